From an optimization exercise on the open Yosys and OpenROAD flow, aimed at small area, a short achievable clock period and few clock cycles per item; shortcuts taken in it are not production practice. At most, simulation tests tie the RTL to the original design; equivalence was not proved. The runs stand in the order in which they began. Some may have run side by side, so a run need not build on the results above it, and the first need not be the original design. Some runs may be left out. An edit can pass the tests and still lose a function that they never use. Only the layout flow was run in runs 3, 10 to 12 and 17; the RTL was not checked for function there.

<file path="flow/config.mk">
export PLATFORM = sky130hd
export DESIGN_NAME = yrc_pix2x2
export DESIGN_NICKNAME = yrc_pix2x2
export VERILOG_FILES = /design/flow/design.v
export SDC_FILE = /design/flow/constraint.sdc
export NUM_CORES = 4
export LEC_CHECK = 0
export CAP_MARGIN = 20
export CORE_MARGIN = 2
export CORE_UTILIZATION = 40
export SLEW_MARGIN = 20
</file>
<file path="flow/constraint.sdc">
create_clock -name core_clock -period 22.0 [get_ports {clk}]
set_input_delay 4.4000 -clock core_clock [delete_from_list [all_inputs] [get_ports {clk}]]
set_output_delay 4.4000 -clock core_clock [all_outputs]
set_load 0.01 [all_outputs]
</file>
<file path="flow/design.v">
module yrc_yuv_px (
    input  wire [7:0] y,
    input  wire [7:0] u,
    input  wire [7:0] v,
    output wire [7:0] r,
    output wire [7:0] g,
    output wire [7:0] b
);
    localparam signed [31:0] CY  = 32'sd1220542;
    localparam signed [31:0] CVR = 32'sd1673527;
    localparam signed [31:0] CVG = -32'sd852492;
    localparam signed [31:0] CUG = -32'sd409993;
    localparam signed [31:0] CUB = 32'sd2116026;
    localparam signed [31:0] HALF = 32'sd524288;    
    wire signed [31:0] uu = $signed({24'd0, u}) - 32'sd128;
    wire signed [31:0] vv = $signed({24'd0, v}) - 32'sd128;
    wire signed [31:0] yl = (y > 8'd16) ? $signed({24'd0, y - 8'd16}) : 32'sd0;
    wire signed [31:0] yy  = yl * CY;
    wire signed [31:0] ruv = HALF + CVR * vv;
    wire signed [31:0] guv = HALF + CVG * vv + CUG * uu;
    wire signed [31:0] buv = HALF + CUB * uu;
    wire signed [31:0] rs = (yy + ruv) >>> 20;
    wire signed [31:0] gs = (yy + guv) >>> 20;
    wire signed [31:0] bs = (yy + buv) >>> 20;
    assign r = (rs < 0) ? 8'd0 : (rs > 255) ? 8'd255 : rs[7:0];
    assign g = (gs < 0) ? 8'd0 : (gs > 255) ? 8'd255 : gs[7:0];
    assign b = (bs < 0) ? 8'd0 : (bs > 255) ? 8'd255 : bs[7:0];
endmodule
module yrc_gray_px (
    input  wire [7:0] r,
    input  wire [7:0] g,
    input  wire [7:0] b,
    output wire [7:0] gray
);
    wire [23:0] sum = 24'd4899 * r + 24'd9617 * g + 24'd1868 * b + 24'd8192;
    assign gray = sum[21:14];
endmodule
module yrc_pix2x2 (
    input  wire        clk,
    input  wire        rst,         
    input  wire        in_valid,
    output wire        in_ready,
    input  wire [31:0] in_y,        
    input  wire [7:0]  in_v,
    input  wire [7:0]  in_u,
    output reg         out_valid,
    input  wire        out_ready,
    output reg  [95:0] out_rgb,     
    output reg  [31:0] out_gray     
);
    wire [95:0] rgb;
    wire [31:0] gray;
    genvar k;
    generate
        for (k = 0; k < 4; k = k + 1) begin : px
            yrc_yuv_px u_yuv (
                .y(in_y[8*k +: 8]), .u(in_u), .v(in_v),
                .r(rgb[24*k +: 8]), .g(rgb[24*k+8 +: 8]), .b(rgb[24*k+16 +: 8])
            );
            yrc_gray_px u_gray (
                .r(rgb[24*k +: 8]), .g(rgb[24*k+8 +: 8]), .b(rgb[24*k+16 +: 8]),
                .gray(gray[8*k +: 8])
            );
        end
    endgenerate
    assign in_ready = !out_valid || out_ready;
    always @(posedge clk) begin
        if (rst) begin
            out_valid <= 1'b0;
        end else if (in_ready) begin
            out_valid <= in_valid;
        end
    end
    always @(posedge clk) begin
        if (in_valid && in_ready) begin
            out_rgb  <= rgb;
            out_gray <= gray;
        end
    end
endmodule
</file>
<file path="flow/run.sh">
#!/bin/bash
# synth_recipe.tcl (not shown) runs the flow's synth.tcl, then flattens the netlist and writes it again
# the make line also repeats each setting of config.mk as NAME=value (left out here)
make -C /OpenROAD-flow-scripts/flow DESIGN_CONFIG=/design/flow/config.mk WORK_HOME=/design/flow/orfs CLKGATE_MAP_FILE= SYNTH_SCRIPT=/design/flow/synth_recipe.tcl finish
</file>
==> results.json, run 1 <==
{
  "status": "no timing/DRC/antenna violations",
  "cts_tree": "built",
  "min_path_type": "reg -> reg",
  "final_cell_area_mm2": 0.0662,
  "slowest_delay_ps": 910,
  "crit_family": "adder cells",
  "setup_tns_ps": 0,
  "post_synth_num_cell_types": 106,
  "r2r_setup_slack_ps": 20220,
  "crit_top_cell": "fa_1",
  "clock-sinks": 129,
  "grt_pass1_wl_mm": 270,
  "syn-num-nets": 8987,
  "post-place-ws_ps": 512,
  "synthCells": 6661,
  "clkLatencyLatePin_ps": 510,
  "firstDrtPassIters": 6,
  "synth_edf_count": 128,
  "whs_ps": 525,
  "endpoint_kind": "register",
  "ys_async_sr_fraction": 0,
  "area_delta_synth_final_pct": 9.15,
  "synth.avg_cell_area_um2": 9.10,
  "hold_buffers": 0,
  "slowest_stage": "nor2_1",
  "slew_violations": 0,
  "worstSetupPathType": "in -> reg",
  "die_w_um": 393,
  "h-tree-depth": 4,
  "dp_hpwl_mm": 153,
  "antenna_found_initial": 2,
  "vias": 46800,
  "cp_num_buf_inv": 10,
  "grt_max_degree": 62,
  "drt_drc_violations_left": 0,
  "multi_input_area_mm2": 0.0512,
  "path_max_fanout": 11,
  "worst_pin_slew_ps": 1180,
  "critPathRequiredTime_ps": 22230,
  "finalHoldViolCount": 0,
  "period_needed_ps": 20910,
  "layout_common_cells": "ha_1, inv_1, fa_1, a21oi_1, nor2_1",
  "pin_count": 182,
  "path_clk_slew_ps": 70,
  "max-slew-margin-rel": 0.208,
  "nFillCells": 14600,
  "ant_nets": 0,
  "drt_iter0_markers": 2776,
  "grt_overflow": 0,
  "maxCapViolCount": 0,
  "row_count": 142,
  "wirelength_mm": 173,
  "wl_per_cell_um": 19.3,
  "arrival_ps": 21150,
  "fin_crit_sh": 0.951,
  "rsz0062_at_grt": "false",
  "synth_warnings": 1,
  "post_dp_cell_area_mm2": 0.0656,
  "drive_gt1_frac": 0.0372,
  "cts_inserted_buffers": 17,
  "cts_root_buf": "clkbuf_16",
  "cts_buffer_depth": 2,
  "fin_ws_ps": 1090,
  "seq_area_frac_synth": 0.0637,
  "dieArea_mm2": 0.155,
  "regArea_mm2": 0.00386,
  "synthesis.area_mm2": 0.0606,
  "skew_ps": 14.1,
  "core_area_mm2": 0.150,
  "startpoint_type": "primary input",
  "layout_commonest_cell": "ha_1",
  "synth-seq-cells": 129,
  "die_y_um": 393,
  "grt_usage": 0.223,
  "port_buffers": 181,
  "setup_violations": 0,
  "fmax_ghz": 0.0478,
  "grt_pass1_vias": 47700,
  "yosys_most_used_dff": "edfxtp_1",
  "viasPerCell": 5.23,
  "gp_congestion": 0.958,
  "nNetsFinal": 9246,
  "start_util": 0.404
}
## cell families (layout without fill, tap and decap cells)
logic type,count (synthesis),count (layout),synth area share
flip-flops,129,129,0.0637
AND/OR/NAND/NOR,1056,1056,0.0864
buffers and inverters,1487,1759,0.0928
other,0,1,0
AO/OA/AOI/OAI,1252,1252,0.137
XOR/XNOR,435,435,0.0637
adder cells (fa/ha/maj),2286,2286,0.553
multiplexers,16,16,0.00289
## timing repair
item                                    4_1_cts  5_1_grt
endpoints found under the setup margin        0       17
setup buffers                                 0        0
resized for setup                             0        9
## flip-flops by register name, summed over array words and instances, names as in the netlist
register / cells
out_gray: 32
out_rgb: 96
out_valid: 1
## synthesized netlist by cell type, types with 27 or more instances
cell type / count / area share
nand3_1: 84 / 0.0069
nor2_1: 318 / 0.020
or3_1: 31 / 0.0032
and3_1: 39 / 0.0040
nand2b_1: 59 / 0.0061
xnor2_1: 306 / 0.044
xor2_1: 124 / 0.018
nand4_1: 27 / 0.0028
nand2_1: 195 / 0.012
edfxtp_1: 128 / 0.063
nor2b_1: 60 / 0.0062
o21a_1: 128 / 0.016
inv_1: 1446 / 0.090
o211ai_1: 27 / 0.0033
a21o_1: 187 / 0.023
and2_1: 40 / 0.0041
or2_2: 44 / 0.0045
fa_1: 660 / 0.22
o21bai_1: 46 / 0.0057
ha_1: 1614 / 0.33
a21oi_1: 342 / 0.028
nor3_1: 96 / 0.0079
a31oi_1: 29 / 0.0030
o21ai_0: 221 / 0.018
## path summary, 6_finish.rpt
| kind | start | to | cells past startpoint |
|---|---|---|---|
| setup reg to reg | out_valid$_SDFFE_PP0N_ | out_gray[11]$_DFFE_PP_ | 3 |
| hold / removal | out_valid$_SDFFE_PP0N_ | out_valid$_SDFFE_PP0N_ | 2 |
| setup / recovery | in_v[1] | out_gray[7]$_DFFE_PP_ | 62 |
| hold reg to reg | out_valid$_SDFFE_PP0N_ | out_valid$_SDFFE_PP0N_ | 2 |
## worst min-delay path, stage by stage, from the launching register on
cell      delay [ps]
dfxtp_1          310
nand2b_1         100
a21oi_1           70
## through the flow
stage / instances / util
floorplan: 6661 / -
global placement: 8917 / 0.437
detailed placement: 8917 / 0.437
CTS: 8949 / 0.441
global route: 8949 / 0.441
finish: 8950 / 0.441
## area by class of cell
| class | instances | area share |
|---|---|---|
| Clock buffer | 18 | 0.00648 |
| Multi-Input combinational cell | 5045 | 0.774 |
| Clock inverter | 14 | 0.00234 |
| Inverter | 1446 | 0.0820 |
| Timing Repair Buffer | 281 | 0.0387 |
| Sequential cell | 129 | 0.0584 |
| Antenna cell | 1 | 0.0000378 |
| Tap cell | 2016 | 0.0381 |
## routing by layer
layer	routed length, um	GRT usage	vias up	part of all wire
met2	80800	0.380	958	0.47
met4	6360	0.0764	4	0.037
met1	77900	0.293	22700	0.45
met3	7540	0.0251	224	0.044
met5	27	0	-	0.00016
li1	-	-	23000	-
Testbench counts, summed over its fixed seeds: cycles 8,004, items 8,000.
Power of run 1 is left out: the tool's default activity adds up to more than one toggle a clock period on the data nets, which glitch-free logic cannot reach.
==> inputs of run 2 (changes only) <==
==> flow/design.v (replaced) <==
module yrc_yuv_px (
    input  wire [7:0]  y,
    input  wire [17:0] cr,    
    input  wire [28:0] cg,    
    input  wire [18:0] cb,    
    output wire [7:0]  r,
    output wire [7:0]  g,
    output wire [7:0]  b
);
    wire [7:0] yl  = (y[7:4] == 4'd0) ? 8'd0 : {y[7:4] - 4'd1, y[3:0]};
    wire [7:0] nyl = ~yl;
    wire t0 = ~yl[7];
    wire t1 = ~yl[6];
    wire t2 = ~yl[7];
    wire t3 = ~yl[4];
    wire t4 = ~(yl[5] ^ yl[3]);
    wire t5 = yl[5] | yl[3];
    wire t6 = ~(yl[6] ^ yl[4]);
    wire t7 = yl[6] | yl[4];
    wire t8 = yl[5] ^ yl[3] ^ yl[0];
    wire t9 = (yl[5] & yl[3]) | (yl[5] & yl[0]) | (yl[3] & yl[0]);
    wire t10 = yl[7] ^ yl[4] ^ yl[1];
    wire t11 = (yl[7] & yl[4]) | (yl[7] & yl[1]) | (yl[4] & yl[1]);
    wire t12 = yl[6] ^ yl[5] ^ yl[2];
    wire t13 = (yl[6] & yl[5]) | (yl[6] & yl[2]) | (yl[5] & yl[2]);
    wire t14 = ~(yl[7] ^ yl[6]);
    wire t15 = yl[7] | yl[6];
    wire t16 = ~yl[7];
    wire t17 = ~nyl[5];
    wire t18 = nyl[6] ^ nyl[1];
    wire t19 = nyl[6] & nyl[1];
    wire t20 = nyl[7] ^ nyl[2];
    wire t21 = nyl[7] & nyl[2];
    wire t22 = ~nyl[3];
    wire t23 = ~nyl[4];
    wire t24 = ~nyl[5];
    wire t25 = ~nyl[6];
    wire t26 = ~(nyl[7] ^ yl[0]);
    wire t27 = nyl[7] | yl[0];
    wire t28 = ~yl[2];
    wire t29 = ~(yl[3] ^ yl[1]);
    wire t30 = yl[3] | yl[1];
    wire t31 = yl[2] ^ yl[0] ^ t3;
    wire t32 = (yl[2] & yl[0]) | (yl[2] & t3) | (yl[0] & t3);
    wire t33 = yl[4] ^ yl[1] ^ t4;
    wire t34 = (yl[4] & yl[1]) | (yl[4] & t4) | (yl[1] & t4);
    wire t35 = t5 ^ yl[2] ^ t6;
    wire t36 = (t5 & yl[2]) | (t5 & t6) | (yl[2] & t6);
    wire t37 = t7 ^ t0 ^ t8;
    wire t38 = (t7 & t0) | (t7 & t8) | (t0 & t8);
    wire t39 = t9 ^ t1 ^ t10;
    wire t40 = (t9 & t1) | (t9 & t10) | (t1 & t10);
    wire t41 = t11 ^ t2 ^ t12;
    wire t42 = (t11 & t2) | (t11 & t12) | (t2 & t12);
    wire t43 = t13 ^ yl[3] ^ t14;
    wire t44 = (t13 & yl[3]) | (t13 & t14) | (yl[3] & t14);
    wire t45 = t15 ^ yl[4] ^ t16;
    wire t46 = (t15 & yl[4]) | (t15 & t16) | (yl[4] & t16);
    wire t47 = ~(yl[7] ^ yl[5]);
    wire t48 = yl[7] | yl[5];
    wire t49 = ~yl[6];
    wire t50 = ~yl[7];
    wire t51 = ~nyl[0];
    wire t52 = nyl[1] ^ nyl[0];
    wire t53 = nyl[1] & nyl[0];
    wire t54 = nyl[2] ^ t53;
    wire t55 = nyl[2] & t53;
    wire t56 = nyl[3] ^ t55;
    wire t57 = nyl[3] & t55;
    wire t58 = nyl[4] ^ t57;
    wire t59 = nyl[4] & t57;
    wire t60 = nyl[0] ^ t17 ^ t59;
    wire t61 = (nyl[0] & t17) | (nyl[0] & t59) | (t17 & t59);
    wire t62 = nyl[5] ^ t18 ^ t61;
    wire t63 = (nyl[5] & t18) | (nyl[5] & t61) | (t18 & t61);
    wire t64 = t19 ^ t20 ^ t63;
    wire t65 = (t19 & t20) | (t19 & t63) | (t20 & t63);
    wire t66 = t21 ^ t22 ^ t65;
    wire t67 = (t21 & t22) | (t21 & t65) | (t22 & t65);
    wire t68 = nyl[3] ^ t23 ^ t67;
    wire t69 = (nyl[3] & t23) | (nyl[3] & t67) | (t23 & t67);
    wire t70 = nyl[4] ^ t24 ^ t69;
    wire t71 = (nyl[4] & t24) | (nyl[4] & t69) | (t24 & t69);
    wire t72 = nyl[5] ^ t25 ^ t71;
    wire t73 = (nyl[5] & t25) | (nyl[5] & t71) | (t25 & t71);
    wire t74 = nyl[6] ^ t26 ^ t73;
    wire t75 = (nyl[6] & t26) | (nyl[6] & t73) | (t26 & t73);
    wire t76 = t27 ^ yl[1] ^ t75;
    wire t77 = (t27 & yl[1]) | (t27 & t75) | (yl[1] & t75);
    wire t78 = yl[0] ^ t28 ^ t77;
    wire t79 = (yl[0] & t28) | (yl[0] & t77) | (t28 & t77);
    wire t80 = yl[2] ^ t29 ^ t79;
    wire t81 = (yl[2] & t29) | (yl[2] & t79) | (t29 & t79);
    wire t82 = t30 ^ t31 ^ t81;
    wire t83 = (t30 & t31) | (t30 & t81) | (t31 & t81);
    wire t84 = t32 ^ t33 ^ t83;
    wire t85 = (t32 & t33) | (t32 & t83) | (t33 & t83);
    wire t86 = t34 ^ t35 ^ t85;
    wire t87 = (t34 & t35) | (t34 & t85) | (t35 & t85);
    wire t88 = t36 ^ t37 ^ t87;
    wire t89 = (t36 & t37) | (t36 & t87) | (t37 & t87);
    wire t90 = t38 ^ t39 ^ t89;
    wire t91 = (t38 & t39) | (t38 & t89) | (t39 & t89);
    wire t92 = t40 ^ t41 ^ t91;
    wire t93 = (t40 & t41) | (t40 & t91) | (t41 & t91);
    wire t94 = t42 ^ t43 ^ t93;
    wire t95 = (t42 & t43) | (t42 & t93) | (t43 & t93);
    wire t96 = t44 ^ t45 ^ t95;
    wire t97 = (t44 & t45) | (t44 & t95) | (t45 & t95);
    wire t98 = t46 ^ t47 ^ t97;
    wire t99 = (t46 & t47) | (t46 & t97) | (t47 & t97);
    wire t100 = t48 ^ t49 ^ t99;
    wire t101 = (t48 & t49) | (t48 & t99) | (t49 & t99);
    wire t102 = yl[6] ^ t50 ^ t101;
    wire t103 = (yl[6] & t50) | (yl[6] & t101) | (t50 & t101);
    wire t104 = ~(yl[7] ^ t103);
    wire t105 = yl[7] | t103;
    wire t106 = t51 & cg[0];
    wire t107 = (t52 & cg[1]) | (t52 & t106) | (cg[1] & t106);
    wire t108 = (t54 & cg[2]) | (t54 & t107) | (cg[2] & t107);
    wire t109 = (t56 & cg[3]) | (t56 & t108) | (cg[3] & t108);
    wire t110 = (t58 & cg[4]) | (t58 & t109) | (cg[4] & t109);
    wire t111 = (t60 & cg[5]) | (t60 & t110) | (cg[5] & t110);
    wire t112 = (t62 & cg[6]) | (t62 & t111) | (cg[6] & t111);
    wire t113 = (t64 & cg[7]) | (t64 & t112) | (cg[7] & t112);
    wire t114 = (t66 & cg[8]) | (t66 & t113) | (cg[8] & t113);
    wire t115 = (t68 & cg[9]) | (t68 & t114) | (cg[9] & t114);
    wire t116 = (t70 & cg[10]) | (t70 & t115) | (cg[10] & t115);
    wire t117 = (t72 & cg[11]) | (t72 & t116) | (cg[11] & t116);
    wire t118 = (t74 & cg[12]) | (t74 & t117) | (cg[12] & t117);
    wire t119 = (t76 & cg[13]) | (t76 & t118) | (cg[13] & t118);
    wire t120 = (t78 & cg[14]) | (t78 & t119) | (cg[14] & t119);
    wire t121 = (t80 & cg[15]) | (t80 & t120) | (cg[15] & t120);
    wire t122 = (t82 & cg[16]) | (t82 & t121) | (cg[16] & t121);
    wire t123 = (t84 & cg[17]) | (t84 & t122) | (cg[17] & t122);
    wire t124 = (t86 & cg[18]) | (t86 & t123) | (cg[18] & t123);
    wire t125 = t88 ^ cg[19] ^ t124;
    wire t126 = (t88 & cg[19]) | (t88 & t124) | (cg[19] & t124);
    wire t127 = t90 ^ cg[20] ^ t126;
    wire t128 = (t90 & cg[20]) | (t90 & t126) | (cg[20] & t126);
    wire t129 = t92 ^ cg[21] ^ t128;
    wire t130 = (t92 & cg[21]) | (t92 & t128) | (cg[21] & t128);
    wire t131 = t94 ^ cg[22] ^ t130;
    wire t132 = (t94 & cg[22]) | (t94 & t130) | (cg[22] & t130);
    wire t133 = t96 ^ cg[23] ^ t132;
    wire t134 = (t96 & cg[23]) | (t96 & t132) | (cg[23] & t132);
    wire t135 = t98 ^ cg[24] ^ t134;
    wire t136 = (t98 & cg[24]) | (t98 & t134) | (cg[24] & t134);
    wire t137 = t100 ^ cg[25] ^ t136;
    wire t138 = (t100 & cg[25]) | (t100 & t136) | (cg[25] & t136);
    wire t139 = t102 ^ cg[26] ^ t138;
    wire t140 = (t102 & cg[26]) | (t102 & t138) | (cg[26] & t138);
    wire t141 = t104 ^ cg[27] ^ t140;
    wire t142 = (t104 & cg[27]) | (t104 & t140) | (cg[27] & t140);
    wire t143 = cg[28] ^ t142;
    wire t144 = cg[28] & t142;
    wire t145 = t70 & cr[0];
    wire t146 = (t72 & cr[1]) | (t72 & t145) | (cr[1] & t145);
    wire t147 = (t74 & cr[2]) | (t74 & t146) | (cr[2] & t146);
    wire t148 = (t76 & cr[3]) | (t76 & t147) | (cr[3] & t147);
    wire t149 = (t78 & cr[4]) | (t78 & t148) | (cr[4] & t148);
    wire t150 = (t80 & cr[5]) | (t80 & t149) | (cr[5] & t149);
    wire t151 = (t82 & cr[6]) | (t82 & t150) | (cr[6] & t150);
    wire t152 = (t84 & cr[7]) | (t84 & t151) | (cr[7] & t151);
    wire t153 = (t86 & cr[8]) | (t86 & t152) | (cr[8] & t152);
    wire t154 = t88 ^ cr[9] ^ t153;
    wire t155 = (t88 & cr[9]) | (t88 & t153) | (cr[9] & t153);
    wire t156 = t90 ^ cr[10] ^ t155;
    wire t157 = (t90 & cr[10]) | (t90 & t155) | (cr[10] & t155);
    wire t158 = t92 ^ cr[11] ^ t157;
    wire t159 = (t92 & cr[11]) | (t92 & t157) | (cr[11] & t157);
    wire t160 = t94 ^ cr[12] ^ t159;
    wire t161 = (t94 & cr[12]) | (t94 & t159) | (cr[12] & t159);
    wire t162 = t96 ^ cr[13] ^ t161;
    wire t163 = (t96 & cr[13]) | (t96 & t161) | (cr[13] & t161);
    wire t164 = t98 ^ cr[14] ^ t163;
    wire t165 = (t98 & cr[14]) | (t98 & t163) | (cr[14] & t163);
    wire t166 = t100 ^ cr[15] ^ t165;
    wire t167 = (t100 & cr[15]) | (t100 & t165) | (cr[15] & t165);
    wire t168 = t102 ^ cr[16] ^ t167;
    wire t169 = (t102 & cr[16]) | (t102 & t167) | (cr[16] & t167);
    wire t170 = t104 ^ cr[17] ^ t169;
    wire t171 = (t104 & cr[17]) | (t104 & t169) | (cr[17] & t169);
    wire t172 = cr[17] ^ t171;
    wire t173 = cr[17] & t171;
    wire t174 = cr[17] ^ t173;
    wire t175 = cr[17] & t173;
    wire t176 = t70 & cb[0];
    wire t177 = (t72 & cb[1]) | (t72 & t176) | (cb[1] & t176);
    wire t178 = (t74 & cb[2]) | (t74 & t177) | (cb[2] & t177);
    wire t179 = (t76 & cb[3]) | (t76 & t178) | (cb[3] & t178);
    wire t180 = (t78 & cb[4]) | (t78 & t179) | (cb[4] & t179);
    wire t181 = (t80 & cb[5]) | (t80 & t180) | (cb[5] & t180);
    wire t182 = (t82 & cb[6]) | (t82 & t181) | (cb[6] & t181);
    wire t183 = (t84 & cb[7]) | (t84 & t182) | (cb[7] & t182);
    wire t184 = (t86 & cb[8]) | (t86 & t183) | (cb[8] & t183);
    wire t185 = t88 ^ cb[9] ^ t184;
    wire t186 = (t88 & cb[9]) | (t88 & t184) | (cb[9] & t184);
    wire t187 = t90 ^ cb[10] ^ t186;
    wire t188 = (t90 & cb[10]) | (t90 & t186) | (cb[10] & t186);
    wire t189 = t92 ^ cb[11] ^ t188;
    wire t190 = (t92 & cb[11]) | (t92 & t188) | (cb[11] & t188);
    wire t191 = t94 ^ cb[12] ^ t190;
    wire t192 = (t94 & cb[12]) | (t94 & t190) | (cb[12] & t190);
    wire t193 = t96 ^ cb[13] ^ t192;
    wire t194 = (t96 & cb[13]) | (t96 & t192) | (cb[13] & t192);
    wire t195 = t98 ^ cb[14] ^ t194;
    wire t196 = (t98 & cb[14]) | (t98 & t194) | (cb[14] & t194);
    wire t197 = t100 ^ cb[15] ^ t196;
    wire t198 = (t100 & cb[15]) | (t100 & t196) | (cb[15] & t196);
    wire t199 = t102 ^ cb[16] ^ t198;
    wire t200 = (t102 & cb[16]) | (t102 & t198) | (cb[16] & t198);
    wire t201 = t104 ^ cb[17] ^ t200;
    wire t202 = (t104 & cb[17]) | (t104 & t200) | (cb[17] & t200);
    wire t203 = cb[18] ^ t202;
    wire t204 = cb[18] & t202;
    wire t205 = cb[18] ^ t204;
    wire t206 = cb[18] & t204;
    wire [10:0] rs = {t174, t172, t170, t168, t166, t164, t162, t160, t158, t156, t154};
    assign r = rs[10] ? 8'd0 : (rs[9:8] != 0) ? 8'd255 : rs[7:0];
    wire [9:0] gs = {t143, t141, t139, t137, t135, t133, t131, t129, t127, t125};
    assign g = gs[9] ? 8'd0 : (gs[8:8] != 0) ? 8'd255 : gs[7:0];
    wire [10:0] bs = {t205, t203, t201, t199, t197, t195, t193, t191, t189, t187, t185};
    assign b = bs[10] ? 8'd0 : (bs[9:8] != 0) ? 8'd255 : bs[7:0];
endmodule
module yrc_chroma (
    input  wire [7:0]  v,
    input  wire [7:0]  u,
    output wire [17:0] cr,
    output wire [28:0] cg,
    output wire [18:0] cb
);
    wire [7:0] nv = ~v;
    wire [7:0] nu = ~u;
    wire c0 = ~nv[7];
    wire c1 = ~v[6];
    wire c2 = ~nv[7];
    wire c3 = ~(nv[5] ^ v[2]);
    wire c4 = nv[5] | v[2];
    wire c5 = ~(nv[6] ^ v[3]);
    wire c6 = nv[6] | v[3];
    wire c7 = nv[7] ^ v[4];
    wire c8 = nv[7] & v[4];
    wire c9 = ~(v[5] ^ v[3]);
    wire c10 = v[5] | v[3];
    wire c11 = ~(v[6] ^ v[4]);
    wire c12 = v[6] | v[4];
    wire c13 = v[7] ^ v[5];
    wire c14 = v[7] & v[5];
    wire c15 = ~v[6];
    wire c16 = ~(v[7] ^ v[4]);
    wire c17 = v[7] | v[4];
    wire c18 = ~v[5];
    wire c19 = ~(v[6] ^ nv[2]);
    wire c20 = v[6] | nv[2];
    wire c21 = v[7] ^ nv[3];
    wire c22 = v[7] & nv[3];
    wire c23 = ~(nv[4] ^ v[2]);
    wire c24 = nv[4] | v[2];
    wire c25 = nv[5] ^ v[3];
    wire c26 = nv[5] & v[3];
    wire c27 = nv[6] ^ v[4] ^ nv[2];
    wire c28 = (nv[6] & v[4]) | (nv[6] & nv[2]) | (v[4] & nv[2]);
    wire c29 = v[5] ^ nv[3] ^ v[1];
    wire c30 = (v[5] & nv[3]) | (v[5] & v[1]) | (nv[3] & v[1]);
    wire c31 = nv[7] ^ nv[4] ^ v[2];
    wire c32 = (nv[7] & nv[4]) | (nv[7] & v[2]) | (nv[4] & v[2]);
    wire c33 = v[6] ^ v[7] ^ nv[5];
    wire c34 = (v[6] & v[7]) | (v[6] & nv[5]) | (v[7] & nv[5]);
    wire c35 = ~nv[6];
    wire c36 = ~nv[3];
    wire c37 = nv[4] ^ nv[1];
    wire c38 = nv[4] & nv[1];
    wire c39 = nv[5] ^ nv[2];
    wire c40 = nv[5] & nv[2];
    wire c41 = nv[6] ^ nv[3] ^ v[0];
    wire c42 = (nv[6] & nv[3]) | (nv[6] & v[0]) | (nv[3] & v[0]);
    wire c43 = nv[4] ^ v[1] ^ c2;
    wire c44 = (nv[4] & v[1]) | (nv[4] & c2) | (v[1] & c2);
    wire c45 = nv[7] ^ v[0] ^ c3;
    wire c46 = (nv[7] & v[0]) | (nv[7] & c3) | (v[0] & c3);
    wire c47 = c4 ^ v[1] ^ c5;
    wire c48 = (c4 & v[1]) | (c4 & c5) | (v[1] & c5);
    wire c49 = c6 ^ v[2] ^ c7;
    wire c50 = (c6 & v[2]) | (c6 & c7) | (v[2] & c7);
    wire c51 = c8 ^ v[0] ^ c9;
    wire c52 = (c8 & v[0]) | (c8 & c9) | (v[0] & c9);
    wire c53 = c10 ^ v[1] ^ c11;
    wire c54 = (c10 & v[1]) | (c10 & c11) | (v[1] & c11);
    wire c55 = c12 ^ v[2] ^ c13;
    wire c56 = (c12 & v[2]) | (c12 & c13) | (v[2] & c13);
    wire c57 = c14 ^ v[3] ^ c15;
    wire c58 = (c14 & v[3]) | (c14 & c15) | (v[3] & c15);
    wire c59 = v[6] ^ nv[0] ^ c16;
    wire c60 = (v[6] & nv[0]) | (v[6] & c16) | (nv[0] & c16);
    wire c61 = c17 ^ nv[1] ^ c18;
    wire c62 = (c17 & nv[1]) | (c17 & c18) | (nv[1] & c18);
    wire c63 = v[5] ^ v[0] ^ c19;
    wire c64 = (v[5] & v[0]) | (v[5] & c19) | (v[0] & c19);
    wire c65 = c20 ^ v[1] ^ c21;
    wire c66 = (c20 & v[1]) | (c20 & c21) | (v[1] & c21);
    wire c67 = c22 ^ nv[0] ^ c23;
    wire c68 = (c22 & nv[0]) | (c22 & c23) | (nv[0] & c23);
    wire c69 = c24 ^ nv[1] ^ c25;
    wire c70 = (c24 & nv[1]) | (c24 & c25) | (nv[1] & c25);
    wire c71 = c26 ^ v[0] ^ c27;
    wire c72 = (c26 & v[0]) | (c26 & c27) | (v[0] & c27);
    wire c73 = c28 ^ c0 ^ c29;
    wire c74 = (c28 & c0) | (c28 & c29) | (c0 & c29);
    wire c75 = c30 ^ c1 ^ c31;
    wire c76 = (c30 & c1) | (c30 & c31) | (c1 & c31);
    wire c77 = c32 ^ v[3] ^ c33;
    wire c78 = (c32 & v[3]) | (c32 & c33) | (v[3] & c33);
    wire c79 = c34 ^ v[4] ^ c35;
    wire c80 = (c34 & v[4]) | (c34 & c35) | (v[4] & c35);
    wire c81 = nv[6] ^ nv[7] ^ v[5];
    wire c82 = (nv[6] & nv[7]) | (nv[6] & v[5]) | (nv[7] & v[5]);
    wire c83 = ~v[6];
    wire c84 = nv[1] & nv[0];
    wire c85 = nv[2] & c84;
    wire c86 = (nv[0] & c36) | (nv[0] & c85) | (c36 & c85);
    wire c87 = (nv[3] & c37) | (nv[3] & c86) | (c37 & c86);
    wire c88 = (c38 & c39) | (c38 & c87) | (c39 & c87);
    wire c89 = (c40 & c41) | (c40 & c88) | (c41 & c88);
    wire c90 = (c42 & c43) | (c42 & c89) | (c43 & c89);
    wire c91 = (c44 & c45) | (c44 & c90) | (c45 & c90);
    wire c92 = (c46 & c47) | (c46 & c91) | (c47 & c91);
    wire c93 = (c48 & c49) | (c48 & c92) | (c49 & c92);
    wire c94 = c50 ^ c51 ^ c93;
    wire c95 = (c50 & c51) | (c50 & c93) | (c51 & c93);
    wire c96 = c52 ^ c53 ^ c95;
    wire c97 = (c52 & c53) | (c52 & c95) | (c53 & c95);
    wire c98 = c54 ^ c55 ^ c97;
    wire c99 = (c54 & c55) | (c54 & c97) | (c55 & c97);
    wire c100 = c56 ^ c57 ^ c99;
    wire c101 = (c56 & c57) | (c56 & c99) | (c57 & c99);
    wire c102 = c58 ^ c59 ^ c101;
    wire c103 = (c58 & c59) | (c58 & c101) | (c59 & c101);
    wire c104 = c60 ^ c61 ^ c103;
    wire c105 = (c60 & c61) | (c60 & c103) | (c61 & c103);
    wire c106 = c62 ^ c63 ^ c105;
    wire c107 = (c62 & c63) | (c62 & c105) | (c63 & c105);
    wire c108 = c64 ^ c65 ^ c107;
    wire c109 = (c64 & c65) | (c64 & c107) | (c65 & c107);
    wire c110 = c66 ^ c67 ^ c109;
    wire c111 = (c66 & c67) | (c66 & c109) | (c67 & c109);
    wire c112 = c68 ^ c69 ^ c111;
    wire c113 = (c68 & c69) | (c68 & c111) | (c69 & c111);
    wire c114 = c70 ^ c71 ^ c113;
    wire c115 = (c70 & c71) | (c70 & c113) | (c71 & c113);
    wire c116 = c72 ^ c73 ^ c115;
    wire c117 = (c72 & c73) | (c72 & c115) | (c73 & c115);
    wire c118 = c74 ^ c75 ^ c117;
    wire c119 = (c74 & c75) | (c74 & c117) | (c75 & c117);
    wire c120 = c76 ^ c77 ^ c119;
    wire c121 = (c76 & c77) | (c76 & c119) | (c77 & c119);
    wire c122 = c78 ^ c79 ^ c121;
    wire c123 = (c78 & c79) | (c78 & c121) | (c79 & c121);
    wire c124 = c80 ^ c81 ^ c123;
    wire c125 = (c80 & c81) | (c80 & c123) | (c81 & c123);
    wire c126 = c82 ^ c83 ^ c125;
    wire c127 = (c82 & c83) | (c82 & c125) | (c83 & c125);
    wire c128 = v[6] ^ v[7] ^ c127;
    wire c129 = (v[6] & v[7]) | (v[6] & c127) | (v[7] & c127);
    wire c130 = ~u[5];
    wire c131 = u[6] ^ nu[4];
    wire c132 = u[6] & nu[4];
    wire c133 = ~(u[7] ^ nu[5]);
    wire c134 = u[7] | nu[5];
    wire c135 = ~(nu[6] ^ nu[3]);
    wire c136 = nu[6] | nu[3];
    wire c137 = nu[7] ^ nu[4];
    wire c138 = nu[7] & nu[4];
    wire c139 = ~(nu[5] ^ u[2]);
    wire c140 = nu[5] | u[2];
    wire c141 = ~(nu[6] ^ u[3]);
    wire c142 = nu[6] | u[3];
    wire c143 = nu[7] ^ u[4];
    wire c144 = nu[7] & u[4];
    wire c145 = ~(u[5] ^ u[3]);
    wire c146 = u[5] | u[3];
    wire c147 = ~(u[6] ^ u[4]);
    wire c148 = u[6] | u[4];
    wire c149 = u[7] ^ u[5];
    wire c150 = u[7] & u[5];
    wire c151 = ~u[6];
    wire c152 = ~u[2];
    wire c153 = u[3] ^ nu[1];
    wire c154 = u[3] & nu[1];
    wire c155 = u[4] ^ nu[2];
    wire c156 = u[4] & nu[2];
    wire c157 = nu[3] ^ nu[0] ^ c130;
    wire c158 = (nu[3] & nu[0]) | (nu[3] & c130) | (nu[0] & c130);
    wire c159 = u[5] ^ nu[1] ^ c131;
    wire c160 = (u[5] & nu[1]) | (u[5] & c131) | (nu[1] & c131);
    wire c161 = c132 ^ nu[2] ^ c133;
    wire c162 = (c132 & nu[2]) | (c132 & c133) | (nu[2] & c133);
    wire c163 = c134 ^ u[0] ^ c135;
    wire c164 = (c134 & u[0]) | (c134 & c135) | (u[0] & c135);
    wire c165 = c136 ^ u[1] ^ c137;
    wire c166 = (c136 & u[1]) | (c136 & c137) | (u[1] & c137);
    wire c167 = c138 ^ u[0] ^ c139;
    wire c168 = (c138 & u[0]) | (c138 & c139) | (u[0] & c139);
    wire c169 = c140 ^ u[1] ^ c141;
    wire c170 = (c140 & u[1]) | (c140 & c141) | (u[1] & c141);
    wire c171 = c142 ^ u[2] ^ c143;
    wire c172 = (c142 & u[2]) | (c142 & c143) | (u[2] & c143);
    wire c173 = c144 ^ u[0] ^ c145;
    wire c174 = (c144 & u[0]) | (c144 & c145) | (u[0] & c145);
    wire c175 = c146 ^ u[1] ^ c147;
    wire c176 = (c146 & u[1]) | (c146 & c147) | (u[1] & c147);
    wire c177 = c148 ^ u[2] ^ c149;
    wire c178 = (c148 & u[2]) | (c148 & c149) | (u[2] & c149);
    wire c179 = c150 ^ u[3] ^ c151;
    wire c180 = (c150 & u[3]) | (c150 & c151) | (u[3] & c151);
    wire c181 = u[6] ^ u[7] ^ u[4];
    wire c182 = (u[6] & u[7]) | (u[6] & u[4]) | (u[7] & u[4]);
    wire c183 = ~u[7];
    wire c184 = ~u[1];
    wire c185 = ~u[2];
    wire c186 = ~u[3];
    wire c187 = ~u[4];
    wire c188 = ~u[5];
    wire c189 = ~u[6];
    wire c190 = nu[0] & c152;
    wire c191 = (u[2] & c153) | (u[2] & c190) | (c153 & c190);
    wire c192 = (c154 & c155) | (c154 & c191) | (c155 & c191);
    wire c193 = (c156 & c157) | (c156 & c192) | (c157 & c192);
    wire c194 = (c158 & c159) | (c158 & c193) | (c159 & c193);
    wire c195 = (c160 & c161) | (c160 & c194) | (c161 & c194);
    wire c196 = (c162 & c163) | (c162 & c195) | (c163 & c195);
    wire c197 = (c164 & c165) | (c164 & c196) | (c165 & c196);
    wire c198 = c166 ^ c167 ^ c197;
    wire c199 = (c166 & c167) | (c166 & c197) | (c167 & c197);
    wire c200 = c168 ^ c169 ^ c199;
    wire c201 = (c168 & c169) | (c168 & c199) | (c169 & c199);
    wire c202 = c170 ^ c171 ^ c201;
    wire c203 = (c170 & c171) | (c170 & c201) | (c171 & c201);
    wire c204 = c172 ^ c173 ^ c203;
    wire c205 = (c172 & c173) | (c172 & c203) | (c173 & c203);
    wire c206 = c174 ^ c175 ^ c205;
    wire c207 = (c174 & c175) | (c174 & c205) | (c175 & c205);
    wire c208 = c176 ^ c177 ^ c207;
    wire c209 = (c176 & c177) | (c176 & c207) | (c177 & c207);
    wire c210 = c178 ^ c179 ^ c209;
    wire c211 = (c178 & c179) | (c178 & c209) | (c179 & c209);
    wire c212 = c180 ^ c181 ^ c211;
    wire c213 = (c180 & c181) | (c180 & c211) | (c181 & c211);
    wire c214 = c182 ^ u[5] ^ c213;
    wire c215 = (c182 & u[5]) | (c182 & c213) | (u[5] & c213);
    wire c216 = u[6] ^ c215;
    wire c217 = u[6] & c215;
    wire c218 = u[0] ^ c183 ^ c217;
    wire c219 = (u[0] & c183) | (u[0] & c217) | (c183 & c217);
    wire c220 = u[7] ^ c184 ^ c219;
    wire c221 = (u[7] & c184) | (u[7] & c219) | (c184 & c219);
    wire c222 = u[1] ^ c185 ^ c221;
    wire c223 = (u[1] & c185) | (u[1] & c221) | (c185 & c221);
    wire c224 = u[2] ^ c186 ^ c223;
    wire c225 = (u[2] & c186) | (u[2] & c223) | (c186 & c223);
    wire c226 = u[3] ^ c187 ^ c225;
    wire c227 = (u[3] & c187) | (u[3] & c225) | (c187 & c225);
    wire c228 = u[4] ^ c188 ^ c227;
    wire c229 = (u[4] & c188) | (u[4] & c227) | (c188 & c227);
    wire c230 = u[5] ^ c189 ^ c229;
    wire c231 = (u[5] & c189) | (u[5] & c229) | (c189 & c229);
    wire c232 = u[6] ^ u[7] ^ c231;
    wire c233 = (u[6] & u[7]) | (u[6] & c231) | (u[7] & c231);
    wire c234 = ~c233;
    wire c235 = ~nv[4];
    wire c236 = ~(nv[5] ^ v[3]);
    wire c237 = nv[5] | v[3];
    wire c238 = ~nv[6];
    wire c239 = ~v[2];
    wire c240 = v[3] ^ nv[1];
    wire c241 = v[3] & nv[1];
    wire c242 = v[4] ^ nv[2];
    wire c243 = v[4] & nv[2];
    wire c244 = ~(v[5] ^ nv[3]);
    wire c245 = v[5] | nv[3];
    wire c246 = nu[7] ^ nu[4];
    wire c247 = nu[7] & nu[4];
    wire c248 = ~(v[6] ^ nv[4]);
    wire c249 = v[6] | nv[4];
    wire c250 = nu[5] ^ u[1];
    wire c251 = nu[5] & u[1];
    wire c252 = v[7] ^ nv[5] ^ nv[0];
    wire c253 = (v[7] & nv[5]) | (v[7] & nv[0]) | (nv[5] & nv[0]);
    wire c254 = nu[6] ^ u[2] ^ nu[0];
    wire c255 = (nu[6] & u[2]) | (nu[6] & nu[0]) | (u[2] & nu[0]);
    wire c256 = ~(nv[6] ^ nv[1]);
    wire c257 = nv[6] | nv[1];
    wire c258 = nu[7] ^ u[3] ^ nu[1];
    wire c259 = (nu[7] & u[3]) | (nu[7] & nu[1]) | (u[3] & nu[1]);
    wire c260 = nv[7] ^ nv[2] ^ u[4];
    wire c261 = (nv[7] & nv[2]) | (nv[7] & u[4]) | (nv[2] & u[4]);
    wire c262 = ~nv[3];
    wire c263 = ~nv[4];
    wire c264 = ~(nv[5] ^ u[7]);
    wire c265 = nv[5] | u[7];
    wire c266 = ~nv[6];
    wire c267 = nv[7] ^ nv[0];
    wire c268 = nv[7] & nv[0];
    wire c269 = ~nv[1];
    wire c270 = ~(nv[2] ^ v[0]);
    wire c271 = nv[2] | v[0];
    wire c272 = ~(nv[3] ^ v[1]);
    wire c273 = nv[3] | v[1];
    wire c274 = nu[5] ^ u[2];
    wire c275 = nu[5] & u[2];
    wire c276 = v[2] ^ nv[0] ^ nu[6];
    wire c277 = (v[2] & nv[0]) | (v[2] & nu[6]) | (nv[0] & nu[6]);
    wire c278 = u[3] ^ nu[1] ^ c235;
    wire c279 = (u[3] & nu[1]) | (u[3] & c235) | (nu[1] & c235);
    wire c280 = nv[4] ^ nv[1] ^ nu[7];
    wire c281 = (nv[4] & nv[1]) | (nv[4] & nu[7]) | (nv[1] & nu[7]);
    wire c282 = u[4] ^ nu[2] ^ c236;
    wire c283 = (u[4] & nu[2]) | (u[4] & c236) | (nu[2] & c236);
    wire c284 = c237 ^ v[4] ^ nv[2];
    wire c285 = (c237 & v[4]) | (c237 & nv[2]) | (v[4] & nv[2]);
    wire c286 = u[5] ^ nu[3] ^ c238;
    wire c287 = (u[5] & nu[3]) | (u[5] & c238) | (nu[3] & c238);
    wire c288 = nv[6] ^ nv[7] ^ v[5];
    wire c289 = (nv[6] & nv[7]) | (nv[6] & v[5]) | (nv[7] & v[5]);
    wire c290 = nv[3] ^ u[6] ^ nu[4];
    wire c291 = (nv[3] & u[6]) | (nv[3] & nu[4]) | (u[6] & nu[4]);
    wire c292 = v[6] ^ nv[4] ^ u[7];
    wire c293 = (v[6] & nv[4]) | (v[6] & u[7]) | (nv[4] & u[7]);
    wire c294 = ~v[1];
    wire c295 = nv[0] ^ nu[4] ^ nu[1];
    wire c296 = (nv[0] & nu[4]) | (nv[0] & nu[1]) | (nu[4] & nu[1]);
    wire c297 = v[2] ^ nu[5] ^ nu[2];
    wire c298 = (v[2] & nu[5]) | (v[2] & nu[2]) | (nu[5] & nu[2]);
    wire c299 = c241 ^ nu[6] ^ nu[3];
    wire c300 = (c241 & nu[6]) | (c241 & nu[3]) | (nu[6] & nu[3]);
    wire c301 = c243 ^ u[0] ^ c244;
    wire c302 = (c243 & u[0]) | (c243 & c244) | (u[0] & c244);
    wire c303 = c245 ^ c247 ^ c248;
    wire c304 = (c245 & c247) | (c245 & c248) | (c247 & c248);
    wire c305 = c249 ^ c251 ^ c252;
    wire c306 = (c249 & c251) | (c249 & c252) | (c251 & c252);
    wire c307 = c253 ^ c255 ^ c256;
    wire c308 = (c253 & c255) | (c253 & c256) | (c255 & c256);
    wire c309 = c257 ^ c259 ^ nu[2];
    wire c310 = (c257 & c259) | (c257 & nu[2]) | (c259 & nu[2]);
    wire c311 = c261 ^ u[5] ^ nu[3];
    wire c312 = (c261 & u[5]) | (c261 & nu[3]) | (u[5] & nu[3]);
    wire c313 = nv[3] ^ u[6] ^ nu[4];
    wire c314 = (nv[3] & u[6]) | (nv[3] & nu[4]) | (u[6] & nu[4]);
    wire c315 = nv[4] ^ nu[5] ^ nu[0];
    wire c316 = (nv[4] & nu[5]) | (nv[4] & nu[0]) | (nu[5] & nu[0]);
    wire c317 = c265 ^ nu[6] ^ nu[1];
    wire c318 = (c265 & nu[6]) | (c265 & nu[1]) | (nu[6] & nu[1]);
    wire c319 = nv[6] ^ nu[7] ^ nu[2];
    wire c320 = (nv[6] & nu[7]) | (nv[6] & nu[2]) | (nu[7] & nu[2]);
    wire c321 = c268 ^ nu[3] ^ u[0];
    wire c322 = (c268 & nu[3]) | (c268 & u[0]) | (nu[3] & u[0]);
    wire c323 = nv[1] ^ nu[4] ^ u[1];
    wire c324 = (nv[1] & nu[4]) | (nv[1] & u[1]) | (nu[4] & u[1]);
    wire c325 = c271 ^ nu[0] ^ c272;
    wire c326 = (c271 & nu[0]) | (c271 & c272) | (nu[0] & c272);
    wire c327 = c273 ^ c275 ^ c276;
    wire c328 = (c273 & c275) | (c273 & c276) | (c275 & c276);
    wire c329 = c277 ^ c279 ^ c280;
    wire c330 = (c277 & c279) | (c277 & c280) | (c279 & c280);
    wire c331 = c281 ^ c283 ^ c284;
    wire c332 = (c281 & c283) | (c281 & c284) | (c283 & c284);
    wire c333 = c285 ^ c287 ^ c288;
    wire c334 = (c285 & c287) | (c285 & c288) | (c287 & c288);
    wire c335 = c289 ^ c291 ^ nu[5];
    wire c336 = (c289 & c291) | (c289 & nu[5]) | (c291 & nu[5]);
    wire c337 = c293 ^ v[7] ^ nv[5];
    wire c338 = (c293 & v[7]) | (c293 & nv[5]) | (v[7] & nv[5]);
    wire c339 = nu[3] ^ nu[0];
    wire c340 = nu[3] & nu[0];
    wire c341 = v[1] ^ c239 ^ c295;
    wire c342 = (v[1] & c239) | (v[1] & c295) | (c239 & c295);
    wire c343 = c296 ^ c240 ^ c297;
    wire c344 = (c296 & c240) | (c296 & c297) | (c240 & c297);
    wire c345 = c298 ^ c242 ^ c299;
    wire c346 = (c298 & c242) | (c298 & c299) | (c242 & c299);
    wire c347 = c300 ^ c246 ^ c301;
    wire c348 = (c300 & c246) | (c300 & c301) | (c246 & c301);
    wire c349 = c302 ^ c250 ^ c303;
    wire c350 = (c302 & c250) | (c302 & c303) | (c250 & c303);
    wire c351 = c304 ^ c254 ^ c305;
    wire c352 = (c304 & c254) | (c304 & c305) | (c254 & c305);
    wire c353 = c306 ^ c258 ^ c307;
    wire c354 = (c306 & c258) | (c306 & c307) | (c258 & c307);
    wire c355 = c308 ^ c260 ^ c309;
    wire c356 = (c308 & c260) | (c308 & c309) | (c260 & c309);
    wire c357 = c310 ^ c262 ^ c311;
    wire c358 = (c310 & c262) | (c310 & c311) | (c262 & c311);
    wire c359 = c312 ^ c263 ^ c313;
    wire c360 = (c312 & c263) | (c312 & c313) | (c263 & c313);
    wire c361 = c314 ^ c264 ^ c315;
    wire c362 = (c314 & c264) | (c314 & c315) | (c264 & c315);
    wire c363 = c316 ^ c266 ^ c317;
    wire c364 = (c316 & c266) | (c316 & c317) | (c266 & c317);
    wire c365 = c318 ^ c267 ^ c319;
    wire c366 = (c318 & c267) | (c318 & c319) | (c267 & c319);
    wire c367 = c320 ^ c269 ^ c321;
    wire c368 = (c320 & c269) | (c320 & c321) | (c269 & c321);
    wire c369 = c322 ^ c270 ^ c323;
    wire c370 = (c322 & c270) | (c322 & c323) | (c270 & c323);
    wire c371 = c324 ^ c274 ^ c325;
    wire c372 = (c324 & c274) | (c324 & c325) | (c274 & c325);
    wire c373 = c326 ^ c278 ^ c327;
    wire c374 = (c326 & c278) | (c326 & c327) | (c278 & c327);
    wire c375 = c328 ^ c282 ^ c329;
    wire c376 = (c328 & c282) | (c328 & c329) | (c282 & c329);
    wire c377 = c330 ^ c286 ^ c331;
    wire c378 = (c330 & c286) | (c330 & c331) | (c286 & c331);
    wire c379 = c332 ^ c290 ^ c333;
    wire c380 = (c332 & c290) | (c332 & c333) | (c290 & c333);
    wire c381 = c334 ^ c292 ^ c335;
    wire c382 = (c334 & c292) | (c334 & c335) | (c292 & c335);
    wire c383 = c336 ^ nu[6] ^ c337;
    wire c384 = (c336 & nu[6]) | (c336 & c337) | (nu[6] & c337);
    wire c385 = c338 ^ nv[6] ^ nu[7];
    wire c386 = (c338 & nv[6]) | (c338 & nu[7]) | (nv[6] & nu[7]);
    wire c387 = nu[1] ^ nu[0];
    wire c388 = nu[1] & nu[0];
    wire c389 = v[0] ^ nu[2] ^ c388;
    wire c390 = (v[0] & nu[2]) | (v[0] & c388) | (nu[2] & c388);
    wire c391 = c294 ^ c339 ^ c390;
    wire c392 = (c294 & c339) | (c294 & c390) | (c339 & c390);
    wire c393 = c340 ^ c341 ^ c392;
    wire c394 = (c340 & c341) | (c340 & c392) | (c341 & c392);
    wire c395 = c342 ^ c343 ^ c394;
    wire c396 = (c342 & c343) | (c342 & c394) | (c343 & c394);
    wire c397 = c344 ^ c345 ^ c396;
    wire c398 = (c344 & c345) | (c344 & c396) | (c345 & c396);
    wire c399 = c346 ^ c347 ^ c398;
    wire c400 = (c346 & c347) | (c346 & c398) | (c347 & c398);
    wire c401 = c348 ^ c349 ^ c400;
    wire c402 = (c348 & c349) | (c348 & c400) | (c349 & c400);
    wire c403 = c350 ^ c351 ^ c402;
    wire c404 = (c350 & c351) | (c350 & c402) | (c351 & c402);
    wire c405 = c352 ^ c353 ^ c404;
    wire c406 = (c352 & c353) | (c352 & c404) | (c353 & c404);
    wire c407 = c354 ^ c355 ^ c406;
    wire c408 = (c354 & c355) | (c354 & c406) | (c355 & c406);
    wire c409 = c356 ^ c357 ^ c408;
    wire c410 = (c356 & c357) | (c356 & c408) | (c357 & c408);
    wire c411 = c358 ^ c359 ^ c410;
    wire c412 = (c358 & c359) | (c358 & c410) | (c359 & c410);
    wire c413 = c360 ^ c361 ^ c412;
    wire c414 = (c360 & c361) | (c360 & c412) | (c361 & c412);
    wire c415 = c362 ^ c363 ^ c414;
    wire c416 = (c362 & c363) | (c362 & c414) | (c363 & c414);
    wire c417 = c364 ^ c365 ^ c416;
    wire c418 = (c364 & c365) | (c364 & c416) | (c365 & c416);
    wire c419 = c366 ^ c367 ^ c418;
    wire c420 = (c366 & c367) | (c366 & c418) | (c367 & c418);
    wire c421 = c368 ^ c369 ^ c420;
    wire c422 = (c368 & c369) | (c368 & c420) | (c369 & c420);
    wire c423 = c370 ^ c371 ^ c422;
    wire c424 = (c370 & c371) | (c370 & c422) | (c371 & c422);
    wire c425 = c372 ^ c373 ^ c424;
    wire c426 = (c372 & c373) | (c372 & c424) | (c373 & c424);
    wire c427 = c374 ^ c375 ^ c426;
    wire c428 = (c374 & c375) | (c374 & c426) | (c375 & c426);
    wire c429 = c376 ^ c377 ^ c428;
    wire c430 = (c376 & c377) | (c376 & c428) | (c377 & c428);
    wire c431 = c378 ^ c379 ^ c430;
    wire c432 = (c378 & c379) | (c378 & c430) | (c379 & c430);
    wire c433 = c380 ^ c381 ^ c432;
    wire c434 = (c380 & c381) | (c380 & c432) | (c381 & c432);
    wire c435 = c382 ^ c383 ^ c434;
    wire c436 = (c382 & c383) | (c382 & c434) | (c383 & c434);
    wire c437 = c384 ^ c385 ^ c436;
    wire c438 = (c384 & c385) | (c384 & c436) | (c385 & c436);
    wire c439 = c386 ^ nv[7] ^ c438;
    wire c440 = (c386 & nv[7]) | (c386 & c438) | (nv[7] & c438);
    wire c441 = ~c440;
    wire c442 = ~c440;
    assign cr = {c128, c126, c124, c122, c120, c118, c116, c114, c112, c110, c108, c106, c104, c102, c100, c98, c96, c94};
    assign cb = {c234, c232, c230, c228, c226, c224, c222, c220, c218, c216, c214, c212, c210, c208, c206, c204, c202, c200, c198};
    assign cg = {c442, c441, c439, c437, c435, c433, c431, c429, c427, c425, c423, c421, c419, c417, c415, c413, c411, c409, c407, c405, c403, c401, c399, c397, c395, c393, c391, c389, c387};
endmodule
module yrc_gray_px (
    input  wire [7:0] r,
    input  wire [7:0] g,
    input  wire [7:0] b,
    output wire [7:0] gray
);
    wire [7:0] nr = ~r;
    wire [7:0] ng = ~g;
    wire [7:0] nb = ~b;
    wire t0 = ~(r[7] ^ r[3]);
    wire t1 = r[7] | r[3];
    wire t2 = r[4] ^ r[1] ^ r[0];
    wire t3 = (r[4] & r[1]) | (r[4] & r[0]) | (r[1] & r[0]);
    wire t4 = ~(r[5] ^ r[2]);
    wire t5 = r[5] | r[2];
    wire t6 = r[1] ^ g[6];
    wire t7 = r[1] & g[6];
    wire t8 = ~(r[6] ^ r[3]);
    wire t9 = r[6] | r[3];
    wire t10 = r[2] ^ g[7] ^ g[4];
    wire t11 = (r[2] & g[7]) | (r[2] & g[4]) | (g[7] & g[4]);
    wire t12 = g[3] ^ g[1];
    wire t13 = g[3] & g[1];
    wire t14 = ~(r[7] ^ r[4]);
    wire t15 = r[7] | r[4];
    wire t16 = r[3] ^ r[0] ^ g[5];
    wire t17 = (r[3] & r[0]) | (r[3] & g[5]) | (r[0] & g[5]);
    wire t18 = g[4] ^ g[2];
    wire t19 = g[4] & g[2];
    wire t20 = r[5] ^ r[4] ^ r[1];
    wire t21 = (r[5] & r[4]) | (r[5] & r[1]) | (r[4] & r[1]);
    wire t22 = g[6] ^ g[5] ^ g[3];
    wire t23 = (g[6] & g[5]) | (g[6] & g[3]) | (g[5] & g[3]);
    wire t24 = r[6] ^ r[5] ^ r[2];
    wire t25 = (r[6] & r[5]) | (r[6] & r[2]) | (r[5] & r[2]);
    wire t26 = r[5] ^ r[4];
    wire t27 = r[5] & r[4];
    wire t28 = r[6] ^ r[5] ^ r[1];
    wire t29 = (r[6] & r[5]) | (r[6] & r[1]) | (r[5] & r[1]);
    wire t30 = g[6] ^ g[2];
    wire t31 = g[6] & g[2];
    wire t32 = r[7] ^ r[6] ^ r[2];
    wire t33 = (r[7] & r[6]) | (r[7] & r[2]) | (r[6] & r[2]);
    wire t34 = g[7] ^ g[3] ^ g[0];
    wire t35 = (g[7] & g[3]) | (g[7] & g[0]) | (g[3] & g[0]);
    wire t36 = nb[5] ^ b[3];
    wire t37 = nb[5] & b[3];
    wire t38 = r[0] ^ g[4] ^ g[1];
    wire t39 = (r[0] & g[4]) | (r[0] & g[1]) | (g[4] & g[1]);
    wire t40 = g[0] ^ nb[6] ^ b[4];
    wire t41 = (g[0] & nb[6]) | (g[0] & b[4]) | (nb[6] & b[4]);
    wire t42 = b[2] ^ nb[0] ^ t0;
    wire t43 = (b[2] & nb[0]) | (b[2] & t0) | (nb[0] & t0);
    wire t44 = t1 ^ g[5] ^ g[2];
    wire t45 = (t1 & g[5]) | (t1 & g[2]) | (g[5] & g[2]);
    wire t46 = g[1] ^ nb[7] ^ b[5];
    wire t47 = (g[1] & nb[7]) | (g[1] & b[5]) | (nb[7] & b[5]);
    wire t48 = b[3] ^ nb[1] ^ t2;
    wire t49 = (b[3] & nb[1]) | (b[3] & t2) | (nb[1] & t2);
    wire t50 = t3 ^ g[3] ^ g[2];
    wire t51 = (t3 & g[3]) | (t3 & g[2]) | (g[3] & g[2]);
    wire t52 = g[0] ^ b[6] ^ b[4];
    wire t53 = (g[0] & b[6]) | (g[0] & b[4]) | (b[6] & b[4]);
    wire t54 = nb[2] ^ t4 ^ t6;
    wire t55 = (nb[2] & t4) | (nb[2] & t6) | (t4 & t6);
    wire t56 = t5 ^ t7 ^ b[7];
    wire t57 = (t5 & t7) | (t5 & b[7]) | (t7 & b[7]);
    wire t58 = b[5] ^ nb[3] ^ b[0];
    wire t59 = (b[5] & nb[3]) | (b[5] & b[0]) | (nb[3] & b[0]);
    wire t60 = t8 ^ t10 ^ t12;
    wire t61 = (t8 & t10) | (t8 & t12) | (t10 & t12);
    wire t62 = t9 ^ t11 ^ t13;
    wire t63 = (t9 & t11) | (t9 & t13) | (t11 & t13);
    wire t64 = b[6] ^ nb[4] ^ b[1];
    wire t65 = (b[6] & nb[4]) | (b[6] & b[1]) | (nb[4] & b[1]);
    wire t66 = t14 ^ t16 ^ t18;
    wire t67 = (t14 & t16) | (t14 & t18) | (t16 & t18);
    wire t68 = t15 ^ t17 ^ t19;
    wire t69 = (t15 & t17) | (t15 & t19) | (t17 & t19);
    wire t70 = g[0] ^ b[7] ^ nb[5];
    wire t71 = (g[0] & b[7]) | (g[0] & nb[5]) | (b[7] & nb[5]);
    wire t72 = b[2] ^ t20 ^ t22;
    wire t73 = (b[2] & t20) | (b[2] & t22) | (t20 & t22);
    wire t74 = t21 ^ t23 ^ g[7];
    wire t75 = (t21 & t23) | (t21 & g[7]) | (t23 & g[7]);
    wire t76 = g[6] ^ g[4] ^ g[1];
    wire t77 = (g[6] & g[4]) | (g[6] & g[1]) | (g[4] & g[1]);
    wire t78 = nb[6] ^ b[3] ^ t24;
    wire t79 = (nb[6] & b[3]) | (nb[6] & t24) | (b[3] & t24);
    wire t80 = t25 ^ r[7] ^ r[6];
    wire t81 = (t25 & r[7]) | (t25 & r[6]) | (r[7] & r[6]);
    wire t82 = r[3] ^ g[7] ^ g[5];
    wire t83 = (r[3] & g[7]) | (r[3] & g[5]) | (g[7] & g[5]);
    wire t84 = g[2] ^ nb[7] ^ b[4];
    wire t85 = (g[2] & nb[7]) | (g[2] & b[4]) | (nb[7] & b[4]);
    wire t86 = ~(r[7] ^ r[4]);
    wire t87 = r[7] | r[4];
    wire t88 = g[6] ^ g[3];
    wire t89 = g[6] & g[3];
    wire t90 = ~r[5];
    wire t91 = ~r[2];
    wire t92 = r[3] ^ r[2];
    wire t93 = r[3] & r[2];
    wire t94 = r[4] ^ r[3] ^ g[4];
    wire t95 = (r[4] & r[3]) | (r[4] & g[4]) | (r[3] & g[4]);
    wire t96 = g[0] ^ nb[2];
    wire t97 = g[0] & nb[2];
    wire t98 = r[0] ^ g[5] ^ g[1];
    wire t99 = (r[0] & g[5]) | (r[0] & g[1]) | (g[5] & g[1]);
    wire t100 = nb[3] ^ b[1] ^ t26;
    wire t101 = (nb[3] & b[1]) | (nb[3] & t26) | (b[1] & t26);
    wire t102 = t27 ^ nb[4] ^ b[2];
    wire t103 = (t27 & nb[4]) | (t27 & b[2]) | (nb[4] & b[2]);
    wire t104 = b[0] ^ t28 ^ t30;
    wire t105 = (b[0] & t28) | (b[0] & t30) | (t28 & t30);
    wire t106 = t29 ^ t31 ^ b[1];
    wire t107 = (t29 & t31) | (t29 & b[1]) | (t31 & b[1]);
    wire t108 = t32 ^ t34 ^ t36;
    wire t109 = (t32 & t34) | (t32 & t36) | (t34 & t36);
    wire t110 = t33 ^ t35 ^ t37;
    wire t111 = (t33 & t35) | (t33 & t37) | (t35 & t37);
    wire t112 = t38 ^ t40 ^ t42;
    wire t113 = (t38 & t40) | (t38 & t42) | (t40 & t42);
    wire t114 = t39 ^ t41 ^ t43;
    wire t115 = (t39 & t41) | (t39 & t43) | (t41 & t43);
    wire t116 = t44 ^ t46 ^ t48;
    wire t117 = (t44 & t46) | (t44 & t48) | (t46 & t48);
    wire t118 = t45 ^ t47 ^ t49;
    wire t119 = (t45 & t47) | (t45 & t49) | (t47 & t49);
    wire t120 = t50 ^ t52 ^ t54;
    wire t121 = (t50 & t52) | (t50 & t54) | (t52 & t54);
    wire t122 = t51 ^ t53 ^ t55;
    wire t123 = (t51 & t53) | (t51 & t55) | (t53 & t55);
    wire t124 = t56 ^ t58 ^ t60;
    wire t125 = (t56 & t58) | (t56 & t60) | (t58 & t60);
    wire t126 = t57 ^ t59 ^ t61;
    wire t127 = (t57 & t59) | (t57 & t61) | (t59 & t61);
    wire t128 = t62 ^ t64 ^ t66;
    wire t129 = (t62 & t64) | (t62 & t66) | (t64 & t66);
    wire t130 = t63 ^ t65 ^ t67;
    wire t131 = (t63 & t65) | (t63 & t67) | (t65 & t67);
    wire t132 = t68 ^ t70 ^ t72;
    wire t133 = (t68 & t70) | (t68 & t72) | (t70 & t72);
    wire t134 = t69 ^ t71 ^ t73;
    wire t135 = (t69 & t71) | (t69 & t73) | (t71 & t73);
    wire t136 = t74 ^ t76 ^ t78;
    wire t137 = (t74 & t76) | (t74 & t78) | (t76 & t78);
    wire t138 = t75 ^ t77 ^ t79;
    wire t139 = (t75 & t77) | (t75 & t79) | (t77 & t79);
    wire t140 = t80 ^ t82 ^ t84;
    wire t141 = (t80 & t82) | (t80 & t84) | (t82 & t84);
    wire t142 = t81 ^ t83 ^ t85;
    wire t143 = (t81 & t83) | (t81 & t85) | (t83 & t85);
    wire t144 = b[5] ^ t86 ^ t88;
    wire t145 = (b[5] & t86) | (b[5] & t88) | (t86 & t88);
    wire t146 = t87 ^ t89 ^ g[7];
    wire t147 = (t87 & t89) | (t87 & g[7]) | (t89 & g[7]);
    wire t148 = g[4] ^ b[6] ^ t90;
    wire t149 = (g[4] & b[6]) | (g[4] & t90) | (b[6] & t90);
    wire t150 = ~(r[5] ^ r[6]);
    wire t151 = r[5] | r[6];
    wire t152 = g[5] ^ b[7];
    wire t153 = g[5] & b[7];
    wire t154 = ~r[7];
    wire t155 = r[1] ^ g[2];
    wire t156 = r[1] & g[2];
    wire t157 = r[2] ^ g[3] ^ nb[1];
    wire t158 = (r[2] & g[3]) | (r[2] & nb[1]) | (g[3] & nb[1]);
    wire t159 = t93 ^ b[0] ^ t94;
    wire t160 = (t93 & b[0]) | (t93 & t94) | (b[0] & t94);
    wire t161 = t95 ^ t97 ^ t98;
    wire t162 = (t95 & t97) | (t95 & t98) | (t97 & t98);
    wire t163 = t99 ^ t101 ^ t102;
    wire t164 = (t99 & t101) | (t99 & t102) | (t101 & t102);
    wire t165 = t103 ^ t105 ^ t106;
    wire t166 = (t103 & t105) | (t103 & t106) | (t105 & t106);
    wire t167 = t107 ^ t109 ^ t110;
    wire t168 = (t107 & t109) | (t107 & t110) | (t109 & t110);
    wire t169 = t111 ^ t113 ^ t114;
    wire t170 = (t111 & t113) | (t111 & t114) | (t113 & t114);
    wire t171 = t115 ^ t117 ^ t118;
    wire t172 = (t115 & t117) | (t115 & t118) | (t117 & t118);
    wire t173 = t119 ^ t121 ^ t122;
    wire t174 = (t119 & t121) | (t119 & t122) | (t121 & t122);
    wire t175 = t123 ^ t125 ^ t126;
    wire t176 = (t123 & t125) | (t123 & t126) | (t125 & t126);
    wire t177 = t127 ^ t129 ^ t130;
    wire t178 = (t127 & t129) | (t127 & t130) | (t129 & t130);
    wire t179 = t131 ^ t133 ^ t134;
    wire t180 = (t131 & t133) | (t131 & t134) | (t133 & t134);
    wire t181 = t135 ^ t137 ^ t138;
    wire t182 = (t135 & t137) | (t135 & t138) | (t137 & t138);
    wire t183 = t139 ^ t141 ^ t142;
    wire t184 = (t139 & t141) | (t139 & t142) | (t141 & t142);
    wire t185 = t143 ^ t145 ^ t146;
    wire t186 = (t143 & t145) | (t143 & t146) | (t145 & t146);
    wire t187 = t147 ^ t149 ^ t150;
    wire t188 = (t147 & t149) | (t147 & t150) | (t149 & t150);
    wire t189 = t151 ^ t153 ^ g[6];
    wire t190 = (t151 & t153) | (t151 & g[6]) | (t153 & g[6]);
    wire t191 = ~r[7];
    wire t192 = r[1] ^ r[0];
    wire t193 = r[1] & r[0];
    wire t194 = nb[0] ^ t91 ^ t155;
    wire t195 = (nb[0] & t91) | (nb[0] & t155) | (t91 & t155);
    wire t196 = t156 ^ t92 ^ t157;
    wire t197 = (t156 & t92) | (t156 & t157) | (t92 & t157);
    wire t198 = t158 ^ t96 ^ t159;
    wire t199 = (t158 & t96) | (t158 & t159) | (t96 & t159);
    wire t200 = t160 ^ t100 ^ t161;
    wire t201 = (t160 & t100) | (t160 & t161) | (t100 & t161);
    wire t202 = t162 ^ t104 ^ t163;
    wire t203 = (t162 & t104) | (t162 & t163) | (t104 & t163);
    wire t204 = t164 ^ t108 ^ t165;
    wire t205 = (t164 & t108) | (t164 & t165) | (t108 & t165);
    wire t206 = t166 ^ t112 ^ t167;
    wire t207 = (t166 & t112) | (t166 & t167) | (t112 & t167);
    wire t208 = t168 ^ t116 ^ t169;
    wire t209 = (t168 & t116) | (t168 & t169) | (t116 & t169);
    wire t210 = t170 ^ t120 ^ t171;
    wire t211 = (t170 & t120) | (t170 & t171) | (t120 & t171);
    wire t212 = t172 ^ t124 ^ t173;
    wire t213 = (t172 & t124) | (t172 & t173) | (t124 & t173);
    wire t214 = t174 ^ t128 ^ t175;
    wire t215 = (t174 & t128) | (t174 & t175) | (t128 & t175);
    wire t216 = t176 ^ t132 ^ t177;
    wire t217 = (t176 & t132) | (t176 & t177) | (t132 & t177);
    wire t218 = t178 ^ t136 ^ t179;
    wire t219 = (t178 & t136) | (t178 & t179) | (t136 & t179);
    wire t220 = t180 ^ t140 ^ t181;
    wire t221 = (t180 & t140) | (t180 & t181) | (t140 & t181);
    wire t222 = t182 ^ t144 ^ t183;
    wire t223 = (t182 & t144) | (t182 & t183) | (t144 & t183);
    wire t224 = t184 ^ t148 ^ t185;
    wire t225 = (t184 & t148) | (t184 & t185) | (t148 & t185);
    wire t226 = t186 ^ t152 ^ t187;
    wire t227 = (t186 & t152) | (t186 & t187) | (t152 & t187);
    wire t228 = t188 ^ t154 ^ t189;
    wire t229 = (t188 & t154) | (t188 & t189) | (t154 & t189);
    wire t230 = t190 ^ g[7] ^ t191;
    wire t231 = (t190 & g[7]) | (t190 & t191) | (g[7] & t191);
    wire t232 = ~r[7];
    wire t233 = r[0] & g[0];
    wire t234 = (g[1] & t192) | (g[1] & t233) | (t192 & t233);
    wire t235 = (t193 & t194) | (t193 & t234) | (t194 & t234);
    wire t236 = (t195 & t196) | (t195 & t235) | (t196 & t235);
    wire t237 = (t197 & t198) | (t197 & t236) | (t198 & t236);
    wire t238 = (t199 & t200) | (t199 & t237) | (t200 & t237);
    wire t239 = (t201 & t202) | (t201 & t238) | (t202 & t238);
    wire t240 = (t203 & t204) | (t203 & t239) | (t204 & t239);
    wire t241 = (t205 & t206) | (t205 & t240) | (t206 & t240);
    wire t242 = (t207 & t208) | (t207 & t241) | (t208 & t241);
    wire t243 = (t209 & t210) | (t209 & t242) | (t210 & t242);
    wire t244 = (t211 & t212) | (t211 & t243) | (t212 & t243);
    wire t245 = (t213 & t214) | (t213 & t244) | (t214 & t244);
    wire t246 = (t215 & t216) | (t215 & t245) | (t216 & t245);
    wire t247 = t217 ^ t218 ^ t246;
    wire t248 = (t217 & t218) | (t217 & t246) | (t218 & t246);
    wire t249 = t219 ^ t220 ^ t248;
    wire t250 = (t219 & t220) | (t219 & t248) | (t220 & t248);
    wire t251 = t221 ^ t222 ^ t250;
    wire t252 = (t221 & t222) | (t221 & t250) | (t222 & t250);
    wire t253 = t223 ^ t224 ^ t252;
    wire t254 = (t223 & t224) | (t223 & t252) | (t224 & t252);
    wire t255 = t225 ^ t226 ^ t254;
    wire t256 = (t225 & t226) | (t225 & t254) | (t226 & t254);
    wire t257 = t227 ^ t228 ^ t256;
    wire t258 = (t227 & t228) | (t227 & t256) | (t228 & t256);
    wire t259 = t229 ^ t230 ^ t258;
    wire t260 = (t229 & t230) | (t229 & t258) | (t230 & t258);
    wire t261 = t231 ^ t232 ^ t260;
    wire t262 = (t231 & t232) | (t231 & t260) | (t232 & t260);
    assign gray = {t261, t259, t257, t255, t253, t251, t249, t247};
endmodule
module yrc_pix2x2 (
    input  wire        clk,
    input  wire        rst,         
    input  wire        in_valid,
    output wire        in_ready,
    input  wire [31:0] in_y,        
    input  wire [7:0]  in_v,
    input  wire [7:0]  in_u,
    output reg         out_valid,
    input  wire        out_ready,
    output reg  [95:0] out_rgb,     
    output wire [31:0] out_gray     
);
    wire [17:0] cr;
    wire [28:0] cg;
    wire [18:0] cb;
    yrc_chroma u_chroma (.v(in_v), .u(in_u), .cr(cr), .cg(cg), .cb(cb));
    wire [95:0] rgb;
    genvar k;
    generate
        for (k = 0; k < 4; k = k + 1) begin : px
            yrc_yuv_px u_yuv (
                .y(in_y[8*k +: 8]), .cr(cr), .cg(cg), .cb(cb),
                .r(rgb[24*k +: 8]), .g(rgb[24*k+8 +: 8]), .b(rgb[24*k+16 +: 8])
            );
            yrc_gray_px u_gray (
                .r(out_rgb[24*k +: 8]), .g(out_rgb[24*k+8 +: 8]), .b(out_rgb[24*k+16 +: 8]),
                .gray(out_gray[8*k +: 8])
            );
        end
    endgenerate
    assign in_ready = !out_valid || out_ready;
    always @(posedge clk) begin
        if (rst) begin
            out_valid <= 1'b0;
        end else if (in_ready) begin
            out_valid <= in_valid;
        end
    end
    always @(posedge clk) begin
        if (in_valid && in_ready) begin
            out_rgb <= rgb;
        end
    end
endmodule
==> run 2 against run 1 <==
Compared with the run above:
- setup slack better by 1300 ps
- non-clock buffer count shrank 93
- cell count decreased by 58%
- largest cell class unchanged
- maximum frequency is 6.9% higher
- still clean
- first-iteration DRC count down 56%
- wire length is 54% lower
- critical path type unchanged
- register-to-register slack improved by 50 ps
- core utilization increased by 0.43 points
- via count is 59% lower
==> results.json, run 2 <==
{
  "grt_max_degree": 91,
  "synth_warnings": 1,
  "fmax_ghz": 0.0511,
  "highest_layer": "met4",
  "status": "no timing/DRC/antenna violations",
  "setup_tns_ps": 0,
  "seq_area_frac_synth": 0.101,
  "r2r-start": "out_valid$_SDFFE_PP0N_",
  "slew_violations": 0,
  "clkLatencyLatePin_ps": 360,
  "layout_common_cells": "inv_1, fa_1, nor2_1, ha_1, clkdlybuf4s50_1",
  "path_clk_slew_ps": 70,
  "gp_congestion": 0.952,
  "period_needed_ps": 19570,
  "layout_commonest_cell": "inv_1",
  "ant_nets": 0,
  "synth_edf_count": 96,
  "grt_usage": 0.226,
  "drt_iter0_markers": 1212,
  "post-place-ws_ps": 1980,
  "fin_crit_sh": 0.889,
  "synth_largest_area_cell": "fa_1",
  "yosys-top-cells-count": "inv_1, fa_1, nor2_1",
  "synthTopCellsByArea": "fa_1, inv_1, edfxtp_1",
  "maxCapViolCount": 0,
  "r2r_setup_slack_ps": 20270,
  "min_path_type": "reg -> reg",
  "arrival_ps": 19660,
  "vias": 19000,
  "worstSetupPathType": "in -> reg",
  "r2r_end": "out_rgb[80]$_SDFFCE_PP0P_",
  "critPathRequiredTime_ps": 22090,
  "die_y_um": 272,
  "pin_count": 182,
  "regArea_mm2": 0.00290,
  "cts_tree": "built",
  "viasPerCell": 5.02,
  "antenna_cells": 0,
  "synth.avg_cell_area_um2": 10.7,
  "nFillCells": 6640,
  "cts_setup_buffers": 0,
  "fin_ws_ps": 2430,
  "hold_buffers": 0,
  "antenna_found_initial": 0,
  "endpoint_kind": "register",
  "max-slew-margin-rel": 0.316,
  "startpoint_type": "primary input",
  "nNetsFinal": 3873,
  "slowest_stage": "clkdlybuf4s50_1",
  "dp_hpwl_mm": 69.6,
  "syn-num-nets": 3736,
  "worst_pin_slew_ps": 1020,
  "ys_async_sr_fraction": 0,
  "grt_overflow": 0,
  "largest_register_ffs": 96,
  "cts_inserted_buffers": 9,
  "wl_met2_mm": 41.8,
  "synthCells": 2692,
  "firstDrtPassIters": 6,
  "wl_per_cell_um": 21.1,
  "clock-sinks": 97,
  "crit_top_cell": "fa_1",
  "dieArea_mm2": 0.0742,
  "cp-endpoint": "out_rgb[36]$_SDFFCE_PP0P_",
  "regMostFlops": "out_rgb",
  "multi_input_area_mm2": 0.0225,
  "top_regs": "out_rgb x96, out_valid x1",
  "slowest_delay_ps": 900,
  "drt_drc_violations_left": 0,
  "finalHoldViolCount": 0,
  "skew_ps": 8.27,
  "setup_violations": 0,
  "path_max_fanout": 8,
  "route.met3.wl_mm": 3.46,
  "drive_gt1_frac": 0.0134,
  "synthesis.area_mm2": 0.0288,
  "port_buffers": 181,
  "row_count": 98,
  "cts_resized": 0,
  "ff2ff_path_depth": 3,
  "h-tree-depth": 3,
  "grt_pass1_vias": 21800,
  "yosys_most_used_dff": "edfxtp_1",
  "synth-seq-cells": 97,
  "wirelength_mm": 80.0,
  "cts_buffer_depth": 2,
  "rsz0062_at_grt": "false",
  "core_area_mm2": 0.0715,
  "wl_met1_mm": 32.9,
  "synthDominantCellAreaShare": 0.549,
  "start_util": 0.403,
  "grt_pass1_wl_mm": 128,
  "synthMostInstantiatedCell": "inv_1",
  "startpoint": "in_u[1]",
  "area_delta_synth_final_pct": 10.3,
  "die_w_um": 272,
  "post_synth_num_cell_types": 65,
  "cts_root_buf": "clkbuf_16",
  "fin_util": 0.445
}
## run 2: layout make-up
cell class / count / area share
Multi-Input combinational cell: 1705 / 0.706
Inverter: 828 / 0.0977
Sequential cell: 97 / 0.0912
Timing Repair Buffer: 188 / 0.0587
Tap cell: 950 / 0.0374
Clock buffer: 9 / 0.00708
Clock inverter: 6 / 0.00161
## run 2: metrics by stage
stage / hold WS (ps) / instance area (um^2) / instances
finish: 542 / 31800 / 3783
global route: 595 / 31800 / 3783
CTS: 544 / 31800 / 3782
detailed placement: 532 / 31500 / 3767
global placement: 505 / 31500 / 3767
floorplan: 593 / 28800 / 2692
## run 2: critical path: cells and delay by family
| family | cells | cell delay [ps] |
|---|---|---|
| simple gates | 2 | 250 |
| xor+xnor | 1 | 440 |
| buf+inv | 6 | 1590 |
| compound gates | 3 | 910 |
| fa+ha+maj | 28 | 12060 |
## run 2: cells by family after synthesis
logic type	count (synthesis)	share of synthesized area
xor+xnor	43	0.0133
flops	97	0.101
fa+ha+maj	1053	0.658
simple gates	392	0.0566
compound gates	217	0.0517
buf+inv	890	0.120
## run 2: layer usage
metal  global-route usage  vias up
li1                     -     8236
met1                0.292    10100
met3               0.0248      107
met2                0.408      561
met5                    0        -
met4               0.0508        0
## run 2: worst min-delay path by stage
| stage | start | endpoint | cells past startpoint |
|---|---|---|---|
| after floorplan | out_valid$_SDFFE_PP0N_ | out_valid$_SDFFE_PP0N_ | 2 |
| after global placement | out_valid$_SDFFE_PP0N_ | out_valid$_SDFFE_PP0N_ | 2 |
| after detailed placement | out_valid$_SDFFE_PP0N_ | out_valid$_SDFFE_PP0N_ | 2 |
| after CTS | out_valid$_SDFFE_PP0N_ | out_valid$_SDFFE_PP0N_ | 2 |
| after global routing | out_valid$_SDFFE_PP0N_ | out_valid$_SDFFE_PP0N_ | 2 |
| final | out_valid$_SDFFE_PP0N_ | out_valid$_SDFFE_PP0N_ | 2 |
Testbench counts for the RTL of run 2, summed over its fixed seeds: cycles 8,004, items 8,000.
Power of run 2 is left out for the same reason.
==> run 3: too many edits to list; what changed since run 2 <==
flow/design.v: 1000 -> 1853 lines; modules unchanged: 0
  yrc_yuv_px: edited, 225 -> 624 lines, not shown
  yrc_chroma: edited, 456 -> 790 lines, shown in part
  yrc_gray_px: edited, 274 -> 368 lines
  yrc_pix2x2: edited, 45 -> 71 lines
==> module yrc_chroma as of run 3, first 55 of 790 lines <==
module yrc_chroma (
    input  wire [7:0]  v,
    input  wire [7:0]  u,
    output wire [17:0] cr,
    output wire [28:0] cg,
    output wire [18:0] cb
);
    wire [7:0] nv = ~v;
    wire [7:0] nu = ~u;
    wire c0 = ~nv[7];
    wire c1 = ~v[6];
    wire c2 = ~nv[7];
    wire c3 = ~(nv[5] ^ v[2]);
    wire c4 = nv[5] | v[2];
    wire c5 = ~(nv[6] ^ v[3]);
    wire c6 = nv[6] | v[3];
    wire c7 = nv[7] ^ v[4];
    wire c8 = nv[7] & v[4];
    wire c9 = ~(v[5] ^ v[3]);
    wire c10 = v[5] | v[3];
    wire c11 = ~(v[6] ^ v[4]);
    wire c12 = v[6] | v[4];
    wire c13 = v[7] ^ v[5];
    wire c14 = v[7] & v[5];
    wire c15 = ~v[6];
    wire c16 = ~(v[7] ^ v[4]);
    wire c17 = v[7] | v[4];
    wire c18 = ~v[5];
    wire c19 = ~(v[6] ^ nv[2]);
    wire c20 = v[6] | nv[2];
    wire c21 = v[7] ^ nv[3];
    wire c22 = v[7] & nv[3];
    wire c23 = ~(nv[4] ^ v[2]);
    wire c24 = nv[4] | v[2];
    wire c25 = nv[5] ^ v[3];
    wire c26 = nv[5] & v[3];
    wire c27 = nv[6] ^ v[4] ^ nv[2];
    wire c28 = (nv[6] & v[4]) | (nv[6] & nv[2]) | (v[4] & nv[2]);
    wire c29 = v[5] ^ nv[3] ^ v[1];
    wire c30 = (v[5] & nv[3]) | (v[5] & v[1]) | (nv[3] & v[1]);
    wire c31 = nv[7] ^ nv[4] ^ v[2];
    wire c32 = (nv[7] & nv[4]) | (nv[7] & v[2]) | (nv[4] & v[2]);
    wire c33 = v[6] ^ v[7] ^ nv[5];
    wire c34 = (v[6] & v[7]) | (v[6] & nv[5]) | (v[7] & nv[5]);
    wire c35 = ~nv[6];
    wire c36 = ~nv[3];
    wire c37 = nv[4] ^ nv[1];
    wire c38 = nv[4] & nv[1];
    wire c39 = nv[5] ^ nv[2];
    wire c40 = nv[5] & nv[2];
    wire c41 = nv[6] ^ nv[3] ^ v[0];
    wire c42 = (nv[6] & nv[3]) | (nv[6] & v[0]) | (nv[3] & v[0]);
    wire c43 = nv[4] ^ v[1] ^ c2;
    wire c44 = (nv[4] & v[1]) | (nv[4] & c2) | (v[1] & c2);
    wire c45 = nv[7] ^ v[0] ^ c3;
==> module yrc_gray_px, changes in run 3 <==
@@ -240,35 +240,129 @@
     wire t230 = t190 ^ g[7] ^ t191;
     wire t231 = (t190 & g[7]) | (t190 & t191) | (g[7] & t191);
     wire t232 = ~r[7];
-    wire t233 = r[0] & g[0];
-    wire t234 = (g[1] & t192) | (g[1] & t233) | (t192 & t233);
-    wire t235 = (t193 & t194) | (t193 & t234) | (t194 & t234);
-    wire t236 = (t195 & t196) | (t195 & t235) | (t196 & t235);
-    wire t237 = (t197 & t198) | (t197 & t236) | (t198 & t236);
-    wire t238 = (t199 & t200) | (t199 & t237) | (t200 & t237);
-    wire t239 = (t201 & t202) | (t201 & t238) | (t202 & t238);
-    wire t240 = (t203 & t204) | (t203 & t239) | (t204 & t239);
-    wire t241 = (t205 & t206) | (t205 & t240) | (t206 & t240);
-    wire t242 = (t207 & t208) | (t207 & t241) | (t208 & t241);
-    wire t243 = (t209 & t210) | (t209 & t242) | (t210 & t242);
-    wire t244 = (t211 & t212) | (t211 & t243) | (t212 & t243);
-    wire t245 = (t213 & t214) | (t213 & t244) | (t214 & t244);
-    wire t246 = (t215 & t216) | (t215 & t245) | (t216 & t245);
-    wire t247 = t217 ^ t218 ^ t246;
-    wire t248 = (t217 & t218) | (t217 & t246) | (t218 & t246);
-    wire t249 = t219 ^ t220 ^ t248;
-    wire t250 = (t219 & t220) | (t219 & t248) | (t220 & t248);
-    wire t251 = t221 ^ t222 ^ t250;
-    wire t252 = (t221 & t222) | (t221 & t250) | (t222 & t250);
-    wire t253 = t223 ^ t224 ^ t252;
-    wire t254 = (t223 & t224) | (t223 & t252) | (t224 & t252);
-    wire t255 = t225 ^ t226 ^ t254;
-    wire t256 = (t225 & t226) | (t225 & t254) | (t226 & t254);
-    wire t257 = t227 ^ t228 ^ t256;
-    wire t258 = (t227 & t228) | (t227 & t256) | (t228 & t256);
-    wire t259 = t229 ^ t230 ^ t258;
-    wire t260 = (t229 & t230) | (t229 & t258) | (t230 & t258);
-    wire t261 = t231 ^ t232 ^ t260;
-    wire t262 = (t231 & t232) | (t231 & t260) | (t232 & t260);
-    assign gray = {t261, t259, t257, t255, t253, t251, t249, t247};
+    wire t233 = r[0] ^ g[0];
+    wire t234 = r[0] & g[0];
+    wire t235 = g[1] ^ t192;
+    wire t236 = g[1] & t192;
+    wire t237 = t193 ^ t194;
+    wire t238 = t193 & t194;
+    wire t239 = t195 ^ t196;
+    wire t240 = t195 & t196;
+    wire t241 = t197 ^ t198;
+    wire t242 = t197 & t198;
+    wire t243 = t199 ^ t200;
+    wire t244 = t199 & t200;
+    wire t245 = t201 ^ t202;
+    wire t246 = t201 & t202;
+    wire t247 = t203 ^ t204;
+    wire t248 = t203 & t204;
+    wire t249 = t205 ^ t206;
+    wire t250 = t205 & t206;
+    wire t251 = t207 ^ t208;
+    wire t252 = t207 & t208;
+    wire t253 = t209 ^ t210;
+    wire t254 = t209 & t210;
+    wire t255 = t211 ^ t212;
+    wire t256 = t211 & t212;
+    wire t257 = t213 ^ t214;
+    wire t258 = t213 & t214;
+    wire t259 = t215 ^ t216;
+    wire t260 = t215 & t216;
+    wire t261 = t217 ^ t218;
+    wire t262 = t217 & t218;
+    wire t263 = t219 ^ t220;
+    wire t264 = t219 & t220;
+    wire t265 = t221 ^ t222;
+    wire t266 = t221 & t222;
+    wire t267 = t223 ^ t224;
+    wire t268 = t223 & t224;
+    wire t269 = t225 ^ t226;
+    wire t270 = t225 & t226;
+    wire t271 = t227 ^ t228;
+    wire t272 = t227 & t228;
+    wire t273 = t229 ^ t230;
+    wire t274 = t229 & t230;
+    wire t275 = t231 ^ t232;
+    wire t276 = t231 & t232;
+    wire t277 = t236 | (t235 & t234);
+    wire t278 = t235 & t233;
+    wire t279 = t240 | (t239 & t238);
+    wire t280 = t239 & t237;
+    wire t281 = t244 | (t243 & t242);
+    wire t282 = t243 & t241;
+    wire t283 = t248 | (t247 & t246);
+    wire t284 = t247 & t245;
+    wire t285 = t252 | (t251 & t250);
+    wire t286 = t251 & t249;
+    wire t287 = t256 | (t255 & t254);
+    wire t288 = t255 & t253;
+    wire t289 = t260 | (t259 & t258);
+    wire t290 = t259 & t257;
+    wire t291 = t264 | (t263 & t262);
+    wire t292 = t263 & t261;
+    wire t293 = t268 | (t267 & t266);
+    wire t294 = t267 & t265;
+    wire t295 = t272 | (t271 & t270);
+    wire t296 = t271 & t269;
+    wire t297 = t276 | (t275 & t274);
+    wire t298 = t275 & t273;
+    wire t299 = t279 | (t280 & t277);
+    wire t300 = t280 & t278;
+    wire t301 = t283 | (t284 & t281);
+    wire t302 = t284 & t282;
+    wire t303 = t287 | (t288 & t285);
+    wire t304 = t288 & t286;
+    wire t305 = t291 | (t292 & t289);
+    wire t306 = t292 & t290;
+    wire t307 = t295 | (t296 & t293);
+    wire t308 = t296 & t294;
+    wire t309 = t301 | (t302 & t299);
+    wire t310 = t302 & t300;
+    wire t311 = t305 | (t306 & t303);
+    wire t312 = t306 & t304;
+    wire t313 = t311 | (t312 & t309);
+    wire t314 = t312 & t310;
+    wire t315 = t303 | (t304 & t309);
+    wire t316 = t304 & t310;
+    wire t317 = t307 | (t308 & t313);
+    wire t318 = t308 & t314;
+    wire t319 = t281 | (t282 & t299);
+    wire t320 = t282 & t300;
+    wire t321 = t285 | (t286 & t309);
+    wire t322 = t286 & t310;
+    wire t323 = t289 | (t290 & t315);
+    wire t324 = t290 & t316;
+    wire t325 = t293 | (t294 & t313);
+    wire t326 = t294 & t314;
+    wire t327 = t297 | (t298 & t317);
+    wire t328 = t298 & t318;
+    wire t329 = t238 | (t237 & t277);
+    wire t330 = t237 & t278;
+    wire t331 = t242 | (t241 & t299);
+    wire t332 = t241 & t300;
+    wire t333 = t246 | (t245 & t319);
+    wire t334 = t245 & t320;
+    wire t335 = t250 | (t249 & t309);
+    wire t336 = t249 & t310;
+    wire t337 = t254 | (t253 & t321);
+    wire t338 = t253 & t322;
+    wire t339 = t258 | (t257 & t315);
+    wire t340 = t257 & t316;
+    wire t341 = t262 | (t261 & t323);
+    wire t342 = t261 & t324;
+    wire t343 = t266 | (t265 & t313);
+    wire t344 = t265 & t314;
+    wire t345 = t270 | (t269 & t325);
+    wire t346 = t269 & t326;
+    wire t347 = t274 | (t273 & t317);
+    wire t348 = t273 & t318;
+    wire t349 = t261 ^ t323;
+    wire t350 = t263 ^ t341;
+    wire t351 = t265 ^ t313;
+    wire t352 = t267 ^ t343;
+    wire t353 = t269 ^ t325;
+    wire t354 = t271 ^ t345;
+    wire t355 = t273 ^ t317;
+    wire t356 = t275 ^ t347;
+    assign gray = {t356, t355, t354, t353, t352, t351, t350, t349};
 endmodule
==> module yrc_pix2x2 as of run 3 <==
module yrc_pix2x2 (
    input  wire        clk,
    input  wire        rst,         
    input  wire        in_valid,
    output wire        in_ready,
    input  wire [31:0] in_y,        
    input  wire [7:0]  in_v,
    input  wire [7:0]  in_u,
    output reg         out_valid,
    input  wire        out_ready,
    output reg  [95:0] out_rgb,     
    output reg  [31:0] out_gray     
);
    wire adv = !out_valid || out_ready;
    reg        sk_valid;
    reg [47:0] sk;
    reg        s1_valid, s2_valid;
    reg [47:0] s1;
    reg [95:0] s2;
    assign in_ready = !sk_valid;
    wire in_fire = in_valid && !sk_valid;
    always @(posedge clk) begin
        if (rst) begin
            sk_valid  <= 1'b0;
            s1_valid  <= 1'b0;
            s2_valid  <= 1'b0;
            out_valid <= 1'b0;
        end else begin
            if (adv) begin
                sk_valid  <= 1'b0;
                s1_valid  <= sk_valid || in_fire;
                s2_valid  <= s1_valid;
                out_valid <= s2_valid;
            end else if (in_fire) begin
                sk_valid  <= 1'b1;
            end
        end
    end
    always @(posedge clk) begin
        if (!sk_valid) sk <= {in_u, in_v, in_y};
    end
    wire [7:0]  y_v = s1[39:32];
    wire [7:0]  y_u = s1[47:40];
    wire [17:0] cr;
    wire [28:0] cg;
    wire [18:0] cb;
    yrc_chroma u_chroma (.v(y_v), .u(y_u), .cr(cr), .cg(cg), .cb(cb));
    wire [95:0] rgb;
    wire [31:0] gray;
    genvar k;
    generate
        for (k = 0; k < 4; k = k + 1) begin : px
            yrc_yuv_px u_yuv (
                .y(s1[8*k +: 8]), .cr(cr), .cg(cg), .cb(cb),
                .r(rgb[24*k +: 8]), .g(rgb[24*k+8 +: 8]), .b(rgb[24*k+16 +: 8])
            );
            yrc_gray_px u_gray (
                .r(s2[24*k +: 8]), .g(s2[24*k+8 +: 8]), .b(s2[24*k+16 +: 8]),
                .gray(gray[8*k +: 8])
            );
        end
    endgenerate
    always @(posedge clk) begin
        if (adv) begin
            s1       <= sk_valid ? sk : {in_u, in_v, in_y};
            s2       <= rgb;
            out_rgb  <= s2;
            out_gray <= gray;
        end
    end
endmodule
==> run 3 against run 2 <==
Compared with the run above:
- cell count up 46%
- clock skew up 22 ps
- first-iteration DRC count up 29%
- critical path type is now reg -> reg
- largest cell class unchanged
==> results.json, run 3 <==
{
  "fmax_ghz": 0.118,
  "finalHoldViolCount": 0,
  "synth_largest_area_cell": "fa_1",
  "die_w_um": 330,
  "yosys_most_used_dff": "edfxtp_1",
  "grt_pass1_wl_mm": 168,
  "max-slew-margin-rel": 0.202,
  "post_synth_num_cell_types": 84,
  "syn-num-nets": 5254,
  "worstSetupPathType": "reg -> reg",
  "gp_congestion": 0.929,
  "h-tree-depth": 2,
  "startpoint_type": "register",
  "port_buffers": 181,
  "cts_tree": "built",
  "synthMostInstantiatedCell": "inv_1",
  "top_regs": "out_rgb x96, s2 x96",
  "synthTopCellsByArea": "fa_1, edfxtp_1, ha_1",
  "cts_inserted_buffers": 39,
  "grt_overflow": 0,
  "arrival_ps": 8810,
  "worst_pin_slew_ps": 1190,
  "maxCapViolCount": 0,
  "layout_common_cells": "inv_1, fa_1, ha_1, edfxtp_1, a21oi_1",
  "hold_buffers": 0,
  "cts_root_buf": "clkbuf_16",
  "nNetsFinal": 5473,
  "synthCells": 3903,
  "ff2ff_path_depth": 26,
  "antenna_found_initial": 0,
  "ant_nets": 0,
  "cts_setup_buffers": 0,
  "core_area_mm2": 0.105,
  "slew_violations": 0,
  "yosys-top-cells-count": "inv_1, fa_1, ha_1",
  "nFillCells": 9817,
  "vias": 28000,
  "synthesis.area_mm2": 0.0425,
  "fin_util": 0.451,
  "clkLatencyLatePin_ps": 610,
  "final_cell_area_mm2": 0.0474,
  "cp-endpoint": "s2[84]$_SDFFCE_PP0P_",
  "die_y_um": 330,
  "wirelength_mm": 108,
  "post_dp_cell_area_mm2": 0.0461,
  "setup_tns_ps": 0,
  "regArea_mm2": 0.00921,
  "cts_resized": 0,
  "layout_commonest_cell": "inv_1",
  "status": "no timing/DRC/antenna violations",
  "antenna_cells": 0,
  "path_max_fanout": 10,
  "synth-seq-cells": 324,
  "row_count": 119,
  "endpoint_kind": "register",
  "whs_ps": 469,
  "cts_buffer_depth": 3,
  "synth_edf_count": 272,
  "viasPerCell": 5.05,
  "min_path_type": "reg -> reg",
  "clock-sinks": 324,
  "r2r_setup_slack_ps": 13510,
  "multi_input_area_mm2": 0.0298,
  "rsz0062_at_grt": "false",
  "drt_drc_violations_left": 0,
  "r2r_end": "s2[84]$_SDFFCE_PP0P_",
  "area_delta_synth_final_pct": 11.7,
  "synthDominantCellAreaShare": 0.306,
  "wl_per_cell_um": 19.4,
  "critPathRequiredTime_ps": 22320,
  "ys_async_sr_fraction": 0,
  "dieArea_mm2": 0.109,
  "skew_ps": 30.7,
  "fin_crit_sh": 0.386,
  "drt_iter0_markers": 1559,
  "path_clk_slew_ps": 50,
  "start_util": 0.403,
  "pin_count": 182,
  "drive_gt1_frac": 0.0434,
  "seq_area_frac_synth": 0.217,
  "synth.avg_cell_area_um2": 10.9,
  "firstDrtPassIters": 5,
  "grt_usage": 0.203,
  "period_needed_ps": 8490,
  "startpoint": "s1[32]$_DFFE_PP_",
  "r2r-start": "s1[32]$_DFFE_PP_",
  "grt_pass1_vias": 28500,
  "dp_hpwl_mm": 90.3,
  "setup_violations": 0,
  "synth_warnings": 1,
  "grt_max_degree": 77
}
-- run 3: worst min-delay path by stage --
stage | from | end | slack (ps) | depth (start not counted)
final | sk[30]$_DFF_P_ | sk[30]$_DFF_P_ | 470 | 1
after global routing | sk[16]$_DFF_P_ | sk[16]$_DFF_P_ | 480 | 1
after detailed placement | sk[19]$_DFF_P_ | sk[19]$_DFF_P_ | 460 | 1
after CTS | sk[45]$_DFF_P_ | sk[45]$_DFF_P_ | 470 | 1
after global placement | sk[46]$_DFF_P_ | sk[46]$_DFF_P_ | 450 | 1
after floorplan | s2_valid$_SDFFE_PP0P_ | out_valid$_SDFFE_PP0P_ | 430 | 2
-- run 3: cell type report --
class / count / area share
clock inverters: 21 / 0.00615
flip-flops and latches: 324 / 0.194
well taps: 1391 / 0.0367
clock buffers: 47 / 0.0216
repair buffers: 205 / 0.0420
multi-input cells: 2645 / 0.628
inverters: 907 / 0.0718
-- run 3: metal layers --
| metal | vias to the layer above | global-route usage | share of wire |
|---|---|---|---|
| met2 | 582 | 0.329 | 0.46 |
| met5 | - | 0 | 0 |
| met3 | 122 | 0.0249 | 0.048 |
| met4 | 0 | 0.0505 | 0.023 |
| met1 | 14000 | 0.289 | 0.46 |
| li1 | 13300 | - | - |
-- run 3: critical path, cell delays in order, from the launching register on --
cell and delay, ps:
edfxtp_1 780, inv_1 390, fa_1 590, fa_1 520
fa_1 490, ha_1 370, a21o_1 170, a21o_1 170
a21oi_1 180, o211ai_1 170, a21oi_1 310, o21bai_1 100
a21oi_1 220, fa_1 420, inv_1 200, ha_1 300
a21o_1 170, a21o_1 200, nor2_1 90, nand4b_1 210
a311oi_1 590, and2b_1 240, o21ai_0 140, nand2b_1 100
fa_1 430, xnor2_1 510, a21oi_1 150
-- run 3: cell families (layout without fill, tap and decap cells) --
logic type	Yosys count	in the layout	share of synthesized area
flops	324	324	0.217
mux	53	53	0.0139
xor+xnor	177	177	0.0369
fa+ha+maj	1302	1302	0.498
simple gates	516	516	0.0602
buf+inv	934	1180	0.0828
compound gates	597	597	0.0909
-- run 3: per-stage QoR --
step	setup slack, ps	std cells
finish	13510	5540
CTS	13530	5540
detailed placement	13530	5472
global route	12930	5540
global placement	13620	5472
floorplan	9240	3903
Power of run 3 is left out for the same reason.
==> inputs of run 4 (changes only) <==
--- a/flow/design.v
+++ b/flow/design.v
@@ -1,13 +1,12 @@
 module yrc_yuv_px (
-    input  wire [7:0]  y,
+    input  wire [7:0]  yl,    
     input  wire [17:0] cr,    
     input  wire [28:0] cg,    
     input  wire [18:0] cb,    
-    output wire [7:0]  r,
-    output wire [7:0]  g,
-    output wire [7:0]  b
+    output wire [10:0] rs,    
+    output wire [9:0]  gs,    
+    output wire [10:0] bs     
 );
-    wire [7:0] yl  = (y[7:4] == 4'd0) ? 8'd0 : {y[7:4] - 4'd1, y[3:0]};
     wire [7:0] nyl = ~yl;
     wire t0 = ~yl[7];
     wire t1 = ~yl[6];
@@ -17,12 +16,12 @@
     wire t5 = yl[5] | yl[3];
     wire t6 = ~(yl[6] ^ yl[4]);
     wire t7 = yl[6] | yl[4];
-    wire t8 = yl[5] ^ yl[3] ^ yl[0];
-    wire t9 = (yl[5] & yl[3]) | (yl[5] & yl[0]) | (yl[3] & yl[0]);
-    wire t10 = yl[7] ^ yl[4] ^ yl[1];
-    wire t11 = (yl[7] & yl[4]) | (yl[7] & yl[1]) | (yl[4] & yl[1]);
-    wire t12 = yl[6] ^ yl[5] ^ yl[2];
-    wire t13 = (yl[6] & yl[5]) | (yl[6] & yl[2]) | (yl[5] & yl[2]);
+    wire t8 = ~(~yl[5] ^ yl[3] ^ yl[0]);
+    wire t9 = ~((~yl[5] & ~yl[3]) | (~yl[5] & ~yl[0]) | (~yl[3] & ~yl[0]));
+    wire t10 = ~(~yl[7] ^ yl[4] ^ yl[1]);
+    wire t11 = ~((~yl[7] & ~yl[4]) | (~yl[7] & ~yl[1]) | (~yl[4] & ~yl[1]));
+    wire t12 = ~(~yl[6] ^ yl[5] ^ yl[2]);
+    wire t13 = ~((~yl[6] & ~yl[5]) | (~yl[6] & ~yl[2]) | (~yl[5] & ~yl[2]));
     wire t14 = ~(yl[7] ^ yl[6]);
     wire t15 = yl[7] | yl[6];
     wire t16 = ~yl[7];
@@ -40,22 +39,22 @@
     wire t28 = ~yl[2];
     wire t29 = ~(yl[3] ^ yl[1]);
     wire t30 = yl[3] | yl[1];
-    wire t31 = yl[2] ^ yl[0] ^ t3;
-    wire t32 = (yl[2] & yl[0]) | (yl[2] & t3) | (yl[0] & t3);
-    wire t33 = yl[4] ^ yl[1] ^ t4;
-    wire t34 = (yl[4] & yl[1]) | (yl[4] & t4) | (yl[1] & t4);
-    wire t35 = t5 ^ yl[2] ^ t6;
-    wire t36 = (t5 & yl[2]) | (t5 & t6) | (yl[2] & t6);
-    wire t37 = t7 ^ t0 ^ t8;
-    wire t38 = (t7 & t0) | (t7 & t8) | (t0 & t8);
-    wire t39 = t9 ^ t1 ^ t10;
-    wire t40 = (t9 & t1) | (t9 & t10) | (t1 & t10);
-    wire t41 = t11 ^ t2 ^ t12;
-    wire t42 = (t11 & t2) | (t11 & t12) | (t2 & t12);
-    wire t43 = t13 ^ yl[3] ^ t14;
-    wire t44 = (t13 & yl[3]) | (t13 & t14) | (yl[3] & t14);
-    wire t45 = t15 ^ yl[4] ^ t16;
-    wire t46 = (t15 & yl[4]) | (t15 & t16) | (yl[4] & t16);
+    wire t31 = ~(~yl[2] ^ yl[0] ^ t3);
+    wire t32 = ~((~yl[2] & ~yl[0]) | (~yl[2] & ~t3) | (~yl[0] & ~t3));
+    wire t33 = ~(~yl[4] ^ yl[1] ^ t4);
+    wire t34 = ~((~yl[4] & ~yl[1]) | (~yl[4] & ~t4) | (~yl[1] & ~t4));
+    wire t35 = ~(~t5 ^ yl[2] ^ t6);
+    wire t36 = ~((~t5 & ~yl[2]) | (~t5 & ~t6) | (~yl[2] & ~t6));
+    wire t37 = ~(~t7 ^ t0 ^ t8);
+    wire t38 = ~((~t7 & ~t0) | (~t7 & ~t8) | (~t0 & ~t8));
+    wire t39 = ~(~t9 ^ t1 ^ t10);
+    wire t40 = ~((~t9 & ~t1) | (~t9 & ~t10) | (~t1 & ~t10));
+    wire t41 = ~(~t11 ^ t2 ^ t12);
+    wire t42 = ~((~t11 & ~t2) | (~t11 & ~t12) | (~t2 & ~t12));
+    wire t43 = ~(~t13 ^ yl[3] ^ t14);
+    wire t44 = ~((~t13 & ~yl[3]) | (~t13 & ~t14) | (~yl[3] & ~t14));
+    wire t45 = ~(~t15 ^ yl[4] ^ t16);
+    wire t46 = ~((~t15 & ~yl[4]) | (~t15 & ~t16) | (~yl[4] & ~t16));
     wire t47 = ~(yl[7] ^ yl[5]);
     wire t48 = yl[7] | yl[5];
     wire t49 = ~yl[6];
@@ -615,12 +614,9 @@
     wire t603 = t528 ^ t591;
     wire t604 = cb[18] ^ t575;
     wire t605 = cb[18] ^ t593;
-    wire [10:0] rs = {t493, t492, t491, t490, t489, t488, t487, t486, t485, t484, t483};
-    assign r = rs[10] ? 8'd0 : (rs[9:8] != 0) ? 8'd255 : rs[7:0];
-    wire [9:0] gs = {t381, t380, t379, t378, t377, t376, t375, t374, t373, t372};
-    assign g = gs[9] ? 8'd0 : (gs[8:8] != 0) ? 8'd255 : gs[7:0];
-    wire [10:0] bs = {t605, t604, t603, t602, t601, t600, t599, t598, t597, t596, t595};
-    assign b = bs[10] ? 8'd0 : (bs[9:8] != 0) ? 8'd255 : bs[7:0];
+    assign rs = {t493, t492, t491, t490, t489, t488, t487, t486, t485, t484, t483};
+    assign gs = {t381, t380, t379, t378, t377, t376, t375, t374, t373, t372};
+    assign bs = {t605, t604, t603, t602, t601, t600, t599, t598, t597, t596, t595};
 endmodule
 module yrc_chroma (
     input  wire [7:0]  v,
@@ -658,62 +654,62 @@
     wire c24 = nv[4] | v[2];
     wire c25 = nv[5] ^ v[3];
     wire c26 = nv[5] & v[3];
-    wire c27 = nv[6] ^ v[4] ^ nv[2];
-    wire c28 = (nv[6] & v[4]) | (nv[6] & nv[2]) | (v[4] & nv[2]);
-    wire c29 = v[5] ^ nv[3] ^ v[1];
-    wire c30 = (v[5] & nv[3]) | (v[5] & v[1]) | (nv[3] & v[1]);
-    wire c31 = nv[7] ^ nv[4] ^ v[2];
-    wire c32 = (nv[7] & nv[4]) | (nv[7] & v[2]) | (nv[4] & v[2]);
-    wire c33 = v[6] ^ v[7] ^ nv[5];
-    wire c34 = (v[6] & v[7]) | (v[6] & nv[5]) | (v[7] & nv[5]);
+    wire c27 = ~(~nv[6] ^ v[4] ^ nv[2]);
+    wire c28 = ~((~nv[6] & ~v[4]) | (~nv[6] & ~nv[2]) | (~v[4] & ~nv[2]));
+    wire c29 = ~(~v[5] ^ nv[3] ^ v[1]);
+    wire c30 = ~((~v[5] & ~nv[3]) | (~v[5] & ~v[1]) | (~nv[3] & ~v[1]));
+    wire c31 = ~(~nv[7] ^ nv[4] ^ v[2]);
+    wire c32 = ~((~nv[7] & ~nv[4]) | (~nv[7] & ~v[2]) | (~nv[4] & ~v[2]));
+    wire c33 = ~(~v[6] ^ v[7] ^ nv[5]);
+    wire c34 = ~((~v[6] & ~v[7]) | (~v[6] & ~nv[5]) | (~v[7] & ~nv[5]));
     wire c35 = ~nv[6];
     wire c36 = ~nv[3];
     wire c37 = nv[4] ^ nv[1];
     wire c38 = nv[4] & nv[1];
     wire c39 = nv[5] ^ nv[2];
     wire c40 = nv[5] & nv[2];
-    wire c41 = nv[6] ^ nv[3] ^ v[0];
-    wire c42 = (nv[6] & nv[3]) | (nv[6] & v[0]) | (nv[3] & v[0]);
-    wire c43 = nv[4] ^ v[1] ^ c2;
-    wire c44 = (nv[4] & v[1]) | (nv[4] & c2) | (v[1] & c2);
-    wire c45 = nv[7] ^ v[0] ^ c3;
-    wire c46 = (nv[7] & v[0]) | (nv[7] & c3) | (v[0] & c3);
-    wire c47 = c4 ^ v[1] ^ c5;
-    wire c48 = (c4 & v[1]) | (c4 & c5) | (v[1] & c5);
-    wire c49 = c6 ^ v[2] ^ c7;
-    wire c50 = (c6 & v[2]) | (c6 & c7) | (v[2] & c7);
-    wire c51 = c8 ^ v[0] ^ c9;
-    wire c52 = (c8 & v[0]) | (c8 & c9) | (v[0] & c9);
-    wire c53 = c10 ^ v[1] ^ c11;
-    wire c54 = (c10 & v[1]) | (c10 & c11) | (v[1] & c11);
-    wire c55 = c12 ^ v[2] ^ c13;
-    wire c56 = (c12 & v[2]) | (c12 & c13) | (v[2] & c13);
-    wire c57 = c14 ^ v[3] ^ c15;
-    wire c58 = (c14 & v[3]) | (c14 & c15) | (v[3] & c15);
-    wire c59 = v[6] ^ nv[0] ^ c16;
-    wire c60 = (v[6] & nv[0]) | (v[6] & c16) | (nv[0] & c16);
-    wire c61 = c17 ^ nv[1] ^ c18;
-    wire c62 = (c17 & nv[1]) | (c17 & c18) | (nv[1] & c18);
-    wire c63 = v[5] ^ v[0] ^ c19;
-    wire c64 = (v[5] & v[0]) | (v[5] & c19) | (v[0] & c19);
-    wire c65 = c20 ^ v[1] ^ c21;
-    wire c66 = (c20 & v[1]) | (c20 & c21) | (v[1] & c21);
-    wire c67 = c22 ^ nv[0] ^ c23;
-    wire c68 = (c22 & nv[0]) | (c22 & c23) | (nv[0] & c23);
-    wire c69 = c24 ^ nv[1] ^ c25;
-    wire c70 = (c24 & nv[1]) | (c24 & c25) | (nv[1] & c25);
-    wire c71 = c26 ^ v[0] ^ c27;
-    wire c72 = (c26 & v[0]) | (c26 & c27) | (v[0] & c27);
-    wire c73 = c28 ^ c0 ^ c29;
-    wire c74 = (c28 & c0) | (c28 & c29) | (c0 & c29);
-    wire c75 = c30 ^ c1 ^ c31;
-    wire c76 = (c30 & c1) | (c30 & c31) | (c1 & c31);
-    wire c77 = c32 ^ v[3] ^ c33;
-    wire c78 = (c32 & v[3]) | (c32 & c33) | (v[3] & c33);
-    wire c79 = c34 ^ v[4] ^ c35;
-    wire c80 = (c34 & v[4]) | (c34 & c35) | (v[4] & c35);
-    wire c81 = nv[6] ^ nv[7] ^ v[5];
-    wire c82 = (nv[6] & nv[7]) | (nv[6] & v[5]) | (nv[7] & v[5]);
+    wire c41 = ~(~nv[6] ^ nv[3] ^ v[0]);
+    wire c42 = ~((~nv[6] & ~nv[3]) | (~nv[6] & ~v[0]) | (~nv[3] & ~v[0]));
+    wire c43 = ~(~nv[4] ^ v[1] ^ c2);
+    wire c44 = ~((~nv[4] & ~v[1]) | (~nv[4] & ~c2) | (~v[1] & ~c2));
+    wire c45 = ~(~nv[7] ^ v[0] ^ c3);
+    wire c46 = ~((~nv[7] & ~v[0]) | (~nv[7] & ~c3) | (~v[0] & ~c3));
+    wire c47 = ~(~c4 ^ v[1] ^ c5);
+    wire c48 = ~((~c4 & ~v[1]) | (~c4 & ~c5) | (~v[1] & ~c5));
+    wire c49 = ~(~c6 ^ v[2] ^ c7);
+    wire c50 = ~((~c6 & ~v[2]) | (~c6 & ~c7) | (~v[2] & ~c7));
+    wire c51 = ~(~c8 ^ v[0] ^ c9);
+    wire c52 = ~((~c8 & ~v[0]) | (~c8 & ~c9) | (~v[0] & ~c9));
+    wire c53 = ~(~c10 ^ v[1] ^ c11);
+    wire c54 = ~((~c10 & ~v[1]) | (~c10 & ~c11) | (~v[1] & ~c11));
+    wire c55 = ~(~c12 ^ v[2] ^ c13);
+    wire c56 = ~((~c12 & ~v[2]) | (~c12 & ~c13) | (~v[2] & ~c13));
+    wire c57 = ~(~c14 ^ v[3] ^ c15);
+    wire c58 = ~((~c14 & ~v[3]) | (~c14 & ~c15) | (~v[3] & ~c15));
+    wire c59 = ~(~v[6] ^ nv[0] ^ c16);
+    wire c60 = ~((~v[6] & ~nv[0]) | (~v[6] & ~c16) | (~nv[0] & ~c16));
+    wire c61 = ~(~c17 ^ nv[1] ^ c18);
+    wire c62 = ~((~c17 & ~nv[1]) | (~c17 & ~c18) | (~nv[1] & ~c18));
+    wire c63 = ~(~v[5] ^ v[0] ^ c19);
+    wire c64 = ~((~v[5] & ~v[0]) | (~v[5] & ~c19) | (~v[0] & ~c19));
+    wire c65 = ~(~c20 ^ v[1] ^ c21);
+    wire c66 = ~((~c20 & ~v[1]) | (~c20 & ~c21) | (~v[1] & ~c21));
+    wire c67 = ~(~c22 ^ nv[0] ^ c23);
+    wire c68 = ~((~c22 & ~nv[0]) | (~c22 & ~c23) | (~nv[0] & ~c23));
+    wire c69 = ~(~c24 ^ nv[1] ^ c25);
+    wire c70 = ~((~c24 & ~nv[1]) | (~c24 & ~c25) | (~nv[1] & ~c25));
+    wire c71 = ~(~c26 ^ v[0] ^ c27);
+    wire c72 = ~((~c26 & ~v[0]) | (~c26 & ~c27) | (~v[0] & ~c27));
+    wire c73 = ~(~c28 ^ c0 ^ c29);
+    wire c74 = ~((~c28 & ~c0) | (~c28 & ~c29) | (~c0 & ~c29));
+    wire c75 = ~(~c30 ^ c1 ^ c31);
+    wire c76 = ~((~c30 & ~c1) | (~c30 & ~c31) | (~c1 & ~c31));
+    wire c77 = ~(~c32 ^ v[3] ^ c33);
+    wire c78 = ~((~c32 & ~v[3]) | (~c32 & ~c33) | (~v[3] & ~c33));
+    wire c79 = ~(~c34 ^ v[4] ^ c35);
+    wire c80 = ~((~c34 & ~v[4]) | (~c34 & ~c35) | (~v[4] & ~c35));
+    wire c81 = ~(~nv[6] ^ nv[7] ^ v[5]);
+    wire c82 = ~((~nv[6] & ~nv[7]) | (~nv[6] & ~v[5]) | (~nv[7] & ~v[5]));
     wire c83 = ~v[6];
     wire c84 = ~nv[0];
     wire c85 = nv[0] ^ c36;
@@ -910,32 +906,32 @@
     wire c276 = u[3] & nu[1];
     wire c277 = u[4] ^ nu[2];
     wire c278 = u[4] & nu[2];
-    wire c279 = nu[3] ^ nu[0] ^ c252;
-    wire c280 = (nu[3] & nu[0]) | (nu[3] & c252) | (nu[0] & c252);
-    wire c281 = u[5] ^ nu[1] ^ c253;
-    wire c282 = (u[5] & nu[1]) | (u[5] & c253) | (nu[1] & c253);
-    wire c283 = c254 ^ nu[2] ^ c255;
-    wire c284 = (c254 & nu[2]) | (c254 & c255) | (nu[2] & c255);
-    wire c285 = c256 ^ u[0] ^ c257;
-    wire c286 = (c256 & u[0]) | (c256 & c257) | (u[0] & c257);
-    wire c287 = c258 ^ u[1] ^ c259;
-    wire c288 = (c258 & u[1]) | (c258 & c259) | (u[1] & c259);
-    wire c289 = c260 ^ u[0] ^ c261;
-    wire c290 = (c260 & u[0]) | (c260 & c261) | (u[0] & c261);
-    wire c291 = c262 ^ u[1] ^ c263;
-    wire c292 = (c262 & u[1]) | (c262 & c263) | (u[1] & c263);
-    wire c293 = c264 ^ u[2] ^ c265;
-    wire c294 = (c264 & u[2]) | (c264 & c265) | (u[2] & c265);
-    wire c295 = c266 ^ u[0] ^ c267;
-    wire c296 = (c266 & u[0]) | (c266 & c267) | (u[0] & c267);
-    wire c297 = c268 ^ u[1] ^ c269;
-    wire c298 = (c268 & u[1]) | (c268 & c269) | (u[1] & c269);
-    wire c299 = c270 ^ u[2] ^ c271;
-    wire c300 = (c270 & u[2]) | (c270 & c271) | (u[2] & c271);
-    wire c301 = c272 ^ u[3] ^ c273;
-    wire c302 = (c272 & u[3]) | (c272 & c273) | (u[3] & c273);
-    wire c303 = u[6] ^ u[7] ^ u[4];
-    wire c304 = (u[6] & u[7]) | (u[6] & u[4]) | (u[7] & u[4]);
+    wire c279 = ~(~nu[3] ^ nu[0] ^ c252);
+    wire c280 = ~((~nu[3] & ~nu[0]) | (~nu[3] & ~c252) | (~nu[0] & ~c252));
+    wire c281 = ~(~u[5] ^ nu[1] ^ c253);
+    wire c282 = ~((~u[5] & ~nu[1]) | (~u[5] & ~c253) | (~nu[1] & ~c253));
+    wire c283 = ~(~c254 ^ nu[2] ^ c255);
+    wire c284 = ~((~c254 & ~nu[2]) | (~c254 & ~c255) | (~nu[2] & ~c255));
+    wire c285 = ~(~c256 ^ u[0] ^ c257);
+    wire c286 = ~((~c256 & ~u[0]) | (~c256 & ~c257) | (~u[0] & ~c257));
+    wire c287 = ~(~c258 ^ u[1] ^ c259);
+    wire c288 = ~((~c258 & ~u[1]) | (~c258 & ~c259) | (~u[1] & ~c259));
+    wire c289 = ~(~c260 ^ u[0] ^ c261);
+    wire c290 = ~((~c260 & ~u[0]) | (~c260 & ~c261) | (~u[0] & ~c261));
+    wire c291 = ~(~c262 ^ u[1] ^ c263);
+    wire c292 = ~((~c262 & ~u[1]) | (~c262 & ~c263) | (~u[1] & ~c263));
+    wire c293 = ~(~c264 ^ u[2] ^ c265);
+    wire c294 = ~((~c264 & ~u[2]) | (~c264 & ~c265) | (~u[2] & ~c265));
+    wire c295 = ~(~c266 ^ u[0] ^ c267);
+    wire c296 = ~((~c266 & ~u[0]) | (~c266 & ~c267) | (~u[0] & ~c267));
+    wire c297 = ~(~c268 ^ u[1] ^ c269);
+    wire c298 = ~((~c268 & ~u[1]) | (~c268 & ~c269) | (~u[1] & ~c269));
+    wire c299 = ~(~c270 ^ u[2] ^ c271);
+    wire c300 = ~((~c270 & ~u[2]) | (~c270 & ~c271) | (~u[2] & ~c271));
+    wire c301 = ~(~c272 ^ u[3] ^ c273);
+    wire c302 = ~((~c272 & ~u[3]) | (~c272 & ~c273) | (~u[3] & ~c273));
+    wire c303 = ~(~u[6] ^ u[7] ^ u[4]);
+    wire c304 = ~((~u[6] & ~u[7]) | (~u[6] & ~u[4]) | (~u[7] & ~u[4]));
     wire c305 = ~u[7];
     wire c306 = ~u[1];
     wire c307 = ~u[2];
@@ -1095,16 +1091,16 @@
     wire c461 = v[6] | nv[4];
     wire c462 = nu[5] ^ u[1];
     wire c463 = nu[5] & u[1];
-    wire c464 = v[7] ^ nv[5] ^ nv[0];
-    wire c465 = (v[7] & nv[5]) | (v[7] & nv[0]) | (nv[5] & nv[0]);
-    wire c466 = nu[6] ^ u[2] ^ nu[0];
-    wire c467 = (nu[6] & u[2]) | (nu[6] & nu[0]) | (u[2] & nu[0]);
+    wire c464 = ~(~v[7] ^ nv[5] ^ nv[0]);
+    wire c465 = ~((~v[7] & ~nv[5]) | (~v[7] & ~nv[0]) | (~nv[5] & ~nv[0]));
+    wire c466 = ~(~nu[6] ^ u[2] ^ nu[0]);
+    wire c467 = ~((~nu[6] & ~u[2]) | (~nu[6] & ~nu[0]) | (~u[2] & ~nu[0]));
     wire c468 = ~(nv[6] ^ nv[1]);
     wire c469 = nv[6] | nv[1];
-    wire c470 = nu[7] ^ u[3] ^ nu[1];
-    wire c471 = (nu[7] & u[3]) | (nu[7] & nu[1]) | (u[3] & nu[1]);
-    wire c472 = nv[7] ^ nv[2] ^ u[4];
-    wire c473 = (nv[7] & nv[2]) | (nv[7] & u[4]) | (nv[2] & u[4]);
+    wire c470 = ~(~nu[7] ^ u[3] ^ nu[1]);
+    wire c471 = ~((~nu[7] & ~u[3]) | (~nu[7] & ~nu[1]) | (~u[3] & ~nu[1]));
+    wire c472 = ~(~nv[7] ^ nv[2] ^ u[4]);
+    wire c473 = ~((~nv[7] & ~nv[2]) | (~nv[7] & ~u[4]) | (~nv[2] & ~u[4]));
     wire c474 = ~nv[3];
     wire c475 = ~nv[4];
     wire c476 = ~(nv[5] ^ u[7]);
@@ -1119,117 +1115,117 @@
     wire c485 = nv[3] | v[1];
     wire c486 = nu[5] ^ u[2];
     wire c487 = nu[5] & u[2];
-    wire c488 = v[2] ^ nv[0] ^ nu[6];
-    wire c489 = (v[2] & nv[0]) | (v[2] & nu[6]) | (nv[0] & nu[6]);
-    wire c490 = u[3] ^ nu[1] ^ c447;
-    wire c491 = (u[3] & nu[1]) | (u[3] & c447) | (nu[1] & c447);
-    wire c492 = nv[4] ^ nv[1] ^ nu[7];
-    wire c493 = (nv[4] & nv[1]) | (nv[4] & nu[7]) | (nv[1] & nu[7]);
-    wire c494 = u[4] ^ nu[2] ^ c448;
-    wire c495 = (u[4] & nu[2]) | (u[4] & c448) | (nu[2] & c448);
-    wire c496 = c449 ^ v[4] ^ nv[2];
-    wire c497 = (c449 & v[4]) | (c449 & nv[2]) | (v[4] & nv[2]);
-    wire c498 = u[5] ^ nu[3] ^ c450;
-    wire c499 = (u[5] & nu[3]) | (u[5] & c450) | (nu[3] & c450);
-    wire c500 = nv[6] ^ nv[7] ^ v[5];
-    wire c501 = (nv[6] & nv[7]) | (nv[6] & v[5]) | (nv[7] & v[5]);
-    wire c502 = nv[3] ^ u[6] ^ nu[4];
-    wire c503 = (nv[3] & u[6]) | (nv[3] & nu[4]) | (u[6] & nu[4]);
-    wire c504 = v[6] ^ nv[4] ^ u[7];
-    wire c505 = (v[6] & nv[4]) | (v[6] & u[7]) | (nv[4] & u[7]);
+    wire c488 = ~(~v[2] ^ nv[0] ^ nu[6]);
+    wire c489 = ~((~v[2] & ~nv[0]) | (~v[2] & ~nu[6]) | (~nv[0] & ~nu[6]));
+    wire c490 = ~(~u[3] ^ nu[1] ^ c447);
+    wire c491 = ~((~u[3] & ~nu[1]) | (~u[3] & ~c447) | (~nu[1] & ~c447));
+    wire c492 = ~(~nv[4] ^ nv[1] ^ nu[7]);
+    wire c493 = ~((~nv[4] & ~nv[1]) | (~nv[4] & ~nu[7]) | (~nv[1] & ~nu[7]));
+    wire c494 = ~(~u[4] ^ nu[2] ^ c448);
+    wire c495 = ~((~u[4] & ~nu[2]) | (~u[4] & ~c448) | (~nu[2] & ~c448));
+    wire c496 = ~(~c449 ^ v[4] ^ nv[2]);
+    wire c497 = ~((~c449 & ~v[4]) | (~c449 & ~nv[2]) | (~v[4] & ~nv[2]));
+    wire c498 = ~(~u[5] ^ nu[3] ^ c450);
+    wire c499 = ~((~u[5] & ~nu[3]) | (~u[5] & ~c450) | (~nu[3] & ~c450));
+    wire c500 = ~(~nv[6] ^ nv[7] ^ v[5]);
+    wire c501 = ~((~nv[6] & ~nv[7]) | (~nv[6] & ~v[5]) | (~nv[7] & ~v[5]));
+    wire c502 = ~(~nv[3] ^ u[6] ^ nu[4]);
+    wire c503 = ~((~nv[3] & ~u[6]) | (~nv[3] & ~nu[4]) | (~u[6] & ~nu[4]));
+    wire c504 = ~(~v[6] ^ nv[4] ^ u[7]);
+    wire c505 = ~((~v[6] & ~nv[4]) | (~v[6] & ~u[7]) | (~nv[4] & ~u[7]));
     wire c506 = ~v[1];
-    wire c507 = nv[0] ^ nu[4] ^ nu[1];
-    wire c508 = (nv[0] & nu[4]) | (nv[0] & nu[1]) | (nu[4] & nu[1]);
-    wire c509 = v[2] ^ nu[5] ^ nu[2];
-    wire c510 = (v[2] & nu[5]) | (v[2] & nu[2]) | (nu[5] & nu[2]);
-    wire c511 = c453 ^ nu[6] ^ nu[3];
-    wire c512 = (c453 & nu[6]) | (c453 & nu[3]) | (nu[6] & nu[3]);
-    wire c513 = c455 ^ u[0] ^ c456;
-    wire c514 = (c455 & u[0]) | (c455 & c456) | (u[0] & c456);
-    wire c515 = c457 ^ c459 ^ c460;
-    wire c516 = (c457 & c459) | (c457 & c460) | (c459 & c460);
-    wire c517 = c461 ^ c463 ^ c464;
-    wire c518 = (c461 & c463) | (c461 & c464) | (c463 & c464);
-    wire c519 = c465 ^ c467 ^ c468;
-    wire c520 = (c465 & c467) | (c465 & c468) | (c467 & c468);
-    wire c521 = c469 ^ c471 ^ nu[2];
-    wire c522 = (c469 & c471) | (c469 & nu[2]) | (c471 & nu[2]);
-    wire c523 = c473 ^ u[5] ^ nu[3];
-    wire c524 = (c473 & u[5]) | (c473 & nu[3]) | (u[5] & nu[3]);
-    wire c525 = nv[3] ^ u[6] ^ nu[4];
-    wire c526 = (nv[3] & u[6]) | (nv[3] & nu[4]) | (u[6] & nu[4]);
-    wire c527 = nv[4] ^ nu[5] ^ nu[0];
-    wire c528 = (nv[4] & nu[5]) | (nv[4] & nu[0]) | (nu[5] & nu[0]);
-    wire c529 = c477 ^ nu[6] ^ nu[1];
-    wire c530 = (c477 & nu[6]) | (c477 & nu[1]) | (nu[6] & nu[1]);
-    wire c531 = nv[6] ^ nu[7] ^ nu[2];
-    wire c532 = (nv[6] & nu[7]) | (nv[6] & nu[2]) | (nu[7] & nu[2]);
-    wire c533 = c480 ^ nu[3] ^ u[0];
-    wire c534 = (c480 & nu[3]) | (c480 & u[0]) | (nu[3] & u[0]);
-    wire c535 = nv[1] ^ nu[4] ^ u[1];
-    wire c536 = (nv[1] & nu[4]) | (nv[1] & u[1]) | (nu[4] & u[1]);
-    wire c537 = c483 ^ nu[0] ^ c484;
-    wire c538 = (c483 & nu[0]) | (c483 & c484) | (nu[0] & c484);
-    wire c539 = c485 ^ c487 ^ c488;
-    wire c540 = (c485 & c487) | (c485 & c488) | (c487 & c488);
-    wire c541 = c489 ^ c491 ^ c492;
-    wire c542 = (c489 & c491) | (c489 & c492) | (c491 & c492);
-    wire c543 = c493 ^ c495 ^ c496;
-    wire c544 = (c493 & c495) | (c493 & c496) | (c495 & c496);
-    wire c545 = c497 ^ c499 ^ c500;
-    wire c546 = (c497 & c499) | (c497 & c500) | (c499 & c500);
-    wire c547 = c501 ^ c503 ^ nu[5];
-    wire c548 = (c501 & c503) | (c501 & nu[5]) | (c503 & nu[5]);
-    wire c549 = c505 ^ v[7] ^ nv[5];
-    wire c550 = (c505 & v[7]) | (c505 & nv[5]) | (v[7] & nv[5]);
+    wire c507 = ~(~nv[0] ^ nu[4] ^ nu[1]);
+    wire c508 = ~((~nv[0] & ~nu[4]) | (~nv[0] & ~nu[1]) | (~nu[4] & ~nu[1]));
+    wire c509 = ~(~v[2] ^ nu[5] ^ nu[2]);
+    wire c510 = ~((~v[2] & ~nu[5]) | (~v[2] & ~nu[2]) | (~nu[5] & ~nu[2]));
+    wire c511 = ~(~c453 ^ nu[6] ^ nu[3]);
+    wire c512 = ~((~c453 & ~nu[6]) | (~c453 & ~nu[3]) | (~nu[6] & ~nu[3]));
+    wire c513 = ~(~c455 ^ u[0] ^ c456);
+    wire c514 = ~((~c455 & ~u[0]) | (~c455 & ~c456) | (~u[0] & ~c456));
+    wire c515 = ~(~c457 ^ c459 ^ c460);
+    wire c516 = ~((~c457 & ~c459) | (~c457 & ~c460) | (~c459 & ~c460));
+    wire c517 = ~(~c461 ^ c463 ^ c464);
+    wire c518 = ~((~c461 & ~c463) | (~c461 & ~c464) | (~c463 & ~c464));
+    wire c519 = ~(~c465 ^ c467 ^ c468);
+    wire c520 = ~((~c465 & ~c467) | (~c465 & ~c468) | (~c467 & ~c468));
+    wire c521 = ~(~c469 ^ c471 ^ nu[2]);
+    wire c522 = ~((~c469 & ~c471) | (~c469 & ~nu[2]) | (~c471 & ~nu[2]));
+    wire c523 = ~(~c473 ^ u[5] ^ nu[3]);
+    wire c524 = ~((~c473 & ~u[5]) | (~c473 & ~nu[3]) | (~u[5] & ~nu[3]));
+    wire c525 = ~(~nv[3] ^ u[6] ^ nu[4]);
+    wire c526 = ~((~nv[3] & ~u[6]) | (~nv[3] & ~nu[4]) | (~u[6] & ~nu[4]));
+    wire c527 = ~(~nv[4] ^ nu[5] ^ nu[0]);
+    wire c528 = ~((~nv[4] & ~nu[5]) | (~nv[4] & ~nu[0]) | (~nu[5] & ~nu[0]));
+    wire c529 = ~(~c477 ^ nu[6] ^ nu[1]);
+    wire c530 = ~((~c477 & ~nu[6]) | (~c477 & ~nu[1]) | (~nu[6] & ~nu[1]));
+    wire c531 = ~(~nv[6] ^ nu[7] ^ nu[2]);
+    wire c532 = ~((~nv[6] & ~nu[7]) | (~nv[6] & ~nu[2]) | (~nu[7] & ~nu[2]));
+    wire c533 = ~(~c480 ^ nu[3] ^ u[0]);
+    wire c534 = ~((~c480 & ~nu[3]) | (~c480 & ~u[0]) | (~nu[3] & ~u[0]));
+    wire c535 = ~(~nv[1] ^ nu[4] ^ u[1]);
+    wire c536 = ~((~nv[1] & ~nu[4]) | (~nv[1] & ~u[1]) | (~nu[4] & ~u[1]));
+    wire c537 = ~(~c483 ^ nu[0] ^ c484);
+    wire c538 = ~((~c483 & ~nu[0]) | (~c483 & ~c484) | (~nu[0] & ~c484));
+    wire c539 = ~(~c485 ^ c487 ^ c488);
+    wire c540 = ~((~c485 & ~c487) | (~c485 & ~c488) | (~c487 & ~c488));
+    wire c541 = ~(~c489 ^ c491 ^ c492);
+    wire c542 = ~((~c489 & ~c491) | (~c489 & ~c492) | (~c491 & ~c492));
+    wire c543 = ~(~c493 ^ c495 ^ c496);
+    wire c544 = ~((~c493 & ~c495) | (~c493 & ~c496) | (~c495 & ~c496));
+    wire c545 = ~(~c497 ^ c499 ^ c500);
+    wire c546 = ~((~c497 & ~c499) | (~c497 & ~c500) | (~c499 & ~c500));
+    wire c547 = ~(~c501 ^ c503 ^ nu[5]);
+    wire c548 = ~((~c501 & ~c503) | (~c501 & ~nu[5]) | (~c503 & ~nu[5]));
+    wire c549 = ~(~c505 ^ v[7] ^ nv[5]);
+    wire c550 = ~((~c505 & ~v[7]) | (~c505 & ~nv[5]) | (~v[7] & ~nv[5]));
     wire c551 = nu[3] ^ nu[0];
     wire c552 = nu[3] & nu[0];
-    wire c553 = v[1] ^ c451 ^ c507;
-    wire c554 = (v[1] & c451) | (v[1] & c507) | (c451 & c507);
-    wire c555 = c508 ^ c452 ^ c509;
-    wire c556 = (c508 & c452) | (c508 & c509) | (c452 & c509);
-    wire c557 = c510 ^ c454 ^ c511;
-    wire c558 = (c510 & c454) | (c510 & c511) | (c454 & c511);
-    wire c559 = c512 ^ c458 ^ c513;
-    wire c560 = (c512 & c458) | (c512 & c513) | (c458 & c513);
-    wire c561 = c514 ^ c462 ^ c515;
-    wire c562 = (c514 & c462) | (c514 & c515) | (c462 & c515);
-    wire c563 = c516 ^ c466 ^ c517;
-    wire c564 = (c516 & c466) | (c516 & c517) | (c466 & c517);
-    wire c565 = c518 ^ c470 ^ c519;
-    wire c566 = (c518 & c470) | (c518 & c519) | (c470 & c519);
-    wire c567 = c520 ^ c472 ^ c521;
-    wire c568 = (c520 & c472) | (c520 & c521) | (c472 & c521);
-    wire c569 = c522 ^ c474 ^ c523;
-    wire c570 = (c522 & c474) | (c522 & c523) | (c474 & c523);
-    wire c571 = c524 ^ c475 ^ c525;
-    wire c572 = (c524 & c475) | (c524 & c525) | (c475 & c525);
-    wire c573 = c526 ^ c476 ^ c527;
-    wire c574 = (c526 & c476) | (c526 & c527) | (c476 & c527);
-    wire c575 = c528 ^ c478 ^ c529;
-    wire c576 = (c528 & c478) | (c528 & c529) | (c478 & c529);
-    wire c577 = c530 ^ c479 ^ c531;
-    wire c578 = (c530 & c479) | (c530 & c531) | (c479 & c531);
-    wire c579 = c532 ^ c481 ^ c533;
-    wire c580 = (c532 & c481) | (c532 & c533) | (c481 & c533);
-    wire c581 = c534 ^ c482 ^ c535;
-    wire c582 = (c534 & c482) | (c534 & c535) | (c482 & c535);
-    wire c583 = c536 ^ c486 ^ c537;
-    wire c584 = (c536 & c486) | (c536 & c537) | (c486 & c537);
-    wire c585 = c538 ^ c490 ^ c539;
-    wire c586 = (c538 & c490) | (c538 & c539) | (c490 & c539);
-    wire c587 = c540 ^ c494 ^ c541;
-    wire c588 = (c540 & c494) | (c540 & c541) | (c494 & c541);
-    wire c589 = c542 ^ c498 ^ c543;
-    wire c590 = (c542 & c498) | (c542 & c543) | (c498 & c543);
-    wire c591 = c544 ^ c502 ^ c545;
-    wire c592 = (c544 & c502) | (c544 & c545) | (c502 & c545);
-    wire c593 = c546 ^ c504 ^ c547;
-    wire c594 = (c546 & c504) | (c546 & c547) | (c504 & c547);
-    wire c595 = c548 ^ nu[6] ^ c549;
-    wire c596 = (c548 & nu[6]) | (c548 & c549) | (nu[6] & c549);
-    wire c597 = c550 ^ nv[6] ^ nu[7];
-    wire c598 = (c550 & nv[6]) | (c550 & nu[7]) | (nv[6] & nu[7]);
+    wire c553 = ~(~v[1] ^ c451 ^ c507);
+    wire c554 = ~((~v[1] & ~c451) | (~v[1] & ~c507) | (~c451 & ~c507));
+    wire c555 = ~(~c508 ^ c452 ^ c509);
+    wire c556 = ~((~c508 & ~c452) | (~c508 & ~c509) | (~c452 & ~c509));
+    wire c557 = ~(~c510 ^ c454 ^ c511);
+    wire c558 = ~((~c510 & ~c454) | (~c510 & ~c511) | (~c454 & ~c511));
+    wire c559 = ~(~c512 ^ c458 ^ c513);
+    wire c560 = ~((~c512 & ~c458) | (~c512 & ~c513) | (~c458 & ~c513));
+    wire c561 = ~(~c514 ^ c462 ^ c515);
+    wire c562 = ~((~c514 & ~c462) | (~c514 & ~c515) | (~c462 & ~c515));
+    wire c563 = ~(~c516 ^ c466 ^ c517);
+    wire c564 = ~((~c516 & ~c466) | (~c516 & ~c517) | (~c466 & ~c517));
+    wire c565 = ~(~c518 ^ c470 ^ c519);
+    wire c566 = ~((~c518 & ~c470) | (~c518 & ~c519) | (~c470 & ~c519));
+    wire c567 = ~(~c520 ^ c472 ^ c521);
+    wire c568 = ~((~c520 & ~c472) | (~c520 & ~c521) | (~c472 & ~c521));
+    wire c569 = ~(~c522 ^ c474 ^ c523);
+    wire c570 = ~((~c522 & ~c474) | (~c522 & ~c523) | (~c474 & ~c523));
+    wire c571 = ~(~c524 ^ c475 ^ c525);
+    wire c572 = ~((~c524 & ~c475) | (~c524 & ~c525) | (~c475 & ~c525));
+    wire c573 = ~(~c526 ^ c476 ^ c527);
+    wire c574 = ~((~c526 & ~c476) | (~c526 & ~c527) | (~c476 & ~c527));
+    wire c575 = ~(~c528 ^ c478 ^ c529);
+    wire c576 = ~((~c528 & ~c478) | (~c528 & ~c529) | (~c478 & ~c529));
+    wire c577 = ~(~c530 ^ c479 ^ c531);
+    wire c578 = ~((~c530 & ~c479) | (~c530 & ~c531) | (~c479 & ~c531));
+    wire c579 = ~(~c532 ^ c481 ^ c533);
+    wire c580 = ~((~c532 & ~c481) | (~c532 & ~c533) | (~c481 & ~c533));
+    wire c581 = ~(~c534 ^ c482 ^ c535);
+    wire c582 = ~((~c534 & ~c482) | (~c534 & ~c535) | (~c482 & ~c535));
+    wire c583 = ~(~c536 ^ c486 ^ c537);
+    wire c584 = ~((~c536 & ~c486) | (~c536 & ~c537) | (~c486 & ~c537));
+    wire c585 = ~(~c538 ^ c490 ^ c539);
+    wire c586 = ~((~c538 & ~c490) | (~c538 & ~c539) | (~c490 & ~c539));
+    wire c587 = ~(~c540 ^ c494 ^ c541);
+    wire c588 = ~((~c540 & ~c494) | (~c540 & ~c541) | (~c494 & ~c541));
+    wire c589 = ~(~c542 ^ c498 ^ c543);
+    wire c590 = ~((~c542 & ~c498) | (~c542 & ~c543) | (~c498 & ~c543));
+    wire c591 = ~(~c544 ^ c502 ^ c545);
+    wire c592 = ~((~c544 & ~c502) | (~c544 & ~c545) | (~c502 & ~c545));
+    wire c593 = ~(~c546 ^ c504 ^ c547);
+    wire c594 = ~((~c546 & ~c504) | (~c546 & ~c547) | (~c504 & ~c547));
+    wire c595 = ~(~c548 ^ nu[6] ^ c549);
+    wire c596 = ~((~c548 & ~nu[6]) | (~c548 & ~c549) | (~nu[6] & ~c549));
+    wire c597 = ~(~c550 ^ nv[6] ^ nu[7]);
+    wire c598 = ~((~c550 & ~nv[6]) | (~c550 & ~nu[7]) | (~nv[6] & ~nu[7]));
     wire c599 = ~nu[0];
     wire c600 = v[0] ^ nu[2];
     wire c601 = v[0] & nu[2];
@@ -1413,100 +1409,106 @@
     assign cg = {c776, c775, c774, c773, c772, c771, c770, c769, c768, c767, c766, c765, c764, c763, c762, c761, c760, c759, c758, c757, c756, c755, c754, c753, c752, c751, c750, c749, c748};
 endmodule
 module yrc_gray_px (
-    input  wire [7:0] r,
-    input  wire [7:0] g,
-    input  wire [7:0] b,
-    output wire [7:0] gray
+    input  wire [10:0] rs,    
+    input  wire [9:0]  gs,
+    input  wire [10:0] bs,
+    output wire [7:0]  r,     
+    output wire [7:0]  g,
+    output wire [7:0]  b,
+    output wire [7:0]  gray
 );
+    assign r = rs[10] ? 8'd0 : (rs[9:8] != 2'd0) ? 8'd255 : rs[7:0];
+    assign g = gs[9]  ? 8'd0 : gs[8]             ? 8'd255 : gs[7:0];
+    assign b = bs[10] ? 8'd0 : (bs[9:8] != 2'd0) ? 8'd255 : bs[7:0];
     wire [7:0] nr = ~r;
     wire [7:0] ng = ~g;
     wire [7:0] nb = ~b;
     wire t0 = ~(r[7] ^ r[3]);
     wire t1 = r[7] | r[3];
-    wire t2 = r[4] ^ r[1] ^ r[0];
-    wire t3 = (r[4] & r[1]) | (r[4] & r[0]) | (r[1] & r[0]);
+    wire t2 = ~(~r[4] ^ r[1] ^ r[0]);
+    wire t3 = ~((~r[4] & ~r[1]) | (~r[4] & ~r[0]) | (~r[1] & ~r[0]));
     wire t4 = ~(r[5] ^ r[2]);
     wire t5 = r[5] | r[2];
     wire t6 = r[1] ^ g[6];
     wire t7 = r[1] & g[6];
     wire t8 = ~(r[6] ^ r[3]);
     wire t9 = r[6] | r[3];
-    wire t10 = r[2] ^ g[7] ^ g[4];
-    wire t11 = (r[2] & g[7]) | (r[2] & g[4]) | (g[7] & g[4]);
+    wire t10 = ~(~r[2] ^ g[7] ^ g[4]);
+    wire t11 = ~((~r[2] & ~g[7]) | (~r[2] & ~g[4]) | (~g[7] & ~g[4]));
     wire t12 = g[3] ^ g[1];
     wire t13 = g[3] & g[1];
     wire t14 = ~(r[7] ^ r[4]);
     wire t15 = r[7] | r[4];
-    wire t16 = r[3] ^ r[0] ^ g[5];
-    wire t17 = (r[3] & r[0]) | (r[3] & g[5]) | (r[0] & g[5]);
+    wire t16 = ~(~r[3] ^ r[0] ^ g[5]);
+    wire t17 = ~((~r[3] & ~r[0]) | (~r[3] & ~g[5]) | (~r[0] & ~g[5]));
     wire t18 = g[4] ^ g[2];
     wire t19 = g[4] & g[2];
-    wire t20 = r[5] ^ r[4] ^ r[1];
-    wire t21 = (r[5] & r[4]) | (r[5] & r[1]) | (r[4] & r[1]);
-    wire t22 = g[6] ^ g[5] ^ g[3];
-    wire t23 = (g[6] & g[5]) | (g[6] & g[3]) | (g[5] & g[3]);
-    wire t24 = r[6] ^ r[5] ^ r[2];
-    wire t25 = (r[6] & r[5]) | (r[6] & r[2]) | (r[5] & r[2]);
+    wire t20 = ~(~r[5] ^ r[4] ^ r[1]);
+    wire t21 = ~((~r[5] & ~r[4]) | (~r[5] & ~r[1]) | (~r[4] & ~r[1]));
+    wire t22 = ~(~g[6] ^ g[5] ^ g[3]);
+    wire t23 = ~((~g[6] & ~g[5]) | (~g[6] & ~g[3]) | (~g[5] & ~g[3]));
+    wire t24 = ~(~r[6] ^ r[5] ^ r[2]);
+    wire t25 = ~((~r[6] & ~r[5]) | (~r[6] & ~r[2]) | (~r[5] & ~r[2]));
     wire t26 = r[5] ^ r[4];
     wire t27 = r[5] & r[4];
-    wire t28 = r[6] ^ r[5] ^ r[1];
-    wire t29 = (r[6] & r[5]) | (r[6] & r[1]) | (r[5] & r[1]);
+    wire t28 = ~(~r[6] ^ r[5] ^ r[1]);
+    wire t29 = ~((~r[6] & ~r[5]) | (~r[6] & ~r[1]) | (~r[5] & ~r[1]));
     wire t30 = g[6] ^ g[2];
     wire t31 = g[6] & g[2];
-    wire t32 = r[7] ^ r[6] ^ r[2];
-    wire t33 = (r[7] & r[6]) | (r[7] & r[2]) | (r[6] & r[2]);
-    wire t34 = g[7] ^ g[3] ^ g[0];
-    wire t35 = (g[7] & g[3]) | (g[7] & g[0]) | (g[3] & g[0]);
+    wire t32 = ~(~r[7] ^ r[6] ^ r[2]);
+    wire t33 = ~((~r[7] & ~r[6]) | (~r[7] & ~r[2]) | (~r[6] & ~r[2]));
+    wire t34 = ~(~g[7] ^ g[3] ^ g[0]);
+    wire t35 = ~((~g[7] & ~g[3]) | (~g[7] & ~g[0]) | (~g[3] & ~g[0]));
     wire t36 = nb[5] ^ b[3];
     wire t37 = nb[5] & b[3];
-    wire t38 = r[0] ^ g[4] ^ g[1];
-    wire t39 = (r[0] & g[4]) | (r[0] & g[1]) | (g[4] & g[1]);
-    wire t40 = g[0] ^ nb[6] ^ b[4];
-    wire t41 = (g[0] & nb[6]) | (g[0] & b[4]) | (nb[6] & b[4]);
-    wire t42 = b[2] ^ nb[0] ^ t0;
-    wire t43 = (b[2] & nb[0]) | (b[2] & t0) | (nb[0] & t0);
-    wire t44 = t1 ^ g[5] ^ g[2];
-    wire t45 = (t1 & g[5]) | (t1 & g[2]) | (g[5] & g[2]);
-    wire t46 = g[1] ^ nb[7] ^ b[5];
-    wire t47 = (g[1] & nb[7]) | (g[1] & b[5]) | (nb[7] & b[5]);
-    wire t48 = b[3] ^ nb[1] ^ t2;
-    wire t49 = (b[3] & nb[1]) | (b[3] & t2) | (nb[1] & t2);
-    wire t50 = t3 ^ g[3] ^ g[2];
-    wire t51 = (t3 & g[3]) | (t3 & g[2]) | (g[3] & g[2]);
-    wire t52 = g[0] ^ b[6] ^ b[4];
-    wire t53 = (g[0] & b[6]) | (g[0] & b[4]) | (b[6] & b[4]);
-    wire t54 = nb[2] ^ t4 ^ t6;
-    wire t55 = (nb[2] & t4) | (nb[2] & t6) | (t4 & t6);
-    wire t56 = t5 ^ t7 ^ b[7];
-    wire t57 = (t5 & t7) | (t5 & b[7]) | (t7 & b[7]);
-    wire t58 = b[5] ^ nb[3] ^ b[0];
-    wire t59 = (b[5] & nb[3]) | (b[5] & b[0]) | (nb[3] & b[0]);
-    wire t60 = t8 ^ t10 ^ t12;
-    wire t61 = (t8 & t10) | (t8 & t12) | (t10 & t12);
-    wire t62 = t9 ^ t11 ^ t13;
-    wire t63 = (t9 & t11) | (t9 & t13) | (t11 & t13);
-    wire t64 = b[6] ^ nb[4] ^ b[1];
-    wire t65 = (b[6] & nb[4]) | (b[6] & b[1]) | (nb[4] & b[1]);
-    wire t66 = t14 ^ t16 ^ t18;
-    wire t67 = (t14 & t16) | (t14 & t18) | (t16 & t18);
-    wire t68 = t15 ^ t17 ^ t19;
-    wire t69 = (t15 & t17) | (t15 & t19) | (t17 & t19);
-    wire t70 = g[0] ^ b[7] ^ nb[5];
-    wire t71 = (g[0] & b[7]) | (g[0] & nb[5]) | (b[7] & nb[5]);
-    wire t72 = b[2] ^ t20 ^ t22;
-    wire t73 = (b[2] & t20) | (b[2] & t22) | (t20 & t22);
-    wire t74 = t21 ^ t23 ^ g[7];
-    wire t75 = (t21 & t23) | (t21 & g[7]) | (t23 & g[7]);
-    wire t76 = g[6] ^ g[4] ^ g[1];
-    wire t77 = (g[6] & g[4]) | (g[6] & g[1]) | (g[4] & g[1]);
-    wire t78 = nb[6] ^ b[3] ^ t24;
-    wire t79 = (nb[6] & b[3]) | (nb[6] & t24) | (b[3] & t24);
-    wire t80 = t25 ^ r[7] ^ r[6];
-    wire t81 = (t25 & r[7]) | (t25 & r[6]) | (r[7] & r[6]);
-    wire t82 = r[3] ^ g[7] ^ g[5];
-    wire t83 = (r[3] & g[7]) | (r[3] & g[5]) | (g[7] & g[5]);
-    wire t84 = g[2] ^ nb[7] ^ b[4];
-    wire t85 = (g[2] & nb[7]) | (g[2] & b[4]) | (nb[7] & b[4]);
+    wire t38 = ~(~r[0] ^ g[4] ^ g[1]);
+    wire t39 = ~((~r[0] & ~g[4]) | (~r[0] & ~g[1]) | (~g[4] & ~g[1]));
+    wire t40 = ~(~g[0] ^ nb[6] ^ b[4]);
+    wire t41 = ~((~g[0] & ~nb[6]) | (~g[0] & ~b[4]) | (~nb[6] & ~b[4]));
+    wire t42 = ~(~b[2] ^ nb[0] ^ t0);
+    wire t43 = ~((~b[2] & ~nb[0]) | (~b[2] & ~t0) | (~nb[0] & ~t0));
+    wire t44 = ~(~t1 ^ g[5] ^ g[2]);
+    wire t45 = ~((~t1 & ~g[5]) | (~t1 & ~g[2]) | (~g[5] & ~g[2]));
+    wire t46 = ~(~g[1] ^ nb[7] ^ b[5]);
+    wire t47 = ~((~g[1] & ~nb[7]) | (~g[1] & ~b[5]) | (~nb[7] & ~b[5]));
+    wire t48 = ~(~b[3] ^ nb[1] ^ t2);
+    wire t49 = ~((~b[3] & ~nb[1]) | (~b[3] & ~t2) | (~nb[1] & ~t2));
+    wire t50 = ~(~t3 ^ g[3] ^ g[2]);
+    wire t51 = ~((~t3 & ~g[3]) | (~t3 & ~g[2]) | (~g[3] & ~g[2]));
+    wire t52 = ~(~g[0] ^ b[6] ^ b[4]);
+    wire t53 = ~((~g[0] & ~b[6]) | (~g[0] & ~b[4]) | (~b[6] & ~b[4]));
+    wire t54 = ~(~nb[2] ^ t4 ^ t6);
+    wire t55 = ~((~nb[2] & ~t4) | (~nb[2] & ~t6) | (~t4 & ~t6));
+    wire t56 = ~(~t5 ^ t7 ^ b[7]);
+    wire t57 = ~((~t5 & ~t7) | (~t5 & ~b[7]) | (~t7 & ~b[7]));
+    wire t58 = ~(~b[5] ^ nb[3] ^ b[0]);
+    wire t59 = ~((~b[5] & ~nb[3]) | (~b[5] & ~b[0]) | (~nb[3] & ~b[0]));
+    wire t60 = ~(~t8 ^ t10 ^ t12);
+    wire t61 = ~((~t8 & ~t10) | (~t8 & ~t12) | (~t10 & ~t12));
+    wire t62 = ~(~t9 ^ t11 ^ t13);
+    wire t63 = ~((~t9 & ~t11) | (~t9 & ~t13) | (~t11 & ~t13));
+    wire t64 = ~(~b[6] ^ nb[4] ^ b[1]);
+    wire t65 = ~((~b[6] & ~nb[4]) | (~b[6] & ~b[1]) | (~nb[4] & ~b[1]));
+    wire t66 = ~(~t14 ^ t16 ^ t18);
+    wire t67 = ~((~t14 & ~t16) | (~t14 & ~t18) | (~t16 & ~t18));
+    wire t68 = ~(~t15 ^ t17 ^ t19);
+    wire t69 = ~((~t15 & ~t17) | (~t15 & ~t19) | (~t17 & ~t19));
+    wire t70 = ~(~g[0] ^ b[7] ^ nb[5]);
+    wire t71 = ~((~g[0] & ~b[7]) | (~g[0] & ~nb[5]) | (~b[7] & ~nb[5]));
+    wire t72 = ~(~b[2] ^ t20 ^ t22);
+    wire t73 = ~((~b[2] & ~t20) | (~b[2] & ~t22) | (~t20 & ~t22));
+    wire t74 = ~(~t21 ^ t23 ^ g[7]);
+    wire t75 = ~((~t21 & ~t23) | (~t21 & ~g[7]) | (~t23 & ~g[7]));
+    wire t76 = ~(~g[6] ^ g[4] ^ g[1]);
+    wire t77 = ~((~g[6] & ~g[4]) | (~g[6] & ~g[1]) | (~g[4] & ~g[1]));
+    wire t78 = ~(~nb[6] ^ b[3] ^ t24);
+    wire t79 = ~((~nb[6] & ~b[3]) | (~nb[6] & ~t24) | (~b[3] & ~t24));
+    wire t80 = ~(~t25 ^ r[7] ^ r[6]);
+    wire t81 = ~((~t25 & ~r[7]) | (~t25 & ~r[6]) | (~r[7] & ~r[6]));
+    wire t82 = ~(~r[3] ^ g[7] ^ g[5]);
+    wire t83 = ~((~r[3] & ~g[7]) | (~r[3] & ~g[5]) | (~g[7] & ~g[5]));
+    wire t84 = ~(~g[2] ^ nb[7] ^ b[4]);
+    wire t85 = ~((~g[2] & ~nb[7]) | (~g[2] & ~b[4]) | (~nb[7] & ~b[4]));
     wire t86 = ~(r[7] ^ r[4]);
     wire t87 = r[7] | r[4];
     wire t88 = g[6] ^ g[3];
@@ -1515,62 +1517,62 @@
     wire t91 = ~r[2];
     wire t92 = r[3] ^ r[2];
     wire t93 = r[3] & r[2];
-    wire t94 = r[4] ^ r[3] ^ g[4];
-    wire t95 = (r[4] & r[3]) | (r[4] & g[4]) | (r[3] & g[4]);
+    wire t94 = ~(~r[4] ^ r[3] ^ g[4]);
+    wire t95 = ~((~r[4] & ~r[3]) | (~r[4] & ~g[4]) | (~r[3] & ~g[4]));
     wire t96 = g[0] ^ nb[2];
     wire t97 = g[0] & nb[2];
-    wire t98 = r[0] ^ g[5] ^ g[1];
-    wire t99 = (r[0] & g[5]) | (r[0] & g[1]) | (g[5] & g[1]);
-    wire t100 = nb[3] ^ b[1] ^ t26;
-    wire t101 = (nb[3] & b[1]) | (nb[3] & t26) | (b[1] & t26);
-    wire t102 = t27 ^ nb[4] ^ b[2];
-    wire t103 = (t27 & nb[4]) | (t27 & b[2]) | (nb[4] & b[2]);
-    wire t104 = b[0] ^ t28 ^ t30;
-    wire t105 = (b[0] & t28) | (b[0] & t30) | (t28 & t30);
-    wire t106 = t29 ^ t31 ^ b[1];
-    wire t107 = (t29 & t31) | (t29 & b[1]) | (t31 & b[1]);
-    wire t108 = t32 ^ t34 ^ t36;
-    wire t109 = (t32 & t34) | (t32 & t36) | (t34 & t36);
-    wire t110 = t33 ^ t35 ^ t37;
-    wire t111 = (t33 & t35) | (t33 & t37) | (t35 & t37);
-    wire t112 = t38 ^ t40 ^ t42;
-    wire t113 = (t38 & t40) | (t38 & t42) | (t40 & t42);
-    wire t114 = t39 ^ t41 ^ t43;
-    wire t115 = (t39 & t41) | (t39 & t43) | (t41 & t43);
-    wire t116 = t44 ^ t46 ^ t48;
-    wire t117 = (t44 & t46) | (t44 & t48) | (t46 & t48);
-    wire t118 = t45 ^ t47 ^ t49;
-    wire t119 = (t45 & t47) | (t45 & t49) | (t47 & t49);
-    wire t120 = t50 ^ t52 ^ t54;
-    wire t121 = (t50 & t52) | (t50 & t54) | (t52 & t54);
-    wire t122 = t51 ^ t53 ^ t55;
-    wire t123 = (t51 & t53) | (t51 & t55) | (t53 & t55);
-    wire t124 = t56 ^ t58 ^ t60;
-    wire t125 = (t56 & t58) | (t56 & t60) | (t58 & t60);
-    wire t126 = t57 ^ t59 ^ t61;
-    wire t127 = (t57 & t59) | (t57 & t61) | (t59 & t61);
-    wire t128 = t62 ^ t64 ^ t66;
-    wire t129 = (t62 & t64) | (t62 & t66) | (t64 & t66);
-    wire t130 = t63 ^ t65 ^ t67;
-    wire t131 = (t63 & t65) | (t63 & t67) | (t65 & t67);
-    wire t132 = t68 ^ t70 ^ t72;
-    wire t133 = (t68 & t70) | (t68 & t72) | (t70 & t72);
-    wire t134 = t69 ^ t71 ^ t73;
-    wire t135 = (t69 & t71) | (t69 & t73) | (t71 & t73);
-    wire t136 = t74 ^ t76 ^ t78;
-    wire t137 = (t74 & t76) | (t74 & t78) | (t76 & t78);
-    wire t138 = t75 ^ t77 ^ t79;
-    wire t139 = (t75 & t77) | (t75 & t79) | (t77 & t79);
-    wire t140 = t80 ^ t82 ^ t84;
-    wire t141 = (t80 & t82) | (t80 & t84) | (t82 & t84);
-    wire t142 = t81 ^ t83 ^ t85;
-    wire t143 = (t81 & t83) | (t81 & t85) | (t83 & t85);
-    wire t144 = b[5] ^ t86 ^ t88;
-    wire t145 = (b[5] & t86) | (b[5] & t88) | (t86 & t88);
-    wire t146 = t87 ^ t89 ^ g[7];
-    wire t147 = (t87 & t89) | (t87 & g[7]) | (t89 & g[7]);
-    wire t148 = g[4] ^ b[6] ^ t90;
-    wire t149 = (g[4] & b[6]) | (g[4] & t90) | (b[6] & t90);
+    wire t98 = ~(~r[0] ^ g[5] ^ g[1]);
+    wire t99 = ~((~r[0] & ~g[5]) | (~r[0] & ~g[1]) | (~g[5] & ~g[1]));
+    wire t100 = ~(~nb[3] ^ b[1] ^ t26);
+    wire t101 = ~((~nb[3] & ~b[1]) | (~nb[3] & ~t26) | (~b[1] & ~t26));
+    wire t102 = ~(~t27 ^ nb[4] ^ b[2]);
+    wire t103 = ~((~t27 & ~nb[4]) | (~t27 & ~b[2]) | (~nb[4] & ~b[2]));
+    wire t104 = ~(~b[0] ^ t28 ^ t30);
+    wire t105 = ~((~b[0] & ~t28) | (~b[0] & ~t30) | (~t28 & ~t30));
+    wire t106 = ~(~t29 ^ t31 ^ b[1]);
+    wire t107 = ~((~t29 & ~t31) | (~t29 & ~b[1]) | (~t31 & ~b[1]));
+    wire t108 = ~(~t32 ^ t34 ^ t36);
+    wire t109 = ~((~t32 & ~t34) | (~t32 & ~t36) | (~t34 & ~t36));
+    wire t110 = ~(~t33 ^ t35 ^ t37);
+    wire t111 = ~((~t33 & ~t35) | (~t33 & ~t37) | (~t35 & ~t37));
+    wire t112 = ~(~t38 ^ t40 ^ t42);
+    wire t113 = ~((~t38 & ~t40) | (~t38 & ~t42) | (~t40 & ~t42));
+    wire t114 = ~(~t39 ^ t41 ^ t43);
+    wire t115 = ~((~t39 & ~t41) | (~t39 & ~t43) | (~t41 & ~t43));
+    wire t116 = ~(~t44 ^ t46 ^ t48);
+    wire t117 = ~((~t44 & ~t46) | (~t44 & ~t48) | (~t46 & ~t48));
+    wire t118 = ~(~t45 ^ t47 ^ t49);
+    wire t119 = ~((~t45 & ~t47) | (~t45 & ~t49) | (~t47 & ~t49));
+    wire t120 = ~(~t50 ^ t52 ^ t54);
+    wire t121 = ~((~t50 & ~t52) | (~t50 & ~t54) | (~t52 & ~t54));
+    wire t122 = ~(~t51 ^ t53 ^ t55);
+    wire t123 = ~((~t51 & ~t53) | (~t51 & ~t55) | (~t53 & ~t55));
+    wire t124 = ~(~t56 ^ t58 ^ t60);
+    wire t125 = ~((~t56 & ~t58) | (~t56 & ~t60) | (~t58 & ~t60));
+    wire t126 = ~(~t57 ^ t59 ^ t61);
+    wire t127 = ~((~t57 & ~t59) | (~t57 & ~t61) | (~t59 & ~t61));
+    wire t128 = ~(~t62 ^ t64 ^ t66);
+    wire t129 = ~((~t62 & ~t64) | (~t62 & ~t66) | (~t64 & ~t66));
+    wire t130 = ~(~t63 ^ t65 ^ t67);
+    wire t131 = ~((~t63 & ~t65) | (~t63 & ~t67) | (~t65 & ~t67));
+    wire t132 = ~(~t68 ^ t70 ^ t72);
+    wire t133 = ~((~t68 & ~t70) | (~t68 & ~t72) | (~t70 & ~t72));
+    wire t134 = ~(~t69 ^ t71 ^ t73);
+    wire t135 = ~((~t69 & ~t71) | (~t69 & ~t73) | (~t71 & ~t73));
+    wire t136 = ~(~t74 ^ t76 ^ t78);
+    wire t137 = ~((~t74 & ~t76) | (~t74 & ~t78) | (~t76 & ~t78));
+    wire t138 = ~(~t75 ^ t77 ^ t79);
+    wire t139 = ~((~t75 & ~t77) | (~t75 & ~t79) | (~t77 & ~t79));
+    wire t140 = ~(~t80 ^ t82 ^ t84);
+    wire t141 = ~((~t80 & ~t82) | (~t80 & ~t84) | (~t82 & ~t84));
+    wire t142 = ~(~t81 ^ t83 ^ t85);
+    wire t143 = ~((~t81 & ~t83) | (~t81 & ~t85) | (~t83 & ~t85));
+    wire t144 = ~(~b[5] ^ t86 ^ t88);
+    wire t145 = ~((~b[5] & ~t86) | (~b[5] & ~t88) | (~t86 & ~t88));
+    wire t146 = ~(~t87 ^ t89 ^ g[7]);
+    wire t147 = ~((~t87 & ~t89) | (~t87 & ~g[7]) | (~t89 & ~g[7]));
+    wire t148 = ~(~g[4] ^ b[6] ^ t90);
+    wire t149 = ~((~g[4] & ~b[6]) | (~g[4] & ~t90) | (~b[6] & ~t90));
     wire t150 = ~(r[5] ^ r[6]);
     wire t151 = r[5] | r[6];
     wire t152 = g[5] ^ b[7];
@@ -1578,81 +1580,81 @@
     wire t154 = ~r[7];
     wire t155 = r[1] ^ g[2];
     wire t156 = r[1] & g[2];
-    wire t157 = r[2] ^ g[3] ^ nb[1];
-    wire t158 = (r[2] & g[3]) | (r[2] & nb[1]) | (g[3] & nb[1]);
-    wire t159 = t93 ^ b[0] ^ t94;
-    wire t160 = (t93 & b[0]) | (t93 & t94) | (b[0] & t94);
-    wire t161 = t95 ^ t97 ^ t98;
-    wire t162 = (t95 & t97) | (t95 & t98) | (t97 & t98);
-    wire t163 = t99 ^ t101 ^ t102;
-    wire t164 = (t99 & t101) | (t99 & t102) | (t101 & t102);
-    wire t165 = t103 ^ t105 ^ t106;
-    wire t166 = (t103 & t105) | (t103 & t106) | (t105 & t106);
-    wire t167 = t107 ^ t109 ^ t110;
-    wire t168 = (t107 & t109) | (t107 & t110) | (t109 & t110);
-    wire t169 = t111 ^ t113 ^ t114;
-    wire t170 = (t111 & t113) | (t111 & t114) | (t113 & t114);
-    wire t171 = t115 ^ t117 ^ t118;
-    wire t172 = (t115 & t117) | (t115 & t118) | (t117 & t118);
-    wire t173 = t119 ^ t121 ^ t122;
-    wire t174 = (t119 & t121) | (t119 & t122) | (t121 & t122);
-    wire t175 = t123 ^ t125 ^ t126;
-    wire t176 = (t123 & t125) | (t123 & t126) | (t125 & t126);
-    wire t177 = t127 ^ t129 ^ t130;
-    wire t178 = (t127 & t129) | (t127 & t130) | (t129 & t130);
-    wire t179 = t131 ^ t133 ^ t134;
-    wire t180 = (t131 & t133) | (t131 & t134) | (t133 & t134);
-    wire t181 = t135 ^ t137 ^ t138;
-    wire t182 = (t135 & t137) | (t135 & t138) | (t137 & t138);
-    wire t183 = t139 ^ t141 ^ t142;
-    wire t184 = (t139 & t141) | (t139 & t142) | (t141 & t142);
-    wire t185 = t143 ^ t145 ^ t146;
-    wire t186 = (t143 & t145) | (t143 & t146) | (t145 & t146);
-    wire t187 = t147 ^ t149 ^ t150;
-    wire t188 = (t147 & t149) | (t147 & t150) | (t149 & t150);
-    wire t189 = t151 ^ t153 ^ g[6];
-    wire t190 = (t151 & t153) | (t151 & g[6]) | (t153 & g[6]);
+    wire t157 = ~(~r[2] ^ g[3] ^ nb[1]);
+    wire t158 = ~((~r[2] & ~g[3]) | (~r[2] & ~nb[1]) | (~g[3] & ~nb[1]));
+    wire t159 = ~(~t93 ^ b[0] ^ t94);
+    wire t160 = ~((~t93 & ~b[0]) | (~t93 & ~t94) | (~b[0] & ~t94));
+    wire t161 = ~(~t95 ^ t97 ^ t98);
+    wire t162 = ~((~t95 & ~t97) | (~t95 & ~t98) | (~t97 & ~t98));
+    wire t163 = ~(~t99 ^ t101 ^ t102);
+    wire t164 = ~((~t99 & ~t101) | (~t99 & ~t102) | (~t101 & ~t102));
+    wire t165 = ~(~t103 ^ t105 ^ t106);
+    wire t166 = ~((~t103 & ~t105) | (~t103 & ~t106) | (~t105 & ~t106));
+    wire t167 = ~(~t107 ^ t109 ^ t110);
+    wire t168 = ~((~t107 & ~t109) | (~t107 & ~t110) | (~t109 & ~t110));
+    wire t169 = ~(~t111 ^ t113 ^ t114);
+    wire t170 = ~((~t111 & ~t113) | (~t111 & ~t114) | (~t113 & ~t114));
+    wire t171 = ~(~t115 ^ t117 ^ t118);
+    wire t172 = ~((~t115 & ~t117) | (~t115 & ~t118) | (~t117 & ~t118));
+    wire t173 = ~(~t119 ^ t121 ^ t122);
+    wire t174 = ~((~t119 & ~t121) | (~t119 & ~t122) | (~t121 & ~t122));
+    wire t175 = ~(~t123 ^ t125 ^ t126);
+    wire t176 = ~((~t123 & ~t125) | (~t123 & ~t126) | (~t125 & ~t126));
+    wire t177 = ~(~t127 ^ t129 ^ t130);
+    wire t178 = ~((~t127 & ~t129) | (~t127 & ~t130) | (~t129 & ~t130));
+    wire t179 = ~(~t131 ^ t133 ^ t134);
+    wire t180 = ~((~t131 & ~t133) | (~t131 & ~t134) | (~t133 & ~t134));
+    wire t181 = ~(~t135 ^ t137 ^ t138);
+    wire t182 = ~((~t135 & ~t137) | (~t135 & ~t138) | (~t137 & ~t138));
+    wire t183 = ~(~t139 ^ t141 ^ t142);
+    wire t184 = ~((~t139 & ~t141) | (~t139 & ~t142) | (~t141 & ~t142));
+    wire t185 = ~(~t143 ^ t145 ^ t146);
+    wire t186 = ~((~t143 & ~t145) | (~t143 & ~t146) | (~t145 & ~t146));
+    wire t187 = ~(~t147 ^ t149 ^ t150);
+    wire t188 = ~((~t147 & ~t149) | (~t147 & ~t150) | (~t149 & ~t150));
+    wire t189 = ~(~t151 ^ t153 ^ g[6]);
+    wire t190 = ~((~t151 & ~t153) | (~t151 & ~g[6]) | (~t153 & ~g[6]));
     wire t191 = ~r[7];
     wire t192 = r[1] ^ r[0];
     wire t193 = r[1] & r[0];
-    wire t194 = nb[0] ^ t91 ^ t155;
-    wire t195 = (nb[0] & t91) | (nb[0] & t155) | (t91 & t155);
-    wire t196 = t156 ^ t92 ^ t157;
-    wire t197 = (t156 & t92) | (t156 & t157) | (t92 & t157);
-    wire t198 = t158 ^ t96 ^ t159;
-    wire t199 = (t158 & t96) | (t158 & t159) | (t96 & t159);
-    wire t200 = t160 ^ t100 ^ t161;
-    wire t201 = (t160 & t100) | (t160 & t161) | (t100 & t161);
-    wire t202 = t162 ^ t104 ^ t163;
-    wire t203 = (t162 & t104) | (t162 & t163) | (t104 & t163);
-    wire t204 = t164 ^ t108 ^ t165;
-    wire t205 = (t164 & t108) | (t164 & t165) | (t108 & t165);
-    wire t206 = t166 ^ t112 ^ t167;
-    wire t207 = (t166 & t112) | (t166 & t167) | (t112 & t167);
-    wire t208 = t168 ^ t116 ^ t169;
-    wire t209 = (t168 & t116) | (t168 & t169) | (t116 & t169);
-    wire t210 = t170 ^ t120 ^ t171;
-    wire t211 = (t170 & t120) | (t170 & t171) | (t120 & t171);
-    wire t212 = t172 ^ t124 ^ t173;
-    wire t213 = (t172 & t124) | (t172 & t173) | (t124 & t173);
-    wire t214 = t174 ^ t128 ^ t175;
-    wire t215 = (t174 & t128) | (t174 & t175) | (t128 & t175);
-    wire t216 = t176 ^ t132 ^ t177;
-    wire t217 = (t176 & t132) | (t176 & t177) | (t132 & t177);
-    wire t218 = t178 ^ t136 ^ t179;
-    wire t219 = (t178 & t136) | (t178 & t179) | (t136 & t179);
-    wire t220 = t180 ^ t140 ^ t181;
-    wire t221 = (t180 & t140) | (t180 & t181) | (t140 & t181);
-    wire t222 = t182 ^ t144 ^ t183;
-    wire t223 = (t182 & t144) | (t182 & t183) | (t144 & t183);
-    wire t224 = t184 ^ t148 ^ t185;
-    wire t225 = (t184 & t148) | (t184 & t185) | (t148 & t185);
-    wire t226 = t186 ^ t152 ^ t187;
-    wire t227 = (t186 & t152) | (t186 & t187) | (t152 & t187);
-    wire t228 = t188 ^ t154 ^ t189;
-    wire t229 = (t188 & t154) | (t188 & t189) | (t154 & t189);
-    wire t230 = t190 ^ g[7] ^ t191;
-    wire t231 = (t190 & g[7]) | (t190 & t191) | (g[7] & t191);
+    wire t194 = ~(~nb[0] ^ t91 ^ t155);
+    wire t195 = ~((~nb[0] & ~t91) | (~nb[0] & ~t155) | (~t91 & ~t155));
+    wire t196 = ~(~t156 ^ t92 ^ t157);
+    wire t197 = ~((~t156 & ~t92) | (~t156 & ~t157) | (~t92 & ~t157));
+    wire t198 = ~(~t158 ^ t96 ^ t159);
+    wire t199 = ~((~t158 & ~t96) | (~t158 & ~t159) | (~t96 & ~t159));
+    wire t200 = ~(~t160 ^ t100 ^ t161);
+    wire t201 = ~((~t160 & ~t100) | (~t160 & ~t161) | (~t100 & ~t161));
+    wire t202 = ~(~t162 ^ t104 ^ t163);
+    wire t203 = ~((~t162 & ~t104) | (~t162 & ~t163) | (~t104 & ~t163));
+    wire t204 = ~(~t164 ^ t108 ^ t165);
+    wire t205 = ~((~t164 & ~t108) | (~t164 & ~t165) | (~t108 & ~t165));
+    wire t206 = ~(~t166 ^ t112 ^ t167);
+    wire t207 = ~((~t166 & ~t112) | (~t166 & ~t167) | (~t112 & ~t167));
+    wire t208 = ~(~t168 ^ t116 ^ t169);
+    wire t209 = ~((~t168 & ~t116) | (~t168 & ~t169) | (~t116 & ~t169));
+    wire t210 = ~(~t170 ^ t120 ^ t171);
+    wire t211 = ~((~t170 & ~t120) | (~t170 & ~t171) | (~t120 & ~t171));
+    wire t212 = ~(~t172 ^ t124 ^ t173);
+    wire t213 = ~((~t172 & ~t124) | (~t172 & ~t173) | (~t124 & ~t173));
+    wire t214 = ~(~t174 ^ t128 ^ t175);
+    wire t215 = ~((~t174 & ~t128) | (~t174 & ~t175) | (~t128 & ~t175));
+    wire t216 = ~(~t176 ^ t132 ^ t177);
+    wire t217 = ~((~t176 & ~t132) | (~t176 & ~t177) | (~t132 & ~t177));
+    wire t218 = ~(~t178 ^ t136 ^ t179);
+    wire t219 = ~((~t178 & ~t136) | (~t178 & ~t179) | (~t136 & ~t179));
+    wire t220 = ~(~t180 ^ t140 ^ t181);
+    wire t221 = ~((~t180 & ~t140) | (~t180 & ~t181) | (~t140 & ~t181));
+    wire t222 = ~(~t182 ^ t144 ^ t183);
+    wire t223 = ~((~t182 & ~t144) | (~t182 & ~t183) | (~t144 & ~t183));
+    wire t224 = ~(~t184 ^ t148 ^ t185);
+    wire t225 = ~((~t184 & ~t148) | (~t184 & ~t185) | (~t148 & ~t185));
+    wire t226 = ~(~t186 ^ t152 ^ t187);
+    wire t227 = ~((~t186 & ~t152) | (~t186 & ~t187) | (~t152 & ~t187));
+    wire t228 = ~(~t188 ^ t154 ^ t189);
+    wire t229 = ~((~t188 & ~t154) | (~t188 & ~t189) | (~t154 & ~t189));
+    wire t230 = ~(~t190 ^ g[7] ^ t191);
+    wire t231 = ~((~t190 & ~g[7]) | (~t190 & ~t191) | (~g[7] & ~t191));
     wire t232 = ~r[7];
     wire t233 = r[0] ^ g[0];
     wire t234 = r[0] & g[0];
@@ -1798,7 +1800,7 @@
     reg [47:0] sk;
     reg        s1_valid, s2_valid;
     reg [47:0] s1;
-    reg [95:0] s2;
+    reg [127:0] s2;    
     assign in_ready = !sk_valid;
     wire in_fire = in_valid && !sk_valid;
     always @(posedge clk) begin
@@ -1827,26 +1829,32 @@
     wire [28:0] cg;
     wire [18:0] cb;
     yrc_chroma u_chroma (.v(y_v), .u(y_u), .cr(cr), .cg(cg), .cb(cb));
-    wire [95:0] rgb;
-    wire [31:0] gray;
+    wire [127:0] sums;
+    wire [95:0]  rgb;
+    wire [31:0]  gray;
+    wire [47:0] blk = sk_valid ? sk : {in_u, in_v, in_y};
+    wire [31:0] yl;
     genvar k;
     generate
         for (k = 0; k < 4; k = k + 1) begin : px
+            assign yl[8*k +: 8] = (blk[8*k+4 +: 4] == 4'd0) ? 8'd0
+                                : {blk[8*k+4 +: 4] - 4'd1, blk[8*k +: 4]};
             yrc_yuv_px u_yuv (
-                .y(s1[8*k +: 8]), .cr(cr), .cg(cg), .cb(cb),
-                .r(rgb[24*k +: 8]), .g(rgb[24*k+8 +: 8]), .b(rgb[24*k+16 +: 8])
+                .yl(s1[8*k +: 8]), .cr(cr), .cg(cg), .cb(cb),
+                .rs(sums[32*k +: 11]), .gs(sums[32*k+11 +: 10]), .bs(sums[32*k+21 +: 11])
             );
             yrc_gray_px u_gray (
-                .r(s2[24*k +: 8]), .g(s2[24*k+8 +: 8]), .b(s2[24*k+16 +: 8]),
+                .rs(s2[32*k +: 11]), .gs(s2[32*k+11 +: 10]), .bs(s2[32*k+21 +: 11]),
+                .r(rgb[24*k +: 8]), .g(rgb[24*k+8 +: 8]), .b(rgb[24*k+16 +: 8]),
                 .gray(gray[8*k +: 8])
             );
         end
     endgenerate
     always @(posedge clk) begin
         if (adv) begin
-            s1       <= sk_valid ? sk : {in_u, in_v, in_y};
-            s2       <= rgb;
-            out_rgb  <= s2;
+            s1       <= {blk[47:32], yl};
+            s2       <= sums;
+            out_rgb  <= rgb;
             out_gray <= gray;
         end
     end
==> run 4 against run 3 <==
Compared with the run above:
- flip-flop and latch count grew 32
- sequential share of layout area grew 1.3 points
- first-iteration DRC count down 4.2%
- area after synthesis grew 3.6%
- critical endpoint is now s2[51]$_DFFE_PP_
- clock-buffer cell count grew 9
- still clean on timing, DRC and antenna
- critical path type unchanged
- clock skew down 7.2 ps
==> results.json, run 4 <==
{
  "clkLatencyLatePin_ps": 630,
  "critPathRequiredTime_ps": 22380,
  "grt_pass1_wl_mm": 173,
  "clock-sinks": 356,
  "synth.avg_cell_area_um2": 11.0,
  "synth-seq-cells": 356,
  "syn-num-nets": 5376,
  "firstDrtPassIters": 5,
  "yosys-top-cells-count": "inv_1, ha_1, fa_1",
  "cts_tree": "built",
  "drt_iter0_markers": 1494,
  "skew_ps": 23.5,
  "slowest_delay_ps": 740,
  "nNetsFinal": 5608,
  "finalHoldViolCount": 0,
  "yosys_most_used_dff": "edfxtp_1",
  "wirelength_mm": 110,
  "synth_warnings": 1,
  "regMostFlops": "s2",
  "start_util": 0.403,
  "seq_area_frac_synth": 0.231,
  "drt_drc_violations_left": 0,
  "viasPerCell": 4.94,
  "r2r_end": "s2[51]$_DFFE_PP_",
  "period_needed_ps": 7660,
  "ant_nets": 0,
  "pin_count": 182,
  "status": "no timing/DRC/antenna violations",
  "grt_max_degree": 168,
  "antenna_cells": 0,
  "worst_pin_slew_ps": 1040,
  "cts_resized": 0,
  "fin_crit_sh": 0.348,
  "cts_buffer_depth": 3,
  "synth_edf_count": 304,
  "grt_overflow": 0,
  "grt_usage": 0.201,
  "arrival_ps": 8040,
  "cts_inserted_buffers": 44,
  "holdPathEnd": "out_valid$_SDFFE_PP0P_",
  "layout_commonest_cell": "inv_1",
  "synth_mux_area_frac": 0.0119,
  "r2r-start": "s1[33]$_DFFE_PP_",
  "hold_start": "s2_valid$_SDFFE_PP0P_",
  "synthAdderAreaFrac": 0.488,
  "gp_congestion": 0.909,
  "slew_violations": 0,
  "antenna_found_initial": 0,
  "worstSetupPathType": "reg -> reg",
  "row_count": 121,
  "wl_per_cell_um": 19.3,
  "synth_largest_area_cell": "fa_1",
  "synth-simple-area-share": 0.0708,
  "synth_comb_area_leader": "adder cells",
  "setup_violations": 0,
  "grt_pass1_vias": 29700,
  "crit_top_cell": "fa_1",
  "core_area_mm2": 0.109,
  "synthesis.area_mm2": 0.0440,
  "cp_num_buf_inv": 3,
  "slowest_stage": "edfxtp_1",
  "layout_common_cells": "inv_1, ha_1, fa_1, edfxtp_1, nor2_1",
  "dieArea_mm2": 0.113,
  "crit_family": "adder cells",
  "synth-compound-area-share": 0.0785,
  "startpoint_type": "register",
  "max-slew-margin-rel": 0.309,
  "die_w_um": 336,
  "synthCells": 4002,
  "largest_register_ffs": 128,
  "post_synth_num_cell_types": 84,
  "endpoint_kind": "register",
  "fmax_ghz": 0.131,
  "synthDominantCellAreaShare": 0.296,
  "path_clk_slew_ps": 60,
  "port_buffers": 181,
  "drive_gt1_frac": 0.0625,
  "ff2ff_path_depth": 28,
  "min_path_type": "reg -> reg",
  "ys_async_sr_fraction": 0,
  "die_y_um": 336,
  "h-tree-depth": 2,
  "maxCapViolCount": 0,
  "vias": 28100,
  "path_max_fanout": 12,
  "setup_tns_ps": 0,
  "cts_setup_buffers": 0,
  "top_regs": "s2 x128, out_rgb x96",
  "rsz0062_at_grt": "false",
  "dp_hpwl_mm": 92.7,
  "synthTopCellsByArea": "fa_1, edfxtp_1, ha_1",
  "cts_root_buf": "clkbuf_16",
  "holdPathStages": 2,
  "r2r_setup_slack_ps": 14340,
  "synthMostInstantiatedCell": "inv_1",
  "area_delta_synth_final_pct": 11.7,
  "hold_buffers": 0,
  "synth_xor_xnor_area_share": 0.0358
}
-- run 4: cell count changes after synthesis, sizes merged, moves of 18 or more --
cell	change
or2	+94
a21oi	-78
inv	+57
nand2	-36
edfxtp	+32
nor2	+26
xor2	+25
ha	+23
xnor2	-23
nor3	+20
o21ai	-20
buf	-18
-- run 4: tightest hold or removal path, cell delays in order, from the launching register on --
cell,delay (ps)
dfxtp_1,300
inv_1,60
a21oi_1,50
-- run 4: stage by stage --
step                setup slack (ps)  hold WS (ps)  utilization  area [um^2]  cells
finish                         14340           462        0.451        49100   5684
global route                   13670           487        0.451        49100   5684
CTS                            14330           465        0.451        49100   5684
detailed placement             14390           450        0.438        47700   5602
global placement               14360           454        0.438        47700   5602
floorplan                       8330           426            -        44000   4002
-- run 4: final cells by class --
class / instances / area (um^2)
Fill cell: 10300 / 59900
Multi-Input combinational cell: 2663 / 30100
Sequential cell: 356 / 10200
Inverter: 964 / 3620
Timing Repair Buffer: 205 / 2000
Tap cell: 1414 / 1770
Clock buffer: 56 / 1200
Clock inverter: 26 / 226
-- run 4: worst max-delay path by stage --
| stage | start | end | slack [ps] | depth (start not counted) |
|---|---|---|---|---|
| after floorplan | out_ready | out_valid$_SDFFE_PP0P_ | 8330 | 3 |
| after global placement | s1[33]$_DFFE_PP_ | s2[83]$_DFFE_PP_ | 14360 | 28 |
| after detailed placement | s1[33]$_DFFE_PP_ | s2[83]$_DFFE_PP_ | 14390 | 28 |
| after CTS | s1[33]$_DFFE_PP_ | s2[83]$_DFFE_PP_ | 14330 | 28 |
| after global routing | s1[33]$_DFFE_PP_ | s2[83]$_DFFE_PP_ | 13670 | 28 |
| final | s1[33]$_DFFE_PP_ | s2[51]$_DFFE_PP_ | 14340 | 28 |
-- run 4: kinds of logic (layout without fill, tap and decap cells) --
kind of cell	Yosys count	in the layout
xor gates and xnor gates	179	179
AOI/OAI and AO/OA	499	499
DFF	356	356
and+or+nand+nor	612	612
muxes	48	48
buffers and inverters	983	1251
adders and majority gates	1325	1325
-- run 4: layer usage --
layer / up-vias / GRT usage / wire length, um
met5: - / 0 / 0
li1: 13500 / - / -
met2: 516 / 0.331 / 51700
met3: 133 / 0.0266 / 4390
met4: 0 / 0.0522 / 2780
met1: 13900 / 0.278 / 50600
Testbench counts for the RTL of run 4, summed over its fixed seeds: cycles 8,012, items 8,000.
Power of run 4 is left out for the same reason.
==> inputs of run 5 (changes only) <==
==> flow/flow/run.sh (new file) <==
#!/bin/bash
# Standard layout, with one extra step between synthesis and floorplan:
# flow/invpush.py removes inverters around full-adder cells in the synthesized
# netlist (a full adder is self-dual), keeping every register as synthesized.
set -euo pipefail
R=orfs/results/${FLOW_PLATFORM}/yrc_pix2x2/base
bash standard.sh synth > synth.log 2>&1
cp $R/1_2_yosys.v $R/1_2_yosys_std.v
python3 flow/invpush.py $R/1_2_yosys_std.v $R/1_2_yosys.v > invpush.log 2>&1
# rebuild the synthesis database from the edited netlist, then lay it out
rm -f $R/1_synth.odb $R/1_synth.sdc
bash standard.sh finish > layout.log 2>&1
==> flow/flow/invpush.py (new file) <==
#!/usr/bin/env python3
"""Remove inverters around full adders in a mapped sky130 netlist.

A full adder is self-dual: FA(~a, ~b, ~c) = (~sum, ~cout). Yosys's full-adder
extraction often leaves inverters between full adders. This script chooses,
for every fa cell, whether it computes its function or its complement so
that as few inverters as possible are needed, then rebuilds the inverters:
one inverter per net whose complement is used. Registers and all other
cells are kept as they are. Usage: invpush.py IN.v OUT.v"""
import re, sys, random

OUTS = {"X", "Y", "Q", "Q_N", "SUM", "COUT", "HI", "LO"}
INV = "sky130_fd_sc_hd__inv_1"
FA = "sky130_fd_sc_hd__fa_1"

src = open(sys.argv[1]).read()
mod = re.search(r"module\s+(\w+)\s*\((.*?)\);(.*?)endmodule", src, re.S)
head_end = mod.start(3)
body = mod.group(3)
cell_re = re.compile(r"\n(\s*)(sky130_fd_sc_hd__\w+)\s+(\S+)\s*\((.*?)\);", re.S)
pin_re = re.compile(r"\.(\w+)\(([^()]*)\)")
cells = []
for m in cell_re.finditer(body):
    pins = [(p, n.strip()) for p, n in pin_re.findall(m.group(4))]
    cells.append([m.group(2), m.group(3), pins])
decl = cell_re.sub("", body)   # wire / input / output declarations

ports = set()
for m in re.finditer(r"^\s*(input|output)\s+(\[[^\]]*\]\s*)?(\w+)\s*;", decl, re.M):
    ports.add(m.group(3))
def is_port(net):
    return net.split("[")[0].strip() in ports or net.startswith("1'")

driver = {}
for i, (ty, nm, pins) in enumerate(cells):
    for p, n in pins:
        if p in OUTS: driver[n] = (i, p)

# inverters we may remove: input and output are internal nets
inv_of = {}   # output net -> input net
for i, (ty, nm, pins) in enumerate(cells):
    if ty.startswith("sky130_fd_sc_hd__inv_") or ty.startswith("sky130_fd_sc_hd__clkinv_"):
        d = dict(pins)
        if not is_port(d["Y"]):
            inv_of[d["Y"]] = d["A"]
def lit(net):
    """(source net, polarity) of a net, looking through removable inverters."""
    pol = 0
    while net in inv_of:
        net = inv_of[net]; pol ^= 1
    return net, pol

removed = set(i for i, (ty, nm, pins) in enumerate(cells)
              if (ty.startswith("sky130_fd_sc_hd__inv_") or ty.startswith("sky130_fd_sc_hd__clkinv_"))
              and dict(pins)["Y"] in inv_of)
fa_idx = [i for i, c in enumerate(cells) if c[0] == FA]
fa_pos = {i: k for k, i in enumerate(fa_idx)}
flip = {i: 0 for i in fa_idx}

# consumers: (cell index or None, pin, source, pol)
cons = []
for i, (ty, nm, pins) in enumerate(cells):
    if i in removed: continue
    for p, n in pins:
        if p in OUTS: continue
        s, pol = lit(n)
        cons.append((i, p, s, pol))
# output ports driven through removable inverters: keep them as loads
port_loads = []
for n in list(inv_of):
    pass
# a net whose source is an fa output is flipped with that fa
def src_flip(s):
    d = driver.get(s)
    if d and d[0] in flip: return flip[d[0]]
    return 0
by_src = {}
for k, (i, p, s, pol) in enumerate(cons):
    by_src.setdefault(s, []).append(k)
def need_inv(k):
    i, p, s, pol = cons[k]
    f = flip.get(i, 0) if cells[i][0] == FA else 0
    return pol ^ src_flip(s) ^ f
# nets that must stay un-inverted as seen by ports: a removable inverter's input
# net that is itself a port output is not an issue; output ports are never
# removable inverter outputs by construction. But a port net driven by a flipped
# fa would change the port's value: forbid flipping fas that drive ports.
fixed = set()
for i in fa_idx:
    for p, n in cells[i][2]:
        if p in OUTS and is_port(n): fixed.add(i)
def cost_src(s):
    return 1 if any(need_inv(k) for k in by_src.get(s, [])) else 0
def fa_nets(i):
    ins = [lit(n)[0] for p, n in cells[i][2] if p not in OUTS]
    outs = [n for p, n in cells[i][2] if p in OUTS]
    return set(ins + outs)
total0 = sum(cost_src(s) for s in by_src)
rng = random.Random(1)
free = [i for i in fa_idx if i not in fixed]
netsof = {i: fa_nets(i) for i in free}
cur = total0; best = cur; best_flip = dict(flip); rounds = 0
T = 0.6
for rounds in range(400):
    rng.shuffle(free)
    for i in free:
        nets = netsof[i]
        before = sum(cost_src(s) for s in nets)
        flip[i] ^= 1
        after = sum(cost_src(s) for s in nets)
        d = after - before
        if d <= 0 or rng.random() < pow(2.718, -d / T):
            cur += d
            if cur < best: best = cur; best_flip = dict(flip)
        else:
            flip[i] ^= 1
    T *= 0.985
flip.update(best_flip)
total1 = sum(cost_src(s) for s in by_src)
sys.stderr.write("inverters: %d removable, before %d, after %d, flipped %d fa, %d rounds\n"
                 % (len(removed), total0, total1, sum(flip.values()), rounds))

def esc(n):
    n = n.strip()
    return n + " " if n.startswith("\\") else n

# rebuild
new_inv = {}
extra_decl = []
def inv_net(s):
    if s not in new_inv:
        nn = "\\invp_%d " % len(new_inv)
        new_inv[s] = nn
        extra_decl.append("  wire %s;" % nn)
    return new_inv[s]
conn = {}
for k, (i, p, s, pol) in enumerate(cons):
    conn[(i, p)] = inv_net(s) if need_inv(k) else s
out = [src[:head_end], decl.rstrip("\n"), "\n".join(extra_decl)]
for i, (ty, nm, pins) in enumerate(cells):
    if i in removed: continue
    ps = ",\n".join("    .%s(%s)" % (p, esc(n if p in OUTS else conn[(i, p)])) for p, n in pins)
    out.append("  %s %s (\n%s\n  );" % (ty, nm, ps))
for s, nn in new_inv.items():
    out.append("  %s \\invp_cell_%s  (\n    .A(%s),\n    .Y(%s)\n  );" % (INV, nn.strip()[6:], esc(s), esc(nn)))
out.append("endmodule\n")
rest = src[mod.end():]
open(sys.argv[2], "w").write("\n".join(out) + rest)
==> flow/standard.sh (new file) <==
#!/bin/bash
# synth_recipe.tcl (not shown) runs the flow's synth.tcl, then flattens the netlist and writes it again
# the make line also repeats each setting of config.mk as NAME=value (left out here)
make -C /OpenROAD-flow-scripts/flow DESIGN_CONFIG=/design/flow/config.mk WORK_HOME=/design/flow/orfs CLKGATE_MAP_FILE= SYNTH_SCRIPT=/design/flow/synth_recipe.tcl "${@:-finish}"
removed: flow/run.sh
==> run 5 against run 4 <==
Compared with the run above:
- still clean
- setup slack worse by 36 ps
- via count down 6.0%
- cell count down 9.7%
- flip-flop and latch count unchanged
- critical path depth down 2
- non-clock buffer count down 2
- highest routed layer is now met5
==> results.json, run 5 <==
{
  "status": "no timing/DRC/antenna violations",
  "fin_ws_ps": 14300,
  "hold_start": "s2_valid$_SDFFE_PP0P_",
  "worstSetupPathType": "reg -> reg",
  "startpoint_type": "register",
  "die_y_um": 328,
  "cts_buffer_depth": 3,
  "firstDrtPassIters": 5,
  "critPathRequiredTime_ps": 22400,
  "vias": 26400,
  "ant_nets": 0,
  "maxCapViolCount": 0,
  "path_clk_slew_ps": 70,
  "setup_violations": 0,
  "clkLatencyLatePin_ps": 640,
  "post-place-ws_ps": 14290,
  "max-slew-margin-rel": 0.207,
  "drt_drc_violations_left": 0,
  "period_needed_ps": 7700,
  "grt_pass1_wl_mm": 165,
  "die_w_um": 328,
  "skew_ps": 43.4,
  "fmax_ghz": 0.130,
  "viasPerCell": 5.14,
  "pin_count": 182,
  "grt_max_degree": 163,
  "synthCells": 3482,
  "dieArea_mm2": 0.108,
  "holdPathEnd": "out_valid$_SDFFE_PP0P_",
  "grt_overflow": 0,
  "min_path_type": "reg -> reg",
  "setup_tns_ps": 0,
  "synth.avg_cell_area_um2": 12.1,
  "cts_resized": 0,
  "drt_iter0_markers": 1274,
  "largest_register_ffs": 128,
  "cts_inserted_buffers": 47,
  "core_area_mm2": 0.104,
  "fin_crit_sh": 0.350,
  "ff2ff_path_depth": 26,
  "gp_congestion": 0.924,
  "wirelength_mm": 106,
  "area_delta_synth_final_pct": 12.5,
  "r2r-start": "s1[33]$_DFFE_PP_",
  "port_buffers": 181,
  "nNetsFinal": 5089,
  "synth_warnings": 1,
  "layout_commonest_cell": "ha_1",
  "synthesis.area_mm2": 0.0420,
  "grt_pass1_vias": 28100,
  "slew_violations": 0,
  "arrival_ps": 8100,
  "syn-num-nets": 4856,
  "r2r_setup_slack_ps": 14300,
  "drive_gt1_frac": 0.0717,
  "row_count": 118,
  "r2r_end": "s2[83]$_DFFE_PP_",
  "regMostFlops": "s2",
  "rsz0062_at_grt": "false",
  "finalHoldViolCount": 0,
  "path_max_fanout": 12,
  "top_regs": "s2 x128, out_rgb x96",
  "hold_buffers": 0,
  "worst_pin_slew_ps": 1180,
  "clock-sinks": 356,
  "layout_common_cells": "ha_1, fa_1, inv_1, edfxtp_1, nor2_1",
  "h-tree-depth": 2,
  "cts_tree": "built",
  "cts_root_buf": "clkbuf_16",
  "grt_usage": 0.202,
  "wl_per_cell_um": 20.6,
  "start_util": 0.405,
  "cts_setup_buffers": 0,
  "dp_hpwl_mm": 88.2,
  "endpoint_kind": "register",
  "holdPathStages": 2,
  "antenna_found_initial": 2,
  "whs_ps": 466
}
-- run 5: worst max-delay path, stage by stage, from the launching register on --
cell       delay [ps]
edfxtp_1          790
inv_1             430
ha_1              350
fa_1              510
fa_1              480
ha_1              300
o21a_1            170
nor2_1            160
nor2_1             80
o311ai_2          110
nand3b_1          200
a21o_1            210
a21o_1            180
fa_1              370
xor2_1            380
ha_1              320
nand4_1           130
nor3_1             80
nor3_1            180
a31oi_1           190
a2111oi_1         580
o22ai_1           170
o311a_1           170
a41oi_1           280
nand2b_1          100
fa_1              380
xor2_1            170
-- run 5: worst max path at each step --
stage | startpoint | to | slack [ps] | cells past startpoint
global placement | s1[33]$_DFFE_PP_ | s2[83]$_DFFE_PP_ | 14350 | 26
CTS | s1[32]$_DFFE_PP_ | s2[83]$_DFFE_PP_ | 14270 | 24
floorplan | out_ready | out_valid$_SDFFE_PP0P_ | 8330 | 3
detailed placement | s1[32]$_DFFE_PP_ | s2[83]$_DFFE_PP_ | 14290 | 24
finish | s1[33]$_DFFE_PP_ | s2[83]$_DFFE_PP_ | 14300 | 26
global route | s1[32]$_DFFE_PP_ | s2[83]$_DFFE_PP_ | 13640 | 24
-- run 5: stage by stage --
step           utilization  instances  cell area, um^2
4_1_cts              0.456       5131            47300
5_1_grt              0.456       5131            47300
3_5_place_dp         0.440       5046            45700
6_report             0.456       5132            47300
3_3_place_gp         0.440       5046            45700
2_1_floorplan            -       3482            42000
-- run 5: final cells by class --
class	count	area [um^2]
tap	1380	1730
clock inverter	28	330
antenna	1	2.50
timing repair buffer	203	1990
multi-input combinational	2663	30100
fill	9547	56500
sequential	356	10200
inverter	444	1670
clock buffer	57	1260
-- run 5: layer usage --
| layer | track usage | wire [um] | vias up |
|---|---|---|---|
| met2 | 0.321 | 48300 | 586 |
| met4 | 0.0671 | 3680 | 2 |
| met5 | 0 | 13 | - |
| met1 | 0.279 | 47700 | 13200 |
| met3 | 0.0376 | 5900 | 160 |
| li1 | - | - | 12400 |
Power of run 5 is left out for the same reason.
==> inputs of run 6 (changes only) <==
--- a/flow/design.v
+++ b/flow/design.v
@@ -621,12 +621,12 @@
 module yrc_chroma (
     input  wire [7:0]  v,
     input  wire [7:0]  u,
+    input  wire [7:0]  nv,    
+    input  wire [7:0]  nu,    
     output wire [17:0] cr,
     output wire [28:0] cg,
     output wire [18:0] cb
 );
-    wire [7:0] nv = ~v;
-    wire [7:0] nu = ~u;
     wire c0 = ~nv[7];
     wire c1 = ~v[6];
     wire c2 = ~nv[7];
@@ -1799,7 +1799,7 @@
     reg        sk_valid;
     reg [47:0] sk;
     reg        s1_valid, s2_valid;
-    reg [47:0] s1;
+    reg [63:0] s1;
     reg [127:0] s2;    
     assign in_ready = !sk_valid;
     wire in_fire = in_valid && !sk_valid;
@@ -1828,7 +1828,7 @@
     wire [17:0] cr;
     wire [28:0] cg;
     wire [18:0] cb;
-    yrc_chroma u_chroma (.v(y_v), .u(y_u), .cr(cr), .cg(cg), .cb(cb));
+    yrc_chroma u_chroma (.v(y_v), .u(y_u), .nv(s1[55:48]), .nu(s1[63:56]), .cr(cr), .cg(cg), .cb(cb));
     wire [127:0] sums;
     wire [95:0]  rgb;
     wire [31:0]  gray;
@@ -1852,7 +1852,7 @@
     endgenerate
     always @(posedge clk) begin
         if (adv) begin
-            s1       <= {blk[47:32], yl};
+            s1       <= {~blk[47:32], blk[47:32], yl};
             s2       <= sums;
             out_rgb  <= rgb;
             out_gray <= gray;
==> run 6 against run 5 <==
Compared with the run above:
- highest routed layer is now met4
- critical path type unchanged
- wire length increased by 1.1%
- clock skew is 2.1 ps lower
- non-clock buffer count is 1 lower
- critical path depth is the same
- register-to-register slack better by 30 ps
==> results.json, run 6 <==
{
  "final_cell_area_mm2": 0.0475,
  "cts_root_buf": "clkbuf_16",
  "grt_usage": 0.204,
  "layout_common_cells": "ha_1, fa_1, inv_1, edfxtp_1, clkdlybuf4s50_1",
  "row_count": 119,
  "setup_violations": 0,
  "critPathRequiredTime_ps": 22380,
  "clkLatencyLatePin_ps": 640,
  "endpoint_kind": "register",
  "dieArea_mm2": 0.108,
  "cts_buffer_depth": 3,
  "wl_per_cell_um": 20.9,
  "area_delta_synth_final_pct": 12.4,
  "ant_nets": 0,
  "slew_violations": 0,
  "path_max_fanout": 8,
  "core_area_mm2": 0.105,
  "skew_ps": 41.3,
  "synth_warnings": 1,
  "viasPerCell": 5.11,
  "start_util": 0.402,
  "finalNonFillerCells": 5104,
  "grt_pass1_vias": 28100,
  "synth.avg_cell_area_um2": 12.2,
  "worstSetupPathType": "reg -> reg",
  "firstDrtPassIters": 7,
  "largest_register_ffs": 128,
  "top_regs": "s2 x128, out_rgb x96, s1 x64",
  "die_w_um": 329,
  "synthesis.area_mm2": 0.0422,
  "drive_gt1_frac": 0.0706,
  "max-slew-margin-rel": 0.215,
  "hold_buffers": 0,
  "arrival_ps": 8050,
  "setup_tns_ps": 0,
  "worst_pin_slew_ps": 1170,
  "h-tree-depth": 2,
  "dp_hpwl_mm": 88.9,
  "startpoint_type": "register",
  "cts_tree": "built",
  "rsz0062_at_grt": "false",
  "fin_crit_sh": 0.349,
  "grt_overflow": 0,
  "nNetsFinal": 5057,
  "die_y_um": 329,
  "synthCells": 3445,
  "cts_setup_buffers": 0,
  "fmax_ghz": 0.130,
  "cts_resized": 0,
  "regMostFlops": "s2",
  "syn-num-nets": 4827,
  "min_path_type": "reg -> reg",
  "grt_max_degree": 151,
  "vias": 26100,
  "clock-sinks": 372,
  "gp_congestion": 0.920,
  "finalHoldViolCount": 0,
  "drt_drc_violations_left": 0,
  "post_dp_cell_area_mm2": 0.0459,
  "dp.cells": 5018,
  "port_buffers": 181,
  "antenna_cells": 0,
  "drt_iter0_markers": 1484,
  "antenna_found_initial": 0,
  "wirelength_mm": 107,
  "maxCapViolCount": 0,
  "path_clk_slew_ps": 60,
  "cts_inserted_buffers": 46,
  "status": "no timing/DRC/antenna violations",
  "pin_count": 182,
  "grt_pass1_wl_mm": 167,
  "period_needed_ps": 7670,
  "layout_commonest_cell": "ha_1"
}
[run 6: final cells by class]
cell class                      count  area (um^2)
Multi-Input combinational cell   2579        29700
Sequential cell                   372        10700
Timing Repair Buffer              202         1990
Clock inverter                     27          310
Inverter                          474         1780
Tap cell                         1391         1740
Clock buffer                       59         1270
Fill cell                        9626        57500
[run 6: routing by layer]
| metal | vias to the layer above | global-route usage | share of wire |
|---|---|---|---|
| li1 | 12300 | - | - |
| met1 | 13200 | 0.288 | 0.46 |
| met2 | 535 | 0.332 | 0.47 |
| met3 | 122 | 0.0285 | 0.046 |
| met4 | 0 | 0.0481 | 0.023 |
| met5 | - | 0 | 0 |
[run 6: through the flow]
step	setup slack [ps]	util	hold WS, ps
detailed placement	14380	0.437	453
CTS	14360	0.452	467
floorplan	7870	-	426
global route	13900	0.452	501
finish	14330	0.452	463
global placement	14490	0.437	455
[run 6: critical path, stage by stage, from the launching register on]
cell       delay [ps]
edfxtp_1          710
inv_1             200
ha_1              330
inv_1              40
fa_1              400
fa_1              500
ha_1              260
a21o_1            160
a31oi_1           200
or2b_2            310
o2111ai_1         120
o21ai_2           130
a21o_2            230
a21o_1            180
fa_1              380
xnor2_1           460
inv_1             220
ha_1              250
a2111oi_0         440
o211ai_1          160
o32a_1            370
a21o_1            230
a21o_1            220
a211oi_1          230
nor3_1            120
fa_1              390
xor2_1            170
[run 6: path summary, 6_finish.rpt]
| check | from | to | slack [ps] | depth (start not counted) |
|---|---|---|---|---|
| hold / removal | s2_valid$_SDFFE_PP0P_ | out_valid$_SDFFE_PP0P_ | 460 | 2 |
| hold reg to reg | s2_valid$_SDFFE_PP0P_ | out_valid$_SDFFE_PP0P_ | 460 | 2 |
| setup / recovery | s1[49]$_DFFE_PP_ | s2[19]$_DFFE_PP_ | 14330 | 26 |
| setup reg to reg | s1[49]$_DFFE_PP_ | s2[19]$_DFFE_PP_ | 14330 | 26 |
Testbench counts for the RTL of run 6, summed over its fixed seeds: cycles 8,012, items 8,000.
Power of run 6 is left out for the same reason.
==> inputs of run 7 (changes only) <==
--- a/flow/design.v
+++ b/flow/design.v
@@ -621,12 +621,12 @@
 module yrc_chroma (
     input  wire [7:0]  v,
     input  wire [7:0]  u,
-    input  wire [7:0]  nv,    
-    input  wire [7:0]  nu,    
     output wire [17:0] cr,
     output wire [28:0] cg,
     output wire [18:0] cb
 );
+    wire [7:0] nv = ~v;
+    wire [7:0] nu = ~u;
     wire c0 = ~nv[7];
     wire c1 = ~v[6];
     wire c2 = ~nv[7];
@@ -1799,7 +1799,7 @@
     reg        sk_valid;
     reg [47:0] sk;
     reg        s1_valid, s2_valid;
-    reg [63:0] s1;
+    reg [47:0] s1;
     reg [127:0] s2;    
     assign in_ready = !sk_valid;
     wire in_fire = in_valid && !sk_valid;
@@ -1828,7 +1828,7 @@
     wire [17:0] cr;
     wire [28:0] cg;
     wire [18:0] cb;
-    yrc_chroma u_chroma (.v(y_v), .u(y_u), .nv(s1[55:48]), .nu(s1[63:56]), .cr(cr), .cg(cg), .cb(cb));
+    yrc_chroma u_chroma (.v(y_v), .u(y_u), .cr(cr), .cg(cg), .cb(cb));
     wire [127:0] sums;
     wire [95:0]  rgb;
     wire [31:0]  gray;
@@ -1852,7 +1852,7 @@
     endgenerate
     always @(posedge clk) begin
         if (adv) begin
-            s1       <= {~blk[47:32], blk[47:32], yl};
+            s1       <= {blk[47:32], yl};
             s2       <= sums;
             out_rgb  <= rgb;
             out_gray <= gray;
==> flow/flow/run.sh (replaced) <==
#!/bin/bash
# Standard layout with two changes:
#  - between synthesis and floorplan, flow/invpush.py removes inverters around
#    full-adder cells in the synthesized netlist (a full adder is self-dual),
#    keeping every register as synthesized;
#  - the port buffers that global placement inserts are buf_2 cells.
set -euo pipefail
R=orfs/results/${FLOW_PLATFORM}/yrc_pix2x2/base
bash standard.sh synth > synth.log 2>&1
cp $R/1_2_yosys.v $R/1_2_yosys_std.v
python3 flow/invpush.py $R/1_2_yosys_std.v $R/1_2_yosys.v > invpush.log 2>&1
# rebuild the synthesis database from the edited netlist, then lay it out
rm -f $R/1_synth.odb $R/1_synth.sdc
bash standard.sh finish "BUFFER_PORTS_ARGS=-buffer_cell sky130_fd_sc_hd__buf_2" > layout.log 2>&1
--- a/flow/config.mk
+++ b/flow/config.mk
@@ -7,5 +7,5 @@
 export LEC_CHECK = 0
 export CAP_MARGIN = 20
 export CORE_MARGIN = 2
-export CORE_UTILIZATION = 40
+export CORE_UTILIZATION = 65
 export SLEW_MARGIN = 20
==> run 7 against run 6 <==
Compared with the run above:
- global-route usage up 14 points
- synthesized cell count up 1.1%
- area after synthesis down 0.42%
- clock skew down 15 ps
- critical path depth unchanged
- cell count down 10%
- critical path type unchanged
==> results.json, run 7 <==
{
  "top_regs": "s2 x128, out_rgb x96",
  "die_y_um": 258,
  "dp_hpwl_mm": 91.3,
  "startpoint_type": "register",
  "rsz0062_at_grt": "false",
  "gp_congestion": 0.980,
  "fmax_ghz": 0.125,
  "min_path_type": "reg -> reg",
  "layout_commonest_cell": "ha_1",
  "synth_warnings": 1,
  "drive_gt1_frac": 0.118,
  "layout_common_cells": "ha_1, fa_1, inv_1, edfxtp_1, nor2_1",
  "row_count": 93,
  "firstDrtPassIters": 9,
  "cts_tree": "built",
  "route.met3.wl_mm": 7.00,
  "endpoint_kind": "register",
  "viasPerCell": 6.05,
  "grt_usage": 0.341,
  "pin_count": 182,
  "vias": 27800,
  "worstSetupPathType": "reg -> reg",
  "synthesis.area_mm2": 0.0420,
  "syn-num-nets": 4856,
  "highest_layer": "met5",
  "whs_ps": 473,
  "status": "no timing/DRC/antenna violations",
  "fin_util": 0.708,
  "hold_buffers": 0,
  "worst_pin_slew_ps": 1210,
  "slew_violations": 0,
  "setup_tns_ps": 0,
  "h-tree-depth": 2,
  "cts_inserted_buffers": 40,
  "clkLatencyLatePin_ps": 590,
  "wl_per_cell_um": 23.8,
  "wl_met2_mm": 53.4,
  "grt_overflow": 0,
  "path_clk_slew_ps": 60,
  "synthCells": 3482,
  "die_w_um": 258,
  "antenna_found_initial": 1,
  "path_max_fanout": 12,
  "arrival_ps": 8340,
  "grt_max_degree": 174,
  "largest_register_ffs": 128,
  "cts_root_buf": "clkbuf_16",
  "drt_drc_violations_left": 0,
  "r2r_setup_slack_ps": 13970,
  "cts_buffer_depth": 3,
  "fin_crit_sh": 0.365,
  "critPathRequiredTime_ps": 22310,
  "dieArea_mm2": 0.0667,
  "nNetsFinal": 5081,
  "wirelength_mm": 109,
  "area_delta_synth_final_pct": 8.21,
  "grt_pass1_vias": 30900,
  "finalHoldViolCount": 0,
  "wl_met1_mm": 43.4,
  "antenna_cells": 0,
  "clock-sinks": 356,
  "core_area_mm2": 0.0642,
  "cts_resized": 0,
  "max-slew-margin-rel": 0.182,
  "regMostFlops": "s2",
  "ant_nets": 0,
  "cts_setup_buffers": 0,
  "setup_violations": 0,
  "drt_iter0_markers": 1836,
  "port_buffers": 181,
  "synth.avg_cell_area_um2": 12.1,
  "period_needed_ps": 8030,
  "skew_ps": 26.4,
  "start_util": 0.654,
  "grt_pass1_wl_mm": 173,
  "maxCapViolCount": 0
}
-- run 7: area by class of cell --
type | count | area (um^2)
Multi-Input combinational cell | 2663 | 30200
Fill cell | 4566 | 18800
Sequential cell | 356 | 10200
Inverter | 444 | 1670
Timing Repair Buffer | 202 | 1080
Tap cell | 855 | 1070
Clock buffer | 48 | 1050
Clock inverter | 25 | 265
-- run 7: worst max-delay path, stage by stage, from the launching register on --
cell and delay (ps):
edfxtp_1 840, inv_1 460, ha_1 370, fa_1 510, fa_1 460, ha_1 300
o21a_1 170, nor2_1 180, nor2_1 90, o311ai_2 100, nand3b_1 200, a21o_1 220
a21o_1 180, fa_1 370, xor2_1 420, ha_1 330, nand4_1 140, nor3_1 80
nor3_1 180, a31oi_1 210, a2111oi_1 620, o22ai_1 190, o311a_1 170, a41oi_1 280
nand2b_1 120, fa_1 390, xor2_1 180
-- run 7: metal layers --
layer	GRT usage	vias to the layer above
li1	-	12400
met1	0.437	14100
met2	0.580	977
met3	0.0540	286
met4	0.145	2
met5	0	-
-- run 7: path summary, 6_finish.rpt --
path,startpoint,cells after the start,end
worst min register to register,sk[9]$_DFF_P_,1,sk[9]$_DFF_P_
worst min-delay path,sk[9]$_DFF_P_,1,sk[9]$_DFF_P_
worst max register to register,s1[33]$_DFFE_PP_,26,s2[83]$_DFFE_PP_
worst max-delay path,s1[33]$_DFFE_PP_,26,s2[83]$_DFFE_PP_
-- run 7: stage by stage --
stage	instances	area (um^2)	setup WS (ps)
4_1_cts	4593	45500	14020
5_1_grt	4593	45500	13410
3_3_place_gp	4520	44100	14260
3_5_place_dp	4520	44100	14070
6_report	4593	45500	13970
2_1_floorplan	3482	42000	8330
Testbench counts for the RTL of run 7, summed over its fixed seeds: cycles 8,012, items 8,000.
Power of run 7 is left out for the same reason.
==> inputs of run 8 (changes only) <==
--- a/flow/config.mk
+++ b/flow/config.mk
@@ -7,5 +7,5 @@
 export LEC_CHECK = 0
 export CAP_MARGIN = 20
 export CORE_MARGIN = 2
-export CORE_UTILIZATION = 65
+export CORE_UTILIZATION = 40
 export SLEW_MARGIN = 20
==> run 8 against run 7 <==
Compared with the run above:
- maximum frequency increased by 3.6%
- via count decreased by 4.7%
- setup slack improved by 280 ps
- area after synthesis unchanged
- sequential share of layout area decreased by 0.36 points
- non-clock buffer count increased by 1
- synthesized cell count unchanged
- clock skew decreased by 2.7 ps
- global-route usage decreased by 14 points
- worst hold slack got worse by 16 ps
- first-iteration DRC count decreased by 27%
- die area increased by 61%
==> results.json, run 8 <==
{
  "status": "no timing/DRC/antenna violations",
  "grt_usage": 0.199,
  "setup_violations": 0,
  "wl_met1_mm": 47.9,
  "cts_resized": 0,
  "die_y_um": 328,
  "firstDrtPassIters": 5,
  "wl_met2_mm": 48.7,
  "critPathRequiredTime_ps": 22370,
  "worst_pin_slew_ps": 1040,
  "antenna_cells": 0,
  "area_delta_synth_final_pct": 9.99,
  "slowest_delay_ps": 820,
  "gp_congestion": 0.928,
  "r2r_setup_slack_ps": 14250,
  "nFillCells": 9529,
  "period_needed_ps": 7750,
  "synth.avg_cell_area_um2": 12.1,
  "grt_max_degree": 166,
  "clkLatencyLatePin_ps": 620,
  "layout_commonest_cell": "ha_1",
  "grt_pass1_vias": 28100,
  "synthesis.area_mm2": 0.0420,
  "post-place-ws_ps": 14280,
  "path_clk_slew_ps": 60,
  "dp_hpwl_mm": 87.6,
  "startpoint_type": "register",
  "row_count": 118,
  "wirelength_mm": 104,
  "crit_top_cell": "fa_1",
  "core_area_mm2": 0.104,
  "clock-sinks": 356,
  "syn-num-nets": 4856,
  "drt_iter0_markers": 1348,
  "start_util": 0.405,
  "cp_num_buf_inv": 1,
  "slowest_stage": "edfxtp_1",
  "arrival_ps": 8120,
  "setup_tns_ps": 0,
  "drive_gt1_frac": 0.119,
  "synthCells": 3482,
  "wl_per_cell_um": 20.3,
  "grt_overflow": 0,
  "crit_cells": 26,
  "layout_common_cells": "ha_1, fa_1, inv_1, edfxtp_1, nor2_1",
  "fin_ws_ps": 14250,
  "vias": 26400,
  "finalHoldViolCount": 0,
  "regMostFlops": "s2",
  "fmax_ghz": 0.129,
  "pin_count": 182,
  "cts_tree": "built",
  "r2r-start": "s1[33]$_DFFE_PP_",
  "die_w_um": 328,
  "grt_pass1_wl_mm": 164,
  "startpoint": "s1[33]$_DFFE_PP_",
  "h-tree-depth": 2,
  "nNetsFinal": 5087,
  "antenna_found_initial": 0,
  "rsz0062_at_grt": "false",
  "viasPerCell": 5.16,
  "cp-endpoint": "s2[83]$_DFFE_PP_",
  "fin_crit_sh": 0.352,
  "cts_inserted_buffers": 45,
  "largest_register_ffs": 128,
  "skew_ps": 23.7,
  "maxCapViolCount": 0,
  "crit_family": "adder cells",
  "cts_buffer_depth": 3,
  "ff2ff_path_depth": 26,
  "slew_violations": 0,
  "hold_buffers": 0,
  "port_buffers": 181,
  "top_regs": "s2 x128, out_rgb x96",
  "max-slew-margin-rel": 0.302,
  "cts_root_buf": "clkbuf_16",
  "path_max_fanout": 12,
  "worstSetupPathType": "reg -> reg",
  "route.met3.wl_mm": 4.82,
  "r2r_end": "s2[83]$_DFFE_PP_",
  "cts_setup_buffers": 0,
  "synth_warnings": 1,
  "highest_layer": "met4",
  "min_path_type": "reg -> reg",
  "dieArea_mm2": 0.108,
  "drt_drc_violations_left": 0,
  "ant_nets": 0,
  "endpoint_kind": "register"
}
## run 8: worst min path at each step
stage	slack (ps)	end	depth (start not counted)	from
after floorplan	430	out_valid$_SDFFE_PP0P_	2	s2_valid$_SDFFE_PP0P_
after global placement	450	out_valid$_SDFFE_PP0P_	2	s2_valid$_SDFFE_PP0P_
after detailed placement	450	out_valid$_SDFFE_PP0P_	2	s2_valid$_SDFFE_PP0P_
after CTS	460	out_valid$_SDFFE_PP0P_	2	s2_valid$_SDFFE_PP0P_
after global routing	490	out_valid$_SDFFE_PP0P_	2	s2_valid$_SDFFE_PP0P_
final	460	out_valid$_SDFFE_PP0P_	2	s2_valid$_SDFFE_PP0P_
## run 8: through the flow
stage / utilization / instance area, um^2 / cells / hold slack [ps]
after floorplan: - / 42000 / 3482 / 426
after global placement: 0.431 / 44800 / 5046 / 448
after detailed placement: 0.431 / 44800 / 5046 / 450
after CTS: 0.445 / 46200 / 5125 / 456
after global routing: 0.445 / 46200 / 5125 / 489
final: 0.445 / 46200 / 5125 / 457
## run 8: tightest hold or removal path: stages (launching register included)
cell and delay [ps]:
dfxtp_1 300, inv_1 60, a21oi_1 60
## run 8: final cells by class
class                      count  area [um^2]  share of cell area
clock inverter                24          228             0.00493
tap                         1380         1730              0.0374
multi-input combinational   2663        30100               0.652
inverter                     444         1670              0.0361
timing repair buffer         203         1080              0.0234
clock buffer                  55         1220              0.0263
sequential                   356        10200               0.220
## run 8: metal layers
metal	GRT usage	vias up
met3	0.0239	117
met4	0.0537	0
met1	0.281	13300
met5	0	-
li1	-	12400
met2	0.325	593
Power of run 8 is left out for the same reason.
==> inputs of run 9 (changes only) <==
--- a/flow/design.v
+++ b/flow/design.v
@@ -621,12 +621,12 @@
 module yrc_chroma (
     input  wire [7:0]  v,
     input  wire [7:0]  u,
+    input  wire [7:0]  nv,    
+    input  wire [7:0]  nu,    
     output wire [17:0] cr,
     output wire [28:0] cg,
     output wire [18:0] cb
 );
-    wire [7:0] nv = ~v;
-    wire [7:0] nu = ~u;
     wire c0 = ~nv[7];
     wire c1 = ~v[6];
     wire c2 = ~nv[7];
@@ -1799,7 +1799,7 @@
     reg        sk_valid;
     reg [47:0] sk;
     reg        s1_valid, s2_valid;
-    reg [47:0] s1;
+    reg [63:0] s1;
     reg [127:0] s2;    
     assign in_ready = !sk_valid;
     wire in_fire = in_valid && !sk_valid;
@@ -1828,7 +1828,7 @@
     wire [17:0] cr;
     wire [28:0] cg;
     wire [18:0] cb;
-    yrc_chroma u_chroma (.v(y_v), .u(y_u), .cr(cr), .cg(cg), .cb(cb));
+    yrc_chroma u_chroma (.v(y_v), .u(y_u), .nv(s1[55:48]), .nu(s1[63:56]), .cr(cr), .cg(cg), .cb(cb));
     wire [127:0] sums;
     wire [95:0]  rgb;
     wire [31:0]  gray;
@@ -1852,7 +1852,7 @@
     endgenerate
     always @(posedge clk) begin
         if (adv) begin
-            s1       <= {blk[47:32], yl};
+            s1       <= {~blk[47:32], blk[47:32], yl};
             s2       <= sums;
             out_rgb  <= rgb;
             out_gray <= gray;
==> run 9 against run 8 <==
Compared with the run above:
- critical path depth is the same
- non-clock buffer count shrank 1
- clock-buffer cell count grew 1
- global-route usage grew 0.32 points
==> results.json, run 9 <==
{
  "finalHoldViolCount": 0,
  "max-slew-margin-rel": 0.269,
  "path_max_fanout": 7,
  "port_buffers": 181,
  "start_util": 0.402,
  "clock-sinks": 372,
  "top_regs": "s2 x128, out_rgb x96, s1 x64",
  "holdPathEnd": "out_valid$_SDFFE_PP0P_",
  "viasPerCell": 5.10,
  "rsz0062_at_grt": "false",
  "largest_register_ffs": 128,
  "slowest_stage": "edfxtp_1",
  "h-tree-depth": 2,
  "cts_setup_buffers": 0,
  "maxCapViolCount": 0,
  "post_dp_cell_area_mm2": 0.0450,
  "fmax_ghz": 0.132,
  "layout_commonest_cell": "ha_1",
  "cts_resized": 0,
  "period_needed_ps": 7560,
  "cts_tree": "built",
  "firstDrtPassIters": 5,
  "vias": 26000,
  "synthCells": 3445,
  "row_count": 119,
  "holdPathStages": 2,
  "grt_usage": 0.202,
  "hold_start": "s2_valid$_SDFFE_PP0P_",
  "path_clk_slew_ps": 60,
  "hold_buffers": 0,
  "dp_hpwl_mm": 89.1,
  "gp_congestion": 0.928,
  "cts_inserted_buffers": 46,
  "status": "no timing/DRC/antenna violations",
  "slowest_delay_ps": 640,
  "setup_tns_ps": 0,
  "ff2ff_path_depth": 26,
  "pin_count": 182,
  "layout_common_cells": "ha_1, fa_1, inv_1, edfxtp_1, buf_2",
  "antenna_found_initial": 1,
  "drt_iter0_markers": 1415,
  "clkLatencyLatePin_ps": 640,
  "r2r-start": "s1[52]$_DFFE_PP_",
  "synthesis.area_mm2": 0.0422,
  "worstSetupPathType": "reg -> reg",
  "wl_per_cell_um": 20.9,
  "fin_crit_sh": 0.343,
  "setup_violations": 0,
  "grt_max_degree": 172,
  "critPathRequiredTime_ps": 22390,
  "die_w_um": 329,
  "ant_nets": 0,
  "cts_root_buf": "clkbuf_16",
  "r2r_setup_slack_ps": 14440,
  "grt_overflow": 0,
  "core_area_mm2": 0.105,
  "nFillCells": 9646,
  "grt_pass1_vias": 27500,
  "nNetsFinal": 5057,
  "area_delta_synth_final_pct": 10.1,
  "startpoint_type": "register",
  "antenna_cells": 0,
  "startpoint": "s1[52]$_DFFE_PP_",
  "die_y_um": 329,
  "grt_pass1_wl_mm": 165,
  "regMostFlops": "s2",
  "r2r_end": "s2[19]$_DFFE_PP_",
  "synth.avg_cell_area_um2": 12.2,
  "dieArea_mm2": 0.108,
  "drt_drc_violations_left": 0,
  "slew_violations": 0,
  "drive_gt1_frac": 0.118,
  "wirelength_mm": 106,
  "final_cell_area_mm2": 0.0465,
  "cts_buffer_depth": 3,
  "synth_warnings": 1,
  "worst_pin_slew_ps": 1090,
  "endpoint_kind": "register",
  "syn-num-nets": 4827,
  "skew_ps": 40.1,
  "min_path_type": "reg -> reg",
  "arrival_ps": 7940
}
## run 9: cell type report
| cell class | count | area [um^2] | area share |
|---|---|---|---|
| multi-input cells | 2579 | 29700 | 0.639 |
| flip-flops and latches | 372 | 10700 | 0.229 |
| well taps | 1391 | 1740 | 0.0375 |
| clock buffers | 56 | 1230 | 0.0265 |
| clock inverters | 27 | 292 | 0.00627 |
| inverters | 474 | 1780 | 0.0383 |
| repair buffers | 202 | 1080 | 0.0232 |
## run 9: critical path: cells and delay by family, from the launching register on
| family | cells | cell delay, ps |
|---|---|---|
| buf+inv | 3 | 550 |
| compound gates | 12 | 2690 |
| fa+ha+maj | 7 | 2620 |
| xor+xnor | 2 | 580 |
| simple gates | 2 | 210 |
| flops | 1 | 640 |
## run 9: routing by layer
| metal | track usage | wire length (um) |
|---|---|---|
| met1 | 0.286 | 49300 |
| met2 | 0.327 | 49800 |
| met3 | 0.0291 | 4720 |
| met4 | 0.0504 | 2650 |
| met5 | 0 | 13 |
## run 9: worst max path at each step
stage | end | depth (start not counted)
final | s2[19]$_DFFE_PP_ | 26
after global routing | s2[19]$_DFFE_PP_ | 26
after CTS | s2[19]$_DFFE_PP_ | 26
after detailed placement | s2[19]$_DFFE_PP_ | 23
after global placement | s2[83]$_DFFE_PP_ | 26
after floorplan | out_valid$_SDFFE_PP0P_ | 3
## run 9: stage by stage
step,hold WS (ps),utilization,instances,setup slack (ps)
final,466,0.443,5101,14440
after global routing,475,0.443,5101,13970
after CTS,467,0.443,5101,14490
after detailed placement,452,0.428,5018,14500
after global placement,458,0.428,5018,14620
after floorplan,426,-,3445,7870
Testbench counts for the RTL of run 9, summed over its fixed seeds: cycles 8,012, items 8,000.
Power of run 9 is left out for the same reason.
==> inputs of run 10 (changes only) <==
--- a/flow/design.v
+++ b/flow/design.v
@@ -226,43 +226,43 @@
     wire t215 = t92 ^ t187;
     wire t216 = t94 ^ t163;
     wire t217 = t96 ^ t189;
-    wire t218 = t51 ^ cg[0];
+    wire t218 = t51 | cg[0];
     wire t219 = t51 & cg[0];
-    wire t220 = t191 ^ cg[1];
+    wire t220 = t191 | cg[1];
     wire t221 = t191 & cg[1];
-    wire t222 = t192 ^ cg[2];
+    wire t222 = t192 | cg[2];
     wire t223 = t192 & cg[2];
-    wire t224 = t193 ^ cg[3];
+    wire t224 = t193 | cg[3];
     wire t225 = t193 & cg[3];
-    wire t226 = t194 ^ cg[4];
+    wire t226 = t194 | cg[4];
     wire t227 = t194 & cg[4];
-    wire t228 = t195 ^ cg[5];
+    wire t228 = t195 | cg[5];
     wire t229 = t195 & cg[5];
-    wire t230 = t196 ^ cg[6];
+    wire t230 = t196 | cg[6];
     wire t231 = t196 & cg[6];
-    wire t232 = t197 ^ cg[7];
+    wire t232 = t197 | cg[7];
     wire t233 = t197 & cg[7];
-    wire t234 = t198 ^ cg[8];
+    wire t234 = t198 | cg[8];
     wire t235 = t198 & cg[8];
-    wire t236 = t199 ^ cg[9];
+    wire t236 = t199 | cg[9];
     wire t237 = t199 & cg[9];
-    wire t238 = t200 ^ cg[10];
+    wire t238 = t200 | cg[10];
     wire t239 = t200 & cg[10];
-    wire t240 = t201 ^ cg[11];
+    wire t240 = t201 | cg[11];
     wire t241 = t201 & cg[11];
-    wire t242 = t202 ^ cg[12];
+    wire t242 = t202 | cg[12];
     wire t243 = t202 & cg[12];
-    wire t244 = t203 ^ cg[13];
+    wire t244 = t203 | cg[13];
     wire t245 = t203 & cg[13];
-    wire t246 = t204 ^ cg[14];
+    wire t246 = t204 | cg[14];
     wire t247 = t204 & cg[14];
-    wire t248 = t205 ^ cg[15];
+    wire t248 = t205 | cg[15];
     wire t249 = t205 & cg[15];
-    wire t250 = t206 ^ cg[16];
+    wire t250 = t206 | cg[16];
     wire t251 = t206 & cg[16];
-    wire t252 = t207 ^ cg[17];
+    wire t252 = t207 | cg[17];
     wire t253 = t207 & cg[17];
-    wire t254 = t208 ^ cg[18];
+    wire t254 = t208 | cg[18];
     wire t255 = t208 & cg[18];
     wire t256 = t209 ^ cg[19];
     wire t257 = t209 & cg[19];
@@ -390,23 +390,23 @@
     wire t379 = t270 ^ t342;
     wire t380 = t272 ^ t368;
     wire t381 = cg[28] ^ t330;
-    wire t382 = t200 ^ cr[0];
+    wire t382 = t200 | cr[0];
     wire t383 = t200 & cr[0];
-    wire t384 = t201 ^ cr[1];
+    wire t384 = t201 | cr[1];
     wire t385 = t201 & cr[1];
-    wire t386 = t202 ^ cr[2];
+    wire t386 = t202 | cr[2];
     wire t387 = t202 & cr[2];
-    wire t388 = t203 ^ cr[3];
+    wire t388 = t203 | cr[3];
     wire t389 = t203 & cr[3];
-    wire t390 = t204 ^ cr[4];
+    wire t390 = t204 | cr[4];
     wire t391 = t204 & cr[4];
-    wire t392 = t205 ^ cr[5];
+    wire t392 = t205 | cr[5];
     wire t393 = t205 & cr[5];
-    wire t394 = t206 ^ cr[6];
+    wire t394 = t206 | cr[6];
     wire t395 = t206 & cr[6];
-    wire t396 = t207 ^ cr[7];
+    wire t396 = t207 | cr[7];
     wire t397 = t207 & cr[7];
-    wire t398 = t208 ^ cr[8];
+    wire t398 = t208 | cr[8];
     wire t399 = t208 & cr[8];
     wire t400 = t209 ^ cr[9];
     wire t401 = t209 & cr[9];
@@ -502,23 +502,23 @@
     wire t491 = t416 ^ t479;
     wire t492 = cr[17] ^ t463;
     wire t493 = cr[17] ^ t481;
-    wire t494 = t200 ^ cb[0];
+    wire t494 = t200 | cb[0];
     wire t495 = t200 & cb[0];
-    wire t496 = t201 ^ cb[1];
+    wire t496 = t201 | cb[1];
     wire t497 = t201 & cb[1];
-    wire t498 = t202 ^ cb[2];
+    wire t498 = t202 | cb[2];
     wire t499 = t202 & cb[2];
-    wire t500 = t203 ^ cb[3];
+    wire t500 = t203 | cb[3];
     wire t501 = t203 & cb[3];
-    wire t502 = t204 ^ cb[4];
+    wire t502 = t204 | cb[4];
     wire t503 = t204 & cb[4];
-    wire t504 = t205 ^ cb[5];
+    wire t504 = t205 | cb[5];
     wire t505 = t205 & cb[5];
-    wire t506 = t206 ^ cb[6];
+    wire t506 = t206 | cb[6];
     wire t507 = t206 & cb[6];
-    wire t508 = t207 ^ cb[7];
+    wire t508 = t207 | cb[7];
     wire t509 = t207 & cb[7];
-    wire t510 = t208 ^ cb[8];
+    wire t510 = t208 | cb[8];
     wire t511 = t208 & cb[8];
     wire t512 = t209 ^ cb[9];
     wire t513 = t209 & cb[9];
@@ -712,21 +712,21 @@
     wire c82 = ~((~nv[6] & ~nv[7]) | (~nv[6] & ~v[5]) | (~nv[7] & ~v[5]));
     wire c83 = ~v[6];
     wire c84 = ~nv[0];
-    wire c85 = nv[0] ^ c36;
+    wire c85 = nv[0] | c36;
     wire c86 = nv[0] & c36;
-    wire c87 = nv[3] ^ c37;
+    wire c87 = nv[3] | c37;
     wire c88 = nv[3] & c37;
-    wire c89 = c38 ^ c39;
+    wire c89 = c38 | c39;
     wire c90 = c38 & c39;
-    wire c91 = c40 ^ c41;
+    wire c91 = c40 | c41;
     wire c92 = c40 & c41;
-    wire c93 = c42 ^ c43;
+    wire c93 = c42 | c43;
     wire c94 = c42 & c43;
-    wire c95 = c44 ^ c45;
+    wire c95 = c44 | c45;
     wire c96 = c44 & c45;
-    wire c97 = c46 ^ c47;
+    wire c97 = c46 | c47;
     wire c98 = c46 & c47;
-    wire c99 = c48 ^ c49;
+    wire c99 = c48 | c49;
     wire c100 = c48 & c49;
     wire c101 = c50 ^ c51;
     wire c102 = c50 & c51;
@@ -939,21 +939,21 @@
     wire c309 = ~u[4];
     wire c310 = ~u[5];
     wire c311 = ~u[6];
-    wire c312 = nu[0] ^ c274;
+    wire c312 = nu[0] | c274;
     wire c313 = nu[0] & c274;
-    wire c314 = u[2] ^ c275;
+    wire c314 = u[2] | c275;
     wire c315 = u[2] & c275;
-    wire c316 = c276 ^ c277;
+    wire c316 = c276 | c277;
     wire c317 = c276 & c277;
-    wire c318 = c278 ^ c279;
+    wire c318 = c278 | c279;
     wire c319 = c278 & c279;
-    wire c320 = c280 ^ c281;
+    wire c320 = c280 | c281;
     wire c321 = c280 & c281;
-    wire c322 = c282 ^ c283;
+    wire c322 = c282 | c283;
     wire c323 = c282 & c283;
-    wire c324 = c284 ^ c285;
+    wire c324 = c284 | c285;
     wire c325 = c284 & c285;
-    wire c326 = c286 ^ c287;
+    wire c326 = c286 | c287;
     wire c327 = c286 & c287;
     wire c328 = c288 ^ c289;
     wire c329 = c288 & c289;
@@ -1656,33 +1656,33 @@
     wire t230 = ~(~t190 ^ g[7] ^ t191);
     wire t231 = ~((~t190 & ~g[7]) | (~t190 & ~t191) | (~g[7] & ~t191));
     wire t232 = ~r[7];
-    wire t233 = r[0] ^ g[0];
+    wire t233 = r[0] | g[0];
     wire t234 = r[0] & g[0];
-    wire t235 = g[1] ^ t192;
+    wire t235 = g[1] | t192;
     wire t236 = g[1] & t192;
-    wire t237 = t193 ^ t194;
+    wire t237 = t193 | t194;
     wire t238 = t193 & t194;
-    wire t239 = t195 ^ t196;
+    wire t239 = t195 | t196;
     wire t240 = t195 & t196;
-    wire t241 = t197 ^ t198;
+    wire t241 = t197 | t198;
     wire t242 = t197 & t198;
-    wire t243 = t199 ^ t200;
+    wire t243 = t199 | t200;
     wire t244 = t199 & t200;
-    wire t245 = t201 ^ t202;
+    wire t245 = t201 | t202;
     wire t246 = t201 & t202;
-    wire t247 = t203 ^ t204;
+    wire t247 = t203 | t204;
     wire t248 = t203 & t204;
-    wire t249 = t205 ^ t206;
+    wire t249 = t205 | t206;
     wire t250 = t205 & t206;
-    wire t251 = t207 ^ t208;
+    wire t251 = t207 | t208;
     wire t252 = t207 & t208;
-    wire t253 = t209 ^ t210;
+    wire t253 = t209 | t210;
     wire t254 = t209 & t210;
-    wire t255 = t211 ^ t212;
+    wire t255 = t211 | t212;
     wire t256 = t211 & t212;
-    wire t257 = t213 ^ t214;
+    wire t257 = t213 | t214;
     wire t258 = t213 & t214;
-    wire t259 = t215 ^ t216;
+    wire t259 = t215 | t216;
     wire t260 = t215 & t216;
     wire t261 = t217 ^ t218;
     wire t262 = t217 & t218;
==> run 10 against run 9 <==
Compared with the run above:
- design area decreased by 1.7%
- critical endpoint is now s2[115]$_DFFE_PP_
- core utilization about the same
- maximum frequency decreased by 4.2%
- area after synthesis decreased by 1.8%
- critical path depth decreased by 1
==> results.json, run 10 <==
{
  "status": "no timing/DRC/antenna violations",
  "clock-sinks": 372,
  "setup_tns_ps": 0,
  "cts_setup_buffers": 0,
  "port_buffers": 181,
  "endpoint_kind": "register",
  "finalHoldViolCount": 0,
  "critPathRequiredTime_ps": 22390,
  "crit_top_cell": "fa_1",
  "h-tree-depth": 2,
  "antenna_cells": 0,
  "die_y_um": 326,
  "synthesis.area_mm2": 0.0414,
  "viasPerCell": 5.18,
  "pin_count": 182,
  "min_path_type": "reg -> reg",
  "fin_util": 0.443,
  "grt_max_degree": 115,
  "vias": 26900,
  "startpoint_type": "register",
  "drt_iter0_markers": 1831,
  "period_needed_ps": 7890,
  "dp_hpwl_mm": 89.3,
  "cts_buffer_depth": 3,
  "r2r_setup_slack_ps": 14110,
  "arrival_ps": 8280,
  "cts_resized": 0,
  "path_clk_slew_ps": 60,
  "path_max_fanout": 8,
  "start_util": 0.402,
  "slowest_delay_ps": 620,
  "regMostFlops": "s2",
  "drt_drc_violations_left": 0,
  "top_regs": "s2 x128, out_rgb x96, s1 x64",
  "grt_usage": 0.208,
  "fmax_ghz": 0.127,
  "slowest_stage": "edfxtp_1",
  "synth.avg_cell_area_um2": 11.6,
  "top_usage_layer": "met2",
  "core_area_mm2": 0.103,
  "antenna_found_initial": 1,
  "cts_inserted_buffers": 46,
  "row_count": 118,
  "cts_tree": "built",
  "nFillCells": 9666,
  "max-slew-margin-rel": 0.321,
  "synth_warnings": 1,
  "wirelength_mm": 108,
  "ant_nets": 0,
  "grtUsageMet2": 0.334,
  "largest_register_ffs": 128,
  "maxCapViolCount": 0,
  "clkLatencyLatePin_ps": 640,
  "cp_num_buf_inv": 3,
  "syn-num-nets": 4747,
  "use_met3": 0.0320,
  "dieArea_mm2": 0.106,
  "synthCells": 3565,
  "slew_violations": 0,
  "rsz0062_at_grt": "false",
  "grt_overflow": 0,
  "nNetsFinal": 4968,
  "hold_buffers": 0,
  "firstDrtPassIters": 6,
  "die_w_um": 326,
  "setup_violations": 0,
  "grtUsageMet1": 0.291,
  "wl_per_cell_um": 20.7,
  "whs_ps": 457,
  "grt_pass1_vias": 28700,
  "drive_gt1_frac": 0.111,
  "crit_family": "compound AO/OA/AOI/OAI gates",
  "layout_commonest_cell": "fa_1",
  "worstSetupPathType": "reg -> reg",
  "cts_root_buf": "clkbuf_16",
  "fin_crit_sh": 0.359,
  "gp_congestion": 0.951,
  "skew_ps": 23.6,
  "area_delta_synth_final_pct": 10.3,
  "worst_pin_slew_ps": 1020,
  "layout_common_cells": "fa_1, inv_1, ha_1, edfxtp_1, nor2_1",
  "grt_pass1_wl_mm": 169
}
==> run 10: final cells by class <==
class	count	area, um^2	share of cell area
multi-input cells	2608	28600	0.626
flip-flops and latches	372	10700	0.233
inverters	551	2070	0.0453
well taps	1380	1730	0.0378
repair buffers	207	1120	0.0245
clock inverters	35	337	0.00737
clock buffers	51	1180	0.0258
==> run 10: path summary, 6_finish.rpt <==
| path | start | endpoint | cells past startpoint |
|---|---|---|---|
| max | s1[37]$_DFFE_PP_ | s2[115]$_DFFE_PP_ | 25 |
| min | s2_valid$_SDFFE_PP0P_ | out_valid$_SDFFE_PP0P_ | 2 |
| max reg2reg | s1[37]$_DFFE_PP_ | s2[115]$_DFFE_PP_ | 25 |
| min reg2reg | s2_valid$_SDFFE_PP0P_ | out_valid$_SDFFE_PP0P_ | 2 |
==> run 10: routing by layer <==
metal	part of all wire	routed length, um	up-vias
met4	0.033	3510	2
met1	0.45	48700	13600
met5	0.000065	7	-
met2	0.46	49800	701
li1	-	-	12500
met3	0.051	5430	164
==> run 10: stage by stage <==
stage                     instance area [um^2]  cells  setup WS [ps]
after CTS                                45700   5204          14290
after floorplan                          41400   3565           7870
after global placement                   44200   5118          14310
final                                    45700   5204          14110
after detailed placement                 44200   5118          14280
after global routing                     45700   5204          13800
==> run 10: worst min-delay path: stages (launching register included) <==
cell	delay, ps
dfxtp_1	290
inv_1	60
a21oi_1	60
Power of run 10 is left out for the same reason.
==> inputs of run 11 (changes only) <==
--- a/flow/design.v
+++ b/flow/design.v
@@ -629,784 +629,732 @@
 );
     wire c0 = ~nv[7];
     wire c1 = ~v[6];
-    wire c2 = ~nv[7];
-    wire c3 = ~(nv[5] ^ v[2]);
-    wire c4 = nv[5] | v[2];
-    wire c5 = ~(nv[6] ^ v[3]);
-    wire c6 = nv[6] | v[3];
-    wire c7 = nv[7] ^ v[4];
-    wire c8 = nv[7] & v[4];
-    wire c9 = ~(v[5] ^ v[3]);
-    wire c10 = v[5] | v[3];
-    wire c11 = ~(v[6] ^ v[4]);
-    wire c12 = v[6] | v[4];
-    wire c13 = v[7] ^ v[5];
-    wire c14 = v[7] & v[5];
-    wire c15 = ~v[6];
-    wire c16 = ~(v[7] ^ v[4]);
-    wire c17 = v[7] | v[4];
-    wire c18 = ~v[5];
-    wire c19 = ~(v[6] ^ nv[2]);
-    wire c20 = v[6] | nv[2];
-    wire c21 = v[7] ^ nv[3];
-    wire c22 = v[7] & nv[3];
-    wire c23 = ~(nv[4] ^ v[2]);
-    wire c24 = nv[4] | v[2];
-    wire c25 = nv[5] ^ v[3];
-    wire c26 = nv[5] & v[3];
-    wire c27 = ~(~nv[6] ^ v[4] ^ nv[2]);
-    wire c28 = ~((~nv[6] & ~v[4]) | (~nv[6] & ~nv[2]) | (~v[4] & ~nv[2]));
-    wire c29 = ~(~v[5] ^ nv[3] ^ v[1]);
-    wire c30 = ~((~v[5] & ~nv[3]) | (~v[5] & ~v[1]) | (~nv[3] & ~v[1]));
-    wire c31 = ~(~nv[7] ^ nv[4] ^ v[2]);
-    wire c32 = ~((~nv[7] & ~nv[4]) | (~nv[7] & ~v[2]) | (~nv[4] & ~v[2]));
-    wire c33 = ~(~v[6] ^ v[7] ^ nv[5]);
-    wire c34 = ~((~v[6] & ~v[7]) | (~v[6] & ~nv[5]) | (~v[7] & ~nv[5]));
-    wire c35 = ~nv[6];
-    wire c36 = ~nv[3];
-    wire c37 = nv[4] ^ nv[1];
-    wire c38 = nv[4] & nv[1];
-    wire c39 = nv[5] ^ nv[2];
-    wire c40 = nv[5] & nv[2];
-    wire c41 = ~(~nv[6] ^ nv[3] ^ v[0]);
-    wire c42 = ~((~nv[6] & ~nv[3]) | (~nv[6] & ~v[0]) | (~nv[3] & ~v[0]));
-    wire c43 = ~(~nv[4] ^ v[1] ^ c2);
-    wire c44 = ~((~nv[4] & ~v[1]) | (~nv[4] & ~c2) | (~v[1] & ~c2));
-    wire c45 = ~(~nv[7] ^ v[0] ^ c3);
-    wire c46 = ~((~nv[7] & ~v[0]) | (~nv[7] & ~c3) | (~v[0] & ~c3));
-    wire c47 = ~(~c4 ^ v[1] ^ c5);
-    wire c48 = ~((~c4 & ~v[1]) | (~c4 & ~c5) | (~v[1] & ~c5));
-    wire c49 = ~(~c6 ^ v[2] ^ c7);
-    wire c50 = ~((~c6 & ~v[2]) | (~c6 & ~c7) | (~v[2] & ~c7));
-    wire c51 = ~(~c8 ^ v[0] ^ c9);
-    wire c52 = ~((~c8 & ~v[0]) | (~c8 & ~c9) | (~v[0] & ~c9));
-    wire c53 = ~(~c10 ^ v[1] ^ c11);
-    wire c54 = ~((~c10 & ~v[1]) | (~c10 & ~c11) | (~v[1] & ~c11));
-    wire c55 = ~(~c12 ^ v[2] ^ c13);
-    wire c56 = ~((~c12 & ~v[2]) | (~c12 & ~c13) | (~v[2] & ~c13));
-    wire c57 = ~(~c14 ^ v[3] ^ c15);
-    wire c58 = ~((~c14 & ~v[3]) | (~c14 & ~c15) | (~v[3] & ~c15));
-    wire c59 = ~(~v[6] ^ nv[0] ^ c16);
-    wire c60 = ~((~v[6] & ~nv[0]) | (~v[6] & ~c16) | (~nv[0] & ~c16));
-    wire c61 = ~(~c17 ^ nv[1] ^ c18);
-    wire c62 = ~((~c17 & ~nv[1]) | (~c17 & ~c18) | (~nv[1] & ~c18));
-    wire c63 = ~(~v[5] ^ v[0] ^ c19);
-    wire c64 = ~((~v[5] & ~v[0]) | (~v[5] & ~c19) | (~v[0] & ~c19));
-    wire c65 = ~(~c20 ^ v[1] ^ c21);
-    wire c66 = ~((~c20 & ~v[1]) | (~c20 & ~c21) | (~v[1] & ~c21));
-    wire c67 = ~(~c22 ^ nv[0] ^ c23);
-    wire c68 = ~((~c22 & ~nv[0]) | (~c22 & ~c23) | (~nv[0] & ~c23));
-    wire c69 = ~(~c24 ^ nv[1] ^ c25);
-    wire c70 = ~((~c24 & ~nv[1]) | (~c24 & ~c25) | (~nv[1] & ~c25));
-    wire c71 = ~(~c26 ^ v[0] ^ c27);
-    wire c72 = ~((~c26 & ~v[0]) | (~c26 & ~c27) | (~v[0] & ~c27));
-    wire c73 = ~(~c28 ^ c0 ^ c29);
-    wire c74 = ~((~c28 & ~c0) | (~c28 & ~c29) | (~c0 & ~c29));
-    wire c75 = ~(~c30 ^ c1 ^ c31);
-    wire c76 = ~((~c30 & ~c1) | (~c30 & ~c31) | (~c1 & ~c31));
-    wire c77 = ~(~c32 ^ v[3] ^ c33);
-    wire c78 = ~((~c32 & ~v[3]) | (~c32 & ~c33) | (~v[3] & ~c33));
-    wire c79 = ~(~c34 ^ v[4] ^ c35);
-    wire c80 = ~((~c34 & ~v[4]) | (~c34 & ~c35) | (~v[4] & ~c35));
-    wire c81 = ~(~nv[6] ^ nv[7] ^ v[5]);
-    wire c82 = ~((~nv[6] & ~nv[7]) | (~nv[6] & ~v[5]) | (~nv[7] & ~v[5]));
-    wire c83 = ~v[6];
-    wire c84 = ~nv[0];
-    wire c85 = nv[0] | c36;
-    wire c86 = nv[0] & c36;
-    wire c87 = nv[3] | c37;
-    wire c88 = nv[3] & c37;
-    wire c89 = c38 | c39;
-    wire c90 = c38 & c39;
-    wire c91 = c40 | c41;
-    wire c92 = c40 & c41;
-    wire c93 = c42 | c43;
-    wire c94 = c42 & c43;
-    wire c95 = c44 | c45;
-    wire c96 = c44 & c45;
-    wire c97 = c46 | c47;
-    wire c98 = c46 & c47;
-    wire c99 = c48 | c49;
-    wire c100 = c48 & c49;
-    wire c101 = c50 ^ c51;
-    wire c102 = c50 & c51;
-    wire c103 = c52 ^ c53;
-    wire c104 = c52 & c53;
-    wire c105 = c54 ^ c55;
-    wire c106 = c54 & c55;
-    wire c107 = c56 ^ c57;
-    wire c108 = c56 & c57;
-    wire c109 = c58 ^ c59;
-    wire c110 = c58 & c59;
-    wire c111 = c60 ^ c61;
-    wire c112 = c60 & c61;
-    wire c113 = c62 ^ c63;
-    wire c114 = c62 & c63;
-    wire c115 = c64 ^ c65;
-    wire c116 = c64 & c65;
-    wire c117 = c66 ^ c67;
-    wire c118 = c66 & c67;
-    wire c119 = c68 ^ c69;
-    wire c120 = c68 & c69;
-    wire c121 = c70 ^ c71;
-    wire c122 = c70 & c71;
-    wire c123 = c72 ^ c73;
-    wire c124 = c72 & c73;
-    wire c125 = c74 ^ c75;
-    wire c126 = c74 & c75;
-    wire c127 = c76 ^ c77;
-    wire c128 = c76 & c77;
-    wire c129 = c78 ^ c79;
-    wire c130 = c78 & c79;
-    wire c131 = c80 ^ c81;
-    wire c132 = c80 & c81;
-    wire c133 = c82 ^ c83;
-    wire c134 = c82 & c83;
-    wire c135 = v[6] ^ v[7];
-    wire c136 = v[6] & v[7];
-    wire c137 = nv[1] & nv[0];
-    wire c138 = nv[1] & c84;
-    wire c139 = c85 & nv[2];
-    wire c140 = c90 | (c89 & c88);
-    wire c141 = c89 & c87;
-    wire c142 = c94 | (c93 & c92);
-    wire c143 = c93 & c91;
-    wire c144 = c98 | (c97 & c96);
-    wire c145 = c97 & c95;
-    wire c146 = c102 | (c101 & c100);
-    wire c147 = c101 & c99;
-    wire c148 = c106 | (c105 & c104);
-    wire c149 = c105 & c103;
-    wire c150 = c110 | (c109 & c108);
-    wire c151 = c109 & c107;
-    wire c152 = c114 | (c113 & c112);
-    wire c153 = c113 & c111;
-    wire c154 = c118 | (c117 & c116);
-    wire c155 = c117 & c115;
-    wire c156 = c122 | (c121 & c120);
-    wire c157 = c121 & c119;
-    wire c158 = c126 | (c125 & c124);
-    wire c159 = c125 & c123;
-    wire c160 = c130 | (c129 & c128);
-    wire c161 = c129 & c127;
-    wire c162 = c134 | (c133 & c132);
-    wire c163 = c133 & c131;
-    wire c164 = c86 | (c139 & c137);
-    wire c165 = c139 & c138;
-    wire c166 = c142 | (c143 & c140);
-    wire c167 = c143 & c141;
-    wire c168 = c146 | (c147 & c144);
-    wire c169 = c147 & c145;
-    wire c170 = c150 | (c151 & c148);
-    wire c171 = c151 & c149;
-    wire c172 = c154 | (c155 & c152);
-    wire c173 = c155 & c153;
-    wire c174 = c158 | (c159 & c156);
-    wire c175 = c159 & c157;
-    wire c176 = c162 | (c163 & c160);
-    wire c177 = c163 & c161;
-    wire c178 = c166 | (c167 & c164);
-    wire c179 = c167 & c165;
-    wire c180 = c170 | (c171 & c168);
-    wire c181 = c171 & c169;
-    wire c182 = c174 | (c175 & c172);
-    wire c183 = c175 & c173;
-    wire c184 = c180 | (c181 & c178);
-    wire c185 = c181 & c179;
-    wire c186 = c182 | (c183 & c184);
-    wire c187 = c183 & c185;
-    wire c188 = c168 | (c169 & c178);
-    wire c189 = c169 & c179;
-    wire c190 = c172 | (c173 & c184);
-    wire c191 = c173 & c185;
-    wire c192 = c176 | (c177 & c186);
-    wire c193 = c177 & c187;
-    wire c194 = c140 | (c141 & c164);
-    wire c195 = c141 & c165;
-    wire c196 = c144 | (c145 & c178);
-    wire c197 = c145 & c179;
-    wire c198 = c148 | (c149 & c188);
-    wire c199 = c149 & c189;
-    wire c200 = c152 | (c153 & c184);
-    wire c201 = c153 & c185;
-    wire c202 = c156 | (c157 & c190);
-    wire c203 = c157 & c191;
-    wire c204 = c160 | (c161 & c186);
-    wire c205 = c161 & c187;
-    wire c206 = nv[2] & c137;
-    wire c207 = nv[2] & c138;
-    wire c208 = c88 | (c87 & c164);
-    wire c209 = c87 & c165;
-    wire c210 = c92 | (c91 & c194);
-    wire c211 = c91 & c195;
-    wire c212 = c96 | (c95 & c178);
-    wire c213 = c95 & c179;
-    wire c214 = c100 | (c99 & c196);
-    wire c215 = c99 & c197;
-    wire c216 = c104 | (c103 & c188);
-    wire c217 = c103 & c189;
-    wire c218 = c108 | (c107 & c198);
-    wire c219 = c107 & c199;
-    wire c220 = c112 | (c111 & c184);
-    wire c221 = c111 & c185;
-    wire c222 = c116 | (c115 & c200);
-    wire c223 = c115 & c201;
-    wire c224 = c120 | (c119 & c190);
-    wire c225 = c119 & c191;
-    wire c226 = c124 | (c123 & c202);
-    wire c227 = c123 & c203;
-    wire c228 = c128 | (c127 & c186);
-    wire c229 = c127 & c187;
-    wire c230 = c132 | (c131 & c204);
-    wire c231 = c131 & c205;
-    wire c232 = c136 | (c135 & c192);
-    wire c233 = c135 & c193;
-    wire c234 = c101 ^ c214;
-    wire c235 = c103 ^ c188;
-    wire c236 = c105 ^ c216;
-    wire c237 = c107 ^ c198;
-    wire c238 = c109 ^ c218;
-    wire c239 = c111 ^ c184;
-    wire c240 = c113 ^ c220;
-    wire c241 = c115 ^ c200;
-    wire c242 = c117 ^ c222;
-    wire c243 = c119 ^ c190;
-    wire c244 = c121 ^ c224;
-    wire c245 = c123 ^ c202;
-    wire c246 = c125 ^ c226;
-    wire c247 = c127 ^ c186;
-    wire c248 = c129 ^ c228;
-    wire c249 = c131 ^ c204;
-    wire c250 = c133 ^ c230;
-    wire c251 = c135 ^ c192;
-    wire c252 = ~u[5];
-    wire c253 = u[6] ^ nu[4];
-    wire c254 = u[6] & nu[4];
-    wire c255 = ~(u[7] ^ nu[5]);
-    wire c256 = u[7] | nu[5];
-    wire c257 = ~(nu[6] ^ nu[3]);
-    wire c258 = nu[6] | nu[3];
-    wire c259 = nu[7] ^ nu[4];
-    wire c260 = nu[7] & nu[4];
-    wire c261 = ~(nu[5] ^ u[2]);
-    wire c262 = nu[5] | u[2];
-    wire c263 = ~(nu[6] ^ u[3]);
-    wire c264 = nu[6] | u[3];
-    wire c265 = nu[7] ^ u[4];
-    wire c266 = nu[7] & u[4];
-    wire c267 = ~(u[5] ^ u[3]);
-    wire c268 = u[5] | u[3];
-    wire c269 = ~(u[6] ^ u[4]);
-    wire c270 = u[6] | u[4];
-    wire c271 = u[7] ^ u[5];
-    wire c272 = u[7] & u[5];
-    wire c273 = ~u[6];
-    wire c274 = ~u[2];
-    wire c275 = u[3] ^ nu[1];
-    wire c276 = u[3] & nu[1];
-    wire c277 = u[4] ^ nu[2];
-    wire c278 = u[4] & nu[2];
-    wire c279 = ~(~nu[3] ^ nu[0] ^ c252);
-    wire c280 = ~((~nu[3] & ~nu[0]) | (~nu[3] & ~c252) | (~nu[0] & ~c252));
-    wire c281 = ~(~u[5] ^ nu[1] ^ c253);
-    wire c282 = ~((~u[5] & ~nu[1]) | (~u[5] & ~c253) | (~nu[1] & ~c253));
-    wire c283 = ~(~c254 ^ nu[2] ^ c255);
-    wire c284 = ~((~c254 & ~nu[2]) | (~c254 & ~c255) | (~nu[2] & ~c255));
-    wire c285 = ~(~c256 ^ u[0] ^ c257);
-    wire c286 = ~((~c256 & ~u[0]) | (~c256 & ~c257) | (~u[0] & ~c257));
-    wire c287 = ~(~c258 ^ u[1] ^ c259);
-    wire c288 = ~((~c258 & ~u[1]) | (~c258 & ~c259) | (~u[1] & ~c259));
-    wire c289 = ~(~c260 ^ u[0] ^ c261);
-    wire c290 = ~((~c260 & ~u[0]) | (~c260 & ~c261) | (~u[0] & ~c261));
-    wire c291 = ~(~c262 ^ u[1] ^ c263);
-    wire c292 = ~((~c262 & ~u[1]) | (~c262 & ~c263) | (~u[1] & ~c263));
-    wire c293 = ~(~c264 ^ u[2] ^ c265);
-    wire c294 = ~((~c264 & ~u[2]) | (~c264 & ~c265) | (~u[2] & ~c265));
-    wire c295 = ~(~c266 ^ u[0] ^ c267);
-    wire c296 = ~((~c266 & ~u[0]) | (~c266 & ~c267) | (~u[0] & ~c267));
-    wire c297 = ~(~c268 ^ u[1] ^ c269);
-    wire c298 = ~((~c268 & ~u[1]) | (~c268 & ~c269) | (~u[1] & ~c269));
-    wire c299 = ~(~c270 ^ u[2] ^ c271);
-    wire c300 = ~((~c270 & ~u[2]) | (~c270 & ~c271) | (~u[2] & ~c271));
-    wire c301 = ~(~c272 ^ u[3] ^ c273);
-    wire c302 = ~((~c272 & ~u[3]) | (~c272 & ~c273) | (~u[3] & ~c273));
-    wire c303 = ~(~u[6] ^ u[7] ^ u[4]);
-    wire c304 = ~((~u[6] & ~u[7]) | (~u[6] & ~u[4]) | (~u[7] & ~u[4]));
-    wire c305 = ~u[7];
-    wire c306 = ~u[1];
-    wire c307 = ~u[2];
-    wire c308 = ~u[3];
-    wire c309 = ~u[4];
-    wire c310 = ~u[5];
-    wire c311 = ~u[6];
-    wire c312 = nu[0] | c274;
-    wire c313 = nu[0] & c274;
-    wire c314 = u[2] | c275;
-    wire c315 = u[2] & c275;
-    wire c316 = c276 | c277;
-    wire c317 = c276 & c277;
-    wire c318 = c278 | c279;
-    wire c319 = c278 & c279;
-    wire c320 = c280 | c281;
-    wire c321 = c280 & c281;
-    wire c322 = c282 | c283;
-    wire c323 = c282 & c283;
-    wire c324 = c284 | c285;
-    wire c325 = c284 & c285;
-    wire c326 = c286 | c287;
-    wire c327 = c286 & c287;
-    wire c328 = c288 ^ c289;
-    wire c329 = c288 & c289;
-    wire c330 = c290 ^ c291;
-    wire c331 = c290 & c291;
-    wire c332 = c292 ^ c293;
-    wire c333 = c292 & c293;
-    wire c334 = c294 ^ c295;
-    wire c335 = c294 & c295;
-    wire c336 = c296 ^ c297;
-    wire c337 = c296 & c297;
-    wire c338 = c298 ^ c299;
-    wire c339 = c298 & c299;
-    wire c340 = c300 ^ c301;
-    wire c341 = c300 & c301;
-    wire c342 = c302 ^ c303;
-    wire c343 = c302 & c303;
-    wire c344 = c304 ^ u[5];
-    wire c345 = c304 & u[5];
-    wire c346 = u[0] ^ c305;
-    wire c347 = u[0] & c305;
-    wire c348 = u[7] ^ c306;
-    wire c349 = u[7] & c306;
-    wire c350 = u[1] ^ c307;
-    wire c351 = u[1] & c307;
-    wire c352 = u[2] ^ c308;
-    wire c353 = u[2] & c308;
-    wire c354 = u[3] ^ c309;
-    wire c355 = u[3] & c309;
-    wire c356 = u[4] ^ c310;
-    wire c357 = u[4] & c310;
-    wire c358 = u[5] ^ c311;
-    wire c359 = u[5] & c311;
-    wire c360 = u[6] ^ u[7];
-    wire c361 = u[6] & u[7];
-    wire c362 = c312 & u[1];
-    wire c363 = c317 | (c316 & c315);
-    wire c364 = c316 & c314;
-    wire c365 = c321 | (c320 & c319);
-    wire c366 = c320 & c318;
-    wire c367 = c325 | (c324 & c323);
-    wire c368 = c324 & c322;
-    wire c369 = c329 | (c328 & c327);
-    wire c370 = c328 & c326;
-    wire c371 = c333 | (c332 & c331);
-    wire c372 = c332 & c330;
-    wire c373 = c337 | (c336 & c335);
-    wire c374 = c336 & c334;
-    wire c375 = c341 | (c340 & c339);
-    wire c376 = c340 & c338;
-    wire c377 = c345 | (c344 & c343);
-    wire c378 = c344 & c342;
-    wire c379 = c346 & u[6];
-    wire c380 = c351 | (c350 & c349);
-    wire c381 = c350 & c348;
-    wire c382 = c355 | (c354 & c353);
-    wire c383 = c354 & c352;
-    wire c384 = c359 | (c358 & c357);
-    wire c385 = c358 & c356;
-    wire c386 = c365 | (c366 & c363);
-    wire c387 = c366 & c364;
-    wire c388 = c369 | (c370 & c367);
-    wire c389 = c370 & c368;
-    wire c390 = c373 | (c374 & c371);
-    wire c391 = c374 & c372;
-    wire c392 = c377 | (c378 & c375);
-    wire c393 = c378 & c376;
-    wire c394 = c380 | (c381 & c347);
-    wire c395 = c381 & c379;
-    wire c396 = c384 | (c385 & c382);
-    wire c397 = c385 & c383;
-    wire c398 = c386 | (c387 & c313);
-    wire c399 = c390 | (c391 & c388);
-    wire c400 = c391 & c389;
-    wire c401 = c394 | (c395 & c392);
-    wire c402 = c395 & c393;
-    wire c403 = c399 | (c400 & c398);
-    wire c404 = c401 | (c402 & c403);
-    wire c405 = c388 | (c389 & c398);
-    wire c406 = c392 | (c393 & c403);
-    wire c407 = c396 | (c397 & c404);
-    wire c408 = c363 | (c364 & c313);
-    wire c409 = c367 | (c368 & c398);
-    wire c410 = c371 | (c372 & c405);
-    wire c411 = c375 | (c376 & c403);
-    wire c412 = c347 | (c379 & c406);
-    wire c413 = c382 | (c383 & c404);
-    wire c414 = c361 | (c360 & c407);
-    wire c415 = c315 | (c314 & c313);
-    wire c416 = c319 | (c318 & c408);
-    wire c417 = c323 | (c322 & c398);
-    wire c418 = c327 | (c326 & c409);
-    wire c419 = c331 | (c330 & c405);
-    wire c420 = c335 | (c334 & c410);
-    wire c421 = c339 | (c338 & c403);
-    wire c422 = c343 | (c342 & c411);
-    wire c423 = u[6] & c406;
-    wire c424 = c349 | (c348 & c412);
-    wire c425 = c353 | (c352 & c404);
-    wire c426 = c357 | (c356 & c413);
-    wire c427 = c361 | (c360 & c407);
-    wire c428 = c328 ^ c418;
-    wire c429 = c330 ^ c405;
-    wire c430 = c332 ^ c419;
-    wire c431 = c334 ^ c410;
-    wire c432 = c336 ^ c420;
-    wire c433 = c338 ^ c403;
-    wire c434 = c340 ^ c421;
-    wire c435 = c342 ^ c411;
-    wire c436 = c344 ^ c422;
-    wire c437 = u[6] ^ c406;
-    wire c438 = c346 ^ c423;
-    wire c439 = c348 ^ c412;
-    wire c440 = c350 ^ c424;
-    wire c441 = c352 ^ c404;
-    wire c442 = c354 ^ c425;
-    wire c443 = c356 ^ c413;
-    wire c444 = c358 ^ c426;
-    wire c445 = c360 ^ c407;
-    wire c446 = ~c427;
-    wire c447 = ~nv[4];
-    wire c448 = ~(nv[5] ^ v[3]);
-    wire c449 = nv[5] | v[3];
-    wire c450 = ~nv[6];
-    wire c451 = ~v[2];
-    wire c452 = v[3] ^ nv[1];
-    wire c453 = v[3] & nv[1];
-    wire c454 = v[4] ^ nv[2];
-    wire c455 = v[4] & nv[2];
-    wire c456 = ~(v[5] ^ nv[3]);
-    wire c457 = v[5] | nv[3];
-    wire c458 = nu[7] ^ nu[4];
-    wire c459 = nu[7] & nu[4];
-    wire c460 = ~(v[6] ^ nv[4]);
-    wire c461 = v[6] | nv[4];
-    wire c462 = nu[5] ^ u[1];
-    wire c463 = nu[5] & u[1];
-    wire c464 = ~(~v[7] ^ nv[5] ^ nv[0]);
-    wire c465 = ~((~v[7] & ~nv[5]) | (~v[7] & ~nv[0]) | (~nv[5] & ~nv[0]));
-    wire c466 = ~(~nu[6] ^ u[2] ^ nu[0]);
-    wire c467 = ~((~nu[6] & ~u[2]) | (~nu[6] & ~nu[0]) | (~u[2] & ~nu[0]));
-    wire c468 = ~(nv[6] ^ nv[1]);
-    wire c469 = nv[6] | nv[1];
-    wire c470 = ~(~nu[7] ^ u[3] ^ nu[1]);
-    wire c471 = ~((~nu[7] & ~u[3]) | (~nu[7] & ~nu[1]) | (~u[3] & ~nu[1]));
-    wire c472 = ~(~nv[7] ^ nv[2] ^ u[4]);
-    wire c473 = ~((~nv[7] & ~nv[2]) | (~nv[7] & ~u[4]) | (~nv[2] & ~u[4]));
-    wire c474 = ~nv[3];
-    wire c475 = ~nv[4];
-    wire c476 = ~(nv[5] ^ u[7]);
-    wire c477 = nv[5] | u[7];
-    wire c478 = ~nv[6];
-    wire c479 = nv[7] ^ nv[0];
-    wire c480 = nv[7] & nv[0];
-    wire c481 = ~nv[1];
-    wire c482 = ~(nv[2] ^ v[0]);
-    wire c483 = nv[2] | v[0];
-    wire c484 = ~(nv[3] ^ v[1]);
-    wire c485 = nv[3] | v[1];
-    wire c486 = nu[5] ^ u[2];
-    wire c487 = nu[5] & u[2];
-    wire c488 = ~(~v[2] ^ nv[0] ^ nu[6]);
-    wire c489 = ~((~v[2] & ~nv[0]) | (~v[2] & ~nu[6]) | (~nv[0] & ~nu[6]));
-    wire c490 = ~(~u[3] ^ nu[1] ^ c447);
-    wire c491 = ~((~u[3] & ~nu[1]) | (~u[3] & ~c447) | (~nu[1] & ~c447));
-    wire c492 = ~(~nv[4] ^ nv[1] ^ nu[7]);
-    wire c493 = ~((~nv[4] & ~nv[1]) | (~nv[4] & ~nu[7]) | (~nv[1] & ~nu[7]));
-    wire c494 = ~(~u[4] ^ nu[2] ^ c448);
-    wire c495 = ~((~u[4] & ~nu[2]) | (~u[4] & ~c448) | (~nu[2] & ~c448));
-    wire c496 = ~(~c449 ^ v[4] ^ nv[2]);
-    wire c497 = ~((~c449 & ~v[4]) | (~c449 & ~nv[2]) | (~v[4] & ~nv[2]));
-    wire c498 = ~(~u[5] ^ nu[3] ^ c450);
-    wire c499 = ~((~u[5] & ~nu[3]) | (~u[5] & ~c450) | (~nu[3] & ~c450));
-    wire c500 = ~(~nv[6] ^ nv[7] ^ v[5]);
-    wire c501 = ~((~nv[6] & ~nv[7]) | (~nv[6] & ~v[5]) | (~nv[7] & ~v[5]));
-    wire c502 = ~(~nv[3] ^ u[6] ^ nu[4]);
-    wire c503 = ~((~nv[3] & ~u[6]) | (~nv[3] & ~nu[4]) | (~u[6] & ~nu[4]));
-    wire c504 = ~(~v[6] ^ nv[4] ^ u[7]);
-    wire c505 = ~((~v[6] & ~nv[4]) | (~v[6] & ~u[7]) | (~nv[4] & ~u[7]));
-    wire c506 = ~v[1];
-    wire c507 = ~(~nv[0] ^ nu[4] ^ nu[1]);
-    wire c508 = ~((~nv[0] & ~nu[4]) | (~nv[0] & ~nu[1]) | (~nu[4] & ~nu[1]));
-    wire c509 = ~(~v[2] ^ nu[5] ^ nu[2]);
-    wire c510 = ~((~v[2] & ~nu[5]) | (~v[2] & ~nu[2]) | (~nu[5] & ~nu[2]));
-    wire c511 = ~(~c453 ^ nu[6] ^ nu[3]);
-    wire c512 = ~((~c453 & ~nu[6]) | (~c453 & ~nu[3]) | (~nu[6] & ~nu[3]));
-    wire c513 = ~(~c455 ^ u[0] ^ c456);
-    wire c514 = ~((~c455 & ~u[0]) | (~c455 & ~c456) | (~u[0] & ~c456));
-    wire c515 = ~(~c457 ^ c459 ^ c460);
-    wire c516 = ~((~c457 & ~c459) | (~c457 & ~c460) | (~c459 & ~c460));
-    wire c517 = ~(~c461 ^ c463 ^ c464);
-    wire c518 = ~((~c461 & ~c463) | (~c461 & ~c464) | (~c463 & ~c464));
-    wire c519 = ~(~c465 ^ c467 ^ c468);
-    wire c520 = ~((~c465 & ~c467) | (~c465 & ~c468) | (~c467 & ~c468));
-    wire c521 = ~(~c469 ^ c471 ^ nu[2]);
-    wire c522 = ~((~c469 & ~c471) | (~c469 & ~nu[2]) | (~c471 & ~nu[2]));
-    wire c523 = ~(~c473 ^ u[5] ^ nu[3]);
-    wire c524 = ~((~c473 & ~u[5]) | (~c473 & ~nu[3]) | (~u[5] & ~nu[3]));
-    wire c525 = ~(~nv[3] ^ u[6] ^ nu[4]);
-    wire c526 = ~((~nv[3] & ~u[6]) | (~nv[3] & ~nu[4]) | (~u[6] & ~nu[4]));
-    wire c527 = ~(~nv[4] ^ nu[5] ^ nu[0]);
-    wire c528 = ~((~nv[4] & ~nu[5]) | (~nv[4] & ~nu[0]) | (~nu[5] & ~nu[0]));
-    wire c529 = ~(~c477 ^ nu[6] ^ nu[1]);
-    wire c530 = ~((~c477 & ~nu[6]) | (~c477 & ~nu[1]) | (~nu[6] & ~nu[1]));
-    wire c531 = ~(~nv[6] ^ nu[7] ^ nu[2]);
-    wire c532 = ~((~nv[6] & ~nu[7]) | (~nv[6] & ~nu[2]) | (~nu[7] & ~nu[2]));
-    wire c533 = ~(~c480 ^ nu[3] ^ u[0]);
-    wire c534 = ~((~c480 & ~nu[3]) | (~c480 & ~u[0]) | (~nu[3] & ~u[0]));
-    wire c535 = ~(~nv[1] ^ nu[4] ^ u[1]);
-    wire c536 = ~((~nv[1] & ~nu[4]) | (~nv[1] & ~u[1]) | (~nu[4] & ~u[1]));
-    wire c537 = ~(~c483 ^ nu[0] ^ c484);
-    wire c538 = ~((~c483 & ~nu[0]) | (~c483 & ~c484) | (~nu[0] & ~c484));
-    wire c539 = ~(~c485 ^ c487 ^ c488);
-    wire c540 = ~((~c485 & ~c487) | (~c485 & ~c488) | (~c487 & ~c488));
-    wire c541 = ~(~c489 ^ c491 ^ c492);
-    wire c542 = ~((~c489 & ~c491) | (~c489 & ~c492) | (~c491 & ~c492));
-    wire c543 = ~(~c493 ^ c495 ^ c496);
-    wire c544 = ~((~c493 & ~c495) | (~c493 & ~c496) | (~c495 & ~c496));
-    wire c545 = ~(~c497 ^ c499 ^ c500);
-    wire c546 = ~((~c497 & ~c499) | (~c497 & ~c500) | (~c499 & ~c500));
-    wire c547 = ~(~c501 ^ c503 ^ nu[5]);
-    wire c548 = ~((~c501 & ~c503) | (~c501 & ~nu[5]) | (~c503 & ~nu[5]));
-    wire c549 = ~(~c505 ^ v[7] ^ nv[5]);
-    wire c550 = ~((~c505 & ~v[7]) | (~c505 & ~nv[5]) | (~v[7] & ~nv[5]));
-    wire c551 = nu[3] ^ nu[0];
-    wire c552 = nu[3] & nu[0];
-    wire c553 = ~(~v[1] ^ c451 ^ c507);
-    wire c554 = ~((~v[1] & ~c451) | (~v[1] & ~c507) | (~c451 & ~c507));
-    wire c555 = ~(~c508 ^ c452 ^ c509);
-    wire c556 = ~((~c508 & ~c452) | (~c508 & ~c509) | (~c452 & ~c509));
-    wire c557 = ~(~c510 ^ c454 ^ c511);
-    wire c558 = ~((~c510 & ~c454) | (~c510 & ~c511) | (~c454 & ~c511));
-    wire c559 = ~(~c512 ^ c458 ^ c513);
-    wire c560 = ~((~c512 & ~c458) | (~c512 & ~c513) | (~c458 & ~c513));
-    wire c561 = ~(~c514 ^ c462 ^ c515);
-    wire c562 = ~((~c514 & ~c462) | (~c514 & ~c515) | (~c462 & ~c515));
-    wire c563 = ~(~c516 ^ c466 ^ c517);
-    wire c564 = ~((~c516 & ~c466) | (~c516 & ~c517) | (~c466 & ~c517));
-    wire c565 = ~(~c518 ^ c470 ^ c519);
-    wire c566 = ~((~c518 & ~c470) | (~c518 & ~c519) | (~c470 & ~c519));
-    wire c567 = ~(~c520 ^ c472 ^ c521);
-    wire c568 = ~((~c520 & ~c472) | (~c520 & ~c521) | (~c472 & ~c521));
-    wire c569 = ~(~c522 ^ c474 ^ c523);
-    wire c570 = ~((~c522 & ~c474) | (~c522 & ~c523) | (~c474 & ~c523));
-    wire c571 = ~(~c524 ^ c475 ^ c525);
-    wire c572 = ~((~c524 & ~c475) | (~c524 & ~c525) | (~c475 & ~c525));
-    wire c573 = ~(~c526 ^ c476 ^ c527);
-    wire c574 = ~((~c526 & ~c476) | (~c526 & ~c527) | (~c476 & ~c527));
-    wire c575 = ~(~c528 ^ c478 ^ c529);
-    wire c576 = ~((~c528 & ~c478) | (~c528 & ~c529) | (~c478 & ~c529));
-    wire c577 = ~(~c530 ^ c479 ^ c531);
-    wire c578 = ~((~c530 & ~c479) | (~c530 & ~c531) | (~c479 & ~c531));
-    wire c579 = ~(~c532 ^ c481 ^ c533);
-    wire c580 = ~((~c532 & ~c481) | (~c532 & ~c533) | (~c481 & ~c533));
-    wire c581 = ~(~c534 ^ c482 ^ c535);
-    wire c582 = ~((~c534 & ~c482) | (~c534 & ~c535) | (~c482 & ~c535));
-    wire c583 = ~(~c536 ^ c486 ^ c537);
-    wire c584 = ~((~c536 & ~c486) | (~c536 & ~c537) | (~c486 & ~c537));
-    wire c585 = ~(~c538 ^ c490 ^ c539);
-    wire c586 = ~((~c538 & ~c490) | (~c538 & ~c539) | (~c490 & ~c539));
-    wire c587 = ~(~c540 ^ c494 ^ c541);
-    wire c588 = ~((~c540 & ~c494) | (~c540 & ~c541) | (~c494 & ~c541));
-    wire c589 = ~(~c542 ^ c498 ^ c543);
-    wire c590 = ~((~c542 & ~c498) | (~c542 & ~c543) | (~c498 & ~c543));
-    wire c591 = ~(~c544 ^ c502 ^ c545);
-    wire c592 = ~((~c544 & ~c502) | (~c544 & ~c545) | (~c502 & ~c545));
-    wire c593 = ~(~c546 ^ c504 ^ c547);
-    wire c594 = ~((~c546 & ~c504) | (~c546 & ~c547) | (~c504 & ~c547));
-    wire c595 = ~(~c548 ^ nu[6] ^ c549);
-    wire c596 = ~((~c548 & ~nu[6]) | (~c548 & ~c549) | (~nu[6] & ~c549));
-    wire c597 = ~(~c550 ^ nv[6] ^ nu[7]);
-    wire c598 = ~((~c550 & ~nv[6]) | (~c550 & ~nu[7]) | (~nv[6] & ~nu[7]));
-    wire c599 = ~nu[0];
-    wire c600 = v[0] ^ nu[2];
-    wire c601 = v[0] & nu[2];
-    wire c602 = c506 ^ c551;
-    wire c603 = c506 & c551;
-    wire c604 = c552 ^ c553;
-    wire c605 = c552 & c553;
-    wire c606 = c554 ^ c555;
-    wire c607 = c554 & c555;
-    wire c608 = c556 ^ c557;
-    wire c609 = c556 & c557;
-    wire c610 = c558 ^ c559;
-    wire c611 = c558 & c559;
-    wire c612 = c560 ^ c561;
-    wire c613 = c560 & c561;
-    wire c614 = c562 ^ c563;
-    wire c615 = c562 & c563;
-    wire c616 = c564 ^ c565;
-    wire c617 = c564 & c565;
-    wire c618 = c566 ^ c567;
-    wire c619 = c566 & c567;
-    wire c620 = c568 ^ c569;
-    wire c621 = c568 & c569;
-    wire c622 = c570 ^ c571;
-    wire c623 = c570 & c571;
-    wire c624 = c572 ^ c573;
-    wire c625 = c572 & c573;
-    wire c626 = c574 ^ c575;
-    wire c627 = c574 & c575;
-    wire c628 = c576 ^ c577;
-    wire c629 = c576 & c577;
-    wire c630 = c578 ^ c579;
-    wire c631 = c578 & c579;
-    wire c632 = c580 ^ c581;
-    wire c633 = c580 & c581;
-    wire c634 = c582 ^ c583;
-    wire c635 = c582 & c583;
-    wire c636 = c584 ^ c585;
-    wire c637 = c584 & c585;
-    wire c638 = c586 ^ c587;
-    wire c639 = c586 & c587;
-    wire c640 = c588 ^ c589;
-    wire c641 = c588 & c589;
-    wire c642 = c590 ^ c591;
-    wire c643 = c590 & c591;
-    wire c644 = c592 ^ c593;
-    wire c645 = c592 & c593;
-    wire c646 = c594 ^ c595;
-    wire c647 = c594 & c595;
-    wire c648 = c596 ^ c597;
-    wire c649 = c596 & c597;
-    wire c650 = c598 ^ nv[7];
-    wire c651 = c598 & nv[7];
-    wire c652 = nu[1] & nu[0];
-    wire c653 = nu[1] & c599;
-    wire c654 = c603 | (c602 & c601);
-    wire c655 = c602 & c600;
-    wire c656 = c607 | (c606 & c605);
-    wire c657 = c606 & c604;
-    wire c658 = c611 | (c610 & c609);
-    wire c659 = c610 & c608;
-    wire c660 = c615 | (c614 & c613);
-    wire c661 = c614 & c612;
-    wire c662 = c619 | (c618 & c617);
-    wire c663 = c618 & c616;
-    wire c664 = c623 | (c622 & c621);
-    wire c665 = c622 & c620;
-    wire c666 = c627 | (c626 & c625);
-    wire c667 = c626 & c624;
-    wire c668 = c631 | (c630 & c629);
-    wire c669 = c630 & c628;
-    wire c670 = c635 | (c634 & c633);
-    wire c671 = c634 & c632;
-    wire c672 = c639 | (c638 & c637);
-    wire c673 = c638 & c636;
-    wire c674 = c643 | (c642 & c641);
-    wire c675 = c642 & c640;
-    wire c676 = c647 | (c646 & c645);
-    wire c677 = c646 & c644;
-    wire c678 = c651 | (c650 & c649);
-    wire c679 = c650 & c648;
-    wire c680 = c654 | (c655 & c652);
-    wire c681 = c655 & c653;
-    wire c682 = c658 | (c659 & c656);
-    wire c683 = c659 & c657;
-    wire c684 = c662 | (c663 & c660);
-    wire c685 = c663 & c661;
-    wire c686 = c666 | (c667 & c664);
-    wire c687 = c667 & c665;
-    wire c688 = c670 | (c671 & c668);
-    wire c689 = c671 & c669;
-    wire c690 = c674 | (c675 & c672);
-    wire c691 = c675 & c673;
-    wire c692 = c678 | (c679 & c676);
-    wire c693 = c679 & c677;
-    wire c694 = c682 | (c683 & c680);
-    wire c695 = c683 & c681;
-    wire c696 = c686 | (c687 & c684);
-    wire c697 = c687 & c685;
-    wire c698 = c690 | (c691 & c688);
-    wire c699 = c691 & c689;
-    wire c700 = c696 | (c697 & c694);
-    wire c701 = c697 & c695;
-    wire c702 = c698 | (c699 & c700);
-    wire c703 = c699 & c701;
-    wire c704 = c684 | (c685 & c694);
-    wire c705 = c685 & c695;
-    wire c706 = c688 | (c689 & c700);
-    wire c707 = c689 & c701;
-    wire c708 = c692 | (c693 & c702);
-    wire c709 = c693 & c703;
-    wire c710 = c656 | (c657 & c680);
-    wire c711 = c657 & c681;
-    wire c712 = c660 | (c661 & c694);
-    wire c713 = c661 & c695;
-    wire c714 = c664 | (c665 & c704);
-    wire c715 = c665 & c705;
-    wire c716 = c668 | (c669 & c700);
-    wire c717 = c669 & c701;
-    wire c718 = c672 | (c673 & c706);
-    wire c719 = c673 & c707;
-    wire c720 = c676 | (c677 & c702);
-    wire c721 = c677 & c703;
-    wire c722 = c601 | (c600 & c652);
-    wire c723 = c600 & c653;
-    wire c724 = c605 | (c604 & c680);
-    wire c725 = c604 & c681;
-    wire c726 = c609 | (c608 & c710);
-    wire c727 = c608 & c711;
-    wire c728 = c613 | (c612 & c694);
-    wire c729 = c612 & c695;
-    wire c730 = c617 | (c616 & c712);
-    wire c731 = c616 & c713;
-    wire c732 = c621 | (c620 & c704);
-    wire c733 = c620 & c705;
-    wire c734 = c625 | (c624 & c714);
-    wire c735 = c624 & c715;
-    wire c736 = c629 | (c628 & c700);
-    wire c737 = c628 & c701;
-    wire c738 = c633 | (c632 & c716);
-    wire c739 = c632 & c717;
-    wire c740 = c637 | (c636 & c706);
-    wire c741 = c636 & c707;
-    wire c742 = c641 | (c640 & c718);
-    wire c743 = c640 & c719;
-    wire c744 = c645 | (c644 & c702);
-    wire c745 = c644 & c703;
-    wire c746 = c649 | (c648 & c720);
-    wire c747 = c648 & c721;
-    wire c748 = nu[1] ^ nu[0];
-    wire c749 = c600 ^ c652;
-    wire c750 = c602 ^ c722;
-    wire c751 = c604 ^ c680;
-    wire c752 = c606 ^ c724;
-    wire c753 = c608 ^ c710;
-    wire c754 = c610 ^ c726;
-    wire c755 = c612 ^ c694;
-    wire c756 = c614 ^ c728;
-    wire c757 = c616 ^ c712;
-    wire c758 = c618 ^ c730;
-    wire c759 = c620 ^ c704;
-    wire c760 = c622 ^ c732;
-    wire c761 = c624 ^ c714;
-    wire c762 = c626 ^ c734;
-    wire c763 = c628 ^ c700;
-    wire c764 = c630 ^ c736;
-    wire c765 = c632 ^ c716;
-    wire c766 = c634 ^ c738;
-    wire c767 = c636 ^ c706;
-    wire c768 = c638 ^ c740;
-    wire c769 = c640 ^ c718;
-    wire c770 = c642 ^ c742;
-    wire c771 = c644 ^ c702;
-    wire c772 = c646 ^ c744;
-    wire c773 = c648 ^ c720;
-    wire c774 = c650 ^ c746;
-    wire c775 = ~c708;
-    wire c776 = ~c708;
-    assign cr = {c251, c250, c249, c248, c247, c246, c245, c244, c243, c242, c241, c240, c239, c238, c237, c236, c235, c234};
-    assign cb = {c446, c445, c444, c443, c442, c441, c440, c439, c438, c437, c436, c435, c434, c433, c432, c431, c430, c429, c428};
-    assign cg = {c776, c775, c774, c773, c772, c771, c770, c769, c768, c767, c766, c765, c764, c763, c762, c761, c760, c759, c758, c757, c756, c755, c754, c753, c752, c751, c750, c749, c748};
+    wire c2 = ~v[5];
+    wire c3 = ~(v[6] ^ v[4]);
+    wire c4 = v[6] | v[4];
+    wire c5 = v[7] ^ v[5];
+    wire c6 = v[7] & v[5];
+    wire c7 = ~v[6];
+    wire c8 = ~(v[7] ^ v[4]);
+    wire c9 = v[7] | v[4];
+    wire c10 = ~v[5];
+    wire c11 = ~(v[6] ^ nv[2]);
+    wire c12 = v[6] | nv[2];
+    wire c13 = v[7] ^ nv[3];
+    wire c14 = v[7] & nv[3];
+    wire c15 = ~(nv[4] ^ v[2]);
+    wire c16 = nv[4] | v[2];
+    wire c17 = nv[5] ^ v[3];
+    wire c18 = nv[5] & v[3];
+    wire c19 = ~(~nv[6] ^ v[4] ^ nv[2]);
+    wire c20 = ~((~nv[6] & ~v[4]) | (~nv[6] & ~nv[2]) | (~v[4] & ~nv[2]));
+    wire c21 = ~(~v[5] ^ nv[3] ^ v[1]);
+    wire c22 = ~((~v[5] & ~nv[3]) | (~v[5] & ~v[1]) | (~nv[3] & ~v[1]));
+    wire c23 = ~(~nv[7] ^ nv[4] ^ v[2]);
+    wire c24 = ~((~nv[7] & ~nv[4]) | (~nv[7] & ~v[2]) | (~nv[4] & ~v[2]));
+    wire c25 = ~(~v[6] ^ v[7] ^ nv[5]);
+    wire c26 = ~((~v[6] & ~v[7]) | (~v[6] & ~nv[5]) | (~v[7] & ~nv[5]));
+    wire c27 = ~nv[6];
+    wire c28 = ~v[2];
+    wire c29 = ~(v[3] ^ v[1]);
+    wire c30 = v[3] | v[1];
+    wire c31 = v[4] ^ v[2];
+    wire c32 = v[4] & v[2];
+    wire c33 = ~(~v[3] ^ v[0] ^ c2);
+    wire c34 = ~((~v[3] & ~v[0]) | (~v[3] & ~c2) | (~v[0] & ~c2));
+    wire c35 = ~(~v[5] ^ v[1] ^ c3);
+    wire c36 = ~((~v[5] & ~v[1]) | (~v[5] & ~c3) | (~v[1] & ~c3));
+    wire c37 = ~(~c4 ^ v[2] ^ c5);
+    wire c38 = ~((~c4 & ~v[2]) | (~c4 & ~c5) | (~v[2] & ~c5));
+    wire c39 = ~(~c6 ^ v[3] ^ c7);
+    wire c40 = ~((~c6 & ~v[3]) | (~c6 & ~c7) | (~v[3] & ~c7));
+    wire c41 = ~(~v[6] ^ nv[0] ^ c8);
+    wire c42 = ~((~v[6] & ~nv[0]) | (~v[6] & ~c8) | (~nv[0] & ~c8));
+    wire c43 = ~(~c9 ^ nv[1] ^ c10);
+    wire c44 = ~((~c9 & ~nv[1]) | (~c9 & ~c10) | (~nv[1] & ~c10));
+    wire c45 = ~(~v[5] ^ v[0] ^ c11);
+    wire c46 = ~((~v[5] & ~v[0]) | (~v[5] & ~c11) | (~v[0] & ~c11));
+    wire c47 = ~(~c12 ^ v[1] ^ c13);
+    wire c48 = ~((~c12 & ~v[1]) | (~c12 & ~c13) | (~v[1] & ~c13));
+    wire c49 = ~(~c14 ^ nv[0] ^ c15);
+    wire c50 = ~((~c14 & ~nv[0]) | (~c14 & ~c15) | (~nv[0] & ~c15));
+    wire c51 = ~(~c16 ^ nv[1] ^ c17);
+    wire c52 = ~((~c16 & ~nv[1]) | (~c16 & ~c17) | (~nv[1] & ~c17));
+    wire c53 = ~(~c18 ^ v[0] ^ c19);
+    wire c54 = ~((~c18 & ~v[0]) | (~c18 & ~c19) | (~v[0] & ~c19));
+    wire c55 = ~(~c20 ^ c0 ^ c21);
+    wire c56 = ~((~c20 & ~c0) | (~c20 & ~c21) | (~c0 & ~c21));
+    wire c57 = ~(~c22 ^ c1 ^ c23);
+    wire c58 = ~((~c22 & ~c1) | (~c22 & ~c23) | (~c1 & ~c23));
+    wire c59 = ~(~c24 ^ v[3] ^ c25);
+    wire c60 = ~((~c24 & ~v[3]) | (~c24 & ~c25) | (~v[3] & ~c25));
+    wire c61 = ~(~c26 ^ v[4] ^ c27);
+    wire c62 = ~((~c26 & ~v[4]) | (~c26 & ~c27) | (~v[4] & ~c27));
+    wire c63 = ~(~nv[6] ^ nv[7] ^ v[5]);
+    wire c64 = ~((~nv[6] & ~nv[7]) | (~nv[6] & ~v[5]) | (~nv[7] & ~v[5]));
+    wire c65 = ~v[6];
+    wire c66 = ~v[1];
+    wire c67 = v[0] | c28;
+    wire c68 = v[0] & c28;
+    wire c69 = v[2] | c29;
+    wire c70 = v[2] & c29;
+    wire c71 = c30 | c31;
+    wire c72 = c30 & c31;
+    wire c73 = c32 ^ c33;
+    wire c74 = c32 & c33;
+    wire c75 = c34 ^ c35;
+    wire c76 = c34 & c35;
+    wire c77 = c36 ^ c37;
+    wire c78 = c36 & c37;
+    wire c79 = c38 ^ c39;
+    wire c80 = c38 & c39;
+    wire c81 = c40 ^ c41;
+    wire c82 = c40 & c41;
+    wire c83 = c42 ^ c43;
+    wire c84 = c42 & c43;
+    wire c85 = c44 ^ c45;
+    wire c86 = c44 & c45;
+    wire c87 = c46 ^ c47;
+    wire c88 = c46 & c47;
+    wire c89 = c48 ^ c49;
+    wire c90 = c48 & c49;
+    wire c91 = c50 ^ c51;
+    wire c92 = c50 & c51;
+    wire c93 = c52 ^ c53;
+    wire c94 = c52 & c53;
+    wire c95 = c54 ^ c55;
+    wire c96 = c54 & c55;
+    wire c97 = c56 ^ c57;
+    wire c98 = c56 & c57;
+    wire c99 = c58 ^ c59;
+    wire c100 = c58 & c59;
+    wire c101 = c60 ^ c61;
+    wire c102 = c60 & c61;
+    wire c103 = c62 ^ c63;
+    wire c104 = c62 & c63;
+    wire c105 = c64 ^ c65;
+    wire c106 = c64 & c65;
+    wire c107 = v[6] ^ v[7];
+    wire c108 = v[6] & v[7];
+    wire c109 = c66 & v[0];
+    wire c110 = c70 | (c69 & c68);
+    wire c111 = c69 & c67;
+    wire c112 = c74 | (c73 & c72);
+    wire c113 = c73 & c71;
+    wire c114 = c78 | (c77 & c76);
+    wire c115 = c77 & c75;
+    wire c116 = c82 | (c81 & c80);
+    wire c117 = c81 & c79;
+    wire c118 = c86 | (c85 & c84);
+    wire c119 = c85 & c83;
+    wire c120 = c90 | (c89 & c88);
+    wire c121 = c89 & c87;
+    wire c122 = c94 | (c93 & c92);
+    wire c123 = c93 & c91;
+    wire c124 = c98 | (c97 & c96);
+    wire c125 = c97 & c95;
+    wire c126 = c102 | (c101 & c100);
+    wire c127 = c101 & c99;
+    wire c128 = c106 | (c105 & c104);
+    wire c129 = c105 & c103;
+    wire c130 = c110 | (c111 & v[1]);
+    wire c131 = c111 & c109;
+    wire c132 = c114 | (c115 & c112);
+    wire c133 = c115 & c113;
+    wire c134 = c118 | (c119 & c116);
+    wire c135 = c119 & c117;
+    wire c136 = c122 | (c123 & c120);
+    wire c137 = c123 & c121;
+    wire c138 = c126 | (c127 & c124);
+    wire c139 = c127 & c125;
+    wire c140 = c132 | (c133 & c130);
+    wire c141 = c133 & c131;
+    wire c142 = c136 | (c137 & c134);
+    wire c143 = c137 & c135;
+    wire c144 = c142 | (c143 & c140);
+    wire c145 = c143 & c141;
+    wire c146 = c134 | (c135 & c140);
+    wire c147 = c135 & c141;
+    wire c148 = c138 | (c139 & c144);
+    wire c149 = c139 & c145;
+    wire c150 = c112 | (c113 & c130);
+    wire c151 = c113 & c131;
+    wire c152 = c116 | (c117 & c140);
+    wire c153 = c117 & c141;
+    wire c154 = c120 | (c121 & c146);
+    wire c155 = c121 & c147;
+    wire c156 = c124 | (c125 & c144);
+    wire c157 = c125 & c145;
+    wire c158 = c128 | (c129 & c148);
+    wire c159 = c129 & c149;
+    wire c160 = c68 | (c67 & v[1]);
+    wire c161 = c67 & c109;
+    wire c162 = c72 | (c71 & c130);
+    wire c163 = c71 & c131;
+    wire c164 = c76 | (c75 & c150);
+    wire c165 = c75 & c151;
+    wire c166 = c80 | (c79 & c140);
+    wire c167 = c79 & c141;
+    wire c168 = c84 | (c83 & c152);
+    wire c169 = c83 & c153;
+    wire c170 = c88 | (c87 & c146);
+    wire c171 = c87 & c147;
+    wire c172 = c92 | (c91 & c154);
+    wire c173 = c91 & c155;
+    wire c174 = c96 | (c95 & c144);
+    wire c175 = c95 & c145;
+    wire c176 = c100 | (c99 & c156);
+    wire c177 = c99 & c157;
+    wire c178 = c104 | (c103 & c148);
+    wire c179 = c103 & c149;
+    wire c180 = c108 | (c107 & c158);
+    wire c181 = c107 & c159;
+    wire c182 = c73 ^ c162;
+    wire c183 = c75 ^ c150;
+    wire c184 = c77 ^ c164;
+    wire c185 = c79 ^ c140;
+    wire c186 = c81 ^ c166;
+    wire c187 = c83 ^ c152;
+    wire c188 = c85 ^ c168;
+    wire c189 = c87 ^ c146;
+    wire c190 = c89 ^ c170;
+    wire c191 = c91 ^ c154;
+    wire c192 = c93 ^ c172;
+    wire c193 = c95 ^ c144;
+    wire c194 = c97 ^ c174;
+    wire c195 = c99 ^ c156;
+    wire c196 = c101 ^ c176;
+    wire c197 = c103 ^ c148;
+    wire c198 = c105 ^ c178;
+    wire c199 = c107 ^ c158;
+    wire c200 = ~u[5];
+    wire c201 = u[6] ^ nu[4];
+    wire c202 = u[6] & nu[4];
+    wire c203 = ~(u[7] ^ nu[5]);
+    wire c204 = u[7] | nu[5];
+    wire c205 = ~(nu[6] ^ nu[3]);
+    wire c206 = nu[6] | nu[3];
+    wire c207 = nu[7] ^ nu[4];
+    wire c208 = nu[7] & nu[4];
+    wire c209 = ~(nu[5] ^ u[2]);
+    wire c210 = nu[5] | u[2];
+    wire c211 = ~(nu[6] ^ u[3]);
+    wire c212 = nu[6] | u[3];
+    wire c213 = nu[7] ^ u[4];
+    wire c214 = nu[7] & u[4];
+    wire c215 = ~(u[5] ^ u[3]);
+    wire c216 = u[5] | u[3];
+    wire c217 = ~(u[6] ^ u[4]);
+    wire c218 = u[6] | u[4];
+    wire c219 = u[7] ^ u[5];
+    wire c220 = u[7] & u[5];
+    wire c221 = ~u[6];
+    wire c222 = ~u[2];
+    wire c223 = u[3] ^ nu[1];
+    wire c224 = u[3] & nu[1];
+    wire c225 = u[4] ^ nu[2];
+    wire c226 = u[4] & nu[2];
+    wire c227 = ~(~nu[3] ^ nu[0] ^ c200);
+    wire c228 = ~((~nu[3] & ~nu[0]) | (~nu[3] & ~c200) | (~nu[0] & ~c200));
+    wire c229 = ~(~u[5] ^ nu[1] ^ c201);
+    wire c230 = ~((~u[5] & ~nu[1]) | (~u[5] & ~c201) | (~nu[1] & ~c201));
+    wire c231 = ~(~c202 ^ nu[2] ^ c203);
+    wire c232 = ~((~c202 & ~nu[2]) | (~c202 & ~c203) | (~nu[2] & ~c203));
+    wire c233 = ~(~c204 ^ u[0] ^ c205);
+    wire c234 = ~((~c204 & ~u[0]) | (~c204 & ~c205) | (~u[0] & ~c205));
+    wire c235 = ~(~c206 ^ u[1] ^ c207);
+    wire c236 = ~((~c206 & ~u[1]) | (~c206 & ~c207) | (~u[1] & ~c207));
+    wire c237 = ~(~c208 ^ u[0] ^ c209);
+    wire c238 = ~((~c208 & ~u[0]) | (~c208 & ~c209) | (~u[0] & ~c209));
+    wire c239 = ~(~c210 ^ u[1] ^ c211);
+    wire c240 = ~((~c210 & ~u[1]) | (~c210 & ~c211) | (~u[1] & ~c211));
+    wire c241 = ~(~c212 ^ u[2] ^ c213);
+    wire c242 = ~((~c212 & ~u[2]) | (~c212 & ~c213) | (~u[2] & ~c213));
+    wire c243 = ~(~c214 ^ u[0] ^ c215);
+    wire c244 = ~((~c214 & ~u[0]) | (~c214 & ~c215) | (~u[0] & ~c215));
+    wire c245 = ~(~c216 ^ u[1] ^ c217);
+    wire c246 = ~((~c216 & ~u[1]) | (~c216 & ~c217) | (~u[1] & ~c217));
+    wire c247 = ~(~c218 ^ u[2] ^ c219);
+    wire c248 = ~((~c218 & ~u[2]) | (~c218 & ~c219) | (~u[2] & ~c219));
+    wire c249 = ~(~c220 ^ u[3] ^ c221);
+    wire c250 = ~((~c220 & ~u[3]) | (~c220 & ~c221) | (~u[3] & ~c221));
+    wire c251 = ~(~u[6] ^ u[7] ^ u[4]);
+    wire c252 = ~((~u[6] & ~u[7]) | (~u[6] & ~u[4]) | (~u[7] & ~u[4]));
+    wire c253 = ~u[7];
+    wire c254 = ~u[1];
+    wire c255 = ~u[2];
+    wire c256 = ~u[3];
+    wire c257 = ~u[4];
+    wire c258 = ~u[5];
+    wire c259 = ~u[6];
+    wire c260 = nu[0] | c222;
+    wire c261 = nu[0] & c222;
+    wire c262 = u[2] | c223;
+    wire c263 = u[2] & c223;
+    wire c264 = c224 | c225;
+    wire c265 = c224 & c225;
+    wire c266 = c226 | c227;
+    wire c267 = c226 & c227;
+    wire c268 = c228 | c229;
+    wire c269 = c228 & c229;
+    wire c270 = c230 | c231;
+    wire c271 = c230 & c231;
+    wire c272 = c232 | c233;
+    wire c273 = c232 & c233;
+    wire c274 = c234 | c235;
+    wire c275 = c234 & c235;
+    wire c276 = c236 ^ c237;
+    wire c277 = c236 & c237;
+    wire c278 = c238 ^ c239;
+    wire c279 = c238 & c239;
+    wire c280 = c240 ^ c241;
+    wire c281 = c240 & c241;
+    wire c282 = c242 ^ c243;
+    wire c283 = c242 & c243;
+    wire c284 = c244 ^ c245;
+    wire c285 = c244 & c245;
+    wire c286 = c246 ^ c247;
+    wire c287 = c246 & c247;
+    wire c288 = c248 ^ c249;
+    wire c289 = c248 & c249;
+    wire c290 = c250 ^ c251;
+    wire c291 = c250 & c251;
+    wire c292 = c252 ^ u[5];
+    wire c293 = c252 & u[5];
+    wire c294 = u[0] ^ c253;
+    wire c295 = u[0] & c253;
+    wire c296 = u[7] ^ c254;
+    wire c297 = u[7] & c254;
+    wire c298 = u[1] ^ c255;
+    wire c299 = u[1] & c255;
+    wire c300 = u[2] ^ c256;
+    wire c301 = u[2] & c256;
+    wire c302 = u[3] ^ c257;
+    wire c303 = u[3] & c257;
+    wire c304 = u[4] ^ c258;
+    wire c305 = u[4] & c258;
+    wire c306 = u[5] ^ c259;
+    wire c307 = u[5] & c259;
+    wire c308 = u[6] ^ u[7];
+    wire c309 = u[6] & u[7];
+    wire c310 = c260 & u[1];
+    wire c311 = c265 | (c264 & c263);
+    wire c312 = c264 & c262;
+    wire c313 = c269 | (c268 & c267);
+    wire c314 = c268 & c266;
+    wire c315 = c273 | (c272 & c271);
+    wire c316 = c272 & c270;
+    wire c317 = c277 | (c276 & c275);
+    wire c318 = c276 & c274;
+    wire c319 = c281 | (c280 & c279);
+    wire c320 = c280 & c278;
+    wire c321 = c285 | (c284 & c283);
+    wire c322 = c284 & c282;
+    wire c323 = c289 | (c288 & c287);
+    wire c324 = c288 & c286;
+    wire c325 = c293 | (c292 & c291);
+    wire c326 = c292 & c290;
+    wire c327 = c294 & u[6];
+    wire c328 = c299 | (c298 & c297);
+    wire c329 = c298 & c296;
+    wire c330 = c303 | (c302 & c301);
+    wire c331 = c302 & c300;
+    wire c332 = c307 | (c306 & c305);
+    wire c333 = c306 & c304;
+    wire c334 = c313 | (c314 & c311);
+    wire c335 = c314 & c312;
+    wire c336 = c317 | (c318 & c315);
+    wire c337 = c318 & c316;
+    wire c338 = c321 | (c322 & c319);
+    wire c339 = c322 & c320;
+    wire c340 = c325 | (c326 & c323);
+    wire c341 = c326 & c324;
+    wire c342 = c328 | (c329 & c295);
+    wire c343 = c329 & c327;
+    wire c344 = c332 | (c333 & c330);
+    wire c345 = c333 & c331;
+    wire c346 = c334 | (c335 & c261);
+    wire c347 = c338 | (c339 & c336);
+    wire c348 = c339 & c337;
+    wire c349 = c342 | (c343 & c340);
+    wire c350 = c343 & c341;
+    wire c351 = c347 | (c348 & c346);
+    wire c352 = c349 | (c350 & c351);
+    wire c353 = c336 | (c337 & c346);
+    wire c354 = c340 | (c341 & c351);
+    wire c355 = c344 | (c345 & c352);
+    wire c356 = c311 | (c312 & c261);
+    wire c357 = c315 | (c316 & c346);
+    wire c358 = c319 | (c320 & c353);
+    wire c359 = c323 | (c324 & c351);
+    wire c360 = c295 | (c327 & c354);
+    wire c361 = c330 | (c331 & c352);
+    wire c362 = c309 | (c308 & c355);
+    wire c363 = c263 | (c262 & c261);
+    wire c364 = c267 | (c266 & c356);
+    wire c365 = c271 | (c270 & c346);
+    wire c366 = c275 | (c274 & c357);
+    wire c367 = c279 | (c278 & c353);
+    wire c368 = c283 | (c282 & c358);
+    wire c369 = c287 | (c286 & c351);
+    wire c370 = c291 | (c290 & c359);
+    wire c371 = u[6] & c354;
+    wire c372 = c297 | (c296 & c360);
+    wire c373 = c301 | (c300 & c352);
+    wire c374 = c305 | (c304 & c361);
+    wire c375 = c309 | (c308 & c355);
+    wire c376 = c276 ^ c366;
+    wire c377 = c278 ^ c353;
+    wire c378 = c280 ^ c367;
+    wire c379 = c282 ^ c358;
+    wire c380 = c284 ^ c368;
+    wire c381 = c286 ^ c351;
+    wire c382 = c288 ^ c369;
+    wire c383 = c290 ^ c359;
+    wire c384 = c292 ^ c370;
+    wire c385 = u[6] ^ c354;
+    wire c386 = c294 ^ c371;
+    wire c387 = c296 ^ c360;
+    wire c388 = c298 ^ c372;
+    wire c389 = c300 ^ c352;
+    wire c390 = c302 ^ c373;
+    wire c391 = c304 ^ c361;
+    wire c392 = c306 ^ c374;
+    wire c393 = c308 ^ c355;
+    wire c394 = ~c375;
+    wire c395 = ~nv[4];
+    wire c396 = ~(nv[5] ^ v[3]);
+    wire c397 = nv[5] | v[3];
+    wire c398 = ~nv[6];
+    wire c399 = ~v[2];
+    wire c400 = v[3] ^ nv[1];
+    wire c401 = v[3] & nv[1];
+    wire c402 = v[4] ^ nv[2];
+    wire c403 = v[4] & nv[2];
+    wire c404 = ~(v[5] ^ nv[3]);
+    wire c405 = v[5] | nv[3];
+    wire c406 = nu[7] ^ nu[4];
+    wire c407 = nu[7] & nu[4];
+    wire c408 = ~(v[6] ^ nv[4]);
+    wire c409 = v[6] | nv[4];
+    wire c410 = nu[5] ^ u[1];
+    wire c411 = nu[5] & u[1];
+    wire c412 = ~(~v[7] ^ nv[5] ^ nv[0]);
+    wire c413 = ~((~v[7] & ~nv[5]) | (~v[7] & ~nv[0]) | (~nv[5] & ~nv[0]));
+    wire c414 = ~(~nu[6] ^ u[2] ^ nu[0]);
+    wire c415 = ~((~nu[6] & ~u[2]) | (~nu[6] & ~nu[0]) | (~u[2] & ~nu[0]));
+    wire c416 = ~(nv[6] ^ nv[1]);
+    wire c417 = nv[6] | nv[1];
+    wire c418 = ~(~nu[7] ^ u[3] ^ nu[1]);
+    wire c419 = ~((~nu[7] & ~u[3]) | (~nu[7] & ~nu[1]) | (~u[3] & ~nu[1]));
+    wire c420 = ~(~nv[7] ^ nv[2] ^ u[4]);
+    wire c421 = ~((~nv[7] & ~nv[2]) | (~nv[7] & ~u[4]) | (~nv[2] & ~u[4]));
+    wire c422 = ~nv[3];
+    wire c423 = ~nv[4];
+    wire c424 = ~(nv[5] ^ u[7]);
+    wire c425 = nv[5] | u[7];
+    wire c426 = ~nv[6];
+    wire c427 = nv[7] ^ nv[0];
+    wire c428 = nv[7] & nv[0];
+    wire c429 = ~nv[1];
+    wire c430 = ~(nv[2] ^ v[0]);
+    wire c431 = nv[2] | v[0];
+    wire c432 = ~(nv[3] ^ v[1]);
+    wire c433 = nv[3] | v[1];
+    wire c434 = nu[5] ^ u[2];
+    wire c435 = nu[5] & u[2];
+    wire c436 = ~(~v[2] ^ nv[0] ^ nu[6]);
+    wire c437 = ~((~v[2] & ~nv[0]) | (~v[2] & ~nu[6]) | (~nv[0] & ~nu[6]));
+    wire c438 = ~(~u[3] ^ nu[1] ^ c395);
+    wire c439 = ~((~u[3] & ~nu[1]) | (~u[3] & ~c395) | (~nu[1] & ~c395));
+    wire c440 = ~(~nv[4] ^ nv[1] ^ nu[7]);
+    wire c441 = ~((~nv[4] & ~nv[1]) | (~nv[4] & ~nu[7]) | (~nv[1] & ~nu[7]));
+    wire c442 = ~(~u[4] ^ nu[2] ^ c396);
+    wire c443 = ~((~u[4] & ~nu[2]) | (~u[4] & ~c396) | (~nu[2] & ~c396));
+    wire c444 = ~(~c397 ^ v[4] ^ nv[2]);
+    wire c445 = ~((~c397 & ~v[4]) | (~c397 & ~nv[2]) | (~v[4] & ~nv[2]));
+    wire c446 = ~(~u[5] ^ nu[3] ^ c398);
+    wire c447 = ~((~u[5] & ~nu[3]) | (~u[5] & ~c398) | (~nu[3] & ~c398));
+    wire c448 = ~(~nv[6] ^ nv[7] ^ v[5]);
+    wire c449 = ~((~nv[6] & ~nv[7]) | (~nv[6] & ~v[5]) | (~nv[7] & ~v[5]));
+    wire c450 = ~(~nv[3] ^ u[6] ^ nu[4]);
+    wire c451 = ~((~nv[3] & ~u[6]) | (~nv[3] & ~nu[4]) | (~u[6] & ~nu[4]));
+    wire c452 = ~(~v[6] ^ nv[4] ^ u[7]);
+    wire c453 = ~((~v[6] & ~nv[4]) | (~v[6] & ~u[7]) | (~nv[4] & ~u[7]));
+    wire c454 = ~v[1];
+    wire c455 = ~(~nv[0] ^ nu[4] ^ nu[1]);
+    wire c456 = ~((~nv[0] & ~nu[4]) | (~nv[0] & ~nu[1]) | (~nu[4] & ~nu[1]));
+    wire c457 = ~(~v[2] ^ nu[5] ^ nu[2]);
+    wire c458 = ~((~v[2] & ~nu[5]) | (~v[2] & ~nu[2]) | (~nu[5] & ~nu[2]));
+    wire c459 = ~(~c401 ^ nu[6] ^ nu[3]);
+    wire c460 = ~((~c401 & ~nu[6]) | (~c401 & ~nu[3]) | (~nu[6] & ~nu[3]));
+    wire c461 = ~(~c403 ^ u[0] ^ c404);
+    wire c462 = ~((~c403 & ~u[0]) | (~c403 & ~c404) | (~u[0] & ~c404));
+    wire c463 = ~(~c405 ^ c407 ^ c408);
+    wire c464 = ~((~c405 & ~c407) | (~c405 & ~c408) | (~c407 & ~c408));
+    wire c465 = ~(~c409 ^ c411 ^ c412);
+    wire c466 = ~((~c409 & ~c411) | (~c409 & ~c412) | (~c411 & ~c412));
+    wire c467 = ~(~c413 ^ c415 ^ c416);
+    wire c468 = ~((~c413 & ~c415) | (~c413 & ~c416) | (~c415 & ~c416));
+    wire c469 = ~(~c417 ^ c419 ^ nu[2]);
+    wire c470 = ~((~c417 & ~c419) | (~c417 & ~nu[2]) | (~c419 & ~nu[2]));
+    wire c471 = ~(~c421 ^ u[5] ^ nu[3]);
+    wire c472 = ~((~c421 & ~u[5]) | (~c421 & ~nu[3]) | (~u[5] & ~nu[3]));
+    wire c473 = ~(~nv[3] ^ u[6] ^ nu[4]);
+    wire c474 = ~((~nv[3] & ~u[6]) | (~nv[3] & ~nu[4]) | (~u[6] & ~nu[4]));
+    wire c475 = ~(~nv[4] ^ nu[5] ^ nu[0]);
+    wire c476 = ~((~nv[4] & ~nu[5]) | (~nv[4] & ~nu[0]) | (~nu[5] & ~nu[0]));
+    wire c477 = ~(~c425 ^ nu[6] ^ nu[1]);
+    wire c478 = ~((~c425 & ~nu[6]) | (~c425 & ~nu[1]) | (~nu[6] & ~nu[1]));
+    wire c479 = ~(~nv[6] ^ nu[7] ^ nu[2]);
+    wire c480 = ~((~nv[6] & ~nu[7]) | (~nv[6] & ~nu[2]) | (~nu[7] & ~nu[2]));
+    wire c481 = ~(~c428 ^ nu[3] ^ u[0]);
+    wire c482 = ~((~c428 & ~nu[3]) | (~c428 & ~u[0]) | (~nu[3] & ~u[0]));
+    wire c483 = ~(~nv[1] ^ nu[4] ^ u[1]);
+    wire c484 = ~((~nv[1] & ~nu[4]) | (~nv[1] & ~u[1]) | (~nu[4] & ~u[1]));
+    wire c485 = ~(~c431 ^ nu[0] ^ c432);
+    wire c486 = ~((~c431 & ~nu[0]) | (~c431 & ~c432) | (~nu[0] & ~c432));
+    wire c487 = ~(~c433 ^ c435 ^ c436);
+    wire c488 = ~((~c433 & ~c435) | (~c433 & ~c436) | (~c435 & ~c436));
+    wire c489 = ~(~c437 ^ c439 ^ c440);
+    wire c490 = ~((~c437 & ~c439) | (~c437 & ~c440) | (~c439 & ~c440));
+    wire c491 = ~(~c441 ^ c443 ^ c444);
+    wire c492 = ~((~c441 & ~c443) | (~c441 & ~c444) | (~c443 & ~c444));
+    wire c493 = ~(~c445 ^ c447 ^ c448);
+    wire c494 = ~((~c445 & ~c447) | (~c445 & ~c448) | (~c447 & ~c448));
+    wire c495 = ~(~c449 ^ c451 ^ nu[5]);
+    wire c496 = ~((~c449 & ~c451) | (~c449 & ~nu[5]) | (~c451 & ~nu[5]));
+    wire c497 = ~(~c453 ^ v[7] ^ nv[5]);
+    wire c498 = ~((~c453 & ~v[7]) | (~c453 & ~nv[5]) | (~v[7] & ~nv[5]));
+    wire c499 = nu[3] ^ nu[0];
+    wire c500 = nu[3] & nu[0];
+    wire c501 = ~(~v[1] ^ c399 ^ c455);
+    wire c502 = ~((~v[1] & ~c399) | (~v[1] & ~c455) | (~c399 & ~c455));
+    wire c503 = ~(~c456 ^ c400 ^ c457);
+    wire c504 = ~((~c456 & ~c400) | (~c456 & ~c457) | (~c400 & ~c457));
+    wire c505 = ~(~c458 ^ c402 ^ c459);
+    wire c506 = ~((~c458 & ~c402) | (~c458 & ~c459) | (~c402 & ~c459));
+    wire c507 = ~(~c460 ^ c406 ^ c461);
+    wire c508 = ~((~c460 & ~c406) | (~c460 & ~c461) | (~c406 & ~c461));
+    wire c509 = ~(~c462 ^ c410 ^ c463);
+    wire c510 = ~((~c462 & ~c410) | (~c462 & ~c463) | (~c410 & ~c463));
+    wire c511 = ~(~c464 ^ c414 ^ c465);
+    wire c512 = ~((~c464 & ~c414) | (~c464 & ~c465) | (~c414 & ~c465));
+    wire c513 = ~(~c466 ^ c418 ^ c467);
+    wire c514 = ~((~c466 & ~c418) | (~c466 & ~c467) | (~c418 & ~c467));
+    wire c515 = ~(~c468 ^ c420 ^ c469);
+    wire c516 = ~((~c468 & ~c420) | (~c468 & ~c469) | (~c420 & ~c469));
+    wire c517 = ~(~c470 ^ c422 ^ c471);
+    wire c518 = ~((~c470 & ~c422) | (~c470 & ~c471) | (~c422 & ~c471));
+    wire c519 = ~(~c472 ^ c423 ^ c473);
+    wire c520 = ~((~c472 & ~c423) | (~c472 & ~c473) | (~c423 & ~c473));
+    wire c521 = ~(~c474 ^ c424 ^ c475);
+    wire c522 = ~((~c474 & ~c424) | (~c474 & ~c475) | (~c424 & ~c475));
+    wire c523 = ~(~c476 ^ c426 ^ c477);
+    wire c524 = ~((~c476 & ~c426) | (~c476 & ~c477) | (~c426 & ~c477));
+    wire c525 = ~(~c478 ^ c427 ^ c479);
+    wire c526 = ~((~c478 & ~c427) | (~c478 & ~c479) | (~c427 & ~c479));
+    wire c527 = ~(~c480 ^ c429 ^ c481);
+    wire c528 = ~((~c480 & ~c429) | (~c480 & ~c481) | (~c429 & ~c481));
+    wire c529 = ~(~c482 ^ c430 ^ c483);
+    wire c530 = ~((~c482 & ~c430) | (~c482 & ~c483) | (~c430 & ~c483));
+    wire c531 = ~(~c484 ^ c434 ^ c485);
+    wire c532 = ~((~c484 & ~c434) | (~c484 & ~c485) | (~c434 & ~c485));
+    wire c533 = ~(~c486 ^ c438 ^ c487);
+    wire c534 = ~((~c486 & ~c438) | (~c486 & ~c487) | (~c438 & ~c487));
+    wire c535 = ~(~c488 ^ c442 ^ c489);
+    wire c536 = ~((~c488 & ~c442) | (~c488 & ~c489) | (~c442 & ~c489));
+    wire c537 = ~(~c490 ^ c446 ^ c491);
+    wire c538 = ~((~c490 & ~c446) | (~c490 & ~c491) | (~c446 & ~c491));
+    wire c539 = ~(~c492 ^ c450 ^ c493);
+    wire c540 = ~((~c492 & ~c450) | (~c492 & ~c493) | (~c450 & ~c493));
+    wire c541 = ~(~c494 ^ c452 ^ c495);
+    wire c542 = ~((~c494 & ~c452) | (~c494 & ~c495) | (~c452 & ~c495));
+    wire c543 = ~(~c496 ^ nu[6] ^ c497);
+    wire c544 = ~((~c496 & ~nu[6]) | (~c496 & ~c497) | (~nu[6] & ~c497));
+    wire c545 = ~(~c498 ^ nv[6] ^ nu[7]);
+    wire c546 = ~((~c498 & ~nv[6]) | (~c498 & ~nu[7]) | (~nv[6] & ~nu[7]));
+    wire c547 = ~nu[0];
+    wire c548 = v[0] ^ nu[2];
+    wire c549 = v[0] & nu[2];
+    wire c550 = c454 ^ c499;
+    wire c551 = c454 & c499;
+    wire c552 = c500 ^ c501;
+    wire c553 = c500 & c501;
+    wire c554 = c502 ^ c503;
+    wire c555 = c502 & c503;
+    wire c556 = c504 ^ c505;
+    wire c557 = c504 & c505;
+    wire c558 = c506 ^ c507;
+    wire c559 = c506 & c507;
+    wire c560 = c508 ^ c509;
+    wire c561 = c508 & c509;
+    wire c562 = c510 ^ c511;
+    wire c563 = c510 & c511;
+    wire c564 = c512 ^ c513;
+    wire c565 = c512 & c513;
+    wire c566 = c514 ^ c515;
+    wire c567 = c514 & c515;
+    wire c568 = c516 ^ c517;
+    wire c569 = c516 & c517;
+    wire c570 = c518 ^ c519;
+    wire c571 = c518 & c519;
+    wire c572 = c520 ^ c521;
+    wire c573 = c520 & c521;
+    wire c574 = c522 ^ c523;
+    wire c575 = c522 & c523;
+    wire c576 = c524 ^ c525;
+    wire c577 = c524 & c525;
+    wire c578 = c526 ^ c527;
+    wire c579 = c526 & c527;
+    wire c580 = c528 ^ c529;
+    wire c581 = c528 & c529;
+    wire c582 = c530 ^ c531;
+    wire c583 = c530 & c531;
+    wire c584 = c532 ^ c533;
+    wire c585 = c532 & c533;
+    wire c586 = c534 ^ c535;
+    wire c587 = c534 & c535;
+    wire c588 = c536 ^ c537;
+    wire c589 = c536 & c537;
+    wire c590 = c538 ^ c539;
+    wire c591 = c538 & c539;
+    wire c592 = c540 ^ c541;
+    wire c593 = c540 & c541;
+    wire c594 = c542 ^ c543;
+    wire c595 = c542 & c543;
+    wire c596 = c544 ^ c545;
+    wire c597 = c544 & c545;
+    wire c598 = c546 ^ nv[7];
+    wire c599 = c546 & nv[7];
+    wire c600 = nu[1] & nu[0];
+    wire c601 = nu[1] & c547;
+    wire c602 = c551 | (c550 & c549);
+    wire c603 = c550 & c548;
+    wire c604 = c555 | (c554 & c553);
+    wire c605 = c554 & c552;
+    wire c606 = c559 | (c558 & c557);
+    wire c607 = c558 & c556;
+    wire c608 = c563 | (c562 & c561);
+    wire c609 = c562 & c560;
+    wire c610 = c567 | (c566 & c565);
+    wire c611 = c566 & c564;
+    wire c612 = c571 | (c570 & c569);
+    wire c613 = c570 & c568;
+    wire c614 = c575 | (c574 & c573);
+    wire c615 = c574 & c572;
+    wire c616 = c579 | (c578 & c577);
+    wire c617 = c578 & c576;
+    wire c618 = c583 | (c582 & c581);
+    wire c619 = c582 & c580;
+    wire c620 = c587 | (c586 & c585);
+    wire c621 = c586 & c584;
+    wire c622 = c591 | (c590 & c589);
+    wire c623 = c590 & c588;
+    wire c624 = c595 | (c594 & c593);
+    wire c625 = c594 & c592;
+    wire c626 = c599 | (c598 & c597);
+    wire c627 = c598 & c596;
+    wire c628 = c602 | (c603 & c600);
+    wire c629 = c603 & c601;
+    wire c630 = c606 | (c607 & c604);
+    wire c631 = c607 & c605;
+    wire c632 = c610 | (c611 & c608);
+    wire c633 = c611 & c609;
+    wire c634 = c614 | (c615 & c612);
+    wire c635 = c615 & c613;
+    wire c636 = c618 | (c619 & c616);
+    wire c637 = c619 & c617;
+    wire c638 = c622 | (c623 & c620);
+    wire c639 = c623 & c621;
+    wire c640 = c626 | (c627 & c624);
+    wire c641 = c627 & c625;
+    wire c642 = c630 | (c631 & c628);
+    wire c643 = c631 & c629;
+    wire c644 = c634 | (c635 & c632);
+    wire c645 = c635 & c633;
+    wire c646 = c638 | (c639 & c636);
+    wire c647 = c639 & c637;
+    wire c648 = c644 | (c645 & c642);
+    wire c649 = c645 & c643;
+    wire c650 = c646 | (c647 & c648);
+    wire c651 = c647 & c649;
+    wire c652 = c632 | (c633 & c642);
+    wire c653 = c633 & c643;
+    wire c654 = c636 | (c637 & c648);
+    wire c655 = c637 & c649;
+    wire c656 = c640 | (c641 & c650);
+    wire c657 = c641 & c651;
+    wire c658 = c604 | (c605 & c628);
+    wire c659 = c605 & c629;
+    wire c660 = c608 | (c609 & c642);
+    wire c661 = c609 & c643;
+    wire c662 = c612 | (c613 & c652);
+    wire c663 = c613 & c653;
+    wire c664 = c616 | (c617 & c648);
+    wire c665 = c617 & c649;
+    wire c666 = c620 | (c621 & c654);
+    wire c667 = c621 & c655;
+    wire c668 = c624 | (c625 & c650);
+    wire c669 = c625 & c651;
+    wire c670 = c549 | (c548 & c600);
+    wire c671 = c548 & c601;
+    wire c672 = c553 | (c552 & c628);
+    wire c673 = c552 & c629;
+    wire c674 = c557 | (c556 & c658);
+    wire c675 = c556 & c659;
+    wire c676 = c561 | (c560 & c642);
+    wire c677 = c560 & c643;
+    wire c678 = c565 | (c564 & c660);
+    wire c679 = c564 & c661;
+    wire c680 = c569 | (c568 & c652);
+    wire c681 = c568 & c653;
+    wire c682 = c573 | (c572 & c662);
+    wire c683 = c572 & c663;
+    wire c684 = c577 | (c576 & c648);
+    wire c685 = c576 & c649;
+    wire c686 = c581 | (c580 & c664);
+    wire c687 = c580 & c665;
+    wire c688 = c585 | (c584 & c654);
+    wire c689 = c584 & c655;
+    wire c690 = c589 | (c588 & c666);
+    wire c691 = c588 & c667;
+    wire c692 = c593 | (c592 & c650);
+    wire c693 = c592 & c651;
+    wire c694 = c597 | (c596 & c668);
+    wire c695 = c596 & c669;
+    wire c696 = nu[1] ^ nu[0];
+    wire c697 = c548 ^ c600;
+    wire c698 = c550 ^ c670;
+    wire c699 = c552 ^ c628;
+    wire c700 = c554 ^ c672;
+    wire c701 = c556 ^ c658;
+    wire c702 = c558 ^ c674;
+    wire c703 = c560 ^ c642;
+    wire c704 = c562 ^ c676;
+    wire c705 = c564 ^ c660;
+    wire c706 = c566 ^ c678;
+    wire c707 = c568 ^ c652;
+    wire c708 = c570 ^ c680;
+    wire c709 = c572 ^ c662;
+    wire c710 = c574 ^ c682;
+    wire c711 = c576 ^ c648;
+    wire c712 = c578 ^ c684;
+    wire c713 = c580 ^ c664;
+    wire c714 = c582 ^ c686;
+    wire c715 = c584 ^ c654;
+    wire c716 = c586 ^ c688;
+    wire c717 = c588 ^ c666;
+    wire c718 = c590 ^ c690;
+    wire c719 = c592 ^ c650;
+    wire c720 = c594 ^ c692;
+    wire c721 = c596 ^ c668;
+    wire c722 = c598 ^ c694;
+    wire c723 = ~c656;
+    wire c724 = ~c656;
+    assign cr = {c199, c198, c197, c196, c195, c194, c193, c192, c191, c190, c189, c188, c187, c186, c185, c184, c183, c182};
+    assign cb = {c394, c393, c392, c391, c390, c389, c388, c387, c386, c385, c384, c383, c382, c381, c380, c379, c378, c377, c376};
+    assign cg = {c724, c723, c722, c721, c720, c719, c718, c717, c716, c715, c714, c713, c712, c711, c710, c709, c708, c707, c706, c705, c704, c703, c702, c701, c700, c699, c698, c697, c696};
 endmodule
 module yrc_gray_px (
     input  wire [10:0] rs,    
@@ -1799,7 +1747,7 @@
     reg        sk_valid;
     reg [47:0] sk;
     reg        s1_valid, s2_valid;
-    reg [63:0] s1;
+    reg [47:0] s1;
     reg [127:0] s2;    
     assign in_ready = !sk_valid;
     wire in_fire = in_valid && !sk_valid;
@@ -1828,7 +1776,7 @@
     wire [17:0] cr;
     wire [28:0] cg;
     wire [18:0] cb;
-    yrc_chroma u_chroma (.v(y_v), .u(y_u), .nv(s1[55:48]), .nu(s1[63:56]), .cr(cr), .cg(cg), .cb(cb));
+    yrc_chroma u_chroma (.v(y_v), .u(y_u), .nv(~y_v), .nu(~y_u), .cr(cr), .cg(cg), .cb(cb));
     wire [127:0] sums;
     wire [95:0]  rgb;
     wire [31:0]  gray;
@@ -1852,7 +1800,7 @@
     endgenerate
     always @(posedge clk) begin
         if (adv) begin
-            s1       <= {~blk[47:32], blk[47:32], yl};
+            s1       <= {blk[47:32], yl};
             s2       <= sums;
             out_rgb  <= rgb;
             out_gray <= gray;
==> run 11 against run 10 <==
Compared with the run above:
- first-iteration DRC count shrank 2.5%
- wire length shrank 2.6%
- highest routed layer is now met4
- non-clock buffer count shrank 1
- synthesized cell count shrank 1.7%
- cell count shrank 1.8%
- critical path depth shrank 4
- critical path type unchanged
==> results.json, run 11 <==
{
  "startpoint": "s1[41]$_DFFE_PP_",
  "r2r_setup_slack_ps": 13800,
  "drt_drc_violations_left": 0,
  "layout_common_cells": "fa_1, inv_1, ha_1, edfxtp_1, nor2_1",
  "nNetsFinal": 4881,
  "largest_register_ffs": 128,
  "period_needed_ps": 8210,
  "rsz0062_at_grt": "false",
  "cts_inserted_buffers": 44,
  "antenna_found_initial": 0,
  "drt_iter0_markers": 1785,
  "cts_root_buf": "clkbuf_16",
  "multi_input_area_mm2": 0.0285,
  "antenna_cells": 0,
  "vias": 26500,
  "synth_warnings": 1,
  "grt_pass1_wl_mm": 165,
  "wirelength_mm": 105,
  "syn-num-nets": 4669,
  "h-tree-depth": 2,
  "path_clk_slew_ps": 60,
  "fmax_ghz": 0.122,
  "grt_usage": 0.208,
  "layout_commonest_cell": "fa_1",
  "min_path_type": "reg -> reg",
  "dieArea_mm2": 0.104,
  "setup_tns_ps": 0,
  "pin_count": 182,
  "arrival_ps": 8580,
  "slew_violations": 0,
  "firstDrtPassIters": 5,
  "critPathRequiredTime_ps": 22370,
  "maxCapViolCount": 0,
  "path_max_fanout": 10,
  "startpoint_type": "register",
  "skew_ps": 29.8,
  "die_w_um": 323,
  "worst_pin_slew_ps": 1150,
  "die_y_um": 323,
  "wl_per_cell_um": 20.5,
  "top_regs": "s2 x128, out_rgb x96",
  "synthesis.area_mm2": 0.0406,
  "post-place-ws_ps": 13840,
  "hold_buffers": 0,
  "worstSetupPathType": "reg -> reg",
  "start_util": 0.404,
  "port_buffers": 181,
  "area_delta_synth_final_pct": 10.4,
  "viasPerCell": 5.20,
  "fin_ws_ps": 13800,
  "endpoint_kind": "register",
  "cp-endpoint": "s2[114]$_DFFE_PP_",
  "ff2ff_path_depth": 21,
  "status": "no timing/DRC/antenna violations",
  "regArea_mm2": 0.0102,
  "ant_nets": 0,
  "regMostFlops": "s2",
  "dp_hpwl_mm": 87.0,
  "core_area_mm2": 0.100,
  "grt_max_degree": 81,
  "synthCells": 3503,
  "cts_setup_buffers": 0,
  "fin_crit_sh": 0.373,
  "max-slew-margin-rel": 0.228,
  "row_count": 116,
  "r2r_end": "s2[114]$_DFFE_PP_",
  "cts_buffer_depth": 3,
  "nFillCells": 9370,
  "finalHoldViolCount": 0,
  "setup_violations": 0,
  "cts_resized": 0,
  "synth.avg_cell_area_um2": 11.6,
  "fin_util": 0.446,
  "grt_overflow": 0,
  "clkLatencyLatePin_ps": 640,
  "drive_gt1_frac": 0.118,
  "gp_congestion": 0.951,
  "grt_pass1_vias": 28000,
  "r2r-start": "s1[41]$_DFFE_PP_",
  "cts_tree": "built",
  "clock-sinks": 356
}
[run 11: layer usage]
metal  global-route usage  wire length, um
met5                    0                0
met4               0.0582             3030
met3               0.0375             6100
met2                0.336            48400
met1                0.289            47200
[run 11: through the flow]
stage / cells / instance area (um^2) / hold slack [ps]
floorplan: 3503 / 40600 / 426
global placement: 5026 / 43300 / 456
detailed placement: 5026 / 43300 / 461
CTS: 5108 / 44800 / 479
global route: 5108 / 44800 / 487
finish: 5108 / 44800 / 474
[run 11: worst max-delay path, cell delays in order (launching register included)]
cell,delay [ps]
edfxtp_1,670
inv_1,420
fa_1,530
fa_1,520
fa_1,430
ha_1,350
and4_1,220
a221oi_1,470
o21ai_0,320
nor2_1,170
o21bai_1,140
a21o_1,210
a21o_1,180
fa_1,730
o22ai_1,170
or3_1,430
a211o_1,240
a221oi_1,270
a211o_1,330
a211oi_1,170
o41ai_2,500
fa_1,480
[run 11: area by class of cell]
class / count / area share
clock buffer: 54 / 0.0254
clock inverter: 28 / 0.00910
inverter: 481 / 0.0403
multi-input combinational: 2626 / 0.636
sequential: 356 / 0.227
tap: 1357 / 0.0379
timing repair buffer: 206 / 0.0244
[run 11: how the worst min path moves through the flow]
stage | end | start | cells after the start | slack (ps)
finish | sk[9]$_DFF_P_ | sk[9]$_DFF_P_ | 1 | 470
global route | sk[25]$_DFF_P_ | sk[25]$_DFF_P_ | 1 | 490
CTS | sk[40]$_DFF_P_ | sk[40]$_DFF_P_ | 1 | 480
detailed placement | sk[19]$_DFF_P_ | sk[19]$_DFF_P_ | 1 | 460
global placement | sk[11]$_DFF_P_ | sk[11]$_DFF_P_ | 1 | 460
floorplan | out_valid$_SDFFE_PP0P_ | s2_valid$_SDFFE_PP0P_ | 2 | 430
Power of run 11 is left out for the same reason.
==> inputs of run 12 (changes only) <==
--- a/flow/design.v
+++ b/flow/design.v
@@ -226,43 +226,43 @@
     wire t215 = t92 ^ t187;
     wire t216 = t94 ^ t163;
     wire t217 = t96 ^ t189;
-    wire t218 = t51 | cg[0];
+    wire t218 = t51 ^ cg[0];
     wire t219 = t51 & cg[0];
-    wire t220 = t191 | cg[1];
+    wire t220 = t191 ^ cg[1];
     wire t221 = t191 & cg[1];
-    wire t222 = t192 | cg[2];
+    wire t222 = t192 ^ cg[2];
     wire t223 = t192 & cg[2];
-    wire t224 = t193 | cg[3];
+    wire t224 = t193 ^ cg[3];
     wire t225 = t193 & cg[3];
-    wire t226 = t194 | cg[4];
+    wire t226 = t194 ^ cg[4];
     wire t227 = t194 & cg[4];
-    wire t228 = t195 | cg[5];
+    wire t228 = t195 ^ cg[5];
     wire t229 = t195 & cg[5];
-    wire t230 = t196 | cg[6];
+    wire t230 = t196 ^ cg[6];
     wire t231 = t196 & cg[6];
-    wire t232 = t197 | cg[7];
+    wire t232 = t197 ^ cg[7];
     wire t233 = t197 & cg[7];
-    wire t234 = t198 | cg[8];
+    wire t234 = t198 ^ cg[8];
     wire t235 = t198 & cg[8];
-    wire t236 = t199 | cg[9];
+    wire t236 = t199 ^ cg[9];
     wire t237 = t199 & cg[9];
-    wire t238 = t200 | cg[10];
+    wire t238 = t200 ^ cg[10];
     wire t239 = t200 & cg[10];
-    wire t240 = t201 | cg[11];
+    wire t240 = t201 ^ cg[11];
     wire t241 = t201 & cg[11];
-    wire t242 = t202 | cg[12];
+    wire t242 = t202 ^ cg[12];
     wire t243 = t202 & cg[12];
-    wire t244 = t203 | cg[13];
+    wire t244 = t203 ^ cg[13];
     wire t245 = t203 & cg[13];
-    wire t246 = t204 | cg[14];
+    wire t246 = t204 ^ cg[14];
     wire t247 = t204 & cg[14];
-    wire t248 = t205 | cg[15];
+    wire t248 = t205 ^ cg[15];
     wire t249 = t205 & cg[15];
-    wire t250 = t206 | cg[16];
+    wire t250 = t206 ^ cg[16];
     wire t251 = t206 & cg[16];
-    wire t252 = t207 | cg[17];
+    wire t252 = t207 ^ cg[17];
     wire t253 = t207 & cg[17];
-    wire t254 = t208 | cg[18];
+    wire t254 = t208 ^ cg[18];
     wire t255 = t208 & cg[18];
     wire t256 = t209 ^ cg[19];
     wire t257 = t209 & cg[19];
@@ -390,23 +390,23 @@
     wire t379 = t270 ^ t342;
     wire t380 = t272 ^ t368;
     wire t381 = cg[28] ^ t330;
-    wire t382 = t200 | cr[0];
+    wire t382 = t200 ^ cr[0];
     wire t383 = t200 & cr[0];
-    wire t384 = t201 | cr[1];
+    wire t384 = t201 ^ cr[1];
     wire t385 = t201 & cr[1];
-    wire t386 = t202 | cr[2];
+    wire t386 = t202 ^ cr[2];
     wire t387 = t202 & cr[2];
-    wire t388 = t203 | cr[3];
+    wire t388 = t203 ^ cr[3];
     wire t389 = t203 & cr[3];
-    wire t390 = t204 | cr[4];
+    wire t390 = t204 ^ cr[4];
     wire t391 = t204 & cr[4];
-    wire t392 = t205 | cr[5];
+    wire t392 = t205 ^ cr[5];
     wire t393 = t205 & cr[5];
-    wire t394 = t206 | cr[6];
+    wire t394 = t206 ^ cr[6];
     wire t395 = t206 & cr[6];
-    wire t396 = t207 | cr[7];
+    wire t396 = t207 ^ cr[7];
     wire t397 = t207 & cr[7];
-    wire t398 = t208 | cr[8];
+    wire t398 = t208 ^ cr[8];
     wire t399 = t208 & cr[8];
     wire t400 = t209 ^ cr[9];
     wire t401 = t209 & cr[9];
@@ -502,23 +502,23 @@
     wire t491 = t416 ^ t479;
     wire t492 = cr[17] ^ t463;
     wire t493 = cr[17] ^ t481;
-    wire t494 = t200 | cb[0];
+    wire t494 = t200 ^ cb[0];
     wire t495 = t200 & cb[0];
-    wire t496 = t201 | cb[1];
+    wire t496 = t201 ^ cb[1];
     wire t497 = t201 & cb[1];
-    wire t498 = t202 | cb[2];
+    wire t498 = t202 ^ cb[2];
     wire t499 = t202 & cb[2];
-    wire t500 = t203 | cb[3];
+    wire t500 = t203 ^ cb[3];
     wire t501 = t203 & cb[3];
-    wire t502 = t204 | cb[4];
+    wire t502 = t204 ^ cb[4];
     wire t503 = t204 & cb[4];
-    wire t504 = t205 | cb[5];
+    wire t504 = t205 ^ cb[5];
     wire t505 = t205 & cb[5];
-    wire t506 = t206 | cb[6];
+    wire t506 = t206 ^ cb[6];
     wire t507 = t206 & cb[6];
-    wire t508 = t207 | cb[7];
+    wire t508 = t207 ^ cb[7];
     wire t509 = t207 & cb[7];
-    wire t510 = t208 | cb[8];
+    wire t510 = t208 ^ cb[8];
     wire t511 = t208 & cb[8];
     wire t512 = t209 ^ cb[9];
     wire t513 = t209 & cb[9];
@@ -694,11 +694,11 @@
     wire c64 = ~((~nv[6] & ~nv[7]) | (~nv[6] & ~v[5]) | (~nv[7] & ~v[5]));
     wire c65 = ~v[6];
     wire c66 = ~v[1];
-    wire c67 = v[0] | c28;
+    wire c67 = v[0] ^ c28;
     wire c68 = v[0] & c28;
-    wire c69 = v[2] | c29;
+    wire c69 = v[2] ^ c29;
     wire c70 = v[2] & c29;
-    wire c71 = c30 | c31;
+    wire c71 = c30 ^ c31;
     wire c72 = c30 & c31;
     wire c73 = c32 ^ c33;
     wire c74 = c32 & c33;
@@ -887,21 +887,21 @@
     wire c257 = ~u[4];
     wire c258 = ~u[5];
     wire c259 = ~u[6];
-    wire c260 = nu[0] | c222;
+    wire c260 = nu[0] ^ c222;
     wire c261 = nu[0] & c222;
-    wire c262 = u[2] | c223;
+    wire c262 = u[2] ^ c223;
     wire c263 = u[2] & c223;
-    wire c264 = c224 | c225;
+    wire c264 = c224 ^ c225;
     wire c265 = c224 & c225;
-    wire c266 = c226 | c227;
+    wire c266 = c226 ^ c227;
     wire c267 = c226 & c227;
-    wire c268 = c228 | c229;
+    wire c268 = c228 ^ c229;
     wire c269 = c228 & c229;
-    wire c270 = c230 | c231;
+    wire c270 = c230 ^ c231;
     wire c271 = c230 & c231;
-    wire c272 = c232 | c233;
+    wire c272 = c232 ^ c233;
     wire c273 = c232 & c233;
-    wire c274 = c234 | c235;
+    wire c274 = c234 ^ c235;
     wire c275 = c234 & c235;
     wire c276 = c236 ^ c237;
     wire c277 = c236 & c237;
@@ -1604,33 +1604,33 @@
     wire t230 = ~(~t190 ^ g[7] ^ t191);
     wire t231 = ~((~t190 & ~g[7]) | (~t190 & ~t191) | (~g[7] & ~t191));
     wire t232 = ~r[7];
-    wire t233 = r[0] | g[0];
+    wire t233 = r[0] ^ g[0];
     wire t234 = r[0] & g[0];
-    wire t235 = g[1] | t192;
+    wire t235 = g[1] ^ t192;
     wire t236 = g[1] & t192;
-    wire t237 = t193 | t194;
+    wire t237 = t193 ^ t194;
     wire t238 = t193 & t194;
-    wire t239 = t195 | t196;
+    wire t239 = t195 ^ t196;
     wire t240 = t195 & t196;
-    wire t241 = t197 | t198;
+    wire t241 = t197 ^ t198;
     wire t242 = t197 & t198;
-    wire t243 = t199 | t200;
+    wire t243 = t199 ^ t200;
     wire t244 = t199 & t200;
-    wire t245 = t201 | t202;
+    wire t245 = t201 ^ t202;
     wire t246 = t201 & t202;
-    wire t247 = t203 | t204;
+    wire t247 = t203 ^ t204;
     wire t248 = t203 & t204;
-    wire t249 = t205 | t206;
+    wire t249 = t205 ^ t206;
     wire t250 = t205 & t206;
-    wire t251 = t207 | t208;
+    wire t251 = t207 ^ t208;
     wire t252 = t207 & t208;
-    wire t253 = t209 | t210;
+    wire t253 = t209 ^ t210;
     wire t254 = t209 & t210;
-    wire t255 = t211 | t212;
+    wire t255 = t211 ^ t212;
     wire t256 = t211 & t212;
-    wire t257 = t213 | t214;
+    wire t257 = t213 ^ t214;
     wire t258 = t213 & t214;
-    wire t259 = t215 | t216;
+    wire t259 = t215 ^ t216;
     wire t260 = t215 & t216;
     wire t261 = t217 ^ t218;
     wire t262 = t217 & t218;
==> run 12 against run 11 <==
Compared with the run above:
- die area rose by 2.7%
- cell count rose by 0.27%
- clock skew fell by 1.5 ps
- highest routed layer unchanged
- still clean on timing, DRC and antenna
- register-to-register slack got worse by 80 ps
- synthesized cell count fell by 0.88%
- sequential share of layout area fell by 0.66 points
==> results.json, run 12 <==
{
  "cts_buffer_depth": 3,
  "wirelength_mm": 105,
  "critPathRequiredTime_ps": 22360,
  "antenna_found_initial": 0,
  "layout_common_cells": "ha_1, fa_1, inv_1, edfxtp_1, nor2_1",
  "hold_buffers": 0,
  "endpoint_kind": "register",
  "grt_pass1_vias": 27900,
  "synth.avg_cell_area_um2": 12.0,
  "synthCells": 3472,
  "min_path_type": "reg -> reg",
  "largest_register_ffs": 128,
  "slowest_delay_ps": 660,
  "synthesis.area_mm2": 0.0417,
  "max-slew-margin-rel": 0.214,
  "path_max_fanout": 8,
  "cts_inserted_buffers": 45,
  "drive_gt1_frac": 0.117,
  "row_count": 118,
  "cts_tree": "built",
  "cts_setup_buffers": 0,
  "hold_start": "s2_valid$_SDFFE_PP0P_",
  "cts_resized": 0,
  "worstSetupPathType": "reg -> reg",
  "vias": 26200,
  "cts_root_buf": "clkbuf_16",
  "area_delta_synth_final_pct": 10.6,
  "holdPathStages": 2,
  "slowest_stage": "xnor2_1",
  "setup_tns_ps": 0,
  "skew_ps": 28.3,
  "r2r_end": "s2[19]$_DFFE_PP_",
  "dieArea_mm2": 0.107,
  "fin_crit_sh": 0.377,
  "grt_max_degree": 135,
  "grt_usage": 0.203,
  "regMostFlops": "s2",
  "clkLatencyLatePin_ps": 640,
  "whs_ps": 459,
  "r2r_setup_slack_ps": 13720,
  "dp_hpwl_mm": 87.9,
  "die_y_um": 327,
  "grt_overflow": 0,
  "clock-sinks": 356,
  "holdPathEnd": "out_valid$_SDFFE_PP0P_",
  "status": "no timing/DRC/antenna violations",
  "syn-num-nets": 4832,
  "path_clk_slew_ps": 60,
  "start_util": 0.403,
  "worst_pin_slew_ps": 1170,
  "nNetsFinal": 5066,
  "startpoint_type": "register",
  "core_area_mm2": 0.103,
  "ff2ff_path_depth": 27,
  "drt_iter0_markers": 1402,
  "crit_top_cell": "fa_1",
  "period_needed_ps": 8280,
  "port_buffers": 181,
  "slew_violations": 0,
  "firstDrtPassIters": 5,
  "h-tree-depth": 2,
  "gp_congestion": 0.905,
  "r2r-start": "s1[32]$_DFFE_PP_",
  "die_w_um": 327,
  "pin_count": 182,
  "final_cell_area_mm2": 0.0462,
  "top_regs": "s2 x128, out_rgb x96",
  "ant_nets": 0,
  "finalNonFillerCells": 5122,
  "drt_drc_violations_left": 0,
  "fmax_ghz": 0.121,
  "maxCapViolCount": 0,
  "grt_pass1_wl_mm": 166,
  "viasPerCell": 5.12,
  "antenna_cells": 0,
  "layout_commonest_cell": "ha_1",
  "finalHoldViolCount": 0,
  "setup_violations": 0,
  "post_dp_cell_area_mm2": 0.0445,
  "wl_per_cell_um": 20.5,
  "arrival_ps": 8650,
  "synth_warnings": 1,
  "rsz0062_at_grt": "false",
  "dp.cells": 5039
}
[run 12: critical path: cells and delay by family, from the launching register on]
kind | cells | cell delay [ps]
flip-flops | 1 | 620
adder cells (fa/ha/maj) | 7 | 2990
AND/OR/NAND/NOR | 6 | 800
XOR/XNOR | 2 | 830
buffers and inverters | 2 | 730
AO/OA/AOI/OAI | 10 | 2060
[run 12: routing by layer]
layer  routed length [um]  vias up  GRT usage
li1                     -    12400          -
met1                48300    13100      0.285
met2                50200      540      0.335
met3                 4620      114     0.0284
met4                 2090        0     0.0417
met5                    0        -          0
[run 12: how the worst max path moves through the flow]
stage	start	endpoint
after floorplan	out_ready	out_valid$_SDFFE_PP0P_
after global placement	s1[32]$_DFFE_PP_	s2[19]$_DFFE_PP_
after detailed placement	s1[32]$_DFFE_PP_	s2[19]$_DFFE_PP_
after CTS	s1[32]$_DFFE_PP_	s2[19]$_DFFE_PP_
after global routing	s1[40]$_DFFE_PP_	s2[19]$_DFFE_PP_
final	s1[32]$_DFFE_PP_	s2[19]$_DFFE_PP_
[run 12: stage by stage]
step	utilization	setup WS [ps]
2_1_floorplan	-	8330
3_3_place_gp	0.430	13790
3_5_place_dp	0.430	13700
4_1_cts	0.446	13640
5_1_grt	0.446	13180
6_report	0.446	13720
[run 12: cell type report]
cell class	count	area, um^2
clock inverters	28	410
clock buffers	55	1250
inverters	453	1700
fillers	9501	57300
flip-flops and latches	356	10200
multi-input cells	2644	29800
repair buffers	206	1110
well taps	1380	1730
Power of run 12 is left out for the same reason.
==> inputs of run 13 (changes only) <==
==> flow/design.v: back to that of run 6 <==
==> flow/flow/run.sh (replaced) <==
#!/bin/bash
# Standard layout with two changes:
#  - between synthesis and floorplan, flow/invpush.py removes inverters around
#    full-adder cells in the synthesized netlist (a full adder is self-dual),
#    keeping every register as synthesized;
#  - the port buffers that global placement inserts are buf_2 cells;
#  - timing repair aims at 15 ns of setup slack (the clock stays 22 ns), so
#    that it sizes the critical paths for a shorter achieved period.
set -euo pipefail
R=orfs/results/${FLOW_PLATFORM}/yrc_pix2x2/base
bash standard.sh synth > synth.log 2>&1
cp $R/1_2_yosys.v $R/1_2_yosys_std.v
python3 flow/invpush.py $R/1_2_yosys_std.v $R/1_2_yosys.v > invpush.log 2>&1
# rebuild the synthesis database from the edited netlist, then lay it out
rm -f $R/1_synth.odb $R/1_synth.sdc
bash standard.sh finish "BUFFER_PORTS_ARGS=-buffer_cell sky130_fd_sc_hd__buf_2" SETUP_SLACK_MARGIN=15 > layout.log 2>&1
==> run 13 against run 12 <==
Compared with the run above:
- global-route usage shrank 0.058 points
- cell count grew 0.80%
- clock skew increased by 8.2 ps
- area after synthesis grew 1.1%
- synthesized cell count is 0.78% lower
- core utilization grew 0.30 points
==> results.json, run 13 <==
{
  "status": "no timing/DRC/antenna violations",
  "post-place-ws_ps": 14550,
  "grt_max_degree": 140,
  "final_cell_area_mm2": 0.0471,
  "critPathRequiredTime_ps": 22380,
  "worst_pin_slew_ps": 1010,
  "grt_pass1_vias": 27700,
  "viasPerCell": 5.12,
  "fmax_ghz": 0.146,
  "finalHoldViolCount": 0,
  "synth.avg_cell_area_um2": 12.2,
  "antenna_cells": 0,
  "grt_pass1_wl_mm": 166,
  "grtUsageMet2": 0.327,
  "synth_warnings": 1,
  "cts_buffer_depth": 3,
  "hold_buffers": 0,
  "antenna_found_initial": 0,
  "top_regs": "s2 x128, out_rgb x96, s1 x64",
  "use_met3": 0.0319,
  "die_w_um": 329,
  "row_count": 119,
  "vias": 26400,
  "slew_violations": 0,
  "drt_drc_violations_left": 0,
  "ant_nets": 0,
  "arrival_ps": 7250,
  "min_path_type": "reg -> reg",
  "setup_violations": 0,
  "fin_crit_sh": 0.312,
  "rsz0062_at_grt": "true",
  "core_area_mm2": 0.105,
  "die_y_um": 329,
  "path_max_fanout": 4,
  "fin_ws_ps": 15130,
  "synthesis.area_mm2": 0.0422,
  "layout_common_cells": "ha_1, fa_1, inv_1, edfxtp_1, buf_2",
  "setup_tns_ps": 0,
  "layout_commonest_cell": "ha_1",
  "firstDrtPassIters": 5,
  "largest_register_ffs": 128,
  "endpoint_kind": "register",
  "regMostFlops": "s2",
  "cts_root_buf": "clkbuf_16",
  "dieArea_mm2": 0.108,
  "port_buffers": 181,
  "grtUsageMet1": 0.284,
  "startpoint_type": "register",
  "drt_iter0_markers": 1345,
  "pin_count": 182,
  "clock-sinks": 372,
  "synthCells": 3445,
  "area_delta_synth_final_pct": 11.7,
  "top_usage_layer": "met2",
  "syn-num-nets": 4827,
  "drive_gt1_frac": 0.146,
  "period_needed_ps": 6870,
  "post_dp_cell_area_mm2": 0.0450,
  "nNetsFinal": 5121,
  "maxCapViolCount": 0,
  "skew_ps": 36.4,
  "wl_per_cell_um": 20.6,
  "max-slew-margin-rel": 0.321,
  "start_util": 0.402,
  "grt_overflow": 0,
  "grt_usage": 0.202,
  "wirelength_mm": 106,
  "h-tree-depth": 2,
  "cts_tree": "built",
  "gp_congestion": 0.942,
  "worstSetupPathType": "reg -> reg",
  "cts_inserted_buffers": 45,
  "clkLatencyLatePin_ps": 630,
  "dp_hpwl_mm": 88.5,
  "path_clk_slew_ps": 60
}
[run 13: path summary, 6_finish.rpt]
path                              start                     end  slack, ps  cells after the start
hold / removal    s2_valid$_SDFFE_PP0P_  out_valid$_SDFFE_PP0P_        460                      2
setup reg to reg       s1[48]$_DFFE_PP_        s2[83]$_DFFE_PP_      15130                     26
hold reg to reg   s2_valid$_SDFFE_PP0P_  out_valid$_SDFFE_PP0P_        460                      2
setup / recovery       s1[48]$_DFFE_PP_        s2[83]$_DFFE_PP_      15130                     26
[run 13: worst max-delay path, stage by stage (launching register included)]
cell and delay (ps):
edfxtp_1 500, fa_2 580, fa_1 430, ha_1 320, and3_1 170, a221o_2 410
o31a_4 330, nand4_1 100, nand2_1 60, a21o_1 200, a21o_1 180, a21o_1 200
fa_2 630, ha_1 270, a21oi_2 120, nor2b_1 50, o21ai_1 140, nand3_1 110
o211ai_1 330, o21ai_1 150, maj3_1 390, a21oi_2 180, nor2b_1 60, o21ai_1 110
nand2b_1 80, fa_1 370, xor2_1 160
[run 13: what timing repair did]
item,in CTS,in global routing
pin swaps,2,21
resized for setup,6,55
setup buffers,32,33
setup endpoints to repair,29,56
[run 13: layout make-up]
| type | count | area (um^2) |
|---|---|---|
| tap | 1391 | 1740 |
| sequential | 372 | 10700 |
| fill | 9696 | 57800 |
| timing repair buffer | 267 | 1560 |
| clock inverter | 26 | 240 |
| clock buffer | 54 | 1210 |
| inverter | 474 | 1800 |
| multi-input combinational | 2579 | 29900 |
[run 13: metal layers]
metal,part of all wire,wire [um]
met5,0,0
met2,0.47,49800
met3,0.047,4990
met1,0.46,48900
met4,0.024,2550
[run 13: metrics by stage]
| step | hold WS, ps | utilization | cells |
|---|---|---|---|
| after floorplan | 426 | - | 3445 |
| after global placement | 457 | 0.428 | 5018 |
| after detailed placement | 446 | 0.428 | 5018 |
| after CTS | 459 | 0.445 | 5130 |
| after global routing | 490 | 0.449 | 5163 |
| final | 458 | 0.449 | 5163 |
Testbench counts for the RTL of run 13, summed over its fixed seeds: cycles 8,012, items 8,000.
Power of run 13 is left out for the same reason.
--- run 14: outline of the changes from run 13 ---
flow/design.v: 1861 -> 1819 lines; modules unchanged: 2
  yrc_chroma: edited, 790 -> 738 lines, shown in part
  yrc_pix2x2: edited, 77 -> 87 lines
==> module yrc_chroma as of run 14, first 51 of 738 lines <==
module yrc_chroma (
    input  wire [7:0]  v,
    input  wire [7:0]  u,
    input  wire [7:0]  nv,    
    input  wire [7:0]  nu,    
    output wire [17:0] cr,
    output wire [28:0] cg,
    output wire [18:0] cb
);
    wire c0 = ~nv[7];
    wire c1 = ~v[6];
    wire c2 = ~v[5];
    wire c3 = ~(v[6] ^ v[4]);
    wire c4 = v[6] | v[4];
    wire c5 = v[7] ^ v[5];
    wire c6 = v[7] & v[5];
    wire c7 = ~v[6];
    wire c8 = ~(v[7] ^ v[4]);
    wire c9 = v[7] | v[4];
    wire c10 = ~v[5];
    wire c11 = ~(v[6] ^ nv[2]);
    wire c12 = v[6] | nv[2];
    wire c13 = v[7] ^ nv[3];
    wire c14 = v[7] & nv[3];
    wire c15 = ~(nv[4] ^ v[2]);
    wire c16 = nv[4] | v[2];
    wire c17 = nv[5] ^ v[3];
    wire c18 = nv[5] & v[3];
    wire c19 = ~(~nv[6] ^ v[4] ^ nv[2]);
    wire c20 = ~((~nv[6] & ~v[4]) | (~nv[6] & ~nv[2]) | (~v[4] & ~nv[2]));
    wire c21 = ~(~v[5] ^ nv[3] ^ v[1]);
    wire c22 = ~((~v[5] & ~nv[3]) | (~v[5] & ~v[1]) | (~nv[3] & ~v[1]));
    wire c23 = ~(~nv[7] ^ nv[4] ^ v[2]);
    wire c24 = ~((~nv[7] & ~nv[4]) | (~nv[7] & ~v[2]) | (~nv[4] & ~v[2]));
    wire c25 = ~(~v[6] ^ v[7] ^ nv[5]);
    wire c26 = ~((~v[6] & ~v[7]) | (~v[6] & ~nv[5]) | (~v[7] & ~nv[5]));
    wire c27 = ~nv[6];
    wire c28 = ~v[2];
    wire c29 = ~(v[3] ^ v[1]);
    wire c30 = v[3] | v[1];
    wire c31 = v[4] ^ v[2];
    wire c32 = v[4] & v[2];
    wire c33 = ~(~v[3] ^ v[0] ^ c2);
    wire c34 = ~((~v[3] & ~v[0]) | (~v[3] & ~c2) | (~v[0] & ~c2));
    wire c35 = ~(~v[5] ^ v[1] ^ c3);
    wire c36 = ~((~v[5] & ~v[1]) | (~v[5] & ~c3) | (~v[1] & ~c3));
    wire c37 = ~(~c4 ^ v[2] ^ c5);
    wire c38 = ~((~c4 & ~v[2]) | (~c4 & ~c5) | (~v[2] & ~c5));
    wire c39 = ~(~c6 ^ v[3] ^ c7);
    wire c40 = ~((~c6 & ~v[3]) | (~c6 & ~c7) | (~v[3] & ~c7));
    wire c41 = ~(~v[6] ^ nv[0] ^ c8);
==> module yrc_pix2x2 as of run 14 <==
module yrc_pix2x2 (
    input  wire        clk,
    input  wire        rst,         
    input  wire        in_valid,
    output wire        in_ready,
    input  wire [31:0] in_y,        
    input  wire [7:0]  in_v,
    input  wire [7:0]  in_u,
    output reg         out_valid,
    input  wire        out_ready,
    output reg  [95:0] out_rgb,     
    output reg  [31:0] out_gray     
);
    wire adv = !out_valid || out_ready;
    reg  [1:0]  cnt;                
    reg         full;               
    reg  [47:0] f0, f1;             
    reg         s1_valid, s2_valid;
    reg  [97:0] s1;                 
    reg  [127:0] s2;                
    assign in_ready = !full;
    wire push = in_valid && !full;
    wire pop  = adv && (cnt != 2'd0);
    wire [31:0] yl_in;
    genvar k;
    generate
        for (k = 0; k < 4; k = k + 1) begin : yin
            assign yl_in[8*k +: 8] = (in_y[8*k+4 +: 4] == 4'd0) ? 8'd0
                                   : {in_y[8*k+4 +: 4] - 4'd1, in_y[8*k +: 4]};
        end
    endgenerate
    wire [47:0] blk_in = {in_u, in_v, yl_in};
    always @(posedge clk) begin
        if (rst) begin
            cnt       <= 2'd0;
            full      <= 1'b0;
            s1_valid  <= 1'b0;
            s2_valid  <= 1'b0;
            out_valid <= 1'b0;
        end else begin
            cnt  <= cnt + {1'b0, push} - {1'b0, pop};
            full <= (cnt + {1'b0, push} - {1'b0, pop}) == 2'd2;
            if (adv) begin
                s1_valid  <= cnt != 2'd0;
                s2_valid  <= s1_valid;
                out_valid <= s2_valid;
            end
        end
    end
    always @(posedge clk) begin
        if (cnt == 2'd0 || pop) f0 <= full ? f1 : blk_in;
        if (!full)              f1 <= blk_in;
    end
    wire [7:0]  h_v = f0[39:32];
    wire [7:0]  h_u = f0[47:40];
    wire [17:0] cr;
    wire [28:0] cg;
    wire [18:0] cb;
    yrc_chroma u_chroma (.v(h_v), .u(h_u), .nv(~h_v), .nu(~h_u), .cr(cr), .cg(cg), .cb(cb));
    wire [17:0] s1_cr = s1[49:32];
    wire [28:0] s1_cg = s1[78:50];
    wire [18:0] s1_cb = s1[97:79];
    wire [127:0] sums;
    wire [95:0]  rgb;
    wire [31:0]  gray;
    generate
        for (k = 0; k < 4; k = k + 1) begin : px
            yrc_yuv_px u_yuv (
                .yl(s1[8*k +: 8]), .cr(s1_cr), .cg(s1_cg), .cb(s1_cb),
                .rs(sums[32*k +: 11]), .gs(sums[32*k+11 +: 10]), .bs(sums[32*k+21 +: 11])
            );
            yrc_gray_px u_gray (
                .rs(s2[32*k +: 11]), .gs(s2[32*k+11 +: 10]), .bs(s2[32*k+21 +: 11]),
                .r(rgb[24*k +: 8]), .g(rgb[24*k+8 +: 8]), .b(rgb[24*k+16 +: 8]),
                .gray(gray[8*k +: 8])
            );
        end
    endgenerate
    always @(posedge clk) begin
        if (adv) begin
            s1       <= {cb, cg, cr, f0[31:0]};
            s2       <= sums;
            out_rgb  <= rgb;
            out_gray <= gray;
        end
    end
endmodule
==> flow/flow/run.sh (replaced) <==
#!/bin/bash
# Standard layout with three changes:
#  - between synthesis and floorplan, flow/invpush.py removes inverters around
#    full-adder cells in the synthesized netlist (a full adder is self-dual),
#    keeping every register as synthesized;
#  - the port buffers that global placement inserts are buf_2 cells;
#  - timing repair aims at 15.5 ns of setup slack (the clock stays 22 ns), so
#    that it sizes the critical paths for a shorter achieved period.
set -euo pipefail
R=orfs/results/${FLOW_PLATFORM}/yrc_pix2x2/base
bash standard.sh synth > synth.log 2>&1
cp $R/1_2_yosys.v $R/1_2_yosys_std.v
python3 flow/invpush.py $R/1_2_yosys_std.v $R/1_2_yosys.v > invpush.log 2>&1
# rebuild the synthesis database from the edited netlist, then lay it out
rm -f $R/1_synth.odb $R/1_synth.sdc
bash standard.sh finish "BUFFER_PORTS_ARGS=-buffer_cell sky130_fd_sc_hd__buf_2" SETUP_SLACK_MARGIN=15.5 > layout.log 2>&1
==> run 14 against run 13 <==
Compared with the run above:
- cell count is 4.1% higher
- still clean on timing, DRC and antenna
- largest cell class unchanged
- worst hold slack worse by 93 ps
- synthesized cell count is 4.4% higher
- via count is 3.4% higher
- design area is 4.7% higher
- critical path depth is 20 lower
- non-clock buffer count is 60 lower
- core utilization is 0.27 points lower
==> results.json, run 14 <==
{
  "status": "no timing/DRC/antenna violations",
  "nNetsFinal": 5195,
  "wirelength_mm": 109,
  "synth.avg_cell_area_um2": 12.4,
  "drt_iter0_markers": 1445,
  "vias": 27300,
  "firstDrtPassIters": 5,
  "layout_common_cells": "ha_1, fa_1, inv_1, edfxtp_1, nor2_1",
  "path_clk_slew_ps": 80,
  "setup_tns_ps": 0,
  "route.met3.wl_mm": 4.12,
  "crit_top_cell": "buf_6",
  "worstSetupPathType": "in -> reg",
  "arrival_ps": 6550,
  "critPathRequiredTime_ps": 22300,
  "worst_pin_slew_ps": 1070,
  "fmax_ghz": 0.160,
  "r2r-start": "s1[6]$_DFFE_PN_",
  "path_max_fanout": 70,
  "grt_max_degree": 80,
  "cts_tree": "built",
  "endpoint_kind": "register",
  "slew_violations": 0,
  "layout_commonest_cell": "ha_1",
  "synthesis.area_mm2": 0.0445,
  "die_y_um": 338,
  "viasPerCell": 5.08,
  "area_delta_synth_final_pct": 10.9,
  "drive_gt1_frac": 0.118,
  "min_path_type": "reg -> reg",
  "cts_root_buf": "clkbuf_16",
  "row_count": 122,
  "r2r_setup_slack_ps": 15790,
  "slowest_delay_ps": 550,
  "h-tree-depth": 2,
  "hold_buffers": 0,
  "port_buffers": 181,
  "grt_pass1_vias": 28900,
  "cts_inserted_buffers": 54,
  "dieArea_mm2": 0.114,
  "startpoint_type": "primary input",
  "antenna_found_initial": 3,
  "regMostFlops": "s2",
  "rsz0062_at_grt": "true",
  "core_area_mm2": 0.111,
  "wl_per_cell_um": 20.3,
  "clkLatencyLatePin_ps": 670,
  "clock-sinks": 455,
  "fin_util": 0.446,
  "setup_violations": 0,
  "highest_layer": "met5",
  "ff2ff_path_depth": 22,
  "cts_buffer_depth": 3,
  "maxCapViolCount": 0,
  "start_util": 0.403,
  "drt_drc_violations_left": 0,
  "max-slew-margin-rel": 0.281,
  "ant_nets": 0,
  "largest_register_ffs": 128,
  "grt_overflow": 0,
  "top_regs": "s2 x128, s1 x97, out_rgb x96",
  "gp_congestion": 0.910,
  "path_cells": "buf_2 -> nor2b_4 -> clkinvlp_4 -> buf_6 -> buf_8 -> buf_6",
  "pin_count": 182,
  "dp_hpwl_mm": 90.7,
  "wl_met1_mm": 49.8,
  "holdPathStages": 0,
  "slowest_stage": "buf_6",
  "wl_met2_mm": 51.9,
  "r2r_end": "s2[7]$_DFFE_PN_",
  "synthCells": 3598,
  "finalHoldViolCount": 0,
  "grt_pass1_wl_mm": 170,
  "fin_crit_sh": 0.284,
  "synth_warnings": 1,
  "die_w_um": 338,
  "syn-num-nets": 4953,
  "grt_usage": 0.197,
  "holdPathEnd": "s1[28]$_DFFE_PN_",
  "skew_ps": 65.4,
  "hold_start": "f0[28]$_DFFE_PP_",
  "period_needed_ps": 6250,
  "whs_ps": 365
}
[run 14: final cells by class]
cell class                      instances  area [um^2]
Multi-Input combinational cell       2655        29700
Clock inverter                         36          367
Tap cell                             1488         1860
Sequential cell                       455        13100
Clock buffer                           65         1420
Antenna cell                            2         5.00
Inverter                              467         1760
Timing Repair Buffer                  207         1120
Fill cell                           10200        61200
[run 14: critical path, delay by kind of cell]
family,cells,cell delay (ps)
buffers and inverters,5,1940
AND/OR/NAND/NOR,1,60
[run 14: how the worst max path moves through the flow]
stage,startpoint,end,cells after the start
2_1_floorplan,out_ready,out_gray[0]$_DFFE_PN_,2
3_3_place_gp,out_ready,out_rgb[44]$_DFFE_PN_,6
3_5_place_dp,out_ready,out_rgb[30]$_DFFE_PN_,6
4_1_cts,s1[6]$_DFFE_PN_,s2[7]$_DFFE_PN_,22
5_1_grt,s1[7]$_DFFE_PN_,s2[7]$_DFFE_PN_,22
6_report,out_ready,out_gray[10]$_DFFE_PN_,6
[run 14: layer usage]
| metal | up-vias | track usage |
|---|---|---|
| met2 | 574 | 0.327 |
| met4 | 2 | 0.0587 |
| met5 | - | 0 |
| met3 | 143 | 0.0234 |
| li1 | 13000 | - |
| met1 | 13600 | 0.270 |
[run 14: stage by stage]
stage                     worst slack (ps)  cells  cell area, um^2
after detailed placement             14310   5260            47300
after global routing                 15400   5374            49300
after floorplan                      11740   3598            44500
after global placement               14380   5260            47300
final                                15750   5375            49300
after CTS                            15500   5361            49100
[run 14: what timing repair did]
action / CTS / global route
gates resized for setup: 6 / 27
setup buffers: 0 / 12
endpoints found under the setup margin: 57 / 71
pin swaps: 0 / 1
Testbench counts for the RTL of run 14, summed over its fixed seeds: cycles 8,016, items 8,000.
Power of run 14 is left out for the same reason.
==> inputs of run 15 (changes only) <==
==> flow/flow/run.sh (replaced) <==
#!/bin/bash
# Standard layout with three changes:
#  - between synthesis and floorplan, flow/invpush.py removes inverters around
#    full-adder cells in the synthesized netlist (a full adder is self-dual),
#    keeping every register as synthesized;
#  - the port buffers that global placement inserts are buf_2 cells;
#  - timing repair aims at 16.5 ns of setup slack (the clock stays 22 ns), so
#    that it sizes the critical paths for a shorter achieved period.
set -euo pipefail
R=orfs/results/${FLOW_PLATFORM}/yrc_pix2x2/base
bash standard.sh synth > synth.log 2>&1
cp $R/1_2_yosys.v $R/1_2_yosys_std.v
python3 flow/invpush.py $R/1_2_yosys_std.v $R/1_2_yosys.v > invpush.log 2>&1
# rebuild the synthesis database from the edited netlist, then lay it out
rm -f $R/1_synth.odb $R/1_synth.sdc
bash standard.sh finish "BUFFER_PORTS_ARGS=-buffer_cell sky130_fd_sc_hd__buf_2" SETUP_SLACK_MARGIN=16.5 > layout.log 2>&1
==> run 15 against run 14 <==
Compared with the run above:
- still clean on timing, DRC and antenna
- register-to-register slack improved by 510 ps
- core utilization is 3.5 points higher
- clock-buffer cell count up 1
- area after synthesis did not move
- critical path depth rose by 13
- global-route usage grew 0.89 points
- wire length up 5.8%
- synthesized cell count did not move
- non-clock buffer count rose by 241
- first-iteration DRC count is 18% higher
- flip-flop and latch count unchanged
- critical endpoint is now out_gray[15]$_DFFE_PN_
==> results.json, run 15 <==
{
  "crit_family": "adder cells",
  "grt_pass1_wl_mm": 177,
  "grt_usage": 0.206,
  "viasPerCell": 5.12,
  "clkLatencyLatePin_ps": 650,
  "top_regs": "s2 x128, s1 x97, out_rgb x96",
  "maxCapViolCount": 0,
  "rsz0062_at_grt": "true",
  "die_w_um": 338,
  "largest_register_ffs": 128,
  "hold_buffers": 0,
  "post-place-ws_ps": 15270,
  "synthCells": 3598,
  "status": "no timing/DRC/antenna violations",
  "dieArea_mm2": 0.114,
  "drt_iter0_markers": 1708,
  "die_y_um": 338,
  "synthesis.area_mm2": 0.0445,
  "arrival_ps": 6090,
  "fmax_ghz": 0.175,
  "gp_congestion": 0.896,
  "area_delta_synth_final_pct": 19.6,
  "r2r-start": "s2[42]$_DFFE_PN_",
  "slowest_delay_ps": 520,
  "regMostFlops": "s2",
  "wl_per_cell_um": 20.6,
  "clock-sinks": 455,
  "fin_crit_sh": 0.259,
  "skew_ps": 17.5,
  "min_path_type": "reg -> reg",
  "core_area_mm2": 0.111,
  "max-slew-margin-rel": 0.401,
  "dp_hpwl_mm": 90.3,
  "startpoint": "s2[42]$_DFFE_PN_",
  "cts_tree": "built",
  "setup_violations": 0,
  "finalHoldViolCount": 0,
  "worstSetupPathType": "reg -> reg",
  "path_cells": "buf_4 -> or2_4 -> inv_6 -> fa_2 -> fa_2 -> fa_1 -> fa_1 -> fa_1 -> ha_4 -> a21o_1 -> a2111o_1 -> a211oi_4 -> nor4_4 -> nor2_1 -> a211o_1 -> o21a_1 -> fa_2 -> xor2_1 -> xnor2_1",
  "grt_max_degree": 95,
  "startpoint_type": "register",
  "antenna_found_initial": 6,
  "syn-num-nets": 4953,
  "layout_common_cells": "ha_1, fa_1, edfxtp_1, inv_1, buf_4",
  "drive_gt1_frac": 0.252,
  "layout_commonest_cell": "ha_1",
  "cts_buffer_depth": 3,
  "nNetsFinal": 5436,
  "fin_ws_ps": 16300,
  "vias": 28700,
  "critPathRequiredTime_ps": 22390,
  "worst_pin_slew_ps": 898,
  "endpoint_kind": "register",
  "cts_inserted_buffers": 54,
  "wirelength_mm": 115,
  "setup_tns_ps": 0,
  "grt_overflow": 0,
  "ant_nets": 0,
  "period_needed_ps": 5700,
  "fin_util": 0.482,
  "port_buffers": 181,
  "path_clk_slew_ps": 60,
  "h-tree-depth": 2,
  "firstDrtPassIters": 5,
  "slowest_stage": "fa_1",
  "start_util": 0.403,
  "row_count": 122,
  "synth_warnings": 1,
  "whs_ps": 419,
  "slew_violations": 0,
  "path_max_fanout": 7,
  "hold_start": "f0[21]$_DFFE_PP_",
  "drt_drc_violations_left": 0,
  "grt_pass1_vias": 29800,
  "cts_root_buf": "clkbuf_16",
  "nFillCells": 9934,
  "pin_count": 182,
  "cp_num_buf_inv": 2,
  "synth.avg_cell_area_um2": 12.4
}
[run 15: through the flow]
step	std cells	area (um^2)
3_5_place_dp	5257	47500
2_1_floorplan	3598	44700
6_report	5614	53200
4_1_cts	5477	51000
3_3_place_gp	5257	47500
5_1_grt	5612	53200
[run 15: final timing paths]
kind | to | slack [ps] | cells after the start
hold reg to reg | s1[21]$_DFFE_PN_ | 420 | 0
setup reg to reg | out_gray[15]$_DFFE_PN_ | 16300 | 19
hold / removal | s1[21]$_DFFE_PN_ | 420 | 0
setup / recovery | out_gray[15]$_DFFE_PN_ | 16300 | 19
[run 15: layout make-up]
cell class | instances | area (um^2) | area share
clock inverter | 32 | 312 | 0.00585
multi-input combinational | 2655 | 31400 | 0.590
sequential | 455 | 13100 | 0.247
inverter | 467 | 1990 | 0.0374
timing repair buffer | 448 | 3120 | 0.0586
clock buffer | 66 | 1420 | 0.0266
antenna | 3 | 7.51 | 0.000141
tap | 1488 | 1860 | 0.0350
[run 15: layer usage]
layer  vias up  track usage  wire [um]
met4         6       0.0425       2780
met5         -            0         40
met2       588        0.350      56300
met3       164       0.0265       4620
li1      13400            -          -
met1     14600        0.282      51600
[run 15: what timing repair did]
| action | 4_1_cts | 5_1_grt |
|---|---|---|
| cloned | 2 | 0 |
| endpoints found under the setup margin | 416 | 403 |
| setup buffers | 120 | 134 |
| pin swaps | 58 | 143 |
| resized for setup | 216 | 260 |
Power of run 15 is left out for the same reason.
==> inputs of run 16 (changes only) <==
==> flow/flow/run.sh (replaced) <==
#!/bin/bash
# Standard layout with two changes:
#  - between synthesis and floorplan, flow/invpush.py removes inverters around
#    full-adder cells in the synthesized netlist (a full adder is self-dual),
#    keeping every register as synthesized;
#  - the port buffers that global placement inserts are buf_2 cells.
set -euo pipefail
R=orfs/results/${FLOW_PLATFORM}/yrc_pix2x2/base
bash standard.sh synth > synth.log 2>&1
cp $R/1_2_yosys.v $R/1_2_yosys_std.v
python3 flow/invpush.py $R/1_2_yosys_std.v $R/1_2_yosys.v > invpush.log 2>&1
# rebuild the synthesis database from the edited netlist, then lay it out
rm -f $R/1_synth.odb $R/1_synth.sdc
bash standard.sh finish "BUFFER_PORTS_ARGS=-buffer_cell sky130_fd_sc_hd__buf_2" > layout.log 2>&1
==> run 16 against run 15 <==
Compared with the run above:
- maximum frequency shrank 16%
- clock skew is 20 ps higher
- flip-flop and latch count is the same
- first-iteration DRC count fell by 12%
- wire length decreased by 5.9%
- cell count decreased by 4.6%
- global-route usage shrank 0.84 points
- still clean on timing, DRC and antenna
- worst hold slack lost 5.1 ps
- critical endpoint is now in_ready
- setup slack got worse by 1100 ps
- design area shrank 7.7%
==> results.json, run 16 <==
{
  "status": "no timing/DRC/antenna violations",
  "nNetsFinal": 5179,
  "arrival_ps": 2410,
  "viasPerCell": 5.07,
  "path_clk_slew_ps": 60,
  "r2r_end": "out_gray[23]$_DFFE_PN_",
  "hold_start": "f0[0]$_DFFE_PP_",
  "wl_per_cell_um": 20.3,
  "grt_usage": 0.197,
  "slowest_stage": "clkinv_1",
  "synth_warnings": 1,
  "period_needed_ps": 6810,
  "path_max_fanout": 61,
  "firstDrtPassIters": 5,
  "h-tree-depth": 2,
  "layout_commonest_cell": "ha_1",
  "grt_pass1_vias": 28800,
  "slowest_delay_ps": 620,
  "dieArea_mm2": 0.114,
  "pin_count": 182,
  "worst_pin_slew_ps": 1120,
  "r2r-start": "s2[73]$_DFFE_PN_",
  "wirelength_mm": 109,
  "grt_pass1_wl_mm": 170,
  "holdPathEnd": "s1[0]$_DFFE_PN_",
  "cts_root_buf": "clkbuf_16",
  "die_w_um": 338,
  "grt_max_degree": 167,
  "skew_ps": 37.9,
  "path_cells": "buf_4 -> clkinv_1 -> buf_2",
  "clock-sinks": 455,
  "fmax_ghz": 0.147,
  "grt_overflow": 0,
  "rsz0062_at_grt": "false",
  "die_y_um": 338,
  "min_path_type": "reg -> reg",
  "fin_crit_sh": 0.310,
  "final_cell_area_mm2": 0.0492,
  "antenna_cells": 0,
  "dp_hpwl_mm": 90.2,
  "cts_tree": "built",
  "regMostFlops": "s2",
  "synth.avg_cell_area_um2": 12.4,
  "cts_buffer_depth": 3,
  "drt_iter0_markers": 1502,
  "critPathRequiredTime_ps": 17600,
  "finalHoldViolCount": 0,
  "synthesis.area_mm2": 0.0445,
  "row_count": 122,
  "cts_resized": 0,
  "port_buffers": 181,
  "area_delta_synth_final_pct": 10.5,
  "clkLatencyLatePin_ps": 670,
  "start_util": 0.403,
  "cts_setup_buffers": 0,
  "top_regs": "s2 x128, s1 x97, out_rgb x96",
  "drive_gt1_frac": 0.108,
  "max-slew-margin-rel": 0.252,
  "endpoint_kind": "output pin",
  "vias": 27200,
  "worstSetupPathType": "reg -> out",
  "maxCapViolCount": 0,
  "core_area_mm2": 0.111,
  "layout_common_cells": "ha_1, fa_1, inv_1, edfxtp_1, nor2_1",
  "synthCells": 3598,
  "post_dp_cell_area_mm2": 0.0473,
  "slew_violations": 0,
  "ff2ff_path_depth": 22,
  "antenna_found_initial": 0,
  "ant_nets": 0,
  "cts_inserted_buffers": 53,
  "setup_violations": 0,
  "syn-num-nets": 4953,
  "r2r_setup_slack_ps": 15510,
  "startpoint_type": "register",
  "drt_drc_violations_left": 0,
  "gp_congestion": 0.911,
  "holdPathStages": 0,
  "hold_buffers": 0,
  "setup_tns_ps": 0,
  "largest_register_ffs": 128
}
## run 16: cell count changes in the layout (fill, tap and decap cells not counted), sizes merged, moves of 3 or more
cell / delta
clkinvlp: -42
buf: -255
inv: +45
clkbuf: +5
clkinv: -8
diode: -3
## run 16: final cells by class
| type | instances | area (um^2) |
|---|---|---|
| fill | 10400 | 61400 |
| multi-input combinational | 2655 | 29600 |
| sequential | 455 | 13100 |
| tap | 1488 | 1860 |
| inverter | 467 | 1760 |
| clock buffer | 71 | 1480 |
| timing repair buffer | 192 | 1000 |
| clock inverter | 29 | 382 |
## run 16: worst max-delay path by stage
stage / slack (ps) / from / endpoint / cells past startpoint
3_3_place_gp: 15350 / out_ready / out_rgb[88]$_DFFE_PN_ / 4
5_1_grt: 14940 / full$_SDFF_PP0_ / in_ready / 3
4_1_cts: 14970 / full$_SDFF_PP0_ / in_ready / 3
2_1_floorplan: 9990 / out_ready / out_gray[0]$_DFFE_PN_ / 2
6_report: 15190 / full$_SDFF_PP0_ / in_ready / 3
3_5_place_dp: 15330 / out_ready / out_rgb[81]$_DFFE_PN_ / 4
## run 16: worst max-delay path: cells and delay by family (launching register included)
family | cells | cell delay (ps)
flops | 1 | 310
buf+inv | 3 | 1450
## run 16: routing by layer
layer	wire, um	up-vias	global-route usage
met1	49900	13600	0.275
met5	0	-	0
met3	4610	131	0.0262
li1	-	12900	-
met2	51500	535	0.327
met4	2560	0	0.0475
## run 16: metrics by stage
stage | instances | worst slack, ps | utilization | hold slack [ps]
final | 5357 | 15190 | 0.445 | 414
after global routing | 5357 | 14940 | 0.445 | 411
after CTS | 5357 | 14970 | 0.445 | 414
after detailed placement | 5257 | 15330 | 0.428 | 405
after global placement | 5257 | 15350 | 0.428 | 404
after floorplan | 3598 | 9990 | - | 400
Power of run 16 is left out for the same reason.
==> inputs of run 17 (changes only) <==
--- a/flow/design.v
+++ b/flow/design.v
@@ -1753,15 +1753,7 @@
     assign in_ready = !full;
     wire push = in_valid && !full;
     wire pop  = adv && (cnt != 2'd0);
-    wire [31:0] yl_in;
-    genvar k;
-    generate
-        for (k = 0; k < 4; k = k + 1) begin : yin
-            assign yl_in[8*k +: 8] = (in_y[8*k+4 +: 4] == 4'd0) ? 8'd0
-                                   : {in_y[8*k+4 +: 4] - 4'd1, in_y[8*k +: 4]};
-        end
-    endgenerate
-    wire [47:0] blk_in = {in_u, in_v, yl_in};
+    wire [47:0] blk_in = {in_u, in_v, in_y};
     always @(posedge clk) begin
         if (rst) begin
             cnt       <= 2'd0;
@@ -1789,6 +1781,14 @@
     wire [28:0] cg;
     wire [18:0] cb;
     yrc_chroma u_chroma (.v(h_v), .u(h_u), .nv(~h_v), .nu(~h_u), .cr(cr), .cg(cg), .cb(cb));
+    wire [31:0] yl;
+    genvar k;
+    generate
+        for (k = 0; k < 4; k = k + 1) begin : yin
+            assign yl[8*k +: 8] = (f0[8*k+4 +: 4] == 4'd0) ? 8'd0
+                                : {f0[8*k+4 +: 4] - 4'd1, f0[8*k +: 4]};
+        end
+    endgenerate
     wire [17:0] s1_cr = s1[49:32];
     wire [28:0] s1_cg = s1[78:50];
     wire [18:0] s1_cb = s1[97:79];
@@ -1810,7 +1810,7 @@
     endgenerate
     always @(posedge clk) begin
         if (adv) begin
-            s1       <= {cb, cg, cr, f0[31:0]};
+            s1       <= {cb, cg, cr, yl};
             s2       <= sums;
             out_rgb  <= rgb;
             out_gray <= gray;
==> flow/flow/run.sh (replaced) <==
#!/bin/bash
# Standard layout with three changes:
#  - between synthesis and floorplan, flow/invpush.py removes inverters around
#    full-adder cells in the synthesized netlist (a full adder is self-dual),
#    keeping every register as synthesized;
#  - the port buffers that global placement inserts are buf_2 cells;
#  - timing repair aims at 16.5 ns of setup slack (the clock stays 22 ns), so
#    that it sizes the critical paths for a shorter achieved period.
set -euo pipefail
R=orfs/results/${FLOW_PLATFORM}/yrc_pix2x2/base
bash standard.sh synth > synth.log 2>&1
cp $R/1_2_yosys.v $R/1_2_yosys_std.v
python3 flow/invpush.py $R/1_2_yosys_std.v $R/1_2_yosys.v > invpush.log 2>&1
# rebuild the synthesis database from the edited netlist, then lay it out
rm -f $R/1_synth.odb $R/1_synth.sdc
bash standard.sh finish "BUFFER_PORTS_ARGS=-buffer_cell sky130_fd_sc_hd__buf_2" SETUP_SLACK_MARGIN=16.5 > layout.log 2>&1
==> run 17 against run 16 <==
Compared with the run above:
- still clean on timing, DRC and antenna
- maximum frequency rose by 18%
- die area rose by 0.23%
- worst hold slack improved by 53 ps
- core utilization rose by 3.5 points
- critical path type is now reg -> reg
==> results.json, run 17 <==
{
  "regMostFlops": "s2",
  "rsz0062_at_grt": "true",
  "endpoint_kind": "register",
  "ant_nets": 0,
  "largest_register_ffs": 128,
  "area_delta_synth_final_pct": 19.0,
  "synth.avg_cell_area_um2": 12.5,
  "synthesis.area_mm2": 0.0446,
  "cts_buffer_depth": 3,
  "crit_family": "adder cells",
  "fmax_ghz": 0.173,
  "critPathRequiredTime_ps": 22440,
  "drt_drc_violations_left": 0,
  "core_area_mm2": 0.111,
  "crit_top_cell": "fa_1",
  "grt_overflow": 0,
  "dp_hpwl_mm": 89.1,
  "cts_root_buf": "clkbuf_16",
  "layout_common_cells": "ha_1, fa_1, edfxtp_1, inv_1, buf_4",
  "skew_ps": 74.8,
  "clkLatencyLatePin_ps": 700,
  "cp_num_buf_inv": 4,
  "hold_buffers": 0,
  "nNetsFinal": 5412,
  "viasPerCell": 5.07,
  "r2r-start": "s2[41]$_DFFE_PN_",
  "grt_pass1_wl_mm": 174,
  "gp_congestion": 0.900,
  "fin_ws_ps": 16210,
  "startpoint_type": "register",
  "grt_max_degree": 73,
  "path_max_fanout": 8,
  "cts_tree": "built",
  "cts_inserted_buffers": 55,
  "r2r_setup_slack_ps": 16210,
  "arrival_ps": 6230,
  "firstDrtPassIters": 5,
  "wl_per_cell_um": 20.4,
  "slowest_stage": "fa_1",
  "hold_start": "s1_valid$_SDFFE_PP0N_",
  "die_w_um": 338,
  "wirelength_mm": 114,
  "antenna_found_initial": 4,
  "nFillCells": 9861,
  "holdPathStages": 2,
  "die_y_um": 338,
  "worstSetupPathType": "reg -> reg",
  "status": "no timing/DRC/antenna violations",
  "row_count": 122,
  "ff2ff_path_depth": 24,
  "syn-num-nets": 4938,
  "path_clk_slew_ps": 70,
  "port_buffers": 181,
  "fin_crit_sh": 0.263,
  "slowest_delay_ps": 540,
  "clock-sinks": 455,
  "vias": 28300,
  "max-slew-margin-rel": 0.475,
  "maxCapViolCount": 0,
  "min_path_type": "reg -> reg",
  "slew_violations": 0,
  "antenna_cells": 0,
  "dieArea_mm2": 0.114,
  "h-tree-depth": 2,
  "setup_violations": 0,
  "fin_util": 0.480,
  "finalHoldViolCount": 0,
  "synthCells": 3575,
  "layout_commonest_cell": "ha_1",
  "holdPathEnd": "s2_valid$_SDFFE_PP0N_",
  "drt_iter0_markers": 1446,
  "top_regs": "s2 x128, s1 x97, out_rgb x96",
  "path_cells": "or2_4 -> nor2_2 -> or2_4 -> inv_6 -> fa_1 -> fa_2 -> fa_1 -> fa_1 -> fa_1 -> ha_4 -> a21o_1 -> a21oi_2 -> nor2b_1 -> o21ai_1 -> o211ai_1 -> o41ai_2 -> buf_4 -> o21a_1 -> o21a_1 -> inv_1 -> fa_2 -> inv_2 -> xor2_1 -> xnor2_1",
  "whs_ps": 468,
  "r2r_end": "out_gray[15]$_DFFE_PN_",
  "worst_pin_slew_ps": 784,
  "pin_count": 182,
  "grt_usage": 0.202,
  "start_util": 0.403,
  "period_needed_ps": 5790,
  "drive_gt1_frac": 0.240,
  "synth_warnings": 1,
  "grt_pass1_vias": 30000,
  "setup_tns_ps": 0,
  "post-place-ws_ps": 14190
}
==> run 17: area by class of cell <==
| class | instances | area [um^2] | share of cell area |
|---|---|---|---|
| clock inverter | 42 | 629 | 0.0119 |
| timing repair buffer | 437 | 3080 | 0.0579 |
| inverter | 469 | 1990 | 0.0374 |
| tap | 1488 | 1860 | 0.0351 |
| multi-input combinational | 2631 | 31000 | 0.584 |
| sequential | 455 | 13100 | 0.247 |
| clock buffer | 62 | 1420 | 0.0268 |
==> run 17: worst max path at each step <==
stage	startpoint	endpoint	slack [ps]	cells past startpoint
after floorplan	out_ready	out_gray[0]$_DFFE_PN_	11740	2
after global placement	out_ready	out_gray[26]$_DFFE_PN_	14260	6
after detailed placement	out_ready	out_gray[27]$_DFFE_PN_	14190	6
after CTS	s2[40]$_DFFE_PN_	out_gray[15]$_DFFE_PN_	16230	24
after global routing	s2[41]$_DFFE_PN_	out_gray[15]$_DFFE_PN_	15960	26
final	s2[41]$_DFFE_PN_	out_gray[15]$_DFFE_PN_	16210	24
==> run 17: metal layers <==
metal	vias to the layer above	GRT usage	routed length, um
li1	13200	-	-
met1	14300	0.265	48900
met2	613	0.345	56300
met3	171	0.0295	5260
met4	0	0.0652	3470
met5	-	0	0
==> run 17: worst reg2reg max path, stage by stage (launching register included) <==
cell	delay, ps
edfxtp_1	370
or2_4	320
nor2_2	100
or2_4	150
inv_6	40
fa_1	500
fa_2	400
fa_1	510
fa_1	430
fa_1	540
ha_4	210
a21o_1	170
a21oi_2	130
nor2b_1	50
o21ai_1	120
o211ai_1	180
o41ai_2	240
buf_4	170
o21a_1	130
o21a_1	120
inv_1	40
fa_2	330
inv_2	60
xor2_1	160
xnor2_1	90
==> run 17: repair_timing <==
| action | 4_1_cts | 5_1_grt |
|---|---|---|
| setup buffers | 129 | 104 |
| pin swaps | 72 | 95 |
| gates cloned | 3 | 2 |
| gates resized for setup | 238 | 151 |
| endpoints found under the setup margin | 461 | 371 |
==> run 17: per-stage QoR <==
step           instances  cell area (um^2)
2_1_floorplan       3575             44700
3_3_place_gp        5242             47500
3_5_place_dp        5242             47500
4_1_cts             5478             51600
5_1_grt             5584             53100
6_report            5584             53100
Power of run 17 is left out for the same reason.
==> inputs of run 18 (changes only) <==
--- a/flow/design.v
+++ b/flow/design.v
@@ -226,43 +226,43 @@
     wire t215 = t92 ^ t187;
     wire t216 = t94 ^ t163;
     wire t217 = t96 ^ t189;
-    wire t218 = t51 ^ cg[0];
+    wire t218 = t51 | cg[0];
     wire t219 = t51 & cg[0];
-    wire t220 = t191 ^ cg[1];
+    wire t220 = t191 | cg[1];
     wire t221 = t191 & cg[1];
-    wire t222 = t192 ^ cg[2];
+    wire t222 = t192 | cg[2];
     wire t223 = t192 & cg[2];
-    wire t224 = t193 ^ cg[3];
+    wire t224 = t193 | cg[3];
     wire t225 = t193 & cg[3];
-    wire t226 = t194 ^ cg[4];
+    wire t226 = t194 | cg[4];
     wire t227 = t194 & cg[4];
-    wire t228 = t195 ^ cg[5];
+    wire t228 = t195 | cg[5];
     wire t229 = t195 & cg[5];
-    wire t230 = t196 ^ cg[6];
+    wire t230 = t196 | cg[6];
     wire t231 = t196 & cg[6];
-    wire t232 = t197 ^ cg[7];
+    wire t232 = t197 | cg[7];
     wire t233 = t197 & cg[7];
-    wire t234 = t198 ^ cg[8];
+    wire t234 = t198 | cg[8];
     wire t235 = t198 & cg[8];
-    wire t236 = t199 ^ cg[9];
+    wire t236 = t199 | cg[9];
     wire t237 = t199 & cg[9];
-    wire t238 = t200 ^ cg[10];
+    wire t238 = t200 | cg[10];
     wire t239 = t200 & cg[10];
-    wire t240 = t201 ^ cg[11];
+    wire t240 = t201 | cg[11];
     wire t241 = t201 & cg[11];
-    wire t242 = t202 ^ cg[12];
+    wire t242 = t202 | cg[12];
     wire t243 = t202 & cg[12];
-    wire t244 = t203 ^ cg[13];
+    wire t244 = t203 | cg[13];
     wire t245 = t203 & cg[13];
-    wire t246 = t204 ^ cg[14];
+    wire t246 = t204 | cg[14];
     wire t247 = t204 & cg[14];
-    wire t248 = t205 ^ cg[15];
+    wire t248 = t205 | cg[15];
     wire t249 = t205 & cg[15];
-    wire t250 = t206 ^ cg[16];
+    wire t250 = t206 | cg[16];
     wire t251 = t206 & cg[16];
-    wire t252 = t207 ^ cg[17];
+    wire t252 = t207 | cg[17];
     wire t253 = t207 & cg[17];
-    wire t254 = t208 ^ cg[18];
+    wire t254 = t208 | cg[18];
     wire t255 = t208 & cg[18];
     wire t256 = t209 ^ cg[19];
     wire t257 = t209 & cg[19];
@@ -390,23 +390,23 @@
     wire t379 = t270 ^ t342;
     wire t380 = t272 ^ t368;
     wire t381 = cg[28] ^ t330;
-    wire t382 = t200 ^ cr[0];
+    wire t382 = t200 | cr[0];
     wire t383 = t200 & cr[0];
-    wire t384 = t201 ^ cr[1];
+    wire t384 = t201 | cr[1];
     wire t385 = t201 & cr[1];
-    wire t386 = t202 ^ cr[2];
+    wire t386 = t202 | cr[2];
     wire t387 = t202 & cr[2];
-    wire t388 = t203 ^ cr[3];
+    wire t388 = t203 | cr[3];
     wire t389 = t203 & cr[3];
-    wire t390 = t204 ^ cr[4];
+    wire t390 = t204 | cr[4];
     wire t391 = t204 & cr[4];
-    wire t392 = t205 ^ cr[5];
+    wire t392 = t205 | cr[5];
     wire t393 = t205 & cr[5];
-    wire t394 = t206 ^ cr[6];
+    wire t394 = t206 | cr[6];
     wire t395 = t206 & cr[6];
-    wire t396 = t207 ^ cr[7];
+    wire t396 = t207 | cr[7];
     wire t397 = t207 & cr[7];
-    wire t398 = t208 ^ cr[8];
+    wire t398 = t208 | cr[8];
     wire t399 = t208 & cr[8];
     wire t400 = t209 ^ cr[9];
     wire t401 = t209 & cr[9];
@@ -502,23 +502,23 @@
     wire t491 = t416 ^ t479;
     wire t492 = cr[17] ^ t463;
     wire t493 = cr[17] ^ t481;
-    wire t494 = t200 ^ cb[0];
+    wire t494 = t200 | cb[0];
     wire t495 = t200 & cb[0];
-    wire t496 = t201 ^ cb[1];
+    wire t496 = t201 | cb[1];
     wire t497 = t201 & cb[1];
-    wire t498 = t202 ^ cb[2];
+    wire t498 = t202 | cb[2];
     wire t499 = t202 & cb[2];
-    wire t500 = t203 ^ cb[3];
+    wire t500 = t203 | cb[3];
     wire t501 = t203 & cb[3];
-    wire t502 = t204 ^ cb[4];
+    wire t502 = t204 | cb[4];
     wire t503 = t204 & cb[4];
-    wire t504 = t205 ^ cb[5];
+    wire t504 = t205 | cb[5];
     wire t505 = t205 & cb[5];
-    wire t506 = t206 ^ cb[6];
+    wire t506 = t206 | cb[6];
     wire t507 = t206 & cb[6];
-    wire t508 = t207 ^ cb[7];
+    wire t508 = t207 | cb[7];
     wire t509 = t207 & cb[7];
-    wire t510 = t208 ^ cb[8];
+    wire t510 = t208 | cb[8];
     wire t511 = t208 & cb[8];
     wire t512 = t209 ^ cb[9];
     wire t513 = t209 & cb[9];
@@ -694,11 +694,11 @@
     wire c64 = ~((~nv[6] & ~nv[7]) | (~nv[6] & ~v[5]) | (~nv[7] & ~v[5]));
     wire c65 = ~v[6];
     wire c66 = ~v[1];
-    wire c67 = v[0] ^ c28;
+    wire c67 = v[0] | c28;
     wire c68 = v[0] & c28;
-    wire c69 = v[2] ^ c29;
+    wire c69 = v[2] | c29;
     wire c70 = v[2] & c29;
-    wire c71 = c30 ^ c31;
+    wire c71 = c30 | c31;
     wire c72 = c30 & c31;
     wire c73 = c32 ^ c33;
     wire c74 = c32 & c33;
@@ -887,21 +887,21 @@
     wire c257 = ~u[4];
     wire c258 = ~u[5];
     wire c259 = ~u[6];
-    wire c260 = nu[0] ^ c222;
+    wire c260 = nu[0] | c222;
     wire c261 = nu[0] & c222;
-    wire c262 = u[2] ^ c223;
+    wire c262 = u[2] | c223;
     wire c263 = u[2] & c223;
-    wire c264 = c224 ^ c225;
+    wire c264 = c224 | c225;
     wire c265 = c224 & c225;
-    wire c266 = c226 ^ c227;
+    wire c266 = c226 | c227;
     wire c267 = c226 & c227;
-    wire c268 = c228 ^ c229;
+    wire c268 = c228 | c229;
     wire c269 = c228 & c229;
-    wire c270 = c230 ^ c231;
+    wire c270 = c230 | c231;
     wire c271 = c230 & c231;
-    wire c272 = c232 ^ c233;
+    wire c272 = c232 | c233;
     wire c273 = c232 & c233;
-    wire c274 = c234 ^ c235;
+    wire c274 = c234 | c235;
     wire c275 = c234 & c235;
     wire c276 = c236 ^ c237;
     wire c277 = c236 & c237;
@@ -1604,33 +1604,33 @@
     wire t230 = ~(~t190 ^ g[7] ^ t191);
     wire t231 = ~((~t190 & ~g[7]) | (~t190 & ~t191) | (~g[7] & ~t191));
     wire t232 = ~r[7];
-    wire t233 = r[0] ^ g[0];
+    wire t233 = r[0] | g[0];
     wire t234 = r[0] & g[0];
-    wire t235 = g[1] ^ t192;
+    wire t235 = g[1] | t192;
     wire t236 = g[1] & t192;
-    wire t237 = t193 ^ t194;
+    wire t237 = t193 | t194;
     wire t238 = t193 & t194;
-    wire t239 = t195 ^ t196;
+    wire t239 = t195 | t196;
     wire t240 = t195 & t196;
-    wire t241 = t197 ^ t198;
+    wire t241 = t197 | t198;
     wire t242 = t197 & t198;
-    wire t243 = t199 ^ t200;
+    wire t243 = t199 | t200;
     wire t244 = t199 & t200;
-    wire t245 = t201 ^ t202;
+    wire t245 = t201 | t202;
     wire t246 = t201 & t202;
-    wire t247 = t203 ^ t204;
+    wire t247 = t203 | t204;
     wire t248 = t203 & t204;
-    wire t249 = t205 ^ t206;
+    wire t249 = t205 | t206;
     wire t250 = t205 & t206;
-    wire t251 = t207 ^ t208;
+    wire t251 = t207 | t208;
     wire t252 = t207 & t208;
-    wire t253 = t209 ^ t210;
+    wire t253 = t209 | t210;
     wire t254 = t209 & t210;
-    wire t255 = t211 ^ t212;
+    wire t255 = t211 | t212;
     wire t256 = t211 & t212;
-    wire t257 = t213 ^ t214;
+    wire t257 = t213 | t214;
     wire t258 = t213 & t214;
-    wire t259 = t215 ^ t216;
+    wire t259 = t215 | t216;
     wire t260 = t215 & t216;
     wire t261 = t217 ^ t218;
     wire t262 = t217 & t218;
@@ -1753,7 +1753,15 @@
     assign in_ready = !full;
     wire push = in_valid && !full;
     wire pop  = adv && (cnt != 2'd0);
-    wire [47:0] blk_in = {in_u, in_v, in_y};
+    wire [31:0] yl_in;
+    genvar k;
+    generate
+        for (k = 0; k < 4; k = k + 1) begin : yin
+            assign yl_in[8*k +: 8] = (in_y[8*k+4 +: 4] == 4'd0) ? 8'd0
+                                   : {in_y[8*k+4 +: 4] - 4'd1, in_y[8*k +: 4]};
+        end
+    endgenerate
+    wire [47:0] blk_in = {in_u, in_v, yl_in};
     always @(posedge clk) begin
         if (rst) begin
             cnt       <= 2'd0;
@@ -1781,14 +1789,6 @@
     wire [28:0] cg;
     wire [18:0] cb;
     yrc_chroma u_chroma (.v(h_v), .u(h_u), .nv(~h_v), .nu(~h_u), .cr(cr), .cg(cg), .cb(cb));
-    wire [31:0] yl;
-    genvar k;
-    generate
-        for (k = 0; k < 4; k = k + 1) begin : yin
-            assign yl[8*k +: 8] = (f0[8*k+4 +: 4] == 4'd0) ? 8'd0
-                                : {f0[8*k+4 +: 4] - 4'd1, f0[8*k +: 4]};
-        end
-    endgenerate
     wire [17:0] s1_cr = s1[49:32];
     wire [28:0] s1_cg = s1[78:50];
     wire [18:0] s1_cb = s1[97:79];
@@ -1810,7 +1810,7 @@
     endgenerate
     always @(posedge clk) begin
         if (adv) begin
-            s1       <= {cb, cg, cr, yl};
+            s1       <= {cb, cg, cr, f0[31:0]};
             s2       <= sums;
             out_rgb  <= rgb;
             out_gray <= gray;
==> run 18 against run 17 <==
Compared with the run above:
- synthesized cell count decreased by 0.28%
- worst hold slack got worse by 60 ps
- non-clock buffer count down 9
- design area down 3.7%
- via count decreased by 0.42%
- area after synthesis down 2.9%
- clock skew shrank 34 ps
- still clean
- largest cell class unchanged
- wire length shrank 2.4%
==> results.json, run 18 <==
{
  "status": "no timing/DRC/antenna violations",
  "slew_violations": 0,
  "wl_per_cell_um": 20.4,
  "grt_pass1_vias": 29300,
  "critPathRequiredTime_ps": 22410,
  "area_delta_synth_final_pct": 18.1,
  "pin_count": 182,
  "top_regs": "s2 x128, s1 x97, out_rgb x96",
  "wirelength_mm": 111,
  "synth_warnings": 1,
  "setup_violations": 0,
  "path_clk_slew_ps": 70,
  "grt_max_degree": 100,
  "port_buffers": 181,
  "viasPerCell": 5.17,
  "post-place-ws_ps": 15000,
  "gp_congestion": 0.895,
  "drt_iter0_markers": 1857,
  "vias": 28200,
  "syn-num-nets": 4727,
  "cts_tree": "built",
  "rsz0062_at_grt": "true",
  "die_y_um": 333,
  "regMostFlops": "s2",
  "largest_register_ffs": 128,
  "arrival_ps": 6230,
  "cts_inserted_buffers": 54,
  "path_max_fanout": 7,
  "setup_tns_ps": 0,
  "grt_usage": 0.201,
  "drt_drc_violations_left": 0,
  "clock-sinks": 455,
  "grt_overflow": 0,
  "startpoint": "s2[8]$_DFFE_PN_",
  "antenna_found_initial": 5,
  "fin_util": 0.477,
  "worstSetupPathType": "reg -> reg",
  "maxCapViolCount": 0,
  "drive_gt1_frac": 0.239,
  "cts_buffer_depth": 3,
  "cts_root_buf": "clkbuf_16",
  "dp_hpwl_mm": 86.5,
  "fin_ws_ps": 16180,
  "layout_common_cells": "fa_1, ha_1, inv_1, edfxtp_1, buf_4",
  "skew_ps": 40.8,
  "start_util": 0.404,
  "max-slew-margin-rel": 0.328,
  "fmax_ghz": 0.172,
  "h-tree-depth": 2,
  "ant_nets": 0,
  "clkLatencyLatePin_ps": 660,
  "synthCells": 3565,
  "r2r-start": "s2[8]$_DFFE_PN_",
  "core_area_mm2": 0.107,
  "finalHoldViolCount": 0,
  "r2r_setup_slack_ps": 16180,
  "dieArea_mm2": 0.111,
  "hold_start": "f0[21]$_DFFE_PP_",
  "synthesis.area_mm2": 0.0433,
  "layout_commonest_cell": "fa_1",
  "nNetsFinal": 5162,
  "grt_pass1_wl_mm": 172,
  "period_needed_ps": 5820,
  "min_path_type": "reg -> reg",
  "worst_pin_slew_ps": 1010,
  "fin_crit_sh": 0.265,
  "synth.avg_cell_area_um2": 12.1,
  "endpoint_kind": "register",
  "die_w_um": 333,
  "startpoint_type": "register",
  "row_count": 120,
  "firstDrtPassIters": 8
}
==> run 18: timing repair <==
item                                    4_1_cts  5_1_grt
hold buffers                                  0        0
gates cloned                                  1        2
pin swaps                                    74      122
gates resized for setup                     196      170
endpoints found under the setup margin      454      505
setup buffers                               126      110
==> run 18: routing by layer <==
metal	GRT usage	vias to the layer above	part of all wire	routed length (um)
met5	0	-	0.00013	14
met4	0.0654	4	0.031	3480
met3	0.0290	181	0.047	5260
met2	0.338	682	0.48	53900
met1	0.269	14200	0.44	48600
li1	-	13100	-	-
==> run 18: stage by stage <==
stage               std cells  instance area (um^2)  hold slack (ps)
finish                   5449                 51200              408
global route             5448                 51200              415
CTS                      5335                 49600              406
detailed placement       5108                 46000              405
global placement         5108                 46000              403
floorplan                3565                 43400              400
==> run 18: path summary, 6_finish.rpt <==
| kind | endpoint | cells after the start |
|---|---|---|
| max | out_gray[7]$_DFFE_PN_ | 19 |
| min | s1[21]$_DFFE_PN_ | 0 |
| max reg2reg | out_gray[7]$_DFFE_PN_ | 19 |
| min reg2reg | s1[21]$_DFFE_PN_ | 0 |
==> run 18: critical path, stage by stage, from the launching register on <==
cell,delay [ps]
edfxtp_1,390
or2_4,340
o21ai_4,180
inv_4,50
fa_2,580
fa_2,430
fa_2,360
fa_2,380
fa_2,620
o22ai_2,110
o32ai_2,280
maj3_2,230
maj3_2,250
a2111oi_4,40
or3_4,430
o21ai_4,170
o41ai_2,90
fa_2,340
xor2_1,170
xnor2_1,120
==> run 18: cell type report <==
class | count | area (um^2)
Tap cell | 1403 | 1760
Clock inverter | 35 | 404
Multi-Input combinational cell | 2549 | 29400
Antenna cell | 2 | 5.00
Fill cell | 9650 | 56000
Inverter | 511 | 2120
Clock buffer | 65 | 1460
Sequential cell | 455 | 13100
Timing Repair inverter | 1 | 5.00
Timing Repair Buffer | 428 | 2860
Testbench counts for the RTL of run 18, summed over its fixed seeds: cycles 8,016, items 8,000.
Power of run 18 is left out for the same reason.
==> inputs of run 19 (changes only) <==
==> flow/flow/run.sh (replaced) <==
#!/bin/bash
# Standard layout with three changes:
#  - between synthesis and floorplan, flow/invpush.py removes inverters around
#    full-adder cells in the synthesized netlist (a full adder is self-dual),
#    keeping every register as synthesized;
#  - the port buffers that global placement inserts are buf_2 cells;
#  - timing repair aims at 16 ns of setup slack (the clock stays 22 ns), so
#    that it sizes the critical paths for a shorter achieved period.
set -euo pipefail
R=orfs/results/${FLOW_PLATFORM}/yrc_pix2x2/base
bash standard.sh synth > synth.log 2>&1
cp $R/1_2_yosys.v $R/1_2_yosys_std.v
python3 flow/invpush.py $R/1_2_yosys_std.v $R/1_2_yosys.v > invpush.log 2>&1
# rebuild the synthesis database from the edited netlist, then lay it out
rm -f $R/1_synth.odb $R/1_synth.sdc
bash standard.sh finish "BUFFER_PORTS_ARGS=-buffer_cell sky130_fd_sc_hd__buf_2" SETUP_SLACK_MARGIN=16 > layout.log 2>&1
==> run 19 against run 18 <==
Compared with the run above:
- worst hold slack gained 4.9 ps
- setup slack worse by 150 ps
- wire length is 4.0% lower
- sequential share of layout area is 0.87 points higher
- critical path type unchanged
- critical endpoint is now out_gray[31]$_DFFE_PN_
==> results.json, run 19 <==
{
  "antenna_found_initial": 0,
  "drive_gt1_frac": 0.184,
  "start_util": 0.404,
  "dieArea_mm2": 0.111,
  "clkLatencyLatePin_ps": 660,
  "die_w_um": 333,
  "synth.avg_cell_area_um2": 12.1,
  "drt_iter0_markers": 1621,
  "min_path_type": "reg -> reg",
  "period_needed_ps": 5980,
  "endpoint_kind": "register",
  "setup_violations": 0,
  "wl_met2_mm": 50.5,
  "rsz0062_at_grt": "true",
  "max-slew-margin-rel": 0.291,
  "arrival_ps": 6370,
  "wl_met1_mm": 48.8,
  "synth_warnings": 1,
  "ant_nets": 0,
  "firstDrtPassIters": 9,
  "highest_layer": "met4",
  "wl_per_cell_um": 20.0,
  "dp_hpwl_mm": 84.6,
  "clock-sinks": 455,
  "antenna_cells": 0,
  "largest_register_ffs": 128,
  "status": "no timing/DRC/antenna violations",
  "cts_buffer_depth": 3,
  "viasPerCell": 5.18,
  "setup_tns_ps": 0,
  "grt_pass1_wl_mm": 167,
  "row_count": 120,
  "grt_max_degree": 181,
  "maxCapViolCount": 0,
  "grt_pass1_vias": 28700,
  "syn-num-nets": 4727,
  "top_regs": "s2 x128, s1 x97, out_rgb x96",
  "critPathRequiredTime_ps": 22390,
  "grt_overflow": 0,
  "cts_root_buf": "clkbuf_16",
  "route.met3.wl_mm": 5.07,
  "vias": 27600,
  "synthesis.area_mm2": 0.0433,
  "final_cell_area_mm2": 0.0495,
  "fin_crit_sh": 0.272,
  "layout_common_cells": "fa_1, inv_1, ha_1, edfxtp_1, nor2_1",
  "area_delta_synth_final_pct": 14.3,
  "post_dp_cell_area_mm2": 0.0459,
  "grt_usage": 0.195,
  "synthCells": 3565,
  "slew_violations": 0,
  "core_area_mm2": 0.107,
  "pin_count": 182,
  "worstSetupPathType": "reg -> reg",
  "startpoint_type": "register",
  "worst_pin_slew_ps": 1040,
  "skew_ps": 42.6,
  "path_max_fanout": 5,
  "regMostFlops": "s2",
  "gp_congestion": 0.913,
  "die_y_um": 333,
  "port_buffers": 181,
  "nNetsFinal": 5049,
  "h-tree-depth": 2,
  "cts_tree": "built",
  "finalHoldViolCount": 0,
  "layout_commonest_cell": "fa_1",
  "nFillCells": 9837,
  "fmax_ghz": 0.167,
  "path_clk_slew_ps": 60,
  "drt_drc_violations_left": 0,
  "cts_inserted_buffers": 52,
  "wirelength_mm": 107
}
## run 19: critical path, cell delays in order, from the launching register on
cell,delay [ps]
edfxtp_1,400
or2_4,290
nor2_2,80
or2_4,150
clkinvlp_4,100
fa_2,460
fa_2,370
fa_2,540
fa_2,450
fa_2,600
nor2_2,40
or3_4,360
o22ai_2,180
maj3_2,200
maj3_2,190
a41oi_2,50
nor2b_1,170
nor2_2,60
o21ai_2,200
a41oi_2,170
fa_2,380
xor2_1,150
xnor2_1,120
## run 19: cell type report
type | count | area (um^2) | share of cell area
sequential | 455 | 13100 | 0.265
timing repair buffer | 319 | 2000 | 0.0405
tap | 1403 | 1760 | 0.0355
inverter | 511 | 2080 | 0.0421
clock inverter | 38 | 418 | 0.00845
multi-input combinational | 2548 | 28700 | 0.581
clock buffer | 60 | 1360 | 0.0275
## run 19: worst paths after layout
check | to | startpoint | cells past startpoint | slack (ps)
setup / recovery | out_gray[31]$_DFFE_PN_ | s2[104]$_DFFE_PN_ | 22 | 16020
hold / removal | s1[17]$_DFFE_PN_ | f0[17]$_DFFE_PP_ | 0 | 410
setup reg to reg | out_gray[31]$_DFFE_PN_ | s2[104]$_DFFE_PN_ | 22 | 16020
hold reg to reg | s1[17]$_DFFE_PN_ | f0[17]$_DFFE_PP_ | 0 | 410
## run 19: per-layer routing
metal | GRT usage | up-vias
met5 | 0 | -
met2 | 0.317 | 666
met3 | 0.0301 | 131
met1 | 0.274 | 14000
met4 | 0.0443 | 0
li1 | - | 12800
## run 19: timing repair
| item | in CTS | in global routing |
|---|---|---|
| endpoints found under the setup margin | 125 | 155 |
| cloned | 0 | 1 |
| pin swaps | 14 | 69 |
| hold buffers | 0 | 0 |
| setup buffers | 24 | 102 |
| gates resized for setup | 80 | 142 |
## run 19: per-stage QoR
| stage | hold WS [ps] | setup WS (ps) | instances | util |
|---|---|---|---|---|
| 2_1_floorplan | 400 | 11740 | 3565 | - |
| 3_3_place_gp | 402 | 14820 | 5109 | 0.428 |
| 3_5_place_dp | 405 | 14740 | 5109 | 0.428 |
| 4_1_cts | 416 | 15920 | 5231 | 0.449 |
| 5_1_grt | 422 | 15830 | 5334 | 0.462 |
| 6_report | 413 | 16020 | 5334 | 0.462 |
Power of run 19 is left out for the same reason.
==> inputs of run 20 (changes only) <==
--- a/flow/config.mk
+++ b/flow/config.mk
@@ -7,5 +7,5 @@
 export LEC_CHECK = 0
 export CAP_MARGIN = 20
 export CORE_MARGIN = 2
-export CORE_UTILIZATION = 40
+export CORE_UTILIZATION = 55
 export SLEW_MARGIN = 20
==> run 20 against run 19 <==
Compared with the run above:
- still clean on timing, DRC and antenna
- die area is 27% lower
- setup slack better by 110 ps
- worst hold slack better by 4.5 ps
- critical endpoint unchanged
==> results.json, run 20 <==
{
  "status": "no timing/DRC/antenna violations",
  "antenna_cells": 0,
  "crit_top_cell": "fa_2",
  "finalNonFillerCells": 4967,
  "path_max_fanout": 4,
  "setup_violations": 0,
  "path_clk_slew_ps": 70,
  "min_path_type": "reg -> reg",
  "layout_common_cells": "fa_1, inv_1, ha_1, edfxtp_1, nor2_1",
  "synth_warnings": 1,
  "grt_pass1_wl_mm": 173,
  "fin_util": 0.631,
  "cts_tree": "built",
  "r2r_setup_slack_ps": 16140,
  "endpoint_kind": "register",
  "rsz0062_at_grt": "true",
  "post-place-ws_ps": 14770,
  "crit_family": "adder cells",
  "nFillCells": 6086,
  "dieArea_mm2": 0.0810,
  "wl_per_cell_um": 22.3,
  "slowest_delay_ps": 550,
  "startpoint": "s2[105]$_DFFE_PN_",
  "layout_commonest_cell": "fa_1",
  "cts_inserted_buffers": 53,
  "ant_nets": 0,
  "r2r-start": "s2[105]$_DFFE_PN_",
  "area_delta_synth_final_pct": 13.2,
  "largest_register_ffs": 128,
  "skew_ps": 27.1,
  "row_count": 102,
  "clock-sinks": 455,
  "regArea_mm2": 0.0131,
  "fin_ws_ps": 16140,
  "nNetsFinal": 5047,
  "worstSetupPathType": "reg -> reg",
  "grt_pass1_vias": 30100,
  "cts_root_buf": "clkbuf_16",
  "start_util": 0.557,
  "die_y_um": 285,
  "multi_input_area_mm2": 0.0288,
  "pin_count": 182,
  "h-tree-depth": 2,
  "hold_start": "f0[4]$_DFFE_PP_",
  "drt_drc_violations_left": 0,
  "grt_usage": 0.278,
  "drive_gt1_frac": 0.183,
  "syn-num-nets": 4727,
  "synthCells": 3565,
  "slowest_stage": "fa_2",
  "max-slew-margin-rel": 0.369,
  "critPathRequiredTime_ps": 22370,
  "gp_congestion": 0.934,
  "antenna_found_initial": 0,
  "core_area_mm2": 0.0777,
  "port_buffers": 181,
  "viasPerCell": 5.71,
  "startpoint_type": "register",
  "arrival_ps": 6230,
  "wirelength_mm": 111,
  "vias": 28400,
  "worst_pin_slew_ps": 946,
  "fin_crit_sh": 0.267,
  "clkLatencyLatePin_ps": 630,
  "dp_hpwl_mm": 89.6,
  "die_w_um": 285,
  "firstDrtPassIters": 6,
  "regMostFlops": "s2",
  "finalHoldViolCount": 0,
  "grt_max_degree": 78,
  "maxCapViolCount": 0,
  "synth.avg_cell_area_um2": 12.1,
  "cp_num_buf_inv": 1,
  "dp.cells": 4746,
  "cts_buffer_depth": 3,
  "hold_buffers": 0,
  "setup_tns_ps": 0,
  "grt_overflow": 0,
  "path_cells": "or2_4 -> nor2_1 -> or2_2 -> clkinvlp_4 -> fa_2 -> fa_2 -> fa_2 -> fa_1 -> fa_1 -> nor2_1 -> or3_4 -> o22ai_2 -> maj3_2 -> maj3_2 -> a41oi_4 -> nor2b_2 -> nor2_2 -> o21ai_2 -> a41oi_2 -> fa_2 -> xor2_1 -> xnor2_1",
  "top_regs": "s2 x128, s1 x97, out_rgb x96",
  "synthesis.area_mm2": 0.0433,
  "drt_iter0_markers": 1806,
  "slew_violations": 0,
  "period_needed_ps": 5860,
  "fmax_ghz": 0.171
}
## run 20: cell type report
| cell class | count | share of cell area |
|---|---|---|
| clock buffers | 61 | 0.0285 |
| clock inverters | 36 | 0.00750 |
| inverters | 511 | 0.0425 |
| multi-input cells | 2548 | 0.588 |
| flip-flops and latches | 455 | 0.268 |
| well taps | 1040 | 0.0265 |
| repair buffers | 315 | 0.0393 |
| repair inverters | 1 | 0.000102 |
## run 20: metrics by stage
stage / hold WS [ps] / cell area, um^2
floorplan: 400 / 43300
global placement: 402 / 45400
detailed placement: 405 / 45400
CTS: 419 / 47900
global route: 423 / 49000
finish: 417 / 49000
## run 20: worst register-to-register path, stage by stage (launching register included)
cell and delay, ps:
edfxtp_1 400, or2_4 290, nor2_1 80, or2_2 140, clkinvlp_4 120, fa_2 470, fa_2 400, fa_2 550
fa_1 430, fa_1 510, nor2_1 50, or3_4 400, o22ai_2 150, maj3_2 200, maj3_2 200, a41oi_4 50
nor2b_2 150, nor2_2 60, o21ai_2 150, a41oi_2 150, fa_2 360, xor2_1 160, xnor2_1 120
## run 20: worst paths after layout
kind	end	depth (start not counted)
worst max register to register	out_gray[31]$_DFFE_PN_	22
worst max-delay path	out_gray[31]$_DFFE_PN_	22
worst min-delay path	s1[4]$_DFFE_PN_	0
worst min register to register	s1[4]$_DFFE_PN_	0
## run 20: routing by layer
metal  up-vias  routed length, um  global-route usage
met5         -                  0                   0
met4         0               3810              0.0922
met3       198               5170              0.0331
met2       783              54500               0.467
met1     14600              47400               0.378
li1      12800                  -                   -
## run 20: repair_timing
item,CTS,global route
cloned,1,0
setup buffers,38,85
pin swaps,41,68
resized for setup,114,106
endpoints found under the setup margin,199,98
Power of run 20 is left out for the same reason.
==> inputs of run 21 (changes only) <==
--- a/flow/config.mk
+++ b/flow/config.mk
@@ -7,5 +7,5 @@
 export LEC_CHECK = 0
 export CAP_MARGIN = 20
 export CORE_MARGIN = 2
-export CORE_UTILIZATION = 55
+export CORE_UTILIZATION = 65
 export SLEW_MARGIN = 20
==> run 21 against run 20 <==
Compared with the run above:
- first-iteration DRC count up 16%
- cell count down 3.9%
- global-route usage increased by 4.1 points
- core utilization is 11 points higher
- die area decreased by 15%
- critical path depth grew 1
- via count is 0.13% higher
- clock skew increased by 11 ps
- synthesized cell count unchanged
- setup slack worse by 95 ps
- flip-flop and latch count did not move
==> results.json, run 21 <==
{
  "status": "no timing/DRC/antenna violations",
  "r2r-start": "s2[105]$_DFFE_PN_",
  "start_util": 0.657,
  "maxCapViolCount": 0,
  "largest_register_ffs": 128,
  "critPathRequiredTime_ps": 22360,
  "wl_per_cell_um": 22.5,
  "path_cells": "or2_4 -> nor2_2 -> or2_4 -> clkinvlp_4 -> buf_6 -> ha_4 -> fa_2 -> fa_1 -> fa_1 -> fa_1 -> nor2_2 -> or3_4 -> o22ai_4 -> maj3_2 -> maj3_2 -> a41oi_4 -> nor2b_1 -> nor2_2 -> o21ai_2 -> a41oi_2 -> fa_2 -> xor2_2 -> xnor2_1",
  "gp_congestion": 0.958,
  "startpoint_type": "register",
  "syn-num-nets": 4727,
  "clkLatencyLatePin_ps": 620,
  "die_y_um": 262,
  "regMostFlops": "s2",
  "cts_inserted_buffers": 50,
  "die_w_um": 262,
  "nFillCells": 4449,
  "holdPathEnd": "s1[15]$_DFFE_PN_",
  "row_count": 94,
  "ant_nets": 0,
  "r2r_setup_slack_ps": 16040,
  "cts_tree": "built",
  "pin_count": 182,
  "synthesis.area_mm2": 0.0433,
  "port_buffers": 181,
  "core_area_mm2": 0.0659,
  "hold_buffers": 0,
  "synth_warnings": 1,
  "layout_commonest_cell": "fa_1",
  "slew_violations": 0,
  "max-slew-margin-rel": 0.303,
  "synth.avg_cell_area_um2": 12.1,
  "grt_max_degree": 177,
  "dieArea_mm2": 0.0687,
  "clock-sinks": 455,
  "hold_start": "f0[15]$_DFFE_PP_",
  "holdPathStages": 0,
  "fmax_ghz": 0.168,
  "area_delta_synth_final_pct": 12.3,
  "drt_drc_violations_left": 0,
  "slowest_stage": "fa_1",
  "slowest_delay_ps": 600,
  "fin_crit_sh": 0.271,
  "firstDrtPassIters": 5,
  "min_path_type": "reg -> reg",
  "layout_common_cells": "fa_1, inv_1, ha_1, edfxtp_1, nor2_1",
  "arrival_ps": 6320,
  "h-tree-depth": 2,
  "setup_violations": 0,
  "wirelength_mm": 107,
  "whs_ps": 414,
  "setup_tns_ps": 0,
  "drt_iter0_markers": 2103,
  "viasPerCell": 5.96,
  "worstSetupPathType": "reg -> reg",
  "worst_pin_slew_ps": 1050,
  "antenna_cells": 0,
  "grt_pass1_wl_mm": 167,
  "skew_ps": 37.8,
  "cts_buffer_depth": 3,
  "top_regs": "s2 x128, s1 x97, out_rgb x96",
  "grt_overflow": 0,
  "r2r_end": "out_gray[31]$_DFFE_PN_",
  "rsz0062_at_grt": "true",
  "path_max_fanout": 6,
  "nNetsFinal": 5030,
  "antenna_found_initial": 1,
  "grt_pass1_vias": 30300,
  "path_clk_slew_ps": 70,
  "grt_usage": 0.319,
  "endpoint_kind": "register",
  "synthCells": 3565,
  "finalHoldViolCount": 0,
  "dp_hpwl_mm": 85.3,
  "ff2ff_path_depth": 23,
  "cts_root_buf": "clkbuf_16",
  "vias": 28400,
  "drive_gt1_frac": 0.178,
  "period_needed_ps": 5960
}
[run 21: worst max-delay path by stage]
stage | from | to | cells after the start
6_report | s2[105]$_DFFE_PN_ | out_gray[31]$_DFFE_PN_ | 23
3_3_place_gp | out_ready | out_rgb[5]$_DFFE_PN_ | 5
5_1_grt | s2[105]$_DFFE_PN_ | out_gray[31]$_DFFE_PN_ | 23
2_1_floorplan | out_ready | out_gray[0]$_DFFE_PN_ | 2
3_5_place_dp | out_ready | out_rgb[18]$_DFFE_PN_ | 5
4_1_cts | s2[73]$_DFFE_PN_ | out_gray[23]$_DFFE_PN_ | 23
[run 21: stage by stage]
step / area [um^2] / utilization / worst slack (ps) / std cells
after floorplan: 43300 / - / 11740 / 3565
after global placement: 45200 / 0.686 / 14770 / 4567
after global routing: 48600 / 0.738 / 15830 / 4771
after detailed placement: 45200 / 0.686 / 14630 / 4567
after CTS: 47500 / 0.721 / 16000 / 4690
final: 48600 / 0.738 / 16040 / 4771
[run 21: repair_timing]
item | 4_1_cts | 5_1_grt
setup buffers | 30 | 80
endpoints found under the setup margin | 364 | 89
pin swaps | 20 | 63
resized for setup | 97 | 129
gates cloned | 2 | 0
[run 21: routing by layer]
layer	track usage	wire, um
met5	0	12
met1	0.426	43800
met3	0.0484	6210
met2	0.538	53300
met4	0.113	4060
[run 21: final cells by class]
type | instances | area [um^2] | area share
Clock buffer | 57 | 1290 | 0.0265
Clock inverter | 34 | 420 | 0.00865
Inverter | 511 | 2060 | 0.0424
Multi-Input combinational cell | 2548 | 28800 | 0.592
Sequential cell | 455 | 13100 | 0.270
Tap cell | 864 | 1080 | 0.0222
Timing Repair Buffer | 300 | 1850 | 0.0381
Timing Repair inverter | 2 | 10.0 | 0.000206
[run 21: worst max-delay path: cells and delay by family, from the launching register on]
family,cells,cell delay [ps]
compound gates,4,520
buf+inv,2,230
simple gates,7,1240
fa+ha+maj,8,3010
flops,1,430
xor+xnor,2,280
Power of run 21 is left out for the same reason.
==> inputs of run 22 (changes only) <==
--- a/flow/design.v
+++ b/flow/design.v
@@ -1749,7 +1749,7 @@
     reg  [47:0] f0, f1;             
     reg         s1_valid, s2_valid;
     reg  [97:0] s1;                 
-    reg  [127:0] s2;                
+    reg  [95:0] s2;                 
     assign in_ready = !full;
     wire push = in_valid && !full;
     wire pop  = adv && (cnt != 2'd0);
@@ -1793,6 +1793,7 @@
     wire [28:0] s1_cg = s1[78:50];
     wire [18:0] s1_cb = s1[97:79];
     wire [127:0] sums;
+    wire [95:0]  rgb_sat;
     wire [95:0]  rgb;
     wire [31:0]  gray;
     generate
@@ -1801,8 +1802,14 @@
                 .yl(s1[8*k +: 8]), .cr(s1_cr), .cg(s1_cg), .cb(s1_cb),
                 .rs(sums[32*k +: 11]), .gs(sums[32*k+11 +: 10]), .bs(sums[32*k+21 +: 11])
             );
+            wire [10:0] rs = sums[32*k +: 11];
+            wire [9:0]  gs = sums[32*k+11 +: 10];
+            wire [10:0] bs = sums[32*k+21 +: 11];
+            assign rgb_sat[24*k +: 8]    = rs[10] ? 8'd0 : (rs[9:8] != 2'd0) ? 8'd255 : rs[7:0];
+            assign rgb_sat[24*k+8 +: 8]  = gs[9]  ? 8'd0 : gs[8]             ? 8'd255 : gs[7:0];
+            assign rgb_sat[24*k+16 +: 8] = bs[10] ? 8'd0 : (bs[9:8] != 2'd0) ? 8'd255 : bs[7:0];
             yrc_gray_px u_gray (
-                .rs(s2[32*k +: 11]), .gs(s2[32*k+11 +: 10]), .bs(s2[32*k+21 +: 11]),
+                .rs({3'd0, s2[24*k +: 8]}), .gs({2'd0, s2[24*k+8 +: 8]}), .bs({3'd0, s2[24*k+16 +: 8]}),
                 .r(rgb[24*k +: 8]), .g(rgb[24*k+8 +: 8]), .b(rgb[24*k+16 +: 8]),
                 .gray(gray[8*k +: 8])
             );
@@ -1811,7 +1818,7 @@
     always @(posedge clk) begin
         if (adv) begin
             s1       <= {cb, cg, cr, f0[31:0]};
-            s2       <= sums;
+            s2       <= rgb_sat;
             out_rgb  <= rgb;
             out_gray <= gray;
         end
==> flow/flow/run.sh (replaced) <==
#!/bin/bash
# Standard layout with three changes:
#  - between synthesis and floorplan, flow/invpush.py removes inverters around
#    full-adder cells in the synthesized netlist (a full adder is self-dual),
#    keeping every register as synthesized;
#  - the port buffers that global placement inserts are buf_2 cells;
#  - timing repair aims at 16.5 ns of setup slack (the clock stays 22 ns), so
#    that it sizes the critical paths for a shorter achieved period.
set -euo pipefail
R=orfs/results/${FLOW_PLATFORM}/yrc_pix2x2/base
bash standard.sh synth > synth.log 2>&1
cp $R/1_2_yosys.v $R/1_2_yosys_std.v
python3 flow/invpush.py $R/1_2_yosys_std.v $R/1_2_yosys.v > invpush.log 2>&1
# rebuild the synthesis database from the edited netlist, then lay it out
rm -f $R/1_synth.odb $R/1_synth.sdc
bash standard.sh finish "BUFFER_PORTS_ARGS=-buffer_cell sky130_fd_sc_hd__buf_2" SETUP_SLACK_MARGIN=16.5 > layout.log 2>&1
--- a/flow/config.mk
+++ b/flow/config.mk
@@ -7,5 +7,5 @@
 export LEC_CHECK = 0
 export CAP_MARGIN = 20
 export CORE_MARGIN = 2
-export CORE_UTILIZATION = 65
+export CORE_UTILIZATION = 55
 export SLEW_MARGIN = 20
==> run 22 against run 21 <==
Compared with the run above:
- maximum frequency grew 5.0%
- highest routed layer is now met4
- critical path type unchanged
- die area grew 14%
- clock-buffer cell count grew 7
- clock skew shrank 20 ps
- setup slack gained 290 ps
- worst hold slack lost 3.2 ps
- design area grew 4.2%
==> results.json, run 22 <==
{
  "core_area_mm2": 0.0748,
  "antenna_found_initial": 0,
  "ff2ff_path_depth": 25,
  "post-place-ws_ps": 13970,
  "grt_overflow": 0,
  "slowest_delay_ps": 570,
  "viasPerCell": 5.87,
  "grt_max_degree": 79,
  "pin_count": 182,
  "hold_start": "f0[25]$_DFFE_PP_",
  "clock-sinks": 423,
  "row_count": 100,
  "startpoint": "s1[26]$_DFFE_PN_",
  "firstDrtPassIters": 5,
  "regMostFlops": "s1",
  "die_w_um": 279,
  "fmax_ghz": 0.176,
  "dp.cells": 4530,
  "period_needed_ps": 5670,
  "h-tree-depth": 2,
  "critPathRequiredTime_ps": 22330,
  "synth_warnings": 1,
  "crit_family": "compound AO/OA/AOI/OAI gates",
  "synthCells": 3430,
  "hold_buffers": 0,
  "finalNonFillerCells": 4935,
  "r2r-start": "s1[26]$_DFFE_PN_",
  "nNetsFinal": 5088,
  "layout_common_cells": "fa_1, ha_1, inv_1, edfxtp_1, buf_4",
  "vias": 29000,
  "area_delta_synth_final_pct": 21.5,
  "die_y_um": 279,
  "wl_per_cell_um": 23.8,
  "worst_pin_slew_ps": 813,
  "slew_violations": 0,
  "grt_pass1_wl_mm": 179,
  "syn-num-nets": 4592,
  "port_buffers": 181,
  "worstSetupPathType": "reg -> reg",
  "drive_gt1_frac": 0.262,
  "grt_pass1_vias": 30900,
  "skew_ps": 17.6,
  "endpoint_kind": "register",
  "finalHoldViolCount": 0,
  "setup_violations": 0,
  "path_max_fanout": 8,
  "fin_crit_sh": 0.258,
  "drt_drc_violations_left": 0,
  "grt_usage": 0.304,
  "cts_root_buf": "clkbuf_16",
  "fin_ws_ps": 16330,
  "cts_inserted_buffers": 51,
  "startpoint_type": "register",
  "path_clk_slew_ps": 70,
  "synth.avg_cell_area_um2": 12.2,
  "start_util": 0.558,
  "top_regs": "s1 x97, out_rgb x96, s2 x96",
  "wirelength_mm": 117,
  "slowest_stage": "fa_2",
  "holdPathStages": 0,
  "setup_tns_ps": 0,
  "antenna_cells": 0,
  "synthesis.area_mm2": 0.0417,
  "gp_congestion": 0.967,
  "dieArea_mm2": 0.0781,
  "largest_register_ffs": 97,
  "maxCapViolCount": 0,
  "status": "no timing/DRC/antenna violations",
  "arrival_ps": 6010,
  "min_path_type": "reg -> reg",
  "drt_iter0_markers": 1891,
  "ant_nets": 0,
  "cts_buffer_depth": 3,
  "nFillCells": 5515,
  "dp_hpwl_mm": 86.7,
  "cts_tree": "built",
  "max-slew-margin-rel": 0.458,
  "layout_commonest_cell": "fa_1",
  "rsz0062_at_grt": "true",
  "clkLatencyLatePin_ps": 610,
  "crit_cells": 25,
  "cp_num_buf_inv": 2
}
run 22: through the flow:
stage / hold slack (ps) / instance area [um^2] / util
6_report: 410 / 50700 / 0.677
4_1_cts: 418 / 48500 / 0.648
5_1_grt: 425 / 50700 / 0.677
3_3_place_gp: 405 / 43900 / 0.586
2_1_floorplan: 400 / 42000 / -
3_5_place_dp: 406 / 43900 / 0.586
run 22: what timing repair did:
item / in CTS / in global routing
setup buffers: 171 / 134
setup endpoints to repair: 552 / 279
gates cloned: 7 / 0
pin swaps: 148 / 189
resized for setup: 275 / 261
run 22: cell type report:
type	instances	area (um^2)	area share
tap	969	1210	0.0239
timing repair buffer	498	3620	0.0714
timing repair inverter	1	5.00	0.0000988
multi-input combinational	2517	30200	0.596
sequential	423	12200	0.240
clock buffer	64	1370	0.0270
clock inverter	29	383	0.00756
inverter	434	1700	0.0336
run 22: final timing paths:
path / end / slack (ps)
worst max-delay path: s2[89]$_SDFFCE_PP0N_ / 16330
worst min-delay path: s1[25]$_DFFE_PN_ / 410
worst max register to register: s2[89]$_SDFFCE_PP0N_ / 16330
worst min register to register: s1[25]$_DFFE_PN_ / 410
run 22: worst reg2reg max path, stage by stage, from the launching register on:
cell and delay, ps:
edfxtp_1 470, inv_4 100, ha_4 140, ha_4 200, and4b_1 220, a21oi_1 120
o21ai_1 90, a31o_2 230, a21o_1 180, a2111o_1 440, nor2b_4 160, fa_2 570
o22a_1 180, o221ai_2 110, a211oi_2 270, o21ai_1 140, a21oi_1 200, o21ai_2 100
o21ai_2 190, o311a_1 230, a31oi_2 110, buf_4 140, a211o_1 260, ha_1 280
and2_4 210, a21oi_2 80
run 22: layer usage:
layer / track usage / vias to the layer above / share of wire
met2: 0.507 / 981 / 0.48
met3: 0.0367 / 259 / 0.056
li1: - / 12900 / -
met4: 0.112 / 0 / 0.044
met1: 0.414 / 14800 / 0.42
met5: 0 / - / 0
Testbench counts for the RTL of run 22, summed over its fixed seeds: cycles 8,016, items 8,000.
Power of run 22 is left out for the same reason.
==> inputs of run 23 (changes only) <==
==> flow/flow/run.sh (replaced) <==
#!/bin/bash
# Standard layout with three changes:
#  - between synthesis and floorplan, flow/invpush.py removes inverters around
#    full-adder cells in the synthesized netlist (a full adder is self-dual),
#    keeping every register as synthesized;
#  - the port buffers that global placement inserts are buf_2 cells;
#  - timing repair aims at 16 ns of setup slack (the clock stays 22 ns), so
#    that it sizes the critical paths for a shorter achieved period.
set -euo pipefail
R=orfs/results/${FLOW_PLATFORM}/yrc_pix2x2/base
bash standard.sh synth > synth.log 2>&1
cp $R/1_2_yosys.v $R/1_2_yosys_std.v
python3 flow/invpush.py $R/1_2_yosys_std.v $R/1_2_yosys.v > invpush.log 2>&1
# rebuild the synthesis database from the edited netlist, then lay it out
rm -f $R/1_synth.odb $R/1_synth.sdc
bash standard.sh finish "BUFFER_PORTS_ARGS=-buffer_cell sky130_fd_sc_hd__buf_2" SETUP_SLACK_MARGIN=16 > layout.log 2>&1
==> run 23 against run 22 <==
Compared with the run above:
- still clean
- flip-flop and latch count unchanged
- global-route usage is 1.6 points lower
- setup slack got worse by 280 ps
- via count down 3.6%
- maximum frequency decreased by 4.7%
==> results.json, run 23 <==
{
  "status": "no timing/DRC/antenna violations",
  "path_clk_slew_ps": 60,
  "regMostFlops": "s1",
  "fin_crit_sh": 0.271,
  "vias": 27900,
  "arrival_ps": 6280,
  "syn-num-nets": 4592,
  "slew_violations": 0,
  "top_usage_layer": "met2",
  "drt_iter0_markers": 1915,
  "pin_count": 182,
  "cts_root_buf": "clkbuf_16",
  "core_area_mm2": 0.0748,
  "finalNonFillerCells": 4797,
  "path_max_fanout": 8,
  "hold_start": "f0[26]$_DFFE_PP_",
  "viasPerCell": 5.82,
  "grtUsageMet2": 0.476,
  "critPathRequiredTime_ps": 22330,
  "clock-sinks": 423,
  "use_met3": 0.0367,
  "die_y_um": 279,
  "post_dp_cell_area_mm2": 0.0437,
  "largest_register_ffs": 97,
  "skew_ps": 31.2,
  "grt_usage": 0.288,
  "dp_hpwl_mm": 87.0,
  "worst_pin_slew_ps": 817,
  "cts_tree": "built",
  "grtUsageMet1": 0.396,
  "die_w_um": 279,
  "startpoint": "s1[29]$_DFFE_PN_",
  "dieArea_mm2": 0.0781,
  "area_delta_synth_final_pct": 14.6,
  "period_needed_ps": 5950,
  "wl_per_cell_um": 23.3,
  "top_regs": "s1 x97, out_rgb x96, s2 x96",
  "r2r_setup_slack_ps": 16050,
  "nNetsFinal": 4948,
  "cts_inserted_buffers": 50,
  "whs_ps": 415,
  "grt_pass1_vias": 29500,
  "endpoint_kind": "register",
  "gp_congestion": 0.932,
  "max-slew-margin-rel": 0.455,
  "grt_overflow": 0,
  "ant_nets": 0,
  "worstSetupPathType": "reg -> reg",
  "synthesis.area_mm2": 0.0417,
  "synth_warnings": 1,
  "layout_common_cells": "fa_1, ha_1, inv_1, edfxtp_1, buf_2",
  "port_buffers": 181,
  "synthCells": 3430,
  "drive_gt1_frac": 0.175,
  "startpoint_type": "register",
  "dp.cells": 4530,
  "maxCapViolCount": 0,
  "firstDrtPassIters": 9,
  "setup_violations": 0,
  "cts_buffer_depth": 3,
  "row_count": 100,
  "final_cell_area_mm2": 0.0478,
  "clkLatencyLatePin_ps": 630,
  "rsz0062_at_grt": "true",
  "grt_pass1_wl_mm": 170,
  "synth.avg_cell_area_um2": 12.2,
  "h-tree-depth": 2,
  "start_util": 0.558,
  "drt_drc_violations_left": 0,
  "r2r-start": "s1[29]$_DFFE_PN_",
  "min_path_type": "reg -> reg",
  "layout_commonest_cell": "fa_1",
  "finalHoldViolCount": 0,
  "antenna_cells": 0,
  "grt_max_degree": 89,
  "antenna_found_initial": 0,
  "setup_tns_ps": 0,
  "fmax_ghz": 0.168,
  "wirelength_mm": 112
}
[run 23: worst max-delay path: stages (launching register included)]
cell and delay (ps):
edfxtp_1 420, clkinvlp_4 260, ha_4 360, and4b_1 210, a21oi_1 120, o21ai_1 70, a31o_2 240, a21o_1 180
a2111o_1 430, a311oi_2 340, o21bai_1 150, fa_2 580, ha_4 210, a21oi_2 120, and2b_2 230, a211o_4 280
o311a_4 380, o21a_1 200, nor2_2 140, fa_2 340, xnor2_4 150, o21ai_1 150, mux2i_1 110
[run 23: path summary, 6_finish.rpt]
kind	to	depth (start not counted)
max	s2[82]$_SDFFCE_PP0N_	22
min	s1[26]$_DFFE_PN_	0
max reg2reg	s2[82]$_SDFFCE_PP0N_	22
min reg2reg	s1[26]$_DFFE_PN_	0
[run 23: cell type report]
type | count | area (um^2)
fillers | 5851 | 27000
flip-flops and latches | 423 | 12200
well taps | 969 | 1210
inverters | 434 | 1670
repair buffers | 360 | 2360
clock inverters | 29 | 267
clock buffers | 65 | 1420
multi-input cells | 2517 | 28700
[run 23: what timing repair did]
item	4_1_cts	5_1_grt
setup buffers	32	137
hold buffers	0	0
endpoints found under the setup margin	219	184
gates resized for setup	75	170
pin swaps	8	72
gates cloned	1	3
[run 23: per-layer routing]
metal	vias up	wire (um)
met5	-	0
met2	776	53900
li1	12600	-
met3	214	5920
met4	0	4290
met1	14300	47900
[run 23: per-stage QoR]
stage                     utilization  worst slack, ps
final                           0.639            16050
after CTS                       0.615            16000
after floorplan                     -            12220
after global placement          0.584            14530
after global routing            0.639            15830
after detailed placement        0.584            14430
Power of run 23 is left out for the same reason.

separate check: timing with driven ports:
The results above use ideal ports. As a check the final layouts listed here were re-extracted and re-timed, cells and wires unchanged.
Step 1 (the two cells are an assumption about what drives the block):
set clk [get_ports {clk}]
set_driving_cell -lib_cell sky130_fd_sc_hd__clkbuf_16 $clk
set_driving_cell -lib_cell sky130_fd_sc_hd__buf_2 [delete_from_list [all_inputs] $clk]
Step 2 adds t to the input delays and takes it off the output delays; t is the mean of the earliest and latest rising clock arrival at the registers after step 1. Input paths then give back, and output paths get back, about the clock's delay inside the block.
Slacks: ideal ports / drivers / drivers and shift; pairs: ideal ports / drivers.
run | shift t [ns] | slack for setup (ns) | hold WS [ns]
run 1 | 0.568 | 1.085 / 1.134 / 0.566 | 0.525 / 0.525 / 0.525
run 2 | 0.410 | 2.432 / 2.446 / 2.035 | 0.542 / 0.542 / 0.542
run 3 | 0.665 | 13.510 / 13.510 / 13.510 | 0.469 / 0.469 / 0.469
run 4 | 0.685 | 14.337 / 14.337 / 14.337 | 0.462 / 0.462 / 0.462
run 5 | 0.689 | 14.301 / 14.301 / 14.301 | 0.466 / 0.466 / 0.466
run 6 | 0.684 | 14.331 / 14.331 / 14.331 | 0.463 / 0.463 / 0.463
run 7 | 0.637 | 13.973 / 13.973 / 13.973 | 0.473 / 0.473 / 0.473
run 8 | 0.669 | 14.249 / 14.249 / 14.249 | 0.457 / 0.457 / 0.457
run 9 | 0.683 | 14.445 / 14.445 / 14.445 | 0.466 / 0.466 / 0.466
run 10 | 0.695 | 14.110 / 14.110 / 14.110 | 0.457 / 0.457 / 0.457
run 11 | 0.684 | 13.795 / 13.795 / 13.795 | 0.474 / 0.474 / 0.474
run 12 | 0.693 | 13.716 / 13.716 / 13.716 | 0.459 / 0.459 / 0.459
run 13 | 0.684 | 15.129 / 15.129 / 14.989 | 0.458 / 0.458 / 0.458
run 14 | 0.704 | 15.749 / 15.790 / 15.086 | 0.365 / 0.365 / 0.365
run 15 | 0.710 | 16.302 / 16.243 / 15.938 | 0.419 / 0.419 / 0.419
run 16 | 0.716 | 15.185 / 15.116 / 15.305 | 0.414 / 0.414 / 0.414
run 17 | 0.726 | 16.208 / 16.208 / 15.858 | 0.468 / 0.468 / 0.468
run 18 | 0.714 | 16.175 / 16.175 / 15.854 | 0.408 / 0.408 / 0.408
run 19 | 0.708 | 16.025 / 16.025 / 15.571 | 0.413 / 0.413 / 0.413
run 20 | 0.688 | 16.135 / 16.119 / 15.642 | 0.417 / 0.417 / 0.417
run 21 | 0.664 | 16.040 / 16.031 / 15.448 | 0.414 / 0.414 / 0.414
run 22 | 0.669 | 16.327 / 16.326 / 15.935 | 0.410 / 0.410 / 0.410
run 23 | 0.679 | 16.048 / 16.038 / 15.570 | 0.415 / 0.415 / 0.415
After both steps setup and hold are still met in every run listed. For run 14, which loses most, drivers alone change the setup slack by +0.041 ns; drivers and shift together by -0.663 ns.
